From an optimization exercise on the open Yosys and OpenROAD flow, aimed at small area, a short achievable clock period and few clock cycles per item; shortcuts taken in it are not production practice. RTL that was checked went through simulation tests only; none was proved equivalent to the original. Order is by start time. A run may have started before the one above it ended, and the first run may already hold edits. The series may have gaps, and a smaller design here may also do less where the tests do not look. Function not checked in runs 3 to 28, 42 and 43: the RTL went through the layout flow alone. Power and IR drop assume default switching activity.

==> flow/design.v <==
module lfp16_mcu (
    input  wire        clk,
    input  wire        rst,         
    input  wire        cmd_valid,
    output wire        cmd_ready,
    input  wire [63:0] cmd,
    output reg         rsp_valid,
    input  wire        rsp_ready,
    output reg  [63:0] rsp
);
    localparam [7:0] OP_GETCFG  = 8'h01;
    localparam [7:0] OP_SETFRAC = 8'h02;
    localparam [7:0] OP_SETRND  = 8'h03;
    localparam [7:0] OP_MUL     = 8'h10;
    localparam [7:0] OP_DIV     = 8'h11;
    localparam [7:0] OP_SQR     = 8'h12;
    localparam [7:0] OP_SQRT    = 8'h13;
    localparam [7:0] OP_INV     = 8'h14;
    localparam [7:0] OP_NEG     = 8'h15;
    localparam [7:0] OP_CMPEQ   = 8'h20;
    localparam [7:0] OP_CMPLE   = 8'h21;
    localparam [7:0] OP_CMPLT   = 8'h22;
    localparam [7:0] OP_CMPGT   = 8'h23;
    localparam [7:0] OP_CMPGE   = 8'h24;
    localparam [2:0] F_NONE     = 3'd0;
    localparam [2:0] F_FORMAT   = 3'd1;
    localparam [2:0] F_ROUNDING = 3'd2;
    localparam [2:0] F_NEGRAD   = 3'd3;
    localparam [2:0] F_ILLEGAL  = 3'd4;
    localparam [15:0] ZERO = 16'h0000;
    localparam [15:0] NAR  = 16'h8000;
    reg [3:0] cfg_f;
    reg       cfg_rmode;    
    wire [7:0]  op  = cmd[63:56];
    wire [7:0]  rsv = cmd[55:48];
    wire [15:0] b   = cmd[47:32];
    wire [31:0] x   = cmd[31:0];
    wire [15:0] a   = cmd[15:0];
    wire fmt_n_ok   = (rsv == 8'd0) && (cmd[47:0]  == 48'd0);
    wire fmt_u16_ok = (rsv == 8'd0) && (cmd[47:16] == 32'd0);
    wire fmt_u32_ok = (rsv == 8'd0) && (cmd[47:32] == 16'd0);
    wire fmt_b16_ok = (rsv == 8'd0) && (cmd[31:16] == 16'd0);
    wire a_zero = (a == ZERO);
    wire a_nar  = (a == NAR);
    wire b_zero = (b == ZERO);
    wire b_nar  = (b == NAR);
    wire sa = a[15];
    wire sb = b[15];
    wire signed [16:0] ka = $signed({2'b00, a[14:0]}) - 17'sd16384;
    wire signed [16:0] kb = $signed({2'b00, b[14:0]}) - 17'sd16384;
    function [15:0] pack;
        input              s;
        input signed [16:0] k;
        reg   signed [16:0] ks;
        reg   [16:0]        m;   
        begin
            if (k > 17'sd16383)
                ks = 17'sd16383;
            else if (k < -17'sd16383)
                ks = -17'sd16383;
            else
                ks = k;
            m = ks + 17'sd16384;
            pack = {s, m[14:0]};
        end
    endfunction
    wire signed [16:0] k_mul = ka + kb;
    wire signed [16:0] k_div = ka - kb;
    wire signed [16:0] k_sqr = ka + ka;
    wire signed [16:0] k_inv = -ka;
    wire signed [16:0] sqrt_lo = ka >>> 1;
    wire signed [16:0] k_sqrt  = sqrt_lo + ((cfg_rmode && ka[0] && sqrt_lo[0]) ? 17'sd1 : 17'sd0);
    wire [15:0] r_mul  = (a_nar || b_nar) ? NAR :
                         (a_zero || b_zero) ? ZERO : pack(sa ^ sb, k_mul);
    wire [15:0] r_div  = (a_nar || b_nar || b_zero) ? NAR :
                         a_zero ? ZERO : pack(sa ^ sb, k_div);
    wire [15:0] r_sqr  = a_nar ? NAR : a_zero ? ZERO : pack(1'b0, k_sqr);
    wire [15:0] r_sqrt = a_nar ? NAR : a_zero ? ZERO : pack(1'b0, k_sqrt);
    wire        sqrt_neg = !a_nar && !a_zero && sa;
    wire [15:0] r_inv  = (a_nar || a_zero) ? NAR : pack(sa, k_inv);
    wire [15:0] r_neg  = (a_nar || a_zero) ? a : {~a[15], a[14:0]};
    wire signed [16:0] key_a = sa ? -$signed({2'b00, a[14:0]}) : $signed({2'b00, a[14:0]});
    wire signed [16:0] key_b = sb ? -$signed({2'b00, b[14:0]}) : $signed({2'b00, b[14:0]});
    wire any_nar = a_nar || b_nar;
    wire c_eq = !any_nar && (key_a == key_b);
    wire c_le = !any_nar && (key_a <= key_b);
    wire c_lt = !any_nar && (key_a <  key_b);
    wire c_gt = !any_nar && (key_a >  key_b);
    wire c_ge = !any_nar && (key_a >= key_b);
    reg [31:0] res;
    reg [2:0]  fault;
    reg        notice;
    reg        set_f;
    reg        set_rmode;
    always @(*) begin
        res       = 32'd0;
        fault     = F_NONE;
        notice    = 1'b0;
        set_f     = 1'b0;
        set_rmode = 1'b0;
        case (op)
            OP_GETCFG:
                if (!fmt_n_ok) fault = F_ILLEGAL;
                else res = {23'd0, cfg_rmode, 4'd15 - cfg_f, cfg_f};
            OP_SETFRAC:
                if (!fmt_u32_ok) fault = F_ILLEGAL;
                else if (x < 32'd7 || x > 32'd11) fault = F_FORMAT;
                else begin
                    set_f  = 1'b1;
                    notice = 1'b1;
                end
            OP_SETRND:
                if (!fmt_u32_ok) fault = F_ILLEGAL;
                else if (x > 32'd1) fault = F_ROUNDING;
                else set_rmode = 1'b1;
            OP_MUL:
                if (!fmt_b16_ok) fault = F_ILLEGAL;
                else res = {16'd0, r_mul};
            OP_DIV:
                if (!fmt_b16_ok) fault = F_ILLEGAL;
                else res = {16'd0, r_div};
            OP_SQR:
                if (!fmt_u16_ok) fault = F_ILLEGAL;
                else res = {16'd0, r_sqr};
            OP_SQRT:
                if (!fmt_u16_ok) fault = F_ILLEGAL;
                else if (sqrt_neg) fault = F_NEGRAD;
                else res = {16'd0, r_sqrt};
            OP_INV:
                if (!fmt_u16_ok) fault = F_ILLEGAL;
                else res = {16'd0, r_inv};
            OP_NEG:
                if (!fmt_u16_ok) fault = F_ILLEGAL;
                else res = {16'd0, r_neg};
            OP_CMPEQ:
                if (!fmt_b16_ok) fault = F_ILLEGAL;
                else res = {31'd0, c_eq};
            OP_CMPLE:
                if (!fmt_b16_ok) fault = F_ILLEGAL;
                else res = {31'd0, c_le};
            OP_CMPLT:
                if (!fmt_b16_ok) fault = F_ILLEGAL;
                else res = {31'd0, c_lt};
            OP_CMPGT:
                if (!fmt_b16_ok) fault = F_ILLEGAL;
                else res = {31'd0, c_gt};
            OP_CMPGE:
                if (!fmt_b16_ok) fault = F_ILLEGAL;
                else res = {31'd0, c_ge};
            default:
                fault = F_ILLEGAL;
        endcase
    end
    assign cmd_ready = !rsp_valid || rsp_ready;
    wire accept = cmd_valid && cmd_ready;
    always @(posedge clk) begin
        if (rst) begin
            cfg_f     <= 4'd8;
            cfg_rmode <= 1'b0;
            rsp_valid <= 1'b0;
        end else begin
            if (accept) begin
                rsp_valid <= 1'b1;
                rsp       <= {28'd0, notice, fault, res};
                if (set_f)     cfg_f     <= x[3:0];
                if (set_rmode) cfg_rmode <= x[0];
            end else if (rsp_ready) begin
                rsp_valid <= 1'b0;
            end
        end
    end
endmodule
==> flow/run.sh <==
#!/bin/bash
# synth_recipe.tcl (not shown) runs the flow's synth.tcl, then flattens the netlist and writes it again
# the make line also repeats each setting of config.mk as NAME=value (left out here)
make -C /OpenROAD-flow-scripts/flow DESIGN_CONFIG=/design/flow/config.mk WORK_HOME=/design/flow/orfs CLKGATE_MAP_FILE= SYNTH_SCRIPT=/design/flow/synth_recipe.tcl finish
==> flow/config.mk <==
export PLATFORM = sky130hd
export DESIGN_NAME = lfp16_mcu
export DESIGN_NICKNAME = lfp16_mcu
export VERILOG_FILES = /design/flow/design.v
export SDC_FILE = /design/flow/constraint.sdc
export NUM_CORES = 4
export LEC_CHECK = 0
export CAP_MARGIN = 20
export CORE_MARGIN = 2
export CORE_UTILIZATION = 40
export SLEW_MARGIN = 20
==> flow/constraint.sdc <==
create_clock -name core_clock -period 6.0 [get_ports {clk}]
set_input_delay 1.2000 -clock core_clock [delete_from_list [all_inputs] [get_ports {clk}]]
set_output_delay 1.2000 -clock core_clock [all_outputs]
set_load 0.01 [all_outputs]
==> results of run 1 <==
==> cells in the mapped netlist (all sizes together), types with 5 or more instances <==
| master | count |
|---|---|
| a22oi | 5 |
| nor2 | 67 |
| or4 | 8 |
| or3 | 17 |
| nand2b | 21 |
| or2 | 12 |
| o2111ai | 17 |
| a2111oi | 5 |
| and4 | 6 |
| inv | 46 |
| xor2 | 13 |
| buf | 56 |
| o211a | 5 |
| a31oi | 10 |
| xnor2 | 47 |
| a41oi | 5 |
| a21oi | 57 |
| o21a | 7 |
| o21bai | 6 |
| nor3 | 31 |
| nor4 | 20 |
| a221oi | 7 |
| clkbuf | 40 |
| a211oi | 7 |
| nand2 | 65 |
| edfxtp | 20 |
| and3 | 10 |
| nand4 | 21 |
| dfxtp | 6 |
| mux2i | 6 |
| nor2b | 7 |
| o31ai | 11 |
| o21ai | 47 |
| nand3 | 36 |
| a21o | 12 |
| ha | 54 |
| o211ai | 9 |
==> worst min-delay path by stage <==
stage | cells past startpoint | end | startpoint
3_3_place_gp | 2 | cfg_f[3] | cfg_f[3]
6_report | 2 | rsp_valid | rsp_valid
4_1_cts | 2 | cfg_f[1] | cfg_f[1]
5_1_grt | 2 | cfg_f[1] | cfg_f[1]
3_5_place_dp | 2 | cfg_f[3] | cfg_f[3]
2_1_floorplan | 2 | cfg_f[3] | cfg_f[3]
==> cell type report <==
type	count	area, um2	area share (%)
Inverter	48	180.2	2.400
Tap cell	211	264.0	3.516
Clock inverter	1	30.03	0.3999
Sequential cell	26	720.7	9.598
Timing Repair Buffer	131	1206	16.06
Multi-Input combinational cell	757	5032	67.02
Clock buffer	3	75.07	0.9998
==> sequential cells by signal, summed over array words and instances (netlist names) <==
| signal | count |
|---|---|
| rsp | 20 |
| cfg_f | 4 |
| cfg_rmode | 1 |
| rsp_valid | 1 |
==> worst register-to-register path: cells and delay by family, from the launching register on <==
kind | cells | cell delay (ns)
simple gates | 6 | 1.71
compound gates | 4 | 1.02
flops | 1 | 0.47
fa+ha+maj | 1 | 0.21
==> cells by family after synthesis <==
kind of cell | Yosys count | synth area share (%)
buffers and inverters | 144 | 11.61
other | 1 | 0.05936
XOR/XNOR | 60 | 8.318
multiplexers | 8 | 1.307
AO/OA/AOI/OAI | 252 | 27.89
flip-flops | 26 | 11.41
AND/OR/NAND/NOR | 336 | 27.93
adder cells (fa/ha/maj) | 57 | 11.49
==> metrics by stage <==
stage	power, mW	setup WS [ns]	std cells	hold WS, ns
floorplan	0.5359	0.2663	927	0.4728
global placement	0.6977	0.2899	1173	0.5180
detailed placement	0.6938	0.1963	1173	0.5239
CTS	0.8981	0.4599	1177	0.5395
global route	0.9665	0.1281	1177	0.5669
finish	0.9149	0.3718	1177	0.5353
==> power breakdown <==
| part | internal (mW) | switching (mW) |
|---|---|---|
| sequential | 0.200 | 0.00262 |
| combinational | 0.205 | 0.299 |
| clock | 0.133 | 0.0747 |
==> routing by layer <==
layer,vias to the layer above,wire length [um],GRT usage (%)
met3,43,2341,3.633
met4,0,609,7.400
met2,436,9720,41.05
met1,3297,10930,41.95
li1,3382,-,-
met5,-,0,0
==> results.sh, run 1 <==
export IMPL_synth_edf_count=20
export IMPL_final_util_pct=49.03
export IMPL_rr_worst_depth=11
export IMPL_layout_commonest_cell="clkdlybuf4s50_1"
export IMPL_synth_area_top_cells="ha_1 11%, edfxtp_1 9.5%, xnor2_1 6.5%"
export IMPL_period_share_pct=93.80
export IMPL_first_iter_violations=935
export IMPL_clk_pin_slew_worst_paths_ns=0.08
export IMPL_powerDensity_mw_per_mm2=121.9
export IMPL_hold_path_class="flip-flop to flip-flop"
export IMPL_end_kind="flip-flop"
export IMPL_io_buffers=89
export IMPL_final_net_count=1091
export IMPL_cp_buffers_inverters=3
export IMPL_wl_per_cell_um=20.05
export IMPL_path_class="primary input to flip-flop"
export IMPL_crit_chain="clkdlybuf4s50_1 -> inv_1 -> ha_1 -> nor4b_1 -> buf_4 -> nand2_1 -> o21ai_0 -> xnor2_1 -> ha_1 -> a21o_1 -> a21o_1 -> a21oi_1 -> nand2_1 -> o21ai_0 -> o2111ai_1 -> o21ba_2 -> a221o_1 -> a2111o_1"
export IMPL_synth_top_cell_area_share_pct=10.70
export IMPL_final_cell_area_mm2=0.007508
export IMPL_num_rows=45
export IMPL_worst_setup_path_start_kind="primary input"
export IMPL_grt_overflow=0
export IMPL_maxSlewViolCount=0
export IMPL_ys_types=82
export IMPL_viasPerCell=6.082
export IMPL_cp_num_cells=18
export IMPL_reg2reg_from="cfg_rmode"
export IMPL_cp_arrival_ns=5.65
export IMPL_syn_avg_cell_area_um2=7.146
export IMPL_diodes=0
export IMPL_gp_congestion=0.9496
export IMPL_final_min_clock_period_ns=5.628
export IMPL_syn_area_mm2=0.006317
export IMPL_fillerInstances=1590
export IMPL_slowest_delay_ns=0.53
export IMPL_ios=134
export IMPL_regToRegEndpoint="rsp[7]"
export IMPL_irDropWorstVdd_mv=0.05907
export IMPL_ant_nets=0
export IMPL_worst_pin_slew_ns=0.8972
export IMPL_dieArea_mm2=0.01681
export IMPL_grt_setup_unrepaired="no"
export IMPL_setup_viol=0
export IMPL_cts_tree="built"
export IMPL_num_vias=7158
export IMPL_yosysSeqAreaShare_pct=11.41
export IMPL_firstDrtPassIters=7
export IMPL_coreArea_mm2=0.01531
export IMPL_area_growth_syn_to_layout_pct=18.86
export IMPL_cts_resized=0
export IMPL_final_cell_mix="89 x clkdlybuf4s50_1, 66 x nor2_1, 65 x nand2_1"
export IMPL_placed_area_mm2=0.007398
export IMPL_synthFlopType="edfxtp_1"
export IMPL_yosys_warnings=1
export IMPL_finalHoldViolations=0
export IMPL_ys_seq_elements=26
export IMPL_yosysTopAreaCell="ha_1"
export IMPL_hpwl_mm=19.01
export IMPL_max_cap_viol_count=0
export IMPL_slew_headroom_pct=40.06
export IMPL_p_leak_nw=2.963
export IMPL_numCtsBuffers=3
export IMPL_fp_dieW_um=129.7
export IMPL_antenna_found_initial=0
export IMPL_cp_data_required_time_ns=6.02
export IMPL_fmax_ghz=0.1777
export IMPL_async_flop_share_pct=0
export IMPL_cts_hold_buf=0
export IMPL_wl_mm=23.60
export IMPL_grt_pass1_wl_mm=36.80
export IMPL_initial_core_util_pct=41.25
export IMPL_clock_path_buffers=2
export IMPL_grt_max_degree=21
export IMPL_cts_root_buf="clkbuf_16"
export IMPL_clock_latency_ns=0.27
export IMPL_rrSetupSlack_ns=2.33
export IMPL_die_y_um=129.7
export IMPL_drive_gt1_share_pct=7.971
export IMPL_syn_inst=884
export IMPL_postCtsSetupBuffers=0
export IMPL_drc=0
export IMPL_crit_family="compound AO/OA/AOI/OAI gates"
export IMPL_gr_usage_all_layers_pct=27.74
export IMPL_status="finished clean"
export IMPL_cp_startpoint="cmd[33]"
export IMPL_crit_end="rsp[0]"
export IMPL_htree_levels=1
export IMPL_slowest_stage="clkdlybuf4s50_1"
export IMPL_worstPathMaxFanout=5
export IMPL_cts_sinks=26
export IMPL_grt_pass1_vias=6446
export IMPL_fin_tns_setup_ns=0
export IMPL_clock_skew_ns=0.001159
Testbench counts, summed over its fixed seeds: cycles 24,008, items 24,000.
==> run 2: changes to the inputs <==
==> flow/design.v (replaced) <==
module lfp16_mcu (
    input  wire        clk,
    input  wire        rst,         
    input  wire        cmd_valid,
    output wire        cmd_ready,
    input  wire [63:0] cmd,
    output reg         rsp_valid,
    input  wire        rsp_ready,
    output wire [63:0] rsp
);
    reg [3:0] cfg_f;
    reg       cfg_rmode;    
    wire [7:0]  op = cmd[63:56];
    wire [14:0] ma = cmd[14:0];
    wire [14:0] mb = cmd[46:32];
    wire        sa = cmd[15];
    wire        sb = cmd[47];
    wire z_rsv = ~|cmd[55:48];
    wire z_b   = ~|cmd[47:32];
    wire z_ahi = ~|cmd[31:16];
    wire mz_a  = ~|ma;
    wire mz_b  = ~|mb;
    wire z_a   = mz_a & ~sa;
    wire ok_n   = z_rsv & z_b & z_ahi & z_a;
    wire ok_u16 = z_rsv & z_b & z_ahi;
    wire ok_u32 = z_rsv & z_b;
    wire ok_b16 = z_rsv & z_ahi;
    wire hi0 = (op[7:4] == 4'h0);
    wire hi1 = (op[7:4] == 4'h1);
    wire hi2 = (op[7:4] == 4'h2);
    wire [3:0] lo = op[3:0];
    wire is_getcfg = hi0 & (lo == 4'h1);
    wire is_setf   = hi0 & (lo == 4'h2);
    wire is_setr   = hi0 & (lo == 4'h3);
    wire is_mul    = hi1 & (lo == 4'h0);
    wire is_div    = hi1 & (lo == 4'h1);
    wire is_sqr    = hi1 & (lo == 4'h2);
    wire is_sqrt   = hi1 & (lo == 4'h3);
    wire is_inv    = hi1 & (lo == 4'h4);
    wire is_neg    = hi1 & (lo == 4'h5);
    wire is_cmp    = hi2 & (lo <= 4'h4);
    wire a_nar = sa & mz_a;
    wire a_zero = z_a;
    wire b_nar = sb & mz_b;
    wire b_zero = z_b;
    wire r_bit = cfg_rmode & ma[0] & ma[1];
    wire       q_inv = ~is_mul & ~is_sqr;                
    wire       q_a   = is_sqr | is_inv;
    wire [14:0] q_src = q_a ? ma : mb;
    wire [14:0] p_val = is_inv  ? 15'h4000 :
                        is_sqrt ? {1'b0, ma[14:1]} : ma;
    wire [14:0] q_val = is_sqrt ? 15'h6000 : (q_src ^ {15{q_inv}});
    wire        c_in  = is_sqrt ? r_bit : q_inv;
    wire [15:0] t = {1'b0, p_val} + {1'b0, q_val} + {15'd0, c_in};
    wire tz_hi = ~|t[13:1];
    wire over  = t[15] & t[14];
    wire under = ~t[15] & (~t[14] | tz_hi);
    wire [14:0] m_cl = {t[15], t[13:1], t[0] | under} & {15{~under}} | {15{over}}
                       | {14'd0, under};
    wire ge_m = t[15];                     
    wire eq_m = t[15] & ~t[14] & tz_hi & ~t[0];
    wire lt = (sa & ~sb) | (~sa & ~sb & ~ge_m) | (sa & sb & ge_m & ~eq_m);
    wire eq = (sa == sb) & eq_m;
    wire any_nar = a_nar | b_nar;
    reg  c_bit;
    always @(*) begin
        case (lo[2:0])
            3'd0: c_bit = eq;
            3'd1: c_bit = lt | eq;
            3'd2: c_bit = lt;
            3'd3: c_bit = ~lt & ~eq;
            default: c_bit = ~lt;
        endcase
    end
    reg  [15:0] res;
    reg  [2:0]  fault;
    reg         notice;
    reg         set_f, set_r;
    wire [31:0] x = cmd[31:0];
    always @(*) begin
        res = 16'd0; fault = 3'd0; notice = 1'b0; set_f = 1'b0; set_r = 1'b0;
        if (is_getcfg) begin
            if (!ok_n) fault = 3'd4;
            else res = {7'd0, cfg_rmode, ~cfg_f, cfg_f};
        end else if (is_setf) begin
            if (!ok_u32) fault = 3'd4;
            else if (x < 32'd7 || x > 32'd11) fault = 3'd1;
            else begin set_f = 1'b1; notice = 1'b1; end
        end else if (is_setr) begin
            if (!ok_u32) fault = 3'd4;
            else if (x > 32'd1) fault = 3'd2;
            else set_r = 1'b1;
        end else if (is_mul) begin
            if (!ok_b16) fault = 3'd4;
            else res = (a_nar | b_nar) ? 16'h8000 : (a_zero | b_zero) ? 16'h0000 : {sa ^ sb, m_cl};
        end else if (is_div) begin
            if (!ok_b16) fault = 3'd4;
            else res = (a_nar | b_nar | b_zero) ? 16'h8000 : a_zero ? 16'h0000 : {sa ^ sb, m_cl};
        end else if (is_sqr) begin
            if (!ok_u16) fault = 3'd4;
            else res = a_nar ? 16'h8000 : a_zero ? 16'h0000 : {1'b0, m_cl};
        end else if (is_sqrt) begin
            if (!ok_u16) fault = 3'd4;
            else if (sa & ~mz_a) fault = 3'd3;
            else res = a_nar ? 16'h8000 : a_zero ? 16'h0000 : {1'b0, m_cl};
        end else if (is_inv) begin
            if (!ok_u16) fault = 3'd4;
            else res = mz_a ? 16'h8000 : {sa, m_cl};
        end else if (is_neg) begin
            if (!ok_u16) fault = 3'd4;
            else res = {sa ^ ~mz_a, ma};
        end else if (is_cmp) begin
            if (!ok_b16) fault = 3'd4;
            else res = {15'd0, c_bit & ~any_nar};
        end else begin
            fault = 3'd4;
        end
    end
    assign cmd_ready = ~rsp_valid | rsp_ready;
    reg [15:0] r_res;
    reg [2:0]  r_fault;
    reg        r_notice;
    assign rsp = {28'd0, r_notice, r_fault, 16'd0, r_res};
    always @(posedge clk) begin
        if (rst) begin
            cfg_f     <= 4'd8;
            cfg_rmode <= 1'b0;
            rsp_valid <= 1'b0;
        end else begin
            rsp_valid <= cmd_valid | (rsp_valid & ~rsp_ready);
            if (cmd_valid & cmd_ready & set_f) cfg_f     <= x[3:0];
            if (cmd_valid & cmd_ready & set_r) cfg_rmode <= x[0];
        end
        if (cmd_ready) begin
            r_res    <= res;
            r_fault  <= fault;
            r_notice <= notice;
        end
    end
endmodule
==> run 2 against run 1 <==
Net effect:
- still clean
- synthesized cell count fell by 44%
- final area fell by 31%
- non-clock buffer count rose by 41
- core utilization rose by 8.2 points
- clock skew rose by 0.0012 ns
- global-route usage fell by 4.0 points
- critical endpoint is now r_res[0]
==> results.sh, run 2 <==
export IMPL_status="finished clean"
export IMPL_path_class="primary input to flip-flop"
export IMPL_irDropWorstVdd_mv=0.06718
export IMPL_period_share_pct=95.94
export IMPL_slowest_delay_ns=0.55
export IMPL_fmax_ghz=0.1737
export IMPL_regMostFlops="r_res"
export IMPL_powerDensity_mw_per_mm2=127.0
export IMPL_async_flop_share_pct=0
export IMPL_num_vias=4059
export IMPL_crit_chain="buf_6 -> or4b_4 -> nor4b_4 -> nor2_2 -> nor2_4 -> mux2i_1 -> xor2_1 -> nand2_1 -> fa_2 -> inv_2 -> fa_2 -> a21o_1 -> a221oi_4 -> buf_4 -> nor3_1 -> a311o_2 -> or2_0 -> a2111o_1 -> nor4b_4 -> nand4b_1 -> nand3_1 -> o211a_1"
export IMPL_yosysTopAreaCell="edfxtp_1"
export IMPL_dieArea_mm2=0.01003
export IMPL_grt_overflow=0
export IMPL_die_y_um=100.1
export IMPL_syn_avg_cell_area_um2=7.500
export IMPL_num_rows=35
export IMPL_cp_data_required_time_ns=6.02
export IMPL_ant_nets=0
export IMPL_worst_setup_path_start_kind="primary input"
export IMPL_finalHoldViolations=0
export IMPL_first_iter_violations=217
export IMPL_multi_input_area_mm2=0.002750
export IMPL_cp_buffers_inverters=3
export IMPL_final_min_clock_period_ns=5.756
export IMPL_grt_pass1_vias=3868
export IMPL_yosysMostFrequentCell="nand2_1"
export IMPL_firstDrtPassIters=5
export IMPL_yosys_warnings=1
export IMPL_grt_max_degree=25
export IMPL_ios=134
export IMPL_yosysSeqAreaShare_pct=19.49
export IMPL_setup_viol=0
export IMPL_grt_pass1_wl_mm=19.13
export IMPL_crit_family="simple AND/OR/NAND/NOR gates"
export IMPL_cts_root_buf="clkbuf_8"
export IMPL_seq_area_um2=720.7
export IMPL_clock_latency_ns=0.26
export IMPL_grt_setup_unrepaired="no"
export IMPL_fp_dieW_um=100.1
export IMPL_total_power_uw=662.1
export IMPL_coreArea_mm2=0.009109
export IMPL_synth_edf_count=20
export IMPL_slew_headroom_pct=50.34
export IMPL_ys_types=67
export IMPL_final_cell_mix="84 x clkdlybuf4s50_1, 81 x buf_4, 65 x nand2_1"
export IMPL_fillerInstances=857
export IMPL_ys_seq_elements=26
export IMPL_final_util_pct=57.25
export IMPL_diodes=0
export IMPL_clock_path_buffers=2
export IMPL_synth_area_top_cells="edfxtp_1 16%, buf_4 9.1%, ha_1 7.4%"
export IMPL_cp_arrival_ns=5.78
export IMPL_cts_hold_buf=0
export IMPL_cts_sinks=26
export IMPL_hpwl_mm=10.05
export IMPL_initial_core_util_pct=40.59
export IMPL_syn_inst=493
export IMPL_worst_pin_slew_ns=0.7392
export IMPL_placed_area_mm2=0.005052
export IMPL_wl_per_cell_um=16.00
export IMPL_final_net_count=735
export IMPL_clk_pin_slew_worst_paths_ns=0.08
export IMPL_largest_registers="r_res: 16 flops, cfg_f: 4 flops, r_fault: 3 flops"
export IMPL_area_growth_syn_to_layout_pct=41.05
export IMPL_dp_cells=743
export IMPL_gp_congestion=0.8970
export IMPL_synth_top_cell_area_share_pct=16.24
export IMPL_gr_usage_all_layers_pct=23.79
export IMPL_cts_tree="built"
export IMPL_io_buffers=89
export IMPL_antenna_found_initial=0
export IMPL_worstPathMaxFanout=4
export IMPL_hold_path_class="flip-flop to flip-flop"
export IMPL_clock_skew_ns=0.002351
export IMPL_syn_area_mm2=0.003697
export IMPL_p_leak_nw=2.175
export IMPL_max_cap_viol_count=0
export IMPL_wl_mm=12.05
export IMPL_final_cell_area_mm2=0.005215
export IMPL_drc=0
export IMPL_final_cells=753
export IMPL_viasPerCell=5.390
export IMPL_htree_levels=1
export IMPL_largest_reg_flops=16
export IMPL_maxSlewViolCount=0
export IMPL_synthFlopType="edfxtp_1"
export IMPL_slowest_stage="or4b_4"
export IMPL_numCtsBuffers=3
export IMPL_drive_gt1_share_pct=17.76
export IMPL_layout_commonest_cell="clkdlybuf4s50_1"
export IMPL_end_kind="flip-flop"
export IMPL_synth_common_cells="65 x nand2_1, 47 x nor2_1, 45 x buf_4"
## run 2: cell type report
cell class                      count  share of cell area, %
Sequential cell                    26                  13.82
Inverter                           11                 0.7917
Clock inverter                      1                0.07198
Clock buffer                        3                 0.7917
Timing Repair Buffer              172                  29.13
Tap cell                          111                  2.663
Multi-Input combinational cell    429                  52.74
## run 2: final timing paths
path              startpoint        to  slack (ns)  cells after the start
setup / recovery     cmd[62]  r_res[0]        0.24                     22
hold / removal      cfg_f[3]  cfg_f[3]        0.47                      2
setup reg to reg   cfg_rmode  r_res[0]        2.32                     16
hold reg to reg     cfg_f[3]  cfg_f[3]        0.47                      2
## run 2: metal layers
layer / vias up / part of all wire [%] / track usage [%]
met3: 20 / 5.8 / 1.880
met1: 1899 / 45 / 31.54
met2: 141 / 48 / 41.56
met4: 0 / 1.8 / 6.639
li1: 1999 / - / -
met5: - / 0 / 0
## run 2: cell families after synthesis
| logic type | count (synthesis) | synth area share (%) |
|---|---|---|
| flops | 26 | 19.49 |
| other cells | 1 | 0.1014 |
| compound gates | 119 | 21.42 |
| simple gates | 198 | 26.33 |
| buf+inv | 81 | 13.06 |
| xor+xnor | 25 | 5.922 |
| mux | 19 | 5.144 |
| fa+ha+maj | 24 | 8.528 |
## run 2: worst reg2reg max path, cell delays in order, from the launching register on
cell and delay, ns:
dfxtp_1 0.33, nand3_1 0.07, a21o_1 0.15, fa_2 0.21, inv_2 0.04, fa_2 0.33
a21o_1 0.22, a221oi_4 0.25, buf_4 0.16, nor3_1 0.04, a311o_2 0.32, or2_0 0.21
a2111o_1 0.38, nor4b_4 0.29, nand4b_1 0.14, nand3_1 0.07, o211a_1 0.22
## run 2: stage by stage
stage | setup TNS, ns | setup slack (ns) | hold slack, ns
5_1_grt | 0 | 0.01370 | 0.5062
3_3_place_gp | -2.782 | -0.3330 | 0.4565
6_report | 0 | 0.2437 | 0.4750
3_5_place_dp | -3.936 | -0.4654 | 0.4636
4_1_cts | 0 | 0.08536 | 0.4758
2_1_floorplan | 0 | 0.06503 | 0.4363
## run 2: power by group
part / switching (mW) / total [mW] / internal [mW]
registers: 0.00143 / 0.200 / 0.198
clock network: 0.0489 / 0.0946 / 0.0457
logic: 0.180 / 0.368 / 0.187
## run 2: timing repair
item                       CTS  global route
resized for setup           15            15
gates cloned                 0             0
setup endpoints to repair   11            13
pin swaps                   15            18
setup buffers                5             2
Testbench counts for the RTL of run 2, summed over its fixed seeds: cycles 24,008, items 24,000.
==> run 3: changes to the inputs <==
==> flow/design.v (replaced) <==
module lfp16_mcu (
    input  wire        clk,
    input  wire        rst,         
    input  wire        cmd_valid,
    output wire        cmd_ready,
    input  wire [63:0] cmd,
    output reg         rsp_valid,
    input  wire        rsp_ready,
    output wire [63:0] rsp
);
    reg [3:0] cfg_f;
    reg       cfg_rmode;    
    wire [7:0]  op = cmd[63:56];
    wire [14:0] ma = cmd[14:0];
    wire [14:0] mb = cmd[46:32];
    wire        sa = cmd[15];
    wire        sb = cmd[47];
    wire [31:0] x  = cmd[31:0];
    wire z_rsv = ~|cmd[55:48];
    wire z_b   = ~|cmd[47:32];
    wire z_ahi = ~|cmd[31:16];
    wire mz_a  = ~|ma;
    wire mz_b  = ~|mb;
    wire a_zero = mz_a & ~sa;
    wire a_nar  = mz_a & sa;
    wire b_zero = z_b;
    wire b_nar  = mz_b & sb;
    wire ok_n   = z_rsv & z_b & z_ahi & a_zero;
    wire ok_u16 = z_rsv & z_b & z_ahi;
    wire ok_u32 = z_rsv & z_b;
    wire ok_b16 = z_rsv & z_ahi;
    wire hi0 = (op[7:4] == 4'h0);
    wire hi1 = (op[7:4] == 4'h1);
    wire hi2 = (op[7:4] == 4'h2);
    wire [3:0] lo = op[3:0];
    wire is_getcfg = hi0 & (lo == 4'h1);
    wire is_setf   = hi0 & (lo == 4'h2);
    wire is_setr   = hi0 & (lo == 4'h3);
    wire is_sqrt   = hi1 & (lo == 4'h3);
    wire legal_b16 = hi1 & (lo[3:1] == 3'd0) | hi2 & (lo <= 4'h4);
    wire legal_u16 = hi1 & (lo >= 4'h2) & (lo <= 4'h5);
    wire c_sqrt = ~op[5] & op[1] & op[0];
    wire c_inv  = ~op[5] & op[2];
    wire q_inv  = op[5] | op[0] | op[2];              
    wire q_a    = ~op[5] & (op[1] | op[2]);           
    wire r_bit  = cfg_rmode & ma[0] & ma[1];
    wire [14:0] q_src = q_a ? ma : mb;
    wire [14:0] p_val = c_inv  ? 15'h4000 :
                        c_sqrt ? {1'b0, ma[14:1]} : ma;
    wire [14:0] q_val = c_sqrt ? 15'h6000 : (q_src ^ {15{q_inv}});
    wire        c_in  = c_sqrt ? r_bit : q_inv;
    wire [16:0] t_ext = {1'b0, p_val, 1'b1} + {1'b0, q_val, c_in};
    wire [15:0] t     = t_ext[16:1];
    wire tz_hi = ~|t[13:1];
    wire over  = t[15] & t[14];
    wire under = ~t[15] & (~t[14] | tz_hi);
    wire [14:0] m_cl = ({t[15], t[13:0]} & {15{~under}}) | {15{over}} | {14'd0, under};
    wire uses_b = ~op[1] & ~op[2];                    
    wire ar_nar  = a_nar | (uses_b & (b_nar | (op[0] & b_zero))) | (op[2] & a_zero);
    wire ar_zero = a_zero | (uses_b & ~op[0] & b_zero);
    wire ar_sign = uses_b ? (sa ^ sb) : (op[2] & sa);
    wire [15:0] r_arith = ar_nar  ? 16'h8000 :
                          ar_zero ? 16'h0000 : {ar_sign, m_cl};
    wire [15:0] r_neg   = {sa ^ ~mz_a, ma};
    wire ge_m = t[15];                                
    wire eq_m = t[15] & ~t[14] & tz_hi & ~t[0];       
    wire lt = (sa & ~sb) | (~sa & ~sb & ~ge_m) | (sa & sb & ge_m & ~eq_m);
    wire eq = ~(sa ^ sb) & eq_m;
    reg  c_bit;
    always @(*) begin
        case (lo[2:0])
            3'd0:    c_bit = eq;
            3'd1:    c_bit = lt | eq;
            3'd2:    c_bit = lt;
            3'd3:    c_bit = ~lt & ~eq;
            default: c_bit = ~lt;
        endcase
    end
    wire r_cmp = c_bit & ~a_nar & ~b_nar;
    wire [15:0] r_raw = op[5] ? {15'd0, r_cmp} :
                        op[4] ? ((op[2] & op[0]) ? r_neg : r_arith) :
                        op[1] ? 16'd0 : {7'd0, cfg_rmode, ~cfg_f, cfg_f};
    wire illegal = ~((legal_b16 & ok_b16) | (legal_u16 & ok_u16) |
                     (is_getcfg & ok_n) | ((is_setf | is_setr) & ok_u32));
    wire f_fmt  = is_setf & ok_u32 & ((x[3:0] < 4'd7) | (x[3:0] > 4'd11) | (|x[15:4]));
    wire f_rnd  = is_setr & ok_u32 & (|x[15:1]);
    wire f_neg  = is_sqrt & ok_u16 & sa & ~mz_a;
    wire [2:0] fault = illegal ? 3'd4 : f_neg ? 3'd3 : f_rnd ? 3'd2 : f_fmt ? 3'd1 : 3'd0;
    wire       nofault = ~illegal & ~f_neg & ~f_rnd & ~f_fmt;
    wire [15:0] res  = r_raw & {16{nofault}};
    wire notice = is_setf & ok_u32 & ~f_fmt;
    wire set_f  = notice;
    wire set_r  = is_setr & ok_u32 & ~f_rnd;
    assign cmd_ready = ~rsp_valid | rsp_ready;
    reg [15:0] r_res;
    reg [2:0]  r_fault;
    reg        r_notice;
    assign rsp = {28'd0, r_notice, r_fault, 16'd0, r_res};
    always @(posedge clk) begin
        if (rst) begin
            cfg_f     <= 4'd8;
            cfg_rmode <= 1'b0;
            rsp_valid <= 1'b0;
        end else begin
            rsp_valid <= cmd_valid | (rsp_valid & ~rsp_ready);
            if (cmd_valid & cmd_ready & set_f) cfg_f     <= x[3:0];
            if (cmd_valid & cmd_ready & set_r) cfg_rmode <= x[0];
        end
        if (cmd_ready) begin
            r_res    <= res;
            r_fault  <= fault;
            r_notice <= notice;
        end
    end
endmodule
--- a/flow/config.mk
+++ b/flow/config.mk
@@ -8,4 +8,5 @@
 export CAP_MARGIN = 20
 export CORE_MARGIN = 2
 export CORE_UTILIZATION = 40
+export SETUP_SLACK_MARGIN = 2.0
 export SLEW_MARGIN = 20
==> run 3 against run 2 <==
Net effect:
- still clean
- count of clock-buffer cells in the layout unchanged
- synthesized cell count up 19%
- sequential cell count unchanged
- global-route usage up 2.9 points
- area after synthesis up 13%
- fmax up 13%
- combinational power up 92%
- sequential power about the same
- setup slack better by 0.66 ns
- cell count up 14%
- worst hold slack better by 0.059 ns
- largest cell class unchanged
- highest routed layer unchanged
==> results.sh, run 3 <==
export IMPL_setup_viol=0
export IMPL_ys_seq_elements=26
export IMPL_cp_arrival_ns=5.12
export IMPL_diodes=0
export IMPL_clock_latency_ns=0.27
export IMPL_synth_area_top_cells="edfxtp_1 14%, buf_4 8.8%, nand2_1 6.8%"
export IMPL_seq_area_um2=720.7
export IMPL_async_flop_share_pct=0
export IMPL_worstPathMaxFanout=11
export IMPL_synth_edf_count=20
export IMPL_wl_mm=15.92
export IMPL_fp_dieW_um=106.4
export IMPL_path_class="primary input to flip-flop"
export IMPL_synthFlopType="edfxtp_1"
export IMPL_regToRegEndpoint="r_res[0]"
export IMPL_status="finished clean"
export IMPL_syn_avg_cell_area_um2=7.163
export IMPL_syn_area_mm2=0.004190
export IMPL_synth_top_cell_area_share_pct=14.33
export IMPL_final_net_count=815
export IMPL_htree_levels=1
export IMPL_gr_usage_all_layers_pct=26.74
export IMPL_coreArea_mm2=0.01023
export IMPL_largest_reg_flops=16
export IMPL_io_buffers=89
export IMPL_yosysMostFrequentCell="nand2_1"
export IMPL_largest_registers="r_res: 16 flops, cfg_f: 4 flops, r_fault: 3 flops"
export IMPL_clock_path_buffers=2
export IMPL_powerDensity_mw_per_mm2=166.8
export IMPL_fillerInstances=911
export IMPL_yosys_warnings=1
export IMPL_drc=0
export IMPL_finalHoldViolations=0
export IMPL_viasPerCell=5.783
export IMPL_yosysSeqAreaShare_pct=17.20
export IMPL_period_share_pct=84.87
export IMPL_yosysTopAreaCell="edfxtp_1"
export IMPL_numCtsBuffers=3
export IMPL_ys_types=75
export IMPL_worst_pin_slew_ns=0.8832
export IMPL_cp_data_required_time_ns=6.03
export IMPL_irDropWorstVdd_mv=0.1246
export IMPL_area_growth_syn_to_layout_pct=50.10
export IMPL_clk_pin_slew_worst_paths_ns=0.08
export IMPL_antenna_found_initial=0
export IMPL_multi_input_area_mm2=0.003636
export IMPL_max_cap_viol_count=0
export IMPL_fmax_ghz=0.1964
export IMPL_grt_pass1_vias=4722
export IMPL_grt_max_degree=27
export IMPL_dieArea_mm2=0.01131
export IMPL_gp_congestion=0.9479
export IMPL_reg2reg_from="cfg_rmode"
export IMPL_cp_startpoint="cmd[58]"
export IMPL_clock_skew_ns=0.002489
export IMPL_p_leak_nw=2.615
export IMPL_grt_setup_unrepaired="yes"
export IMPL_wl_per_cell_um=18.49
export IMPL_rrSetupSlack_ns=1.96
export IMPL_cts_root_buf="clkbuf_8"
export IMPL_syn_inst=585
export IMPL_worst_setup_path_start_kind="primary input"
export IMPL_synth_common_cells="76 x nand2_1, 56 x nor2_1, 49 x buf_4"
export IMPL_hold_path_class="flip-flop to flip-flop"
export IMPL_grt_overflow=0
export IMPL_first_iter_violations=313
export IMPL_num_vias=4979
export IMPL_initial_core_util_pct=40.96
export IMPL_end_kind="flip-flop"
export IMPL_firstDrtPassIters=5
export IMPL_num_rows=37
export IMPL_die_y_um=106.4
export IMPL_crit_end="r_res[0]"
export IMPL_regMostFlops="r_res"
export IMPL_ios=134
export IMPL_cts_tree="built"
export IMPL_cts_sinks=26
export IMPL_final_util_pct=61.48
export IMPL_slew_headroom_pct=40.37
export IMPL_hpwl_mm=11.22
export IMPL_grt_pass1_wl_mm=23.87
export IMPL_rr_worst_depth=13
export IMPL_final_min_clock_period_ns=5.092
export IMPL_drive_gt1_share_pct=27.59
export IMPL_fin_tns_setup_ns=0
export IMPL_final_cell_mix="72 x nand2_1, 70 x buf_4, 64 x clkdlybuf4s50_1"
export IMPL_maxSlewViolCount=0
export IMPL_layout_commonest_cell="nand2_1"
export IMPL_ant_nets=0
==> run 3: cell types whose count changed after synthesis, moves of 6 or more <==
| cell | delta |
|---|---|
| o21ai_0 | +31 |
| xnor2_1 | -20 |
| o221ai_1 | +15 |
| mux2i_1 | -12 |
| o21ai_1 | -12 |
| nand2_1 | +11 |
| clkbuf_1 | +10 |
| a21o_1 | +9 |
| nor2_1 | +9 |
| a21oi_1 | +7 |
| o22ai_1 | +7 |
| or4_1 | +6 |
==> run 3: worst min path at each step <==
stage | cells after the start | from | endpoint
after CTS | 2 | cfg_f[3] | cfg_f[3]
after detailed placement | 2 | cfg_f[3] | cfg_f[3]
after floorplan | 2 | cfg_rmode | cfg_rmode
after global placement | 2 | cfg_f[1] | cfg_f[1]
final | 2 | cfg_f[3] | cfg_f[3]
after global routing | 2 | cfg_f[3] | cfg_f[3]
==> run 3: critical path, cell delays in order <==
cell and delay, ns:
dlygate4sd2_1 0.27, inv_4 0.12, buf_12 0.14, o221ai_2 0.08, o21ai_1 0.08, o21ai_1 0.07
a21oi_1 0.18, ha_2 0.34, o211a_1 0.27, o31ai_4 0.09, buf_4 0.17, a211oi_1 0.11
a2111oi_2 0.46, o2111ai_2 0.19, or3_1 0.32, or4_1 0.50, and3b_1 0.19, o311a_1 0.33
==> run 3: stage by stage <==
| stage | cell area, um2 | cells | power (mW) | setup WS, ns | hold WS [ns] |
|---|---|---|---|---|---|
| 6_report | 6290 | 861 | 1.049 | 0.9081 | 0.5344 |
| 5_1_grt | 6290 | 861 | 1.099 | 0.7484 | 0.5629 |
| 4_1_cts | 5883 | 851 | 0.9530 | 0.9292 | 0.5377 |
| 3_5_place_dp | 5170 | 801 | 0.6987 | 0.05553 | 0.5269 |
| 3_3_place_gp | 5170 | 801 | 0.6982 | 0.05106 | 0.5178 |
| 2_1_floorplan | 4414 | 628 | 0.5474 | 0.7752 | 0.4769 |
==> run 3: layer usage <==
| metal | wire [um] | track usage [%] | vias to the layer above |
|---|---|---|---|
| li1 | - | - | 2370 |
| met1 | 6612 | 33.07 | 2328 |
| met2 | 7478 | 43.77 | 240 |
| met3 | 1106 | 4.782 | 41 |
| met4 | 727 | 14.85 | 0 |
| met5 | 0 | 0 | - |
==> run 3: repair_timing <==
item / CTS / global route
resized for setup: 90 / 88
pin swaps: 34 / 29
gates cloned: 3 / 1
setup buffers: 43 / 9
endpoints found under the setup margin: 17 / 17
hold buffers: 0 / 0
==> run 3: cells by family (layout without fill, tap and decap cells) <==
| logic type | count (synthesis) | after routing | synth area share (%) |
|---|---|---|---|
| other cells | 1 | 44 | 0.08949 |
| xor+xnor | 4 | 4 | 1.015 |
| compound gates | 194 | 194 | 31.89 |
| buf+inv | 100 | 195 | 13.88 |
| flops | 26 | 26 | 17.20 |
| simple gates | 230 | 232 | 27.26 |
| fa+ha+maj | 21 | 21 | 6.450 |
| mux | 9 | 9 | 2.210 |
==> run 3: power by group <==
part | switching (mW) | total, mW | internal (mW)
combinational | 0.390 | 0.708 | 0.317
sequential | 0.00163 | 0.200 | 0.198
clock | 0.0523 | 0.142 | 0.0893
total | 0.444 | 1.05 | 0.604
==> run 3: area by class of cell <==
type,instances,area share [%]
Timing Repair Buffer,173,25.76
Clock buffer,3,0.6565
Clock inverter,1,0.4774
Sequential cell,26,11.46
Tap cell,136,2.705
Inverter,18,1.134
Multi-Input combinational cell,504,57.81
==> run 4: changes to the inputs <==
--- a/flow/config.mk
+++ b/flow/config.mk
@@ -8,5 +8,5 @@
 export CAP_MARGIN = 20
 export CORE_MARGIN = 2
 export CORE_UTILIZATION = 40
-export SETUP_SLACK_MARGIN = 2.0
+export SETUP_SLACK_MARGIN = 3.0
 export SLEW_MARGIN = 20
==> run 4 against run 3 <==
Net effect:
- synthesized cell count unchanged
- setup slack got worse by 0.0020 ns
- area after synthesis unchanged
- register-to-register slack improved by 0.14 ns
- clock skew fell by 0.0013 ns
- fmax hardly changed
- first-iteration DRC count increased by 9.3%
- cell count up 0.46%
- power is 6.5% lower
- critical path depth fell by 1
- worst hold slack gained 0.027 ns
- critical path type unchanged
==> results.sh, run 4 <==
export IMPL_firstDrtPassIters=6
export IMPL_hold_path_class="flip-flop to flip-flop"
export IMPL_cts_root_buf="clkbuf_8"
export IMPL_post_place_ws_ns=0.05128
export IMPL_num_rows=37
export IMPL_synth_top_cell_area_share_pct=14.33
export IMPL_die_y_um=106.4
export IMPL_yosysSeqAreaShare_pct=17.20
export IMPL_cp_startpoint="cmd[57]"
export IMPL_syn_inst=585
export IMPL_fp_dieW_um=106.4
export IMPL_drive_gt1_share_pct=29.67
export IMPL_period_share_pct=84.90
export IMPL_final_net_count=818
export IMPL_synth_common_cells="76 x nand2_1, 56 x nor2_1, 49 x buf_4"
export IMPL_yosysTopAreaCell="edfxtp_1"
export IMPL_final_cell_area_mm2=0.006276
export IMPL_numCtsBuffers=3
export IMPL_maxSlewViolCount=0
export IMPL_status="finished clean"
export IMPL_largest_reg_flops=16
export IMPL_synth_edf_count=20
export IMPL_wl_per_cell_um=18.45
export IMPL_worst_setup_path_start_kind="primary input"
export IMPL_yosysMostFrequentCell="nand2_1"
export IMPL_fmax_ghz=0.1963
export IMPL_grt_overflow=0
export IMPL_placed_area_mm2=0.005275
export IMPL_yosys_warnings=1
export IMPL_finalHoldViolations=0
export IMPL_whs_ns=0.5614
export IMPL_grt_pass1_vias=4665
export IMPL_io_buffers=89
export IMPL_async_flop_share_pct=0
export IMPL_first_iter_violations=342
export IMPL_regMostFlops="r_res"
export IMPL_end_kind="flip-flop"
export IMPL_slew_headroom_pct=25.69
export IMPL_viasPerCell=5.745
export IMPL_cts_sinks=26
export IMPL_p_leak_nw=2.572
export IMPL_cts_tree="built"
export IMPL_max_cap_viol_count=0
export IMPL_initial_core_util_pct=40.96
export IMPL_path_class="primary input to flip-flop"
export IMPL_htree_levels=1
export IMPL_grt_max_degree=23
export IMPL_synthFlopType="edfxtp_1"
export IMPL_largest_registers="r_res: 16 flops, cfg_f: 4 flops, r_fault: 3 flops"
export IMPL_syn_avg_cell_area_um2=7.163
export IMPL_fin_tns_setup_ns=0
export IMPL_worst_pin_slew_ns=1.101
export IMPL_grt_setup_unrepaired="yes"
export IMPL_clock_path_buffers=2
export IMPL_clk_pin_slew_worst_paths_ns=0.08
export IMPL_ios=134
export IMPL_setup_viol=0
export IMPL_ys_seq_elements=26
export IMPL_hpwl_mm=11.66
export IMPL_area_growth_syn_to_layout_pct=49.78
export IMPL_synth_area_top_cells="edfxtp_1 14%, buf_4 8.8%, nand2_1 6.8%"
export IMPL_grt_pass1_wl_mm=24.25
export IMPL_wl_mm=15.96
export IMPL_worstPathMaxFanout=7
export IMPL_irDropWorstVdd_mv=0.1245
export IMPL_reg2reg_from="cfg_rmode"
export IMPL_ys_types=75
export IMPL_gr_usage_all_layers_pct=26.94
export IMPL_clock_latency_ns=0.26
export IMPL_antenna_found_initial=0
export IMPL_fin_ws_ns=0.9061
export IMPL_min_delay_start="cfg_f[3]"
export IMPL_gp_congestion=0.9242
export IMPL_coreArea_mm2=0.01023
export IMPL_dieArea_mm2=0.01131
export IMPL_final_cell_mix="73 x buf_4, 71 x nand2_1, 54 x clkdlybuf4s50_1"
export IMPL_num_vias=4969
export IMPL_powerDensity_mw_per_mm2=156.3
export IMPL_syn_area_mm2=0.004190
export IMPL_cp_arrival_ns=5.11
export IMPL_final_min_clock_period_ns=5.094
export IMPL_ant_nets=0
export IMPL_drc=0
export IMPL_layout_commonest_cell="buf_4"
export IMPL_clock_skew_ns=0.001205
export IMPL_cp_data_required_time_ns=6.02
-- run 4: cell counts after synthesis --
Identical to the previous run, type by type.
-- run 4: critical path, cell delays in order --
cell,delay [ns]
buf_8,0.10
buf_12,0.12
or2_4,0.29
o221ai_2,0.14
o21ai_1,0.10
o21ai_1,0.15
a21oi_1,0.07
ha_2,0.35
nand2_2,0.07
or3_4,0.39
or3_4,0.36
a31oi_4,0.16
nor2_2,0.07
or4b_1,0.54
or4b_4,0.53
and3_1,0.18
o311a_1,0.28
-- run 4: kinds of logic (layout without fill, tap and decap cells) --
| logic type | Yosys count | count (layout) | share of synthesized area, % |
|---|---|---|---|
| AOI/OAI and AO/OA | 194 | 194 | 31.89 |
| xor gates and xnor gates | 4 | 4 | 1.015 |
| muxes | 9 | 9 | 2.210 |
| buffers and inverters | 100 | 197 | 13.88 |
| adders and majority gates | 21 | 21 | 6.450 |
| and+or+nand+nor | 230 | 233 | 27.26 |
| other | 1 | 45 | 0.08949 |
| DFF | 26 | 26 | 17.20 |
-- run 4: stage by stage --
stage	power, mW	cells	util, %
after CTS	0.9192	851	58.14
after floorplan	0.5482	628	-
after global placement	0.7089	808	51.56
after detailed placement	0.7103	808	51.56
final	0.9810	865	61.34
after global routing	1.031	864	61.32
-- run 4: final timing paths --
path         endpoint  slack [ns]  depth (start not counted)
max reg2reg  r_res[0]        2.10                         12
min reg2reg  cfg_f[3]        0.56                          2
min          cfg_f[3]        0.56                          2
max          r_res[0]        0.91                         17
-- run 4: where the power goes --
| part | switching, mW | internal, mW |
|---|---|---|
| logic | 0.368 | 0.273 |
| clock network | 0.0509 | 0.0891 |
| registers | 0.00205 | 0.198 |
| total | 0.421 | 0.560 |
-- run 4: cell type report --
cell class | instances | area (um2)
Sequential cell | 26 | 720.7
Antenna cell | 1 | 2.502
Clock buffer | 3 | 41.29
Multi-Input combinational cell | 505 | 3651
Clock inverter | 1 | 30.03
Fill cell | 928 | 3955
Timing Repair Buffer | 175 | 1589
Tap cell | 136 | 170.2
Inverter | 18 | 71.32
-- run 4: what timing repair did --
item | in CTS | in global routing
setup endpoints to repair | 26 | 24
hold buffers | 0 | 0
pin swaps | 52 | 31
endpoints found under the hold margin | 0 | 0
gates resized for setup | 149 | 54
setup buffers | 35 | 12
gates cloned | 4 | 1
-- run 4: layer usage --
metal | up-vias | global-route usage [%] | share of wire, %
li1 | 2394 | - | -
met1 | 2301 | 34.12 | 41
met2 | 239 | 48.12 | 48
met3 | 35 | 2.269 | 7.9
met4 | 0 | 8.553 | 3.2
met5 | - | 0 | 0
==> run 5: changes to the inputs <==
--- a/flow/config.mk
+++ b/flow/config.mk
@@ -8,5 +8,5 @@
 export CAP_MARGIN = 20
 export CORE_MARGIN = 2
 export CORE_UTILIZATION = 40
-export SETUP_SLACK_MARGIN = 3.0
+export GPL_TIMING_DRIVEN = 0
 export SLEW_MARGIN = 20
==> run 5 against run 4 <==
Net effect:
- area after synthesis stayed put
- first-iteration DRC count is 15% higher
- still clean
- highest routed layer unchanged
- fmax is 13% lower
- critical path type unchanged
- critical endpoint unchanged
- sequential share of layout area is 1.4 points higher
- clock skew hardly changed
- register-to-register slack worse by 0.12 ns
- core utilization is 6.5 points lower
- setup slack worse by 0.76 ns
- combinational power is 15% lower
- sequential power hardly changed
==> results.sh, run 5 <==
export IMPL_status="finished clean"
export IMPL_dieArea_mm2=0.01131
export IMPL_clock_skew_ns=0.001174
export IMPL_final_cell_mix="82 x clkdlybuf4s50_1, 75 x nand2_1, 54 x nor2_1, 54 x buf_4, 44 x conb_1"
export IMPL_diodes=0
export IMPL_path_class="primary input to flip-flop"
export IMPL_largest_registers="r_res: 16 flops, cfg_f: 4 flops, r_fault: 3 flops"
export IMPL_synth_compound_area_share_pct=31.89
export IMPL_wl_met2_mm=6.672
export IMPL_final_min_clock_period_ns=5.858
export IMPL_grt_pass1_vias=4460
export IMPL_ys_types=75
export IMPL_whs_ns=0.5317
export IMPL_yosysSeqAreaShare_pct=17.20
export IMPL_cp_data_required_time_ns=6.01
export IMPL_grt_overflow=0
export IMPL_gr_usage_all_layers_pct=25.26
export IMPL_ys_seq_elements=26
export IMPL_cts_sinks=26
export IMPL_layout_commonest_cell="clkdlybuf4s50_1"
export IMPL_worst_setup_path_start_kind="primary input"
export IMPL_final_net_count=811
export IMPL_hpwl_mm=11.51
export IMPL_fillerInstances=1005
export IMPL_synth_top_cell_area_share_pct=14.33
export IMPL_firstDrtPassIters=5
export IMPL_synth_comb_area_leader="compound AO/OA/AOI/OAI gates"
export IMPL_num_rows=37
export IMPL_yosysTopAreaCell="edfxtp_1"
export IMPL_p_leak_nw=2.345
export IMPL_first_iter_violations=394
export IMPL_cts_tree="built"
export IMPL_fin_tns_setup_ns=0
export IMPL_max_cap_viol_count=0
export IMPL_synthFlopType="edfxtp_1"
export IMPL_syn_avg_cell_area_um2=7.163
export IMPL_htree_levels=1
export IMPL_worst_pin_slew_ns=0.9964
export IMPL_wl_per_cell_um=16.94
export IMPL_synth_common_cells="76 x nand2_1, 56 x nor2_1, 49 x buf_4"
export IMPL_finalHoldViolations=0
export IMPL_clock_path_buffers=2
export IMPL_drive_gt1_share_pct=16.50
export IMPL_top_layer="met4"
export IMPL_num_vias=4826
export IMPL_area_growth_syn_to_layout_pct=33.80
export IMPL_async_flop_share_pct=0
export IMPL_route_met3_wl_mm=1.321
export IMPL_end_kind="flip-flop"
export IMPL_viasPerCell=5.631
export IMPL_synth_area_top_cells="edfxtp_1 14%, buf_4 8.8%, nand2_1 6.8%"
export IMPL_synthSimpleGateAreaFrac_pct=27.26
export IMPL_final_util_pct=54.80
export IMPL_powerDensity_mw_per_mm2=149.6
export IMPL_antenna_found_initial=0
export IMPL_coreArea_mm2=0.01023
export IMPL_syn_inst=585
export IMPL_grt_pass1_wl_mm=23.20
export IMPL_die_y_um=106.4
export IMPL_cts_root_buf="clkbuf_8"
export IMPL_cts_hold_buf=0
export IMPL_yosysMostFrequentCell="nand2_1"
export IMPL_period_share_pct=97.63
export IMPL_numCtsBuffers=3
export IMPL_initial_core_util_pct=40.96
export IMPL_fp_dieW_um=106.4
export IMPL_gp_congestion=0.9550
export IMPL_synth_edf_count=20
export IMPL_irDropWorstVdd_mv=0.09579
export IMPL_setup_viol=0
export IMPL_grt_max_degree=25
export IMPL_syn_area_mm2=0.004190
export IMPL_wl_met1_mm=6.268
export IMPL_worstPathMaxFanout=10
export IMPL_synth_xor_area_share_pct=1.015
export IMPL_maxSlewViolCount=0
export IMPL_wl_mm=14.52
export IMPL_ios=134
export IMPL_yosys_warnings=1
export IMPL_clk_pin_slew_worst_paths_ns=0.08
export IMPL_synth_area_mux_share_pct=2.210
export IMPL_drc=0
export IMPL_slew_headroom_pct=33.57
export IMPL_io_buffers=83
export IMPL_hold_path_class="flip-flop to flip-flop"
export IMPL_ant_nets=0
export IMPL_clock_latency_ns=0.26
export IMPL_regMostFlops="r_res"
export IMPL_fmax_ghz=0.1707
export IMPL_cp_arrival_ns=5.87
export IMPL_largest_reg_flops=16
export IMPL_synthAdderAreaFrac_pct=6.450
run 5: cell types whose count changed in the layout (fill, tap and decap cells not counted), moves of 6 or more:
cell / previous run / this run
clkdlybuf4s50_1: 54 / 82
dlygate4sd2_1: 25 / 0
buf_4: 73 / 54
clkbuf_1: 0 / 18
o21ai_0: 25 / 42
o221ai_1: 6 / 18
o221ai_2: 12 / 0
o21ai_1: 14 / 4
buf_6: 10 / 3
nor2_1: 47 / 54
nor4_1: 7 / 14
a21oi_2: 8 / 2
clkbuf_2: 1 / 7
run 5: per-stage QoR:
stage | cells | setup slack [ns] | total power, mW | cell area, um2
after floorplan | 628 | 0.5341 | 0.5402 | 4352
after global placement | 847 | -0.5538 | 0.6910 | 5353
after detailed placement | 847 | -0.6048 | 0.6926 | 5353
after CTS | 854 | 0.007667 | 0.8046 | 5492
after global routing | 857 | -0.05701 | 0.8966 | 5607
final | 857 | 0.1423 | 0.8388 | 5607
run 5: worst max-delay path, cell delays in order:
cell and delay, ns:
clkdlybuf4s50_1 0.47, buf_4 0.17, clkbuf_2 0.25, clkbuf_1 0.40, o21ai_0 0.15, a21oi_1 0.25, ha_2 0.39, a21o_1 0.23
a211o_1 0.34, o21ai_0 0.27, a31oi_1 0.10, nor3_2 0.41, nand4_1 0.16, or4b_4 0.57, and3_1 0.19, o311a_1 0.31
run 5: layout make-up:
type,instances,area [um2],share of cell area [%]
inverters,18,67.56,1.205
clock buffers,4,45.04,0.8034
plain buffers,82,536.8,9.574
repair buffers,89,878.3,15.67
well taps,136,170.2,3.035
flip-flops and latches,26,720.7,12.85
multi-input cells,502,3188,56.86
run 5: final timing paths:
path | from | end | slack [ns] | cells past startpoint
worst max-delay path | cmd[61] | r_res[0] | 0.14 | 16
worst min-delay path | cfg_f[3] | cfg_f[3] | 0.53 | 2
worst max register to register | cfg_rmode | r_res[0] | 1.98 | 12
worst min register to register | cfg_f[3] | cfg_f[3] | 0.53 | 2
run 5: per-layer routing:
metal / up-vias / global-route usage [%]
met4: 0 / 6.015
met3: 22 / 3.311
li1: 2367 / -
met2: 250 / 41.76
met5: - / 0
met1: 2187 / 34.84
run 5: where the power goes:
part           total [mW]  switching, mW  internal [mW]  leakage (nW)
sequential          0.200        0.00140          0.198         0.277
clock              0.0954         0.0480         0.0474        0.0228
combinational       0.544          0.313          0.231          2.05
total               0.839          0.363          0.476          2.35
run 5: cell families (layout without fill, tap and decap cells):
logic type      Yosys count  count (layout)
simple gates            230             230
flops                    26              26
buf+inv                 100             193
xor+xnor                  4               4
fa+ha+maj                21              21
compound gates          194             194
mux                       9               9
other cells               1              44
run 5: repair_timing:
item	4_1_cts	5_1_grt
pin swaps	3	9
setup endpoints to repair	1	11
setup buffers	3	3
resized for setup	20	29
==> run 6: changes to the inputs <==
--- a/flow/config.mk
+++ b/flow/config.mk
@@ -8,5 +8,4 @@
 export CAP_MARGIN = 20
 export CORE_MARGIN = 2
 export CORE_UTILIZATION = 40
-export GPL_TIMING_DRIVEN = 0
 export SLEW_MARGIN = 20
==> run 6 against run 5 <==
Net effect:
- clock power grew 46%
- cell count decreased by 5.0%
- die area unchanged
- area after synthesis did not move
- via count shrank 4.0%
- highest routed layer unchanged
==> results.sh, run 6 <==
export IMPL_status="finished clean"
export IMPL_cts_root_buf="clkbuf_8"
export IMPL_diodes=0
export IMPL_p_seq_share_pct=23.7
export IMPL_synth_common_cells="76 x nand2_1, 56 x nor2_1, 49 x buf_4"
export IMPL_grt_overflow=0
export IMPL_layout_commonest_cell="clkdlybuf4s50_1"
export IMPL_die_y_um=106.4
export IMPL_end_kind="flip-flop"
export IMPL_fin_ws_ns=0.2584
export IMPL_regToRegEndpoint="r_res[0]"
export IMPL_async_flop_share_pct=0
export IMPL_total_power_uw=842.9
export IMPL_yosysSeqAreaShare_pct=17.20
export IMPL_dieArea_mm2=0.01131
export IMPL_clock_path_buffers=2
export IMPL_grt_setup_unrepaired="no"
export IMPL_whs_endpoint="cfg_f[3]"
export IMPL_rrSetupSlack_ns=1.94
export IMPL_gr_usage_all_layers_pct=24.79
export IMPL_reg2reg_from="cfg_rmode"
export IMPL_powerDensity_mw_per_mm2=159.5
export IMPL_timing_critical_path_mode_cell="o21ai_0"
export IMPL_ant_nets=0
export IMPL_syn_area_mm2=0.004190
export IMPL_wl_mm=14.13
export IMPL_syn_avg_cell_area_um2=7.163
export IMPL_dp_cells=810
export IMPL_hpwl_mm=11.54
export IMPL_syn_inst=585
export IMPL_maxSlewViolCount=0
export IMPL_slowest_delay_ns=0.55
export IMPL_ys_seq_elements=26
export IMPL_fin_tns_setup_ns=0
export IMPL_antenna_found_initial=0
export IMPL_synth_edf_count=20
export IMPL_post_place_ws_ns=0.04238
export IMPL_clock_latency_ns=0.26
export IMPL_firstDrtPassIters=4
export IMPL_area_growth_syn_to_layout_pct=26.16
export IMPL_path_class="primary input to flip-flop"
export IMPL_final_min_clock_period_ns=5.742
export IMPL_cp_data_required_time_ns=6.01
export IMPL_synth_area_top_cells="edfxtp_1 14%, buf_4 8.8%, nand2_1 6.8%"
export IMPL_drc=0
export IMPL_grt_max_degree=44
export IMPL_cts_hold_buf=0
export IMPL_hold_path_class="flip-flop to flip-flop"
export IMPL_grt_pass1_vias=4288
export IMPL_rr_worst_depth=12
export IMPL_synth_top_cell_area_share_pct=14.33
export IMPL_regMostFlops="r_res"
export IMPL_numCtsBuffers=3
export IMPL_max_cap_viol_count=0
export IMPL_drive_gt1_share_pct=10.32
export IMPL_crit_family="compound AO/OA/AOI/OAI gates"
export IMPL_p_sw_uw=345.7
export IMPL_cp_startpoint="cmd[57]"
export IMPL_yosysTopAreaCell="edfxtp_1"
export IMPL_coreArea_mm2=0.01023
export IMPL_fmax_ghz=0.1742
export IMPL_crit_chain="clkdlybuf4s50_1 -> clkinv_1 -> buf_4 -> o221ai_1 -> o21ai_0 -> o21ai_0 -> a21oi_1 -> ha_1 -> a21o_1 -> nor3_1 -> a211oi_1 -> a2111oi_0 -> o2111ai_1 -> or3_1 -> or4_1 -> and3b_1 -> o311a_1"
export IMPL_slew_headroom_pct=50.18
export IMPL_p_sw_share_pct=41.01
export IMPL_setup_viol=0
export IMPL_largest_registers="r_res: 16 flops, cfg_f: 4 flops, r_fault: 3 flops"
export IMPL_irDropWorstVdd_mv=0.1238
export IMPL_yosysMostFrequentCell="nand2_1"
export IMPL_cts_tree="built"
export IMPL_cp_arrival_ns=5.76
export IMPL_num_rows=37
export IMPL_worst_pin_slew_ns=0.7446
export IMPL_ios=134
export IMPL_wl_per_cell_um=17.36
export IMPL_ys_types=75
export IMPL_final_cell_mix="89 x clkdlybuf4s50_1, 76 x nand2_1, 56 x nor2_1"
export IMPL_first_iter_violations=323
export IMPL_hold_depth=2
export IMPL_fp_dieW_um=106.4
export IMPL_yosys_warnings=1
export IMPL_largest_reg_flops=16
export IMPL_worst_setup_path_start_kind="primary input"
export IMPL_initial_core_util_pct=40.96
export IMPL_intPower_uw=497.2
export IMPL_period_share_pct=95.69
export IMPL_p_clk_share_pct=16.4
export IMPL_synthFlopType="edfxtp_1"
export IMPL_final_cells=814
export IMPL_clock_skew_ns=0.001669
export IMPL_worstPathMaxFanout=11
export IMPL_gp_congestion=0.9713
export IMPL_grt_pass1_wl_mm=22.47
export IMPL_htree_levels=1
export IMPL_viasPerCell=5.693
export IMPL_slowest_stage="clkdlybuf4s50_1"
export IMPL_cts_sinks=26
export IMPL_p_leak_nw=2.150
export IMPL_final_net_count=768
export IMPL_comb_power_share_pct=59.9
export IMPL_cp_buffers_inverters=3
export IMPL_finalHoldViolations=0
export IMPL_clk_pin_slew_worst_paths_ns=0.08
export IMPL_num_vias=4634
export IMPL_min_delay_start="cfg_f[3]"
export IMPL_io_buffers=89
==> run 6: cells by family (layout without fill, tap and decap cells) <==
kind of cell	Yosys count	after routing	share of synthesized area (%)
AND/OR/NAND/NOR	230	230	27.26
other	1	44	0.08949
AO/OA/AOI/OAI	194	194	31.89
multiplexers	9	9	2.210
XOR/XNOR	4	4	1.015
adder cells (fa/ha/maj)	21	21	6.450
flip-flops	26	26	17.20
buffers and inverters	100	150	13.88
==> run 6: how the worst max path moves through the flow <==
stage,endpoint,slack (ns),cells past startpoint
6_report,r_res[0],0.26,17
5_1_grt,r_res[0],0.04,17
4_1_cts,r_res[0],0.30,17
3_5_place_dp,r_res[0],0.04,17
3_3_place_gp,r_res[0],0.14,17
2_1_floorplan,r_res[0],0.53,18
==> run 6: layout make-up <==
| type | instances | area (um2) |
|---|---|---|
| Fill cell | 1003 | 4945 |
| Multi-Input combinational cell | 502 | 3060 |
| Timing Repair Buffer | 128 | 1196 |
| Sequential cell | 26 | 720.7 |
| Tap cell | 136 | 170.2 |
| Inverter | 18 | 67.56 |
| Clock buffer | 3 | 41.29 |
| Clock inverter | 1 | 30.03 |
==> run 6: per-stage QoR <==
| step | hold WS [ns] | area, um2 | utilization, % |
|---|---|---|---|
| CTS | 0.5447 | 5275 | 51.56 |
| global route | 0.5607 | 5286 | 51.67 |
| global placement | 0.5180 | 5204 | 50.86 |
| floorplan | 0.4769 | 4352 | - |
| finish | 0.5446 | 5286 | 51.67 |
| detailed placement | 0.5263 | 5204 | 50.86 |
==> run 6: repair_timing <==
item | 4_1_cts | 5_1_grt
resized for setup | 0 | 4
setup buffers | 0 | 0
endpoints found under the hold margin | 0 | 0
setup endpoints to repair | 0 | 1
==> run 6: tightest hold or removal path: cells and delay by family, from the launching register on <==
kind / cells / cell delay (ns)
flops: 1 / 0.32
compound gates: 1 / 0.10
buf+inv: 1 / 0.07
==> run 6: per-layer routing <==
metal	GRT usage, %	up-vias	wire (um)
met5	0	-	0
met4	7.519	0	408
met3	3.556	23	1002
met2	40.84	183	6324
met1	33.48	2143	6392
li1	-	2285	-
==> run 6: power by group through the flow <==
stage / clock (mW) / sequential [mW] / combinational [mW]
detailed placement: 0 / 0.204 / 0.492
global placement: 0 / 0.204 / 0.494
finish: 0.139 / 0.200 / 0.505
global route: 0.147 / 0.200 / 0.551
CTS: 0.140 / 0.200 / 0.495
floorplan: 0 / 0.207 / 0.333
==> run 7: changes to the inputs <==
--- a/flow/design.v
+++ b/flow/design.v
@@ -51,10 +51,13 @@
     wire        c_in  = c_sqrt ? r_bit : q_inv;
     wire [16:0] t_ext = {1'b0, p_val, 1'b1} + {1'b0, q_val, c_in};
     wire [15:0] t     = t_ext[16:1];
-    wire tz_hi = ~|t[13:1];
     wire over  = t[15] & t[14];
-    wire under = ~t[15] & (~t[14] | tz_hi);
-    wire [14:0] m_cl = ({t[15], t[13:0]} & {15{~under}}) | {15{over}} | {14'd0, under};
+    wire under = ~t[15] & ~t[14];
+    wire z13_1 = ~|t[13:1];
+    wire [14:0] m_cl;
+    assign m_cl[14]   = t[15];
+    assign m_cl[13:1] = (t[13:1] | {13{over}}) & {13{~under}};
+    assign m_cl[0]    = t[0] | over | under | (~t[15] & z13_1);
     wire uses_b = ~op[1] & ~op[2];                    
     wire ar_nar  = a_nar | (uses_b & (b_nar | (op[0] & b_zero))) | (op[2] & a_zero);
     wire ar_zero = a_zero | (uses_b & ~op[0] & b_zero);
@@ -63,7 +66,7 @@
                           ar_zero ? 16'h0000 : {ar_sign, m_cl};
     wire [15:0] r_neg   = {sa ^ ~mz_a, ma};
     wire ge_m = t[15];                                
-    wire eq_m = t[15] & ~t[14] & tz_hi & ~t[0];       
+    wire eq_m = (ma == mb);
     wire lt = (sa & ~sb) | (~sa & ~sb & ~ge_m) | (sa & sb & ge_m & ~eq_m);
     wire eq = ~(sa ^ sb) & eq_m;
     reg  c_bit;
==> flow/flow/run.sh (new file) <==
#!/bin/bash
# Own flow: the standard layout, but synthesis maps with a different ABC
# script (flow/mysynth.tcl). Each tool's output goes to a log file here.
set -euo pipefail
W=$(pwd)
export MY_ABC_D=${MY_ABC_D:-3000}
make -C "$FLOW_HOME" DESIGN_CONFIG="$W/config.mk" WORK_HOME="$W/orfs" CLKGATE_MAP_FILE= \
  SYNTH_SCRIPT="$W/flow/mysynth.tcl" synth > "$W/synth.log" 2>&1
bash standard.sh finish > "$W/layout.log" 2>&1
==> flow/flow/mysynth.tcl (new file) <==
# The standard synthesis (synth_recipe.tcl), with only the ABC mapping call
# replaced: Yosys's own ABC script with a delay target (MY_ABC_D, ps) and,
# when MY_ABC_SCRIPT is set, that script instead.
proc synth {args} { yosys synth -nofsm -noshare {*}$args }
proc abc {args} {
  set out {}
  set skip 0
  foreach a $args {
    if {$skip} { set skip 0; continue }
    if {$a eq "-script" || $a eq "-D"} { set skip 1; continue }
    lappend out $a
  }
  if {[info exists ::env(MY_ABC_SCRIPT)] && $::env(MY_ABC_SCRIPT) ne ""} {
    lappend out -script $::env(MY_ABC_SCRIPT)
  }
  if {[info exists ::env(MY_ABC_D)] && $::env(MY_ABC_D) ne ""} {
    lappend out -D $::env(MY_ABC_D)
  }
  puts "abc call: $out"
  yosys abc {*}$out
}
source $::env(SCRIPTS_DIR)/synth.tcl
# left out here: clear keep_hierarchy, flatten, clean up, hide names made inside functions, write 1_2_yosys.v
==> flow/standard.sh (new file) <==
#!/bin/bash
# synth_recipe.tcl (not shown) runs the flow's synth.tcl, then flattens the netlist and writes it again
# the make line also repeats each setting of config.mk as NAME=value (left out here)
make -C /OpenROAD-flow-scripts/flow DESIGN_CONFIG=/design/flow/config.mk WORK_HOME=/design/flow/orfs CLKGATE_MAP_FILE= SYNTH_SCRIPT=/design/flow/synth_recipe.tcl "${@:-finish}"
removed: flow/run.sh
==> run 7 against run 6 <==
Net effect:
- die area shrank 14%
- core utilization grew 0.98 points
- fmax grew 1.9%
- via count shrank 19%
- area after synthesis shrank 15%
- critical path type unchanged
- largest power group unchanged
==> results.sh, run 7 <==
export IMPL_seq_area_um2=720.7
export IMPL_crit_family="compound AO/OA/AOI/OAI gates"
export IMPL_die_y_um=98.37
export IMPL_clock_path_buffers=2
export IMPL_viasPerCell=5.305
export IMPL_yosysSeqAreaShare_pct=20.23
export IMPL_async_flop_share_pct=0
export IMPL_yosysTopAreaCell="edfxtp_1"
export IMPL_coreArea_mm2=0.008678
export IMPL_area_growth_syn_to_layout_pct=28.28
export IMPL_status="finished clean"
export IMPL_syn_inst=502
export IMPL_worst_pin_slew_ns=0.9980
export IMPL_grt_pass1_wl_mm=17.05
export IMPL_worstPathMaxFanout=4
export IMPL_timing_critical_path_mode_cell="a21oi_1"
export IMPL_yosys_warnings=1
export IMPL_gr_usage_all_layers_pct=21.22
export IMPL_fillerInstances=873
export IMPL_hpwl_mm=8.716
export IMPL_final_cell_mix="89 x clkdlybuf4s50_1, 61 x a21oi_1, 58 x nor2_1"
export IMPL_slowest_stage="clkdlybuf4s50_1"
export IMPL_synth_top_cell_area_share_pct=16.86
export IMPL_grt_setup_unrepaired="no"
export IMPL_multi_input_area_mm2=0.002487
export IMPL_cts_tree="built"
export IMPL_final_cells=704
export IMPL_diodes=0
export IMPL_cp_data_required_time_ns=6.02
export IMPL_total_power_uw=682.8
export IMPL_largest_reg_flops=16
export IMPL_final_net_count=686
export IMPL_cp_buffers_inverters=2
export IMPL_htree_levels=1
export IMPL_gp_congestion=0.9132
export IMPL_io_buffers=89
export IMPL_ys_types=56
export IMPL_clk_pin_slew_worst_paths_ns=0.08
export IMPL_antenna_found_initial=0
export IMPL_initial_core_util_pct=41.05
export IMPL_p_clk_share_pct=14.3
export IMPL_cp_arrival_ns=5.65
export IMPL_cts_root_buf="clkbuf_8"
export IMPL_dp_cells=699
export IMPL_clock_latency_ns=0.27
export IMPL_synthFlopType="edfxtp_1"
export IMPL_irDropWorstVdd_mv=0.07385
export IMPL_wl_per_cell_um=15.16
export IMPL_rrSetupSlack_ns=1.82
export IMPL_powerDensity_mw_per_mm2=149.4
export IMPL_hold_path_class="flip-flop to flip-flop"
export IMPL_worst_setup_path_start_kind="primary input"
export IMPL_path_class="primary input to flip-flop"
export IMPL_maxSlewViolCount=0
export IMPL_wl_mm=10.67
export IMPL_grt_overflow=0
export IMPL_setup_viol=0
export IMPL_intPower_uw=415.9
export IMPL_num_vias=3735
export IMPL_end_kind="flip-flop"
export IMPL_p_leak_nw=1.913
export IMPL_p_seq_share_pct=29.2
export IMPL_period_share_pct=93.89
export IMPL_slowest_delay_ns=0.53
export IMPL_fmax_ghz=0.1775
export IMPL_syn_avg_cell_area_um2=7.096
export IMPL_syn_area_mm2=0.003562
export IMPL_ios=134
export IMPL_p_sw_uw=266.9
export IMPL_comb_power_share_pct=56.4
export IMPL_ys_seq_elements=26
export IMPL_first_iter_violations=219
export IMPL_clock_skew_ns=0.003785
export IMPL_synth_common_cells="61 x a21oi_1, 59 x nor2_1, 48 x nand2_1"
export IMPL_max_cap_viol_count=0
export IMPL_fp_dieW_um=98.37
export IMPL_numCtsBuffers=3
export IMPL_slew_headroom_pct=32.96
export IMPL_firstDrtPassIters=5
export IMPL_regMostFlops="r_res"
export IMPL_layout_commonest_cell="clkdlybuf4s50_1"
export IMPL_largest_registers="r_res: 16 flops, cfg_f: 4 flops, r_fault: 3 flops"
export IMPL_dieArea_mm2=0.009677
export IMPL_synth_area_top_cells="edfxtp_1 17%, buf_4 9.9%, a21oi_1 8.6%"
export IMPL_drc=0
export IMPL_drive_gt1_share_pct=6.040
export IMPL_grt_pass1_vias=3417
export IMPL_finalHoldViolations=0
export IMPL_p_sw_share_pct=39.09
export IMPL_synth_edf_count=20
export IMPL_cts_sinks=26
export IMPL_grt_max_degree=25
export IMPL_yosysMostFrequentCell="a21oi_1"
export IMPL_ant_nets=0
export IMPL_final_min_clock_period_ns=5.634
export IMPL_cts_hold_buf=0
export IMPL_num_rows=34
==> run 7: cell count changes after synthesis, sizes merged, moves of 7 or more <==
cell    change
nand2b      +7
xnor2       +7
o221ai     -18
xor2       +10
nand2      -29
inv        +11
mux2i      +10
a21oi      +15
clkbuf      -9
buf         -8
a31oi       -7
a21o       -16
==> run 7: power by group through the flow <==
stage | clock (mW) | sequential [mW] | combinational (mW)
detailed placement | 0 | 0.204 | 0.372
global route | 0.108 | 0.201 | 0.423
floorplan | 0 | 0.207 | 0.252
global placement | 0 | 0.204 | 0.373
finish | 0.0978 | 0.200 | 0.385
CTS | 0.101 | 0.200 | 0.375
==> run 7: stage by stage <==
step / TNS, ns / utilization, % / hold slack [ns] / setup slack (ns) / cell area (um2)
finish: 0 / 52.65 / 0.5445 / 0.3665 / 4569
global route: 0 / 52.65 / 0.5847 / 0.01309 / 4569
CTS: 0 / 52.42 / 0.5468 / 0.1864 / 4549
detailed placement: -0.2409 / 51.90 / 0.5214 / -0.06940 / 4504
global placement: 0 / 51.90 / 0.5070 / 0.08469 / 4504
floorplan: 0 / - / 0.4739 / 0.07569 / 3724
==> run 7: timing repair <==
action	4_1_cts	5_1_grt
setup endpoints to repair	0	14
resized for setup	0	8
setup buffers	0	1
==> run 7: metal layers <==
layer  global-route usage [%]  wire (um)  vias to the layer above
met3                    1.646        566                       17
met4                    5.796        231                        0
li1                         -          -                     1875
met1                    31.07       5048                     1700
met5                        0          0                        -
met2                    33.65       4824                      143
==> run 7: final timing paths <==
path         startpoint       end  cells after the start
min            cfg_f[1]  cfg_f[1]                      2
max             cmd[57]  r_res[0]                     26
max reg2reg   cfg_rmode  r_res[0]                     23
min reg2reg    cfg_f[1]  cfg_f[1]                      2
==> run 7: cell type report <==
class                           instances  area share (%)
Timing Repair Buffer                  112           23.63
Inverter                               27           2.218
Multi-Input combinational cell        427           54.44
Clock buffer                            3          0.9036
Clock inverter                          1         0.08215
Tap cell                              108           2.957
Sequential cell                        26           15.77
==> run 7: cells by family after synthesis <==
| logic type | count (synthesis) | share of synthesized area, % |
|---|---|---|
| xor gates and xnor gates | 21 | 5.163 |
| other | 1 | 0.1053 |
| and+or+nand+nor | 182 | 24.55 |
| adders and majority gates | 21 | 7.587 |
| AOI/OAI and AO/OA | 142 | 22.87 |
| DFF | 26 | 20.23 |
| buffers and inverters | 92 | 14.72 |
| muxes | 17 | 4.777 |
==> run 7: tightest hold or removal path: cells and delay by family, from the launching register on <==
kind	cells	cell delay, ns
DFF	1	0.36
muxes	1	0.08
and+or+nand+nor	1	0.07
==> run 8: changes to the inputs <==
==> flow/run.sh (new file) <==
#!/bin/bash
# synth_recipe.tcl (not shown) runs the flow's synth.tcl, then flattens the netlist and writes it again
# the make line also repeats each setting of config.mk as NAME=value (left out here)
make -C /OpenROAD-flow-scripts/flow DESIGN_CONFIG=/design/flow/config.mk WORK_HOME=/design/flow/orfs CLKGATE_MAP_FILE= SYNTH_SCRIPT=/design/flow/synth_recipe.tcl finish
removed: flow/flow/run.sh
removed: flow/flow/mysynth.tcl
removed: flow/standard.sh
==> run 8 against run 7 <==
Net effect:
- fmax increased by 1.1%
- core utilization down 1.6 points
- via count rose by 21%
- cell count increased by 11%
- register-to-register slack better by 0.31 ns
- synthesized cell count up 15%
- area after synthesis is 13% higher
- clock skew about the same
- clock power increased by 45%
- count of clock-buffer cells in the layout did not move
- global-route usage is 3.8 points higher
- critical path depth shrank 10
- critical path type unchanged
- critical endpoint unchanged
- largest cell class unchanged
- largest power group unchanged
==> results.sh, run 8 <==
export IMPL_clock_skew_ns=0.003657
export IMPL_first_iter_violations=333
export IMPL_syn_inst=575
export IMPL_ios=134
export IMPL_ys_seq_elements=26
export IMPL_finalHoldViolations=0
export IMPL_num_vias=4514
export IMPL_final_cell_mix="89 x clkdlybuf4s50_1, 83 x nand2_1, 47 x a21oi_1"
export IMPL_synthFlopType="edfxtp_1"
export IMPL_synth_top_cell_area_share_pct=14.89
export IMPL_die_y_um=104.4
export IMPL_maxSlewViolCount=0
export IMPL_synth_comb_area_leader="compound AO/OA/AOI/OAI gates"
export IMPL_regToRegEndpoint="r_res[0]"
export IMPL_regMostFlops="r_res"
export IMPL_wl_mm=13.84
export IMPL_final_net_count=737
export IMPL_io_buffers=89
export IMPL_drive_gt1_share_pct=5.255
export IMPL_yosys_warnings=1
export IMPL_worst_setup_path_start_kind="primary input"
export IMPL_viasPerCell=5.787
export IMPL_wl_per_cell_um=17.74
export IMPL_status="finished clean"
export IMPL_fin_tns_setup_ns=0
export IMPL_diodes=0
export IMPL_clock_path_buffers=2
export IMPL_hold_depth=1
export IMPL_clock_latency_ns=0.27
export IMPL_hold_path_class="flip-flop to flip-flop"
export IMPL_p_leak_nw=1.997
export IMPL_grt_setup_unrepaired="no"
export IMPL_grt_overflow=0
export IMPL_cp_arrival_ns=5.67
export IMPL_crit_end="r_res[0]"
export IMPL_num_rows=36
export IMPL_setup_viol=0
export IMPL_worstPathMaxFanout=12
export IMPL_period_share_pct=92.89
export IMPL_cts_hold_buf=0
export IMPL_powerDensity_mw_per_mm2=153.2
export IMPL_grt_max_degree=30
export IMPL_initial_core_util_pct=41.26
export IMPL_total_power_uw=763.9
export IMPL_end_kind="flip-flop"
export IMPL_grt_pass1_wl_mm=22.20
export IMPL_fillerInstances=967
export IMPL_reg2reg_from="cfg_rmode"
export IMPL_worst_pin_slew_ns=0.6770
export IMPL_largest_registers="r_res: 16 flops, cfg_f: 4 flops, r_fault: 3 flops"
export IMPL_synthSimpleGateAreaFrac_pct=26.78
export IMPL_final_min_clock_period_ns=5.573
export IMPL_yosysSeqAreaShare_pct=17.87
export IMPL_antenna_found_initial=0
export IMPL_path_class="primary input to flip-flop"
export IMPL_synth_area_mux_share_pct=1.489
export IMPL_layout_commonest_cell="clkdlybuf4s50_1"
export IMPL_rrSetupSlack_ns=2.13
export IMPL_synth_area_top_cells="edfxtp_1 15%, buf_4 8.7%, nand2_1 7.7%"
export IMPL_postCtsSetupBuffers=0
export IMPL_synthAdderAreaFrac_pct=6.702
export IMPL_async_flop_share_pct=0
export IMPL_coreArea_mm2=0.009774
export IMPL_gp_congestion=0.9669
export IMPL_yosysTopAreaCell="edfxtp_1"
export IMPL_placed_area_mm2=0.004915
export IMPL_cts_sinks=26
export IMPL_grt_util_met1_pct=34.60
export IMPL_fmax_ghz=0.1794
export IMPL_area_growth_syn_to_layout_pct=23.64
export IMPL_synth_common_cells="83 x nand2_1, 47 x a21oi_1, 47 x buf_4"
export IMPL_drc=0
export IMPL_ant_nets=0
export IMPL_irDropWorstVdd_mv=0.09268
export IMPL_fp_dieW_um=104.4
export IMPL_slew_headroom_pct=54.45
export IMPL_top_usage_layer="met2"
export IMPL_grt_pass1_vias=4174
export IMPL_yosysMostFrequentCell="nand2_1"
export IMPL_syn_avg_cell_area_um2=7.013
export IMPL_use_met2_pct=41.64
export IMPL_cts_tree="built"
export IMPL_numCtsBuffers=3
export IMPL_cp_startpoint="cmd[56]"
export IMPL_synth_edf_count=20
export IMPL_synth_xor_area_share_pct=4.995
export IMPL_rr_worst_depth=13
export IMPL_hpwl_mm=11.11
export IMPL_cts_resized=0
export IMPL_synth_compound_area_share_pct=27.77
export IMPL_htree_levels=1
export IMPL_largest_reg_flops=16
export IMPL_syn_area_mm2=0.004033
export IMPL_max_cap_viol_count=0
export IMPL_final_util_pct=51.01
export IMPL_ys_types=62
export IMPL_gr_usage_all_layers_pct=25.03
export IMPL_grtUsageMet3_pct=2.068
export IMPL_firstDrtPassIters=7
export IMPL_clk_pin_slew_worst_paths_ns=0.09
export IMPL_cts_root_buf="clkbuf_8"
export IMPL_cp_data_required_time_ns=6.09
export IMPL_dieArea_mm2=0.01090
export IMPL_final_cell_area_mm2=0.004986
[run 8: cell types whose count changed after synthesis, moves of 8 or more]
cell,before,now
a21oi_1,61,47
nor2_1,59,41
nor3_1,8,16
a31oi_1,2,17
mux2i_1,17,6
clkbuf_1,16,33
nand2_1,48,83
o21ai_0,39,28
inv_1,27,18
o211ai_1,1,19
[run 8: critical path: stages]
cell and delay [ns]:
clkdlybuf4s50_1 0.69, buf_4 0.26, nor2_1 0.06, o211ai_1 0.19
a31oi_1 0.11, a21oi_1 0.26, ha_1 0.39, o21ai_2 0.30
a211oi_1 0.09, or3_1 0.37, xnor2_1 0.20, o211ai_1 0.11
or4b_1 0.49, or4_1 0.42, o31a_1 0.27, a211oi_1 0.25
[run 8: per-stage QoR]
step	setup WS, ns	std cells	hold slack, ns
detailed placement	0.2564	776	0.4867
floorplan	0.8180	618	0.4596
CTS	0.5360	780	0.5121
global placement	0.3597	776	0.4920
global route	0.1868	780	0.5446
finish	0.4265	780	0.5197
[run 8: worst min path at each step]
stage / start / slack (ns) / endpoint
6_report: cfg_f[3] / 0.52 / cfg_f[3]
5_1_grt: cfg_f[3] / 0.54 / cfg_f[3]
4_1_cts: cfg_f[3] / 0.51 / cfg_f[3]
3_5_place_dp: cfg_f[3] / 0.49 / cfg_f[3]
3_3_place_gp: cfg_f[3] / 0.49 / cfg_f[3]
2_1_floorplan: cfg_f[3] / 0.46 / cfg_f[3]
[run 8: layout make-up]
| type | count | area [um2] | area share [%] |
|---|---|---|---|
| Inverter | 18 | 67.56 | 1.355 |
| Multi-Input combinational cell | 487 | 2897 | 58.09 |
| Clock buffer | 3 | 41.29 | 0.8281 |
| Tap cell | 133 | 166.4 | 3.338 |
| Timing Repair Buffer | 112 | 1064 | 21.33 |
| Sequential cell | 26 | 720.7 | 14.45 |
| Clock inverter | 1 | 30.03 | 0.6023 |
[run 8: report_power, final]
part	internal [mW]	leakage (nW)	switching, mW	total, mW
sequential	0.198	0.277	0.00157	0.200
combinational	0.174	1.69	0.248	0.422
clock	0.0892	0.0357	0.0525	0.142
[run 8: logic make-up after synthesis]
kind of cell / Yosys count
other: 1
xor gates and xnor gates: 23
DFF: 26
AOI/OAI and AO/OA: 171
and+or+nand+nor: 222
muxes: 6
adders and majority gates: 21
buffers and inverters: 105
[run 8: per-layer routing]
layer | routed length (um) | vias up
met5 | 0 | -
met4 | 302 | 0
met3 | 1037 | 18
met2 | 6332 | 242
met1 | 6166 | 2088
li1 | - | 2166
==> run 9: changes to the inputs <==
==> flow/flow/run.sh (new file) <==
#!/bin/bash
# Own flow: the standard layout, but synthesis maps with a different ABC
# script (flow/abc.script, via flow/mysynth.tcl). Each tool's output goes to
# a log file here.
set -euo pipefail
W=$(pwd)
export MY_ABC_SCRIPT="$W/flow/abc.script"
export MY_ABC_D=
make -C "$FLOW_HOME" DESIGN_CONFIG="$W/config.mk" WORK_HOME="$W/orfs" CLKGATE_MAP_FILE= \
  SYNTH_SCRIPT="$W/flow/mysynth.tcl" synth > "$W/synth.log" 2>&1
bash standard.sh finish > "$W/layout.log" 2>&1
==> flow/flow/abc.script (new file) <==
strash
dch -f
map -D 1200
topo
buffer -p
upsize -D 1200
dnsize -D 1200
stime -p
==> flow/flow/mysynth.tcl (new file) <==
# The standard synthesis (synth_recipe.tcl), with only the ABC mapping call
# replaced: Yosys's own ABC script with a delay target (MY_ABC_D, ps) and,
# when MY_ABC_SCRIPT is set, that script instead.
proc synth {args} { yosys synth -nofsm -noshare {*}$args }
proc abc {args} {
  set out {}
  set skip 0
  foreach a $args {
    if {$skip} { set skip 0; continue }
    if {$a eq "-script" || $a eq "-D"} { set skip 1; continue }
    lappend out $a
  }
  if {[info exists ::env(MY_ABC_SCRIPT)] && $::env(MY_ABC_SCRIPT) ne ""} {
    lappend out -script $::env(MY_ABC_SCRIPT)
  }
  if {[info exists ::env(MY_ABC_D)] && $::env(MY_ABC_D) ne ""} {
    lappend out -D $::env(MY_ABC_D)
  }
  puts "abc call: $out"
  yosys abc {*}$out
}
source $::env(SCRIPTS_DIR)/synth.tcl
# left out here: clear keep_hierarchy, flatten, clean up, hide names made inside functions, write 1_2_yosys.v
==> flow/standard.sh (new file) <==
#!/bin/bash
# synth_recipe.tcl (not shown) runs the flow's synth.tcl, then flattens the netlist and writes it again
# the make line also repeats each setting of config.mk as NAME=value (left out here)
make -C /OpenROAD-flow-scripts/flow DESIGN_CONFIG=/design/flow/config.mk WORK_HOME=/design/flow/orfs CLKGATE_MAP_FILE= SYNTH_SCRIPT=/design/flow/synth_recipe.tcl "${@:-finish}"
removed: flow/run.sh
==> run 9 against run 8 <==
Net effect:
- still clean on timing, DRC and antenna
- non-clock buffer count fell by 18
- count of clock-buffer cells in the layout increased by 1
- global-route usage about the same
- combinational power grew 14%
- clock skew decreased by 0.0022 ns
- critical path type unchanged
==> results.sh, run 9 <==
export IMPL_cp_arrival_ns=5.49
export IMPL_powerDensity_mw_per_mm2=157.4
export IMPL_firstDrtPassIters=5
export IMPL_irDropWorstVdd_mv=0.06814
export IMPL_finalHoldViolations=0
export IMPL_p_sw_share_pct=45.43
export IMPL_worst_setup_path_start_kind="primary input"
export IMPL_io_buffers=89
export IMPL_path_class="primary input to flip-flop"
export IMPL_async_flop_share_pct=0
export IMPL_layout_commonest_cell="nand2_1"
export IMPL_grt_overflow=0
export IMPL_setup_viol=0
export IMPL_p_leak_nw=2.075
export IMPL_first_iter_violations=343
export IMPL_max_cap_viol_count=0
export IMPL_htree_levels=1
export IMPL_p_clk_share_pct=12.4
export IMPL_dieArea_mm2=0.01089
export IMPL_ys_seq_elements=26
export IMPL_status="finished clean"
export IMPL_fp_dieW_um=104.4
export IMPL_final_net_count=807
export IMPL_syn_avg_cell_area_um2=6.325
export IMPL_syn_inst=637
export IMPL_final_util_pct=50.37
export IMPL_cts_tree="built"
export IMPL_num_vias=4615
export IMPL_num_rows=36
export IMPL_final_cell_mix="117 x nand2_1, 89 x clkdlybuf4s50_1, 84 x a21oi_1"
export IMPL_grt_pass1_wl_mm=22.05
export IMPL_synth_area_top_cells="edfxtp_1 15%, nand2_1 11%, a21oi_1 10%"
export IMPL_viasPerCell=5.429
export IMPL_synthFlopType="edfxtp_1"
export IMPL_final_min_clock_period_ns=5.370
export IMPL_grt_pass1_vias=4242
export IMPL_cts_root_buf="clkbuf_8"
export IMPL_wl_mm=13.87
export IMPL_cp_data_required_time_ns=6.12
export IMPL_clock_skew_ns=0.001418
export IMPL_yosysTopAreaCell="edfxtp_1"
export IMPL_p_sw_uw=352.1
export IMPL_die_y_um=104.4
export IMPL_ios=134
export IMPL_clock_latency_ns=0.26
export IMPL_grt_max_degree=29
export IMPL_wl_per_cell_um=16.32
export IMPL_syn_area_mm2=0.004029
export IMPL_maxSlewViolCount=0
export IMPL_postCtsSetupBuffers=0
export IMPL_ant_nets=0
export IMPL_synth_top_cell_area_share_pct=14.91
export IMPL_drive_gt1_share_pct=3.487
export IMPL_gr_usage_all_layers_pct=25.05
export IMPL_intPower_uw=423.0
export IMPL_period_share_pct=89.49
export IMPL_initial_core_util_pct=41.22
export IMPL_clk_pin_slew_worst_paths_ns=0.08
export IMPL_fillerInstances=1000
export IMPL_diodes=0
export IMPL_yosysMostFrequentCell="nand2_1"
export IMPL_p_seq_share_pct=25.7
export IMPL_end_kind="flip-flop"
export IMPL_fmax_ghz=0.1862
export IMPL_ys_types=51
export IMPL_antenna_found_initial=0
export IMPL_synth_edf_count=20
export IMPL_coreArea_mm2=0.009774
export IMPL_numCtsBuffers=3
export IMPL_largest_registers="r_res: 16 flops, cfg_f: 4 flops, r_fault: 3 flops"
export IMPL_clock_path_buffers=2
export IMPL_slowest_delay_ns=0.59
export IMPL_fin_tns_setup_ns=0
export IMPL_hpwl_mm=11.81
export IMPL_cts_sinks=26
export IMPL_slew_headroom_pct=46.09
export IMPL_yosys_warnings=1
export IMPL_synth_common_cells="117 x nand2_1, 84 x a21oi_1, 66 x inv_1, 66 x o21ai_0, 45 x buf_4"
export IMPL_gp_congestion=1.010
export IMPL_crit_chain="clkdlybuf4s50_1 -> inv_2 -> nand2_1 -> nand2_1 -> o21ai_0 -> o21ai_0 -> a21oi_1 -> ha_1 -> a21oi_1 -> o21ai_0 -> o21ai_0 -> nand2_1 -> a31oi_1 -> nand3_1 -> a41oi_1 -> o21ai_0 -> nor2_1"
export IMPL_grt_setup_unrepaired="no"
export IMPL_hold_path_class="flip-flop to flip-flop"
export IMPL_worst_pin_slew_ns=0.8012
export IMPL_largest_reg_flops=16
export IMPL_yosysSeqAreaShare_pct=17.89
export IMPL_cts_hold_buf=0
export IMPL_slowest_stage="clkdlybuf4s50_1"
export IMPL_comb_power_share_pct=61.8
export IMPL_drc=0
export IMPL_regMostFlops="r_res"
export IMPL_worstPathMaxFanout=22
export IMPL_cts_resized=0
export IMPL_timing_critical_path_mode_cell="o21ai_0"
export IMPL_area_growth_syn_to_layout_pct=22.20
-- run 9: changes by cell type in the layout (fill, tap and decap cells not counted), moves of 9 or more --
cell / change
inv_1: +48
o21ai_0: +38
a21oi_1: +37
nand2_1: +34
buf_4: -18
o211ai_1: -15
nand3_1: +14
nand4_1: +12
nand2b_1: -9
-- run 9: cell families (layout without fill, tap and decap cells) --
kind of cell / after synthesis / in the layout / synth area share [%]
AO/OA/AOI/OAI: 196 / 196 / 27.33
other: 1 / 44 / 0.09308
AND/OR/NAND/NOR: 250 / 250 / 28.63
flip-flops: 26 / 26 / 17.89
XOR/XNOR: 13 / 13 / 2.826
adder cells (fa/ha/maj): 21 / 21 / 6.708
buffers and inverters: 130 / 167 / 16.52
-- run 9: cell type report --
class	instances	area (um2)	area share (%)
multi-input cells	524	2804	56.95
repair buffers	94	928.4	18.86
flip-flops and latches	26	720.7	14.64
inverters	69	259.0	5.260
well taps	133	166.4	3.380
clock buffers	4	45.04	0.9149
-- run 9: stage by stage --
stage | cell area [um2] | setup WS, ns | hold slack [ns] | cells | power (mW)
2_1_floorplan | 4190 | 1.801 | 0.4465 | 680 | 0.5361
3_3_place_gp | 4878 | 0.5099 | 0.4779 | 846 | 0.6734
6_report | 4923 | 0.6305 | 0.5005 | 850 | 0.7750
4_1_cts | 4923 | 0.6827 | 0.5016 | 850 | 0.7677
5_1_grt | 4923 | 0.01829 | 0.5380 | 850 | 0.8366
3_5_place_dp | 4878 | 0.4024 | 0.4872 | 846 | 0.6713
-- run 9: metal layers --
metal	share of wire, %	vias up	GRT usage, %
met3	6.0	17	1.942
met4	1.5	0	5.695
met5	0	-	0
met2	47	186	43.23
li1	-	2309	-
met1	45	2103	33.93
-- run 9: worst max-delay path, delay by kind of cell --
kind	cells	cell delay [ns]
adder cells (fa/ha/maj)	1	0.35
AND/OR/NAND/NOR	5	1.13
buffers and inverters	2	0.71
AO/OA/AOI/OAI	9	2.08
-- run 9: worst paths after layout --
check	start	to	slack [ns]	cells past startpoint
setup / recovery	cmd[58]	r_res[0]	0.63	17
hold / removal	cfg_f[0]	cfg_f[0]	0.50	2
setup reg to reg	cfg_rmode	r_res[9]	2.53	12
hold reg to reg	cfg_f[0]	cfg_f[0]	0.50	2
-- run 9: power by group through the flow --
stage                     Sequential, mW  Clock [mW]  Combinational [mW]
final                              0.200      0.0965               0.479
after global routing               0.200       0.104               0.532
after CTS                          0.200      0.0984               0.470
after detailed placement           0.204           0               0.467
after global placement             0.204           0               0.470
after floorplan                    0.207           0               0.329
==> run 10: changes to the inputs <==
==> flow/flow/abc.script (replaced) <==
strash
dch -f
map -D 1800
topo
buffer -p
upsize -D 1800
dnsize -D 1800
stime -p
==> run 10 against run 9 <==
Net effect:
- clock skew grew 0.0041 ns
- non-clock buffer count rose by 3
- die area down 5.2%
- fmax decreased by 1.4%
- critical path depth increased by 5
- cell count decreased by 9.6%
- setup slack got worse by 0.079 ns
- critical endpoint is now r_res[9]
==> results.sh, run 10 <==
export IMPL_status="finished clean"
export IMPL_synth_common_cells="71 x nand2_1, 63 x a21oi_1, 58 x inv_1"
export IMPL_fp_dieW_um=101.6
export IMPL_first_iter_violations=309
export IMPL_irDropWorstVdd_mv=0.08361
export IMPL_cp_data_required_time_ns=6.02
export IMPL_maxSlewViolCount=0
export IMPL_yosysTopAreaCell="edfxtp_1"
export IMPL_area_growth_syn_to_layout_pct=24.47
export IMPL_cts_sinks=26
export IMPL_worst_pin_slew_ns=1.046
export IMPL_ys_types=55
export IMPL_clock_skew_ns=0.005476
export IMPL_end_kind="flip-flop"
export IMPL_synth_edf_count=20
export IMPL_slowest_delay_ns=0.51
export IMPL_max_cap_viol_count=0
export IMPL_cp_num_cells=22
export IMPL_whs_ns=0.4729
export IMPL_num_rows=35
export IMPL_cp_buffers_inverters=5
export IMPL_final_net_count=729
export IMPL_slew_headroom_pct=29.73
export IMPL_crit_chain="clkdlybuf4s50_1 -> nor2_1 -> inv_1 -> nand2_1 -> buf_4 -> o21ai_0 -> o21ai_0 -> a21oi_1 -> ha_1 -> inv_1 -> nor3_2 -> nor2_1 -> nor3_2 -> nor2_2 -> o21ai_2 -> or2_1 -> nand2_2 -> nor2_4 -> inv_1 -> nand2_1 -> a21oi_1 -> a2111oi_1"
export IMPL_regToRegEndpoint="r_res[0]"
export IMPL_grt_setup_unrepaired="no"
export IMPL_yosysSeqAreaShare_pct=18.92
export IMPL_yosys_warnings=1
export IMPL_worst_setup_path_start_kind="primary input"
export IMPL_diodes=0
export IMPL_final_cells=768
export IMPL_cts_tree="built"
export IMPL_cts_hold_buf=0
export IMPL_grt_overflow=0
export IMPL_dieArea_mm2=0.01032
export IMPL_fin_tns_setup_ns=0
export IMPL_grt_pass1_vias=3959
export IMPL_fin_ws_ns=0.5518
export IMPL_rrSetupSlack_ns=2.93
export IMPL_clock_latency_ns=0.27
export IMPL_timing_critical_path_mode_cell="inv_1"
export IMPL_coreArea_mm2=0.009240
export IMPL_die_y_um=101.6
export IMPL_yosysMostFrequentCell="nand2_1"
export IMPL_fmax_ghz=0.1835
export IMPL_synth_area_top_cells="edfxtp_1 16%, buf_4 9.1%, a21oi_1 8.3%"
export IMPL_postCtsSetupBuffers=0
export IMPL_gr_usage_all_layers_pct=24.23
export IMPL_post_place_ws_ns=0.3612
export IMPL_worstPathMaxFanout=21
export IMPL_grt_pass1_wl_mm=19.80
export IMPL_rr_worst_depth=18
export IMPL_cp_arrival_ns=5.47
export IMPL_hold_path_class="flip-flop to flip-flop"
export IMPL_async_flop_share_pct=0
export IMPL_p_leak_nw=1.979
export IMPL_powerDensity_mw_per_mm2=169.5
export IMPL_cts_root_buf="clkbuf_8"
export IMPL_layout_commonest_cell="clkdlybuf4s50_1"
export IMPL_gp_congestion=0.9418
export IMPL_final_min_clock_period_ns=5.448
export IMPL_crit_end="r_res[9]"
export IMPL_drc=0
export IMPL_largest_reg_flops=16
export IMPL_num_vias=4181
export IMPL_slowest_stage="clkdlybuf4s50_1"
export IMPL_fillerInstances=964
export IMPL_syn_area_mm2=0.003810
export IMPL_synthFlopType="edfxtp_1"
export IMPL_antenna_found_initial=0
export IMPL_setup_viol=0
export IMPL_path_class="primary input to flip-flop"
export IMPL_grt_max_degree=29
export IMPL_wl_per_cell_um=16.23
export IMPL_numCtsBuffers=3
export IMPL_ios=134
export IMPL_synth_top_cell_area_share_pct=15.76
export IMPL_reg2reg_from="cfg_rmode"
export IMPL_clock_path_buffers=2
export IMPL_syn_inst=558
export IMPL_syn_avg_cell_area_um2=6.828
export IMPL_final_cell_mix="89 x clkdlybuf4s50_1, 71 x nand2_1, 63 x a21oi_1"
export IMPL_regMostFlops="r_res"
export IMPL_htree_levels=1
export IMPL_viasPerCell=5.444
export IMPL_period_share_pct=90.80
export IMPL_hpwl_mm=10.31
export IMPL_finalHoldViolations=0
export IMPL_initial_core_util_pct=41.23
export IMPL_largest_registers="r_res: 16 flops, cfg_f: 4 flops, r_fault: 3 flops"
export IMPL_dp_cells=764
export IMPL_firstDrtPassIters=7
export IMPL_ant_nets=0
export IMPL_clk_pin_slew_worst_paths_ns=0.09
export IMPL_ys_seq_elements=26
export IMPL_wl_mm=12.46
export IMPL_drive_gt1_share_pct=7.042
export IMPL_io_buffers=89
export IMPL_crit_family="simple AND/OR/NAND/NOR gates"
export IMPL_cp_startpoint="cmd[57]"
export IMPL_cts_resized=0
run 10: worst reg2reg max path, delay by kind of cell, from the launching register on:
kind,cells,cell delay (ns)
buf+inv,2,0.18
fa+ha+maj,1,0.42
compound gates,9,1.30
flops,1,0.37
simple gates,6,0.56
run 10: worst min path at each step:
stage | start | to | slack (ns) | cells past startpoint
after floorplan | cfg_f[0] | cfg_f[0] | 0.43 | 2
after global placement | cfg_f[0] | cfg_f[0] | 0.45 | 2
after detailed placement | cfg_f[0] | cfg_f[0] | 0.46 | 2
after CTS | cfg_f[0] | cfg_f[0] | 0.47 | 2
after global routing | cfg_f[0] | cfg_f[0] | 0.50 | 2
final | cfg_f[0] | cfg_f[0] | 0.47 | 2
run 10: area by class of cell:
class / instances / area [um2] / area share, %
clock buffer: 3 / 41.29 / 0.8707
multi-input combinational: 448 / 2595 / 54.72
timing repair buffer: 97 / 950.9 / 20.05
clock inverter: 1 / 30.03 / 0.6332
tap: 129 / 161.4 / 3.404
sequential: 26 / 720.7 / 15.20
inverter: 64 / 242.7 / 5.119
run 10: cell families after synthesis:
logic type	after synthesis	share of synthesized area (%)
AND/OR/NAND/NOR	187	23.09
AO/OA/AOI/OAI	166	26.50
multiplexers	3	0.8866
adder cells (fa/ha/maj)	21	7.094
buffers and inverters	127	17.21
other	1	0.09843
flip-flops	26	18.92
XOR/XNOR	27	6.207
run 10: per-stage QoR:
stage	cell area, um2	power (mW)	util [%]
floorplan	3971	0.5271	-
global placement	4671	0.6547	50.55
detailed placement	4671	0.6559	50.55
CTS	4742	0.8008	51.32
global route	4742	0.8622	51.32
finish	4742	0.8036	51.32
run 10: report_power, final:
group	internal, mW	switching (mW)	leakage, nW
Sequential	0.198	0.00158	0.277
Clock	0.0893	0.0546	0.0357
Combinational	0.177	0.283	1.67
Total	0.465	0.339	1.98
run 10: routing by layer:
layer / routed length, um / track usage (%) / share of wire (%)
met5: 0 / 0 / 0
met4: 202 / 6.029 / 1.6
met3: 823 / 2.001 / 6.6
met2: 5921 / 41.95 / 48
met1: 5515 / 32.52 / 44
==> run 11: changes to the inputs <==
==> flow/flow/abc.script (replaced) <==
strash
dch -f
map -D 1200
topo
buffer -p
upsize -D 1200
dnsize -D 1200
stime -p
--- a/flow/config.mk
+++ b/flow/config.mk
@@ -8,4 +8,5 @@
 export CAP_MARGIN = 20
 export CORE_MARGIN = 2
 export CORE_UTILIZATION = 40
+export SETUP_SLACK_MARGIN = 2.5
 export SLEW_MARGIN = 20
==> run 11 against run 10 <==
Net effect:
- count of clock-buffer cells in the layout unchanged
- power up 49%
- critical path type unchanged
- setup slack better by 1.5 ns
==> results.sh, run 11 <==
export IMPL_status="finished clean"
export IMPL_clk_pin_slew_worst_paths_ns=0.09
export IMPL_numCtsBuffers=3
export IMPL_cts_tree="built"
export IMPL_slowest_delay_ns=0.57
export IMPL_yosysMostFrequentCell="nand2_1"
export IMPL_ys_types=51
export IMPL_syn_inst=637
export IMPL_gr_usage_all_layers_pct=30.38
export IMPL_io_buffers=89
export IMPL_slowest_stage="clkdlybuf4s50_1"
export IMPL_crit_chain="clkdlybuf4s50_1 -> nand2_1 -> o21ai_2 -> o21ai_1 -> a21oi_2 -> ha_4 -> buf_12 -> a21oi_4 -> o21ai_2 -> o21ai_4 -> nand2_4 -> nand3_2 -> nand4_1 -> nand3_1 -> a41oi_2 -> o21ai_2 -> nor2_1"
export IMPL_ios=134
export IMPL_final_min_clock_period_ns=3.966
export IMPL_whs_ns=0.5005
export IMPL_largest_reg_flops=16
export IMPL_clock_latency_ns=0.27
export IMPL_synth_common_cells="117 x nand2_1, 84 x a21oi_1, 66 x inv_1, 66 x o21ai_0, 45 x buf_4"
export IMPL_yosysSeqAreaShare_pct=17.89
export IMPL_first_iter_violations=589
export IMPL_fin_tns_setup_ns=0
export IMPL_hpwl_mm=11.83
export IMPL_irDropWorstVdd_mv=0.1400
export IMPL_yosysTopAreaCell="edfxtp_1"
export IMPL_antenna_found_initial=0
export IMPL_regMostFlops="r_res"
export IMPL_finalHoldViolations=0
export IMPL_slew_headroom_pct=45.37
export IMPL_total_power_mw=1.198
export IMPL_setup_viol=0
export IMPL_p_leak_nw=2.752
export IMPL_async_flop_share_pct=0
export IMPL_synthAdderAreaFrac_pct=6.708
export IMPL_area_growth_syn_to_layout_pct=70.78
export IMPL_worst_setup_path_start_kind="primary input"
export IMPL_grt_max_degree=19
export IMPL_yosys_warnings=1
export IMPL_worst_pin_slew_ns=0.8120
export IMPL_num_rows=36
export IMPL_synthSimpleGateAreaFrac_pct=28.63
export IMPL_firstDrtPassIters=6
export IMPL_gp_congestion=1.009
export IMPL_diodes=0
export IMPL_cts_sinks=26
export IMPL_synth_comb_area_leader="simple AND/OR/NAND/NOR gates"
export IMPL_hold_path_class="flip-flop to flip-flop"
export IMPL_layout_commonest_cell="nand2_1"
export IMPL_syn_avg_cell_area_um2=6.325
export IMPL_synthFlopType="edfxtp_1"
export IMPL_drive_gt1_share_pct=36.22
export IMPL_fp_dieW_um=104.4
export IMPL_post_place_ws_ns=0.6068
export IMPL_synth_compound_area_share_pct=27.33
export IMPL_clock_skew_ns=0.001980
export IMPL_cts_hold_buf=0
export IMPL_syn_area_mm2=0.004029
export IMPL_end_kind="flip-flop"
export IMPL_wl_per_cell_um=20.10
export IMPL_maxSlewViolCount=0
export IMPL_coreArea_mm2=0.009774
export IMPL_fin_ws_ns=2.034
export IMPL_final_cell_mix="96 x nand2_1, 68 x buf_4, 63 x clkdlybuf4s50_1"
export IMPL_grt_overflow=0
export IMPL_timing_critical_path_mode_cell="o21ai_2"
export IMPL_final_net_count=899
export IMPL_max_cap_viol_count=0
export IMPL_ys_seq_elements=26
export IMPL_ant_nets=0
export IMPL_cp_arrival_ns=4.00
export IMPL_clock_path_buffers=2
export IMPL_worstPathMaxFanout=5
export IMPL_synth_area_top_cells="edfxtp_1 15%, nand2_1 11%, a21oi_1 10%"
export IMPL_drc=0
export IMPL_initial_core_util_pct=41.22
export IMPL_synth_edf_count=20
export IMPL_grt_pass1_vias=5165
export IMPL_synth_xor_area_share_pct=2.826
export IMPL_dieArea_mm2=0.01089
export IMPL_num_vias=5668
export IMPL_grt_pass1_wl_mm=26.74
export IMPL_largest_registers="r_res: 16 flops, cfg_f: 4 flops, r_fault: 3 flops"
export IMPL_powerDensity_mw_per_mm2=174.1
export IMPL_cp_data_required_time_ns=6.03
export IMPL_fmax_ghz=0.2522
export IMPL_wl_mm=18.93
export IMPL_htree_levels=1
export IMPL_path_class="primary input to flip-flop"
export IMPL_synth_area_mux_share_pct=0
export IMPL_cts_root_buf="clkbuf_8"
export IMPL_die_y_um=104.4
export IMPL_grt_setup_unrepaired="yes"
export IMPL_viasPerCell=6.017
export IMPL_synth_top_cell_area_share_pct=14.91
export IMPL_period_share_pct=66.09
-- run 11: cell count changes after synthesis, moves of 4 or more --
| cell | previous run | this run |
|---|---|---|
| o211ai_1 | 13 | 4 |
| nor4_1 | 19 | 15 |
| a21oi_1 | 63 | 84 |
| inv_1 | 58 | 66 |
| o21ai_0 | 50 | 66 |
| a31oi_1 | 3 | 12 |
| nand3_1 | 10 | 28 |
| nand2_2 | 5 | 0 |
| nand4_1 | 10 | 20 |
| nand2_1 | 71 | 117 |
| xor2_1 | 20 | 9 |
-- run 11: cell families after synthesis --
kind of cell | count (synthesis)
XOR/XNOR | 13
AO/OA/AOI/OAI | 196
other | 1
buffers and inverters | 130
AND/OR/NAND/NOR | 250
flip-flops | 26
adder cells (fa/ha/maj) | 21
-- run 11: stage by stage --
step                      util, %  instance area (um2)  std cells
after detailed placement    51.10                 4995        843
after global routing        70.39                 6880        942
after CTS                   63.29                 6186        915
after floorplan                 -                 4358        680
final                       70.39                 6880        942
after global placement      51.10                 4995        843
-- run 11: cell type report --
| type | count | area, um2 |
|---|---|---|
| Sequential cell | 26 | 720.7 |
| Multi-Input combinational cell | 531 | 3910 |
| Clock inverter | 1 | 30.03 |
| Fill cell | 776 | 2894 |
| Clock buffer | 3 | 41.29 |
| Timing Repair inverter | 3 | 22.52 |
| Tap cell | 133 | 166.4 |
| Inverter | 69 | 286.5 |
| Timing Repair Buffer | 176 | 1703 |
-- run 11: worst paths after layout --
path / start / end / slack, ns / cells after the start
worst max-delay path: cmd[36] / r_res[0] / 2.03 / 17
worst min-delay path: cfg_f[1] / cfg_f[1] / 0.50 / 2
worst min register to register: cfg_f[1] / cfg_f[1] / 0.50 / 2
worst max register to register: cfg_rmode / r_res[12] / 3.06 / 15
-- run 11: routing by layer --
metal | GRT usage [%] | part of all wire, % | routed length (um) | vias to the layer above
li1 | - | - | - | 2506
met1 | 38.68 | 37 | 7079 | 2591
met2 | 50.79 | 47 | 8871 | 453
met3 | 4.198 | 9.6 | 1813 | 118
met4 | 13.71 | 6.2 | 1169 | 0
met5 | 0 | 0 | 0 | -
-- run 11: repair_timing --
| action | in CTS | in global routing |
|---|---|---|
| endpoints found under the setup margin | 17 | 19 |
| resized for setup | 192 | 124 |
| cloned | 11 | 0 |
| pin swaps | 59 | 64 |
| setup buffers | 57 | 27 |
-- run 11: worst max-delay path, delay by kind of cell --
kind / cells / cell delay [ns]
compound gates: 8 / 1.26
buf+inv: 2 / 0.71
simple gates: 6 / 0.59
fa+ha+maj: 1 / 0.24
-- run 11: where the power goes --
part | switching, mW | leakage (nW) | total (mW) | internal (mW)
Combinational | 0.486 | 2.44 | 0.853 | 0.366
Sequential | 0.00244 | 0.277 | 0.201 | 0.198
Clock | 0.0549 | 0.0357 | 0.144 | 0.0893
==> run 12: changes to the inputs <==
--- a/flow/config.mk
+++ b/flow/config.mk
@@ -8,5 +8,5 @@
 export CAP_MARGIN = 20
 export CORE_MARGIN = 2
 export CORE_UTILIZATION = 40
-export SETUP_SLACK_MARGIN = 2.5
+export SETUP_SLACK_MARGIN = 2.0
 export SLEW_MARGIN = 20
==> run 12 against run 11 <==
Net effect:
- cell count decreased by 5.6%
- clock skew grew 0.0015 ns
- sequential cell count is the same
- largest cell class unchanged
==> results.sh, run 12 <==
export IMPL_worst_pin_slew_ns=0.8244
export IMPL_num_vias=5082
export IMPL_clock_latency_ns=0.26
export IMPL_gr_usage_all_layers_pct=25.72
export IMPL_multi_input_area_mm2=0.003362
export IMPL_cts_tree="built"
export IMPL_initial_core_util_pct=41.22
export IMPL_yosysSeqAreaShare_pct=17.89
export IMPL_firstDrtPassIters=7
export IMPL_grt_max_degree=27
export IMPL_final_cells=889
export IMPL_viasPerCell=5.717
export IMPL_hpwl_mm=11.59
export IMPL_synth_edf_count=20
export IMPL_use_met2_pct=43.18
export IMPL_fillerInstances=912
export IMPL_top_usage_layer="met2"
export IMPL_largest_registers="r_res: 16 flops, cfg_f: 4 flops, r_fault: 3 flops"
export IMPL_num_rows=36
export IMPL_dieArea_mm2=0.01089
export IMPL_setup_viol=0
export IMPL_clock_skew_ns=0.003439
export IMPL_status="finished clean"
export IMPL_grt_util_met1_pct=33.97
export IMPL_async_flop_share_pct=0
export IMPL_clk_pin_slew_worst_paths_ns=0.08
export IMPL_first_iter_violations=589
export IMPL_syn_avg_cell_area_um2=6.325
export IMPL_antenna_found_initial=0
export IMPL_gp_congestion=1.013
export IMPL_grt_pass1_vias=4466
export IMPL_grt_setup_unrepaired="yes"
export IMPL_area_growth_syn_to_layout_pct=44.84
export IMPL_worstPathMaxFanout=11
export IMPL_fp_dieW_um=104.4
export IMPL_die_y_um=104.4
export IMPL_maxSlewViolCount=0
export IMPL_rr_worst_depth=15
export IMPL_cts_hold_buf=0
export IMPL_ys_seq_elements=26
export IMPL_syn_area_mm2=0.004029
export IMPL_grt_pass1_wl_mm=22.91
export IMPL_ys_types=51
export IMPL_cp_arrival_ns=4.06
export IMPL_final_net_count=846
export IMPL_seq_area_um2=720.7
export IMPL_io_buffers=89
export IMPL_grt_overflow=0
export IMPL_final_cell_mix="107 x nand2_1, 70 x clkdlybuf4s50_1, 61 x a21oi_1"
export IMPL_regMostFlops="r_res"
export IMPL_dp_cells=845
export IMPL_drc=0
export IMPL_max_cap_viol_count=0
export IMPL_syn_inst=637
export IMPL_yosysMostFrequentCell="nand2_1"
export IMPL_wl_mm=15.70
export IMPL_slew_headroom_pct=44.53
export IMPL_powerDensity_mw_per_mm2=163.8
export IMPL_worst_setup_path_start_kind="primary input"
export IMPL_final_util_pct=59.70
export IMPL_grtUsageMet3_pct=3.571
export IMPL_ant_nets=0
export IMPL_synth_area_top_cells="edfxtp_1 15%, nand2_1 11%, a21oi_1 10%"
export IMPL_wl_per_cell_um=17.66
export IMPL_synth_common_cells="117 x nand2_1, 84 x a21oi_1, 66 x inv_1, 66 x o21ai_0, 45 x buf_4"
export IMPL_clock_path_buffers=2
export IMPL_drive_gt1_share_pct=21.83
export IMPL_fmax_ghz=0.2476
export IMPL_cts_sinks=26
export IMPL_synthFlopType="edfxtp_1"
export IMPL_cp_data_required_time_ns=6.03
export IMPL_end_kind="flip-flop"
export IMPL_numCtsBuffers=3
export IMPL_layout_commonest_cell="nand2_1"
export IMPL_fin_tns_setup_ns=0
export IMPL_coreArea_mm2=0.009774
export IMPL_hold_path_class="flip-flop to flip-flop"
export IMPL_hold_depth=2
export IMPL_largest_reg_flops=16
export IMPL_yosys_warnings=1
export IMPL_period_share_pct=67.31
export IMPL_ios=134
export IMPL_yosysTopAreaCell="edfxtp_1"
export IMPL_diodes=0
export IMPL_synth_top_cell_area_share_pct=14.91
export IMPL_path_class="primary input to flip-flop"
export IMPL_irDropWorstVdd_mv=0.09029
export IMPL_p_leak_nw=2.425
export IMPL_final_min_clock_period_ns=4.038
export IMPL_htree_levels=1
export IMPL_finalHoldViolations=0
export IMPL_cts_root_buf="clkbuf_8"
## run 12: cell types whose count changed in the layout (fill, tap and decap cells not counted), sizes merged, moves of 3 or more
cell,previous run,this run
clkdlybuf4s15,5,2
clkinvlp,7,0
clkbuf,5,14
clkdlybuf4s50,63,70
inv,64,68
buf,93,42
dlygate4sd2,11,1
dlymetal6s2s,1,5
nand2,121,118
## run 12: where the power goes
part / internal (mW) / switching (mW) / total [mW]
Sequential: 0.198 / 0.00172 / 0.200
Clock: 0.0586 / 0.0501 / 0.109
Combinational: 0.261 / 0.386 / 0.648
Total: 0.518 / 0.438 / 0.956
## run 12: metal layers
layer / share of wire, % / up-vias
met5: 0 / -
met4: 3.4 / 0
met3: 8.6 / 60
met2: 47 / 310
met1: 41 / 2313
li1: - / 2399
## run 12: final timing paths
path,start,end,slack (ns)
worst min register to register,cfg_f[1],cfg_f[1],0.50
worst max register to register,cfg_rmode,r_res[0],2.86
worst min-delay path,cfg_f[1],cfg_f[1],0.50
worst max-delay path,cmd[58],r_res[0],1.96
## run 12: cell families (layout without fill, tap and decap cells)
kind of cell | Yosys count | count (layout) | share of synthesized area (%)
DFF | 26 | 26 | 17.89
buffers and inverters | 130 | 203 | 16.52
xor gates and xnor gates | 13 | 13 | 2.826
AOI/OAI and AO/OA | 196 | 197 | 27.33
and+or+nand+nor | 250 | 252 | 28.63
adders and majority gates | 21 | 21 | 6.708
other | 1 | 44 | 0.09308
## run 12: layout make-up
| class | instances | share of cell area (%) |
|---|---|---|
| Sequential cell | 26 | 12.35 |
| Multi-Input combinational cell | 527 | 57.61 |
| Clock buffer | 4 | 0.9434 |
| Inverter | 69 | 4.738 |
| Timing Repair Buffer | 130 | 21.51 |
| Tap cell | 133 | 2.852 |
## run 12: critical path, stage by stage
cell and delay (ns):
buf_4 0.15, inv_6 0.09, nand2_8 0.08, nand2_8 0.10
nand2_1 0.11, o21ai_2 0.10, nor2_1 0.07, nor2_2 0.15
inv_1 0.08, fa_2 0.40, nand3b_1 0.22, a21oi_2 0.23
nor2_2 0.09, o21ai_1 0.16, nand2_1 0.12, nand4_1 0.11
nor2_1 0.05, nand4_1 0.12, nand4_1 0.17, a21oi_2 0.19
nor2_1 0.05
## run 12: timing repair
action                                  in CTS  in global routing
resized for setup                           93                117
endpoints found under the setup margin      16                 16
pin swaps                                   16                 32
cloned                                       1                  4
setup buffers                               15                 20
## run 12: metrics by stage
stage          worst slack [ns]  area, um2  hold slack (ns)  power (mW)
2_1_floorplan             2.014       4195           0.4465      0.5371
3_3_place_gp             0.5322       4873           0.4860      0.6737
3_5_place_dp             0.4898       4873           0.4884      0.6719
4_1_cts                   1.992       5260           0.5047      0.8402
5_1_grt                   1.819       5836           0.5381       1.018
6_report                  1.962       5836           0.5030      0.9560
==> run 13: changes to the inputs <==
==> flow/design.v (replaced) <==
module lfp16_mcu (
    input  wire        clk,
    input  wire        rst,         
    input  wire        cmd_valid,
    output wire        cmd_ready,
    input  wire [63:0] cmd,
    output reg         rsp_valid,
    input  wire        rsp_ready,
    output wire [63:0] rsp
);
    reg [3:0] cfg_f;
    reg       cfg_rmode;    
    wire [7:0]  op = cmd[63:56];
    wire [14:0] ma = cmd[14:0];
    wire [14:0] mb = cmd[46:32];
    wire        sa = cmd[15];
    wire        sb = cmd[47];
    wire [31:0] x  = cmd[31:0];
    wire z_rsv = ~|cmd[55:48];
    wire z_b   = ~|cmd[47:32];
    wire z_ahi = ~|cmd[31:16];
    wire mz_a  = ~|ma;
    wire mz_b  = ~|mb;
    wire a_zero = mz_a & ~sa;
    wire a_nar  = mz_a & sa;
    wire b_zero = z_b;
    wire b_nar  = mz_b & sb;
    wire ok_n   = z_rsv & z_b & z_ahi & a_zero;
    wire ok_u16 = z_rsv & z_b & z_ahi;
    wire ok_u32 = z_rsv & z_b;
    wire ok_b16 = z_rsv & z_ahi;
    wire hi0 = (op[7:4] == 4'h0);
    wire hi1 = (op[7:4] == 4'h1);
    wire hi2 = (op[7:4] == 4'h2);
    wire [3:0] lo = op[3:0];
    wire is_getcfg = hi0 & (lo == 4'h1);
    wire is_setf   = hi0 & (lo == 4'h2);
    wire is_setr   = hi0 & (lo == 4'h3);
    wire is_mul    = hi1 & (lo == 4'h0);
    wire is_div    = hi1 & (lo == 4'h1);
    wire is_sqr    = hi1 & (lo == 4'h2);
    wire is_sqrt   = hi1 & (lo == 4'h3);
    wire is_inv    = hi1 & (lo == 4'h4);
    wire is_neg    = hi1 & (lo == 4'h5);
    wire is_cmp    = hi2 & (lo <= 4'h4);
    wire illegal = ~(((is_mul | is_div | is_cmp) & ok_b16) |
                     ((is_sqr | is_sqrt | is_inv | is_neg) & ok_u16) |
                     (is_getcfg & ok_n) | ((is_setf | is_setr) & ok_u32));
    wire f_fmt  = (x[3:0] < 4'd7) | (x[3:0] > 4'd11) | (|x[15:4]);
    wire f_rnd  = |x[15:1];
    wire f_neg  = sa & ~mz_a;
    wire [2:0] fault = illegal ? 3'd4 :
                       (is_sqrt & f_neg) ? 3'd3 :
                       (is_setr & f_rnd) ? 3'd2 :
                       (is_setf & f_fmt) ? 3'd1 : 3'd0;
    wire notice  = is_setf & ~illegal & ~f_fmt;
    wire set_r   = is_setr & ~illegal & ~f_rnd;
    wire c_getcfg = ~op[5] & ~op[4];
    wire q_inv  = op[5] | (op[0] & ~op[1]) | op[2];           
    wire q_a    = op[4] & (op[1] | op[2]);                    
    wire q_k    = c_getcfg | (op[4] & op[0] & (op[1] | op[2]));   
    wire p_4000 = c_getcfg | (op[4] & op[2] & ~op[0]);        
    wire p_sh   = op[4] & op[1] & op[0];                      
    wire r_bit  = cfg_rmode & ma[0] & ma[1];
    wire [14:0] q_kval = {op[4], op[4] & op[1], 4'd0,
                          {9{~op[4]}} & {cfg_rmode, ~cfg_f, cfg_f}};
    wire s_qa  = q_a & ~q_inv & ~q_k;       
    wire s_qan = q_a &  q_inv & ~q_k;       
    wire s_qb  = ~q_a & ~q_inv & ~q_k;      
    wire s_qbn = ~q_a &  q_inv & ~q_k;      
    wire s_p0  = ~p_4000 & ~p_sh;
    wire s_p1  = ~p_4000 & p_sh;
    wire [14:0] q_val = (ma & {15{s_qa}}) | (~ma & {15{s_qan}}) |
                        (mb & {15{s_qb}}) | (~mb & {15{s_qbn}}) |
                        (q_kval & {15{q_k}});
    wire [14:0] p_val = (ma & {15{s_p0}}) | ({1'b0, ma[14:1]} & {15{s_p1}}) |
                        {p_4000, 14'd0};
    wire        c_in   = p_sh ? r_bit : (q_inv & ~q_k);
    wire [16:0] t_ext  = {1'b0, p_val, 1'b1} + {1'b0, q_val, c_in};
    wire [15:0] t      = t_ext[16:1];
    reg k_n, s15_n;
    always @(*) begin
        k_n = 1'b1; s15_n = 1'b0;
        if (is_getcfg) begin
            k_n = 1'b0;
        end else if (is_mul) begin
            k_n = a_nar | b_nar | a_zero | b_zero;
            s15_n = a_nar | b_nar | (~a_zero & ~b_zero & (sa ^ sb));
        end else if (is_div) begin
            k_n = a_nar | b_nar | b_zero | a_zero;
            s15_n = a_nar | b_nar | b_zero | (~a_zero & (sa ^ sb));
        end else if (is_sqr | is_sqrt) begin
            k_n = mz_a;
            s15_n = a_nar;
        end else if (is_inv) begin
            k_n = mz_a;
            s15_n = mz_a | sa;
        end else if (is_neg) begin
            k_n = mz_a;
            s15_n = sa ^ ~mz_a;
        end
    end
    wire lt11 = sa & ~sb;                   
    wire eq11 = ~(sa ^ sb);
    wire lt10 = sa;                         
    wire lt0  = ~sb;                        
    reg  x11_n, x10_n, x0_n;
    always @(*) begin
        case (lo[2:0])
            3'd0:    begin x11_n = eq11;          x10_n = 1'b0;  x0_n = 1'b0; end
            3'd1:    begin x11_n = lt11 | eq11;   x10_n = lt10;  x0_n = lt0;  end
            3'd2:    begin x11_n = lt11;          x10_n = lt10;  x0_n = lt0;  end
            3'd3:    begin x11_n = ~lt11 & ~eq11; x10_n = ~lt10; x0_n = ~lt0; end
            default: begin x11_n = ~lt11;         x10_n = ~lt10; x0_n = ~lt0; end
        endcase
    end
    wire cmp_ok = is_cmp & ~a_nar & ~b_nar;
    assign cmd_ready = ~rsp_valid | rsp_ready;
    reg [15:0] r_t;
    reg        r_k, r_s15, r_x11, r_x10, r_x0;
    reg [2:0]  r_fault;
    reg        r_notice;
    always @(posedge clk) begin
        if (rst) begin
            cfg_f     <= 4'd8;
            cfg_rmode <= 1'b0;
            rsp_valid <= 1'b0;
        end else begin
            rsp_valid <= cmd_valid | (rsp_valid & ~rsp_ready);
            if (cmd_valid & cmd_ready & notice) cfg_f     <= x[3:0];
            if (cmd_valid & cmd_ready & set_r)  cfg_rmode <= x[0];
        end
        if (cmd_ready) begin
            r_t      <= t;
            r_k      <= k_n;
            r_s15    <= s15_n;
            r_x11    <= x11_n & cmp_ok;
            r_x10    <= x10_n & cmp_ok;
            r_x0     <= x0_n & cmp_ok;
            r_fault  <= fault;
            r_notice <= notice;
        end
    end
    wire over  = r_t[15] & r_t[14];
    wire under = ~r_t[15] & ~r_t[14];
    wire z13_1 = ~|r_t[13:1];
    wire [14:0] m_cl;
    assign m_cl[14]   = r_t[15];
    assign m_cl[13:1] = (r_t[13:1] | {13{over}}) & {13{~under}};
    assign m_cl[0]    = r_t[0] | over | under | (~r_t[15] & z13_1);
    wire live = ~|r_fault;
    wire [15:0] r_res;
    assign r_res[15]   = r_s15 & live;
    assign r_res[14:1] = m_cl[14:1] & {14{~r_k & live}};
    wire eq_m = ~r_t[14] & z13_1 & ~r_t[0];           
    wire c_bit = r_t[15] ? (eq_m ? r_x11 : r_x10) : r_x0;
    assign r_res[0]    = ((m_cl[0] & ~r_k) | c_bit) & live;
    assign rsp = {28'd0, r_notice, r_fault, 16'd0, r_res};
endmodule
--- a/flow/config.mk
+++ b/flow/config.mk
@@ -8,5 +8,5 @@
 export CAP_MARGIN = 20
 export CORE_MARGIN = 2
 export CORE_UTILIZATION = 40
-export SETUP_SLACK_MARGIN = 2.0
+export SETUP_SLACK_MARGIN = 2.5
 export SLEW_MARGIN = 20
==> run 13 against run 12 <==
Net effect:
- combinational power fell by 23%
- fmax rose by 8.3%
- non-clock buffer count rose by 25
- register-to-register slack better by 0.67 ns
- via count down 20%
- sequential share of layout area grew 3.3 points
- clock power is 91% higher
- synthesized cell count is 20% lower
- setup slack improved by 0.31 ns
==> results.sh, run 13 <==
export IMPL_status="finished clean"
export IMPL_path_class="primary input to flip-flop"
export IMPL_fmax_ghz=0.2683
export IMPL_grt_pass1_wl_mm=18.43
export IMPL_cts_tree="built"
export IMPL_clk_pin_slew_worst_paths_ns=0.07
export IMPL_io_buffers=89
export IMPL_maxSlewViolCount=0
export IMPL_synth_top_cell_area_share_pct=20.45
export IMPL_ios=134
export IMPL_setup_viol=0
export IMPL_initial_core_util_pct=41.69
export IMPL_placed_area_mm2=0.004534
export IMPL_wl_per_cell_um=15.39
export IMPL_p_leak_nw=2.386
export IMPL_synth_area_mux_share_pct=0
export IMPL_viasPerCell=5.265
export IMPL_irDropWorstVdd_mv=0.1213
export IMPL_end_kind="flip-flop"
export IMPL_slowest_delay_ns=0.35
export IMPL_grt_overflow=0
export IMPL_crit_chain="buf_12 -> inv_6 -> a21oi_4 -> buf_6 -> buf_4 -> nor2_4 -> nor2_1 -> o221ai_2 -> ha_1 -> a21o_1 -> a31oi_4 -> o21ai_2 -> a31oi_4 -> o31ai_4 -> a21boi_2 -> o21ai_2 -> a21oi_2 -> o21bai_1"
export IMPL_numCtsBuffers=5
export IMPL_clock_latency_ns=0.30
export IMPL_drive_gt1_share_pct=24.89
export IMPL_gr_usage_all_layers_pct=23.09
export IMPL_largest_registers="r_t: 16 flops, cfg_f: 4 flops, r_fault: 3 flops"
export IMPL_largest_reg_flops=16
export IMPL_final_util_pct=63.00
export IMPL_syn_inst=512
export IMPL_drc=0
export IMPL_final_min_clock_period_ns=3.728
export IMPL_cp_data_required_time_ns=6.05
export IMPL_synth_area_top_cells="edfxtp_1 20%, buf_4 9.2%, nand2_1 7.5%"
export IMPL_hpwl_mm=8.584
export IMPL_synth_edf_count=25
export IMPL_ant_nets=0
export IMPL_yosys_warnings=1
export IMPL_synthFlopType="edfxtp_1"
export IMPL_grt_pass1_vias=3808
export IMPL_ys_seq_elements=31
export IMPL_final_cell_mix="79 x clkdlybuf4s50_1, 69 x nand2_1, 65 x inv_1"
export IMPL_slowest_stage="ha_1"
export IMPL_period_share_pct=62.13
export IMPL_cp_buffers_inverters=4
export IMPL_synth_compound_area_share_pct=22.26
export IMPL_synthAdderAreaFrac_pct=7.703
export IMPL_cts_root_buf="clkbuf_8"
export IMPL_dieArea_mm2=0.009960
export IMPL_regToRegEndpoint="r_t[15]"
export IMPL_yosysSeqAreaShare_pct=23.72
export IMPL_post_place_ws_ns=0.8148
export IMPL_finalHoldViolations=0
export IMPL_htree_levels=2
export IMPL_yosysMostFrequentCell="nand2_1"
export IMPL_clock_skew_ns=0.008571
export IMPL_max_cap_viol_count=0
export IMPL_fin_tns_setup_ns=0
export IMPL_syn_avg_cell_area_um2=7.170
export IMPL_final_cells=771
export IMPL_num_vias=4059
export IMPL_synth_xor_area_share_pct=3.102
export IMPL_num_rows=34
export IMPL_fp_dieW_um=99.80
export IMPL_hold_depth=2
export IMPL_first_iter_violations=187
export IMPL_area_growth_syn_to_layout_pct=51.12
export IMPL_fin_ws_ns=2.272
export IMPL_grt_max_degree=27
export IMPL_min_delay_start="cfg_f[0]"
export IMPL_grt_setup_unrepaired="yes"
export IMPL_diodes=0
export IMPL_antenna_found_initial=0
export IMPL_clock_path_buffers=2
export IMPL_firstDrtPassIters=5
export IMPL_cp_arrival_ns=3.78
export IMPL_async_flop_share_pct=0
export IMPL_wl_mm=11.87
export IMPL_regMostFlops="r_t"
export IMPL_cts_sinks=31
export IMPL_total_power_mw=1.026
export IMPL_layout_commonest_cell="clkdlybuf4s50_1"
export IMPL_hold_path_class="flip-flop to flip-flop"
export IMPL_cp_num_cells=18
export IMPL_powerDensity_mw_per_mm2=185.0
export IMPL_fillerInstances=771
export IMPL_ys_types=55
export IMPL_synth_common_cells="73 x nand2_1, 70 x inv_1, 48 x nor2_1"
export IMPL_yosysTopAreaCell="edfxtp_1"
export IMPL_synthSimpleGateAreaFrac_pct=25.19
export IMPL_whs_endpoint="cfg_f[0]"
export IMPL_crit_family="compound AO/OA/AOI/OAI gates"
export IMPL_worst_setup_path_start_kind="primary input"
export IMPL_final_cell_area_mm2=0.005548
export IMPL_die_y_um=99.80
export IMPL_dp_cells=699
export IMPL_gp_congestion=0.9172
export IMPL_rrSetupSlack_ns=3.53
export IMPL_syn_area_mm2=0.003671
export IMPL_synth_comb_area_leader="simple AND/OR/NAND/NOR gates"
export IMPL_coreArea_mm2=0.008806
export IMPL_whs_ns=0.5423
export IMPL_worstPathMaxFanout=7
export IMPL_reg2reg_from="cfg_f[2]"
export IMPL_rr_worst_depth=12
export IMPL_final_net_count=752
-- run 13: cell types whose count changed after synthesis, moves of 5 or more --
cell / before / now
edfxtp_1: 20 / 25
clkbuf_1: 13 / 8
a31oi_1: 12 / 5
nand2_1: 117 / 73
o21ai_1: 6 / 14
nand4_1: 20 / 12
a21oi_1: 84 / 37
o22ai_1: 2 / 15
nor2_1: 42 / 48
nand3_1: 28 / 17
o21ai_0: 66 / 15
-- run 13: layout make-up --
cell class	count	area [um2]	area share, %
multi-input combinational	394	2703	48.71
clock buffer	5	68.82	1.240
tap	108	135.1	2.436
inverter	75	302.8	5.458
clock inverter	3	38.79	0.6991
sequential	31	870.8	15.70
timing repair buffer	155	1429	25.76
-- run 13: cell families after synthesis --
logic type               count (synthesis)
AND/OR/NAND/NOR                        194
buffers and inverters                  130
AO/OA/AOI/OAI                          121
flip-flops                              31
adder cells (fa/ha/maj)                 22
XOR/XNOR                                13
other                                    1
-- run 13: power by group --
group | switching, mW | internal, mW
clock | 0.0862 | 0.122
sequential | 0.0287 | 0.289
combinational | 0.263 | 0.237
total | 0.378 | 0.648
-- run 13: layer usage --
layer	part of all wire (%)	global-route usage (%)	vias to the layer above
li1	-	-	1988
met1	42	30.32	1871
met2	49	39.86	176
met3	6.5	2.855	24
met4	2.8	6.955	0
met5	0	0	-
-- run 13: worst reg2reg max path: cells and delay by family (launching register included) --
family                     cells  cell delay [ns]
DFF                            1             0.30
buffers and inverters          1             0.15
adders and majority gates      1             0.35
AOI/OAI and AO/OA             10             1.43
-- run 13: worst max path at each step --
| stage | endpoint | from |
|---|---|---|
| 3_3_place_gp | r_t[15] | cmd[57] |
| 2_1_floorplan | r_t[15] | cmd[57] |
| 5_1_grt | r_t[15] | cmd[57] |
| 6_report | r_t[15] | cmd[57] |
| 4_1_cts | r_t[15] | cmd[58] |
| 3_5_place_dp | r_t[15] | cmd[57] |
-- run 13: repair_timing --
item,4_1_cts,5_1_grt
endpoints found under the setup margin,18,21
setup buffers,51,12
gates resized for setup,90,37
hold buffers,0,0
cloned,1,0
pin swaps,47,29
==> run 14: changes to the inputs <==
--- a/flow/config.mk
+++ b/flow/config.mk
@@ -8,5 +8,5 @@
 export CAP_MARGIN = 20
 export CORE_MARGIN = 2
 export CORE_UTILIZATION = 40
-export SETUP_SLACK_MARGIN = 2.5
+export SETUP_SLACK_MARGIN = 2.0
 export SLEW_MARGIN = 20
==> run 14 against run 13 <==
Net effect:
- still clean
- routed wire length is 8.9% lower
- clock power is 3% lower
- die area stayed put
- sequential share of layout area is 1.4 points higher
- highest routed layer unchanged
==> results.sh, run 14 <==
export IMPL_htree_levels=2
export IMPL_yosysTopAreaCell="edfxtp_1"
export IMPL_status="finished clean"
export IMPL_comb_power_share_pct=44.3
export IMPL_gp_congestion=0.8894
export IMPL_area_growth_syn_to_layout_pct=39.06
export IMPL_end_kind="flip-flop"
export IMPL_p_sw_share_pct=35.98
export IMPL_seq_area_um2=870.8
export IMPL_clock_path_buffers=2
export IMPL_post_place_ws_ns=0.8573
export IMPL_fillerInstances=837
export IMPL_cp_arrival_ns=4.02
export IMPL_irDropWorstVdd_mv=0.09770
export IMPL_slew_headroom_pct=64.89
export IMPL_crit_end="r_t[14]"
export IMPL_crit_chain="clkbuf_4 -> inv_4 -> a21oi_4 -> buf_6 -> nand4_1 -> buf_4 -> buf_4 -> buf_4 -> nand2_1 -> o21ai_1 -> o221ai_2 -> ha_1 -> a21oi_2 -> o21ai_0 -> inv_1 -> nor2_1 -> a2111oi_2 -> o31ai_1 -> nand2_1 -> nand2_1"
export IMPL_numCtsBuffers=5
export IMPL_first_iter_violations=164
export IMPL_synth_common_cells="73 x nand2_1, 70 x inv_1, 48 x nor2_1"
export IMPL_period_share_pct=66.38
export IMPL_setup_viol=0
export IMPL_cts_sinks=31
export IMPL_wl_per_cell_um=14.58
export IMPL_slowest_delay_ns=0.39
export IMPL_diodes=0
export IMPL_yosys_warnings=1
export IMPL_yosysMostFrequentCell="nand2_1"
export IMPL_powerDensity_mw_per_mm2=180.7
export IMPL_grt_setup_unrepaired="no"
export IMPL_synth_top_cell_area_share_pct=20.45
export IMPL_regToRegEndpoint="r_t[15]"
export IMPL_final_net_count=722
export IMPL_synthFlopType="edfxtp_1"
export IMPL_fin_tns_setup_ns=0
export IMPL_yosysSeqAreaShare_pct=23.72
export IMPL_rr_worst_depth=12
export IMPL_grt_pass1_vias=3489
export IMPL_worst_setup_path_start_kind="primary input"
export IMPL_placed_area_mm2=0.004534
export IMPL_syn_avg_cell_area_um2=7.170
export IMPL_p_sw_uw=331.9
export IMPL_cts_tree="built"
export IMPL_wl_mm=10.81
export IMPL_cp_startpoint="cmd[58]"
export IMPL_clock_latency_ns=0.29
export IMPL_cp_data_required_time_ns=6.03
export IMPL_hold_path_class="flip-flop to flip-flop"
export IMPL_regMostFlops="r_t"
export IMPL_clk_pin_slew_worst_paths_ns=0.07
export IMPL_fp_dieW_um=99.80
export IMPL_max_cap_viol_count=0
export IMPL_num_rows=34
export IMPL_hpwl_mm=8.591
export IMPL_final_cell_area_mm2=0.005105
export IMPL_synth_area_top_cells="edfxtp_1 20%, buf_4 9.2%, nand2_1 7.5%"
export IMPL_maxSlewViolCount=0
export IMPL_ios=134
export IMPL_final_cell_mix="84 x clkdlybuf4s50_1, 70 x nand2_1, 67 x inv_1"
export IMPL_p_seq_share_pct=33.8
export IMPL_gr_usage_all_layers_pct=21.06
export IMPL_layout_commonest_cell="clkdlybuf4s50_1"
export IMPL_die_y_um=99.80
export IMPL_drc=0
export IMPL_clock_skew_ns=0.01028
export IMPL_syn_inst=512
export IMPL_p_clk_share_pct=21.9
export IMPL_finalHoldViolations=0
export IMPL_firstDrtPassIters=5
export IMPL_num_vias=3822
export IMPL_whs_ns=0.5146
export IMPL_async_flop_share_pct=0
export IMPL_path_class="primary input to flip-flop"
export IMPL_worst_pin_slew_ns=0.5201
export IMPL_synth_edf_count=25
export IMPL_grt_overflow=0
export IMPL_coreArea_mm2=0.008806
export IMPL_cts_root_buf="clkbuf_8"
export IMPL_p_leak_nw=2.169
export IMPL_fmax_ghz=0.2511
export IMPL_reg2reg_from="cfg_f[2]"
export IMPL_antenna_found_initial=0
export IMPL_viasPerCell=5.158
export IMPL_multi_input_area_mm2=0.002537
export IMPL_ys_seq_elements=31
export IMPL_ys_types=55
export IMPL_fin_ws_ns=2.017
export IMPL_final_min_clock_period_ns=3.983
export IMPL_io_buffers=89
export IMPL_largest_reg_flops=16
export IMPL_rrSetupSlack_ns=3.57
export IMPL_intPower_uw=590.5
export IMPL_dieArea_mm2=0.009960
export IMPL_ant_nets=0
export IMPL_initial_core_util_pct=41.69
export IMPL_grt_max_degree=27
export IMPL_syn_area_mm2=0.003671
export IMPL_worstPathMaxFanout=6
export IMPL_drive_gt1_share_pct=17.38
export IMPL_largest_registers="r_t: 16 flops, cfg_f: 4 flops, r_fault: 3 flops"
export IMPL_slowest_stage="a2111oi_2"
export IMPL_grt_pass1_wl_mm=16.75
[run 14: worst max-delay path: cells and delay by family]
kind	cells	cell delay [ns]
buffers and inverters	7	0.91
AO/OA/AOI/OAI	7	1.22
adder cells (fa/ha/maj)	1	0.31
AND/OR/NAND/NOR	5	0.35
[run 14: worst min-delay path by stage]
stage	from	end	slack, ns	depth (start not counted)
final	cfg_f[0]	cfg_f[0]	0.51	2
after floorplan	cfg_f[0]	cfg_f[0]	0.44	2
after global routing	cfg_f[0]	cfg_f[0]	0.55	2
after global placement	cfg_f[0]	cfg_f[0]	0.49	2
after detailed placement	cfg_f[0]	cfg_f[0]	0.49	2
after CTS	cfg_f[0]	cfg_f[0]	0.51	2
[run 14: cells by family (layout without fill, tap and decap cells)]
group | count (synthesis) | after routing | share of synthesized area (%)
other cells | 1 | 44 | 0.1022
xor+xnor | 13 | 13 | 3.102
compound gates | 121 | 121 | 22.26
buf+inv | 130 | 208 | 17.93
flops | 31 | 31 | 23.72
simple gates | 194 | 194 | 25.19
fa+ha+maj | 22 | 22 | 7.703
[run 14: metal layers]
layer  global-route usage [%]  vias up  wire, um
met4                    4.953        0       207
met1                    29.27     1734      5058
met5                        0        -         0
met3                    2.646       21       477
met2                    35.08      139      5063
li1                         -     1928         -
[run 14: power by group through the flow]
stage | Sequential (mW) | Combinational (mW) | Clock [mW]
after global placement | 0.316 | 0.333 | 0
after CTS | 0.311 | 0.359 | 0.205
final | 0.312 | 0.409 | 0.202
after global routing | 0.316 | 0.451 | 0.214
after detailed placement | 0.316 | 0.333 | 0
after floorplan | 0.309 | 0.252 | 0
[run 14: layout make-up]
type                    instances  share of cell area (%)
multi-input cells             394                   49.71
flip-flops and latches         31                   17.06
well taps                     108                   2.647
clock buffers                   5                   1.348
repair buffers                125                   22.75
clock inverters                 3                  0.7598
inverters                      75                   5.735
[run 14: per-stage QoR]
step	std cells	utilization (%)	power [mW]
floorplan	555	-	0.5613
global placement	699	51.49	0.6487
detailed placement	699	51.49	0.6489
CTS	728	55.58	0.8752
global route	741	57.97	0.9811
finish	741	57.97	0.9224
[run 14: repair_timing]
action	in CTS	in global routing
setup buffers	21	13
endpoints found under the hold margin	0	0
hold buffers	0	0
pin swaps	9	14
resized for setup	30	35
endpoints found under the setup margin	12	6
==> run 15: changes to the inputs <==
--- a/flow/design.v
+++ b/flow/design.v
@@ -55,29 +55,25 @@
                        (is_setf & f_fmt) ? 3'd1 : 3'd0;
     wire notice  = is_setf & ~illegal & ~f_fmt;
     wire set_r   = is_setr & ~illegal & ~f_rnd;
-    wire c_getcfg = ~op[5] & ~op[4];
-    wire q_inv  = op[5] | (op[0] & ~op[1]) | op[2];           
-    wire q_a    = op[4] & (op[1] | op[2]);                    
-    wire q_k    = c_getcfg | (op[4] & op[0] & (op[1] | op[2]));   
-    wire p_4000 = c_getcfg | (op[4] & op[2] & ~op[0]);        
-    wire p_sh   = op[4] & op[1] & op[0];                      
+    wire q_inv  = op[5] | op[2] | op[0];
+    wire q_k    = ~op[5] & (op[1] | op[2] | ~op[4]);
+    wire k_14   = q_k & ~(op[4] & op[1] & ~op[0]);         
+    wire k_13   = op[4] & op[1] & op[0];                  
+    wire p_m    = op[5] | (op[4] & ~op[1] & (~op[2] | op[0]));
+    wire p_sqr  = op[4] & op[1] & ~op[0];
+    wire p_sqrt = op[4] & op[1] & op[0];
+    wire p_inv  = op[4] & op[2] & ~op[0];
+    wire p_cfg  = ~op[4];
     wire r_bit  = cfg_rmode & ma[0] & ma[1];
-    wire [14:0] q_kval = {op[4], op[4] & op[1], 4'd0,
-                          {9{~op[4]}} & {cfg_rmode, ~cfg_f, cfg_f}};
-    wire s_qa  = q_a & ~q_inv & ~q_k;       
-    wire s_qan = q_a &  q_inv & ~q_k;       
-    wire s_qb  = ~q_a & ~q_inv & ~q_k;      
-    wire s_qbn = ~q_a &  q_inv & ~q_k;      
-    wire s_p0  = ~p_4000 & ~p_sh;
-    wire s_p1  = ~p_4000 & p_sh;
-    wire [14:0] q_val = (ma & {15{s_qa}}) | (~ma & {15{s_qan}}) |
-                        (mb & {15{s_qb}}) | (~mb & {15{s_qbn}}) |
-                        (q_kval & {15{q_k}});
-    wire [14:0] p_val = (ma & {15{s_p0}}) | ({1'b0, ma[14:1]} & {15{s_p1}}) |
-                        {p_4000, 14'd0};
-    wire        c_in   = p_sh ? r_bit : (q_inv & ~q_k);
-    wire [16:0] t_ext  = {1'b0, p_val, 1'b1} + {1'b0, q_val, c_in};
-    wire [15:0] t      = t_ext[16:1];
+    wire [14:0] q_val = ((mb ^ {15{q_inv}}) & {15{~q_k}}) | {k_14, k_13, 13'd0};
+    wire [15:0] p_alt = ({ma, 1'b0} & {16{p_sqr}}) | ({2'b0, ma[14:1]} & {16{p_sqrt}}) |
+                        ({1'b0, ~ma} & {16{p_inv}}) |
+                        ({7'd0, cfg_rmode, ~cfg_f, cfg_f} & {16{p_cfg}});
+    wire [15:0] p_val = p_m ? {1'b0, ma} : p_alt;
+    wire        c_in  = p_sqrt ? r_bit : (q_inv & ~q_k) | p_inv;
+    wire [9:0] lo_ext = {1'b0, p_val[7:0], 1'b1} + {1'b0, q_val[7:0], c_in};
+    wire [8:0] t_lo   = lo_ext[9:1];            
+    wire [7:0] u_hi   = p_val[15:8] + {1'b0, q_val[14:8]};
     reg k_n, s15_n;
     always @(*) begin
         k_n = 1'b1; s15_n = 1'b0;
@@ -116,7 +112,8 @@
     end
     wire cmp_ok = is_cmp & ~a_nar & ~b_nar;
     assign cmd_ready = ~rsp_valid | rsp_ready;
-    reg [15:0] r_t;
+    reg [8:0]  r_lo;
+    reg [7:0]  r_hi;
     reg        r_k, r_s15, r_x11, r_x10, r_x0;
     reg [2:0]  r_fault;
     reg        r_notice;
@@ -131,7 +128,8 @@
             if (cmd_valid & cmd_ready & set_r)  cfg_rmode <= x[0];
         end
         if (cmd_ready) begin
-            r_t      <= t;
+            r_lo     <= t_lo;
+            r_hi     <= u_hi;
             r_k      <= k_n;
             r_s15    <= s15_n;
             r_x11    <= x11_n & cmp_ok;
@@ -141,6 +139,7 @@
             r_notice <= notice;
         end
     end
+    wire [15:0] r_t = {r_hi + {7'd0, r_lo[8]}, r_lo[7:0]};
     wire over  = r_t[15] & r_t[14];
     wire under = ~r_t[15] & ~r_t[14];
     wire z13_1 = ~|r_t[13:1];
==> flow/flow/run.sh (replaced) <==
#!/bin/bash
# Own flow: the standard layout (standard.sh), except
#  - synthesis (flow/mysynth.tcl) maps with flow/abc.script; the registers
#    are those of the standard synthesis;
#  - every port still gets its buffer, but a plain sky130 buf_1 instead of
#    the delay cell buffer_ports picks by default;
#  - flow/opts.sh may set further options (see there).
# Each tool's output goes to a log file here (synth.log, layout.log).
set -euo pipefail
W=$(pwd)
export MY_ABC_SCRIPT="$W/flow/abc.script"
export MY_ABC_D=
export BUFFER_PORTS_ARGS="-buffer_cell sky130_fd_sc_hd__buf_1"
if [[ -f "$W/flow/opts.sh" ]]; then source "$W/flow/opts.sh"; fi
make -C "$FLOW_HOME" DESIGN_CONFIG="$W/config.mk" WORK_HOME="$W/orfs" CLKGATE_MAP_FILE= \
  SYNTH_SCRIPT="$W/flow/mysynth.tcl" synth > "$W/synth.log" 2>&1
bash standard.sh finish > "$W/layout.log" 2>&1
--- a/flow/flow/mysynth.tcl
+++ b/flow/flow/mysynth.tcl
@@ -1,6 +1,6 @@
 # The standard synthesis (synth_recipe.tcl), with only the ABC mapping call
-# replaced: Yosys's own ABC script with a delay target (MY_ABC_D, ps) and,
-# when MY_ABC_SCRIPT is set, that script instead.
+# replaced: flow/abc.script (MY_ABC_SCRIPT) instead of the ORFS speed script,
+# and, when MY_NO_FA is set, no extraction of full/half adder cells.
 proc synth {args} { yosys synth -nofsm -noshare {*}$args }
 proc abc {args} {
   set out {}
@@ -19,5 +19,6 @@
   puts "abc call: $out"
   yosys abc {*}$out
 }
+if {[info exists ::env(MY_NO_FA)] && $::env(MY_NO_FA) ne ""} { set ::env(ADDER_MAP_FILE) "" }
 source $::env(SCRIPTS_DIR)/synth.tcl
 # left out here: clear keep_hierarchy, flatten, clean up, hide names made inside functions, write 1_2_yosys.v
==> run 15 against run 14 <==
Net effect:
- core utilization is 12 points lower
- cell count is 2.0% lower
- area after synthesis is 1.8% higher
- setup slack better by 0.22 ns
- fmax is 5.8% higher
- final area is 17% lower
- critical path depth is 8 lower
- die area is 1.7% higher
- global-route usage is 2.5 points lower
- routed wire length is 11% lower
- combinational power is 38% lower
- largest cell class unchanged
==> results.sh, run 15 <==
export IMPL_clk_pin_slew_worst_paths_ns=0.08
export IMPL_viasPerCell=5.099
export IMPL_slew_headroom_pct=61.04
export IMPL_grt_overflow=0
export IMPL_grt_max_degree=28
export IMPL_cts_tree="built"
export IMPL_wl_mm=9.638
export IMPL_fmax_ghz=0.2658
export IMPL_htree_levels=2
export IMPL_largest_registers="r_lo: 9 flops, r_hi: 8 flops, cfg_f: 4 flops"
export IMPL_crit_chain="ha_2 -> ha_4 -> nor4_4 -> nand4_1 -> nor4_2 -> nand4_1 -> nor2_1 -> nand2_1 -> a21oi_1 -> o21ai_0 -> a31oi_1 -> buf_2"
export IMPL_ant_nets=0
export IMPL_cp_data_required_time_ns=4.80
export IMPL_fin_tns_setup_ns=0
export IMPL_synthFlopType="edfxtp_1"
export IMPL_yosysTopAreaCell="edfxtp_1"
export IMPL_yosysSeqAreaShare_pct=24.11
export IMPL_drc=0
export IMPL_firstDrtPassIters=5
export IMPL_intPower_uw=497.3
export IMPL_timing_critical_path_mode_cell="nand4_1"
export IMPL_synth_area_top_cells="edfxtp_1 21%, buf_4 9.2%, inv_1 7.7%"
export IMPL_coreArea_mm2=0.009153
export IMPL_hpwl_mm=7.840
export IMPL_regMostFlops="r_lo"
export IMPL_cp_buffers_inverters=1
export IMPL_p_sw_share_pct=36.02
export IMPL_worst_pin_slew_ns=0.5799
export IMPL_final_cells=726
export IMPL_irDropWorstVdd_mv=0.08306
export IMPL_synth_edf_count=26
export IMPL_period_share_pct=62.71
export IMPL_max_cap_viol_count=0
export IMPL_fillerInstances=928
export IMPL_seq_area_um2=900.9
export IMPL_clock_skew_ns=0.01256
export IMPL_syn_avg_cell_area_um2=7.171
export IMPL_status="finished clean"
export IMPL_async_flop_share_pct=0
export IMPL_layout_commonest_cell="buf_1"
export IMPL_worst_setup_path_start_kind="flip-flop"
export IMPL_area_growth_syn_to_layout_pct=12.83
export IMPL_yosys_warnings=1
export IMPL_gr_usage_all_layers_pct=18.52
export IMPL_ys_seq_elements=32
export IMPL_cts_hold_buf=0
export IMPL_clock_path_buffers=2
export IMPL_powerDensity_mw_per_mm2=184.4
export IMPL_slowest_stage="edfxtp_1"
export IMPL_dieArea_mm2=0.01013
export IMPL_final_cell_area_mm2=0.004215
export IMPL_fp_dieW_um=100.6
export IMPL_cts_root_buf="clkbuf_8"
export IMPL_die_y_um=100.6
export IMPL_end_kind="output port"
export IMPL_ios=134
export IMPL_p_seq_share_pct=39.3
export IMPL_syn_area_mm2=0.003736
export IMPL_worstPathMaxFanout=3
export IMPL_cp_arrival_ns=2.56
export IMPL_comb_power_share_pct=32.7
export IMPL_final_net_count=707
export IMPL_hold_path_class="flip-flop to flip-flop"
export IMPL_diodes=0
export IMPL_finalHoldViolations=0
export IMPL_grt_pass1_wl_mm=15.09
export IMPL_final_cell_mix="86 x buf_1, 76 x inv_1, 63 x nand2_1"
export IMPL_io_buffers=89
export IMPL_dp_cells=711
export IMPL_ys_types=45
export IMPL_numCtsBuffers=5
export IMPL_grt_pass1_vias=3098
export IMPL_post_place_ws_ns=1.810
export IMPL_fin_ws_ns=2.237
export IMPL_clock_latency_ns=0.30
export IMPL_synth_top_cell_area_share_pct=20.90
export IMPL_placed_area_mm2=0.004003
export IMPL_grt_setup_unrepaired="yes"
export IMPL_synth_common_cells="77 x inv_1, 64 x nand2_1, 54 x a21oi_1"
export IMPL_p_clk_share_pct=28.0
export IMPL_yosysMostFrequentCell="inv_1"
export IMPL_path_class="flip-flop to output port"
export IMPL_p_leak_nw=1.821
export IMPL_p_sw_uw=280.0
export IMPL_num_rows=35
export IMPL_antenna_found_initial=0
export IMPL_whs_ns=0.4873
export IMPL_first_iter_violations=247
export IMPL_maxSlewViolCount=0
export IMPL_drive_gt1_share_pct=9.268
export IMPL_setup_viol=0
export IMPL_wl_per_cell_um=13.28
export IMPL_slowest_delay_ns=0.39
export IMPL_num_vias=3702
export IMPL_largest_reg_flops=9
export IMPL_multi_input_area_mm2=0.002340
export IMPL_gp_congestion=0.8933
export IMPL_crit_family="simple AND/OR/NAND/NOR gates"
export IMPL_initial_core_util_pct=40.82
export IMPL_final_util_pct=46.06
export IMPL_syn_inst=521
export IMPL_cts_sinks=32
export IMPL_total_power_uw=777.3
export IMPL_final_min_clock_period_ns=3.763
-- run 15: changes by cell type after synthesis, moves of 3 or more --
cell,delta
o21ai_0,+18
a21oi_1,+17
nor2_1,-12
o21ai_1,-12
nand2_1,-9
inv_1,+7
xor2_1,+7
nor3_1,-4
or2_2,+4
nor3_2,+3
o311ai_0,-3
-- run 15: power groups by stage --
stage | Combinational [mW] | Clock, mW | Sequential (mW)
2_1_floorplan | 0.194 | 0 | 0.302
3_3_place_gp | 0.238 | 0 | 0.306
3_5_place_dp | 0.238 | 0 | 0.306
4_1_cts | 0.241 | 0.221 | 0.302
5_1_grt | 0.290 | 0.228 | 0.309
6_report | 0.255 | 0.217 | 0.305
-- run 15: final timing paths --
check	from	to	slack (ns)	cells past startpoint
worst min register to register	cfg_f[0]	cfg_f[0]	0.49	2
worst min-delay path	cfg_f[0]	cfg_f[0]	0.49	2
worst max-delay path	r_hi[0]	rsp[0]	2.24	12
worst max register to register	cfg_f[2]	r_lo[7]	3.66	12
-- run 15: layout make-up --
type | count | share of cell area (%)
Clock buffer | 5 | 1.633
Clock inverter | 3 | 1.009
Inverter | 82 | 7.391
Multi-Input combinational cell | 394 | 55.51
Sequential cell | 32 | 21.37
Tap cell | 111 | 3.295
Timing Repair Buffer | 99 | 9.795
-- run 15: logic make-up after synthesis --
kind of cell               synth area share [%]
xor gates and xnor gates                  4.923
adders and majority gates                 8.774
DFF                                       24.11
AOI/OAI and AO/OA                         20.16
and+or+nand+nor                           23.24
other                                    0.1004
buffers and inverters                     18.69
-- run 15: repair_timing --
item	4_1_cts	5_1_grt
gates resized for setup	1	11
gates cloned	0	0
pin swaps	1	6
endpoints found under the setup margin	1	5
setup buffers	0	7
-- run 15: layer usage --
metal  GRT usage [%]  share of wire, %  vias up
met3           2.427               6.8       12
met4           4.531               1.7        0
li1                -                 -     1886
met1           26.53                47     1641
met5               0                 0        -
met2           29.54                45      163
-- run 15: worst reg2reg max path, cell delays in order, from the launching register on --
cell      delay (ns)
dfxtp_1         0.33
inv_1           0.08
o22ai_1         0.09
o21ai_0         0.17
o21ai_0         0.13
ha_1            0.37
a21oi_1         0.17
nand2_1         0.10
a21oi_1         0.14
o21bai_1        0.11
a21o_1          0.17
a21oi_1         0.16
xor2_1          0.08
==> run 16: changes to the inputs <==
--- a/flow/design.v
+++ b/flow/design.v
@@ -55,25 +55,23 @@
                        (is_setf & f_fmt) ? 3'd1 : 3'd0;
     wire notice  = is_setf & ~illegal & ~f_fmt;
     wire set_r   = is_setr & ~illegal & ~f_rnd;
-    wire q_inv  = op[5] | op[2] | op[0];
-    wire q_k    = ~op[5] & (op[1] | op[2] | ~op[4]);
-    wire k_14   = q_k & ~(op[4] & op[1] & ~op[0]);         
-    wire k_13   = op[4] & op[1] & op[0];                  
-    wire p_m    = op[5] | (op[4] & ~op[1] & (~op[2] | op[0]));
-    wire p_sqr  = op[4] & op[1] & ~op[0];
-    wire p_sqrt = op[4] & op[1] & op[0];
-    wire p_inv  = op[4] & op[2] & ~op[0];
-    wire p_cfg  = ~op[4];
+    wire c_getcfg = ~op[5] & ~op[4];
+    wire q_inv  = op[5] | (op[0] & ~op[1]) | op[2];           
+    wire q_a    = op[4] & (op[1] | op[2]);                    
+    wire q_k    = c_getcfg | (op[4] & op[0] & (op[1] | op[2]));   
+    wire p_4000 = c_getcfg | (op[4] & op[2] & ~op[0]);        
+    wire p_sh   = op[4] & op[1] & op[0];                      
     wire r_bit  = cfg_rmode & ma[0] & ma[1];
-    wire [14:0] q_val = ((mb ^ {15{q_inv}}) & {15{~q_k}}) | {k_14, k_13, 13'd0};
-    wire [15:0] p_alt = ({ma, 1'b0} & {16{p_sqr}}) | ({2'b0, ma[14:1]} & {16{p_sqrt}}) |
-                        ({1'b0, ~ma} & {16{p_inv}}) |
-                        ({7'd0, cfg_rmode, ~cfg_f, cfg_f} & {16{p_cfg}});
-    wire [15:0] p_val = p_m ? {1'b0, ma} : p_alt;
-    wire        c_in  = p_sqrt ? r_bit : (q_inv & ~q_k) | p_inv;
+    wire [14:0] q_kval = {op[4], op[4] & op[1], 4'd0,
+                          {9{~op[4]}} & {cfg_rmode, ~cfg_f, cfg_f}};
+    wire [14:0] q_src  = q_a ? ma : mb;
+    wire [14:0] q_val  = q_k ? q_kval : (q_src ^ {15{q_inv}});
+    wire [14:0] p_val  = p_4000 ? 15'h4000 :
+                         p_sh   ? {1'b0, ma[14:1]} : ma;
+    wire        c_in   = p_sh ? r_bit : (q_inv & ~q_k);
     wire [9:0] lo_ext = {1'b0, p_val[7:0], 1'b1} + {1'b0, q_val[7:0], c_in};
     wire [8:0] t_lo   = lo_ext[9:1];            
-    wire [7:0] u_hi   = p_val[15:8] + {1'b0, q_val[14:8]};
+    wire [7:0] u_hi   = {1'b0, p_val[14:8]} + {1'b0, q_val[14:8]};
     reg k_n, s15_n;
     always @(*) begin
         k_n = 1'b1; s15_n = 1'b0;
@@ -115,8 +113,7 @@
     reg [8:0]  r_lo;
     reg [7:0]  r_hi;
     reg        r_k, r_s15, r_x11, r_x10, r_x0;
-    reg [2:0]  r_fault;
-    reg        r_notice;
+    reg [2:0]  r_fc;        
     always @(posedge clk) begin
         if (rst) begin
             cfg_f     <= 4'd8;
@@ -135,8 +132,7 @@
             r_x11    <= x11_n & cmp_ok;
             r_x10    <= x10_n & cmp_ok;
             r_x0     <= x0_n & cmp_ok;
-            r_fault  <= fault;
-            r_notice <= notice;
+            r_fc     <= notice ? 3'd5 : fault;
         end
     end
     wire [15:0] r_t = {r_hi + {7'd0, r_lo[8]}, r_lo[7:0]};
@@ -147,7 +143,9 @@
     assign m_cl[14]   = r_t[15];
     assign m_cl[13:1] = (r_t[13:1] | {13{over}}) & {13{~under}};
     assign m_cl[0]    = r_t[0] | over | under | (~r_t[15] & z13_1);
-    wire live = ~|r_fault;
+    wire [2:0] r_fault  = {r_fc[2] & ~r_fc[0], r_fc[1], r_fc[0] & ~r_fc[2]};
+    wire       r_notice = r_fc[2] & r_fc[0];
+    wire live = ~r_fc[1] & ~(r_fc[2] ^ r_fc[0]);
     wire [15:0] r_res;
     assign r_res[15]   = r_s15 & live;
     assign r_res[14:1] = m_cl[14:1] & {14{~r_k & live}};
==> flow/flow/opts.sh (new file) <==
# keep the single tie cell synthesis makes for the constant outputs
export SKIP_REPAIR_TIE_FANOUT=1
==> run 16 against run 15 <==
Net effect:
- still clean
- global-route usage increased by 0.87 points
- combinational power rose by 21%
- synthesized cell count decreased by 0.96%
- fmax decreased by 1.2%
- power is 6.3% higher
- register-to-register slack better by 0.07 ns
==> results.sh, run 16 <==
export IMPL_p_leak_nw=1.663
export IMPL_cts_tree="built"
export IMPL_fp_dieW_um=100.3
export IMPL_cts_hold_buf=0
export IMPL_io_buffers=89
export IMPL_largest_registers="r_lo: 9 flops, r_hi: 8 flops, cfg_f: 4 flops"
export IMPL_layout_commonest_cell="buf_1"
export IMPL_finalHoldViolations=0
export IMPL_ant_nets=0
export IMPL_irDropWorstVdd_mv=0.08002
export IMPL_worst_setup_path_start_kind="primary input"
export IMPL_max_cap_viol_count=0
export IMPL_drc=0
export IMPL_regToRegEndpoint="r_lo[7]"
export IMPL_viasPerCell=5.181
export IMPL_area_growth_syn_to_layout_pct=7.350
export IMPL_fin_tns_setup_ns=0
export IMPL_final_min_clock_period_ns=3.810
export IMPL_hold_path_class="flip-flop to flip-flop"
export IMPL_synth_top_cell_area_share_pct=20.23
export IMPL_synthFlopType="edfxtp_1"
export IMPL_worstPathMaxFanout=25
export IMPL_cts_sinks=31
export IMPL_firstDrtPassIters=5
export IMPL_slew_headroom_pct=64.12
export IMPL_yosysMostFrequentCell="inv_1"
export IMPL_ios=134
export IMPL_status="finished clean"
export IMPL_yosys_warnings=1
export IMPL_worst_pin_slew_ns=0.5313
export IMPL_fmax_ghz=0.2625
export IMPL_hold_depth=2
export IMPL_final_cell_mix="85 x buf_1, 68 x inv_1, 68 x a21oi_1"
export IMPL_die_y_um=100.3
export IMPL_regMostFlops="r_lo"
export IMPL_grt_pass1_wl_mm=15.51
export IMPL_synth_common_cells="69 x inv_1, 68 x a21oi_1, 52 x nor2_1"
export IMPL_hpwl_mm=8.123
export IMPL_num_rows=35
export IMPL_clock_path_buffers=2
export IMPL_end_kind="flip-flop"
export IMPL_cts_root_buf="clkbuf_8"
export IMPL_grt_max_degree=45
export IMPL_powerDensity_mw_per_mm2=207.5
export IMPL_synth_area_top_cells="edfxtp_1 20%, buf_4 9.3%, a21oi_1 9.2%"
export IMPL_gp_congestion=0.9235
export IMPL_setup_viol=0
export IMPL_coreArea_mm2=0.009109
export IMPL_drive_gt1_share_pct=8.703
export IMPL_placed_area_mm2=0.003816
export IMPL_cp_arrival_ns=3.84
export IMPL_period_share_pct=63.49
export IMPL_syn_inst=516
export IMPL_path_class="primary input to flip-flop"
export IMPL_ys_types=47
export IMPL_ys_seq_elements=31
export IMPL_clock_skew_ns=0.02178
export IMPL_final_net_count=658
export IMPL_wl_mm=9.811
export IMPL_clk_pin_slew_worst_paths_ns=0.09
export IMPL_cp_buffers_inverters=1
export IMPL_wl_per_cell_um=14.56
export IMPL_htree_levels=2
export IMPL_antenna_found_initial=0
export IMPL_initial_core_util_pct=40.74
export IMPL_crit_family="compound AO/OA/AOI/OAI gates"
export IMPL_reg2reg_from="cfg_f[0]"
export IMPL_yosysTopAreaCell="edfxtp_1"
export IMPL_dieArea_mm2=0.01006
export IMPL_slowest_stage="fa_1"
export IMPL_slowest_delay_ns=0.41
export IMPL_syn_area_mm2=0.003711
export IMPL_maxSlewViolCount=0
export IMPL_num_vias=3492
export IMPL_gr_usage_all_layers_pct=19.39
export IMPL_clock_latency_ns=0.30
export IMPL_rr_worst_depth=11
export IMPL_grt_overflow=0
export IMPL_crit_chain="clkbuf_2 -> nand2_2 -> nand2_8 -> mux2_2 -> o21ai_0 -> o21ai_0 -> ha_1 -> fa_1 -> a21o_1 -> a21oi_1 -> o21bai_1 -> a21oi_1 -> xor2_1"
export IMPL_grt_setup_unrepaired="no"
export IMPL_yosysSeqAreaShare_pct=23.47
export IMPL_whs_endpoint="cfg_f[2]"
export IMPL_syn_avg_cell_area_um2=7.192
export IMPL_numCtsBuffers=5
export IMPL_diodes=0
export IMPL_synth_edf_count=25
export IMPL_cp_data_required_time_ns=6.03
export IMPL_min_delay_start="cfg_f[2]"
export IMPL_async_flop_share_pct=0
export IMPL_final_cell_area_mm2=0.003984
export IMPL_first_iter_violations=213
export IMPL_rrSetupSlack_ns=3.73
export IMPL_grt_pass1_vias=3275
export IMPL_largest_reg_flops=9
==> run 16: cell types whose count changed in the layout (fill, tap and decap cells not counted), sizes merged, moves of 6 or more <==
cell   before  now
nand3      21   15
a21oi      54   68
nand2      68   51
nor2       40   53
conb       44    1
o22ai      15    2
==> run 16: layer usage <==
layer,vias to the layer above,global-route usage (%),routed length [um]
li1,1803,-,-
met1,1551,26.02,4429
met2,122,31.75,4475
met3,16,3.760,706
met4,0,5.585,199
met5,-,0,0
==> run 16: how the worst max path moves through the flow <==
stage | start | endpoint | slack, ns | cells after the start
3_5_place_dp | cmd[58] | r_lo[7] | 1.74 | 15
3_3_place_gp | cmd[58] | r_lo[7] | 1.80 | 15
5_1_grt | cmd[60] | r_lo[7] | 2.00 | 15
6_report | cmd[58] | r_hi[6] | 2.19 | 13
2_1_floorplan | cmd[58] | r_lo[7] | 2.20 | 14
4_1_cts | cmd[58] | r_lo[7] | 2.03 | 15
==> run 16: worst register-to-register path, stage by stage, from the launching register on <==
cell      delay, ns
dfxtp_1        0.35
a21oi_1        0.10
a31oi_2        0.18
inv_1          0.08
fa_1           0.43
o21ai_1        0.23
a21oi_1        0.10
o21bai_1       0.20
a21oi_1        0.09
nor2_1         0.09
nor2_1         0.05
xor2_1         0.13
==> run 16: per-stage QoR <==
step | hold slack [ns] | std cells | setup slack [ns] | power [mW] | utilization [%]
floorplan | 0.4370 | 516 | 2.201 | 0.5591 | -
global placement | 0.4702 | 662 | 1.798 | 0.6146 | 41.90
detailed placement | 0.4651 | 662 | 1.740 | 0.6183 | 41.90
CTS | 0.4811 | 670 | 2.034 | 0.8250 | 43.08
global route | 0.5102 | 674 | 1.997 | 0.8889 | 43.74
finish | 0.4851 | 674 | 2.190 | 0.8266 | 43.74
==> run 16: area by class of cell <==
cell class / instances / area, um2
Sequential cell: 31 / 870.8
Timing Repair Buffer: 96 / 391.6
Inverter: 77 / 295.3
Clock buffer: 5 / 68.82
Tap cell: 111 / 138.9
Fill cell: 974 / 5125
Clock inverter: 3 / 38.79
Multi-Input combinational cell: 351 / 2180
==> run 16: report_power, final <==
part	internal, mW	total (mW)	switching (mW)
Sequential	0.289	0.312	0.0234
Combinational	0.111	0.309	0.198
Clock	0.122	0.205	0.0833
==> run 16: cells by family (layout without fill, tap and decap cells) <==
family / after synthesis / count (layout) / share of synthesized area (%)
simple gates: 162 / 162 / 21.34
buf+inv: 134 / 181 / 18.31
compound gates: 132 / 132 / 20.20
flops: 31 / 31 / 23.47
fa+ha+maj: 28 / 28 / 9.845
xor+xnor: 26 / 26 / 6.136
mux: 2 / 2 / 0.6068
other cells: 1 / 1 / 0.1010
==> run 16: repair_timing <==
| item | CTS | global route |
|---|---|---|
| setup buffers | 0 | 4 |
| endpoints found under the hold margin | 0 | 0 |
| resized for setup | 0 | 11 |
| setup endpoints to repair | 0 | 4 |
==> run 17: changes to the inputs <==
--- a/flow/design.v
+++ b/flow/design.v
@@ -55,23 +55,25 @@
                        (is_setf & f_fmt) ? 3'd1 : 3'd0;
     wire notice  = is_setf & ~illegal & ~f_fmt;
     wire set_r   = is_setr & ~illegal & ~f_rnd;
-    wire c_getcfg = ~op[5] & ~op[4];
-    wire q_inv  = op[5] | (op[0] & ~op[1]) | op[2];           
-    wire q_a    = op[4] & (op[1] | op[2]);                    
-    wire q_k    = c_getcfg | (op[4] & op[0] & (op[1] | op[2]));   
-    wire p_4000 = c_getcfg | (op[4] & op[2] & ~op[0]);        
-    wire p_sh   = op[4] & op[1] & op[0];                      
+    wire q_inv  = op[5] | op[2] | op[0];
+    wire q_k    = ~op[5] & (op[1] | op[2] | ~op[4]);
+    wire k_14   = q_k & ~(op[4] & op[1] & ~op[0]);         
+    wire k_13   = op[4] & op[1] & op[0];                  
+    wire p_m    = op[5] | (op[4] & ~op[1] & (~op[2] | op[0]));
+    wire p_sqr  = op[4] & op[1] & ~op[0];
+    wire p_sqrt = op[4] & op[1] & op[0];
+    wire p_inv  = op[4] & op[2] & ~op[0];
+    wire p_cfg  = ~op[4];
     wire r_bit  = cfg_rmode & ma[0] & ma[1];
-    wire [14:0] q_kval = {op[4], op[4] & op[1], 4'd0,
-                          {9{~op[4]}} & {cfg_rmode, ~cfg_f, cfg_f}};
-    wire [14:0] q_src  = q_a ? ma : mb;
-    wire [14:0] q_val  = q_k ? q_kval : (q_src ^ {15{q_inv}});
-    wire [14:0] p_val  = p_4000 ? 15'h4000 :
-                         p_sh   ? {1'b0, ma[14:1]} : ma;
-    wire        c_in   = p_sh ? r_bit : (q_inv & ~q_k);
+    wire [14:0] q_val = ((mb ^ {15{q_inv}}) & {15{~q_k}}) | {k_14, k_13, 13'd0};
+    wire [15:0] p_alt = ({ma, 1'b0} & {16{p_sqr}}) | ({2'b0, ma[14:1]} & {16{p_sqrt}}) |
+                        ({1'b0, ~ma} & {16{p_inv}}) |
+                        ({7'd0, cfg_rmode, ~cfg_f, cfg_f} & {16{p_cfg}});
+    wire [15:0] p_val = p_m ? {1'b0, ma} : p_alt;
+    wire        c_in  = p_sqrt ? r_bit : (q_inv & ~q_k) | p_inv;
     wire [9:0] lo_ext = {1'b0, p_val[7:0], 1'b1} + {1'b0, q_val[7:0], c_in};
     wire [8:0] t_lo   = lo_ext[9:1];            
-    wire [7:0] u_hi   = {1'b0, p_val[14:8]} + {1'b0, q_val[14:8]};
+    wire [7:0] u_hi   = p_val[15:8] + {1'b0, q_val[14:8]};
     reg k_n, s15_n;
     always @(*) begin
         k_n = 1'b1; s15_n = 1'b0;
==> run 17 against run 16 <==
Net effect:
- still clean
- register-to-register slack worse by 0.06 ns
- routed wire length is 5.2% lower
- core utilization is 0.69 points lower
- combinational power is 18% lower
- count of clock-buffer cells in the layout stayed put
- worst hold slack better by 0.0028 ns
- setup slack better by 0.027 ns
- sequential cell count stayed put
- clock power is about 20% lower
- cell count is 1.2% lower
- highest routed layer unchanged
==> results.sh, run 17 <==
export IMPL_area_growth_syn_to_layout_pct=5.664
export IMPL_clock_latency_ns=0.28
export IMPL_drc=0
export IMPL_drive_gt1_share_pct=5.766
export IMPL_syn_avg_cell_area_um2=7.262
export IMPL_worst_setup_path_start_kind="primary input"
export IMPL_p_seq_share_pct=41.8
export IMPL_cts_root_buf="clkbuf_8"
export IMPL_fp_dieW_um=100.3
export IMPL_final_cell_mix="88 x buf_1, 67 x inv_1, 50 x nor2_1"
export IMPL_fin_tns_setup_ns=0
export IMPL_synth_edf_count=25
export IMPL_initial_core_util_pct=40.74
export IMPL_p_sw_share_pct=37.44
export IMPL_synth_area_top_cells="edfxtp_1 20%, buf_4 9.3%, ha_1 8.8%"
export IMPL_intPower_uw=447.1
export IMPL_wl_per_cell_um=13.97
export IMPL_powerDensity_mw_per_mm2=182.3
export IMPL_htree_levels=2
export IMPL_num_vias=3498
export IMPL_yosys_warnings=1
export IMPL_fillerInstances=973
export IMPL_first_iter_violations=183
export IMPL_worst_pin_slew_ns=0.5963
export IMPL_firstDrtPassIters=5
export IMPL_syn_area_mm2=0.003711
export IMPL_largest_reg_flops=9
export IMPL_grt_pass1_vias=3128
export IMPL_hpwl_mm=7.703
export IMPL_p_sw_uw=267.6
export IMPL_largest_registers="r_lo: 9 flops, r_hi: 8 flops, cfg_f: 4 flops"
export IMPL_clk_pin_slew_worst_paths_ns=0.07
export IMPL_cts_sinks=31
export IMPL_syn_inst=511
export IMPL_async_flop_share_pct=0
export IMPL_comb_power_share_pct=35.2
export IMPL_grt_setup_unrepaired="yes"
export IMPL_grt_max_degree=45
export IMPL_yosysSeqAreaShare_pct=23.47
export IMPL_cp_arrival_ns=3.82
export IMPL_antenna_found_initial=0
export IMPL_die_y_um=100.3
export IMPL_final_net_count=650
export IMPL_cp_data_required_time_ns=6.04
export IMPL_final_min_clock_period_ns=3.782
export IMPL_wl_mm=9.303
export IMPL_ant_nets=0
export IMPL_yosysMostFrequentCell="inv_1"
export IMPL_finalHoldViolations=0
export IMPL_synth_common_cells="68 x inv_1, 51 x nor2_1, 46 x buf_4"
export IMPL_dieArea_mm2=0.01006
export IMPL_clock_skew_ns=0.007125
export IMPL_p_clk_share_pct=22.9
export IMPL_crit_chain="buf_1 -> inv_2 -> nor2_1 -> inv_2 -> nor2_4 -> inv_1 -> o22ai_1 -> o21ai_0 -> o21ai_0 -> ha_1 -> inv_1 -> fa_1 -> nor2_1 -> a211oi_1 -> nor2_1 -> o21ai_0 -> nand2_1 -> xor2_1"
export IMPL_cp_buffers_inverters=5
export IMPL_synth_top_cell_area_share_pct=20.23
export IMPL_grt_pass1_wl_mm=15.00
export IMPL_synthFlopType="edfxtp_1"
export IMPL_final_util_pct=43.05
export IMPL_p_leak_nw=1.620
export IMPL_io_buffers=89
export IMPL_ys_types=44
export IMPL_irDropWorstVdd_mv=0.09501
export IMPL_fmax_ghz=0.2644
export IMPL_viasPerCell=5.252
export IMPL_slowest_stage="fa_1"
export IMPL_gp_congestion=0.9860
export IMPL_maxSlewViolCount=0
export IMPL_crit_family="simple AND/OR/NAND/NOR gates"
export IMPL_numCtsBuffers=5
export IMPL_ys_seq_elements=31
export IMPL_worstPathMaxFanout=10
export IMPL_end_kind="flip-flop"
export IMPL_grt_overflow=0
export IMPL_num_rows=35
export IMPL_slowest_delay_ns=0.40
export IMPL_layout_commonest_cell="buf_1"
export IMPL_ios=134
export IMPL_max_cap_viol_count=0
export IMPL_clock_path_buffers=2
export IMPL_gr_usage_all_layers_pct=18.49
export IMPL_hold_path_class="flip-flop to flip-flop"
export IMPL_slew_headroom_pct=59.72
export IMPL_period_share_pct=63.04
export IMPL_coreArea_mm2=0.009109
export IMPL_path_class="primary input to flip-flop"
export IMPL_status="finished clean"
export IMPL_yosysTopAreaCell="edfxtp_1"
export IMPL_diodes=0
export IMPL_regMostFlops="r_lo"
export IMPL_cts_hold_buf=0
export IMPL_setup_viol=0
export IMPL_cts_tree="built"
-- run 17: cell types whose count changed after synthesis, sizes merged, moves of 4 or more --
| cell | previous run | this run |
|---|---|---|
| xor2 | 18 | 14 |
| o22ai | 2 | 14 |
| nand3 | 15 | 26 |
| o21ai | 34 | 44 |
| a22oi | 0 | 9 |
| a21oi | 68 | 40 |
| xnor2 | 8 | 16 |
| nand2 | 51 | 45 |
| inv | 77 | 73 |
-- run 17: per-layer routing --
layer  vias up  routed length [um]  GRT usage, %
met3        10                 448         2.507
li1       1803                   -             -
met4         0                  90         3.477
met5         -                   0             0
met1      1575                4409         25.88
met2       110                4354         30.72
-- run 17: logic make-up (layout without fill, tap and decap cells) --
logic type,count (synthesis),after routing,synth area share (%)
simple gates,167,167,22.05
flops,31,31,23.47
buf+inv,128,172,17.70
fa+ha+maj,28,28,9.845
xor+xnor,30,30,7.283
other cells,1,1,0.1010
compound gates,126,126,19.56
-- run 17: power by group through the flow --
| stage | logic, mW | registers [mW] | clock network, mW |
|---|---|---|---|
| after detailed placement | 0.249 | 0.303 | 0 |
| after floorplan | 0.202 | 0.298 | 0 |
| after global placement | 0.245 | 0.303 | 0 |
| after global routing | 0.286 | 0.304 | 0.179 |
| final | 0.252 | 0.299 | 0.164 |
| after CTS | 0.251 | 0.298 | 0.168 |
-- run 17: through the flow --
step / setup WS (ns) / power (mW) / cells / area [um2] / hold slack (ns)
after floorplan: 2.360 / 0.4996 / 511 / 3711 / 0.4375
after global placement: 1.756 / 0.5480 / 658 / 3816 / 0.4681
after detailed placement: 1.667 / 0.5522 / 658 / 3816 / 0.4811
after CTS: 2.088 / 0.7174 / 666 / 3908 / 0.4916
after global routing: 1.991 / 0.7686 / 666 / 3921 / 0.5134
final: 2.218 / 0.7147 / 666 / 3921 / 0.4880
-- run 17: layout make-up --
class | instances | area [um2] | area share [%]
repair buffers | 91 | 350.3 | 8.934
inverters | 73 | 274.0 | 6.988
clock buffers | 5 | 68.82 | 1.755
flip-flops and latches | 31 | 870.8 | 22.21
multi-input cells | 352 | 2203 | 56.19
well taps | 111 | 138.9 | 3.542
clock inverters | 3 | 15.01 | 0.3829
-- run 17: path summary, 6_finish.rpt --
check            start   endpoint  slack, ns  cells after the start
min          cfg_rmode  cfg_rmode       0.49                      2
max reg2reg  cfg_rmode    r_hi[6]       3.67                     13
max            cmd[56]    r_hi[6]       2.22                     18
min reg2reg  cfg_rmode  cfg_rmode       0.49                      2
-- run 17: what timing repair did --
item	CTS	global route
endpoints found under the setup margin	2	4
setup buffers	0	0
pin swaps	0	0
resized for setup	2	5
-- run 17: worst reg2reg max path, cell delays in order, from the launching register on --
cell      delay, ns
dfxtp_1        0.31
inv_1          0.07
o21ai_0        0.08
o21ai_0        0.17
o21ai_0        0.16
ha_1           0.23
inv_1          0.07
fa_1           0.21
nor2_1         0.06
a211oi_1       0.30
nor2_1         0.06
o21ai_0        0.15
nand2_1        0.08
xor2_1         0.14
==> run 18: changes to the inputs <==
==> flow/flow/abc.script (replaced) <==
strash
&get -n
&st
&syn2
&dch -f
&nf -p
&put
topo
buffer -p
upsize -D 1200
dnsize -D 1200
stime -p
==> run 18 against run 17 <==
Net effect:
- core utilization increased by 1.3 points
- highest routed layer unchanged
- global-route usage increased by 0.17 points
- die area decreased by 4.2%
- sequential power increased by 2%
- setup slack got worse by 0.078 ns
- clock power decreased by 5%
- power increased by 2.7%
- largest power group unchanged
==> results.sh, run 18 <==
export IMPL_crit_chain="buf_1 -> nor4_1 -> nand3_1 -> or4_4 -> nand2b_2 -> inv_1 -> ha_1 -> nor4b_4 -> o211ai_1 -> a2111oi_4 -> buf_4 -> nor2_1 -> a211oi_1"
export IMPL_async_flop_share_pct=0
export IMPL_yosysSeqAreaShare_pct=24.53
export IMPL_cp_startpoint="cmd[12]"
export IMPL_ios=134
export IMPL_min_delay_start="cfg_f[3]"
export IMPL_die_y_um=98.20
export IMPL_synth_edf_count=25
export IMPL_cp_data_required_time_ns=6.20
export IMPL_cts_root_buf="clkbuf_8"
export IMPL_final_cells=607
export IMPL_seq_area_um2=870.8
export IMPL_synth_top_cell_area_share_pct=21.15
export IMPL_reg2reg_from="cfg_f[0]"
export IMPL_period_share_pct=64.33
export IMPL_worst_pin_slew_ns=0.5753
export IMPL_cts_sinks=31
export IMPL_clk_pin_slew_worst_paths_ns=0.06
export IMPL_grt_pass1_wl_mm=14.79
export IMPL_cp_arrival_ns=4.06
export IMPL_gr_usage_all_layers_pct=18.67
export IMPL_slowest_delay_ns=0.46
export IMPL_dp_cells=592
export IMPL_diodes=0
export IMPL_largest_reg_flops=9
export IMPL_fmax_ghz=0.2591
export IMPL_coreArea_mm2=0.008678
export IMPL_numCtsBuffers=5
export IMPL_synthFlopType="edfxtp_1"
export IMPL_layout_commonest_cell="buf_1"
export IMPL_irDropWorstVdd_mv=0.09103
export IMPL_cts_hold_buf=0
export IMPL_largest_registers="r_lo: 9 flops, r_hi: 8 flops, cfg_f: 4 flops"
export IMPL_ys_seq_elements=31
export IMPL_fp_dieW_um=98.20
export IMPL_yosys_warnings=1
export IMPL_hold_path_class="flip-flop to flip-flop"
export IMPL_firstDrtPassIters=6
export IMPL_clock_skew_ns=0.004363
export IMPL_drive_gt1_share_pct=7.816
export IMPL_total_power_uw=733.9
export IMPL_drc=0
export IMPL_max_cap_viol_count=0
export IMPL_dieArea_mm2=0.009643
export IMPL_wl_per_cell_um=14.59
export IMPL_slew_headroom_pct=61.65
export IMPL_ant_nets=0
export IMPL_ys_types=57
export IMPL_io_buffers=89
export IMPL_synth_common_cells="81 x nor2_1, 46 x buf_4, 44 x a21oi_1"
export IMPL_syn_area_mm2=0.003550
export IMPL_yosysMostFrequentCell="nor2_1"
export IMPL_final_util_pct=44.39
export IMPL_clock_latency_ns=0.28
export IMPL_status="finished clean"
export IMPL_fillerInstances=927
export IMPL_worstPathMaxFanout=7
export IMPL_gp_congestion=0.9161
export IMPL_slowest_stage="or4_4"
export IMPL_clock_path_buffers=2
export IMPL_final_cell_mix="85 x buf_1, 79 x nor2_1, 43 x a21oi_1"
export IMPL_num_vias=3322
export IMPL_setup_viol=0
export IMPL_regMostFlops="r_lo"
export IMPL_area_growth_syn_to_layout_pct=8.530
export IMPL_grt_setup_unrepaired="no"
export IMPL_first_iter_violations=184
export IMPL_synth_area_top_cells="edfxtp_1 21%, buf_4 9.7%, ha_1 9.2%"
export IMPL_worst_setup_path_start_kind="primary input"
export IMPL_whs_ns=0.5075
export IMPL_grt_overflow=0
export IMPL_grt_util_met1_pct=24.18
export IMPL_post_place_ws_ns=1.180
export IMPL_num_rows=34
export IMPL_syn_avg_cell_area_um2=7.871
export IMPL_hpwl_mm=7.066
export IMPL_syn_inst=451
export IMPL_initial_core_util_pct=40.90
export IMPL_finalHoldViolations=0
export IMPL_fin_tns_setup_ns=0
export IMPL_yosysTopAreaCell="edfxtp_1"
export IMPL_viasPerCell=5.473
export IMPL_grt_max_degree=45
export IMPL_top_usage_layer="met2"
export IMPL_placed_area_mm2=0.003662
export IMPL_antenna_found_initial=0
export IMPL_final_net_count=594
export IMPL_final_cell_area_mm2=0.003852
export IMPL_path_class="primary input to flip-flop"
export IMPL_wl_mm=8.854
export IMPL_use_met2_pct=31.56
export IMPL_final_min_clock_period_ns=3.860
export IMPL_p_leak_nw=1.530
export IMPL_cts_tree="built"
export IMPL_maxSlewViolCount=0
export IMPL_fin_ws_ns=2.140
export IMPL_multi_input_area_mm2=0.002277
export IMPL_htree_levels=2
export IMPL_powerDensity_mw_per_mm2=190.5
export IMPL_grtUsageMet3_pct=3.006
export IMPL_grt_pass1_vias=3162
export IMPL_end_kind="flip-flop"
-- run 18: cell count changes after synthesis, moves of 7 or more --
cell | previous run | this run
nor2b_1 | 0 | 7
nand2_1 | 45 | 19
xor2_1 | 14 | 21
nor2_1 | 51 | 81
nand2b_1 | 0 | 9
o21ai_0 | 38 | 12
o22ai_1 | 14 | 1
clkbuf_1 | 6 | 14
inv_1 | 68 | 16
a31oi_1 | 3 | 10
nand3_1 | 24 | 9
-- run 18: worst max-delay path, delay by kind of cell --
family	cells	cell delay (ns)
simple gates	6	1.46
compound gates	3	0.77
buf+inv	3	0.45
fa+ha+maj	1	0.19
-- run 18: what timing repair did --
item / 4_1_cts / 5_1_grt
resized for setup: 7 / 11
pin swaps: 2 / 2
setup buffers: 4 / 3
setup endpoints to repair: 13 / 15
hold endpoints to repair: 0 / 0
-- run 18: report_power, final --
group	total, mW	internal [mW]	switching [mW]	leakage, nW
Sequential	0.306	0.281	0.0244	0.311
Clock	0.155	0.0812	0.0734	0.0422
Combinational	0.274	0.109	0.164	1.18
-- run 18: logic make-up (layout without fill, tap and decap cells) --
group           after synthesis  after routing  synth area share [%]
xor+xnor                     33             33                 8.142
buf+inv                      77            125                 13.01
flops                        31             31                 24.53
fa+ha+maj                    28             28                 10.29
other cells                   1              1                0.1056
compound gates              104            104                 18.93
mux                           3              3                0.9164
simple gates                174            174                 24.08
-- run 18: area by class of cell --
cell class              count  share of cell area [%]
well taps                 108                   3.508
multi-input cells         343                   59.11
flip-flops and latches     31                   22.60
clock buffers               7                   1.981
repair buffers            100                   10.95
inverters                  17                   1.721
clock inverters             1                  0.1299
-- run 18: layer usage --
layer  routed length [um]  up-vias
met4                  216        0
met2                 4145      124
met3                  630       20
li1                     -     1657
met5                    0        -
met1                 3861     1521
-- run 18: worst paths after layout --
path / endpoint / slack (ns) / depth (start not counted)
worst max-delay path: cfg_f[0] / 2.14 / 13
worst min-delay path: cfg_f[3] / 0.51 / 2
worst max register to register: r_lo[7] / 3.46 / 9
worst min register to register: cfg_f[3] / 0.51 / 2
==> run 19: changes to the inputs <==
==> flow/flow/abc.script (replaced) <==
strash
dc2
dch -f
map -D 1200
topo
buffer -p
upsize -D 1200
dnsize -D 1200
stime -p
==> run 19 against run 18 <==
Net effect:
- highest routed layer unchanged
- still clean
- synthesized cell count up 12%
- sequential share of layout area shrank 0.16 points
- area after synthesis up 3.0%
- critical endpoint is now r_lo[7]
- clock skew increased by 0.0021 ns
- global-route usage down 0.56 points
==> results.sh, run 19 <==
export IMPL_viasPerCell=5.194
export IMPL_hpwl_mm=7.479
export IMPL_grt_setup_unrepaired="yes"
export IMPL_grt_overflow=0
export IMPL_antenna_found_initial=0
export IMPL_clock_latency_ns=0.28
export IMPL_layout_commonest_cell="buf_1"
export IMPL_fmax_ghz=0.2636
export IMPL_synthFlopType="edfxtp_1"
export IMPL_synth_area_top_cells="edfxtp_1 21%, buf_4 9.4%, ha_1 8.9%"
export IMPL_coreArea_mm2=0.008806
export IMPL_htree_levels=2
export IMPL_gr_usage_all_layers_pct=18.10
export IMPL_synth_top_cell_area_share_pct=20.54
export IMPL_wl_per_cell_um=13.65
export IMPL_whs_ns=0.4980
export IMPL_final_min_clock_period_ns=3.793
export IMPL_end_kind="flip-flop"
export IMPL_num_vias=3397
export IMPL_worst_setup_path_start_kind="primary input"
export IMPL_num_rows=34
export IMPL_diodes=0
export IMPL_syn_inst=505
export IMPL_irDropWorstVdd_mv=0.1522
export IMPL_max_cap_viol_count=0
export IMPL_initial_core_util_pct=41.50
export IMPL_yosysSeqAreaShare_pct=23.83
export IMPL_seq_area_um2=870.8
export IMPL_largest_reg_flops=9
export IMPL_powerDensity_mw_per_mm2=191.1
export IMPL_grt_pass1_wl_mm=14.63
export IMPL_numCtsBuffers=5
export IMPL_final_cell_mix="87 x buf_1, 62 x inv_1, 46 x nand2_1"
export IMPL_cts_sinks=31
export IMPL_area_growth_syn_to_layout_pct=6.162
export IMPL_drc=0
export IMPL_clock_path_buffers=2
export IMPL_cp_data_required_time_ns=6.04
export IMPL_syn_avg_cell_area_um2=7.237
export IMPL_drive_gt1_share_pct=8.059
export IMPL_placed_area_mm2=0.003735
export IMPL_fin_tns_setup_ns=0
export IMPL_ys_types=50
export IMPL_yosysMostFrequentCell="inv_1"
export IMPL_setup_viol=0
export IMPL_p_leak_nw=1.597
export IMPL_cp_arrival_ns=3.83
export IMPL_multi_input_area_mm2=0.002135
export IMPL_clock_skew_ns=0.006474
export IMPL_ios=134
export IMPL_hold_path_class="flip-flop to flip-flop"
export IMPL_die_y_um=99.59
export IMPL_cts_tree="built"
export IMPL_synth_common_cells="63 x inv_1, 48 x nand2_1, 46 x buf_4"
export IMPL_dieArea_mm2=0.009917
export IMPL_clk_pin_slew_worst_paths_ns=0.07
export IMPL_cts_hold_buf=0
export IMPL_path_class="primary input to flip-flop"
export IMPL_first_iter_violations=133
export IMPL_grt_max_degree=45
export IMPL_yosysTopAreaCell="edfxtp_1"
export IMPL_synth_edf_count=25
export IMPL_ys_seq_elements=31
export IMPL_syn_area_mm2=0.003655
export IMPL_maxSlewViolCount=0
export IMPL_regMostFlops="r_lo"
export IMPL_final_cell_area_mm2=0.003880
export IMPL_wl_mm=8.926
export IMPL_status="finished clean"
export IMPL_grt_pass1_vias=3161
export IMPL_rrSetupSlack_ns=3.38
export IMPL_firstDrtPassIters=4
export IMPL_postCtsSetupBuffers=0
export IMPL_fp_dieW_um=99.59
export IMPL_io_buffers=89
export IMPL_worstPathMaxFanout=26
export IMPL_cts_root_buf="clkbuf_8"
export IMPL_ant_nets=0
export IMPL_period_share_pct=63.22
export IMPL_gp_congestion=0.9381
export IMPL_finalHoldViolations=0
export IMPL_async_flop_share_pct=0
export IMPL_largest_registers="r_lo: 9 flops, r_hi: 8 flops, cfg_f: 4 flops"
export IMPL_yosys_warnings=1
export IMPL_fillerInstances=922
export IMPL_final_net_count=641
## run 19: timing repair
action	4_1_cts	5_1_grt
endpoints found under the setup margin	2	14
resized for setup	2	10
hold endpoints to repair	0	0
## run 19: critical path: stages
cell and delay, ns:
clkbuf_2 0.16, inv_2 0.09, nor2_1 0.16, nor2_1 0.06, nor2_1 0.12, buf_6 0.20
inv_1 0.12, a21oi_1 0.14, a32oi_1 0.12, ha_1 0.35, nand2_1 0.07, nand2_1 0.05
a21oi_1 0.19, nor2_1 0.06, o21ai_0 0.21, a21boi_0 0.16, nor2_1 0.12, nor2_1 0.04
nor2_1 0.11, xnor2_1 0.08
## run 19: cells by family after synthesis
group | after synthesis | share of synthesized area (%)
simple gates | 160 | 20.99
compound gates | 136 | 22.01
buf+inv | 131 | 18.56
flops | 31 | 23.83
fa+ha+maj | 28 | 9.997
xor+xnor | 18 | 4.519
other cells | 1 | 0.1026
## run 19: cell type report
class	count	share of cell area (%)
multi-input cells	343	55.01
clock inverters	3	0.9997
well taps	108	3.483
clock buffers	5	1.774
flip-flops and latches	31	22.44
inverters	73	7.127
repair buffers	91	9.158
## run 19: through the flow
step | utilization [%] | instances | worst slack [ns] | total power [mW]
floorplan | - | 505 | 2.180 | 0.4921
global placement | 42.41 | 646 | 1.722 | 0.5389
detailed placement | 42.41 | 646 | 1.582 | 0.5429
CTS | 43.73 | 654 | 2.065 | 0.7453
global route | 44.06 | 654 | 1.954 | 0.7971
finish | 44.06 | 654 | 2.207 | 0.7416
## run 19: path summary, 6_finish.rpt
path                            startpoint        to  cells past startpoint
worst max-delay path               cmd[58]   r_lo[7]                     20
worst min-delay path              cfg_f[2]  cfg_f[2]                      2
worst max register to register    cfg_f[0]   r_lo[7]                     15
worst min register to register    cfg_f[2]  cfg_f[2]                      2
## run 19: where the power goes
part | switching, mW | internal, mW | total, mW
combinational | 0.161 | 0.0875 | 0.248
clock | 0.0764 | 0.121 | 0.198
sequential | 0.0195 | 0.276 | 0.296
total | 0.256 | 0.485 | 0.742
## run 19: metal layers
metal	global-route usage (%)	share of wire, %	wire, um
met1	23.65	47	4198
met2	29.89	45	3991
met3	3.725	5.7	508
met4	6.006	2.5	227
met5	0	0	0
==> run 20: changes to the inputs <==
--- a/flow/design.v
+++ b/flow/design.v
@@ -71,9 +71,8 @@
                         ({7'd0, cfg_rmode, ~cfg_f, cfg_f} & {16{p_cfg}});
     wire [15:0] p_val = p_m ? {1'b0, ma} : p_alt;
     wire        c_in  = p_sqrt ? r_bit : (q_inv & ~q_k) | p_inv;
-    wire [9:0] lo_ext = {1'b0, p_val[7:0], 1'b1} + {1'b0, q_val[7:0], c_in};
-    wire [8:0] t_lo   = lo_ext[9:1];            
-    wire [7:0] u_hi   = p_val[15:8] + {1'b0, q_val[14:8]};
+    wire [16:0] t_ext = {p_val, 1'b1} + {1'b0, q_val, c_in};
+    wire [15:0] t     = t_ext[16:1];
     reg k_n, s15_n;
     always @(*) begin
         k_n = 1'b1; s15_n = 1'b0;
@@ -112,8 +111,7 @@
     end
     wire cmp_ok = is_cmp & ~a_nar & ~b_nar;
     assign cmd_ready = ~rsp_valid | rsp_ready;
-    reg [8:0]  r_lo;
-    reg [7:0]  r_hi;
+    reg [15:0] r_t;
     reg        r_k, r_s15, r_x11, r_x10, r_x0;
     reg [2:0]  r_fc;        
     always @(posedge clk) begin
@@ -127,8 +125,7 @@
             if (cmd_valid & cmd_ready & set_r)  cfg_rmode <= x[0];
         end
         if (cmd_ready) begin
-            r_lo     <= t_lo;
-            r_hi     <= u_hi;
+            r_t      <= t;
             r_k      <= k_n;
             r_s15    <= s15_n;
             r_x11    <= x11_n & cmp_ok;
@@ -137,7 +134,6 @@
             r_fc     <= notice ? 3'd5 : fault;
         end
     end
-    wire [15:0] r_t = {r_hi + {7'd0, r_lo[8]}, r_lo[7:0]};
     wire over  = r_t[15] & r_t[14];
     wire under = ~r_t[15] & ~r_t[14];
     wire z13_1 = ~|r_t[13:1];
==> run 20 against run 19 <==
Net effect:
- still clean on timing, DRC and antenna
- sequential cell count fell by 1
- fmax fell by 7.6%
- clock power fell by 18%
- power rose by 3.2%
- routed wire length rose by 18%
- synthesized cell count fell by 0.79%
- critical path type unchanged
- highest routed layer unchanged
==> results.sh, run 20 <==
export IMPL_whs_ns=0.4941
export IMPL_hold_path_class="flip-flop to flip-flop"
export IMPL_placed_area_mm2=0.003671
export IMPL_yosys_warnings=1
export IMPL_num_vias=3835
export IMPL_synthFlopType="edfxtp_1"
export IMPL_final_cell_area_mm2=0.004404
export IMPL_grt_setup_unrepaired="yes"
export IMPL_layout_commonest_cell="buf_1"
export IMPL_max_cap_viol_count=0
export IMPL_wl_per_cell_um=14.74
export IMPL_cts_hold_buf=0
export IMPL_cp_arrival_ns=4.14
export IMPL_area_growth_syn_to_layout_pct=25.13
export IMPL_synth_edf_count=24
export IMPL_fp_dieW_um=97.81
export IMPL_clk_pin_slew_worst_paths_ns=0.08
export IMPL_dieArea_mm2=0.009566
export IMPL_fin_ws_ns=1.895
export IMPL_coreArea_mm2=0.008636
export IMPL_finalHoldViolations=0
export IMPL_post_place_ws_ns=0.9664
export IMPL_synth_common_cells="72 x inv_1, 58 x o21ai_0, 55 x nor2_1"
export IMPL_cts_root_buf="clkbuf_8"
export IMPL_intPower_uw=484.2
export IMPL_setup_viol=0
export IMPL_comb_power_share_pct=42.0
export IMPL_hpwl_mm=7.567
export IMPL_syn_avg_cell_area_um2=7.025
export IMPL_end_kind="flip-flop"
export IMPL_first_iter_violations=282
export IMPL_async_flop_share_pct=0
export IMPL_numCtsBuffers=5
export IMPL_largest_registers="r_t: 16 flops, cfg_f: 4 flops, r_fc: 3 flops"
export IMPL_final_net_count=701
export IMPL_clock_path_buffers=2
export IMPL_drive_gt1_share_pct=20.85
export IMPL_io_buffers=89
export IMPL_gr_usage_all_layers_pct=21.62
export IMPL_worst_setup_path_start_kind="primary input"
export IMPL_grt_pass1_wl_mm=16.79
export IMPL_p_sw_uw=281.0
export IMPL_gp_congestion=0.9639
export IMPL_drc=0
export IMPL_ios=134
export IMPL_regMostFlops="r_t"
export IMPL_viasPerCell=5.349
export IMPL_num_rows=34
export IMPL_p_seq_share_pct=36.9
export IMPL_clock_skew_ns=0.01292
export IMPL_ant_nets=0
export IMPL_syn_area_mm2=0.003520
export IMPL_worstPathMaxFanout=7
export IMPL_grt_overflow=0
export IMPL_yosysTopAreaCell="edfxtp_1"
export IMPL_largest_reg_flops=16
export IMPL_status="finished clean"
export IMPL_synth_top_cell_area_share_pct=20.48
export IMPL_final_util_pct=51.00
export IMPL_final_cell_mix="84 x buf_1, 67 x buf_4, 65 x inv_1"
export IMPL_htree_levels=2
export IMPL_powerDensity_mw_per_mm2=173.7
export IMPL_synth_area_top_cells="edfxtp_1 20%, buf_4 10%, ha_1 8.5%"
export IMPL_diodes=0
export IMPL_fmax_ghz=0.2436
export IMPL_fin_tns_setup_ns=0
export IMPL_p_leak_nw=1.898
export IMPL_yosysSeqAreaShare_pct=23.89
export IMPL_wl_mm=10.57
export IMPL_grt_pass1_vias=3603
export IMPL_p_clk_share_pct=21.1
export IMPL_period_share_pct=68.42
export IMPL_rrSetupSlack_ns=2.82
export IMPL_syn_inst=501
export IMPL_firstDrtPassIters=5
export IMPL_path_class="primary input to flip-flop"
export IMPL_grt_max_degree=45
export IMPL_irDropWorstVdd_mv=0.08291
export IMPL_initial_core_util_pct=40.76
export IMPL_p_sw_share_pct=36.72
export IMPL_ys_types=48
export IMPL_die_y_um=97.81
export IMPL_final_min_clock_period_ns=4.105
export IMPL_yosysMostFrequentCell="inv_1"
export IMPL_cp_data_required_time_ns=6.03
export IMPL_antenna_found_initial=0
export IMPL_cts_sinks=30
export IMPL_clock_latency_ns=0.29
export IMPL_ys_seq_elements=30
export IMPL_cts_tree="built"
export IMPL_maxSlewViolCount=0
## run 20: changes by cell type after synthesis, moves of 4 or more
cell | before | now
o21ai_0 | 43 | 58
nand3_1 | 19 | 7
nor2_1 | 43 | 55
inv_1 | 63 | 72
inv_2 | 9 | 1
a31oi_1 | 7 | 2
o22ai_1 | 18 | 13
nand2_1 | 48 | 52
## run 20: layout make-up
type,count,area (um2)
clock inverters,2,8.758
inverters,73,299.0
multi-input cells,340,2156
flip-flops and latches,30,840.8
clock buffers,6,72.57
fillers,854,4232
repair buffers,157,888.4
repair inverters,1,3.754
well taps,108,135.1
## run 20: worst paths after layout
| path | startpoint | end | cells after the start |
|---|---|---|---|
| hold / removal | cfg_f[2] | cfg_f[2] | 2 |
| setup reg to reg | cfg_f[0] | r_t[9] | 21 |
| hold reg to reg | cfg_f[2] | cfg_f[2] | 2 |
| setup / recovery | cmd[58] | r_t[9] | 25 |
## run 20: per-stage QoR
step                power [mW]  instances
finish                  0.7652        717
global route            0.8140        717
CTS                     0.7392        707
detailed placement      0.5289        642
global placement        0.5270        642
floorplan               0.4829        501
## run 20: timing repair
item                       CTS  global route
gates resized for setup     35            13
setup buffers               56            10
pin swaps                   23            21
gates cloned                 1             0
setup endpoints to repair    8            11
## run 20: cell families after synthesis
family	synth area share [%]
flip-flops	23.89
XOR/XNOR	3.484
buffers and inverters	19.20
other	0.1065
AND/OR/NAND/NOR	18.95
adder cells (fa/ha/maj)	9.101
AO/OA/AOI/OAI	25.28
## run 20: per-layer routing
layer | global-route usage (%) | wire length [um]
met1 | 26.89 | 4341
met2 | 36.60 | 5044
met4 | 10.04 | 472
met5 | 0 | 0
met3 | 3.722 | 711
## run 20: worst max-delay path, cell delays in order
cell and delay [ns]:
buf_6 0.12, clkinvlp_4 0.11, nor2_4 0.05, o21ai_4 0.22, inv_6 0.06, buf_6 0.13
o21ai_2 0.04, o21ai_1 0.08, ha_1 0.32, nand2_1 0.06, nand2_1 0.06, a21oi_2 0.16
nor2_1 0.06, o21a_1 0.19, nor2_2 0.10, inv_1 0.06, a21oi_2 0.17, o21ai_2 0.08
a21oi_2 0.14, o21ai_2 0.08, buf_4 0.13, buf_4 0.12, buf_4 0.13, buf_4 0.12
xor2_1 0.13
## run 20: power groups by stage
stage | clock [mW] | combinational, mW | sequential (mW)
floorplan | 0 | 0.200 | 0.283
detailed placement | 0 | 0.242 | 0.286
finish | 0.162 | 0.322 | 0.282
global placement | 0 | 0.241 | 0.286
CTS | 0.162 | 0.295 | 0.282
global route | 0.170 | 0.358 | 0.286
==> run 21: changes to the inputs <==
--- a/flow/design.v
+++ b/flow/design.v
@@ -71,8 +71,9 @@
                         ({7'd0, cfg_rmode, ~cfg_f, cfg_f} & {16{p_cfg}});
     wire [15:0] p_val = p_m ? {1'b0, ma} : p_alt;
     wire        c_in  = p_sqrt ? r_bit : (q_inv & ~q_k) | p_inv;
-    wire [16:0] t_ext = {p_val, 1'b1} + {1'b0, q_val, c_in};
-    wire [15:0] t     = t_ext[16:1];
+    wire [9:0] lo_ext = {1'b0, p_val[7:0], 1'b1} + {1'b0, q_val[7:0], c_in};
+    wire [8:0] t_lo   = lo_ext[9:1];            
+    wire [7:0] u_hi   = p_val[15:8] + {1'b0, q_val[14:8]};
     reg k_n, s15_n;
     always @(*) begin
         k_n = 1'b1; s15_n = 1'b0;
@@ -111,7 +112,8 @@
     end
     wire cmp_ok = is_cmp & ~a_nar & ~b_nar;
     assign cmd_ready = ~rsp_valid | rsp_ready;
-    reg [15:0] r_t;
+    reg [8:0]  r_lo;
+    reg [7:0]  r_hi;
     reg        r_k, r_s15, r_x11, r_x10, r_x0;
     reg [2:0]  r_fc;        
     always @(posedge clk) begin
@@ -125,7 +127,8 @@
             if (cmd_valid & cmd_ready & set_r)  cfg_rmode <= x[0];
         end
         if (cmd_ready) begin
-            r_t      <= t;
+            r_lo     <= t_lo;
+            r_hi     <= u_hi;
             r_k      <= k_n;
             r_s15    <= s15_n;
             r_x11    <= x11_n & cmp_ok;
@@ -134,6 +137,7 @@
             r_fc     <= notice ? 3'd5 : fault;
         end
     end
+    wire [15:0] r_t = {r_hi + {7'd0, r_lo[8]}, r_lo[7:0]};
     wire over  = r_t[15] & r_t[14];
     wire under = ~r_t[15] & ~r_t[14];
     wire z13_1 = ~|r_t[13:1];
==> flow/flow/opts.sh (replaced) <==
# keep the single tie cell synthesis makes for the constant outputs
export SKIP_REPAIR_TIE_FANOUT=1
export RECOVER_POWER=100
==> run 21 against run 20 <==
Net effect:
- the layout now fails its checks (capacitance limit, slew limit)
- cell count shrank 8.8%
- die area is 3.7% higher
- first-iteration DRC count down 46%
- clock skew decreased by 0.0056 ns
- critical path depth shrank 5
- setup slack got worse by 0.42 ns
- fmax down 9.2%
- routed wire length is 15% lower
- core utilization down 7.6 points
- register-to-register slack better by 0.48 ns
- sequential share of layout area increased by 3.7 points
- largest cell class unchanged
==> results.sh, run 21 <==
export IMPL_status="finished with violations"
export IMPL_so_violations="capacitance limit, slew limit"
export IMPL_die_y_um=99.59
export IMPL_powerDensity_mw_per_mm2=192.7
export IMPL_p_leak_nw=1.579
export IMPL_worst_setup_path_start_kind="primary input"
export IMPL_numCtsBuffers=5
export IMPL_grt_pass1_wl_mm=14.63
export IMPL_worst_pin_slew_ns=1.512
export IMPL_cts_sinks=31
export IMPL_final_cell_mix="87 x buf_1, 63 x inv_1, 47 x nand2_1"
export IMPL_worstPathMaxFanout=26
export IMPL_regMostFlops="r_lo"
export IMPL_synth_common_cells="63 x inv_1, 48 x nand2_1, 46 x buf_4"
export IMPL_wl_mm=8.966
export IMPL_clock_latency_ns=0.28
export IMPL_final_net_count=641
export IMPL_viasPerCell=5.191
export IMPL_grt_max_degree=45
export IMPL_syn_avg_cell_area_um2=7.237
export IMPL_clock_skew_ns=0.007278
export IMPL_ys_seq_elements=31
export IMPL_htree_levels=2
export IMPL_dieArea_mm2=0.009917
export IMPL_ys_types=50
export IMPL_gr_usage_all_layers_pct=18.10
export IMPL_io_buffers=89
export IMPL_largest_reg_flops=9
export IMPL_firstDrtPassIters=4
export IMPL_path_class="primary input to flip-flop"
export IMPL_max_cap_viol_count=1
export IMPL_yosysSeqAreaShare_pct=23.83
export IMPL_drive_gt1_share_pct=6.044
export IMPL_grt_setup_unrepaired="yes"
export IMPL_fmax_ghz=0.2211
export IMPL_yosys_warnings=1
export IMPL_first_iter_violations=153
export IMPL_grt_pass1_vias=3161
export IMPL_maxSlewViolCount=29
export IMPL_whs_ns=0.4958
export IMPL_slowest_stage="clkbuf_1"
export IMPL_fin_tns_setup_ns=0
export IMPL_grt_overflow=0
export IMPL_synth_area_top_cells="edfxtp_1 21%, buf_4 9.4%, ha_1 8.9%"
export IMPL_yosysMostFrequentCell="inv_1"
export IMPL_layout_commonest_cell="buf_1"
export IMPL_period_share_pct=75.38
export IMPL_ios=134
export IMPL_final_util_pct=43.41
export IMPL_crit_chain="clkbuf_1 -> inv_1 -> nor2_1 -> nor2_1 -> nor2_1 -> clkbuf_1 -> inv_1 -> a21oi_1 -> a32oi_1 -> ha_1 -> nand2_1 -> nand2_1 -> a21oi_1 -> nor2_1 -> o21ai_0 -> a21boi_0 -> nor2_1 -> nor2_1 -> nor2_1 -> xnor2_1"
export IMPL_synthFlopType="edfxtp_1"
export IMPL_yosysTopAreaCell="edfxtp_1"
export IMPL_clock_path_buffers=2
export IMPL_cp_buffers_inverters=4
export IMPL_antenna_found_initial=0
export IMPL_num_vias=3395
export IMPL_final_min_clock_period_ns=4.523
export IMPL_final_cell_area_mm2=0.003822
export IMPL_cts_tree="built"
export IMPL_cts_root_buf="clkbuf_8"
export IMPL_initial_core_util_pct=41.50
export IMPL_wl_per_cell_um=13.71
export IMPL_dp_cells=646
export IMPL_setup_viol=0
export IMPL_fillerInstances=933
export IMPL_coreArea_mm2=0.008806
export IMPL_syn_area_mm2=0.003655
export IMPL_slowest_delay_ns=0.61
export IMPL_final_cells=654
export IMPL_gp_congestion=0.9381
export IMPL_num_rows=34
export IMPL_cp_data_required_time_ns=6.04
export IMPL_crit_family="buffers and inverters"
export IMPL_finalHoldViolations=0
export IMPL_async_flop_share_pct=0
export IMPL_hold_path_class="flip-flop to flip-flop"
export IMPL_clk_pin_slew_worst_paths_ns=0.07
export IMPL_fp_dieW_um=99.59
export IMPL_placed_area_mm2=0.003735
export IMPL_end_kind="flip-flop"
export IMPL_synth_edf_count=25
export IMPL_cp_arrival_ns=4.56
export IMPL_largest_registers="r_lo: 9 flops, r_hi: 8 flops, cfg_f: 4 flops"
export IMPL_area_growth_syn_to_layout_pct=4.588
export IMPL_syn_inst=505
export IMPL_drc=0
export IMPL_timing_critical_path_mode_cell="nor2_1"
export IMPL_ant_nets=0
export IMPL_diodes=0
export IMPL_slew_headroom_pct=-0.8136
export IMPL_synth_top_cell_area_share_pct=20.54
export IMPL_hpwl_mm=7.479
export IMPL_irDropWorstVdd_mv=0.1528
export IMPL_postCtsSetupBuffers=0
==> run 21: cell types whose count changed after synthesis, sizes merged, moves of 5 or more <==
cell / before / now
a31oi: 2 / 7
nand3: 9 / 19
nor2: 56 / 45
o21ai: 60 / 46
o21bai: 7 / 2
o22ai: 13 / 18
==> run 21: worst paths after layout <==
check,cells past startpoint,slack [ns],startpoint,endpoint
setup / recovery,20,1.48,cmd[58],r_lo[7]
hold / removal,2,0.50,cfg_f[2],cfg_f[2]
hold reg to reg,2,0.50,cfg_f[2],cfg_f[2]
setup reg to reg,15,3.30,cfg_f[0],r_lo[7]
==> run 21: worst min-delay path: stages, from the launching register on <==
cell	delay [ns]
dfxtp_1	0.33
nand2_1	0.07
a21oi_1	0.05
==> run 21: repair_timing <==
action / CTS / global route
setup endpoints to repair: 2 / 14
gates resized for setup: 2 / 10
hold buffers: 0 / 0
==> run 21: logic make-up (layout without fill, tap and decap cells) <==
logic type,after synthesis,in the layout,share of synthesized area [%]
AO/OA/AOI/OAI,136,136,22.01
XOR/XNOR,18,18,4.519
adder cells (fa/ha/maj),28,28,9.997
buffers and inverters,131,172,18.56
flip-flops,31,31,23.83
other,1,1,0.1026
AND/OR/NAND/NOR,160,160,20.99
==> run 21: through the flow <==
stage	setup slack, ns	power (mW)
6_report	1.477	0.7365
5_1_grt	1.044	0.7923
4_1_cts	2.065	0.7453
3_5_place_dp	1.582	0.5429
3_3_place_gp	1.722	0.5389
2_1_floorplan	2.180	0.4921
==> run 21: power breakdown <==
| group | total [mW] | internal (mW) | switching [mW] |
|---|---|---|---|
| Clock | 0.198 | 0.121 | 0.0765 |
| Combinational | 0.243 | 0.0851 | 0.158 |
| Sequential | 0.295 | 0.276 | 0.0189 |
==> run 21: cell type report <==
cell class	instances	area [um2]	share of cell area (%)
Clock inverter	3	38.79	1.015
Sequential cell	31	870.8	22.78
Timing Repair Buffer	91	342.8	8.969
Clock buffer	5	68.82	1.800
Tap cell	108	135.1	3.535
Inverter	73	276.5	7.234
Multi-Input combinational cell	343	2090	54.66
==> run 21: routing by layer <==
layer  part of all wire, %  up-vias  GRT usage [%]  routed length (um)
li1                      -     1780              -                   -
met1                    47     1480          23.65                4207
met2                    45      119          29.89                4014
met3                   5.9       16          3.725                 532
met4                   2.4        0          6.006                 212
met5                     0        -              0                   0
==> run 22: changes to the inputs <==
--- a/flow/design.v
+++ b/flow/design.v
@@ -138,9 +138,10 @@
         end
     end
     wire [15:0] r_t = {r_hi + {7'd0, r_lo[8]}, r_lo[7:0]};
+    wire z_hi = r_lo[8] ? (&r_hi[5:0]) : ~|r_hi[5:0];
     wire over  = r_t[15] & r_t[14];
     wire under = ~r_t[15] & ~r_t[14];
-    wire z13_1 = ~|r_t[13:1];
+    wire z13_1 = z_hi & ~|r_lo[7:1];
     wire [14:0] m_cl;
     assign m_cl[14]   = r_t[15];
     assign m_cl[13:1] = (r_t[13:1] | {13{over}}) & {13{~under}};
==> flow/flow/opts.sh (replaced) <==
# keep the single tie cell synthesis makes for the constant outputs
export SKIP_REPAIR_TIE_FANOUT=1
==> run 22 against run 21 <==
Net effect:
- now clean on timing, DRC and antenna
- critical path depth is 4 lower
- clock power is 19% lower
- sequential power rose by 3%
- synthesized cell count increased by 1.4%
==> results.sh, run 22 <==
export IMPL_status="finished clean"
export IMPL_syn_inst=512
export IMPL_yosys_warnings=1
export IMPL_rr_worst_depth=15
export IMPL_htree_levels=2
export IMPL_ios=134
export IMPL_max_cap_viol_count=0
export IMPL_cp_data_required_time_ns=6.04
export IMPL_powerDensity_mw_per_mm2=183.4
export IMPL_setup_viol=0
export IMPL_final_cell_mix="86 x buf_1, 62 x inv_1, 47 x a21oi_1"
export IMPL_layout_commonest_cell="buf_1"
export IMPL_whs_ns=0.4901
export IMPL_regToRegEndpoint="r_lo[7]"
export IMPL_gr_usage_all_layers_pct=19.27
export IMPL_finalHoldViolations=0
export IMPL_p_sw_uw=271.1
export IMPL_grt_setup_unrepaired="yes"
export IMPL_first_iter_violations=160
export IMPL_worst_pin_slew_ns=0.6451
export IMPL_fp_dieW_um=100.1
export IMPL_synth_area_top_cells="edfxtp_1 20%, buf_4 9.5%, ha_1 8.8%"
export IMPL_worstPathMaxFanout=13
export IMPL_initial_core_util_pct=40.59
export IMPL_fin_tns_setup_ns=0
export IMPL_synthFlopType="edfxtp_1"
export IMPL_min_delay_start="cfg_f[0]"
export IMPL_fin_ws_ns=2.259
export IMPL_fillerInstances=999
export IMPL_antenna_found_initial=0
export IMPL_multi_input_area_mm2=0.002202
export IMPL_synth_common_cells="62 x inv_1, 47 x a21oi_1, 47 x buf_4, 47 x nand2_1, 47 x nor2_1"
export IMPL_regMostFlops="r_lo"
export IMPL_largest_registers="r_lo: 9 flops, r_hi: 8 flops, cfg_f: 4 flops"
export IMPL_p_leak_nw=1.604
export IMPL_numCtsBuffers=5
export IMPL_grt_overflow=0
export IMPL_synth_top_cell_area_share_pct=20.30
export IMPL_drive_gt1_share_pct=9.319
export IMPL_irDropWorstVdd_mv=0.08573
export IMPL_period_share_pct=62.35
export IMPL_cp_startpoint="cmd[60]"
export IMPL_p_seq_share_pct=42.0
export IMPL_p_clk_share_pct=22.2
export IMPL_post_place_ws_ns=1.371
export IMPL_p_sw_share_pct=37.51
export IMPL_die_y_um=100.1
export IMPL_cts_sinks=31
export IMPL_num_vias=3525
export IMPL_drc=0
export IMPL_gp_congestion=0.8282
export IMPL_syn_avg_cell_area_um2=7.221
export IMPL_num_rows=35
export IMPL_seq_area_um2=870.8
export IMPL_maxSlewViolCount=0
export IMPL_fmax_ghz=0.2673
export IMPL_largest_reg_flops=9
export IMPL_worst_setup_path_start_kind="primary input"
export IMPL_ys_seq_elements=31
export IMPL_clock_path_buffers=2
export IMPL_clock_latency_ns=0.29
export IMPL_io_buffers=89
export IMPL_wl_per_cell_um=14.23
export IMPL_path_class="primary input to flip-flop"
export IMPL_cp_arrival_ns=3.78
export IMPL_wl_mm=9.520
export IMPL_firstDrtPassIters=5
export IMPL_viasPerCell=5.269
export IMPL_intPower_uw=451.7
export IMPL_yosysSeqAreaShare_pct=23.55
export IMPL_clock_skew_ns=0.01096
export IMPL_coreArea_mm2=0.009109
export IMPL_syn_area_mm2=0.003697
export IMPL_synth_edf_count=25
export IMPL_diodes=0
export IMPL_clk_pin_slew_worst_paths_ns=0.07
export IMPL_hpwl_mm=7.842
export IMPL_cts_root_buf="clkbuf_8"
export IMPL_yosysMostFrequentCell="inv_1"
export IMPL_area_growth_syn_to_layout_pct=6.599
export IMPL_final_net_count=653
export IMPL_grt_pass1_vias=3258
export IMPL_ant_nets=0
export IMPL_ys_types=50
export IMPL_hold_depth=2
export IMPL_final_min_clock_period_ns=3.741
export IMPL_grt_max_degree=45
export IMPL_yosysTopAreaCell="edfxtp_1"
export IMPL_grt_pass1_wl_mm=15.62
export IMPL_final_cells=669
export IMPL_async_flop_share_pct=0
export IMPL_end_kind="flip-flop"
export IMPL_hold_path_class="flip-flop to flip-flop"
export IMPL_dieArea_mm2=0.01003
export IMPL_whs_endpoint="cfg_f[0]"
export IMPL_dp_cells=657
export IMPL_comb_power_share_pct=35.8
export IMPL_rrSetupSlack_ns=3.56
export IMPL_slew_headroom_pct=56.60
export IMPL_reg2reg_from="cfg_f[1]"
export IMPL_cts_tree="built"
==> run 22: cell count changes in the layout (fill, tap and decap cells not counted), moves of 3 or more <==
| cell | previous run | this run |
|---|---|---|
| nor2_1 | 43 | 46 |
| o22ai_1 | 18 | 12 |
| o21ai_1 | 0 | 4 |
| a21oi_1 | 43 | 47 |
| o221ai_1 | 0 | 3 |
| buf_4 | 0 | 6 |
==> run 22: stage by stage <==
| step | cell area, um2 | util (%) | total power [mW] |
|---|---|---|---|
| 5_1_grt | 3941 | 43.27 | 0.7764 |
| 3_3_place_gp | 3794 | 41.65 | 0.5482 |
| 6_report | 3941 | 43.27 | 0.7228 |
| 3_5_place_dp | 3794 | 41.65 | 0.5541 |
| 4_1_cts | 3887 | 42.68 | 0.7163 |
| 2_1_floorplan | 3697 | - | 0.4984 |
==> run 22: critical path: stages <==
cell and delay [ns]:
buf_2 0.25, nand2_1 0.13, o21ai_2 0.41, inv_1 0.19
nor3_1 0.25, inv_1 0.11, fa_2 0.38, o21ai_0 0.19
a21o_1 0.16, nand2_1 0.05, nand2_1 0.06, a21oi_1 0.08
nor2_1 0.10, o21ai_0 0.08, nand2_1 0.08, xor2_1 0.06
==> run 22: layout make-up <==
class / instances / area share, %
Timing Repair Buffer: 95 / 9.714
Inverter: 71 / 6.762
Clock buffer: 6 / 1.841
Multi-Input combinational cell: 353 / 55.87
Sequential cell: 31 / 22.10
Clock inverter: 2 / 0.1905
Tap cell: 111 / 3.524
==> run 22: logic make-up (layout without fill, tap and decap cells) <==
logic type / after synthesis / count (layout) / share of synthesized area (%)
AOI/OAI and AO/OA: 141 / 141 / 21.90
xor gates and xnor gates: 19 / 19 / 4.704
adders and majority gates: 28 / 28 / 9.882
buffers and inverters: 128 / 174 / 17.80
DFF: 31 / 31 / 23.55
other: 1 / 1 / 0.1014
and+or+nand+nor: 164 / 164 / 22.07
==> run 22: repair_timing <==
| item | 4_1_cts | 5_1_grt |
|---|---|---|
| gates cloned | 0 | 0 |
| gates resized for setup | 5 | 8 |
| pin swaps | 0 | 2 |
| setup buffers | 0 | 4 |
| setup endpoints to repair | 5 | 6 |
| hold buffers | 0 | 0 |
==> run 22: per-layer routing <==
metal	wire (um)	part of all wire, %	up-vias	track usage (%)
met1	4408	46	1560	25.99
met4	180	1.9	0	4.847
li1	-	-	1825	-
met3	511	5.4	18	2.507
met2	4419	46	122	32.73
met5	0	0	-	0
==> run 22: how the worst max path moves through the flow <==
| stage | end | slack (ns) | depth (start not counted) |
|---|---|---|---|
| after global routing | r_lo[7] | 1.95 | 16 |
| after floorplan | r_lo[7] | 2.40 | 17 |
| final | r_lo[7] | 2.26 | 16 |
| after detailed placement | r_lo[7] | 1.37 | 16 |
| after CTS | r_lo[7] | 2.10 | 17 |
| after global placement | r_lo[7] | 1.50 | 16 |
==> run 22: power groups by stage <==
stage,Clock (mW),Combinational [mW],Sequential (mW)
3_5_place_dp,0,0.246,0.308
6_report,0.160,0.259,0.303
3_3_place_gp,0,0.242,0.307
5_1_grt,0.173,0.295,0.309
4_1_cts,0.164,0.249,0.303
2_1_floorplan,0,0.198,0.300
==> run 23: changes to the inputs <==
--- a/flow/design.v
+++ b/flow/design.v
@@ -138,10 +138,9 @@
         end
     end
     wire [15:0] r_t = {r_hi + {7'd0, r_lo[8]}, r_lo[7:0]};
-    wire z_hi = r_lo[8] ? (&r_hi[5:0]) : ~|r_hi[5:0];
     wire over  = r_t[15] & r_t[14];
     wire under = ~r_t[15] & ~r_t[14];
-    wire z13_1 = z_hi & ~|r_lo[7:1];
+    wire z13_1 = ~|r_t[13:1];
     wire [14:0] m_cl;
     assign m_cl[14]   = r_t[15];
     assign m_cl[13:1] = (r_t[13:1] | {13{over}}) & {13{~under}};
--- a/flow/config.mk
+++ b/flow/config.mk
@@ -8,5 +8,5 @@
 export CAP_MARGIN = 20
 export CORE_MARGIN = 2
 export CORE_UTILIZATION = 40
-export SETUP_SLACK_MARGIN = 2.0
+export SETUP_SLACK_MARGIN = 2.2
 export SLEW_MARGIN = 20
==> run 23 against run 22 <==
Net effect:
- still clean on timing, DRC and antenna
- clock power increased by 29%
- power increased by 6.8%
- critical path depth decreased by 2
- area after synthesis decreased by 1.2%
- largest cell class unchanged
==> results.sh, run 23 <==
export IMPL_status="finished clean"
export IMPL_yosysMostFrequentCell="inv_1"
export IMPL_p_sw_share_pct=35.39
export IMPL_final_cells=670
export IMPL_diodes=0
export IMPL_cts_hold_buf=0
export IMPL_ys_seq_elements=31
export IMPL_numCtsBuffers=5
export IMPL_final_min_clock_period_ns=3.669
export IMPL_grt_setup_unrepaired="yes"
export IMPL_end_kind="flip-flop"
export IMPL_hpwl_mm=7.458
export IMPL_syn_inst=505
export IMPL_p_clk_share_pct=26.8
export IMPL_p_seq_share_pct=38.2
export IMPL_wl_per_cell_um=13.79
export IMPL_clock_path_buffers=2
export IMPL_p_leak_nw=1.706
export IMPL_synth_area_top_cells="edfxtp_1 21%, buf_4 9.4%, ha_1 8.9%"
export IMPL_grt_overflow=0
export IMPL_cts_root_buf="clkbuf_8"
export IMPL_regMostFlops="r_lo"
export IMPL_p_sw_uw=273.2
export IMPL_yosys_warnings=1
export IMPL_htree_levels=2
export IMPL_worst_setup_path_start_kind="primary input"
export IMPL_irDropWorstVdd_mv=0.1244
export IMPL_viasPerCell=5.348
export IMPL_num_rows=34
export IMPL_hold_path_class="flip-flop to flip-flop"
export IMPL_async_flop_share_pct=0
export IMPL_yosysSeqAreaShare_pct=23.83
export IMPL_wl_mm=9.238
export IMPL_comb_power_share_pct=35.0
export IMPL_period_share_pct=61.16
export IMPL_dp_cells=646
export IMPL_antenna_found_initial=0
export IMPL_firstDrtPassIters=5
export IMPL_max_cap_viol_count=0
export IMPL_grt_pass1_wl_mm=15.14
export IMPL_synth_common_cells="63 x inv_1, 48 x nand2_1, 46 x buf_4"
export IMPL_area_growth_syn_to_layout_pct=12.02
export IMPL_cts_sinks=31
export IMPL_regToRegEndpoint="r_lo[7]"
export IMPL_final_net_count=657
export IMPL_fmax_ghz=0.2725
export IMPL_coreArea_mm2=0.008806
export IMPL_ant_nets=0
export IMPL_die_y_um=99.59
export IMPL_cp_arrival_ns=3.70
export IMPL_initial_core_util_pct=41.50
export IMPL_grt_pass1_vias=3238
export IMPL_whs_endpoint="cfg_f[2]"
export IMPL_grt_max_degree=45
export IMPL_drive_gt1_share_pct=13.52
export IMPL_fp_dieW_um=99.59
export IMPL_ys_types=50
export IMPL_worstPathMaxFanout=7
export IMPL_min_delay_start="cfg_f[2]"
export IMPL_synth_edf_count=25
export IMPL_final_util_pct=46.49
export IMPL_setup_viol=0
export IMPL_syn_avg_cell_area_um2=7.237
export IMPL_total_power_uw=772.2
export IMPL_syn_area_mm2=0.003655
export IMPL_maxSlewViolCount=0
export IMPL_synthFlopType="edfxtp_1"
export IMPL_hold_depth=2
export IMPL_gp_congestion=0.8968
export IMPL_io_buffers=89
export IMPL_rr_worst_depth=15
export IMPL_reg2reg_from="cfg_f[0]"
export IMPL_cp_data_required_time_ns=6.03
export IMPL_layout_commonest_cell="buf_1"
export IMPL_synth_top_cell_area_share_pct=20.54
export IMPL_clk_pin_slew_worst_paths_ns=0.07
export IMPL_clock_latency_ns=0.29
export IMPL_first_iter_violations=173
export IMPL_drc=0
export IMPL_dieArea_mm2=0.009917
export IMPL_num_vias=3583
export IMPL_clock_skew_ns=0.009378
export IMPL_yosysTopAreaCell="edfxtp_1"
export IMPL_fin_tns_setup_ns=0
export IMPL_finalHoldViolations=0
export IMPL_rrSetupSlack_ns=3.56
export IMPL_largest_reg_flops=9
export IMPL_ios=134
export IMPL_path_class="primary input to flip-flop"
export IMPL_final_cell_mix="84 x buf_1, 63 x inv_1, 44 x nand2_1"
export IMPL_powerDensity_mw_per_mm2=188.6
export IMPL_fin_ws_ns=2.331
export IMPL_cts_tree="built"
export IMPL_largest_registers="r_lo: 9 flops, r_hi: 8 flops, cfg_f: 4 flops"
export IMPL_intPower_uw=498.9
export IMPL_post_place_ws_ns=1.571
export IMPL_gr_usage_all_layers_pct=18.62
## run 23: cell types whose count changed after synthesis, sizes merged, moves of 3 or more
cell	previous run	this run
o221ai	3	0
nor4	14	11
nor2	52	45
and2	0	4
o21ai	51	46
a21oi	48	44
o22ai	13	18
## run 23: final cells by class
| class | count | area, um2 |
|---|---|---|
| clock buffer | 5 | 68.82 |
| clock inverter | 3 | 38.79 |
| fill | 904 | 4712 |
| inverter | 73 | 280.3 |
| multi-input combinational | 343 | 2221 |
| sequential | 31 | 870.8 |
| tap | 108 | 135.1 |
| timing repair buffer | 107 | 479.2 |
## run 23: worst max-delay path by stage
stage | from | to | slack (ns) | depth (start not counted)
final | cmd[6] | r_fc[2] | 2.33 | 14
after global routing | cmd[58] | r_lo[7] | 2.17 | 20
after CTS | cmd[60] | r_lo[7] | 2.07 | 18
after detailed placement | cmd[58] | r_lo[7] | 1.57 | 16
after global placement | cmd[58] | r_lo[7] | 1.72 | 16
after floorplan | cmd[60] | r_lo[7] | 2.21 | 17
## run 23: timing repair
item	CTS	global route
gates cloned	0	1
pin swaps	0	10
setup buffers	0	15
setup endpoints to repair	13	28
resized for setup	3	35
## run 23: kinds of logic after synthesis
| logic type | count (synthesis) | synth area share (%) |
|---|---|---|
| other | 1 | 0.1026 |
| DFF | 31 | 23.83 |
| and+or+nand+nor | 160 | 20.99 |
| adders and majority gates | 28 | 9.997 |
| AOI/OAI and AO/OA | 136 | 22.01 |
| buffers and inverters | 131 | 18.56 |
| xor gates and xnor gates | 18 | 4.519 |
## run 23: power groups by stage
| stage | logic (mW) | clock network, mW | registers (mW) |
|---|---|---|---|
| final | 0.270 | 0.207 | 0.295 |
| after global routing | 0.307 | 0.219 | 0.301 |
| after CTS | 0.246 | 0.211 | 0.296 |
| after detailed placement | 0.243 | 0 | 0.300 |
| after global placement | 0.239 | 0 | 0.299 |
| after floorplan | 0.197 | 0 | 0.295 |
## run 23: routing by layer
metal / vias to the layer above / GRT usage (%) / wire, um
li1: 1808 / - / -
met1: 1629 / 26.35 / 4380
met2: 129 / 29.89 / 4182
met3: 17 / 2.811 / 542
met4: 0 / 4.636 / 133
met5: - / 0 / 0
## run 23: stage by stage
step,hold slack [ns],area (um2)
6_report,0.5043,4094
5_1_grt,0.5278,4094
4_1_cts,0.4950,3859
3_5_place_dp,0.4834,3735
3_3_place_gp,0.4759,3735
2_1_floorplan,0.4479,3656
## run 23: critical path: stages
cell and delay, ns:
buf_1 0.11, nor4_2 0.29, nand3_1 0.16, nor3_4 0.24, nand2_2 0.09, or4_4 0.54, clkinvlp_4 0.10, ha_2 0.16
inv_1 0.06, o21ai_2 0.14, a21oi_2 0.09, o32ai_4 0.22, and2_4 0.22, nand2_2 0.07
==> run 24: changes to the inputs <==
--- a/flow/design.v
+++ b/flow/design.v
@@ -137,10 +137,22 @@
             r_fc     <= notice ? 3'd5 : fault;
         end
     end
-    wire [15:0] r_t = {r_hi + {7'd0, r_lo[8]}, r_lo[7:0]};
+    wire [7:0] t_hi;
+    genvar gi;
+    generate
+        for (gi = 0; gi < 8; gi = gi + 1) begin : g_inc
+            if (gi == 0) begin : g0
+                assign t_hi[gi] = r_hi[gi] ^ r_lo[8];
+            end else begin : gn
+                assign t_hi[gi] = r_hi[gi] ^ (r_lo[8] & (&r_hi[gi-1:0]));
+            end
+        end
+    endgenerate
+    wire [15:0] r_t = {t_hi, r_lo[7:0]};
+    wire z_hi = r_lo[8] ? (&r_hi[5:0]) : ~|r_hi[5:0];
     wire over  = r_t[15] & r_t[14];
     wire under = ~r_t[15] & ~r_t[14];
-    wire z13_1 = ~|r_t[13:1];
+    wire z13_1 = z_hi & ~|r_lo[7:1];
     wire [14:0] m_cl;
     assign m_cl[14]   = r_t[15];
     assign m_cl[13:1] = (r_t[13:1] | {13{over}}) & {13{~under}};
--- a/flow/config.mk
+++ b/flow/config.mk
@@ -8,5 +8,5 @@
 export CAP_MARGIN = 20
 export CORE_MARGIN = 2
 export CORE_UTILIZATION = 40
-export SETUP_SLACK_MARGIN = 2.2
+export SETUP_SLACK_MARGIN = 2.0
 export SLEW_MARGIN = 20
==> run 24 against run 23 <==
Net effect:
- critical endpoint is now r_fc[1]
- core utilization rose by 0.085 points
- combinational power fell by 5%
- area after synthesis rose by 0.62%
- count of clock-buffer cells in the layout did not move
- via count rose by 2.8%
- sequential share of layout area barely moved
==> results.sh, run 24 <==
export IMPL_status="finished clean"
export IMPL_cts_hold_buf=0
export IMPL_max_cap_viol_count=0
export IMPL_worst_setup_path_start_kind="primary input"
export IMPL_final_util_pct=46.58
export IMPL_whs_ns=0.4930
export IMPL_final_net_count=679
export IMPL_synth_top_cell_area_share_pct=20.42
export IMPL_cp_arrival_ns=3.75
export IMPL_num_vias=3684
export IMPL_antenna_found_initial=0
export IMPL_yosysSeqAreaShare_pct=23.68
export IMPL_worstPathMaxFanout=4
export IMPL_final_cell_mix="86 x buf_1, 67 x inv_1, 62 x nand2_1"
export IMPL_irDropWorstVdd_mv=0.07314
export IMPL_finalHoldViolations=0
export IMPL_hold_path_class="flip-flop to flip-flop"
export IMPL_gr_usage_all_layers_pct=19.75
export IMPL_wl_mm=10.08
export IMPL_worst_pin_slew_ns=0.5736
export IMPL_synth_edf_count=25
export IMPL_cts_sinks=31
export IMPL_async_flop_share_pct=0
export IMPL_num_rows=34
export IMPL_coreArea_mm2=0.008806
export IMPL_wl_per_cell_um=14.55
export IMPL_yosysTopAreaCell="edfxtp_1"
export IMPL_final_min_clock_period_ns=3.732
export IMPL_dieArea_mm2=0.009976
export IMPL_htree_levels=2
export IMPL_syn_inst=524
export IMPL_path_class="primary input to flip-flop"
export IMPL_ios=134
export IMPL_diodes=0
export IMPL_area_growth_syn_to_layout_pct=11.53
export IMPL_slew_headroom_pct=61.41
export IMPL_first_iter_violations=247
export IMPL_cts_tree="built"
export IMPL_synth_common_cells="71 x inv_1, 63 x nand2_1, 54 x o21ai_0"
export IMPL_initial_core_util_pct=41.76
export IMPL_largest_registers="r_lo: 9 flops, r_hi: 8 flops, cfg_f: 4 flops"
export IMPL_grt_overflow=0
export IMPL_end_kind="flip-flop"
export IMPL_firstDrtPassIters=6
export IMPL_clock_latency_ns=0.29
export IMPL_period_share_pct=62.20
export IMPL_die_y_um=99.88
export IMPL_numCtsBuffers=5
export IMPL_ys_seq_elements=31
export IMPL_ys_types=50
export IMPL_powerDensity_mw_per_mm2=182.6
export IMPL_viasPerCell=5.316
export IMPL_maxSlewViolCount=0
export IMPL_final_cell_area_mm2=0.004101
export IMPL_grt_pass1_vias=3354
export IMPL_syn_avg_cell_area_um2=7.018
export IMPL_drive_gt1_share_pct=10.43
export IMPL_placed_area_mm2=0.003756
export IMPL_clock_path_buffers=2
export IMPL_layout_commonest_cell="buf_1"
export IMPL_dp_cells=664
export IMPL_hpwl_mm=7.863
export IMPL_yosys_warnings=1
export IMPL_clock_skew_ns=0.007193
export IMPL_fp_dieW_um=99.88
export IMPL_fmax_ghz=0.2680
export IMPL_ant_nets=0
export IMPL_yosysMostFrequentCell="inv_1"
export IMPL_p_leak_nw=1.755
export IMPL_setup_viol=0
export IMPL_grt_setup_unrepaired="no"
export IMPL_grt_max_degree=45
export IMPL_synth_area_top_cells="edfxtp_1 20%, buf_4 9.4%, ha_1 8.5%"
export IMPL_clk_pin_slew_worst_paths_ns=0.07
export IMPL_io_buffers=89
export IMPL_largest_reg_flops=9
export IMPL_drc=0
export IMPL_grt_pass1_wl_mm=15.87
export IMPL_gp_congestion=0.9033
export IMPL_synthFlopType="edfxtp_1"
export IMPL_fin_tns_setup_ns=0
export IMPL_cts_root_buf="clkbuf_8"
export IMPL_cp_data_required_time_ns=6.01
export IMPL_syn_area_mm2=0.003677
export IMPL_final_cells=693
export IMPL_regMostFlops="r_lo"
-- run 24: worst max-delay path: stages --
cell and delay, ns:
buf_1 0.12, nor4_1 0.56, nand2_1 0.11, nor2_1 0.14, nand2_1 0.19, inv_1 0.13, ha_1 0.16, inv_1 0.06
o21bai_1 0.14, a31oi_1 0.16, o21ai_2 0.22, nand2_1 0.10, a211oi_1 0.45
-- run 24: report_power, final --
| group | internal [mW] | total, mW | switching [mW] |
|---|---|---|---|
| Combinational | 0.0937 | 0.256 | 0.162 |
| Clock | 0.121 | 0.198 | 0.0770 |
| Sequential | 0.276 | 0.295 | 0.0188 |
-- run 24: final timing paths --
path,depth (start not counted),end,slack (ns),from
min,2,cfg_rmode,0.49,cfg_rmode
max,13,r_fc[1],2.27,cmd[14]
max reg2reg,13,r_lo[7],3.60,cfg_f[0]
min reg2reg,2,cfg_rmode,0.49,cfg_rmode
-- run 24: logic make-up after synthesis --
family / Yosys count / share of synthesized area, %
flip-flops: 31 / 23.68
AND/OR/NAND/NOR: 171 / 21.71
other: 1 / 0.1020
XOR/XNOR: 17 / 4.049
buffers and inverters: 134 / 18.68
adder cells (fa/ha/maj): 27 / 9.595
AO/OA/AOI/OAI: 143 / 22.18
-- run 24: metrics by stage --
stage	worst slack [ns]	total power, mW
3_3_place_gp	1.331	0.5328
4_1_cts	2.032	0.7364
6_report	2.268	0.7487
3_5_place_dp	1.359	0.5358
2_1_floorplan	2.294	0.4854
5_1_grt	1.953	0.8066
-- run 24: timing repair --
action                                  in CTS  in global routing
resized for setup                            4                 17
cloned                                       0                  1
setup buffers                                0                 20
endpoints found under the setup margin       7                  7
pin swaps                                    0                  3
-- run 24: final cells by class --
type / count / area, um2
clock inverters: 3 / 38.79
flip-flops and latches: 31 / 870.8
fillers: 920 / 4705
repair buffers: 111 / 521.8
well taps: 108 / 135.1
inverters: 75 / 292.8
multi-input cells: 360 / 2173
clock buffers: 5 / 68.82
-- run 24: layer usage --
metal  vias up  global-route usage (%)  routed length [um]
met4         0                   4.320                 111
met5         -                       0                   0
met3        12                   3.900                 728
met2       129                   35.24                4928
li1       1879                       -                   -
met1      1664                   24.73                4315
==> run 25: changes to the inputs <==
==> flow/flow/opts.sh (replaced) <==
# keep the single tie cell synthesis makes for the constant outputs
export SKIP_REPAIR_TIE_FANOUT=1
# extract no full/half adder cells in synthesis
export MY_NO_FA=1
==> run 25 against run 24 <==
Net effect:
- critical path depth unchanged
- synthesized cell count increased by 10%
- non-clock buffer count decreased by 19
- routed wire length increased by 8.8%
- first-iteration DRC count increased by 26%
- sequential power decreased by 3%
- combinational power increased by 7%
- setup slack got worse by 0.092 ns
- core utilization decreased by 3.5 points
- count of clock-buffer cells in the layout increased by 2
- die area increased by 5.4%
- largest cell class unchanged
==> results.sh, run 25 <==
export IMPL_ant_nets=0
export IMPL_grt_pass1_wl_mm=17.28
export IMPL_total_power_uw=721.6
export IMPL_layout_commonest_cell="nand2_1"
export IMPL_drive_gt1_share_pct=7.455
export IMPL_synthFlopType="edfxtp_1"
export IMPL_firstDrtPassIters=5
export IMPL_p_seq_share_pct=39.7
export IMPL_powerDensity_mw_per_mm2=179.4
export IMPL_maxSlewViolCount=0
export IMPL_diodes=0
export IMPL_max_cap_viol_count=0
export IMPL_postCtsSetupBuffers=0
export IMPL_numCtsBuffers=5
export IMPL_wl_per_cell_um=14.71
export IMPL_largest_registers="r_lo: 9 flops, r_hi: 8 flops, cfg_f: 4 flops"
export IMPL_gr_usage_all_layers_pct=20.91
export IMPL_final_cell_mix="89 x nand2_1, 88 x buf_1, 77 x inv_1"
export IMPL_p_sw_share_pct=38.51
export IMPL_syn_area_mm2=0.003882
export IMPL_placed_area_mm2=0.003931
export IMPL_rr_worst_depth=11
export IMPL_yosys_warnings=1
export IMPL_largest_reg_flops=9
export IMPL_synth_common_cells="89 x nand2_1, 77 x inv_1, 64 x nor2_1"
export IMPL_p_clk_share_pct=22.5
export IMPL_cts_root_buf="clkbuf_8"
export IMPL_seq_area_um2=870.8
export IMPL_p_leak_nw=1.666
export IMPL_viasPerCell=5.324
export IMPL_cts_sinks=31
export IMPL_irDropWorstVdd_mv=0.07580
export IMPL_intPower_uw=443.7
export IMPL_grt_setup_unrepaired="yes"
export IMPL_top_usage_layer="met2"
export IMPL_num_vias=3972
export IMPL_hold_depth=2
export IMPL_htree_levels=2
export IMPL_reg2reg_from="cfg_f[0]"
export IMPL_cp_arrival_ns=3.87
export IMPL_comb_power_share_pct=37.9
export IMPL_cp_data_required_time_ns=6.05
export IMPL_slowest_delay_ns=0.53
export IMPL_grt_util_met1_pct=27.23
export IMPL_end_kind="flip-flop"
export IMPL_p_sw_uw=277.9
export IMPL_async_flop_share_pct=0
export IMPL_fin_tns_setup_ns=0
export IMPL_yosysTopAreaCell="edfxtp_1"
export IMPL_regMostFlops="r_lo"
export IMPL_ys_types=59
export IMPL_syn_inst=578
export IMPL_status="finished clean"
export IMPL_final_net_count=684
export IMPL_final_cell_area_mm2=0.004021
export IMPL_grtUsageMet3_pct=3.051
export IMPL_slew_headroom_pct=44.81
export IMPL_dieArea_mm2=0.01051
export IMPL_crit_chain="buf_1 -> inv_2 -> nand2_1 -> nand2_1 -> a21oi_1 -> o221ai_1 -> a21boi_4 -> o21ai_2 -> a21oi_4 -> o21ai_4 -> nand2_1 -> a21oi_1 -> nor2_1"
export IMPL_hpwl_mm=8.784
export IMPL_path_class="primary input to flip-flop"
export IMPL_gp_congestion=0.9180
export IMPL_fmax_ghz=0.2615
export IMPL_area_growth_syn_to_layout_pct=3.577
export IMPL_multi_input_area_mm2=0.002246
export IMPL_cts_tree="built"
export IMPL_clock_path_buffers=2
export IMPL_worst_setup_path_start_kind="primary input"
export IMPL_cp_startpoint="cmd[58]"
export IMPL_crit_end="r_hi[6]"
export IMPL_hold_path_class="flip-flop to flip-flop"
export IMPL_first_iter_violations=312
export IMPL_drc=0
export IMPL_fillerInstances=1014
export IMPL_rrSetupSlack_ns=3.94
export IMPL_grt_max_degree=45
export IMPL_ys_seq_elements=31
export IMPL_regToRegEndpoint="r_lo[6]"
export IMPL_setup_viol=0
export IMPL_synth_area_top_cells="edfxtp_1 19%, buf_4 9.5%, nand2_1 8.6%"
export IMPL_cts_hold_buf=0
export IMPL_clock_skew_ns=0.01129
export IMPL_worst_pin_slew_ns=0.8279
export IMPL_use_met2_pct=37.10
export IMPL_timing_critical_path_mode_cell="nand2_1"
export IMPL_final_util_pct=43.11
export IMPL_synth_top_cell_area_share_pct=19.34
export IMPL_worstPathMaxFanout=18
export IMPL_slowest_stage="nand2_1"
export IMPL_num_rows=35
export IMPL_yosysMostFrequentCell="nand2_1"
export IMPL_io_buffers=89
export IMPL_fp_dieW_um=102.5
export IMPL_syn_avg_cell_area_um2=6.717
export IMPL_clk_pin_slew_worst_paths_ns=0.07
export IMPL_coreArea_mm2=0.009328
export IMPL_die_y_um=102.5
export IMPL_period_share_pct=63.73
export IMPL_clock_latency_ns=0.29
export IMPL_ios=134
export IMPL_initial_core_util_pct=41.62
export IMPL_final_min_clock_period_ns=3.824
export IMPL_grt_overflow=0
export IMPL_antenna_found_initial=0
export IMPL_yosysSeqAreaShare_pct=22.43
export IMPL_synth_edf_count=25
export IMPL_finalHoldViolations=0
export IMPL_wl_mm=10.98
export IMPL_grt_pass1_vias=3677
[run 25: changes by cell type after synthesis, moves of 4 or more]
cell,previous run,this run
o21ai_0,54,29
ha_1,25,0
inv_1,71,77
or2_2,2,6
nand3_1,17,28
clkbuf_1,8,2
nor2_1,43,64
buf_6,1,7
o21a_1,1,5
nand2_1,63,89
[run 25: power groups by stage]
stage                     sequential (mW)  clock (mW)  combinational, mW
after floorplan                     0.286           0              0.226
after global placement              0.290           0              0.264
after detailed placement            0.291           0              0.270
after CTS                           0.286       0.164              0.272
after global routing                0.290       0.172              0.309
final                               0.286       0.162              0.273
[run 25: worst min-delay path by stage]
stage,from,end,slack [ns]
finish,cfg_f[2],cfg_f[2],0.48
global route,cfg_f[1],cfg_f[1],0.50
CTS,cfg_f[2],cfg_f[2],0.48
detailed placement,cfg_f[2],cfg_f[2],0.47
global placement,cfg_f[2],cfg_f[2],0.46
floorplan,cfg_f[1],cfg_f[1],0.44
[run 25: logic make-up after synthesis]
kind of cell | after synthesis | synth area share (%)
AOI/OAI and AO/OA | 145 | 24.85
xor gates and xnor gates | 15 | 3.384
buffers and inverters | 142 | 19.92
DFF | 31 | 22.43
other | 1 | 0.09659
and+or+nand+nor | 244 | 29.33
[run 25: what timing repair did]
action,CTS,global route
hold endpoints to repair,0,0
setup endpoints to repair,1,5
gates resized for setup,1,2
[run 25: critical path: cells and delay by family]
family | cells | cell delay [ns]
buffers and inverters | 2 | 0.66
and+or+nand+nor | 4 | 0.82
AOI/OAI and AO/OA | 7 | 1.17
[run 25: metrics by stage]
stage | hold slack, ns | cells | setup slack (ns)
2_1_floorplan | 0.4363 | 578 | 2.884
3_5_place_dp | 0.4652 | 738 | 1.689
6_report | 0.4772 | 746 | 2.176
4_1_cts | 0.4759 | 746 | 2.082
5_1_grt | 0.5013 | 746 | 1.960
3_3_place_gp | 0.4586 | 738 | 1.808
[run 25: cell type report]
type / instances / share of cell area (%)
multi-input combinational: 405 / 55.85
clock buffer: 7 / 1.898
timing repair buffer: 92 / 8.899
tap: 129 / 4.014
clock inverter: 1 / 0.1245
sequential: 31 / 21.66
inverter: 81 / 7.561
[run 25: layer usage]
layer	share of wire (%)	up-vias
met1	44	1823
met3	6.4	9
met2	49	131
met4	0.88	0
li1	-	2009
met5	0	-
==> run 26: changes to the inputs <==
--- a/flow/design.v
+++ b/flow/design.v
@@ -137,18 +137,7 @@
             r_fc     <= notice ? 3'd5 : fault;
         end
     end
-    wire [7:0] t_hi;
-    genvar gi;
-    generate
-        for (gi = 0; gi < 8; gi = gi + 1) begin : g_inc
-            if (gi == 0) begin : g0
-                assign t_hi[gi] = r_hi[gi] ^ r_lo[8];
-            end else begin : gn
-                assign t_hi[gi] = r_hi[gi] ^ (r_lo[8] & (&r_hi[gi-1:0]));
-            end
-        end
-    endgenerate
-    wire [15:0] r_t = {t_hi, r_lo[7:0]};
+    wire [15:0] r_t = {r_hi + {7'd0, r_lo[8]}, r_lo[7:0]};
     wire z_hi = r_lo[8] ? (&r_hi[5:0]) : ~|r_hi[5:0];
     wire over  = r_t[15] & r_t[14];
     wire under = ~r_t[15] & ~r_t[14];
==> flow/flow/abc.script (replaced) <==
strash
dc2
dch -f
map -D 900
topo
buffer -p
upsize -D 900
dnsize -D 900
stime -p
==> flow/flow/opts.sh (replaced) <==
# keep the single tie cell synthesis makes for the constant outputs
export SKIP_REPAIR_TIE_FANOUT=1
==> run 26 against run 25 <==
Net effect:
- register-to-register slack got worse by 0.44 ns
- critical path depth up 4
- power decreased by 1.2%
- via count down 7.0%
- count of clock-buffer cells in the layout down 2
- area after synthesis shrank 2.6%
- critical endpoint is now r_hi[7]
- largest power group unchanged
- highest routed layer unchanged
==> results.sh, run 26 <==
export IMPL_p_leak_nw=1.670
export IMPL_synth_edf_count=25
export IMPL_hpwl_mm=7.779
export IMPL_final_cell_area_mm2=0.004005
export IMPL_ios=134
export IMPL_cts_tree="built"
export IMPL_final_net_count=669
export IMPL_p_sw_share_pct=38.01
export IMPL_max_cap_viol_count=0
export IMPL_gr_usage_all_layers_pct=18.32
export IMPL_powerDensity_mw_per_mm2=177.9
export IMPL_synthFlopType="edfxtp_1"
export IMPL_period_share_pct=63.19
export IMPL_die_y_um=101.2
export IMPL_clock_skew_ns=0.01020
export IMPL_placed_area_mm2=0.003885
export IMPL_layout_commonest_cell="buf_1"
export IMPL_post_place_ws_ns=1.545
export IMPL_hold_path_class="flip-flop to flip-flop"
export IMPL_viasPerCell=5.401
export IMPL_p_clk_share_pct=22.5
export IMPL_setup_viol=0
export IMPL_fp_dieW_um=101.2
export IMPL_final_cell_mix="86 x buf_1, 78 x inv_1, 51 x nand2_1"
export IMPL_io_buffers=89
export IMPL_largest_reg_flops=9
export IMPL_fillerInstances=1002
export IMPL_cts_sinks=31
export IMPL_grt_max_degree=45
export IMPL_grt_pass1_wl_mm=14.98
export IMPL_ys_types=49
export IMPL_drive_gt1_share_pct=6.806
export IMPL_area_growth_syn_to_layout_pct=5.923
export IMPL_drc=0
export IMPL_status="finished clean"
export IMPL_yosys_warnings=1
export IMPL_ys_seq_elements=31
export IMPL_worst_setup_path_start_kind="primary input"
export IMPL_synth_common_cells="82 x inv_1, 52 x nand2_1, 46 x buf_4"
export IMPL_largest_registers="r_lo: 9 flops, r_hi: 8 flops, cfg_f: 4 flops"
export IMPL_num_vias=3694
export IMPL_slew_headroom_pct=67.35
export IMPL_worst_pin_slew_ns=0.4821
export IMPL_diodes=0
export IMPL_cts_hold_buf=0
export IMPL_syn_inst=531
export IMPL_async_flop_share_pct=0
export IMPL_fin_tns_setup_ns=0
export IMPL_clock_latency_ns=0.29
export IMPL_clock_path_buffers=2
export IMPL_coreArea_mm2=0.009196
export IMPL_irDropWorstVdd_mv=0.07564
export IMPL_synth_area_top_cells="edfxtp_1 20%, buf_4 9.1%, ha_1 8.6%"
export IMPL_grt_setup_unrepaired="yes"
export IMPL_wl_mm=9.481
export IMPL_htree_levels=2
export IMPL_yosysTopAreaCell="edfxtp_1"
export IMPL_worstPathMaxFanout=14
export IMPL_path_class="primary input to flip-flop"
export IMPL_comb_power_share_pct=35.9
export IMPL_whs_ns=0.4944
export IMPL_synth_top_cell_area_share_pct=19.85
export IMPL_yosysMostFrequentCell="inv_1"
export IMPL_clk_pin_slew_worst_paths_ns=0.07
export IMPL_intPower_uw=441.7
export IMPL_multi_input_area_mm2=0.002227
export IMPL_cp_arrival_ns=3.83
export IMPL_syn_avg_cell_area_um2=7.121
export IMPL_fin_ws_ns=2.209
export IMPL_first_iter_violations=229
export IMPL_firstDrtPassIters=5
export IMPL_num_rows=35
export IMPL_initial_core_util_pct=41.12
export IMPL_grt_overflow=0
export IMPL_seq_area_um2=870.8
export IMPL_fmax_ghz=0.2638
export IMPL_regMostFlops="r_lo"
export IMPL_cts_root_buf="clkbuf_8"
export IMPL_numCtsBuffers=5
export IMPL_gp_congestion=0.9361
export IMPL_p_seq_share_pct=41.6
export IMPL_maxSlewViolCount=0
export IMPL_syn_area_mm2=0.003781
export IMPL_wl_per_cell_um=13.86
export IMPL_dieArea_mm2=0.01025
export IMPL_antenna_found_initial=0
export IMPL_yosysSeqAreaShare_pct=23.03
export IMPL_p_sw_uw=270.9
export IMPL_end_kind="flip-flop"
export IMPL_final_min_clock_period_ns=3.791
export IMPL_grt_pass1_vias=3210
export IMPL_ant_nets=0
export IMPL_cp_data_required_time_ns=6.04
export IMPL_finalHoldViolations=0
## run 26: metal layers
metal  up-vias  GRT usage (%)  wire, um
met3        12          2.622       546
met5         -              0         0
met1      1656          23.84      4271
li1       1890              -         -
met4         0          4.782       141
met2       136          31.89      4521
## run 26: through the flow
step	total power [mW]	util [%]	instances
2_1_floorplan	0.4960	-	531
3_3_place_gp	0.5456	42.24	676
3_5_place_dp	0.5503	42.24	676
4_1_cts	0.7113	43.14	683
5_1_grt	0.7630	43.55	684
6_report	0.7126	43.55	684
## run 26: cell families after synthesis
logic type / share of synthesized area [%]
buffers and inverters: 18.70
and+or+nand+nor: 21.54
other: 0.09918
xor gates and xnor gates: 3.706
adders and majority gates: 9.662
AOI/OAI and AO/OA: 23.26
DFF: 23.03
## run 26: worst paths after layout
path                  from  endpoint  slack [ns]  depth (start not counted)
setup / recovery   cmd[57]   r_hi[7]        2.21                         17
hold / removal    cfg_f[0]  cfg_f[0]        0.49                          2
setup reg to reg  cfg_f[0]   r_lo[7]        3.50                         14
hold reg to reg   cfg_f[0]  cfg_f[0]        0.49                          2
## run 26: cell type report
type | count | area share [%]
inverters | 84 | 7.966
clock buffers | 5 | 1.718
well taps | 111 | 3.468
flip-flops and latches | 31 | 21.74
repair buffers | 93 | 9.278
clock inverters | 2 | 0.2187
multi-input cells | 358 | 55.61
## run 26: timing repair
| action | CTS | global route |
|---|---|---|
| setup buffers | 0 | 1 |
| pin swaps | 0 | 1 |
| resized for setup | 4 | 10 |
| setup endpoints to repair | 4 | 20 |
## run 26: power by group through the flow
stage / clock [mW] / combinational, mW / sequential, mW
2_1_floorplan: 0 / 0.201 / 0.295
3_3_place_gp: 0 / 0.245 / 0.301
3_5_place_dp: 0 / 0.250 / 0.301
4_1_cts: 0.163 / 0.253 / 0.296
5_1_grt: 0.169 / 0.293 / 0.301
6_report: 0.160 / 0.256 / 0.297
## run 26: critical path, cell delays in order
cell and delay (ns):
buf_1 0.22, inv_2 0.13, nor2_1 0.16, nand2_1 0.31
o21ai_0 0.32, o22ai_2 0.12, inv_1 0.07, ha_1 0.22
a21o_1 0.18, a21oi_1 0.21, nor2_1 0.06, nor2_1 0.08
o21bai_1 0.09, a21oi_1 0.20, nor2_1 0.06, o21bai_1 0.12
nand2_1 0.06
==> run 27: changes to the inputs <==
==> flow/flow/abc.script (replaced) <==
strash
dc2
dch -f
map -D 1500
topo
buffer -p
upsize -D 1500
dnsize -D 1500
stime -p
==> run 27 against run 26 <==
Net effect:
- count of clock-buffer cells in the layout unchanged
- combinational power down 4%
- largest cell class unchanged
- synthesized cell count decreased by 3.8%
- non-clock buffer count is the same
- still clean
- final area is 3.1% lower
- register-to-register slack gained 0.03 ns
- area after synthesis shrank 4.0%
- critical endpoint is now r_lo[7]
- fmax up 0.34%
- die area is 3.8% lower
- clock skew down 0.0032 ns
- cell count down 2.9%
==> results.sh, run 27 <==
export IMPL_numCtsBuffers=5
export IMPL_coreArea_mm2=0.008763
export IMPL_gr_usage_all_layers_pct=18.96
export IMPL_ios=134
export IMPL_initial_core_util_pct=41.42
export IMPL_async_flop_share_pct=0
export IMPL_fp_dieW_um=99.26
export IMPL_yosysMostFrequentCell="inv_1"
export IMPL_fmax_ghz=0.2647
export IMPL_synth_common_cells="70 x inv_1, 51 x nor2_1, 48 x a21oi_1"
export IMPL_num_vias=3522
export IMPL_max_cap_viol_count=0
export IMPL_clock_path_buffers=2
export IMPL_io_buffers=89
export IMPL_viasPerCell=5.304
export IMPL_syn_area_mm2=0.003630
export IMPL_fin_tns_setup_ns=0
export IMPL_ys_seq_elements=31
export IMPL_die_y_um=99.26
export IMPL_grt_setup_unrepaired="yes"
export IMPL_syn_avg_cell_area_um2=7.103
export IMPL_grt_overflow=0
export IMPL_grt_pass1_vias=3192
export IMPL_cp_data_required_time_ns=6.03
export IMPL_grt_pass1_wl_mm=15.32
export IMPL_synthFlopType="edfxtp_1"
export IMPL_irDropWorstVdd_mv=0.08605
export IMPL_antenna_found_initial=0
export IMPL_worstPathMaxFanout=15
export IMPL_status="finished clean"
export IMPL_clk_pin_slew_worst_paths_ns=0.07
export IMPL_finalHoldViolations=0
export IMPL_synth_top_cell_area_share_pct=20.68
export IMPL_setup_viol=0
export IMPL_drive_gt1_share_pct=7.014
export IMPL_cts_tree="built"
export IMPL_maxSlewViolCount=0
export IMPL_grt_max_degree=45
export IMPL_syn_inst=511
export IMPL_diodes=0
export IMPL_hpwl_mm=7.562
export IMPL_final_net_count=652
export IMPL_htree_levels=2
export IMPL_yosysTopAreaCell="edfxtp_1"
export IMPL_first_iter_violations=207
export IMPL_largest_reg_flops=9
export IMPL_cts_root_buf="clkbuf_8"
export IMPL_yosysSeqAreaShare_pct=23.99
export IMPL_ys_types=42
export IMPL_powerDensity_mw_per_mm2=182.2
export IMPL_dieArea_mm2=0.009853
export IMPL_cts_sinks=31
export IMPL_largest_registers="r_lo: 9 flops, r_hi: 8 flops, cfg_f: 4 flops"
export IMPL_gp_congestion=0.9103
export IMPL_synth_area_top_cells="edfxtp_1 21%, buf_4 9.7%, ha_1 9.0%"
export IMPL_fillerInstances=929
export IMPL_p_leak_nw=1.590
export IMPL_yosys_warnings=1
export IMPL_cp_arrival_ns=3.81
export IMPL_hold_path_class="flip-flop to flip-flop"
export IMPL_final_cell_mix="87 x buf_1, 69 x inv_1, 49 x nor2_1"
export IMPL_drc=0
export IMPL_period_share_pct=62.97
export IMPL_final_min_clock_period_ns=3.778
export IMPL_end_kind="flip-flop"
export IMPL_path_class="primary input to flip-flop"
export IMPL_worst_setup_path_start_kind="primary input"
export IMPL_wl_mm=9.309
export IMPL_layout_commonest_cell="buf_1"
export IMPL_ant_nets=0
export IMPL_num_rows=34
export IMPL_clock_skew_ns=0.006968
export IMPL_area_growth_syn_to_layout_pct=6.929
export IMPL_final_util_pct=44.29
export IMPL_synth_edf_count=25
export IMPL_wl_per_cell_um=14.02
export IMPL_clock_latency_ns=0.28
export IMPL_firstDrtPassIters=5
export IMPL_cts_hold_buf=0
export IMPL_regMostFlops="r_lo"
==> run 27: cell type report <==
cell class / count / area [um2] / share of cell area (%)
multi-input cells: 348 / 2142 / 55.19
inverters: 77 / 289.0 / 7.447
repair buffers: 93 / 366.6 / 9.446
clock buffers: 5 / 68.82 / 1.773
well taps: 108 / 135.1 / 3.482
clock inverters: 2 / 8.758 / 0.2257
flip-flops and latches: 31 / 870.8 / 22.44
==> run 27: cell families (layout without fill, tap and decap cells) <==
family          count (synthesis)  after routing  share of synthesized area (%)
flops                          31             31                          23.99
buf+inv                       132            177                          18.51
fa+ha+maj                      28             28                          10.07
compound gates                137            137                          21.13
simple gates                  163            163                          21.61
other cells                     1              1                         0.1033
xor+xnor                       19             19                          4.585
==> run 27: path summary, 6_finish.rpt <==
path              cells after the start  slack (ns)        to      from
setup reg to reg                     14        3.53   r_lo[7]  cfg_f[0]
hold reg to reg                       2        0.48  cfg_f[2]  cfg_f[2]
setup / recovery                     16        2.22   r_lo[7]   cmd[57]
hold / removal                        2        0.48  cfg_f[2]  cfg_f[2]
==> run 27: stage by stage <==
stage | cell area (um2) | hold slack, ns | total power [mW] | worst slack [ns] | cells
6_report | 3881 | 0.4811 | 0.7072 | 2.222 | 664
5_1_grt | 3881 | 0.5119 | 0.7603 | 1.979 | 664
4_1_cts | 3820 | 0.4778 | 0.7052 | 1.959 | 662
3_5_place_dp | 3731 | 0.4667 | 0.5467 | 1.361 | 655
3_3_place_gp | 3731 | 0.4543 | 0.5423 | 1.475 | 655
2_1_floorplan | 3630 | 0.4331 | 0.4933 | 2.369 | 511
==> run 27: worst max-delay path: stages <==
cell	delay, ns
buf_1	0.12
inv_1	0.15
nand2_1	0.12
nor2_1	0.22
nor2_4	0.08
buf_4	0.19
o21ai_0	0.37
fa_1	0.30
o21ai_0	0.10
a21oi_1	0.21
o21bai_1	0.09
a21oi_1	0.20
nor2_1	0.06
o21ai_0	0.16
nand2_1	0.09
xor2_1	0.14
==> run 27: what timing repair did <==
item / in CTS / in global routing
endpoints found under the setup margin: 5 / 9
gates resized for setup: 3 / 12
pin swaps: 0 / 1
setup buffers: 0 / 2
==> run 27: per-layer routing <==
layer | routed length, um | global-route usage, % | vias to the layer above
li1 | - | - | 1803
met5 | 0 | 0 | -
met1 | 4311 | 25.90 | 1600
met2 | 4313 | 31.86 | 108
met3 | 531 | 2.600 | 11
met4 | 152 | 4.531 | 0
==> run 27: power by group <==
group | internal [mW] | leakage (nW) | switching (mW)
registers | 0.278 | 0.312 | 0.0252
logic | 0.0882 | 1.24 | 0.158
clock network | 0.0772 | 0.0414 | 0.0803
total | 0.443 | 1.59 | 0.264
==> run 28: changes to the inputs <==
==> flow/flow/abc.script (replaced) <==
strash
dc2
dch -f
map -D 1200
topo
stime -p
==> run 28 against run 27 <==
Net effect:
- largest cell class unchanged
- still clean
- via count up 1.4%
- sequential cell count stayed put
- fmax shrank 1.0%
- non-clock buffer count grew 2
- setup slack lost 0.039 ns
- global-route usage rose by 0.60 points
- core utilization increased by 0.64 points
- cell count up 0.45%
- final area up 0.45%
- critical path depth grew 1
- first-iteration DRC count down 8.2%
- largest power group unchanged
==> results.sh, run 28 <==
export IMPL_cts_root_buf="clkbuf_8"
export IMPL_comb_power_share_pct=33.5
export IMPL_crit_chain="buf_1 -> clkinv_1 -> o21ai_0 -> buf_4 -> clkinv_1 -> nor3_1 -> clkinv_1 -> fa_1 -> o21ai_0 -> a21o_2 -> nand2_1 -> nand2_1 -> a21oi_1 -> nor2_1 -> o21ai_0 -> nand2_1 -> xor2_1"
export IMPL_numCtsBuffers=5
export IMPL_regMostFlops="r_lo"
export IMPL_ys_seq_elements=31
export IMPL_final_min_clock_period_ns=3.818
export IMPL_fmax_ghz=0.2619
export IMPL_intPower_uw=490.7
export IMPL_status="finished clean"
export IMPL_drive_gt1_share_pct=7.871
export IMPL_wl_mm=9.327
export IMPL_grt_overflow=0
export IMPL_cts_sinks=31
export IMPL_end_kind="flip-flop"
export IMPL_firstDrtPassIters=4
export IMPL_async_flop_share_pct=0
export IMPL_grt_setup_unrepaired="yes"
export IMPL_die_y_um=98.27
export IMPL_wl_per_cell_um=13.98
export IMPL_powerDensity_mw_per_mm2=195.4
export IMPL_largest_registers="r_lo: 9 flops, r_hi: 8 flops, cfg_f: 4 flops"
export IMPL_cp_data_required_time_ns=6.04
export IMPL_fp_dieW_um=98.27
export IMPL_num_rows=34
export IMPL_diodes=0
export IMPL_clock_path_buffers=2
export IMPL_syn_area_mm2=0.003555
export IMPL_fin_tns_setup_ns=0
export IMPL_final_cell_mix="87 x buf_1, 68 x clkinv_1, 49 x o21ai_0"
export IMPL_finalHoldViolations=0
export IMPL_syn_avg_cell_area_um2=7.095
export IMPL_dieArea_mm2=0.009657
export IMPL_clock_skew_ns=0.008496
export IMPL_yosysSeqAreaShare_pct=24.50
export IMPL_coreArea_mm2=0.008678
export IMPL_worst_setup_path_start_kind="primary input"
export IMPL_viasPerCell=5.352
export IMPL_yosysTopAreaCell="edfxtp_1"
export IMPL_cp_buffers_inverters=5
export IMPL_p_sw_share_pct=35.58
export IMPL_ant_nets=0
export IMPL_antenna_found_initial=0
export IMPL_first_iter_violations=190
export IMPL_cp_arrival_ns=3.86
export IMPL_ios=134
export IMPL_grt_max_degree=45
export IMPL_htree_levels=2
export IMPL_period_share_pct=63.63
export IMPL_path_class="primary input to flip-flop"
export IMPL_clk_pin_slew_worst_paths_ns=0.07
export IMPL_worstPathMaxFanout=13
export IMPL_gp_congestion=0.9576
export IMPL_drc=0
export IMPL_cts_tree="built"
export IMPL_maxSlewViolCount=0
export IMPL_slowest_delay_ns=0.44
export IMPL_fin_ws_ns=2.182
export IMPL_p_sw_uw=271.1
export IMPL_num_vias=3570
export IMPL_synth_area_top_cells="edfxtp_1 21%, buf_4 9.7%, ha_1 9.2%"
export IMPL_final_net_count=654
export IMPL_grt_pass1_vias=3361
export IMPL_crit_family="buffers and inverters"
export IMPL_ys_types=33
export IMPL_synth_edf_count=25
export IMPL_p_leak_nw=1.380
export IMPL_yosysMostFrequentCell="clkinv_1"
export IMPL_worst_pin_slew_ns=0.9162
export IMPL_initial_core_util_pct=40.96
export IMPL_synth_common_cells="71 x clkinv_1, 52 x nor2_1, 51 x o21ai_0"
export IMPL_yosys_warnings=1
export IMPL_slowest_stage="fa_1"
export IMPL_area_growth_syn_to_layout_pct=9.680
export IMPL_gr_usage_all_layers_pct=19.56
export IMPL_synthFlopType="edfxtp_1"
export IMPL_post_place_ws_ns=1.436
export IMPL_grt_pass1_wl_mm=15.59
export IMPL_io_buffers=89
export IMPL_syn_inst=501
export IMPL_setup_viol=0
export IMPL_largest_reg_flops=9
export IMPL_p_clk_share_pct=26.7
export IMPL_cts_hold_buf=0
export IMPL_p_seq_share_pct=39.8
export IMPL_synth_top_cell_area_share_pct=21.12
export IMPL_hold_path_class="flip-flop to flip-flop"
export IMPL_hpwl_mm=7.625
export IMPL_max_cap_viol_count=0
export IMPL_slew_headroom_pct=38.36
export IMPL_clock_latency_ns=0.28
export IMPL_layout_commonest_cell="buf_1"
export IMPL_irDropWorstVdd_mv=0.07894
run 28: changes by cell type after synthesis, moves of 4 or more:
cell,previous run,this run
clkbuf_1,8,0
clkinv_1,1,71
o21ai_0,46,51
inv_2,6,0
inv_1,70,0
o21ai_1,4,0
run 28: layout make-up:
cell class | count | area [um2]
clock buffer | 5 | 68.82
multi-input combinational | 354 | 2132
sequential | 31 | 870.8
fill | 938 | 4780
tap | 108 | 135.1
timing repair buffer | 95 | 381.6
inverter | 71 | 271.5
clock inverter | 3 | 38.79
run 28: final timing paths:
path | slack (ns) | start | depth (start not counted) | endpoint
max | 2.18 | cmd[61] | 17 | r_lo[7]
min reg2reg | 0.50 | cfg_f[1] | 2 | cfg_f[1]
max reg2reg | 3.63 | cfg_rmode | 13 | r_lo[7]
min | 0.50 | cfg_f[1] | 2 | cfg_f[1]
run 28: kinds of logic (layout without fill, tap and decap cells):
group | count (synthesis) | after routing | share of synthesized area (%)
other cells | 1 | 1 | 0.1055
xor+xnor | 19 | 19 | 4.681
flops | 31 | 31 | 24.50
fa+ha+maj | 28 | 28 | 10.28
simple gates | 164 | 165 | 20.63
buf+inv | 117 | 174 | 17.21
compound gates | 141 | 141 | 22.60
run 28: power groups by stage:
stage	clock [mW]	combinational, mW	sequential, mW
floorplan	0	0.194	0.300
global placement	0	0.239	0.307
detailed placement	0	0.245	0.307
CTS	0.209	0.249	0.303
global route	0.215	0.291	0.309
finish	0.204	0.255	0.303
run 28: through the flow:
stage | util (%) | hold slack (ns) | std cells | power, mW | instance area, um2
2_1_floorplan | - | 0.4478 | 501 | 0.4937 | 3562
3_3_place_gp | 42.73 | 0.4816 | 655 | 0.5460 | 3709
3_5_place_dp | 42.73 | 0.4794 | 655 | 0.5520 | 3709
4_1_cts | 44.18 | 0.4907 | 664 | 0.7607 | 3834
5_1_grt | 44.93 | 0.5107 | 667 | 0.8154 | 3899
6_report | 44.93 | 0.4960 | 667 | 0.7618 | 3899
run 28: worst reg2reg max path: stages, from the launching register on:
cell,delay (ns)
dfxtp_1,0.37
clkinv_1,0.12
o31ai_1,0.29
nand2_1,0.12
fa_1,0.41
o21ai_0,0.18
a21o_2,0.16
nand2_1,0.05
nand2_1,0.05
a21oi_1,0.08
nor2_1,0.09
o21ai_0,0.07
nand2_1,0.08
xor2_1,0.06
run 28: repair_timing:
item                                   in CTS  in global routing
setup endpoints to repair                   9                 26
gates resized for setup                     4                 16
setup buffers                               0                  3
endpoints found under the hold margin       0                  0
cloned                                      1                  0
pin swaps                                   1                  1
run 28: per-layer routing:
layer,vias to the layer above,global-route usage (%),part of all wire (%)
met5,-,0,0
met4,0,4.636,0.75
met3,6,3.293,5.8
met2,121,33.88,49
met1,1620,25.59,44
li1,1823,-,-
==> run 29: changes to the inputs <==
--- a/flow/design.v
+++ b/flow/design.v
@@ -46,8 +46,8 @@
     wire illegal = ~(((is_mul | is_div | is_cmp) & ok_b16) |
                      ((is_sqr | is_sqrt | is_inv | is_neg) & ok_u16) |
                      (is_getcfg & ok_n) | ((is_setf | is_setr) & ok_u32));
-    wire f_fmt  = (x[3:0] < 4'd7) | (x[3:0] > 4'd11) | (|x[15:4]);
-    wire f_rnd  = |x[15:1];
+    wire f_fmt  = ~z_ahi | (|x[15:4]) | (x[3:0] < 4'd7) | (x[3:0] > 4'd11);
+    wire f_rnd  = ~z_ahi | (|x[15:1]);
     wire f_neg  = sa & ~mz_a;
     wire [2:0] fault = illegal ? 3'd4 :
                        (is_sqrt & f_neg) ? 3'd3 :
@@ -138,10 +138,9 @@
         end
     end
     wire [15:0] r_t = {r_hi + {7'd0, r_lo[8]}, r_lo[7:0]};
-    wire z_hi = r_lo[8] ? (&r_hi[5:0]) : ~|r_hi[5:0];
     wire over  = r_t[15] & r_t[14];
     wire under = ~r_t[15] & ~r_t[14];
-    wire z13_1 = z_hi & ~|r_lo[7:1];
+    wire z13_1 = ~|r_t[13:1];
     wire [14:0] m_cl;
     assign m_cl[14]   = r_t[15];
     assign m_cl[13:1] = (r_t[13:1] | {13{over}}) & {13{~under}};
==> flow/flow/abc.script (replaced) <==
strash
dc2
dch -f
map -D 1200
topo
buffer -p
upsize -D 1200
dnsize -D 1200
stime -p
==> run 29 against run 28 <==
Net effect:
- still clean on timing, DRC and antenna
- routed wire length is 1.7% higher
- power shrank 1.7%
- synthesized cell count up 4.0%
- combinational power is essentially flat
- cell count is 2.5% higher
- worst hold slack improved by 0.0031 ns
- non-clock buffer count is 8 higher
- sequential power fell by 3%
- sequential share of layout area shrank 0.84 points
- critical endpoint is now r_hi[7]
- largest power group unchanged
==> results.sh, run 29 <==
export IMPL_syn_area_mm2=0.003712
export IMPL_io_buffers=89
export IMPL_layout_commonest_cell="buf_1"
export IMPL_gp_congestion=0.9119
export IMPL_yosysTopAreaCell="edfxtp_1"
export IMPL_path_class="primary input to flip-flop"
export IMPL_powerDensity_mw_per_mm2=184.7
export IMPL_rrSetupSlack_ns=3.43
export IMPL_top_layer="met4"
export IMPL_syn_inst=521
export IMPL_hold_depth=2
export IMPL_synth_common_cells="65 x inv_1, 56 x o21ai_0, 55 x nand2_1"
export IMPL_async_flop_share_pct=0
export IMPL_cp_data_required_time_ns=6.03
export IMPL_period_share_pct=62.53
export IMPL_synthFlopType="edfxtp_1"
export IMPL_syn_avg_cell_area_um2=7.125
export IMPL_wl_mm=9.486
export IMPL_clock_skew_ns=0.01417
export IMPL_final_cell_area_mm2=0.004051
export IMPL_ys_types=48
export IMPL_post_place_ws_ns=1.530
export IMPL_cp_startpoint="cmd[58]"
export IMPL_grt_overflow=0
export IMPL_dieArea_mm2=0.01007
export IMPL_wl_per_cell_um=13.87
export IMPL_cts_sinks=31
export IMPL_cts_tree="built"
export IMPL_finalHoldViolations=0
export IMPL_min_delay_start="cfg_f[2]"
export IMPL_synth_area_top_cells="edfxtp_1 20%, buf_4 9.5%, ha_1 8.8%"
export IMPL_route_met3_wl_um=629
export IMPL_firstDrtPassIters=5
export IMPL_antenna_found_initial=0
export IMPL_fin_tns_setup_ns=0
export IMPL_num_vias=3569
export IMPL_cts_root_buf="clkbuf_8"
export IMPL_fin_ws_ns=2.248
export IMPL_cp_arrival_ns=3.78
export IMPL_irDropWorstVdd_mv=0.08821
export IMPL_max_cap_viol_count=0
export IMPL_clock_latency_ns=0.29
export IMPL_worstPathMaxFanout=16
export IMPL_first_iter_violations=211
export IMPL_yosysMostFrequentCell="inv_1"
export IMPL_initial_core_util_pct=40.76
export IMPL_p_leak_nw=1.692
export IMPL_status="finished clean"
export IMPL_clock_path_buffers=2
export IMPL_htree_levels=2
export IMPL_yosysSeqAreaShare_pct=23.46
export IMPL_whs_ns=0.4991
export IMPL_die_y_um=100.3
export IMPL_hpwl_mm=7.595
export IMPL_numCtsBuffers=5
export IMPL_gr_usage_all_layers_pct=18.86
export IMPL_synth_edf_count=25
export IMPL_diodes=0
export IMPL_drc=0
export IMPL_wl_met2_mm=4.357
export IMPL_largest_registers="r_lo: 9 flops, r_hi: 8 flops, cfg_f: 4 flops"
export IMPL_final_cell_mix="85 x buf_1, 64 x inv_1, 54 x nand2_1, 54 x o21ai_0, 47 x nor2_1"
export IMPL_clk_pin_slew_worst_paths_ns=0.07
export IMPL_coreArea_mm2=0.009109
export IMPL_largest_reg_flops=9
export IMPL_fmax_ghz=0.2665
export IMPL_wl_met1_mm=4.302
export IMPL_rr_worst_depth=15
export IMPL_reg2reg_from="cfg_f[0]"
export IMPL_num_rows=35
export IMPL_ant_nets=0
export IMPL_regMostFlops="r_lo"
export IMPL_yosys_warnings=1
export IMPL_grt_pass1_vias=3230
export IMPL_fp_dieW_um=100.3
export IMPL_placed_area_mm2=0.003800
export IMPL_grt_setup_unrepaired="no"
export IMPL_setup_viol=0
export IMPL_final_net_count=668
export IMPL_end_kind="flip-flop"
export IMPL_final_min_clock_period_ns=3.752
export IMPL_ys_seq_elements=31
export IMPL_synth_top_cell_area_share_pct=20.22
export IMPL_maxSlewViolCount=0
export IMPL_viasPerCell=5.218
export IMPL_grt_pass1_wl_mm=15.14
export IMPL_drive_gt1_share_pct=9.773
export IMPL_hold_path_class="flip-flop to flip-flop"
export IMPL_ios=134
export IMPL_grt_max_degree=45
export IMPL_area_growth_syn_to_layout_pct=9.134
export IMPL_cts_hold_buf=0
export IMPL_worst_setup_path_start_kind="primary input"
run 29: cell types whose count changed after synthesis, moves of 5 or more:
cell / delta
clkinv_1: -71
inv_1: +65
clkbuf_1: +10
o22ai_1: +9
inv_2: +8
nor4_1: -7
nand2_1: +5
nand3_1: -5
o21ai_0: +5
run 29: cell type report:
type	count	area (um2)
fill	928	5057
multi-input combinational	357	2195
sequential	31	870.8
timing repair buffer	103	460.4
inverter	74	279.0
tap	111	138.9
clock buffer	5	68.82
clock inverter	3	38.79
run 29: power by group:
| group | leakage, nW | switching [mW] | total [mW] | internal, mW |
|---|---|---|---|---|
| clock | 0.0556 | 0.0770 | 0.198 | 0.121 |
| combinational | 1.32 | 0.167 | 0.257 | 0.0899 |
| sequential | 0.312 | 0.0183 | 0.293 | 0.275 |
| total | 1.69 | 0.262 | 0.748 | 0.486 |
run 29: worst paths after layout:
check / to
worst min register to register: cfg_f[2]
worst max-delay path: r_hi[7]
worst min-delay path: cfg_f[2]
worst max register to register: r_lo[7]
run 29: kinds of logic after synthesis:
family	count (synthesis)	share of synthesized area, %
buffers and inverters	133	18.30
flip-flops	31	23.46
XOR/XNOR	18	4.449
AO/OA/AOI/OAI	144	21.50
AND/OR/NAND/NOR	166	22.35
other	1	0.1010
adder cells (fa/ha/maj)	28	9.842
run 29: critical path, stage by stage:
cell	delay, ns
clkbuf_2	0.16
inv_2	0.12
nor2_2	0.18
nor2_1	0.07
nor2_2	0.15
buf_6	0.18
o21ai_0	0.09
o22ai_1	0.30
inv_1	0.08
ha_1	0.27
a21o_1	0.17
a21oi_1	0.19
nor2_1	0.07
nor2_1	0.10
o21bai_1	0.10
nand2_1	0.07
nand2_1	0.04
a21oi_1	0.14
xor2_1	0.08
run 29: per-stage QoR:
step | cells | utilization [%] | power [mW]
after detailed placement | 664 | 41.72 | 0.5437
after CTS | 672 | 43.01 | 0.7443
final | 684 | 44.48 | 0.7485
after global routing | 684 | 44.48 | 0.8043
after global placement | 664 | 41.72 | 0.5393
after floorplan | 521 | - | 0.4914
run 29: what timing repair did:
item	CTS	global route
gates cloned	0	1
setup buffers	0	11
setup endpoints to repair	2	3
gates resized for setup	4	12
run 29: metal layers:
metal | up-vias | global-route usage (%)
met5 | - | 0
met4 | 0 | 5.796
met3 | 17 | 3.621
met2 | 128 | 31.60
met1 | 1580 | 24.60
li1 | 1844 | -
Testbench counts for the RTL of run 29, summed over its fixed seeds: cycles 24,008, items 24,000.
==> run 30: changes to the inputs <==
--- a/flow/design.v
+++ b/flow/design.v
@@ -138,9 +138,10 @@
         end
     end
     wire [15:0] r_t = {r_hi + {7'd0, r_lo[8]}, r_lo[7:0]};
+    wire z_hi = r_lo[8] ? (&r_hi[5:0]) : ~|r_hi[5:0];
     wire over  = r_t[15] & r_t[14];
     wire under = ~r_t[15] & ~r_t[14];
-    wire z13_1 = ~|r_t[13:1];
+    wire z13_1 = z_hi & ~|r_lo[7:1];
     wire [14:0] m_cl;
     assign m_cl[14]   = r_t[15];
     assign m_cl[13:1] = (r_t[13:1] | {13{over}}) & {13{~under}};
==> flow/flow/abc.script (replaced) <==
strash
dc2
dch -f
map -D 1500
topo
buffer -p
upsize -D 1500
dnsize -D 1500
stime -p
==> run 30 against run 29 <==
Net effect:
- still clean on timing, DRC and antenna
- count of clock-buffer cells in the layout unchanged
- area after synthesis decreased by 1.8%
- core utilization increased by 0.65 points
- global-route usage decreased by 1.1 points
- register-to-register slack improved by 0.18 ns
- cell count decreased by 2.8%
- via count decreased by 3.3%
- first-iteration DRC count decreased by 7.1%
- synthesized cell count decreased by 2.1%
- combinational power decreased by 5%
- sequential share of layout area increased by 0.52 points
- critical endpoint is now rsp[12]
- largest cell class unchanged
- largest power group unchanged
==> results.sh, run 30 <==
export IMPL_status="finished clean"
export IMPL_clk_pin_slew_worst_paths_ns=0.07
export IMPL_maxSlewViolCount=0
export IMPL_ys_seq_elements=31
export IMPL_cts_sinks=31
export IMPL_reg2reg_from="cfg_f[1]"
export IMPL_gr_usage_all_layers_pct=17.73
export IMPL_yosysTopAreaCell="edfxtp_1"
export IMPL_drive_gt1_share_pct=8.797
export IMPL_clock_path_buffers=2
export IMPL_largest_registers="r_lo: 9 flops, r_hi: 8 flops, cfg_f: 4 flops"
export IMPL_wl_per_cell_um=13.64
export IMPL_hold_path_class="flip-flop to flip-flop"
export IMPL_slowest_stage="or3_4"
export IMPL_ant_nets=0
export IMPL_p_leak_nw=1.684
export IMPL_numCtsBuffers=5
export IMPL_largest_reg_flops=9
export IMPL_min_delay_start="cfg_f[0]"
export IMPL_fillerInstances=898
export IMPL_ys_types=53
export IMPL_first_iter_violations=196
export IMPL_grt_pass1_wl_mm=14.19
export IMPL_fin_tns_setup_ns=0
export IMPL_ios=134
export IMPL_grt_pass1_vias=3093
export IMPL_coreArea_mm2=0.008763
export IMPL_fmax_ghz=0.2695
export IMPL_hpwl_mm=7.317
export IMPL_cts_tree="built"
export IMPL_grt_setup_unrepaired="no"
export IMPL_worst_setup_path_start_kind="flip-flop"
export IMPL_end_kind="output port"
export IMPL_firstDrtPassIters=5
export IMPL_hold_depth=2
export IMPL_powerDensity_mw_per_mm2=189.6
export IMPL_regMostFlops="r_lo"
export IMPL_worstPathMaxFanout=13
export IMPL_die_y_um=99.46
export IMPL_htree_levels=2
export IMPL_slowest_delay_ns=0.41
export IMPL_clock_latency_ns=0.28
export IMPL_yosysSeqAreaShare_pct=23.89
export IMPL_setup_viol=0
export IMPL_crit_chain="ha_1 -> ha_1 -> nand3_1 -> nor2_1 -> xor2_2 -> nor2_1 -> or3_4 -> a21oi_1 -> buf_1"
export IMPL_max_cap_viol_count=0
export IMPL_regToRegEndpoint="r_lo[7]"
export IMPL_yosysMostFrequentCell="inv_1"
export IMPL_layout_commonest_cell="buf_1"
export IMPL_viasPerCell=5.192
export IMPL_final_cell_mix="88 x buf_1, 72 x inv_1, 59 x o21ai_0"
export IMPL_num_vias=3453
export IMPL_gp_congestion=0.9846
export IMPL_cts_root_buf="clkbuf_8"
export IMPL_rr_worst_depth=14
export IMPL_initial_core_util_pct=41.59
export IMPL_irDropWorstVdd_mv=0.1018
export IMPL_wl_mm=9.070
export IMPL_synth_edf_count=25
export IMPL_grt_max_degree=45
export IMPL_synth_common_cells="73 x inv_1, 62 x o21ai_0, 55 x nor2_1"
export IMPL_num_rows=34
export IMPL_yosys_warnings=1
export IMPL_area_growth_syn_to_layout_pct=8.513
export IMPL_async_flop_share_pct=0
export IMPL_syn_avg_cell_area_um2=7.147
export IMPL_fp_dieW_um=99.46
export IMPL_synth_area_top_cells="edfxtp_1 21%, buf_4 9.5%, ha_1 8.9%"
export IMPL_final_min_clock_period_ns=3.711
export IMPL_whs_ns=0.4951
export IMPL_cp_arrival_ns=2.51
export IMPL_cts_hold_buf=0
export IMPL_grt_overflow=0
export IMPL_finalHoldViolations=0
export IMPL_whs_endpoint="cfg_f[0]"
export IMPL_syn_area_mm2=0.003645
export IMPL_synthFlopType="edfxtp_1"
export IMPL_diodes=0
export IMPL_synth_top_cell_area_share_pct=20.60
export IMPL_clock_skew_ns=0.007563
export IMPL_io_buffers=89
export IMPL_period_share_pct=61.84
export IMPL_slew_headroom_pct=54.74
export IMPL_dieArea_mm2=0.009891
export IMPL_drc=0
export IMPL_syn_inst=510
export IMPL_worst_pin_slew_ns=0.6741
export IMPL_final_net_count=652
export IMPL_rrSetupSlack_ns=3.61
export IMPL_antenna_found_initial=0
export IMPL_path_class="flip-flop to output port"
export IMPL_cp_data_required_time_ns=4.80
==> run 30: changes by cell type in the layout (fill, tap and decap cells not counted), moves of 4 or more <==
| cell | change |
|---|---|
| nand3_1 | -4 |
| a21oi_1 | -7 |
| nor4_1 | +4 |
| nand2_1 | -15 |
| a22oi_1 | +4 |
| o22ai_1 | -7 |
| inv_1 | +8 |
| o21ai_0 | +5 |
| nand4_1 | -4 |
| buf_4 | -4 |
==> run 30: per-stage QoR <==
step	util (%)	total power, mW	setup WS, ns	instances	area (um2)
global route	45.13	0.8045	1.987	665	3955
finish	45.13	0.7500	2.290	665	3955
detailed placement	42.60	0.5316	1.422	652	3734
floorplan	-	0.4832	2.273	510	3645
global placement	42.60	0.5278	1.540	652	3734
CTS	43.93	0.7419	1.985	660	3850
==> run 30: logic make-up (layout without fill, tap and decap cells) <==
logic type                 count (synthesis)  count (layout)  share of synthesized area [%]
and+or+nand+nor                          153             153                          20.67
AOI/OAI and AO/OA                        142             142                          21.77
buffers and inverters                    136             183                          18.98
DFF                                       31              31                          23.89
adders and majority gates                 28              28                          10.02
xor gates and xnor gates                  19              19                          4.566
other                                      1               1                         0.1029
==> run 30: worst max path at each step <==
stage | start | slack [ns] | depth (start not counted) | end
global route | cmd[58] | 1.99 | 18 | r_hi[7]
finish | r_hi[0] | 2.29 | 9 | rsp[12]
detailed placement | cmd[60] | 1.42 | 15 | r_lo[7]
floorplan | cmd[60] | 2.27 | 18 | r_lo[7]
global placement | cmd[60] | 1.54 | 15 | r_lo[7]
CTS | cmd[60] | 1.99 | 15 | r_lo[7]
==> run 30: worst max-delay path: cells and delay by family (launching register included) <==
| kind | cells | cell delay, ns |
|---|---|---|
| AO/OA/AOI/OAI | 1 | 0.14 |
| XOR/XNOR | 1 | 0.27 |
| adder cells (fa/ha/maj) | 2 | 0.43 |
| buffers and inverters | 1 | 0.17 |
| flip-flops | 1 | 0.37 |
| AND/OR/NAND/NOR | 4 | 0.84 |
==> run 30: final cells by class <==
| cell class | count | area (um2) | share of cell area, % |
|---|---|---|---|
| Clock buffer | 5 | 68.82 | 1.740 |
| Clock inverter | 3 | 38.79 | 0.9807 |
| Inverter | 79 | 296.5 | 7.498 |
| Multi-Input combinational cell | 343 | 2157 | 54.54 |
| Sequential cell | 31 | 870.8 | 22.02 |
| Tap cell | 108 | 135.1 | 3.417 |
| Timing Repair Buffer | 96 | 387.9 | 9.807 |
==> run 30: repair_timing <==
item	4_1_cts	5_1_grt
endpoints found under the setup margin	6	23
cloned	0	0
setup buffers	0	5
pin swaps	0	2
gates resized for setup	2	21
==> run 30: layer usage <==
layer / track usage (%) / vias to the layer above / wire length (um)
li1: - / 1791 / -
met1: 25.15 / 1503 / 4100
met2: 28.43 / 148 / 4164
met3: 2.389 / 11 / 706
met4: 4.742 / 0 / 97
met5: 0 / - / 0
==> run 30: power by group <==
part	internal, mW	switching, mW
Clock	0.122	0.0860
Sequential	0.275	0.0238
Combinational	0.0873	0.156
Testbench counts for the RTL of run 30, summed over its fixed seeds: cycles 24,008, items 24,000.
==> run 31: changes to the inputs <==
==> flow/flow/abc.script (replaced) <==
strash
dc2
dch -f
map -D 2000
topo
buffer -p
upsize -D 2000
dnsize -D 2000
stime -p
==> run 31 against run 30 <==
Net effect:
- first-iteration DRC count is 28% lower
- critical endpoint is now r_hi[7]
- critical path type is now primary input to flip-flop
- fmax decreased by 1.3%
- area after synthesis shrank 2.2%
- setup slack got worse by 0.048 ns
- power shrank 0.74%
- still clean on timing, DRC and antenna
- register-to-register slack worse by 0.10 ns
==> results.sh, run 31 <==
export IMPL_htree_levels=2
export IMPL_yosysSeqAreaShare_pct=24.44
export IMPL_die_y_um=98.39
export IMPL_dieArea_mm2=0.009680
export IMPL_cts_sinks=31
export IMPL_slew_headroom_pct=57.22
export IMPL_fmax_ghz=0.2661
export IMPL_p_leak_nw=1.607
export IMPL_async_flop_share_pct=0
export IMPL_worstPathMaxFanout=12
export IMPL_clock_path_buffers=2
export IMPL_syn_area_mm2=0.003563
export IMPL_grt_max_degree=45
export IMPL_total_power_uw=744.5
export IMPL_coreArea_mm2=0.008678
export IMPL_largest_registers="r_lo: 9 flops, r_hi: 8 flops, cfg_f: 4 flops"
export IMPL_firstDrtPassIters=5
export IMPL_drive_gt1_share_pct=6.534
export IMPL_final_cell_mix="86 x buf_1, 71 x inv_1, 54 x o21ai_0"
export IMPL_period_share_pct=62.64
export IMPL_final_cell_area_mm2=0.003882
export IMPL_path_class="primary input to flip-flop"
export IMPL_syn_avg_cell_area_um2=7.098
export IMPL_status="finished clean"
export IMPL_maxSlewViolCount=0
export IMPL_area_growth_syn_to_layout_pct=8.954
export IMPL_ys_seq_elements=31
export IMPL_yosys_warnings=1
export IMPL_fp_dieW_um=98.39
export IMPL_wl_mm=9.216
export IMPL_cts_hold_buf=0
export IMPL_grt_overflow=0
export IMPL_cts_tree="built"
export IMPL_drc=0
export IMPL_grt_pass1_vias=3225
export IMPL_wl_per_cell_um=13.98
export IMPL_largest_reg_flops=9
export IMPL_ys_types=46
export IMPL_gp_congestion=0.9006
export IMPL_numCtsBuffers=5
export IMPL_clock_skew_ns=0.009947
export IMPL_max_cap_viol_count=0
export IMPL_placed_area_mm2=0.003667
export IMPL_fin_ws_ns=2.242
export IMPL_cp_arrival_ns=3.79
export IMPL_synth_common_cells="74 x inv_1, 55 x o21ai_0, 52 x nor2_1"
export IMPL_num_vias=3438
export IMPL_fin_tns_setup_ns=0
export IMPL_yosysTopAreaCell="edfxtp_1"
export IMPL_layout_commonest_cell="buf_1"
export IMPL_clk_pin_slew_worst_paths_ns=0.07
export IMPL_ant_nets=0
export IMPL_final_util_pct=44.74
export IMPL_yosysMostFrequentCell="inv_1"
export IMPL_setup_viol=0
export IMPL_hold_path_class="flip-flop to flip-flop"
export IMPL_hpwl_mm=7.392
export IMPL_synth_area_top_cells="edfxtp_1 21%, buf_4 9.7%, ha_1 9.1%"
export IMPL_final_cells=659
export IMPL_viasPerCell=5.217
export IMPL_initial_core_util_pct=41.06
export IMPL_antenna_found_initial=0
export IMPL_gr_usage_all_layers_pct=18.60
export IMPL_ios=134
export IMPL_cp_data_required_time_ns=6.03
export IMPL_grt_pass1_wl_mm=14.81
export IMPL_whs_ns=0.4943
export IMPL_synth_edf_count=25
export IMPL_post_place_ws_ns=1.085
export IMPL_num_rows=34
export IMPL_regMostFlops="r_lo"
export IMPL_worst_pin_slew_ns=0.6359
export IMPL_end_kind="flip-flop"
export IMPL_finalHoldViolations=0
export IMPL_final_net_count=646
export IMPL_dp_cells=646
export IMPL_first_iter_violations=142
export IMPL_clock_latency_ns=0.29
export IMPL_io_buffers=89
export IMPL_syn_inst=502
export IMPL_final_min_clock_period_ns=3.759
export IMPL_grt_setup_unrepaired="yes"
export IMPL_irDropWorstVdd_mv=0.08848
export IMPL_diodes=0
export IMPL_synthFlopType="edfxtp_1"
export IMPL_cts_root_buf="clkbuf_8"
export IMPL_synth_top_cell_area_share_pct=21.07
export IMPL_powerDensity_mw_per_mm2=191.8
export IMPL_worst_setup_path_start_kind="primary input"
[run 31: changes by cell type after synthesis, moves of 3 or more]
cell,before,now
nor3_1,13,17
inv_2,6,1
nor2_1,55,52
or4_1,1,6
o22ai_1,16,13
a32oi_1,0,3
nand2_1,41,46
o21ai_0,62,55
[run 31: cells by family (layout without fill, tap and decap cells)]
kind of cell	count (synthesis)	in the layout	share of synthesized area, %
AND/OR/NAND/NOR	154	154	19.84
AO/OA/AOI/OAI	136	136	21.66
buffers and inverters	132	181	18.79
flip-flops	31	31	24.44
adder cells (fa/ha/maj)	28	28	10.25
XOR/XNOR	20	20	4.916
other	1	1	0.1052
[run 31: worst paths after layout]
path             from       end  slack [ns]  cells after the start
max           cmd[58]   r_hi[7]        2.24                     17
min          cfg_f[0]  cfg_f[0]        0.49                      2
max reg2reg  cfg_f[0]   r_lo[6]        3.51                     14
min reg2reg  cfg_f[0]  cfg_f[0]        0.49                      2
[run 31: repair_timing]
action,in CTS,in global routing
setup endpoints to repair,12,15
pin swaps,0,3
setup buffers,0,4
endpoints found under the hold margin,0,0
cloned,0,1
resized for setup,9,15
[run 31: per-layer routing]
layer	share of wire [%]	up-vias	global-route usage, %
met1	45	1508	23.53
li1	-	1776	-
met3	6.0	18	3.364
met4	2.7	0	5.374
met5	0	-	0
met2	47	136	32.39
[run 31: critical path, stage by stage]
cell and delay (ns):
clkbuf_2 0.16, inv_1 0.20, nor2_1 0.09, nor2_1 0.18, nor2_4 0.08, buf_4 0.18, o22ai_1 0.27, inv_1 0.08
ha_1 0.28, a21oi_1 0.06, o21ai_0 0.29, a21oi_1 0.10, o21ai_0 0.26, a21oi_1 0.10, nor2_1 0.09, nor2_1 0.05
xor2_1 0.13
[run 31: final cells by class]
| cell class | count | area [um2] |
|---|---|---|
| inverters | 77 | 301.5 |
| repair inverters | 1 | 5.005 |
| flip-flops and latches | 31 | 870.8 |
| multi-input cells | 339 | 2079 |
| repair buffers | 95 | 382.9 |
| clock buffers | 5 | 68.82 |
| well taps | 108 | 135.1 |
| clock inverters | 3 | 38.79 |
| fillers | 908 | 4796 |
[run 31: where the power goes]
part / internal, mW / switching (mW) / total (mW)
Sequential: 0.277 / 0.0233 / 0.301
Combinational: 0.0877 / 0.155 / 0.242
Clock: 0.121 / 0.0800 / 0.201
==> run 32: changes to the inputs <==
==> flow/flow/abc.script (replaced) <==
strash
dc2
dch -f
map -D 3000
topo
buffer -p
upsize -D 3000
dnsize -D 3000
stime -p
==> run 32 against run 31 <==
Net effect:
- routed wire length is 0.58% lower
- combinational power about the same
- fmax decreased by 2.5%
- final area decreased by 0.23%
- power down 0.10%
- register-to-register slack worse by 0.04 ns
- setup slack got worse by 0.096 ns
- via count up 1.3%
==> results.sh, run 32 <==
export IMPL_cp_data_required_time_ns=6.03
export IMPL_syn_avg_cell_area_um2=7.059
export IMPL_finalHoldViolations=0
export IMPL_rr_worst_depth=13
export IMPL_gr_usage_all_layers_pct=18.88
export IMPL_synth_compound_area_share_pct=21.79
export IMPL_path_class="primary input to flip-flop"
export IMPL_wl_per_cell_um=13.84
export IMPL_synthAdderAreaFrac_pct=10.31
export IMPL_grt_max_degree=45
export IMPL_whs_ns=0.5116
export IMPL_layout_commonest_cell="buf_1"
export IMPL_synth_xor_area_share_pct=4.944
export IMPL_syn_inst=502
export IMPL_hold_depth=2
export IMPL_cts_sinks=31
export IMPL_dieArea_mm2=0.009628
export IMPL_grt_overflow=0
export IMPL_ant_nets=0
export IMPL_yosysMostFrequentCell="inv_1"
export IMPL_irDropWorstVdd_mv=0.1038
export IMPL_first_iter_violations=232
export IMPL_largest_registers="r_lo: 9 flops, r_hi: 8 flops, cfg_f: 4 flops"
export IMPL_synth_area_mux_share_pct=0
export IMPL_dp_cells=647
export IMPL_io_buffers=89
export IMPL_cts_tree="built"
export IMPL_slew_headroom_pct=58.40
export IMPL_final_util_pct=44.86
export IMPL_final_cell_mix="86 x buf_1, 74 x inv_1, 56 x o21ai_0"
export IMPL_final_min_clock_period_ns=3.854
export IMPL_cp_arrival_ns=3.88
export IMPL_largest_reg_flops=9
export IMPL_synth_top_cell_area_share_pct=21.19
export IMPL_ios=134
export IMPL_yosys_warnings=1
export IMPL_coreArea_mm2=0.008636
export IMPL_area_growth_syn_to_layout_pct=9.322
export IMPL_antenna_found_initial=0
export IMPL_synthFlopType="edfxtp_1"
export IMPL_htree_levels=2
export IMPL_status="finished clean"
export IMPL_synth_edf_count=25
export IMPL_drc=0
export IMPL_num_vias=3483
export IMPL_grt_pass1_vias=3237
export IMPL_grt_setup_unrepaired="yes"
export IMPL_clock_path_buffers=2
export IMPL_viasPerCell=5.261
export IMPL_period_share_pct=64.24
export IMPL_p_leak_nw=1.618
export IMPL_diodes=0
export IMPL_fmax_ghz=0.2595
export IMPL_final_net_count=649
export IMPL_ys_types=40
export IMPL_die_y_um=98.12
export IMPL_hold_path_class="flip-flop to flip-flop"
export IMPL_regMostFlops="r_lo"
export IMPL_fin_tns_setup_ns=0
export IMPL_hpwl_mm=7.555
export IMPL_firstDrtPassIters=5
export IMPL_clock_skew_ns=0.004508
export IMPL_drive_gt1_share_pct=5.957
export IMPL_grt_pass1_wl_mm=15.01
export IMPL_maxSlewViolCount=0
export IMPL_numCtsBuffers=5
export IMPL_powerDensity_mw_per_mm2=192.0
export IMPL_initial_core_util_pct=41.03
export IMPL_ys_seq_elements=31
export IMPL_multi_input_area_mm2=0.002046
export IMPL_fp_dieW_um=98.12
export IMPL_setup_viol=0
export IMPL_max_cap_viol_count=0
export IMPL_end_kind="flip-flop"
export IMPL_seq_area_um2=870.8
export IMPL_num_rows=34
export IMPL_synthSimpleGateAreaFrac_pct=19.42
export IMPL_yosysSeqAreaShare_pct=24.58
export IMPL_async_flop_share_pct=0
export IMPL_clk_pin_slew_worst_paths_ns=0.07
export IMPL_synth_area_top_cells="edfxtp_1 21%, buf_4 9.7%, ha_1 9.2%"
export IMPL_wl_mm=9.163
export IMPL_worst_setup_path_start_kind="primary input"
export IMPL_synth_common_cells="75 x inv_1, 56 x o21ai_0, 55 x nor2_1"
export IMPL_clock_latency_ns=0.28
export IMPL_cts_root_buf="clkbuf_8"
export IMPL_yosysTopAreaCell="edfxtp_1"
export IMPL_worstPathMaxFanout=26
export IMPL_worst_pin_slew_ns=0.6182
export IMPL_fillerInstances=928
export IMPL_synth_comb_area_leader="compound AO/OA/AOI/OAI gates"
export IMPL_syn_area_mm2=0.003543
export IMPL_gp_congestion=0.9600
export IMPL_final_cells=662
run 32: cell count changes in the layout (fill, tap and decap cells not counted), moves of 2 or more:
cell     previous run  this run
nor2_4              5         2
buf_4               6         8
inv_4               2         0
inv_2               2         0
inv_1              71        74
nor2_1             49        51
o21ai_0            54        56
run 32: cell families after synthesis:
kind of cell / after synthesis
and+or+nand+nor: 154
AOI/OAI and AO/OA: 136
buffers and inverters: 132
DFF: 31
adders and majority gates: 28
xor gates and xnor gates: 20
other: 1
run 32: area by class of cell:
| type | instances | share of cell area [%] |
|---|---|---|
| Clock buffer | 5 | 1.776 |
| Clock inverter | 3 | 1.001 |
| Inverter | 77 | 7.752 |
| Multi-Input combinational cell | 339 | 52.81 |
| Sequential cell | 31 | 22.48 |
| Tap cell | 108 | 3.488 |
| Timing Repair Buffer | 98 | 10.56 |
| Timing Repair inverter | 1 | 0.1292 |
run 32: what timing repair did:
| item | CTS | global route |
|---|---|---|
| setup buffers | 0 | 6 |
| gates cloned | 0 | 1 |
| setup endpoints to repair | 5 | 14 |
| hold buffers | 0 | 0 |
| resized for setup | 4 | 14 |
run 32: layer usage:
layer,vias up,track usage [%],routed length (um)
li1,1780,-,-
met1,1552,24.41,3960
met2,129,31.77,4338
met3,22,3.078,626
met4,0,6.944,237
met5,-,0,0
run 32: critical path, cell delays in order:
cell	delay [ns]
clkbuf_2	0.16
inv_1	0.14
nor2_2	0.14
nor2_1	0.05
nor2_1	0.12
buf_6	0.20
o21ai_0	0.11
o22ai_1	0.28
inv_1	0.08
ha_1	0.28
a21oi_1	0.06
o21ai_0	0.30
a21oi_1	0.12
o21ai_0	0.26
a21oi_1	0.10
nor2_1	0.09
nor2_1	0.05
xor2_1	0.13
run 32: final timing paths:
| kind | start | to | slack, ns |
|---|---|---|---|
| max | cmd[58] | r_hi[7] | 2.15 |
| min reg2reg | cfg_f[0] | cfg_f[0] | 0.51 |
| max reg2reg | cfg_f[0] | r_lo[8] | 3.47 |
| min | cfg_f[0] | cfg_f[0] | 0.51 |
run 32: through the flow:
step	instance area, um2	worst slack (ns)	power (mW)
2_1_floorplan	3543	2.007	0.4859
3_3_place_gp	3656	1.501	0.5359
3_5_place_dp	3656	1.440	0.5399
4_1_cts	3775	2.035	0.7399
5_1_grt	3874	1.888	0.7979
6_report	3874	2.146	0.7438
run 32: power breakdown:
group | internal (mW) | switching (mW)
combinational | 0.0876 | 0.157
sequential | 0.278 | 0.0243
clock | 0.121 | 0.0764
total | 0.487 | 0.257
==> run 33: changes to the inputs <==
==> flow/flow/abc.script (replaced) <==
strash
dc2
dch -f
map -D 2000
topo
buffer -p
upsize -D 2000
dnsize -D 2000
stime -p
--- a/flow/config.mk
+++ b/flow/config.mk
@@ -7,6 +7,6 @@
 export LEC_CHECK = 0
 export CAP_MARGIN = 20
 export CORE_MARGIN = 2
-export CORE_UTILIZATION = 40
+export CORE_UTILIZATION = 55
 export SETUP_SLACK_MARGIN = 2.0
 export SLEW_MARGIN = 20
==> run 33 against run 32 <==
Net effect:
- still clean
- via count is 1.9% lower
- combinational power hardly changed
- setup slack better by 0.053 ns
- worst hold slack worse by 0.015 ns
- routed wire length fell by 2.0%
- register-to-register slack improved by 0.04 ns
- critical path type unchanged
==> results.sh, run 33 <==
export IMPL_seq_area_um2=870.8
export IMPL_period_share_pct=63.34
export IMPL_final_cells=627
export IMPL_min_delay_start="cfg_f[0]"
export IMPL_rr_worst_depth=14
export IMPL_first_iter_violations=174
export IMPL_p_seq_share_pct=40.3
export IMPL_yosys_warnings=1
export IMPL_layout_commonest_cell="buf_1"
export IMPL_syn_avg_cell_area_um2=7.098
export IMPL_gp_congestion=0.9749
export IMPL_htree_levels=2
export IMPL_setup_viol=0
export IMPL_fp_dieW_um=84.49
export IMPL_comb_power_share_pct=32.3
export IMPL_synth_common_cells="74 x inv_1, 55 x o21ai_0, 52 x nor2_1"
export IMPL_gr_usage_all_layers_pct=25.26
export IMPL_drive_gt1_share_pct=6.182
export IMPL_fmax_ghz=0.2631
export IMPL_timing_critical_path_mode_cell="nor2_1"
export IMPL_whs_endpoint="cfg_f[0]"
export IMPL_fin_tns_setup_ns=0
export IMPL_final_cell_mix="86 x buf_1, 72 x inv_1, 55 x o21ai_0"
export IMPL_p_leak_nw=1.604
export IMPL_reg2reg_from="cfg_f[0]"
export IMPL_async_flop_share_pct=0
export IMPL_largest_registers="r_lo: 9 flops, r_hi: 8 flops, cfg_f: 4 flops"
export IMPL_synthFlopType="edfxtp_1"
export IMPL_hold_depth=2
export IMPL_synth_area_top_cells="edfxtp_1 21%, buf_4 9.7%, ha_1 9.1%"
export IMPL_worst_pin_slew_ns=0.6217
export IMPL_cts_tree="built"
export IMPL_yosysSeqAreaShare_pct=24.44
export IMPL_synth_top_cell_area_share_pct=21.07
export IMPL_slowest_delay_ns=0.38
export IMPL_yosysTopAreaCell="edfxtp_1"
export IMPL_cts_root_buf="clkbuf_8"
export IMPL_dp_cells=616
export IMPL_path_class="primary input to flip-flop"
export IMPL_finalHoldViolations=0
export IMPL_largest_reg_flops=9
export IMPL_initial_core_util_pct=56.44
export IMPL_grt_setup_unrepaired="yes"
export IMPL_hold_path_class="flip-flop to flip-flop"
export IMPL_cp_arrival_ns=3.84
export IMPL_grt_pass1_wl_mm=14.59
export IMPL_status="finished clean"
export IMPL_final_net_count=645
export IMPL_grt_overflow=0
export IMPL_slowest_stage="ha_1"
export IMPL_die_y_um=84.49
export IMPL_numCtsBuffers=5
export IMPL_syn_inst=502
export IMPL_clock_skew_ns=0.006916
export IMPL_worst_setup_path_start_kind="primary input"
export IMPL_syn_area_mm2=0.003563
export IMPL_io_buffers=89
export IMPL_slew_headroom_pct=58.02
export IMPL_regToRegEndpoint="r_lo[6]"
export IMPL_cts_hold_buf=0
export IMPL_worstPathMaxFanout=26
export IMPL_cp_data_required_time_ns=6.04
export IMPL_wl_mm=8.980
export IMPL_end_kind="flip-flop"
export IMPL_rrSetupSlack_ns=3.51
export IMPL_p_sw_share_pct=35.16
export IMPL_clock_latency_ns=0.29
export IMPL_clock_path_buffers=2
export IMPL_num_vias=3417
export IMPL_intPower_uw=485.5
export IMPL_yosysMostFrequentCell="inv_1"
export IMPL_multi_input_area_mm2=0.002066
export IMPL_diodes=0
export IMPL_synth_edf_count=25
export IMPL_ant_nets=0
export IMPL_wl_per_cell_um=14.32
export IMPL_p_clk_share_pct=27.4
export IMPL_ios=134
export IMPL_regMostFlops="r_lo"
export IMPL_final_min_clock_period_ns=3.801
export IMPL_num_rows=29
export IMPL_powerDensity_mw_per_mm2=196.1
export IMPL_maxSlewViolCount=0
export IMPL_fillerInstances=630
export IMPL_ys_seq_elements=31
export IMPL_viasPerCell=5.450
export IMPL_clk_pin_slew_worst_paths_ns=0.07
export IMPL_firstDrtPassIters=5
export IMPL_coreArea_mm2=0.006314
export IMPL_max_cap_viol_count=0
export IMPL_antenna_found_initial=0
export IMPL_cp_buffers_inverters=4
export IMPL_cts_sinks=31
export IMPL_ys_types=46
export IMPL_dieArea_mm2=0.007139
export IMPL_grt_max_degree=45
export IMPL_p_sw_uw=263.3
export IMPL_crit_chain="clkbuf_2 -> inv_2 -> nor2_1 -> nor2_1 -> nor2_1 -> buf_6 -> inv_1 -> a221oi_1 -> a32oi_1 -> ha_1 -> a21oi_1 -> o21bai_1 -> a21oi_1 -> nor2_1 -> o21ai_0 -> nand2_1 -> xor2_1"
export IMPL_crit_family="compound AO/OA/AOI/OAI gates"
export IMPL_drc=0
export IMPL_area_growth_syn_to_layout_pct=7.198
export IMPL_hpwl_mm=7.243
export IMPL_irDropWorstVdd_mv=0.1294
export IMPL_grt_pass1_vias=3189
==> run 33: area by class of cell <==
class | instances | area share (%)
clock buffer | 5 | 1.802
clock inverter | 3 | 1.015
multi-input combinational | 339 | 54.08
inverter | 77 | 7.730
timing repair inverter | 1 | 0.1310
tap | 77 | 2.522
sequential | 31 | 22.80
timing repair buffer | 94 | 9.925
==> run 33: stage by stage <==
step	instance area (um2)	util, %	total power [mW]	hold slack (ns)	setup WS [ns]
final	3820	60.50	0.7489	0.4962	2.199
after global routing	3820	60.50	0.8018	0.5238	1.924
after CTS	3754	59.45	0.7450	0.4968	2.001
after detailed placement	3636	57.59	0.5396	0.4850	1.406
after global placement	3636	57.59	0.5339	0.4872	1.586
after floorplan	3563	-	0.4869	0.4433	2.139
==> run 33: worst max-delay path by stage <==
stage | start | endpoint | slack [ns] | cells after the start
after floorplan | cmd[60] | r_lo[7] | 2.14 | 17
after global placement | cmd[60] | r_lo[7] | 1.59 | 17
after detailed placement | cmd[60] | r_lo[7] | 1.41 | 17
after CTS | cmd[58] | r_hi[6] | 2.00 | 15
after global routing | cmd[58] | r_lo[7] | 1.92 | 17
final | cmd[58] | r_lo[7] | 2.20 | 17
==> run 33: logic make-up (layout without fill, tap and decap cells) <==
group,after synthesis,after routing,share of synthesized area [%]
other,1,1,0.1052
xor gates and xnor gates,20,20,4.916
DFF,31,31,24.44
AOI/OAI and AO/OA,136,136,21.66
buffers and inverters,132,180,18.79
and+or+nand+nor,154,154,19.84
adders and majority gates,28,28,10.25
==> run 33: power by group through the flow <==
| stage | registers [mW] | logic, mW | clock network [mW] |
|---|---|---|---|
| 2_1_floorplan | 0.299 | 0.187 | 0 |
| 3_3_place_gp | 0.304 | 0.230 | 0 |
| 3_5_place_dp | 0.306 | 0.233 | 0 |
| 4_1_cts | 0.302 | 0.235 | 0.208 |
| 5_1_grt | 0.307 | 0.277 | 0.218 |
| 6_report | 0.302 | 0.242 | 0.205 |
==> run 33: worst reg2reg max path, delay by kind of cell, from the launching register on <==
kind	cells	cell delay (ns)
buf+inv	1	0.06
simple gates	4	0.27
xor+xnor	1	0.14
flops	1	0.33
compound gates	7	1.15
fa+ha+maj	1	0.28
==> run 33: timing repair <==
item	CTS	global route
setup buffers	0	2
endpoints found under the hold margin	0	0
cloned	0	1
pin swaps	0	2
endpoints found under the setup margin	7	16
gates resized for setup	4	14
==> run 33: layer usage <==
metal	vias to the layer above	global-route usage, %	routed length [um]
met5	-	0	0
met4	0	5.628	130
met3	13	3.048	591
met2	138	44.17	4267
met1	1487	33.48	3990
li1	1779	-	-
==> run 34: changes to the inputs <==
--- a/flow/config.mk
+++ b/flow/config.mk
@@ -7,6 +7,6 @@
 export LEC_CHECK = 0
 export CAP_MARGIN = 20
 export CORE_MARGIN = 2
-export CORE_UTILIZATION = 55
-export SETUP_SLACK_MARGIN = 2.0
+export CORE_UTILIZATION = 40
+export SETUP_SLACK_MARGIN = 2.4
 export SLEW_MARGIN = 20
==> run 34 against run 33 <==
Net effect:
- still clean on timing, DRC and antenna
- fmax rose by 5.7%
- first-iteration DRC count grew 47%
- clock skew fell by 0.0023 ns
- sequential share of layout area down 3.2 points
- critical path type is now flip-flop to output port
- critical endpoint is now rsp[12]
- highest routed layer unchanged
==> results.sh, run 34 <==
export IMPL_status="finished clean"
export IMPL_max_cap_viol_count=0
export IMPL_fin_tns_setup_ns=0
export IMPL_placed_area_mm2=0.003704
export IMPL_crit_chain="ha_4 -> buf_4 -> nand3_1 -> nor3b_2 -> xnor2_2 -> inv_1 -> nor2_2 -> or3_4 -> a21oi_1 -> clkbuf_2"
export IMPL_async_flop_share_pct=0
export IMPL_worst_setup_path_start_kind="flip-flop"
export IMPL_clock_path_buffers=2
export IMPL_p_leak_nw=1.860
export IMPL_worst_pin_slew_ns=0.5510
export IMPL_whs_ns=0.5020
export IMPL_gr_usage_all_layers_pct=19.38
export IMPL_final_min_clock_period_ns=3.597
export IMPL_io_buffers=89
export IMPL_firstDrtPassIters=7
export IMPL_yosysSeqAreaShare_pct=24.44
export IMPL_viasPerCell=5.263
export IMPL_antenna_found_initial=0
export IMPL_dieArea_mm2=0.009680
export IMPL_syn_inst=502
export IMPL_fmax_ghz=0.2780
export IMPL_setup_viol=0
export IMPL_layout_commonest_cell="buf_1"
export IMPL_syn_avg_cell_area_um2=7.098
export IMPL_hold_path_class="flip-flop to flip-flop"
export IMPL_slowest_stage="or3_4"
export IMPL_irDropWorstVdd_mv=0.08134
export IMPL_finalHoldViolations=0
export IMPL_worstPathMaxFanout=7
export IMPL_synth_edf_count=25
export IMPL_num_vias=3684
export IMPL_clk_pin_slew_worst_paths_ns=0.07
export IMPL_final_cells=700
export IMPL_clock_skew_ns=0.004598
export IMPL_synth_area_top_cells="edfxtp_1 21%, buf_4 9.7%, ha_1 9.1%"
export IMPL_cts_root_buf="clkbuf_8"
export IMPL_final_net_count=688
export IMPL_period_share_pct=59.94
export IMPL_area_growth_syn_to_layout_pct=24.96
export IMPL_cts_hold_buf=0
export IMPL_num_rows=34
export IMPL_dp_cells=646
export IMPL_largest_reg_flops=9
export IMPL_syn_area_mm2=0.003563
export IMPL_clock_latency_ns=0.27
export IMPL_ios=134
export IMPL_maxSlewViolCount=0
export IMPL_first_iter_violations=255
export IMPL_initial_core_util_pct=41.06
export IMPL_grt_setup_unrepaired="yes"
export IMPL_regMostFlops="r_lo"
export IMPL_ys_seq_elements=31
export IMPL_wl_mm=10.10
export IMPL_grt_pass1_wl_mm=15.44
export IMPL_grt_max_degree=45
export IMPL_yosys_warnings=1
export IMPL_grt_overflow=0
export IMPL_path_class="flip-flop to output port"
export IMPL_diodes=0
export IMPL_cp_arrival_ns=2.40
export IMPL_yosysMostFrequentCell="inv_1"
export IMPL_min_delay_start="cfg_f[0]"
export IMPL_reg2reg_from="cfg_f[0]"
export IMPL_synth_common_cells="74 x inv_1, 55 x o21ai_0, 52 x nor2_1"
export IMPL_drc=0
export IMPL_numCtsBuffers=5
export IMPL_powerDensity_mw_per_mm2=177.4
export IMPL_fp_dieW_um=98.39
export IMPL_largest_registers="r_lo: 9 flops, r_hi: 8 flops, cfg_f: 4 flops"
export IMPL_end_kind="output port"
export IMPL_htree_levels=2
export IMPL_coreArea_mm2=0.008678
export IMPL_yosysTopAreaCell="edfxtp_1"
export IMPL_grt_pass1_vias=3273
export IMPL_ant_nets=0
export IMPL_cts_sinks=31
export IMPL_cp_data_required_time_ns=4.80
export IMPL_ys_types=46
export IMPL_final_cell_mix="75 x buf_1, 61 x inv_1, 45 x o21ai_0, 45 x buf_4, 44 x nand2_1"
export IMPL_gp_congestion=1.016
export IMPL_synth_top_cell_area_share_pct=21.07
export IMPL_final_cell_area_mm2=0.004453
export IMPL_hpwl_mm=7.573
export IMPL_drive_gt1_share_pct=22.64
export IMPL_cp_startpoint="r_hi[0]"
export IMPL_slowest_delay_ns=0.46
export IMPL_wl_per_cell_um=14.43
export IMPL_slew_headroom_pct=62.80
export IMPL_die_y_um=98.39
export IMPL_synthFlopType="edfxtp_1"
export IMPL_cts_tree="built"
-- run 34: final cells by class --
cell class | instances | area, um2
well taps | 108 | 135.1
multi-input cells | 340 | 2315
clock inverters | 2 | 8.758
flip-flops and latches | 31 | 870.8
inverters | 77 | 316.6
repair buffers | 136 | 733.2
repair inverters | 1 | 5.005
clock buffers | 5 | 68.82
fillers | 868 | 4225
-- run 34: timing repair --
action	CTS	global route
setup endpoints to repair	30	27
cloned	2	1
setup buffers	11	33
pin swaps	7	33
resized for setup	31	71
-- run 34: routing by layer --
layer  part of all wire (%)  vias to the layer above  global-route usage, %  wire length, um
li1                       -                     1868                      -                -
met3                    4.6                       20                  2.505              468
met1                     46                     1688                  26.52             4602
met2                     48                      108                  32.60             4809
met5                      0                        -                      0                0
met4                    2.2                        0                  4.636              218
-- run 34: logic make-up after synthesis --
family	share of synthesized area (%)
XOR/XNOR	4.916
adder cells (fa/ha/maj)	10.25
other	0.1052
flip-flops	24.44
AND/OR/NAND/NOR	19.84
AO/OA/AOI/OAI	21.66
buffers and inverters	18.79
-- run 34: critical path: cells and delay by family (launching register included) --
family | cells | cell delay, ns
compound gates | 1 | 0.14
xor+xnor | 1 | 0.15
fa+ha+maj | 1 | 0.19
buf+inv | 3 | 0.35
flops | 1 | 0.43
simple gates | 4 | 0.87
-- run 34: metrics by stage --
stage | utilization [%] | setup slack [ns] | total power, mW
floorplan | - | 2.414 | 0.4893
global placement | 42.68 | 1.366 | 0.5405
detailed placement | 42.68 | 1.155 | 0.5431
CTS | 45.65 | 2.394 | 0.7155
global route | 51.31 | 2.248 | 0.8437
finish | 51.31 | 2.403 | 0.7902
-- run 34: report_power, final --
group	internal [mW]	switching [mW]	leakage, nW
Combinational	0.140	0.194	1.51
Clock	0.0771	0.0736	0.0414
Sequential	0.278	0.0281	0.312
-- run 34: worst paths after layout --
path / to / slack (ns) / cells past startpoint
worst min register to register: cfg_f[0] / 0.50 / 2
worst max register to register: r_lo[6] / 3.65 / 14
worst min-delay path: cfg_f[0] / 0.50 / 2
worst max-delay path: rsp[12] / 2.40 / 10
==> run 35: changes to the inputs <==
==> flow/flow/abc.script (replaced) <==
strash
dc2
dch -f
map -D 1500
topo
buffer -p
upsize -D 1500
dnsize -D 1500
stime -p
--- a/flow/config.mk
+++ b/flow/config.mk
@@ -8,5 +8,5 @@
 export CAP_MARGIN = 20
 export CORE_MARGIN = 2
 export CORE_UTILIZATION = 40
-export SETUP_SLACK_MARGIN = 2.4
+export SETUP_SLACK_MARGIN = 2.2
 export SLEW_MARGIN = 20
==> run 35 against run 34 <==
Net effect:
- largest cell class unchanged
- sequential share of layout area grew 2.2 points
- register-to-register slack got worse by 0.04 ns
- non-clock buffer count is 38 lower
- power down 3.6%
- highest routed layer unchanged
- largest power group is now registers
- worst hold slack worse by 0.0094 ns
- critical endpoint unchanged
- final area fell by 9.9%
- combinational power decreased by 24%
- critical path type unchanged
- clock skew up 0.0051 ns
==> results.sh, run 35 <==
export IMPL_synth_area_top_cells="edfxtp_1 21%, buf_4 9.5%, ha_1 8.9%"
export IMPL_grt_max_degree=45
export IMPL_max_cap_viol_count=0
export IMPL_final_cell_area_mm2=0.004010
export IMPL_fillerInstances=895
export IMPL_setup_viol=0
export IMPL_viasPerCell=5.261
export IMPL_initial_core_util_pct=41.59
export IMPL_clock_skew_ns=0.009657
export IMPL_final_cell_mix="86 x buf_1, 70 x inv_1, 56 x o21ai_0"
export IMPL_syn_inst=510
export IMPL_hold_depth=2
export IMPL_area_growth_syn_to_layout_pct=10.02
export IMPL_status="finished clean"
export IMPL_min_delay_start="cfg_f[0]"
export IMPL_cts_sinks=31
export IMPL_regToRegEndpoint="r_lo[7]"
export IMPL_synth_area_mux_share_pct=0
export IMPL_dp_cells=652
export IMPL_cp_arrival_ns=2.45
export IMPL_final_util_pct=45.76
export IMPL_rr_worst_depth=14
export IMPL_grt_setup_unrepaired="yes"
export IMPL_fmax_ghz=0.2738
export IMPL_grt_overflow=0
export IMPL_ios=134
export IMPL_crit_chain="ha_2 -> ha_1 -> nand3_1 -> nor2_2 -> xor2_2 -> nor2_1 -> or3_4 -> a21oi_1 -> buf_1"
export IMPL_antenna_found_initial=0
export IMPL_slowest_delay_ns=0.41
export IMPL_yosysTopAreaCell="edfxtp_1"
export IMPL_powerDensity_mw_per_mm2=189.9
export IMPL_slowest_stage="or3_4"
export IMPL_synthSimpleGateAreaFrac_pct=20.67
export IMPL_gr_usage_all_layers_pct=17.79
export IMPL_clock_latency_ns=0.29
export IMPL_synth_common_cells="73 x inv_1, 62 x o21ai_0, 55 x nor2_1"
export IMPL_synth_edf_count=25
export IMPL_ys_seq_elements=31
export IMPL_clock_path_buffers=2
export IMPL_yosys_warnings=1
export IMPL_reg2reg_from="cfg_f[1]"
export IMPL_path_class="flip-flop to output port"
export IMPL_synth_top_cell_area_share_pct=20.60
export IMPL_firstDrtPassIters=5
export IMPL_final_net_count=654
export IMPL_ys_types=53
export IMPL_gp_congestion=0.9846
export IMPL_grt_pass1_wl_mm=14.24
export IMPL_synth_xor_area_share_pct=4.566
export IMPL_coreArea_mm2=0.008763
export IMPL_drive_gt1_share_pct=10.73
export IMPL_final_cells=667
export IMPL_yosysMostFrequentCell="inv_1"
export IMPL_rrSetupSlack_ns=3.61
export IMPL_total_power_uw=761.6
export IMPL_wl_mm=9.234
export IMPL_clk_pin_slew_worst_paths_ns=0.08
export IMPL_layout_commonest_cell="buf_1"
export IMPL_grt_pass1_vias=3101
export IMPL_whs_ns=0.4926
export IMPL_whs_endpoint="cfg_f[0]"
export IMPL_io_buffers=89
export IMPL_synthFlopType="edfxtp_1"
export IMPL_synthAdderAreaFrac_pct=10.02
export IMPL_hold_path_class="flip-flop to flip-flop"
export IMPL_yosysSeqAreaShare_pct=23.89
export IMPL_finalHoldViolations=0
export IMPL_period_share_pct=60.86
export IMPL_cp_data_required_time_ns=4.80
export IMPL_final_min_clock_period_ns=3.652
export IMPL_synth_compound_area_share_pct=21.76
export IMPL_numCtsBuffers=5
export IMPL_fin_tns_setup_ns=0
export IMPL_ant_nets=0
export IMPL_synth_comb_area_leader="compound AO/OA/AOI/OAI gates"
export IMPL_syn_area_mm2=0.003645
export IMPL_first_iter_violations=199
export IMPL_irDropWorstVdd_mv=0.1020
export IMPL_die_y_um=99.46
export IMPL_num_rows=34
export IMPL_diodes=0
export IMPL_crit_family="simple AND/OR/NAND/NOR gates"
export IMPL_largest_registers="r_lo: 9 flops, r_hi: 8 flops, cfg_f: 4 flops"
export IMPL_cp_buffers_inverters=1
export IMPL_htree_levels=2
export IMPL_syn_avg_cell_area_um2=7.147
export IMPL_num_vias=3509
export IMPL_placed_area_mm2=0.003734
export IMPL_async_flop_share_pct=0
export IMPL_cts_tree="built"
export IMPL_post_place_ws_ns=1.422
export IMPL_fin_ws_ns=2.348
export IMPL_cts_hold_buf=0
export IMPL_hpwl_mm=7.317
export IMPL_cts_root_buf="clkbuf_8"
export IMPL_drc=0
export IMPL_regMostFlops="r_lo"
export IMPL_wl_per_cell_um=13.84
export IMPL_maxSlewViolCount=0
export IMPL_p_leak_nw=1.706
export IMPL_worst_setup_path_start_kind="flip-flop"
export IMPL_dieArea_mm2=0.009891
export IMPL_largest_reg_flops=9
export IMPL_worstPathMaxFanout=13
export IMPL_end_kind="output port"
export IMPL_fp_dieW_um=99.46
-- run 35: worst max path at each step --
stage	startpoint	to	depth (start not counted)
CTS	cmd[58]	r_hi[7]	18
finish	r_hi[0]	rsp[12]	9
global placement	cmd[60]	r_lo[7]	15
global route	cmd[60]	r_lo[7]	17
floorplan	cmd[60]	r_lo[7]	18
detailed placement	cmd[60]	r_lo[7]	15
-- run 35: worst reg2reg max path, stage by stage (launching register included) --
cell,delay [ns]
dfxtp_1,0.34
nand2_1,0.07
o21ai_1,0.07
o21ai_0,0.15
o21ai_0,0.11
ha_1,0.32
inv_1,0.08
o21ai_1,0.06
a21oi_1,0.19
o21ai_0,0.10
a21oi_1,0.22
nor2_1,0.06
o21ai_0,0.14
nand2_1,0.08
xor2_1,0.14
-- run 35: repair_timing --
item | 4_1_cts | 5_1_grt
gates cloned | 0 | 1
endpoints found under the setup margin | 24 | 21
resized for setup | 7 | 32
setup buffers | 0 | 6
pin swaps | 0 | 4
-- run 35: per-layer routing --
metal  vias to the layer above  wire (um)  GRT usage [%]
met5                         -          0              0
met1                      1552       4296          25.20
met4                         0        127          4.742
li1                       1796          -              -
met3                        18        595          2.389
met2                       143       4215          28.59
-- run 35: layout make-up --
cell class,instances,area [um2],area share [%]
clock buffers,5,68.82,1.716
clock inverters,3,38.79,0.9672
inverters,79,296.5,7.395
multi-input cells,343,2191,54.63
flip-flops and latches,31,870.8,21.72
well taps,108,135.1,3.370
repair buffers,98,409.1,10.20
-- run 35: cells by family (layout without fill, tap and decap cells) --
group / after synthesis / count (layout)
other: 1 / 1
buffers and inverters: 136 / 185
DFF: 31 / 31
xor gates and xnor gates: 19 / 19
and+or+nand+nor: 153 / 153
adders and majority gates: 28 / 28
AOI/OAI and AO/OA: 142 / 142
-- run 35: power by group --
part | internal (mW) | switching (mW)
Clock | 0.122 | 0.0876
Combinational | 0.0926 | 0.160
Sequential | 0.275 | 0.0240
==> run 36: changes to the inputs <==
==> flow/flow/abc.script (replaced) <==
strash
dc2
dch -f
map -D 2000
topo
buffer -p
upsize -D 2000
dnsize -D 2000
stime -p
==> run 36 against run 35 <==
Net effect:
- still clean
- final area shrank 1.3%
- sequential share of layout area is 0.28 points higher
- fmax increased by 0.49%
- clock power fell by 23%
- synthesized cell count down 1.6%
- sequential power barely moved
- routed wire length rose by 3.4%
- worst hold slack improved by 0.018 ns
- core utilization is 0.14 points lower
- register-to-register slack lost 0.09 ns
- setup slack gained 0.018 ns
- largest cell class unchanged
- largest power group unchanged
==> results.sh, run 36 <==
export IMPL_hpwl_mm=7.575
export IMPL_num_vias=3530
export IMPL_period_share_pct=60.57
export IMPL_async_flop_share_pct=0
export IMPL_clock_path_buffers=2
export IMPL_clk_pin_slew_worst_paths_ns=0.07
export IMPL_drc=0
export IMPL_final_net_count=654
export IMPL_synth_top_cell_area_share_pct=21.07
export IMPL_first_iter_violations=202
export IMPL_io_buffers=89
export IMPL_largest_reg_flops=9
export IMPL_coreArea_mm2=0.008678
export IMPL_slowest_delay_ns=0.40
export IMPL_synth_common_cells="74 x inv_1, 55 x o21ai_0, 52 x nor2_1"
export IMPL_viasPerCell=5.300
export IMPL_diodes=0
export IMPL_ant_nets=0
export IMPL_area_growth_syn_to_layout_pct=11.10
export IMPL_slew_headroom_pct=62.34
export IMPL_status="finished clean"
export IMPL_cts_sinks=31
export IMPL_yosysTopAreaCell="edfxtp_1"
export IMPL_antenna_found_initial=0
export IMPL_cts_root_buf="clkbuf_8"
export IMPL_setup_viol=0
export IMPL_placed_area_mm2=0.003670
export IMPL_numCtsBuffers=5
export IMPL_grt_pass1_vias=3219
export IMPL_synthFlopType="edfxtp_1"
export IMPL_cts_tree="built"
export IMPL_drive_gt1_share_pct=10.22
export IMPL_grt_util_met1_pct=23.89
export IMPL_ys_types=46
export IMPL_max_cap_viol_count=0
export IMPL_path_class="primary input to flip-flop"
export IMPL_fin_tns_setup_ns=0
export IMPL_cp_arrival_ns=3.68
export IMPL_timing_critical_path_mode_cell="inv_1"
export IMPL_worst_setup_path_start_kind="primary input"
export IMPL_htree_levels=2
export IMPL_regMostFlops="r_lo"
export IMPL_powerDensity_mw_per_mm2=180.7
export IMPL_slowest_stage="fa_1"
export IMPL_ios=134
export IMPL_syn_inst=502
export IMPL_firstDrtPassIters=4
export IMPL_dieArea_mm2=0.009680
export IMPL_wl_mm=9.544
export IMPL_final_cell_mix="84 x buf_1, 69 x inv_1, 50 x o21ai_0"
export IMPL_crit_chain="clkbuf_4 -> inv_1 -> nor2_2 -> inv_1 -> nor2_4 -> buf_4 -> nand2_1 -> a32oi_1 -> ha_2 -> inv_1 -> fa_1 -> o21ai_1 -> a21oi_1 -> o21ai_1 -> a21oi_1 -> xor2_1"
export IMPL_worst_pin_slew_ns=0.5606
export IMPL_hold_path_class="flip-flop to flip-flop"
export IMPL_wl_per_cell_um=14.33
export IMPL_maxSlewViolCount=0
export IMPL_top_usage_layer="met2"
export IMPL_die_y_um=98.39
export IMPL_ys_seq_elements=31
export IMPL_final_min_clock_period_ns=3.634
export IMPL_finalHoldViolations=0
export IMPL_initial_core_util_pct=41.06
export IMPL_syn_area_mm2=0.003563
export IMPL_final_cell_area_mm2=0.003959
export IMPL_largest_registers="r_lo: 9 flops, r_hi: 8 flops, cfg_f: 4 flops"
export IMPL_grtUsageMet3_pct=2.935
export IMPL_grt_overflow=0
export IMPL_clock_skew_ns=0.006334
export IMPL_gr_usage_all_layers_pct=18.96
export IMPL_total_power_uw=715.2
export IMPL_use_met2_pct=33.23
export IMPL_synth_edf_count=25
export IMPL_yosysMostFrequentCell="inv_1"
export IMPL_clock_latency_ns=0.29
export IMPL_yosysSeqAreaShare_pct=24.44
export IMPL_irDropWorstVdd_mv=0.09046
export IMPL_end_kind="flip-flop"
export IMPL_worstPathMaxFanout=5
export IMPL_cp_data_required_time_ns=6.04
export IMPL_fmax_ghz=0.2752
export IMPL_grt_pass1_wl_mm=14.95
export IMPL_fp_dieW_um=98.39
export IMPL_layout_commonest_cell="buf_1"
export IMPL_synth_area_top_cells="edfxtp_1 21%, buf_4 9.7%, ha_1 9.1%"
export IMPL_num_rows=34
export IMPL_grt_setup_unrepaired="yes"
export IMPL_grt_max_degree=45
export IMPL_yosys_warnings=1
export IMPL_syn_avg_cell_area_um2=7.098
export IMPL_gp_congestion=0.9079
export IMPL_p_leak_nw=1.644
-- run 36: changes by cell type in the layout (fill, tap and decap cells not counted), sizes merged, moves of 3 or more --
cell / previous run / this run
o21ai: 66 / 56
nor3: 14 / 17
o22ai: 16 / 13
nor2: 58 / 55
nand2: 43 / 46
buf: 95 / 98
inv: 79 / 75
clkinvlp: 0 / 3
nand3: 14 / 10
or4: 1 / 6
a32oi: 0 / 3
-- run 36: worst paths after layout --
check                  from        end  slack, ns  cells past startpoint
hold / removal    cfg_rmode  cfg_rmode       0.51                      2
setup / recovery    cmd[56]    r_hi[6]       2.37                     16
setup reg to reg   cfg_f[0]    r_lo[6]       3.52                     14
hold reg to reg   cfg_rmode  cfg_rmode       0.51                      2
-- run 36: stage by stage --
stage / instances / worst slack (ns) / util (%) / hold WS (ns)
after floorplan: 502 / 2.251 / - / 0.4433
after global placement: 646 / 1.371 / 42.29 / 0.4872
after detailed placement: 646 / 1.269 / 42.29 / 0.5024
after CTS: 654 / 2.208 / 43.89 / 0.5146
after global routing: 666 / 2.155 / 45.62 / 0.5303
final: 666 / 2.366 / 45.62 / 0.5109
-- run 36: where the power goes --
part	total (mW)	internal (mW)	switching, mW
registers	0.299	0.277	0.0222
logic	0.256	0.0957	0.160
clock network	0.160	0.0772	0.0824
-- run 36: layout make-up --
type,count,area (um2)
Clock buffer,5,68.82
Clock inverter,2,8.758
Fill cell,915,4720
Inverter,77,304.0
Multi-Input combinational cell,339,2112
Sequential cell,31,870.8
Tap cell,108,135.1
Timing Repair Buffer,103,454.2
Timing Repair inverter,1,5.005
-- run 36: timing repair --
item | CTS | global route
setup buffers | 0 | 11
setup endpoints to repair | 21 | 22
hold buffers | 0 | 0
pin swaps | 0 | 9
cloned | 1 | 1
resized for setup | 18 | 28
-- run 36: critical path: cells and delay by family --
family,cells,cell delay (ns)
buffers and inverters,5,0.56
and+or+nand+nor,3,0.37
AOI/OAI and AO/OA,5,0.76
adders and majority gates,2,0.64
xor gates and xnor gates,1,0.14
-- run 36: kinds of logic after synthesis --
logic type / Yosys count / synth area share, %
AOI/OAI and AO/OA: 136 / 21.66
adders and majority gates: 28 / 10.25
and+or+nand+nor: 154 / 19.84
buffers and inverters: 132 / 18.79
DFF: 31 / 24.44
xor gates and xnor gates: 20 / 4.916
other: 1 / 0.1052
-- run 36: layer usage --
| metal | wire [um] | vias to the layer above |
|---|---|---|
| met4 | 216 | 0 |
| met3 | 631 | 16 |
| met5 | 0 | - |
| li1 | - | 1799 |
| met1 | 4061 | 1595 |
| met2 | 4635 | 120 |
==> run 37: changes to the inputs <==
--- a/flow/config.mk
+++ b/flow/config.mk
@@ -8,5 +8,5 @@
 export CAP_MARGIN = 20
 export CORE_MARGIN = 2
 export CORE_UTILIZATION = 40
-export SETUP_SLACK_MARGIN = 2.2
+export SETUP_SLACK_MARGIN = 2.3
 export SLEW_MARGIN = 20
==> run 37 against run 36 <==
Net effect:
- sequential power increased by 3%
- critical endpoint is now rsp[4]
- clock skew increased by 0.0031 ns
- non-clock buffer count up 6
- largest power group unchanged
- synthesized cell count did not move
- area after synthesis unchanged
- sequential share of layout area down 0.77 points
- still clean
- core utilization grew 1.7 points
- cell count is 1.2% higher
- fmax barely moved
==> results.sh, run 37 <==
export IMPL_status="finished clean"
export IMPL_syn_area_mm2=0.003563
export IMPL_crit_family="simple AND/OR/NAND/NOR gates"
export IMPL_seq_area_um2=870.8
export IMPL_cp_arrival_ns=2.44
export IMPL_area_growth_syn_to_layout_pct=15.13
export IMPL_cp_buffers_inverters=1
export IMPL_initial_core_util_pct=41.06
export IMPL_first_iter_violations=222
export IMPL_cp_data_required_time_ns=4.80
export IMPL_fp_dieW_um=98.39
export IMPL_setup_viol=0
export IMPL_final_util_pct=47.28
export IMPL_synth_edf_count=25
export IMPL_die_y_um=98.39
export IMPL_dieArea_mm2=0.009680
export IMPL_clk_pin_slew_worst_paths_ns=0.08
export IMPL_viasPerCell=5.239
export IMPL_max_cap_viol_count=0
export IMPL_whs_ns=0.4934
export IMPL_synth_area_top_cells="edfxtp_1 21%, buf_4 9.7%, ha_1 9.1%"
export IMPL_layout_commonest_cell="buf_1"
export IMPL_coreArea_mm2=0.008678
export IMPL_powerDensity_mw_per_mm2=190.8
export IMPL_synth_common_cells="74 x inv_1, 55 x o21ai_0, 52 x nor2_1"
export IMPL_ys_types=46
export IMPL_syn_inst=502
export IMPL_grt_setup_unrepaired="yes"
export IMPL_p_clk_share_pct=26.4
export IMPL_irDropWorstVdd_mv=0.1124
export IMPL_htree_levels=2
export IMPL_async_flop_share_pct=0
export IMPL_cts_tree="built"
export IMPL_grt_pass1_vias=3115
export IMPL_placed_area_mm2=0.003685
export IMPL_period_share_pct=60.61
export IMPL_final_cell_mix="78 x buf_1, 65 x inv_1, 48 x o21ai_0"
export IMPL_syn_avg_cell_area_um2=7.098
export IMPL_maxSlewViolCount=0
export IMPL_drc=0
export IMPL_drive_gt1_share_pct=14.66
export IMPL_gp_congestion=0.9833
export IMPL_yosys_warnings=1
export IMPL_largest_registers="r_lo: 9 flops, r_hi: 8 flops, cfg_f: 4 flops"
export IMPL_firstDrtPassIters=7
export IMPL_clock_latency_ns=0.29
export IMPL_yosysTopAreaCell="edfxtp_1"
export IMPL_hold_path_class="flip-flop to flip-flop"
export IMPL_crit_chain="ha_4 -> ha_2 -> nand3_2 -> nor2_4 -> xor2_2 -> nor2_2 -> or3_4 -> a21oi_1 -> clkbuf_2"
export IMPL_slowest_delay_ns=0.44
export IMPL_regMostFlops="r_lo"
export IMPL_worst_setup_path_start_kind="flip-flop"
export IMPL_ant_nets=0
export IMPL_gr_usage_all_layers_pct=18.92
export IMPL_num_vias=3531
export IMPL_final_min_clock_period_ns=3.637
export IMPL_p_seq_share_pct=39.2
export IMPL_worstPathMaxFanout=7
export IMPL_p_sw_share_pct=35.97
export IMPL_p_leak_nw=1.720
export IMPL_synth_top_cell_area_share_pct=21.07
export IMPL_fillerInstances=913
export IMPL_grt_max_degree=45
export IMPL_grt_overflow=0
export IMPL_antenna_found_initial=0
export IMPL_numCtsBuffers=5
export IMPL_fmax_ghz=0.2750
export IMPL_clock_path_buffers=2
export IMPL_final_cell_area_mm2=0.004103
export IMPL_fin_tns_setup_ns=0
export IMPL_ys_seq_elements=31
export IMPL_io_buffers=89
export IMPL_end_kind="output port"
export IMPL_yosysMostFrequentCell="inv_1"
export IMPL_wl_per_cell_um=14.12
export IMPL_path_class="flip-flop to output port"
export IMPL_synthFlopType="edfxtp_1"
export IMPL_multi_input_area_mm2=0.002182
export IMPL_intPower_uw=501.3
export IMPL_largest_reg_flops=9
export IMPL_num_rows=34
export IMPL_cts_sinks=31
export IMPL_worst_pin_slew_ns=0.5793
export IMPL_slowest_stage="or3_4"
export IMPL_clock_skew_ns=0.009425
export IMPL_p_sw_uw=281.6
export IMPL_wl_mm=9.516
export IMPL_comb_power_share_pct=34.4
export IMPL_cts_root_buf="clkbuf_8"
export IMPL_final_net_count=661
export IMPL_finalHoldViolations=0
export IMPL_grt_pass1_wl_mm=15.03
export IMPL_ios=134
export IMPL_hpwl_mm=7.376
export IMPL_yosysSeqAreaShare_pct=24.44
export IMPL_diodes=0
export IMPL_slew_headroom_pct=60.89
-- run 37: metrics by stage --
stage / power, mW / std cells / worst slack (ns)
2_1_floorplan: 0.4873 / 502 / 2.329
3_3_place_gp: 0.5367 / 647 / 1.420
3_5_place_dp: 0.5399 / 647 / 1.334
4_1_cts: 0.7576 / 663 / 2.226
5_1_grt: 0.8348 / 674 / 2.250
6_report: 0.7829 / 674 / 2.363
-- run 37: worst register-to-register path: cells and delay by family (launching register included) --
kind	cells	cell delay [ns]
DFF	1	0.33
buffers and inverters	1	0.07
xor gates and xnor gates	1	0.14
adders and majority gates	1	0.29
AOI/OAI and AO/OA	7	1.11
and+or+nand+nor	4	0.26
-- run 37: area by class of cell --
type	count	area share [%]
timing repair buffer	109	12.20
inverter	77	7.350
sequential	31	21.23
multi-input combinational	340	53.19
clock inverter	3	0.9454
clock buffer	5	1.677
tap	108	3.294
timing repair inverter	1	0.1220
-- run 37: repair_timing --
action	CTS	global route
cloned	1	1
resized for setup	15	49
hold buffers	0	0
setup endpoints to repair	27	24
setup buffers	7	10
pin swaps	3	10
-- run 37: final timing paths --
| path | slack (ns) | depth (start not counted) | startpoint | endpoint |
|---|---|---|---|---|
| setup reg to reg | 3.56 | 14 | cfg_f[0] | r_lo[6] |
| hold reg to reg | 0.49 | 2 | cfg_f[1] | cfg_f[1] |
| setup / recovery | 2.36 | 9 | r_hi[0] | rsp[4] |
| hold / removal | 0.49 | 2 | cfg_f[1] | cfg_f[1] |
-- run 37: cell families (layout without fill, tap and decap cells) --
| logic type | Yosys count | in the layout | share of synthesized area, % |
|---|---|---|---|
| compound gates | 136 | 136 | 21.66 |
| xor+xnor | 20 | 20 | 4.916 |
| fa+ha+maj | 28 | 28 | 10.25 |
| buf+inv | 132 | 195 | 18.79 |
| flops | 31 | 31 | 24.44 |
| other cells | 1 | 1 | 0.1052 |
| simple gates | 154 | 155 | 19.84 |
-- run 37: power groups by stage --
stage	clock, mW	combinational [mW]	sequential (mW)
detailed placement	0	0.233	0.307
global placement	0	0.230	0.307
floorplan	0	0.188	0.299
CTS	0.210	0.244	0.303
global route	0.220	0.304	0.311
finish	0.207	0.270	0.307
-- run 37: per-layer routing --
layer | up-vias | GRT usage [%] | share of wire (%)
met1 | 1578 | 26.30 | 46
met2 | 118 | 31.29 | 46
met4 | 0 | 4.320 | 1.4
li1 | 1822 | - | -
met3 | 13 | 2.649 | 6.6
met5 | - | 0 | 0
==> run 38: changes to the inputs <==
==> flow/flow/abc.script (replaced) <==
strash
&get -n
&st
&syn2
&dch -f
&nf -p
&put
topo
buffer -p
upsize -D 2000
dnsize -D 2000
stime -p
--- a/flow/config.mk
+++ b/flow/config.mk
@@ -8,5 +8,5 @@
 export CAP_MARGIN = 20
 export CORE_MARGIN = 2
 export CORE_UTILIZATION = 40
-export SETUP_SLACK_MARGIN = 2.3
+export SETUP_SLACK_MARGIN = 2.2
 export SLEW_MARGIN = 20
==> run 38 against run 37 <==
Net effect:
- sequential share of layout area shrank 0.55 points
- core utilization grew 0.80 points
- area after synthesis grew 2.0%
- fmax shrank 1.8%
- clock skew shrank 0.0035 ns
- power shrank 0.52%
- largest power group unchanged
==> results.sh, run 38 <==
export IMPL_yosysMostFrequentCell="nor2_1"
export IMPL_viasPerCell=5.594
export IMPL_rr_worst_depth=8
export IMPL_grt_pass1_wl_mm=15.41
export IMPL_grt_setup_unrepaired="yes"
export IMPL_cts_root_buf="clkbuf_8"
export IMPL_path_class="primary input to flip-flop"
export IMPL_ys_types=54
export IMPL_top_layer="met4"
export IMPL_finalHoldViolations=0
export IMPL_coreArea_mm2=0.008763
export IMPL_grt_overflow=0
export IMPL_worstPathMaxFanout=5
export IMPL_clock_latency_ns=0.28
export IMPL_numCtsBuffers=5
export IMPL_async_flop_share_pct=0
export IMPL_gp_congestion=0.9177
export IMPL_largest_reg_flops=9
export IMPL_final_net_count=628
export IMPL_clk_pin_slew_worst_paths_ns=0.07
export IMPL_htree_levels=2
export IMPL_num_vias=3586
export IMPL_synth_comb_area_leader="simple AND/OR/NAND/NOR gates"
export IMPL_cts_tree="built"
export IMPL_end_kind="flip-flop"
export IMPL_cts_sinks=31
export IMPL_route_met3_wl_um=518
export IMPL_status="finished clean"
export IMPL_layout_commonest_cell="buf_1"
export IMPL_hpwl_mm=7.279
export IMPL_p_leak_nw=1.579
export IMPL_fp_dieW_um=99.31
export IMPL_synth_area_mux_share_pct=0
export IMPL_hold_depth=2
export IMPL_slowest_delay_ns=0.44
export IMPL_period_share_pct=61.71
export IMPL_antenna_found_initial=0
export IMPL_synthSimpleGateAreaFrac_pct=23.24
export IMPL_diodes=0
export IMPL_fmax_ghz=0.2701
export IMPL_largest_registers="r_lo: 9 flops, r_hi: 8 flops, cfg_f: 4 flops"
export IMPL_max_cap_viol_count=0
export IMPL_final_min_clock_period_ns=3.703
export IMPL_wl_per_cell_um=14.80
export IMPL_maxSlewViolCount=0
export IMPL_wl_met1_mm=4.220
export IMPL_synth_area_top_cells="edfxtp_1 21%, buf_4 9.5%, ha_1 9.0%"
export IMPL_synthFlopType="edfxtp_1"
export IMPL_ys_seq_elements=31
export IMPL_yosysSeqAreaShare_pct=23.97
export IMPL_final_util_pct=48.07
export IMPL_ios=134
export IMPL_clock_skew_ns=0.005904
export IMPL_clock_path_buffers=2
export IMPL_crit_chain="clkbuf_2 -> nor4_2 -> nand2_1 -> or4_4 -> or3_4 -> inv_2 -> ha_4 -> nor4b_4 -> o21ai_2 -> a211o_1 -> a211o_1"
export IMPL_ant_nets=0
export IMPL_firstDrtPassIters=6
export IMPL_cp_data_required_time_ns=6.18
export IMPL_hold_path_class="flip-flop to flip-flop"
export IMPL_yosysTopAreaCell="edfxtp_1"
export IMPL_final_cell_mix="84 x buf_1, 74 x nor2_1, 35 x a21oi_1"
export IMPL_syn_avg_cell_area_um2=7.747
export IMPL_cp_arrival_ns=3.88
export IMPL_yosys_warnings=1
export IMPL_gr_usage_all_layers_pct=19.07
export IMPL_wl_met2_mm=4.611
export IMPL_io_buffers=89
export IMPL_drive_gt1_share_pct=13.32
export IMPL_syn_inst=469
export IMPL_fin_tns_setup_ns=0
export IMPL_synth_top_cell_area_share_pct=20.66
export IMPL_initial_core_util_pct=41.46
export IMPL_dieArea_mm2=0.009862
export IMPL_synth_xor_area_share_pct=7.955
export IMPL_grt_max_degree=45
export IMPL_grt_pass1_vias=3280
export IMPL_timing_critical_path_mode_cell="a211o_1"
export IMPL_final_cell_area_mm2=0.004213
export IMPL_slowest_stage="or4_4"
export IMPL_drc=0
export IMPL_synth_compound_area_share_pct=20.80
export IMPL_synth_common_cells="76 x nor2_1, 46 x buf_4, 36 x a21oi_1"
export IMPL_regMostFlops="r_lo"
export IMPL_first_iter_violations=219
export IMPL_synthAdderAreaFrac_pct=10.06
export IMPL_synth_edf_count=25
export IMPL_wl_mm=9.484
export IMPL_powerDensity_mw_per_mm2=184.9
export IMPL_setup_viol=0
export IMPL_irDropWorstVdd_mv=0.08127
export IMPL_worst_setup_path_start_kind="primary input"
export IMPL_total_power_uw=778.9
export IMPL_area_growth_syn_to_layout_pct=15.94
export IMPL_num_rows=34
export IMPL_die_y_um=99.31
export IMPL_whs_ns=0.4874
export IMPL_worst_pin_slew_ns=0.9837
export IMPL_slew_headroom_pct=33.86
export IMPL_syn_area_mm2=0.003633
export IMPL_placed_area_mm2=0.003766
-- run 38: final cells by class --
| class | instances | area, um2 |
|---|---|---|
| inverters | 26 | 105.1 |
| flip-flops and latches | 31 | 870.8 |
| multi-input cells | 350 | 2445 |
| repair buffers | 118 | 575.6 |
| clock buffers | 7 | 76.32 |
| well taps | 108 | 135.1 |
| clock inverters | 1 | 5.005 |
| fillers | 889 | 4551 |
-- run 38: what timing repair did --
item / 4_1_cts / 5_1_grt
setup buffers: 16 / 10
pin swaps: 7 / 6
endpoints found under the setup margin: 19 / 26
hold buffers: 0 / 0
resized for setup: 15 / 27
-- run 38: final timing paths --
kind,start,endpoint,slack [ns]
worst max-delay path,cmd[11],cfg_f[3],2.30
worst min-delay path,cfg_rmode,cfg_rmode,0.49
worst max register to register,cfg_f[1],r_lo[8],3.74
worst min register to register,cfg_rmode,cfg_rmode,0.49
-- run 38: report_power, final --
part / leakage (nW) / internal, mW / switching (mW)
Sequential: 0.311 / 0.283 / 0.0307
Clock: 0.0422 / 0.0812 / 0.0750
Combinational: 1.23 / 0.130 / 0.179
Total: 1.58 / 0.494 / 0.285
-- run 38: cell families (layout without fill, tap and decap cells) --
logic type / count (synthesis) / in the layout
simple gates: 174 / 174
compound gates: 114 / 114
buf+inv: 88 / 152
xor+xnor: 33 / 33
flops: 31 / 31
fa+ha+maj: 28 / 28
other cells: 1 / 1
-- run 38: critical path: cells and delay by family --
| kind | cells | cell delay [ns] |
|---|---|---|
| simple gates | 5 | 1.48 |
| compound gates | 3 | 0.81 |
| buf+inv | 2 | 0.23 |
| fa+ha+maj | 1 | 0.15 |
-- run 38: layer usage --
metal / global-route usage (%) / vias to the layer above
met5: 0 / -
met4: 5.585 / 0
met3: 2.389 / 11
met2: 32.33 / 120
met1: 25.49 / 1668
li1: - / 1787
-- run 38: stage by stage --
step | instances | setup WS, ns
after global routing | 641 | 2.197
after global placement | 607 | 1.437
after CTS | 631 | 2.202
final | 641 | 2.297
after detailed placement | 607 | 1.271
after floorplan | 469 | 2.190
==> run 39: changes to the inputs <==
==> flow/flow/abc.script (replaced) <==
strash
dch -f
map -D 2000
topo
buffer -p
upsize -D 2000
dnsize -D 2000
stime -p
==> run 39 against run 38 <==
Net effect:
- critical endpoint is now r_lo[7]
- sequential power down 5%
- critical path depth up 4
- clock skew about the same
- final area down 5.8%
- sequential share of layout area up 1.3 points
- combinational power down 12%
- non-clock buffer count down 18
- register-to-register slack worse by 0.06 ns
- sequential cell count unchanged
- highest routed layer unchanged
==> results.sh, run 39 <==
export IMPL_hpwl_mm=8.022
export IMPL_synth_top_cell_area_share_pct=20.78
export IMPL_die_y_um=99.03
export IMPL_cts_hold_buf=0
export IMPL_synth_area_top_cells="edfxtp_1 21%, buf_4 9.6%, ha_1 9.0%"
export IMPL_yosysTopAreaCell="edfxtp_1"
export IMPL_max_cap_viol_count=0
export IMPL_ys_seq_elements=31
export IMPL_numCtsBuffers=5
export IMPL_area_growth_syn_to_layout_pct=9.907
export IMPL_cts_sinks=31
export IMPL_grtUsageMet3_pct=2.482
export IMPL_setup_viol=0
export IMPL_dieArea_mm2=0.009807
export IMPL_end_kind="flip-flop"
export IMPL_cts_root_buf="clkbuf_8"
export IMPL_slew_headroom_pct=64.70
export IMPL_hold_path_class="flip-flop to flip-flop"
export IMPL_clk_pin_slew_worst_paths_ns=0.06
export IMPL_firstDrtPassIters=6
export IMPL_synth_xor_area_share_pct=4.122
export IMPL_syn_avg_cell_area_um2=6.920
export IMPL_syn_area_mm2=0.003612
export IMPL_fin_tns_setup_ns=0
export IMPL_yosys_warnings=1
export IMPL_cp_data_required_time_ns=6.03
export IMPL_viasPerCell=5.399
export IMPL_rr_worst_depth=10
export IMPL_synth_common_cells="75 x inv_1, 70 x nor2_1, 54 x o21ai_0"
export IMPL_p_leak_nw=1.603
export IMPL_crit_chain="buf_2 -> inv_1 -> nor2_4 -> inv_1 -> nor2_4 -> a22oi_1 -> o211ai_1 -> o21ai_1 -> fa_1 -> o21ai_1 -> a21oi_1 -> o21bai_1 -> a21o_1 -> a21oi_1 -> xor2_1"
export IMPL_path_class="primary input to flip-flop"
export IMPL_clock_latency_ns=0.28
export IMPL_cp_arrival_ns=3.65
export IMPL_io_buffers=89
export IMPL_coreArea_mm2=0.008721
export IMPL_wl_per_cell_um=14.60
export IMPL_powerDensity_mw_per_mm2=182.1
export IMPL_grt_util_met1_pct=27.45
export IMPL_yosysSeqAreaShare_pct=24.11
export IMPL_fillerInstances=928
export IMPL_worst_setup_path_start_kind="primary input"
export IMPL_maxSlewViolCount=0
export IMPL_antenna_found_initial=0
export IMPL_finalHoldViolations=0
export IMPL_grt_setup_unrepaired="yes"
export IMPL_final_util_pct=45.52
export IMPL_layout_commonest_cell="buf_1"
export IMPL_grt_pass1_vias=3329
export IMPL_clock_path_buffers=2
export IMPL_status="finished clean"
export IMPL_synth_area_mux_share_pct=0.2771
export IMPL_cts_tree="built"
export IMPL_ys_types=40
export IMPL_final_net_count=670
export IMPL_final_cell_mix="84 x buf_1, 70 x inv_1, 63 x nor2_1"
export IMPL_wl_mm=9.954
export IMPL_grt_max_degree=45
export IMPL_irDropWorstVdd_mv=0.05932
export IMPL_largest_registers="r_lo: 9 flops, r_hi: 8 flops, cfg_f: 4 flops"
export IMPL_synthFlopType="edfxtp_1"
export IMPL_fmax_ghz=0.2757
export IMPL_num_rows=34
export IMPL_worst_pin_slew_ns=0.5257
export IMPL_gp_congestion=0.9952
export IMPL_regMostFlops="r_lo"
export IMPL_drc=0
export IMPL_syn_inst=522
export IMPL_synth_edf_count=25
export IMPL_yosysMostFrequentCell="inv_1"
export IMPL_synth_comb_area_leader="compound AO/OA/AOI/OAI gates"
export IMPL_worstPathMaxFanout=8
export IMPL_synth_compound_area_share_pct=21.44
export IMPL_htree_levels=2
export IMPL_num_vias=3682
export IMPL_first_iter_violations=248
export IMPL_initial_core_util_pct=41.42
export IMPL_top_usage_layer="met2"
export IMPL_hold_depth=2
export IMPL_ios=134
export IMPL_clock_skew_ns=0.005921
export IMPL_slowest_delay_ns=0.48
export IMPL_fp_dieW_um=99.03
export IMPL_period_share_pct=60.46
export IMPL_use_met2_pct=32.85
export IMPL_grt_pass1_wl_mm=15.90
export IMPL_largest_reg_flops=9
export IMPL_drive_gt1_share_pct=9.059
export IMPL_diodes=0
export IMPL_synthSimpleGateAreaFrac_pct=21.09
export IMPL_async_flop_share_pct=0
export IMPL_gr_usage_all_layers_pct=19.86
export IMPL_grt_overflow=0
export IMPL_slowest_stage="fa_1"
export IMPL_synthAdderAreaFrac_pct=10.11
export IMPL_final_min_clock_period_ns=3.628
export IMPL_ant_nets=0
-- run 39: changes by cell type in the layout (fill, tap and decap cells not counted), moves of 7 or more --
cell,previous run,this run
nand3_1,7,14
o21ai_0,12,49
a221oi_1,8,0
nor2_1,74,63
inv_1,23,70
xnor2_1,15,4
o22ai_1,1,15
buf_4,28,9
nand2_1,23,47
nor3_1,6,16
-- run 39: layout make-up --
| class | instances | area [um2] | share of cell area (%) |
|---|---|---|---|
| Timing Repair Buffer | 100 | 426.7 | 10.75 |
| Sequential cell | 31 | 870.8 | 21.94 |
| Multi-Input combinational cell | 357 | 2152 | 54.21 |
| Clock buffer | 5 | 68.82 | 1.733 |
| Clock inverter | 2 | 8.758 | 0.2206 |
| Inverter | 78 | 300.3 | 7.564 |
| Tap cell | 108 | 135.1 | 3.404 |
| Timing Repair inverter | 1 | 7.507 | 0.1891 |
-- run 39: cells by family after synthesis --
| family | count (synthesis) |
|---|---|
| other | 1 |
| AO/OA/AOI/OAI | 135 |
| flip-flops | 31 |
| multiplexers | 1 |
| buffers and inverters | 134 |
| AND/OR/NAND/NOR | 175 |
| XOR/XNOR | 17 |
| adder cells (fa/ha/maj) | 28 |
-- run 39: path summary, 6_finish.rpt --
path / end / slack, ns / start
max: r_lo[7] / 2.37 / cmd[56]
min: cfg_f[2] / 0.49 / cfg_f[2]
max reg2reg: r_lo[7] / 3.68 / cfg_f[0]
min reg2reg: cfg_f[2] / 0.49 / cfg_f[2]
-- run 39: timing repair --
| action | CTS | global route |
|---|---|---|
| cloned | 1 | 1 |
| pin swaps | 0 | 4 |
| setup buffers | 0 | 7 |
| setup endpoints to repair | 15 | 20 |
| gates resized for setup | 14 | 28 |
-- run 39: worst max-delay path, delay by kind of cell --
kind / cells / cell delay [ns]
AO/OA/AOI/OAI: 8 / 1.08
buffers and inverters: 3 / 0.38
XOR/XNOR: 1 / 0.14
adder cells (fa/ha/maj): 1 / 0.48
AND/OR/NAND/NOR: 2 / 0.37
-- run 39: metrics by stage --
stage | cell area, um2 | total power [mW] | cells | worst slack [ns] | hold WS (ns)
after global routing | 3970 | 0.7776 | 682 | 2.183 | 0.5315
final | 3970 | 0.7228 | 682 | 2.372 | 0.4869
after detailed placement | 3727 | 0.5479 | 666 | 1.555 | 0.4809
after floorplan | 3621 | 0.4933 | 522 | 2.202 | 0.4524
after CTS | 3846 | 0.7062 | 674 | 2.202 | 0.4908
after global placement | 3727 | 0.5458 | 666 | 1.683 | 0.4871
-- run 39: power by group --
group | internal (mW) | switching, mW | total, mW
clock | 0.0770 | 0.0739 | 0.151
combinational | 0.0993 | 0.174 | 0.274
sequential | 0.277 | 0.0213 | 0.298
total | 0.453 | 0.270 | 0.723
-- run 39: per-layer routing --
layer / vias to the layer above / share of wire, %
met4: 0 / 2.0
li1: 1847 / -
met2: 140 / 48
met3: 18 / 6.2
met5: - / 0
met1: 1677 / 44
==> run 40: changes to the inputs <==
==> flow/flow/abc.script (replaced) <==
strash
dc2
dch -f
map -D 2500
topo
buffer -p
upsize -D 2500
dnsize -D 2500
stime -p
==> run 40 against run 39 <==
Net effect:
- clock skew increased by 0.0067 ns
- routed wire length decreased by 5.8%
- largest power group unchanged
- global-route usage decreased by 0.36 points
- via count decreased by 3.5%
- still clean
- synthesized cell count decreased by 3.8%
==> results.sh, run 40 <==
export IMPL_status="finished clean"
export IMPL_dp_cells=647
export IMPL_period_share_pct=60.44
export IMPL_clock_latency_ns=0.29
export IMPL_drc=0
export IMPL_regMostFlops="r_lo"
export IMPL_synthSimpleGateAreaFrac_pct=19.42
export IMPL_diodes=0
export IMPL_hold_depth=2
export IMPL_coreArea_mm2=0.008636
export IMPL_grt_setup_unrepaired="yes"
export IMPL_synth_top_cell_area_share_pct=21.19
export IMPL_yosys_warnings=1
export IMPL_seq_area_um2=870.8
export IMPL_slowest_stage="ha_1"
export IMPL_largest_registers="r_lo: 9 flops, r_hi: 8 flops, cfg_f: 4 flops"
export IMPL_cp_data_required_time_ns=6.03
export IMPL_first_iter_violations=212
export IMPL_ant_nets=0
export IMPL_initial_core_util_pct=41.03
export IMPL_firstDrtPassIters=6
export IMPL_crit_chain="clkbuf_4 -> inv_1 -> nor2_1 -> inv_1 -> nor2_4 -> inv_4 -> o22ai_1 -> o21ai_0 -> o21ai_1 -> ha_1 -> inv_1 -> o21ai_2 -> a21oi_2 -> o21bai_1 -> a21oi_2 -> nor2_1 -> o21ai_0 -> nand2_1 -> xor2_1"
export IMPL_synth_comb_area_leader="compound AO/OA/AOI/OAI gates"
export IMPL_regToRegEndpoint="r_lo[6]"
export IMPL_synth_area_top_cells="edfxtp_1 21%, buf_4 9.7%, ha_1 9.2%"
export IMPL_p_sw_share_pct=36.89
export IMPL_syn_inst=502
export IMPL_reg2reg_from="cfg_f[0]"
export IMPL_dieArea_mm2=0.009628
export IMPL_powerDensity_mw_per_mm2=179.2
export IMPL_maxSlewViolCount=0
export IMPL_worst_pin_slew_ns=0.4924
export IMPL_synth_xor_area_share_pct=4.944
export IMPL_fmax_ghz=0.2758
export IMPL_ys_types=40
export IMPL_fillerInstances=920
export IMPL_intPower_uw=448.6
export IMPL_p_clk_share_pct=21.3
export IMPL_cts_sinks=31
export IMPL_setup_viol=0
export IMPL_grt_pass1_vias=3357
export IMPL_max_cap_viol_count=0
export IMPL_clock_path_buffers=2
export IMPL_p_leak_nw=1.654
export IMPL_synth_common_cells="75 x inv_1, 56 x o21ai_0, 55 x nor2_1"
export IMPL_multi_input_area_mm2=0.002112
export IMPL_clk_pin_slew_worst_paths_ns=0.07
export IMPL_grt_max_degree=45
export IMPL_cts_tree="built"
export IMPL_synth_edf_count=25
export IMPL_finalHoldViolations=0
export IMPL_final_net_count=656
export IMPL_yosysMostFrequentCell="inv_1"
export IMPL_rr_worst_depth=14
export IMPL_end_kind="flip-flop"
export IMPL_rrSetupSlack_ns=3.58
export IMPL_worstPathMaxFanout=10
export IMPL_synthAdderAreaFrac_pct=10.31
export IMPL_final_cells=668
export IMPL_clock_skew_ns=0.01264
export IMPL_wl_mm=9.373
export IMPL_synth_compound_area_share_pct=21.79
export IMPL_placed_area_mm2=0.003674
export IMPL_fp_dieW_um=98.12
export IMPL_num_vias=3552
export IMPL_comb_power_share_pct=36.4
export IMPL_gr_usage_all_layers_pct=19.50
export IMPL_path_class="primary input to flip-flop"
export IMPL_worst_setup_path_start_kind="primary input"
export IMPL_grt_pass1_wl_mm=15.46
export IMPL_yosysSeqAreaShare_pct=24.58
export IMPL_async_flop_share_pct=0
export IMPL_largest_reg_flops=9
export IMPL_irDropWorstVdd_mv=0.07008
export IMPL_wl_per_cell_um=14.03
export IMPL_grt_overflow=0
export IMPL_syn_avg_cell_area_um2=7.059
export IMPL_final_cell_area_mm2=0.003968
export IMPL_cts_root_buf="clkbuf_8"
export IMPL_hold_path_class="flip-flop to flip-flop"
export IMPL_ys_seq_elements=31
export IMPL_slowest_delay_ns=0.28
export IMPL_whs_endpoint="cfg_f[0]"
export IMPL_num_rows=34
export IMPL_numCtsBuffers=5
export IMPL_io_buffers=89
export IMPL_synth_area_mux_share_pct=0
export IMPL_cp_arrival_ns=3.66
export IMPL_drive_gt1_share_pct=9.821
export IMPL_timing_critical_path_mode_cell="inv_1"
export IMPL_viasPerCell=5.317
export IMPL_p_seq_share_pct=42.3
export IMPL_layout_commonest_cell="buf_1"
export IMPL_syn_area_mm2=0.003543
export IMPL_fin_tns_setup_ns=0
export IMPL_antenna_found_initial=0
export IMPL_cts_hold_buf=0
export IMPL_slew_headroom_pct=66.87
export IMPL_ios=134
export IMPL_hpwl_mm=7.641
export IMPL_final_cell_mix="86 x buf_1, 70 x inv_1, 50 x o21ai_0"
export IMPL_htree_levels=2
export IMPL_final_min_clock_period_ns=3.626
export IMPL_area_growth_syn_to_layout_pct=11.97
export IMPL_die_y_um=98.12
export IMPL_gp_congestion=0.9637
export IMPL_synthFlopType="edfxtp_1"
export IMPL_p_sw_uw=262.3
export IMPL_min_delay_start="cfg_f[0]"
export IMPL_yosysTopAreaCell="edfxtp_1"
[run 40: kinds of logic (layout without fill, tap and decap cells)]
| logic type | Yosys count | count (layout) |
|---|---|---|
| flops | 31 | 31 |
| fa+ha+maj | 28 | 28 |
| xor+xnor | 20 | 20 |
| simple gates | 154 | 154 |
| buf+inv | 132 | 190 |
| compound gates | 136 | 136 |
| other cells | 1 | 1 |
[run 40: final cells by class]
cell class / count / area share [%]
Timing Repair Buffer: 105 / 11.67
Inverter: 77 / 7.663
Clock inverter: 2 / 0.2208
Multi-Input combinational cell: 339 / 53.23
Timing Repair inverter: 1 / 0.1261
Sequential cell: 31 / 21.95
Clock buffer: 5 / 1.734
Tap cell: 108 / 3.406
[run 40: metrics by stage]
stage | setup slack, ns | utilization, % | hold slack [ns] | power, mW
global placement | 1.576 | 42.54 | 0.4803 | 0.5359
detailed placement | 1.446 | 42.54 | 0.4795 | 0.5422
finish | 2.374 | 45.94 | 0.4923 | 0.7109
CTS | 2.207 | 44.32 | 0.4907 | 0.7018
global route | 2.153 | 45.94 | 0.5217 | 0.7661
floorplan | 2.233 | - | 0.4448 | 0.4871
[run 40: what timing repair did]
action	in CTS	in global routing
setup buffers	3	10
cloned	1	0
pin swaps	2	6
setup endpoints to repair	18	17
hold endpoints to repair	0	0
gates resized for setup	14	28
[run 40: worst max-delay path, delay by kind of cell]
| family | cells | cell delay (ns) |
|---|---|---|
| simple gates | 4 | 0.53 |
| xor+xnor | 1 | 0.15 |
| fa+ha+maj | 1 | 0.28 |
| compound gates | 8 | 0.94 |
| buf+inv | 5 | 0.56 |
[run 40: worst max path at each step]
stage                          to    start  slack, ns  cells past startpoint
final                     r_lo[7]  cmd[56]       2.37                     19
after global routing      r_lo[7]  cmd[56]       2.15                     19
after CTS                 r_lo[7]  cmd[56]       2.21                     19
after detailed placement  r_lo[7]  cmd[56]       1.45                     15
after global placement    r_hi[7]  cmd[56]       1.58                     14
after floorplan           r_lo[7]  cmd[60]       2.23                     17
[run 40: power groups by stage]
| stage | combinational (mW) | sequential [mW] | clock, mW |
|---|---|---|---|
| after floorplan | 0.188 | 0.299 | 0 |
| after global placement | 0.230 | 0.305 | 0 |
| after detailed placement | 0.236 | 0.306 | 0 |
| after CTS | 0.245 | 0.301 | 0.156 |
| after global routing | 0.293 | 0.307 | 0.166 |
| final | 0.259 | 0.301 | 0.152 |
[run 40: layer usage]
metal  part of all wire (%)  vias up  global-route usage [%]
met1                     43     1618                   25.20
met2                     50      125                   34.40
met4                    1.2        0                   5.128
met5                      0        -                       0
met3                    6.2       11                   2.434
li1                       -     1798                       -
==> run 41: changes to the inputs <==
==> flow/flow/abc.script (replaced) <==
strash
dc2
dch -f
map -D 2000
topo
buffer -p
upsize -D 2000
dnsize -D 2000
stime -p
--- a/flow/config.mk
+++ b/flow/config.mk
@@ -7,6 +7,6 @@
 export LEC_CHECK = 0
 export CAP_MARGIN = 20
 export CORE_MARGIN = 2
-export CORE_UTILIZATION = 40
+export CORE_UTILIZATION = 50
 export SETUP_SLACK_MARGIN = 2.2
 export SLEW_MARGIN = 20
==> run 41 against run 40 <==
Net effect:
- synthesized cell count is the same
- largest power group unchanged
- count of clock-buffer cells in the layout unchanged
- highest routed layer unchanged
- still clean on timing, DRC and antenna
- register-to-register slack barely moved
- die area fell by 19%
- setup slack worse by 0.0087 ns
- via count is 1.6% higher
- non-clock buffer count increased by 6
- largest cell class unchanged
- sequential power about the same
- sequential share of layout area decreased by 0.11 points
- area after synthesis is 0.56% higher
- global-route usage rose by 4.5 points
- clock skew down 0.0085 ns
==> results.sh, run 41 <==
export IMPL_cp_startpoint="r_hi[0]"
export IMPL_clock_path_buffers=2
export IMPL_fmax_ghz=0.2751
export IMPL_hold_path_class="flip-flop to flip-flop"
export IMPL_gp_congestion=0.8947
export IMPL_ant_nets=0
export IMPL_maxSlewViolCount=0
export IMPL_num_vias=3608
export IMPL_path_class="flip-flop to output port"
export IMPL_worst_pin_slew_ns=0.5180
export IMPL_worstPathMaxFanout=13
export IMPL_synth_top_cell_area_share_pct=21.07
export IMPL_final_util_pct=58.37
export IMPL_yosysSeqAreaShare_pct=24.44
export IMPL_wl_per_cell_um=14.24
export IMPL_rr_worst_depth=14
export IMPL_final_min_clock_period_ns=3.635
export IMPL_cts_sinks=31
export IMPL_antenna_found_initial=0
export IMPL_setup_viol=0
export IMPL_drive_gt1_share_pct=10.41
export IMPL_area_growth_syn_to_layout_pct=11.90
export IMPL_powerDensity_mw_per_mm2=182.3
export IMPL_yosysTopAreaCell="edfxtp_1"
export IMPL_max_cap_viol_count=0
export IMPL_yosys_warnings=1
export IMPL_grt_pass1_vias=3193
export IMPL_syn_inst=502
export IMPL_final_cell_mix="86 x buf_1, 69 x inv_1, 50 x o21ai_0"
export IMPL_cts_tree="built"
export IMPL_clock_skew_ns=0.004161
export IMPL_ys_seq_elements=31
export IMPL_finalHoldViolations=0
export IMPL_largest_reg_flops=9
export IMPL_syn_area_mm2=0.003563
export IMPL_gr_usage_all_layers_pct=24.03
export IMPL_num_rows=30
export IMPL_diodes=0
export IMPL_end_kind="output port"
export IMPL_cts_root_buf="clkbuf_8"
export IMPL_coreArea_mm2=0.006832
export IMPL_numCtsBuffers=5
export IMPL_fp_dieW_um=88.42
export IMPL_grt_overflow=0
export IMPL_worst_setup_path_start_kind="flip-flop"
export IMPL_fin_tns_setup_ns=0
export IMPL_synthFlopType="edfxtp_1"
export IMPL_period_share_pct=60.59
export IMPL_yosysMostFrequentCell="inv_1"
export IMPL_htree_levels=2
export IMPL_p_leak_nw=1.677
export IMPL_min_delay_start="cfg_f[0]"
export IMPL_ios=134
export IMPL_regToRegEndpoint="r_lo[6]"
export IMPL_status="finished clean"
export IMPL_io_buffers=89
export IMPL_clock_latency_ns=0.29
export IMPL_whs_ns=0.4976
export IMPL_first_iter_violations=269
export IMPL_hpwl_mm=7.400
export IMPL_reg2reg_from="cfg_f[0]"
export IMPL_wl_mm=9.442
export IMPL_dieArea_mm2=0.007818
export IMPL_irDropWorstVdd_mv=0.07570
export IMPL_cp_arrival_ns=2.44
export IMPL_cp_data_required_time_ns=4.80
export IMPL_viasPerCell=5.442
export IMPL_slew_headroom_pct=65.22
export IMPL_rrSetupSlack_ns=3.57
export IMPL_async_flop_share_pct=0
export IMPL_largest_registers="r_lo: 9 flops, r_hi: 8 flops, cfg_f: 4 flops"
export IMPL_ys_types=46
export IMPL_synth_edf_count=25
export IMPL_layout_commonest_cell="buf_1"
export IMPL_firstDrtPassIters=5
export IMPL_grt_pass1_wl_mm=14.66
export IMPL_synth_common_cells="74 x inv_1, 55 x o21ai_0, 52 x nor2_1"
export IMPL_dp_cells=635
export IMPL_grt_max_degree=45
export IMPL_clk_pin_slew_worst_paths_ns=0.07
export IMPL_final_net_count=662
export IMPL_initial_core_util_pct=52.16
export IMPL_final_cells=663
export IMPL_die_y_um=88.42
export IMPL_grt_setup_unrepaired="no"
export IMPL_crit_end="rsp[7]"
export IMPL_syn_avg_cell_area_um2=7.098
export IMPL_regMostFlops="r_lo"
export IMPL_synth_area_top_cells="edfxtp_1 21%, buf_4 9.7%, ha_1 9.1%"
export IMPL_drc=0
run 41: timing repair:
action	in CTS	in global routing
hold buffers	0	0
cloned	0	1
endpoints found under the setup margin	17	23
gates resized for setup	9	28
pin swaps	1	6
setup buffers	1	18
hold endpoints to repair	0	0
run 41: critical path, cell delays in order (launching register included):
cell and delay [ns]:
edfxtp_1 0.38, ha_2 0.22, ha_1 0.19, nand3_1 0.12, nor2_1 0.14, xor2_1 0.25
nor2_1 0.10, or3_4 0.42, a21oi_1 0.16, buf_1 0.17
run 41: layout make-up:
type | count | area, um2
Fill cell | 708 | 2844
Multi-Input combinational cell | 339 | 2097
Sequential cell | 31 | 870.8
Timing Repair Buffer | 111 | 505.5
Inverter | 77 | 305.3
Tap cell | 96 | 120.1
Clock buffer | 5 | 68.82
Clock inverter | 3 | 15.01
Timing Repair inverter | 1 | 5.005
run 41: per-layer routing:
| layer | wire length (um) | GRT usage [%] | share of wire [%] | vias to the layer above |
|---|---|---|---|---|
| li1 | - | - | - | 1808 |
| met4 | 99 | 6.474 | 1.0 | 0 |
| met3 | 679 | 3.172 | 7.2 | 10 |
| met2 | 4337 | 40.05 | 46 | 158 |
| met5 | 0 | 0 | 0 | - |
| met1 | 4324 | 32.91 | 46 | 1632 |
run 41: worst min path at each step:
stage                          end  depth (start not counted)  slack (ns)
final                     cfg_f[0]                          2        0.50
after global routing      cfg_f[1]                          2        0.53
after CTS                 cfg_f[0]                          2        0.49
after detailed placement  cfg_f[0]                          2        0.48
after global placement    cfg_f[1]                          2        0.48
after floorplan           cfg_f[0]                          2        0.44
run 41: where the power goes:
group          total [mW]  switching, mW  internal, mW
logic               0.259          0.162        0.0974
registers           0.302         0.0249         0.277
clock network       0.166         0.0869        0.0788
total               0.727          0.273         0.454
run 41: cells by family (layout without fill, tap and decap cells):
group / after synthesis / after routing / synth area share [%]
other: 1 / 1 / 0.1052
and+or+nand+nor: 154 / 154 / 19.84
xor gates and xnor gates: 20 / 20 / 4.916
adders and majority gates: 28 / 28 / 10.25
buffers and inverters: 132 / 197 / 18.79
AOI/OAI and AO/OA: 136 / 136 / 21.66
DFF: 31 / 31 / 24.44
run 41: through the flow:
step / worst slack, ns / power, mW / instance area [um2]
after global routing: 2.137 / 0.7717 / 3988
final: 2.365 / 0.7270 / 3988
after CTS: 2.050 / 0.7036 / 3781
after detailed placement: 1.437 / 0.5374 / 3662
after global placement: 1.504 / 0.5322 / 3662
after floorplan: 2.251 / 0.4870 / 3566
==> run 42: changes to the inputs <==
--- a/flow/design.v
+++ b/flow/design.v
@@ -71,9 +71,9 @@
                         ({7'd0, cfg_rmode, ~cfg_f, cfg_f} & {16{p_cfg}});
     wire [15:0] p_val = p_m ? {1'b0, ma} : p_alt;
     wire        c_in  = p_sqrt ? r_bit : (q_inv & ~q_k) | p_inv;
-    wire [9:0] lo_ext = {1'b0, p_val[7:0], 1'b1} + {1'b0, q_val[7:0], c_in};
-    wire [8:0] t_lo   = lo_ext[9:1];            
-    wire [7:0] u_hi   = p_val[15:8] + {1'b0, q_val[14:8]};
+    wire [8:0] lo_ext = {1'b0, p_val[6:0], 1'b1} + {1'b0, q_val[6:0], c_in};
+    wire [7:0] t_lo   = lo_ext[8:1];            
+    wire [8:0] u_hi   = p_val[15:7] + {1'b0, q_val[14:7]};
     reg k_n, s15_n;
     always @(*) begin
         k_n = 1'b1; s15_n = 1'b0;
@@ -112,8 +112,8 @@
     end
     wire cmp_ok = is_cmp & ~a_nar & ~b_nar;
     assign cmd_ready = ~rsp_valid | rsp_ready;
-    reg [8:0]  r_lo;
-    reg [7:0]  r_hi;
+    reg [7:0]  r_lo;
+    reg [8:0]  r_hi;
     reg        r_k, r_s15, r_x11, r_x10, r_x0;
     reg [2:0]  r_fc;        
     always @(posedge clk) begin
@@ -137,11 +137,11 @@
             r_fc     <= notice ? 3'd5 : fault;
         end
     end
-    wire [15:0] r_t = {r_hi + {7'd0, r_lo[8]}, r_lo[7:0]};
-    wire z_hi = r_lo[8] ? (&r_hi[5:0]) : ~|r_hi[5:0];
+    wire [15:0] r_t = {r_hi + {8'd0, r_lo[7]}, r_lo[6:0]};
+    wire z_hi = r_lo[7] ? (&r_hi[6:0]) : ~|r_hi[6:0];
     wire over  = r_t[15] & r_t[14];
     wire under = ~r_t[15] & ~r_t[14];
-    wire z13_1 = z_hi & ~|r_lo[7:1];
+    wire z13_1 = z_hi & ~|r_lo[6:1];
     wire [14:0] m_cl;
     assign m_cl[14]   = r_t[15];
     assign m_cl[13:1] = (r_t[13:1] | {13{over}}) & {13{~under}};
--- a/flow/config.mk
+++ b/flow/config.mk
@@ -7,6 +7,6 @@
 export LEC_CHECK = 0
 export CAP_MARGIN = 20
 export CORE_MARGIN = 2
-export CORE_UTILIZATION = 50
+export CORE_UTILIZATION = 40
 export SETUP_SLACK_MARGIN = 2.2
 export SLEW_MARGIN = 20
==> run 42 against run 41 <==
Net effect:
- still clean on timing, DRC and antenna
- final area increased by 3.9%
- worst hold slack improved by 0.0029 ns
- first-iteration DRC count decreased by 37%
==> results.sh, run 42 <==
export IMPL_yosysMostFrequentCell="inv_1"
export IMPL_fin_tns_setup_ns=0
export IMPL_maxSlewViolCount=0
export IMPL_gr_usage_all_layers_pct=18.56
export IMPL_final_cell_mix="81 x buf_1, 73 x inv_1, 54 x o21ai_0"
export IMPL_synth_edf_count=25
export IMPL_fin_ws_ns=2.264
export IMPL_hold_path_class="flip-flop to flip-flop"
export IMPL_fillerInstances=904
export IMPL_synth_common_cells="82 x inv_1, 60 x o21ai_0, 50 x a21oi_1"
export IMPL_final_cell_area_mm2=0.004141
export IMPL_p_leak_nw=1.773
export IMPL_firstDrtPassIters=5
export IMPL_synth_top_cell_area_share_pct=21.10
export IMPL_final_net_count=669
export IMPL_syn_area_mm2=0.003557
export IMPL_antenna_found_initial=0
export IMPL_yosysSeqAreaShare_pct=24.48
export IMPL_grt_max_degree=45
export IMPL_grt_pass1_wl_mm=14.88
export IMPL_area_growth_syn_to_layout_pct=16.43
export IMPL_hpwl_mm=7.292
export IMPL_worstPathMaxFanout=5
export IMPL_cts_tree="built"
export IMPL_clk_pin_slew_worst_paths_ns=0.07
export IMPL_ios=134
export IMPL_cts_hold_buf=0
export IMPL_final_min_clock_period_ns=3.736
export IMPL_placed_area_mm2=0.003656
export IMPL_coreArea_mm2=0.008678
export IMPL_max_cap_viol_count=0
export IMPL_ant_nets=0
export IMPL_wl_mm=9.282
export IMPL_worst_setup_path_start_kind="flip-flop"
export IMPL_syn_avg_cell_area_um2=7.002
export IMPL_whs_ns=0.5005
export IMPL_regMostFlops="r_hi"
export IMPL_ys_types=37
export IMPL_final_util_pct=47.72
export IMPL_status="finished clean"
export IMPL_first_iter_violations=170
export IMPL_grt_pass1_vias=3274
export IMPL_synthFlopType="edfxtp_1"
export IMPL_clock_skew_ns=0.01478
export IMPL_numCtsBuffers=5
export IMPL_path_class="flip-flop to output port"
export IMPL_synth_area_top_cells="edfxtp_1 21%, buf_4 9.7%, ha_1 9.1%"
export IMPL_async_flop_share_pct=0
export IMPL_diodes=0
export IMPL_cts_root_buf="clkbuf_8"
export IMPL_viasPerCell=5.173
export IMPL_gp_congestion=0.9673
export IMPL_yosys_warnings=1
export IMPL_grt_overflow=0
export IMPL_htree_levels=2
export IMPL_fmax_ghz=0.2676
export IMPL_post_place_ws_ns=1.382
export IMPL_clock_latency_ns=0.29
export IMPL_drive_gt1_share_pct=14.29
export IMPL_largest_reg_flops=9
export IMPL_syn_inst=508
export IMPL_num_vias=3528
export IMPL_wl_per_cell_um=13.61
export IMPL_cp_arrival_ns=2.54
export IMPL_initial_core_util_pct=40.99
export IMPL_die_y_um=98.30
export IMPL_clock_path_buffers=2
export IMPL_largest_registers="r_hi: 9 flops, r_lo: 8 flops, cfg_f: 4 flops"
export IMPL_yosysTopAreaCell="edfxtp_1"
export IMPL_irDropWorstVdd_mv=0.08368
export IMPL_dieArea_mm2=0.009663
export IMPL_layout_commonest_cell="buf_1"
export IMPL_cts_sinks=31
export IMPL_fp_dieW_um=98.30
export IMPL_cp_data_required_time_ns=4.80
export IMPL_powerDensity_mw_per_mm2=177.0
export IMPL_period_share_pct=62.27
export IMPL_num_rows=34
export IMPL_grt_setup_unrepaired="yes"
export IMPL_ys_seq_elements=31
export IMPL_end_kind="output port"
export IMPL_finalHoldViolations=0
export IMPL_setup_viol=0
export IMPL_io_buffers=89
export IMPL_drc=0
## run 42: per-layer routing
metal | track usage [%] | vias up | wire, um
li1 | - | 1826 | -
met1 | 23.19 | 1567 | 4126
met2 | 33.02 | 119 | 4473
met3 | 2.577 | 16 | 540
met4 | 5.796 | 0 | 141
met5 | 0 | - | 0
## run 42: path summary, 6_finish.rpt
| path | cells past startpoint | startpoint | end | slack (ns) |
|---|---|---|---|---|
| max | 10 | r_hi[0] | rsp[0] | 2.26 |
| max reg2reg | 14 | cfg_f[3] | r_hi[8] | 3.47 |
| min reg2reg | 2 | cfg_f[0] | cfg_f[0] | 0.50 |
| min | 2 | cfg_f[0] | cfg_f[0] | 0.50 |
## run 42: through the flow
stage | cells | power, mW
finish | 682 | 0.7329
detailed placement | 649 | 0.5299
CTS | 671 | 0.7077
global route | 682 | 0.7837
global placement | 649 | 0.5263
floorplan | 508 | 0.4833
## run 42: repair_timing
action,4_1_cts,5_1_grt
endpoints found under the hold margin,0,0
setup endpoints to repair,26,24
cloned,1,0
setup buffers,13,11
pin swaps,3,16
gates resized for setup,22,55
## run 42: layout make-up
cell class | count | area [um2] | share of cell area, %
multi-input cells | 338 | 2168 | 52.36
flip-flops and latches | 31 | 870.8 | 21.03
repair buffers | 114 | 549.3 | 13.26
inverters | 82 | 331.6 | 8.006
well taps | 108 | 135.1 | 3.263
clock buffers | 7 | 76.32 | 1.843
clock inverters | 1 | 5.005 | 0.1208
repair inverters | 1 | 5.005 | 0.1208
## run 42: where the power goes
part	total (mW)	internal [mW]	leakage [nW]	switching (mW)
registers	0.297	0.276	0.312	0.0214
logic	0.273	0.104	1.42	0.168
clock network	0.163	0.0814	0.0422	0.0816
## run 42: kinds of logic (layout without fill, tap and decap cells)
group                    count (synthesis)  count (layout)  synth area share (%)
AO/OA/AOI/OAI                          148             148                 23.15
XOR/XNOR                                20              20                 4.924
adder cells (fa/ha/maj)                 28              28                 10.27
buffers and inverters                  139             205                 19.52
flip-flops                              31              31                 24.48
other                                    1               1                0.1054
AND/OR/NAND/NOR                        141             141                 17.55
## run 42: critical path: stages (launching register included)
cell and delay, ns:
edfxtp_1 0.37, ha_2 0.21, ha_2 0.20, nand3_1 0.13, nor3_2 0.24, and3_4 0.24, xnor2_4 0.09, or2_4 0.24
a31o_2 0.20, a31oi_1 0.17, buf_2 0.17
==> run 43: changes to the inputs <==
--- a/flow/design.v
+++ b/flow/design.v
@@ -71,9 +71,9 @@
                         ({7'd0, cfg_rmode, ~cfg_f, cfg_f} & {16{p_cfg}});
     wire [15:0] p_val = p_m ? {1'b0, ma} : p_alt;
     wire        c_in  = p_sqrt ? r_bit : (q_inv & ~q_k) | p_inv;
-    wire [8:0] lo_ext = {1'b0, p_val[6:0], 1'b1} + {1'b0, q_val[6:0], c_in};
-    wire [7:0] t_lo   = lo_ext[8:1];            
-    wire [8:0] u_hi   = p_val[15:7] + {1'b0, q_val[14:7]};
+    wire [10:0] lo_ext = {1'b0, p_val[8:0], 1'b1} + {1'b0, q_val[8:0], c_in};
+    wire [9:0] t_lo   = lo_ext[10:1];            
+    wire [6:0] u_hi   = p_val[15:9] + {1'b0, q_val[14:9]};
     reg k_n, s15_n;
     always @(*) begin
         k_n = 1'b1; s15_n = 1'b0;
@@ -112,8 +112,8 @@
     end
     wire cmp_ok = is_cmp & ~a_nar & ~b_nar;
     assign cmd_ready = ~rsp_valid | rsp_ready;
-    reg [7:0]  r_lo;
-    reg [8:0]  r_hi;
+    reg [9:0]  r_lo;
+    reg [6:0]  r_hi;
     reg        r_k, r_s15, r_x11, r_x10, r_x0;
     reg [2:0]  r_fc;        
     always @(posedge clk) begin
@@ -137,11 +137,11 @@
             r_fc     <= notice ? 3'd5 : fault;
         end
     end
-    wire [15:0] r_t = {r_hi + {8'd0, r_lo[7]}, r_lo[6:0]};
-    wire z_hi = r_lo[7] ? (&r_hi[6:0]) : ~|r_hi[6:0];
+    wire [15:0] r_t = {r_hi + {6'd0, r_lo[9]}, r_lo[8:0]};
+    wire z_hi = r_lo[9] ? (&r_hi[4:0]) : ~|r_hi[4:0];
     wire over  = r_t[15] & r_t[14];
     wire under = ~r_t[15] & ~r_t[14];
-    wire z13_1 = z_hi & ~|r_lo[6:1];
+    wire z13_1 = z_hi & ~|r_lo[8:1];
     wire [14:0] m_cl;
     assign m_cl[14]   = r_t[15];
     assign m_cl[13:1] = (r_t[13:1] | {13{over}}) & {13{~under}};
==> run 43 against run 42 <==
Net effect:
- register-to-register slack got worse by 0.03 ns
- global-route usage barely moved
- power fell by 2.7%
- area after synthesis fell by 0.81%
- largest power group unchanged
- critical endpoint is now r_lo[9]
==> results.sh, run 43 <==
export IMPL_status="finished clean"
export IMPL_largest_registers="r_lo: 10 flops, r_hi: 7 flops, cfg_f: 4 flops"
export IMPL_powerDensity_mw_per_mm2=178.7
export IMPL_synth_area_mux_share_pct=0
export IMPL_crit_family="compound AO/OA/AOI/OAI gates"
export IMPL_cp_arrival_ns=3.80
export IMPL_crit_chain="clkbuf_4 -> nor3_4 -> clkinvlp_4 -> buf_4 -> a21oi_1 -> ha_1 -> inv_1 -> o21ai_1 -> a21oi_1 -> o21ai_0 -> a21oi_1 -> o21ai_1 -> a21oi_2 -> nor2_1 -> o21ai_0 -> nand2_1"
export IMPL_final_min_clock_period_ns=3.769
export IMPL_cts_hold_buf=0
export IMPL_layout_commonest_cell="buf_1"
export IMPL_final_cell_mix="85 x buf_1, 72 x inv_1, 54 x nor2_1, 54 x o21ai_0, 45 x nand2_1"
export IMPL_yosysSeqAreaShare_pct=24.68
export IMPL_final_util_pct=46.22
export IMPL_cp_startpoint="cmd[56]"
export IMPL_crit_end="r_lo[9]"
export IMPL_grt_pass1_vias=3118
export IMPL_end_kind="flip-flop"
export IMPL_yosys_warnings=1
export IMPL_grt_setup_unrepaired="yes"
export IMPL_gr_usage_all_layers_pct=18.57
export IMPL_regToRegEndpoint="r_lo[8]"
export IMPL_diodes=0
export IMPL_synth_area_top_cells="edfxtp_1 21%, buf_4 10%, ha_1 9.2%"
export IMPL_ant_nets=0
export IMPL_hold_path_class="flip-flop to flip-flop"
export IMPL_placed_area_mm2=0.003638
export IMPL_cts_root_buf="clkbuf_8"
export IMPL_wl_mm=9.329
export IMPL_rr_worst_depth=13
export IMPL_grt_pass1_wl_mm=14.62
export IMPL_path_class="primary input to flip-flop"
export IMPL_clock_skew_ns=0.01167
export IMPL_setup_viol=0
export IMPL_numCtsBuffers=5
export IMPL_async_flop_share_pct=0
export IMPL_fillerInstances=918
export IMPL_gp_congestion=0.9415
export IMPL_finalHoldViolations=0
export IMPL_fmax_ghz=0.2653
export IMPL_cts_sinks=31
export IMPL_antenna_found_initial=0
export IMPL_syn_area_mm2=0.003528
export IMPL_num_vias=3581
export IMPL_slew_headroom_pct=66.29
export IMPL_syn_inst=507
export IMPL_regMostFlops="r_lo"
export IMPL_viasPerCell=5.313
export IMPL_ios=134
export IMPL_die_y_um=97.92
export IMPL_cp_data_required_time_ns=6.03
export IMPL_ys_types=35
export IMPL_synth_edf_count=25
export IMPL_clock_latency_ns=0.28
export IMPL_worst_setup_path_start_kind="primary input"
export IMPL_reg2reg_from="cfg_f[0]"
export IMPL_largest_reg_flops=10
export IMPL_initial_core_util_pct=40.86
export IMPL_yosysMostFrequentCell="inv_1"
export IMPL_synth_common_cells="80 x inv_1, 61 x nor2_1, 58 x o21ai_0"
export IMPL_clock_path_buffers=2
export IMPL_io_buffers=89
export IMPL_wl_per_cell_um=13.84
export IMPL_syn_avg_cell_area_um2=6.959
export IMPL_worst_pin_slew_ns=0.4993
export IMPL_p_leak_nw=1.670
export IMPL_htree_levels=2
export IMPL_timing_critical_path_mode_cell="a21oi_1"
export IMPL_final_cell_area_mm2=0.003991
export IMPL_slowest_delay_ns=0.38
export IMPL_final_net_count=662
export IMPL_period_share_pct=62.82
export IMPL_post_place_ws_ns=1.481
export IMPL_hpwl_mm=7.344
export IMPL_synthFlopType="edfxtp_1"
export IMPL_synth_top_cell_area_share_pct=21.28
export IMPL_grt_max_degree=45
export IMPL_ys_seq_elements=31
export IMPL_drive_gt1_share_pct=10.42
export IMPL_worstPathMaxFanout=6
export IMPL_irDropWorstVdd_mv=0.08145
export IMPL_yosysTopAreaCell="edfxtp_1"
export IMPL_firstDrtPassIters=5
export IMPL_area_growth_syn_to_layout_pct=13.12
export IMPL_dieArea_mm2=0.009588
export IMPL_rrSetupSlack_ns=3.44
export IMPL_fp_dieW_um=97.92
export IMPL_synth_comb_area_leader="compound AO/OA/AOI/OAI gates"
export IMPL_synthAdderAreaFrac_pct=10.35
export IMPL_first_iter_violations=144
export IMPL_cp_num_cells=16
export IMPL_coreArea_mm2=0.008636
export IMPL_num_rows=34
export IMPL_fin_tns_setup_ns=0
export IMPL_fin_ws_ns=2.231
export IMPL_synthSimpleGateAreaFrac_pct=18.76
export IMPL_slowest_stage="nor3_4"
export IMPL_synth_xor_area_share_pct=4.468
export IMPL_maxSlewViolCount=0
export IMPL_grt_overflow=0
export IMPL_clk_pin_slew_worst_paths_ns=0.06
export IMPL_cts_tree="built"
export IMPL_drc=0
export IMPL_cp_buffers_inverters=4
export IMPL_synth_compound_area_share_pct=22.06
export IMPL_max_cap_viol_count=0
==> run 43: cell count changes in the layout (fill, tap and decap cells not counted), sizes merged, moves of 3 or more <==
cell,delta
or4,+4
nand4,-3
buf,-6
nor3,+4
nor2,+17
clkbuf,-3
nor4,-3
a21oi,-10
inv,-3
==> run 43: what timing repair did <==
item,CTS,global route
resized for setup,17,28
setup buffers,2,13
gates cloned,2,0
pin swaps,0,7
endpoints found under the setup margin,12,25
==> run 43: layer usage <==
layer | vias to the layer above | track usage (%) | wire length [um]
li1 | 1806 | - | -
met5 | - | 0 | 0
met4 | 0 | 4.594 | 169
met2 | 123 | 30.51 | 4444
met1 | 1638 | 25.95 | 4195
met3 | 14 | 2.434 | 520
==> run 43: power by group <==
group	total (mW)	switching, mW	leakage [nW]	internal, mW
Clock	0.156	0.0784	0.0414	0.0771
Combinational	0.259	0.163	1.32	0.0961
Sequential	0.298	0.0217	0.312	0.277
==> run 43: worst min-delay path, stage by stage (launching register included) <==
cell      delay, ns
dfxtp_1        0.31
inv_1          0.08
a211oi_1       0.07
==> run 43: final cells by class <==
cell class | instances | area [um2] | share of cell area, %
Multi-Input combinational cell | 339 | 2093 | 52.45
Sequential cell | 31 | 870.8 | 21.82
Timing Repair Buffer | 107 | 491.7 | 12.32
Inverter | 80 | 312.8 | 7.837
Tap cell | 108 | 135.1 | 3.386
Clock buffer | 5 | 68.82 | 1.724
Timing Repair inverter | 2 | 10.01 | 0.2508
Clock inverter | 2 | 8.758 | 0.2194
==> run 43: cells by family (layout without fill, tap and decap cells) <==
| logic type | count (synthesis) | count (layout) |
|---|---|---|
| xor+xnor | 18 | 18 |
| flops | 31 | 31 |
| fa+ha+maj | 28 | 28 |
| other cells | 1 | 1 |
| simple gates | 153 | 153 |
| compound gates | 139 | 139 |
| buf+inv | 137 | 196 |
==> run 43: worst min path at each step <==
| stage | startpoint | to | slack (ns) | cells after the start |
|---|---|---|---|---|
| 5_1_grt | cfg_rmode | cfg_rmode | 0.51 | 2 |
| 4_1_cts | cfg_rmode | cfg_rmode | 0.50 | 2 |
| 3_5_place_dp | cfg_rmode | cfg_rmode | 0.49 | 2 |
| 2_1_floorplan | cfg_rmode | cfg_rmode | 0.44 | 2 |
| 3_3_place_gp | cfg_rmode | cfg_rmode | 0.48 | 2 |
| 6_report | cfg_rmode | cfg_rmode | 0.50 | 2 |
==> run 43: per-stage QoR <==
stage	total power [mW]	hold WS, ns	cells
global placement	0.5291	0.4760	650
global route	0.7616	0.5060	674
finish	0.7134	0.4954	674
floorplan	0.4830	0.4429	507
detailed placement	0.5312	0.4876	650
CTS	0.6948	0.4983	661
==> run 44: changes to the inputs <==
--- a/flow/design.v
+++ b/flow/design.v
@@ -71,9 +71,9 @@
                         ({7'd0, cfg_rmode, ~cfg_f, cfg_f} & {16{p_cfg}});
     wire [15:0] p_val = p_m ? {1'b0, ma} : p_alt;
     wire        c_in  = p_sqrt ? r_bit : (q_inv & ~q_k) | p_inv;
-    wire [10:0] lo_ext = {1'b0, p_val[8:0], 1'b1} + {1'b0, q_val[8:0], c_in};
-    wire [9:0] t_lo   = lo_ext[10:1];            
-    wire [6:0] u_hi   = p_val[15:9] + {1'b0, q_val[14:9]};
+    wire [9:0] lo_ext = {1'b0, p_val[7:0], 1'b1} + {1'b0, q_val[7:0], c_in};
+    wire [8:0] t_lo   = lo_ext[9:1];            
+    wire [7:0] u_hi   = p_val[15:8] + {1'b0, q_val[14:8]};
     reg k_n, s15_n;
     always @(*) begin
         k_n = 1'b1; s15_n = 1'b0;
@@ -112,8 +112,8 @@
     end
     wire cmp_ok = is_cmp & ~a_nar & ~b_nar;
     assign cmd_ready = ~rsp_valid | rsp_ready;
-    reg [9:0]  r_lo;
-    reg [6:0]  r_hi;
+    reg [8:0]  r_lo;
+    reg [7:0]  r_hi;
     reg        r_k, r_s15, r_x11, r_x10, r_x0;
     reg [2:0]  r_fc;        
     always @(posedge clk) begin
@@ -137,11 +137,11 @@
             r_fc     <= notice ? 3'd5 : fault;
         end
     end
-    wire [15:0] r_t = {r_hi + {6'd0, r_lo[9]}, r_lo[8:0]};
-    wire z_hi = r_lo[9] ? (&r_hi[4:0]) : ~|r_hi[4:0];
+    wire [15:0] r_t = {r_hi + {7'd0, r_lo[8]}, r_lo[7:0]};
+    wire z_hi = r_lo[8] ? (&r_hi[5:0]) : ~|r_hi[5:0];
     wire over  = r_t[15] & r_t[14];
     wire under = ~r_t[15] & ~r_t[14];
-    wire z13_1 = z_hi & ~|r_lo[8:1];
+    wire z13_1 = z_hi & ~|r_lo[7:1];
     wire [14:0] m_cl;
     assign m_cl[14]   = r_t[15];
     assign m_cl[13:1] = (r_t[13:1] | {13{over}}) & {13{~under}};
==> flow/flow/abc.script (replaced) <==
strash
dc2
dch -f
map -D 1800
topo
buffer -p
upsize -D 1800
dnsize -D 1800
stime -p
==> run 44 against run 43 <==
Net effect:
- still clean
- setup slack improved by 0.15 ns
- sequential cell count stayed put
- core utilization down 0.15 points
- clock power is 42% higher
- clock skew grew 0.0036 ns
- area after synthesis is 1.8% higher
- worst hold slack improved by 0.0011 ns
- via count shrank 1.3%
- fmax up 4.1%
- sequential share of layout area decreased by 0.14 points
==> results.sh, run 44 <==
export IMPL_status="finished clean"
export IMPL_gp_congestion=0.9641
export IMPL_yosysTopAreaCell="edfxtp_1"
export IMPL_largest_reg_flops=9
export IMPL_firstDrtPassIters=5
export IMPL_worstPathMaxFanout=12
export IMPL_diodes=0
export IMPL_drive_gt1_share_pct=11.47
export IMPL_finalHoldViolations=0
export IMPL_initial_core_util_pct=41.19
export IMPL_coreArea_mm2=0.008721
export IMPL_worst_setup_path_start_kind="primary input"
export IMPL_syn_avg_cell_area_um2=7.156
export IMPL_yosysSeqAreaShare_pct=24.24
export IMPL_fin_tns_setup_ns=0
export IMPL_final_cell_area_mm2=0.004018
export IMPL_final_min_clock_period_ns=3.620
export IMPL_intPower_uw=508.1
export IMPL_p_seq_share_pct=38.7
export IMPL_dieArea_mm2=0.009755
export IMPL_gr_usage_all_layers_pct=18.96
export IMPL_num_rows=34
export IMPL_viasPerCell=5.309
export IMPL_syn_area_mm2=0.003592
export IMPL_hpwl_mm=7.756
export IMPL_layout_commonest_cell="buf_1"
export IMPL_max_cap_viol_count=0
export IMPL_comb_power_share_pct=33.0
export IMPL_ys_types=48
export IMPL_p_leak_nw=1.684
export IMPL_fin_ws_ns=2.380
export IMPL_synth_common_cells="74 x inv_1, 55 x o21ai_0, 51 x nor2_1"
export IMPL_cts_sinks=31
export IMPL_fp_dieW_um=98.77
export IMPL_first_iter_violations=179
export IMPL_synthFlopType="edfxtp_1"
export IMPL_numCtsBuffers=5
export IMPL_end_kind="flip-flop"
export IMPL_grt_pass1_wl_mm=15.28
export IMPL_multi_input_area_mm2=0.002142
export IMPL_ant_nets=0
export IMPL_fmax_ghz=0.2762
export IMPL_async_flop_share_pct=0
export IMPL_reg2reg_from="cfg_f[0]"
export IMPL_wl_mm=9.527
export IMPL_largest_registers="r_lo: 9 flops, r_hi: 8 flops, cfg_f: 4 flops"
export IMPL_powerDensity_mw_per_mm2=195.3
export IMPL_synth_area_top_cells="edfxtp_1 21%, buf_4 9.8%, ha_1 9.1%"
export IMPL_num_vias=3536
export IMPL_wl_per_cell_um=14.30
export IMPL_fillerInstances=901
export IMPL_final_cell_mix="86 x buf_1, 67 x inv_1, 53 x o21ai_0"
export IMPL_cp_arrival_ns=3.67
export IMPL_slew_headroom_pct=66.26
export IMPL_seq_area_um2=870.8
export IMPL_regMostFlops="r_lo"
export IMPL_cp_startpoint="cmd[58]"
export IMPL_yosysMostFrequentCell="inv_1"
export IMPL_whs_ns=0.4965
export IMPL_drc=0
export IMPL_ios=134
export IMPL_post_place_ws_ns=1.302
export IMPL_setup_viol=0
export IMPL_maxSlewViolCount=0
export IMPL_clock_latency_ns=0.30
export IMPL_grt_pass1_vias=3232
export IMPL_p_sw_share_pct=35.23
export IMPL_irDropWorstVdd_mv=0.07820
export IMPL_htree_levels=2
export IMPL_worst_pin_slew_ns=0.4997
export IMPL_final_net_count=653
export IMPL_io_buffers=89
export IMPL_grt_max_degree=45
export IMPL_min_delay_start="cfg_f[0]"
export IMPL_clk_pin_slew_worst_paths_ns=0.08
export IMPL_clock_path_buffers=2
export IMPL_hold_path_class="flip-flop to flip-flop"
export IMPL_syn_inst=502
export IMPL_cts_tree="built"
export IMPL_yosys_warnings=1
export IMPL_p_clk_share_pct=28.3
export IMPL_cp_data_required_time_ns=6.05
export IMPL_placed_area_mm2=0.003702
export IMPL_area_growth_syn_to_layout_pct=11.84
export IMPL_antenna_found_initial=0
export IMPL_clock_skew_ns=0.01522
export IMPL_ys_seq_elements=31
export IMPL_grt_overflow=0
export IMPL_cts_root_buf="clkbuf_8"
export IMPL_p_sw_uw=276.4
export IMPL_synth_edf_count=25
export IMPL_period_share_pct=60.34
export IMPL_die_y_um=98.77
export IMPL_grt_setup_unrepaired="yes"
export IMPL_synth_top_cell_area_share_pct=20.90
export IMPL_path_class="primary input to flip-flop"
==> run 44: power by group through the flow <==
stage	registers (mW)	logic, mW	clock network [mW]
3_5_place_dp	0.307	0.235	0
2_1_floorplan	0.299	0.189	0
6_report	0.304	0.259	0.222
4_1_cts	0.302	0.242	0.224
3_3_place_gp	0.307	0.231	0
5_1_grt	0.309	0.295	0.235
==> run 44: final cells by class <==
cell class                 count  share of cell area (%)
tap                          108                   3.363
inverter                      77                   7.319
timing repair buffer         103                   11.40
clock inverter                 2                  0.8720
multi-input combinational    339                   53.32
sequential                    31                   21.68
clock buffer                   6                   2.055
==> run 44: timing repair <==
action | in CTS | in global routing
resized for setup | 15 | 24
endpoints found under the hold margin | 0 | 0
pin swaps | 1 | 6
setup endpoints to repair | 17 | 18
hold buffers | 0 | 0
setup buffers | 2 | 9
gates cloned | 0 | 0
==> run 44: cells by family (layout without fill, tap and decap cells) <==
family                     count (synthesis)  in the layout  share of synthesized area [%]
and+or+nand+nor                          154            154                          20.38
AOI/OAI and AO/OA                        136            136                          21.49
buffers and inverters                    132            188                          18.74
DFF                                       31             31                          24.24
adders and majority gates                 28             28                          10.17
xor gates and xnor gates                  20             20                          4.876
other                                      1              1                         0.1044
==> run 44: through the flow <==
step                      total power [mW]  instances  utilization [%]
after floorplan                     0.4880        502                -
after global placement              0.5379        647            42.45
after detailed placement            0.5417        647            42.45
after CTS                           0.7682        657            44.49
after global routing                0.8385        666            46.07
final                               0.7845        666            46.07
==> run 44: worst paths after layout <==
| kind | endpoint | slack (ns) | cells after the start |
|---|---|---|---|
| hold reg to reg | cfg_f[0] | 0.50 | 2 |
| setup / recovery | r_hi[6] | 2.38 | 15 |
| hold / removal | cfg_f[0] | 0.50 | 2 |
| setup reg to reg | r_lo[6] | 3.60 | 14 |
==> run 44: critical path: stages <==
cell	delay, ns
buf_2	0.16
inv_2	0.09
nor2_2	0.15
nand2_2	0.19
inv_2	0.15
nand2_1	0.07
a32oi_1	0.27
ha_1	0.23
inv_1	0.06
fa_1	0.39
o21ai_0	0.17
a21oi_1	0.11
o21ai_0	0.16
a21oi_1	0.10
xor2_1	0.15
==> run 44: layer usage <==
metal | global-route usage, % | part of all wire, %
met5 | 0 | 0
met3 | 2.624 | 6.4
met4 | 2.529 | 0.41
met1 | 25.50 | 45
met2 | 33.26 | 49
Testbench counts for the RTL of run 44, summed over its fixed seeds: cycles 24,008, items 24,000.
==> run 45: changes to the inputs <==
==> flow/flow/abc.script (replaced) <==
strash
dc2
dch -f
map -D 2000
topo
buffer -p
upsize -D 2000
dnsize -D 2000
stime -p
--- a/flow/config.mk
+++ b/flow/config.mk
@@ -8,5 +8,5 @@
 export CAP_MARGIN = 20
 export CORE_MARGIN = 2
 export CORE_UTILIZATION = 40
-export SETUP_SLACK_MARGIN = 2.2
+export SETUP_SLACK_MARGIN = 2.1
 export SLEW_MARGIN = 20
==> run 45 against run 44 <==
Net effect:
- via count is 2.8% lower
- area after synthesis fell by 0.80%
- power shrank 5.1%
- highest routed layer unchanged
- critical endpoint is now r_lo[6]
- global-route usage shrank 0.32 points
- synthesized cell count stayed put
- still clean on timing, DRC and antenna
- worst hold slack lost 0.0021 ns
==> results.sh, run 45 <==
export IMPL_timing_critical_path_mode_cell="nand2_1"
export IMPL_grt_pass1_wl_mm=14.84
export IMPL_dieArea_mm2=0.009680
export IMPL_fillerInstances=902
export IMPL_final_min_clock_period_ns=3.679
export IMPL_slew_headroom_pct=56.52
export IMPL_cp_data_required_time_ns=6.03
export IMPL_synth_common_cells="74 x inv_1, 55 x o21ai_0, 52 x nor2_1"
export IMPL_cp_buffers_inverters=4
export IMPL_cts_sinks=31
export IMPL_die_y_um=98.39
export IMPL_largest_registers="r_lo: 9 flops, r_hi: 8 flops, cfg_f: 4 flops"
export IMPL_final_cell_mix="86 x buf_1, 70 x inv_1, 53 x o21ai_0"
export IMPL_synthSimpleGateAreaFrac_pct=19.84
export IMPL_dp_cells=646
export IMPL_regMostFlops="r_lo"
export IMPL_coreArea_mm2=0.008678
export IMPL_ant_nets=0
export IMPL_synth_xor_area_share_pct=4.916
export IMPL_yosys_warnings=1
export IMPL_synth_compound_area_share_pct=21.66
export IMPL_first_iter_violations=141
export IMPL_grt_setup_unrepaired="yes"
export IMPL_clock_path_buffers=2
export IMPL_cts_root_buf="clkbuf_8"
export IMPL_yosysTopAreaCell="edfxtp_1"
export IMPL_grt_max_degree=45
export IMPL_largest_reg_flops=9
export IMPL_syn_area_mm2=0.003563
export IMPL_synth_area_top_cells="edfxtp_1 21%, buf_4 9.7%, ha_1 9.1%"
export IMPL_worstPathMaxFanout=10
export IMPL_drive_gt1_share_pct=7.078
export IMPL_layout_commonest_cell="buf_1"
export IMPL_setup_viol=0
export IMPL_gp_congestion=0.9006
export IMPL_num_rows=34
export IMPL_cts_tree="built"
export IMPL_clock_latency_ns=0.28
export IMPL_synthFlopType="edfxtp_1"
export IMPL_final_util_pct=44.91
export IMPL_viasPerCell=5.217
export IMPL_syn_inst=502
export IMPL_hold_path_class="flip-flop to flip-flop"
export IMPL_synth_edf_count=25
export IMPL_crit_family="compound AO/OA/AOI/OAI gates"
export IMPL_grt_pass1_vias=3237
export IMPL_initial_core_util_pct=41.06
export IMPL_wl_per_cell_um=14.01
export IMPL_hpwl_mm=7.392
export IMPL_io_buffers=89
export IMPL_period_share_pct=61.31
export IMPL_drc=0
export IMPL_fin_tns_setup_ns=0
export IMPL_clk_pin_slew_worst_paths_ns=0.07
export IMPL_final_cells=659
export IMPL_firstDrtPassIters=4
export IMPL_total_power_uw=744.4
export IMPL_numCtsBuffers=5
export IMPL_gr_usage_all_layers_pct=18.64
export IMPL_final_net_count=646
export IMPL_cts_hold_buf=0
export IMPL_cp_arrival_ns=3.71
export IMPL_grt_overflow=0
export IMPL_powerDensity_mw_per_mm2=191.0
export IMPL_irDropWorstVdd_mv=0.08826
export IMPL_slowest_stage="ha_1"
export IMPL_antenna_found_initial=0
export IMPL_clock_skew_ns=0.009827
export IMPL_ios=134
export IMPL_synthAdderAreaFrac_pct=10.25
export IMPL_end_kind="flip-flop"
export IMPL_synth_area_mux_share_pct=0
export IMPL_htree_levels=2
export IMPL_max_cap_viol_count=0
export IMPL_path_class="primary input to flip-flop"
export IMPL_area_growth_syn_to_layout_pct=9.375
export IMPL_num_vias=3438
export IMPL_finalHoldViolations=0
export IMPL_diodes=0
export IMPL_yosysSeqAreaShare_pct=24.44
export IMPL_worst_setup_path_start_kind="primary input"
export IMPL_ys_types=46
export IMPL_yosysMostFrequentCell="inv_1"
export IMPL_fmax_ghz=0.2718
export IMPL_fp_dieW_um=98.39
export IMPL_status="finished clean"
export IMPL_async_flop_share_pct=0
export IMPL_syn_avg_cell_area_um2=7.098
export IMPL_synth_comb_area_leader="compound AO/OA/AOI/OAI gates"
export IMPL_wl_mm=9.230
export IMPL_maxSlewViolCount=0
export IMPL_worst_pin_slew_ns=0.6462
export IMPL_synth_top_cell_area_share_pct=21.07
export IMPL_crit_chain="clkbuf_4 -> clkinvlp_4 -> buf_4 -> a22oi_1 -> o21ai_0 -> nand2_1 -> o21a_1 -> inv_1 -> ha_1 -> a31oi_1 -> o21ai_1 -> a21o_1 -> a21oi_1 -> nor2_1 -> nand2_1 -> nand2_1 -> xor2_1"
export IMPL_slowest_delay_ns=0.29
export IMPL_ys_seq_elements=31
export IMPL_p_leak_nw=1.615
-- run 45: timing repair --
item                                    CTS  global route
pin swaps                                 1             2
endpoints found under the hold margin     0             0
setup buffers                             1             3
endpoints found under the setup margin   16            16
cloned                                    0             1
resized for setup                        14            16
-- run 45: per-stage QoR --
stage | worst slack [ns] | instance area [um2] | hold WS (ns)
3_3_place_gp | 1.134 | 3667 | 0.4822
4_1_cts | 2.135 | 3820 | 0.5009
6_report | 2.321 | 3897 | 0.4945
2_1_floorplan | 2.139 | 3563 | 0.4433
3_5_place_dp | 1.085 | 3667 | 0.4897
5_1_grt | 2.053 | 3897 | 0.5312
-- run 45: report_power, final --
part,switching (mW),leakage (nW),internal [mW]
sequential,0.0235,0.312,0.277
combinational,0.155,1.25,0.0882
clock,0.0784,0.0556,0.121
total,0.257,1.62,0.487
-- run 45: final timing paths --
| kind | end | cells past startpoint | start | slack, ns |
|---|---|---|---|---|
| max | r_lo[6] | 17 | cmd[60] | 2.32 |
| min | cfg_f[0] | 2 | cfg_f[0] | 0.49 |
| max reg2reg | r_lo[6] | 14 | cfg_f[0] | 3.52 |
| min reg2reg | cfg_f[0] | 2 | cfg_f[0] | 0.49 |
-- run 45: layout make-up --
class | instances | area [um2] | area share [%]
Clock buffer | 5 | 68.82 | 1.766
Multi-Input combinational cell | 339 | 2092 | 53.68
Timing Repair inverter | 1 | 5.005 | 0.1284
Timing Repair Buffer | 95 | 385.4 | 9.888
Inverter | 77 | 301.5 | 7.737
Clock inverter | 3 | 38.79 | 0.9952
Tap cell | 108 | 135.1 | 3.467
Sequential cell | 31 | 870.8 | 22.34
-- run 45: per-layer routing --
metal | global-route usage (%) | wire (um) | up-vias | share of wire [%]
met2 | 32.39 | 4376 | 133 | 47
met1 | 23.67 | 4103 | 1518 | 44
li1 | - | - | 1777 | -
met3 | 3.364 | 549 | 10 | 5.9
met5 | 0 | 0 | - | 0
met4 | 5.374 | 201 | 0 | 2.2
-- run 45: worst min-delay path, delay by kind of cell, from the launching register on --
| family | cells | cell delay, ns |
|---|---|---|
| simple gates | 1 | 0.07 |
| flops | 1 | 0.33 |
| compound gates | 1 | 0.05 |
-- run 45: logic make-up (layout without fill, tap and decap cells) --
family	Yosys count	after routing
DFF	31	31
adders and majority gates	28	28
other	1	1
buffers and inverters	132	181
xor gates and xnor gates	20	20
and+or+nand+nor	154	154
AOI/OAI and AO/OA	136	136

==> static timing again, ports no longer ideal <==
In the flow no input, the clock included, has a driving cell. The finished layouts below were timed again as built, in two steps. Step 1: set_driving_cell puts a clkbuf_16 on clk and a buf_2 on each other input, an assumption about the parent block. Step 2, shift: input delay + t, output delay - t, t = (earliest + latest rising clock arrival at the registers) / 2. This alone moves slack from input paths to output paths. Slacks: ideal / step 1 / step 2; pairs: ideal / step 1.
run | t, ns | slack for setup (ns) | hold slack, ns | latest minus earliest clock arrival (ns)
run 1 | 0.312 | 0.372 / 0.392 / 0.080 | 0.535 / 0.535 / 0.535 | 0.002 / 0.002
run 2 | 0.287 | 0.244 / 0.239 / -0.048 | 0.475 / 0.475 / 0.475 | 0.003 / 0.002
run 3 | 0.296 | 0.908 / 0.903 / 0.607 | 0.534 / 0.534 / 0.534 | 0.002 / 0.002
run 4 | 0.287 | 0.906 / 0.889 / 0.602 | 0.561 / 0.561 / 0.561 | 0.001 / 0.002
run 5 | 0.284 | 0.142 / 0.140 / -0.144 | 0.532 / 0.532 / 0.532 | 0.001 / 0.001
run 6 | 0.284 | 0.258 / 0.253 / -0.031 | 0.545 / 0.545 / 0.545 | 0.003 / 0.003
run 7 | 0.292 | 0.366 / 0.365 / 0.073 | 0.544 / 0.544 / 0.544 | 0.004 / 0.004
run 8 | 0.295 | 0.427 / 0.417 / 0.122 | 0.520 / 0.520 / 0.520 | 0.004 / 0.004
run 9 | 0.291 | 0.630 / 0.636 / 0.345 | 0.500 / 0.500 / 0.500 | 0.002 / 0.002
run 10 | 0.296 | 0.552 / 0.555 / 0.259 | 0.473 / 0.473 / 0.473 | 0.006 / 0.005
run 11 | 0.294 | 2.034 / 2.027 / 1.732 | 0.501 / 0.501 / 0.501 | 0.002 / 0.003
run 12 | 0.287 | 1.962 / 1.964 / 1.677 | 0.503 / 0.503 / 0.503 | 0.003 / 0.004
run 13 | 0.323 | 2.272 / 2.238 / 1.915 | 0.542 / 0.542 / 0.542 | 0.009 / 0.009
run 14 | 0.310 | 2.017 / 2.023 / 1.713 | 0.515 / 0.515 / 0.515 | 0.010 / 0.010
run 15 | 0.317 | 2.237 / 2.211 / 1.949 | 0.487 / 0.487 / 0.487 | 0.013 / 0.012
run 16 | 0.319 | 2.190 / 2.199 / 1.880 | 0.485 / 0.485 / 0.485 | 0.022 / 0.022
run 17 | 0.311 | 2.218 / 2.224 / 1.913 | 0.488 / 0.488 / 0.488 | 0.007 / 0.008
run 18 | 0.311 | 2.140 / 2.149 / 1.838 | 0.507 / 0.507 / 0.507 | 0.004 / 0.004
run 19 | 0.308 | 2.207 / 2.212 / 1.904 | 0.498 / 0.498 / 0.498 | 0.006 / 0.006
run 20 | 0.314 | 1.895 / 1.873 / 1.560 | 0.494 / 0.494 / 0.494 | 0.013 / 0.013
run 21 | 0.307 | 1.477 / 1.483 / 1.175 | 0.496 / 0.496 / 0.496 | 0.008 / 0.007
run 22 | 0.314 | 2.259 / 2.259 / 1.954 | 0.490 / 0.490 / 0.490 | 0.011 / 0.011
run 23 | 0.313 | 2.331 / 2.334 / 2.021 | 0.504 / 0.504 / 0.504 | 0.009 / 0.010
run 24 | 0.309 | 2.268 / 2.258 / 1.949 | 0.493 / 0.493 / 0.493 | 0.007 / 0.007
run 25 | 0.319 | 2.176 / 2.160 / 1.842 | 0.477 / 0.477 / 0.477 | 0.011 / 0.011
run 26 | 0.318 | 2.209 / 2.203 / 1.903 | 0.494 / 0.494 / 0.494 | 0.011 / 0.010
run 27 | 0.309 | 2.222 / 2.223 / 1.913 | 0.481 / 0.481 / 0.481 | 0.007 / 0.007
run 28 | 0.308 | 2.182 / 2.186 / 1.879 | 0.496 / 0.496 / 0.496 | 0.009 / 0.009
run 29 | 0.311 | 2.248 / 2.253 / 1.942 | 0.499 / 0.499 / 0.499 | 0.014 / 0.014
run 30 | 0.309 | 2.290 / 2.261 / 1.984 | 0.495 / 0.495 / 0.495 | 0.008 / 0.008
run 31 | 0.312 | 2.241 / 2.246 / 1.937 | 0.494 / 0.494 / 0.494 | 0.012 / 0.012
run 32 | 0.304 | 2.146 / 2.149 / 1.845 | 0.512 / 0.512 / 0.512 | 0.004 / 0.004
run 33 | 0.312 | 2.199 / 2.193 / 1.894 | 0.496 / 0.496 / 0.496 | 0.008 / 0.007
run 34 | 0.298 | 2.403 / 2.375 / 2.196 | 0.502 / 0.502 / 0.502 | 0.008 / 0.008
run 35 | 0.312 | 2.348 / 2.319 / 2.124 | 0.493 / 0.493 / 0.493 | 0.009 / 0.010
run 36 | 0.312 | 2.366 / 2.374 / 2.062 | 0.511 / 0.511 / 0.511 | 0.012 / 0.012
run 37 | 0.310 | 2.363 / 2.334 / 2.096 | 0.493 / 0.493 / 0.493 | 0.009 / 0.009
run 38 | 0.312 | 2.297 / 2.307 / 1.995 | 0.487 / 0.487 / 0.487 | 0.006 / 0.006
run 39 | 0.305 | 2.372 / 2.380 / 2.075 | 0.487 / 0.487 / 0.487 | 0.006 / 0.006
run 40 | 0.310 | 2.374 / 2.342 / 2.073 | 0.492 / 0.492 / 0.492 | 0.013 / 0.013
run 41 | 0.319 | 2.365 / 2.334 / 2.064 | 0.498 / 0.498 / 0.498 | 0.007 / 0.007
run 42 | 0.316 | 2.264 / 2.231 / 2.060 | 0.500 / 0.500 / 0.500 | 0.015 / 0.015
run 43 | 0.309 | 2.231 / 2.239 / 1.930 | 0.495 / 0.495 / 0.495 | 0.012 / 0.012
run 44 | 0.317 | 2.380 / 2.366 / 2.067 | 0.497 / 0.497 / 0.497 | 0.016 / 0.016
run 45 | 0.307 | 2.321 / 2.322 / 2.014 | 0.494 / 0.494 / 0.494 | 0.011 / 0.011
With both steps, setup timing fails in run 2, run 5 and run 6, where it was met with ideal ports. For run 13, which loses most, drivers alone change the setup slack by -0.034 ns; drivers and shift together by -0.357 ns.
